What follows belongs to an exercise in optimizing a design on an open flow for small area, a short achievable clock period and few clock cycles; a production flow would make more cautious choices. At most, simulation tests tie the RTL to the original design; equivalence was not proved. The runs stand in the order in which they began. Some may have run side by side, so a run need not build on the results above it, and the first need not be the original design. Not every run is shown, and edits may drop behaviour that the tests do not exercise. Function not checked in run 3: the RTL went through the layout flow alone.

File: flow/run.sh
#!/bin/bash
# synth_recipe.tcl (not shown) runs the flow's synth.tcl, then flattens the netlist and writes it again
# the make line also repeats each setting of config.mk as NAME=value (left out here)
make -C /OpenROAD-flow-scripts/flow DESIGN_CONFIG=/design/flow/config.mk WORK_HOME=/design/flow/orfs CLKGATE_MAP_FILE= SYNTH_SCRIPT=/design/flow/synth_recipe.tcl finish
File: flow/config.mk
export PLATFORM = sky130hd
export DESIGN_NAME = mnt_fxu
export DESIGN_NICKNAME = mnt_fxu
export VERILOG_FILES = /design/flow/design.v
export SDC_FILE = /design/flow/constraint.sdc
export NUM_CORES = 4
export LEC_CHECK = 0
export CAP_MARGIN = 20
export CORE_MARGIN = 2
export CORE_UTILIZATION = 40
export SLEW_MARGIN = 20
File: flow/constraint.sdc
create_clock -name core_clock -period 14.0 [get_ports {clk}]
set_input_delay 2.8000 -clock core_clock [delete_from_list [all_inputs] [get_ports {clk}]]
set_output_delay 2.8000 -clock core_clock [all_outputs]
set_load 0.01 [all_outputs]
File: flow/design.v
module mnt_fxu (
    input  wire        clk,
    input  wire        rst,       
    input  wire        req,
    input  wire        we,
    input  wire [5:0]  addr,      
    input  wire [31:0] wdata,
    output wire        ready,
    output reg  [31:0] rdata
);
    localparam [31:0] ID_VALUE = 32'h4D4E5431;
    localparam [5:0] A_ID = 6'h00, A_STATUS = 6'h02, A_CMD = 6'h03;
    localparam [5:0] OP_FADD   = 6'h01, OP_FSUB  = 6'h02, OP_FADDI = 6'h03,
                     OP_FSUBI  = 6'h04, OP_FMUL  = 6'h05, OP_FMULI = 6'h06,
                     OP_FDIVI  = 6'h07, OP_FSHL  = 6'h08, OP_FSHR  = 6'h09,
                     OP_FAND   = 6'h0A, OP_FFLOOR= 6'h0B, OP_FFRACT= 6'h0C,
                     OP_FROMI  = 6'h10, OP_FROMU = 6'h11, OP_FROMB = 6'h12,
                     OP_FROMF  = 6'h13, OP_TOI   = 6'h14, OP_TOU   = 6'h15,
                     OP_TOB    = 6'h16, OP_TOF   = 6'h17, OP_LI    = 6'h30;
    reg [31:0] regs [0:15];
    reg        ill;           
    reg        lipend;        
    reg [3:0]  lird;
    reg        div_busy;
    reg [5:0]  div_cnt;
    reg [31:0] div_rem;
    reg [31:0] div_quo;
    reg [31:0] div_dsr;
    reg        div_neg;
    reg        div_zero;
    reg [3:0]  div_rd;
    wire [5:0]  op = wdata[31:26];
    wire [3:0]  rd = wdata[25:22];
    wire [3:0]  ra = wdata[21:18];
    wire [3:0]  rb = wdata[17:14];
    wire [4:0]  sh = wdata[4:0];
    wire fmt_rrr = (op >= OP_FADD && op <= OP_FDIVI) || op == OP_FAND;
    wire fmt_rrs = (op == OP_FSHL) || (op == OP_FSHR);
    wire fmt_rr  = (op == OP_FFLOOR) || (op == OP_FFRACT) ||
                   (op >= OP_FROMI && op <= OP_TOF);
    wire fmt_ri  = (op == OP_LI);
    reg legal;
    always @(*) begin
        if (fmt_rrr)      legal = (wdata[13:0] == 14'd0);
        else if (fmt_rrs) legal = (wdata[17:5] == 13'd0);
        else if (fmt_rr)  legal = (wdata[17:0] == 18'd0);
        else if (fmt_ri)  legal = (wdata[21:0] == 22'd0);
        else              legal = 1'b0;
    end
    wire [31:0] va = regs[ra];
    wire [31:0] vb = regs[rb];
    wire        f_sign = va[31];
    wire [7:0]  f_exp  = va[30:23];
    wire [22:0] f_frac = va[22:0];
    wire [23:0] f_mant = {1'b1, f_frac};
    reg  [31:0] fromf_mag;
    reg  [31:0] fromf_res;
    always @(*) begin
        fromf_mag = 32'd0;
        if (f_exp >= 8'd140)
            fromf_mag = {8'd0, f_mant} << (f_exp - 8'd140);
        else if (f_exp > 8'd116)
            fromf_mag = {8'd0, f_mant} >> (8'd140 - f_exp);
        if (f_exp == 8'hFF && f_frac != 23'd0)
            fromf_res = 32'd0;
        else if (f_exp >= 8'd148)
            fromf_res = f_sign ? 32'h80000000 : 32'h7FFFFFFF;
        else
            fromf_res = f_sign ? (~fromf_mag + 32'd1) : fromf_mag;
    end
    wire [31:0] t_mag = va[31] ? (~va + 32'd1) : va;
    reg  [4:0]  t_lead;
    integer     i;
    always @(*) begin
        t_lead = 5'd0;
        for (i = 0; i < 32; i = i + 1)
            if (t_mag[i]) t_lead = i[4:0];
    end
    wire [31:0] t_norm  = t_mag << (5'd31 - t_lead);
    wire [23:0] t_keep  = t_norm[31:8];
    wire        t_guard = t_norm[7];
    wire        t_stick = |t_norm[6:0];
    wire        t_up    = t_guard & (t_stick | t_keep[0]);
    wire [24:0] t_rnd   = {1'b0, t_keep} + {24'd0, t_up};
    wire [7:0]  t_exp   = {3'd0, t_lead} + 8'd117 + {7'd0, t_rnd[24]};
    wire [22:0] t_man   = t_rnd[24] ? t_rnd[23:1] : t_rnd[22:0];
    wire [31:0] tof_res = (va == 32'd0) ? 32'd0 : {va[31], t_exp, t_man};
    wire [31:0] prod = va * vb;
    reg  [31:0] result;
    always @(*) begin
        case (op)
            OP_FADD:   result = va + vb;
            OP_FSUB:   result = va - vb;
            OP_FADDI:  result = va + {vb[21:0], 10'd0};
            OP_FSUBI:  result = va - {vb[21:0], 10'd0};
            OP_FMUL:   result = $signed(prod) >>> 10;
            OP_FMULI:  result = prod;
            OP_FSHL:   result = va << sh;
            OP_FSHR:   result = $signed(va) >>> sh;
            OP_FAND:   result = va & vb;
            OP_FFLOOR: result = {va[31:10], 10'd0};
            OP_FFRACT: result = {22'd0, va[9:0]};
            OP_FROMI,
            OP_FROMU:  result = {va[21:0], 10'd0};
            OP_FROMB:  result = {14'd0, va[7:0], 10'd0};
            OP_FROMF:  result = fromf_res;
            OP_TOI,
            OP_TOU:    result = $signed(va) >>> 10;
            OP_TOB:    result = {24'd0, va[17:10]};
            OP_TOF:    result = tof_res;
            default:   result = 32'd0;
        endcase
    end
    wire [32:0] div_trial = {div_rem, div_quo[31]} - {1'b0, div_dsr};
    wire        div_ge    = ~div_trial[32];
    wire        div_done  = div_busy && (div_cnt == 6'd32);
    wire [31:0] div_res   = div_zero ? 32'd0 :
                            (div_neg ? (~div_quo + 32'd1) : div_quo);
    wire is_cmd   = req && we && (addr == A_CMD);
    wire cmd_exec = is_cmd && !lipend && legal;
    wire start_div = !div_busy && cmd_exec && (op == OP_FDIVI);
    assign ready = req && (div_busy ? div_done : !start_div);
    always @(*) begin
        rdata = 32'd0;
        if (addr == A_ID)
            rdata = ID_VALUE;
        else if (addr == A_STATUS)
            rdata = {27'd0, lipend, 2'b00, ill, 1'b0};
        else if (addr[5:4] == 2'b10)
            rdata = regs[addr[3:0]];
    end
    always @(posedge clk) begin
        if (rst) begin
            ill      <= 1'b0;
            lipend   <= 1'b0;
            lird     <= 4'd0;
            div_busy <= 1'b0;
            div_cnt  <= 6'd0;
        end else if (div_busy) begin
            if (div_done) begin
                regs[div_rd] <= div_res;
                div_busy     <= 1'b0;
            end else begin
                div_rem <= div_ge ? div_trial[31:0] : {div_rem[30:0], div_quo[31]};
                div_quo <= {div_quo[30:0], div_ge};
                div_cnt <= div_cnt + 6'd1;
            end
        end else if (req && we) begin
            if (addr == A_STATUS) begin
                if (wdata[1]) ill <= 1'b0;
            end else if (addr[5:4] == 2'b10) begin
                regs[addr[3:0]] <= wdata;
            end else if (addr == A_CMD) begin
                if (lipend) begin
                    regs[lird] <= wdata;
                    lipend     <= 1'b0;
                end else if (!legal) begin
                    ill <= 1'b1;
                end else if (op == OP_LI) begin
                    lipend <= 1'b1;
                    lird   <= rd;
                end else if (op == OP_FDIVI) begin
                    div_busy <= 1'b1;
                    div_cnt  <= 6'd0;
                    div_rem  <= 32'd0;
                    div_quo  <= va[31] ? (~va + 32'd1) : va;
                    div_dsr  <= vb[31] ? (~vb + 32'd1) : vb;
                    div_neg  <= va[31] ^ vb[31];
                    div_zero <= (vb == 32'd0);
                    div_rd   <= rd;
                end else begin
                    regs[rd] <= result;
                end
            end
        end
    end
endmodule
==> results.sh, run 1 <==
export IMPL_clkLatencyLatePin_ns=0.78
export IMPL_maxCapViolations=0
export IMPL_setup_viol=0
export IMPL_cp_endpoint="regs[15][31]$_DFFE_PP_"
export IMPL_grt_usage_pct=35.6
export IMPL_critPathRequiredTime_ns=14.44
export IMPL_synthSimpleGateAreaFrac_pct=13.3
export IMPL_dieArea_mm2=0.176
export IMPL_cts_buffers=74
export IMPL_r2r_start="regs[12][13]$_DFFE_PP_"
export IMPL_dpl_hpwl_um=237000
export IMPL_viasPerCell=6.50
export IMPL_synth_cell_types=117
export IMPL_final_common_cell="nand2_1"
export IMPL_synth_edff_count=614
export IMPL_synthCells=6865
export IMPL_vias=60500
export IMPL_ys_ff_latch=627
export IMPL_ys_flop_type="edfxtp_1"
export IMPL_layout_common_cells="855 x nand2_1, 656 x inv_1, 614 x edfxtp_1"
export IMPL_r2r_setup_slack_ns=3.43
export IMPL_grt_pass1_vias=59000
export IMPL_postCtsSetupBuffers=0
export IMPL_synth_compound_area_share_pct=12.6
export IMPL_drt_antenna_violating_nets=0
export IMPL_max_freq_mhz=77.9
export IMPL_clk_path_buf_depth=3
export IMPL_gp_congestion=1.06
export IMPL_synth_top_area_share_pct=26.7
export IMPL_finalWirelength_um=315000
export IMPL_clkSinkCount=627
export IMPL_cts_max_level=3
export IMPL_drt_pass1_iter_count=6
export IMPL_wire_per_inst_um=33.8
export IMPL_dieWidth_um=419
export IMPL_r2r_cells=34
export IMPL_start_kind="input pin"
export IMPL_antenna_found_initial=15
export IMPL_yosys_top_cells_area="edfxtp_1 27%, mux4_2 15%, fa_1 12%, nand2_1 4.7%, ha_1 4.1%"
export IMPL_ctsRootBufferMaster="clkbuf_16"
export IMPL_cts_resized=0
export IMPL_yosys_area_share_adder_pct=16.0
export IMPL_tns_ns=0
export IMPL_drive_gt1_share_pct=17.5
export IMPL_core_mm2=0.172
export IMPL_die_h_um=419
export IMPL_hold_viol=0
export IMPL_area_growth_pct=11.1
export IMPL_critPathMostFrequentCell="xnor2_1"
export IMPL_cp_arrival_ns=13.27
export IMPL_synthMuxAreaShare_pct=20.1
export IMPL_start_util_pct=40.2
export IMPL_ys_seq_area_share_pct=27.1
export IMPL_std_cell_rows=152
export IMPL_rsz0062_at_grt="no"
export IMPL_cp_startpoint="wdata[19]"
export IMPL_cp_top_family="adder cells"
export IMPL_drv_slew=0
export IMPL_io_pin_count=75
export IMPL_synthXorXnorAreaFrac_pct=4.11
export IMPL_drc=0
export IMPL_syn_cell_area_mm2=0.0690
export IMPL_grt_pass1_wl_um=445000
export IMPL_yosysWarnings=1
export IMPL_relSlewSlack_pct=9.23
export IMPL_cp_depth=35
export IMPL_worst_pin_slew_ns=1.36
export IMPL_slowest_stage="mux4_2"
export IMPL_drtIter0Drc=8181
export IMPL_cpPeakStageDelay_ns=0.60
export IMPL_synth_avg_cell_area_um2=10.1
export IMPL_syn_nets=7542
export IMPL_grt_max_degree=86
export IMPL_status="complete, no violations"
export IMPL_crit_buf_inv=9
export IMPL_crit_path_end_kind="flop"
export IMPL_skew_ns=0.106
export IMPL_portBuffers=74
export IMPL_synth_comb_area_leader="multiplexers"
export IMPL_period_share_pct=91.7
export IMPL_cts_hold_buf=0
export IMPL_critPathKind="input pin to flop"
export IMPL_period_minus_slack_ns=12.84
export IMPL_cts_tree="built"
export IMPL_hp_class="flop to flop"
export IMPL_r2r_end="regs[15][31]$_DFFE_PP_"
export IMPL_yosysTopAreaCell="edfxtp_1"
export IMPL_nets=7619
export IMPL_grt_ovfl_total=0
export IMPL_clkTransAtPathRegs_ns=0.06
export IMPL_cp_max_fo=38
export IMPL_async_flop_share_pct=0
[Yosys cell counts (31+ instances only)]
master / instances
nand2_1: 856
inv_1: 656
edfxtp_1: 614
mux4_2: 472
nor2_1: 442
fa_1: 411
a21oi_1: 341
clkbuf_1: 337
o21ai_0: 299
mux2i_1: 246
xnor2_1: 246
ha_1: 224
and2_1: 135
nor3_1: 123
nand3_1: 114
buf_1: 86
xor2_1: 78
o211ai_1: 66
mux2_2: 65
nor2b_1: 65
a211oi_1: 62
a221oi_1: 55
and3_1: 44
a31oi_1: 43
nand2b_1: 41
buf_2: 40
or3_1: 35
o31ai_1: 33
a21o_1: 31
o21a_1: 31
[sequential cells by signal, indices dropped and copies added, names as in the netlist, 4 cells and up]
register  count
regs        512
div_dsr      32
div_quo      32
div_rem      32
div_cnt       6
div_rd        4
lird          4
[per-layer routing]
| metal | share of wire (%) | up-vias | GRT usage [%] | routed length (um) |
|---|---|---|---|---|
| li1 | - | 25000 | - | - |
| met1 | 38 | 30700 | 46.3 | 121000 |
| met2 | 43 | 3934 | 53.2 | 136000 |
| met3 | 10 | 928 | 8.25 | 32700 |
| met4 | 7.9 | 8 | 22.9 | 25000 |
| met5 | 0.015 | - | 0 | 46 |
[metrics by stage]
stage          cells  hold WS, ns  cell area [um2]  util [%]  setup slack (ns)
3_3_place_gp    9175        0.477            74200      43.2             0.694
2_1_floorplan   6865        0.458            69000         -            0.0227
4_1_cts         9311        0.504            76700      44.7              1.24
6_report        9316        0.507            76700      44.7              1.16
3_5_place_dp    9175        0.495            74200      43.2             0.538
5_1_grt         9312        0.520            76700      44.7             0.679
[cell families after synthesis]
group                      after synthesis
and+or+nand+nor                       2005
xor gates and xnor gates               324
muxes                                  786
buffers and inverters                 1174
adders and majority gates              635
DFF                                    627
AOI/OAI and AO/OA                     1314
[final cells by class]
type	count	area, um2
multi-input cells	5064	45900
repair buffers	501	4110
fillers	16400	94900
clock inverters	51	598
flip-flops and latches	627	18700
diodes	4	10.0
well taps	2310	2890
inverters	674	2530
clock buffers	85	1890
[worst min-delay path by stage]
stage                                        from                      end  slack, ns  depth (start not counted)
after global placement    div_cnt[5]$_SDFFE_PP0P_  div_cnt[5]$_SDFFE_PP0P_       0.48                          2
after detailed placement     lird[2]$_SDFFE_PP0P_     lird[2]$_SDFFE_PP0P_       0.49                          2
after floorplan           div_cnt[5]$_SDFFE_PP0P_  div_cnt[5]$_SDFFE_PP0P_       0.46                          2
after global routing      div_cnt[5]$_SDFFE_PP0P_  div_cnt[5]$_SDFFE_PP0P_       0.52                          2
final                     div_cnt[5]$_SDFFE_PP0P_  div_cnt[5]$_SDFFE_PP0P_       0.51                          2
after CTS                 div_cnt[5]$_SDFFE_PP0P_  div_cnt[5]$_SDFFE_PP0P_       0.50                          2
[worst reg2reg max path, delay by kind of cell (launching register included)]
family	cells	cell delay, ns
AO/OA/AOI/OAI	5	1.55
flip-flops	1	0.41
AND/OR/NAND/NOR	1	0.24
adder cells (fa/ha/maj)	8	3.88
XOR/XNOR	11	2.27
multiplexers	1	0.50
buffers and inverters	8	1.48
Testbench counts, summed over its fixed seeds: cycles 53,879.
Power of run 1 is not shown: the default activity estimate is doubtful for this run.
==> run 2, diff against run 1 <==
==> flow/design.v (replaced) <==
module mnt_fxu (
    input  wire        clk,
    input  wire        rst,       
    input  wire        req,
    input  wire        we,
    input  wire [5:0]  addr,      
    input  wire [31:0] wdata,
    output wire        ready,
    output reg  [31:0] rdata
);
    localparam [31:0] ID_VALUE = 32'h4D4E5431;
    localparam [5:0] A_ID = 6'h00, A_STATUS = 6'h02, A_CMD = 6'h03;
    localparam [5:0] OP_FADD   = 6'h01, OP_FSUB  = 6'h02, OP_FADDI = 6'h03,
                     OP_FSUBI  = 6'h04, OP_FMUL  = 6'h05, OP_FMULI = 6'h06,
                     OP_FDIVI  = 6'h07, OP_FSHL  = 6'h08, OP_FSHR  = 6'h09,
                     OP_FAND   = 6'h0A, OP_FFLOOR= 6'h0B, OP_FFRACT= 6'h0C,
                     OP_FROMI  = 6'h10, OP_FROMU = 6'h11, OP_FROMB = 6'h12,
                     OP_FROMF  = 6'h13, OP_TOI   = 6'h14, OP_TOU   = 6'h15,
                     OP_TOB    = 6'h16, OP_TOF   = 6'h17, OP_LI    = 6'h30;
    reg [31:0] regs [0:15];
    reg        ill;           
    reg        lipend;        
    reg [3:0]  lird;
    reg        e_valid;       
    reg        e_alu;         
    reg [3:0]  e_rd;
    reg [31:0] e_word;
    reg        busy;          
    reg        div_run;       
    reg [4:0]  div_cnt;       
    reg [31:0] div_rem;
    reg [31:0] div_quo;
    reg [31:0] div_dsr;
    reg        div_neg;
    reg [3:0]  div_rd;
    wire [5:0]  op = wdata[31:26];
    wire fmt_rrr = (op >= OP_FADD && op <= OP_FDIVI) || op == OP_FAND;
    wire fmt_rrs = (op == OP_FSHL) || (op == OP_FSHR);
    wire fmt_rr  = (op == OP_FFLOOR) || (op == OP_FFRACT) ||
                   (op >= OP_FROMI && op <= OP_TOF);
    wire fmt_ri  = (op == OP_LI);
    reg legal;
    always @(*) begin
        if (fmt_rrr)      legal = (wdata[13:0] == 14'd0);
        else if (fmt_rrs) legal = (wdata[17:5] == 13'd0);
        else if (fmt_rr)  legal = (wdata[17:0] == 18'd0);
        else if (fmt_ri)  legal = (wdata[21:0] == 22'd0);
        else              legal = 1'b0;
    end
    wire is_reg   = (addr[5:4] == 2'b10);
    wire hazard   = !we && is_reg && e_valid && (addr[3:0] == e_rd);
    assign ready = !busy && !hazard;
    wire acc      = req && ready;
    wire wr_reg   = acc && we && is_reg;
    wire wr_cmd   = acc && we && (addr == A_CMD);
    wire wr_stat  = acc && we && (addr == A_STATUS);
    wire cmd_li_d = wr_cmd && lipend;
    wire cmd_ok   = wr_cmd && !lipend && legal;
    wire cmd_ill  = wr_cmd && !lipend && !legal;
    wire cmd_li   = cmd_ok && (op == OP_LI);
    wire cmd_div  = cmd_ok && (op == OP_FDIVI);
    wire cmd_alu  = cmd_ok && (op != OP_LI);
    always @(*) begin
        rdata = 32'd0;
        if (addr == A_ID)
            rdata = ID_VALUE;
        else if (addr == A_STATUS)
            rdata = {27'd0, lipend, 2'b00, ill, 1'b0};
        else if (is_reg)
            rdata = regs[addr[3:0]];
    end
    wire [5:0]  x_op = e_word[31:26];
    wire [3:0]  x_ra = e_word[21:18];
    wire [3:0]  x_rb = e_word[17:14];
    wire [4:0]  x_sh = e_word[4:0];
    wire [31:0] va = regs[x_ra];
    wire [31:0] vb = regs[x_rb];
    wire        f_sign = va[31];
    wire [7:0]  f_exp  = va[30:23];
    wire [22:0] f_frac = va[22:0];
    wire [23:0] f_mant = {1'b1, f_frac};
    reg  [31:0] fromf_mag;
    reg  [31:0] fromf_res;
    always @(*) begin
        fromf_mag = 32'd0;
        if (f_exp >= 8'd140)
            fromf_mag = {8'd0, f_mant} << (f_exp - 8'd140);
        else if (f_exp > 8'd116)
            fromf_mag = {8'd0, f_mant} >> (8'd140 - f_exp);
        if (f_exp == 8'hFF && f_frac != 23'd0)
            fromf_res = 32'd0;
        else if (f_exp >= 8'd148)
            fromf_res = f_sign ? 32'h80000000 : 32'h7FFFFFFF;
        else
            fromf_res = f_sign ? (~fromf_mag + 32'd1) : fromf_mag;
    end
    wire [31:0] a_mag = va[31] ? (~va + 32'd1) : va;
    wire [31:0] b_mag = vb[31] ? (~vb + 32'd1) : vb;
    reg  [4:0]  a_lead;
    reg  [4:0]  b_lead;
    integer     i;
    always @(*) begin
        a_lead = 5'd0;
        b_lead = 5'd0;
        for (i = 0; i < 32; i = i + 1) begin
            if (a_mag[i]) a_lead = i[4:0];
            if (b_mag[i]) b_lead = i[4:0];
        end
    end
    wire [31:0] t_norm  = a_mag << (5'd31 - a_lead);
    wire [23:0] t_keep  = t_norm[31:8];
    wire        t_guard = t_norm[7];
    wire        t_stick = |t_norm[6:0];
    wire        t_up    = t_guard & (t_stick | t_keep[0]);
    wire [24:0] t_rnd   = {1'b0, t_keep} + {24'd0, t_up};
    wire [7:0]  t_exp   = {3'd0, a_lead} + 8'd117 + {7'd0, t_rnd[24]};
    wire [22:0] t_man   = t_rnd[24] ? t_rnd[23:1] : t_rnd[22:0];
    wire [31:0] tof_res = (va == 32'd0) ? 32'd0 : {va[31], t_exp, t_man};
    wire [31:0] prod = va * vb;
    reg  [31:0] result;
    always @(*) begin
        case (x_op)
            OP_FADD:   result = va + vb;
            OP_FSUB:   result = va - vb;
            OP_FADDI:  result = va + {vb[21:0], 10'd0};
            OP_FSUBI:  result = va - {vb[21:0], 10'd0};
            OP_FMUL:   result = $signed(prod) >>> 10;
            OP_FMULI:  result = prod;
            OP_FSHL:   result = va << x_sh;
            OP_FSHR:   result = $signed(va) >>> x_sh;
            OP_FAND:   result = va & vb;
            OP_FFLOOR: result = {va[31:10], 10'd0};
            OP_FFRACT: result = {22'd0, va[9:0]};
            OP_FROMI,
            OP_FROMU:  result = {va[21:0], 10'd0};
            OP_FROMB:  result = {14'd0, va[7:0], 10'd0};
            OP_FROMF:  result = fromf_res;
            OP_TOI,
            OP_TOU:    result = $signed(va) >>> 10;
            OP_TOB:    result = {24'd0, va[17:10]};
            OP_TOF:    result = tof_res;
            default:   result = 32'd0;    
        endcase
    end
    wire        x_div   = e_valid && e_alu && (x_op == OP_FDIVI);
    wire        d_zero  = (vb == 32'd0) || (va == 32'd0) || (a_lead < b_lead);
    wire [4:0]  d_k     = a_lead - b_lead;
    wire [31:0] d_dsr   = b_mag << d_k;
    wire [32:0] div_trial = {1'b0, div_rem} - {1'b0, div_dsr};
    wire        div_ge    = ~div_trial[32];
    wire [31:0] quo_next  = {div_quo[30:0], div_ge};
    wire        div_done  = div_run && (div_cnt == 5'd0);
    wire [31:0] div_res   = div_neg ? (~quo_next + 32'd1) : quo_next;
    wire        x_wr    = e_valid && !(x_div && !d_zero);
    wire        rf_we   = div_done || x_wr;
    wire [3:0]  rf_wa   = div_done ? div_rd : e_rd;
    wire [31:0] rf_wd   = div_done ? div_res : (e_alu ? result : e_word);
    always @(posedge clk) begin
        if (rf_we)
            regs[rf_wa] <= rf_wd;
    end
    always @(posedge clk) begin
        if (rst) begin
            ill     <= 1'b0;
            lipend  <= 1'b0;
            lird    <= 4'd0;
            e_valid <= 1'b0;
            busy    <= 1'b0;
            div_run <= 1'b0;
        end else begin
            e_valid <= wr_reg || cmd_li_d || cmd_alu;
            if (wr_stat && wdata[1]) ill <= 1'b0;
            if (cmd_ill) ill <= 1'b1;
            if (cmd_li_d) lipend <= 1'b0;
            if (cmd_li) begin
                lipend <= 1'b1;
                lird   <= wdata[25:22];
            end
            if (cmd_div) busy <= 1'b1;
            if (x_div) begin
                if (d_zero) begin
                    busy <= 1'b0;
                end else begin
                    div_run <= 1'b1;
                end
            end
            if (div_run) begin
                if (div_done) begin
                    div_run <= 1'b0;
                    busy    <= 1'b0;
                end
            end
        end
    end
    always @(posedge clk) begin
        e_alu  <= !(wr_reg || cmd_li_d);
        e_rd   <= wr_reg ? addr[3:0] : (cmd_li_d ? lird : wdata[25:22]);
        e_word <= wdata;
        if (x_div) begin
            div_cnt <= d_k;
            div_rem <= a_mag;
            div_quo <= 32'd0;
            div_dsr <= d_dsr;
            div_neg <= va[31] ^ vb[31];
            div_rd  <= e_rd;
        end else if (div_run) begin
            if (div_ge) div_rem <= div_trial[31:0];
            div_quo <= quo_next;
            div_dsr <= {1'b0, div_dsr[31:1]};
            div_cnt <= div_cnt - 5'd1;
        end
    end
endmodule
==> results.sh, run 2 <==
export IMPL_status="complete, no violations"
export IMPL_grt_max_degree=88
export IMPL_synthCells=7239
export IMPL_clkTransAtPathRegs_ns=0.07
export IMPL_viasPerCell=6.52
export IMPL_finalWirelength_um=313000
export IMPL_whs_endpoint="lird[1]$_SDFFE_PP0P_"
export IMPL_grt_pass1_vias=60500
export IMPL_wl_met2_um=136000
export IMPL_antenna_found_initial=26
export IMPL_drc=0
export IMPL_hp_start="lird[1]$_SDFFE_PP0P_"
export IMPL_synth_edff_count=586
export IMPL_slowest_stage="a221oi_2"
export IMPL_synth_common_cells="899 x nand2_1, 676 x inv_1, 586 x edfxtp_1, 556 x nor2_1, 432 x mux4_2"
export IMPL_syn_cell_area_mm2=0.0707
export IMPL_synth_top_area_share_pct=24.9
export IMPL_drt_pass1_iter_count=7
export IMPL_async_flop_share_pct=0
export IMPL_start_kind="flop"
export IMPL_dpl_hpwl_um=228000
export IMPL_yosysWarnings=1
export IMPL_start_util_pct=40.2
export IMPL_relSlewSlack_pct=16.0
export IMPL_grt_pass1_wl_um=444000
export IMPL_cpPeakStageDelay_ns=0.81
export IMPL_drt_antenna_violating_nets=0
export IMPL_period_minus_slack_ns=13.13
export IMPL_drtIter0Drc=8819
export IMPL_layout_common_cells="898 x nand2_1, 673 x inv_1, 586 x edfxtp_1"
export IMPL_max_freq_mhz=76.2
export IMPL_clkSinkCount=663
export IMPL_cp_max_fo=34
export IMPL_r2r_start="e_word[18]$_DFF_P_"
export IMPL_maxCapViolations=0
export IMPL_met1_length_um=118000
export IMPL_post_place_cells=9368
export IMPL_cts_resized=0
export IMPL_std_cell_rows=154
export IMPL_cts_hold_buf=0
export IMPL_cts_buffers=74
export IMPL_synth_cell_types=119
export IMPL_die_h_um=424
export IMPL_synth_avg_cell_area_um2=9.77
export IMPL_multi_input_area_mm2=0.0470
export IMPL_skew_ns=0.0504
export IMPL_ctsRootBufferMaster="clkbuf_16"
export IMPL_highest_layer="met5"
export IMPL_ys_seq_area_share_pct=27.1
export IMPL_area_growth_pct=8.98
export IMPL_synth_most_common_cell="nand2_1"
export IMPL_fin_cells=9518
export IMPL_dieWidth_um=424
export IMPL_grt_ovfl_total=0
export IMPL_hold_path_cell_count=2
export IMPL_fin_area_mm2=0.0771
export IMPL_tns_ns=0
export IMPL_fillerInstances=16700
export IMPL_critPathKind="flop to flop"
export IMPL_drv_slew=0
export IMPL_period_share_pct=93.8
export IMPL_worst_pin_slew_ns=1.25
export IMPL_r2r_end="regs[0][26]$_DFFE_PP_"
export IMPL_wire_per_inst_um=32.9
export IMPL_gp_congestion=1.12
export IMPL_crit_path_end_kind="flop"
export IMPL_hold_viol=0
export IMPL_vias=62100
export IMPL_largest_reg_flops=512
export IMPL_nets=7792
export IMPL_cts_tree="built"
export IMPL_critPathMostFrequentCell="fa_1"
export IMPL_cp_arrival_ns=13.44
export IMPL_critPathRequiredTime_ns=14.31
export IMPL_final_common_cell="nand2_1"
export IMPL_r2r_cells=35
export IMPL_register_area_mm2=0.0192
export IMPL_dieArea_mm2=0.180
export IMPL_ys_flop_type="edfxtp_1"
export IMPL_setup_viol=0
export IMPL_io_pin_count=75
export IMPL_r2r_setup_slack_ns=0.87
export IMPL_place_area_mm2=0.0744
export IMPL_largest_register="regs"
export IMPL_hp_class="flop to flop"
export IMPL_route_met3_wl_um=35500
export IMPL_drive_gt1_share_pct=14.1
export IMPL_clk_path_buf_depth=3
export IMPL_yosys_top_cells_area="edfxtp_1 25%, mux4_2 14%, fa_1 12%, nand2_1 4.8%, ha_1 4.1%"
export IMPL_grt_usage_pct=34.1
export IMPL_ys_ff_latch=663
export IMPL_core_mm2=0.176
export IMPL_cts_max_level=3
export IMPL_syn_nets=7924
export IMPL_yosysTopAreaCell="edfxtp_1"
export IMPL_clkLatencyLatePin_ns=0.69
export IMPL_portBuffers=74
export IMPL_rsz0062_at_grt="no"
## run 2: cell types whose count changed after synthesis, moves of 22 or more
cell | before | now
xor2_1 | 78 | 139
xnor2_1 | 246 | 204
nand2_1 | 856 | 899
nor2_1 | 442 | 556
buf_1 | 86 | 110
dfxtp_1 | 13 | 77
mux4_2 | 472 | 432
mux2_2 | 65 | 43
edfxtp_1 | 614 | 586
a21oi_1 | 341 | 425
o21ai_0 | 299 | 384
## run 2: cell type report
class / count / area share (%)
multi-input cells: 5344 / 61.0
flip-flops and latches: 663 / 24.9
well taps: 2340 / 3.80
repair buffers: 321 / 3.56
inverters: 703 / 3.43
clock buffers: 92 / 2.58
clock inverters: 44 / 0.698
diodes: 11 / 0.0357
## run 2: per-stage QoR
stage	utilization (%)	hold slack, ns	setup WS, ns
floorplan	-	0.460	1.35
global placement	42.3	0.477	1.01
detailed placement	42.3	0.480	0.890
CTS	43.7	0.494	0.822
global route	43.8	0.515	0.324
finish	43.8	0.487	0.868
## run 2: kinds of logic (layout without fill, tap and decap cells)
| kind of cell | after synthesis | after routing | share of synthesized area (%) |
|---|---|---|---|
| compound gates | 1508 | 1508 | 13.8 |
| fa+ha+maj | 643 | 643 | 15.7 |
| flops | 663 | 663 | 27.1 |
| buf+inv | 1232 | 1160 | 6.94 |
| xor+xnor | 347 | 347 | 4.34 |
| other cells | 0 | 11 | 0 |
| simple gates | 2100 | 2100 | 13.4 |
| mux | 746 | 746 | 18.7 |
## run 2: what timing repair did
item,4_1_cts,5_1_grt
endpoints found under the setup margin,0,16
setup buffers,0,2
hold endpoints to repair,0,0
## run 2: layer usage
metal / global-route usage, % / vias to the layer above
li1: - / 25800
met1: 43.4 / 31100
met2: 51.9 / 4098
met3: 9.55 / 1064
met4: 20.1 / 20
met5: 0 / -
## run 2: worst max-delay path by stage
stage                                  start                endpoint  slack, ns  depth (start not counted)
final                     e_word[18]$_DFF_P_   regs[0][26]$_DFFE_PP_       0.87                         35
after global routing      e_word[18]$_DFF_P_  regs[14][27]$_DFFE_PP_       0.32                         37
after CTS                 e_word[18]$_DFF_P_  regs[13][27]$_DFFE_PP_       0.82                         36
after detailed placement  e_word[18]$_DFF_P_  regs[10][27]$_DFFE_PP_       0.89                         36
after global placement    e_word[18]$_DFF_P_  regs[13][27]$_DFFE_PP_       1.01                         36
after floorplan           e_word[14]$_DFF_P_   regs[0][27]$_DFFE_PP_       1.35                         39
## run 2: worst max-delay path: cells and delay by family (launching register included)
kind / cells / cell delay [ns]
AOI/OAI and AO/OA: 14 / 4.14
and+or+nand+nor: 3 / 1.44
DFF: 1 / 0.72
buffers and inverters: 8 / 1.48
xor gates and xnor gates: 1 / 0.75
adders and majority gates: 9 / 4.14
Testbench counts for the RTL of run 2, summed over its fixed seeds: cycles 35,047.
Power of run 2 is not shown: the default activity estimate is doubtful for this run.
==> run 3, diff against run 2 <==
--- a/flow/design.v
+++ b/flow/design.v
@@ -75,25 +75,12 @@
     wire [4:0]  x_sh = e_word[4:0];
     wire [31:0] va = regs[x_ra];
     wire [31:0] vb = regs[x_rb];
-    wire        f_sign = va[31];
-    wire [7:0]  f_exp  = va[30:23];
-    wire [22:0] f_frac = va[22:0];
-    wire [23:0] f_mant = {1'b1, f_frac};
-    reg  [31:0] fromf_mag;
-    reg  [31:0] fromf_res;
-    always @(*) begin
-        fromf_mag = 32'd0;
-        if (f_exp >= 8'd140)
-            fromf_mag = {8'd0, f_mant} << (f_exp - 8'd140);
-        else if (f_exp > 8'd116)
-            fromf_mag = {8'd0, f_mant} >> (8'd140 - f_exp);
-        if (f_exp == 8'hFF && f_frac != 23'd0)
-            fromf_res = 32'd0;
-        else if (f_exp >= 8'd148)
-            fromf_res = f_sign ? 32'h80000000 : 32'h7FFFFFFF;
-        else
-            fromf_res = f_sign ? (~fromf_mag + 32'd1) : fromf_mag;
-    end
+    wire o_fshl  = (x_op == OP_FSHL);
+    wire o_tof   = (x_op == OP_TOF);
+    wire o_fromf = (x_op == OP_FROMF);
+    wire o_div   = (x_op == OP_FDIVI);
+    wire o_sub   = (x_op == OP_FSUB)  || (x_op == OP_FSUBI);
+    wire o_imm   = (x_op == OP_FADDI) || (x_op == OP_FSUBI);
     wire [31:0] a_mag = va[31] ? (~va + 32'd1) : va;
     wire [31:0] b_mag = vb[31] ? (~vb + 32'd1) : vb;
     reg  [4:0]  a_lead;
@@ -107,7 +94,42 @@
             if (b_mag[i]) b_lead = i[4:0];
         end
     end
-    wire [31:0] t_norm  = a_mag << (5'd31 - a_lead);
+    wire        f_sign = va[31];
+    wire [7:0]  f_exp  = va[30:23];
+    wire [22:0] f_frac = va[22:0];
+    wire [31:0] f_mant = {8'd0, 1'b1, f_frac};
+    wire [7:0]  f_up   = f_exp - 8'd140;    
+    wire [7:0]  f_dn   = 8'd140 - f_exp;    
+    wire [4:0]  d_k    = a_lead - b_lead;
+    reg  [31:0] ls_in;
+    reg  [4:0]  ls_amt;
+    always @(*) begin
+        if (o_fshl) begin
+            ls_in = va;      ls_amt = x_sh;
+        end else if (o_tof) begin
+            ls_in = a_mag;   ls_amt = ~a_lead;
+        end else if (o_fromf) begin
+            ls_in = f_mant;  ls_amt = f_up[4:0];
+        end else begin
+            ls_in = b_mag;   ls_amt = d_k;
+        end
+    end
+    wire [31:0] ls_out = ls_in << ls_amt;
+    wire [31:0] rs_in  = o_fromf ? f_mant : va;
+    wire [4:0]  rs_amt = o_fromf ? f_dn[4:0] : x_sh;
+    wire [31:0] rs_out = $signed(rs_in) >>> rs_amt;
+    wire        f_nan  = (f_exp == 8'hFF) && (f_frac != 23'd0);
+    wire        f_sat  = (f_exp >= 8'd148);
+    wire [31:0] f_mag  = (f_exp >= 8'd140) ? ls_out :
+                         (f_exp > 8'd116)  ? rs_out : 32'd0;
+    wire [31:0] opb    = o_imm ? {vb[21:0], 10'd0} : vb;
+    wire [31:0] ad_a   = o_fromf ? 32'd0 : va;
+    wire [31:0] ad_b   = o_fromf ? (f_mag ^ {32{f_sign}}) : (opb ^ {32{o_sub}});
+    wire        ad_ci  = o_fromf ? f_sign : o_sub;
+    wire [31:0] sum    = ad_a + ad_b + {31'd0, ad_ci};
+    wire [31:0] fromf_res = f_nan ? 32'd0 :
+                            f_sat ? (f_sign ? 32'h80000000 : 32'h7FFFFFFF) : sum;
+    wire [31:0] t_norm  = ls_out;
     wire [23:0] t_keep  = t_norm[31:8];
     wire        t_guard = t_norm[7];
     wire        t_stick = |t_norm[6:0];
@@ -116,18 +138,17 @@
     wire [7:0]  t_exp   = {3'd0, a_lead} + 8'd117 + {7'd0, t_rnd[24]};
     wire [22:0] t_man   = t_rnd[24] ? t_rnd[23:1] : t_rnd[22:0];
     wire [31:0] tof_res = (va == 32'd0) ? 32'd0 : {va[31], t_exp, t_man};
-    wire [31:0] prod = va * vb;
+    wire [31:0] prod;
+    fxu_mul32 u_mul (.a(va), .b(vb), .y(prod));
     reg  [31:0] result;
     always @(*) begin
         case (x_op)
-            OP_FADD:   result = va + vb;
-            OP_FSUB:   result = va - vb;
-            OP_FADDI:  result = va + {vb[21:0], 10'd0};
-            OP_FSUBI:  result = va - {vb[21:0], 10'd0};
+            OP_FADD, OP_FSUB,
+            OP_FADDI, OP_FSUBI: result = sum;
             OP_FMUL:   result = $signed(prod) >>> 10;
             OP_FMULI:  result = prod;
-            OP_FSHL:   result = va << x_sh;
-            OP_FSHR:   result = $signed(va) >>> x_sh;
+            OP_FSHL:   result = ls_out;
+            OP_FSHR:   result = rs_out;
             OP_FAND:   result = va & vb;
             OP_FFLOOR: result = {va[31:10], 10'd0};
             OP_FFRACT: result = {22'd0, va[9:0]};
@@ -142,10 +163,9 @@
             default:   result = 32'd0;    
         endcase
     end
-    wire        x_div   = e_valid && e_alu && (x_op == OP_FDIVI);
+    wire        x_div   = e_valid && e_alu && o_div;
     wire        d_zero  = (vb == 32'd0) || (va == 32'd0) || (a_lead < b_lead);
-    wire [4:0]  d_k     = a_lead - b_lead;
-    wire [31:0] d_dsr   = b_mag << d_k;
+    wire [31:0] d_dsr   = ls_out;
     wire [32:0] div_trial = {1'b0, div_rem} - {1'b0, div_dsr};
     wire        div_ge    = ~div_trial[32];
     wire [31:0] quo_next  = {div_quo[30:0], div_ge};
@@ -211,3 +231,1656 @@
         end
     end
 endmodule
+module fxu_mul32 (input wire [31:0] a, input wire [31:0] b, output wire [31:0] y);
+    wire p0_0 = a[0] & b[0];
+    wire p0_1 = a[1] & b[0];
+    wire p0_2 = a[2] & b[0];
+    wire p0_3 = a[3] & b[0];
+    wire p0_4 = a[4] & b[0];
+    wire p0_5 = a[5] & b[0];
+    wire p0_6 = a[6] & b[0];
+    wire p0_7 = a[7] & b[0];
+    wire p0_8 = a[8] & b[0];
+    wire p0_9 = a[9] & b[0];
+    wire p0_10 = a[10] & b[0];
+    wire p0_11 = a[11] & b[0];
+    wire p0_12 = a[12] & b[0];
+    wire p0_13 = a[13] & b[0];
+    wire p0_14 = a[14] & b[0];
+    wire p0_15 = a[15] & b[0];
+    wire p0_16 = a[16] & b[0];
+    wire p0_17 = a[17] & b[0];
+    wire p0_18 = a[18] & b[0];
+    wire p0_19 = a[19] & b[0];
+    wire p0_20 = a[20] & b[0];
+    wire p0_21 = a[21] & b[0];
+    wire p0_22 = a[22] & b[0];
+    wire p0_23 = a[23] & b[0];
+    wire p0_24 = a[24] & b[0];
+    wire p0_25 = a[25] & b[0];
+    wire p0_26 = a[26] & b[0];
+    wire p0_27 = a[27] & b[0];
+    wire p0_28 = a[28] & b[0];
+    wire p0_29 = a[29] & b[0];
+    wire p0_30 = a[30] & b[0];
+    wire p0_31 = a[31] & b[0];
+    wire p1_1 = a[0] & b[1];
+    wire p1_2 = a[1] & b[1];
+    wire p1_3 = a[2] & b[1];
+    wire p1_4 = a[3] & b[1];
+    wire p1_5 = a[4] & b[1];
+    wire p1_6 = a[5] & b[1];
+    wire p1_7 = a[6] & b[1];
+    wire p1_8 = a[7] & b[1];
+    wire p1_9 = a[8] & b[1];
+    wire p1_10 = a[9] & b[1];
+    wire p1_11 = a[10] & b[1];
+    wire p1_12 = a[11] & b[1];
+    wire p1_13 = a[12] & b[1];
+    wire p1_14 = a[13] & b[1];
+    wire p1_15 = a[14] & b[1];
+    wire p1_16 = a[15] & b[1];
+    wire p1_17 = a[16] & b[1];
+    wire p1_18 = a[17] & b[1];
+    wire p1_19 = a[18] & b[1];
+    wire p1_20 = a[19] & b[1];
+    wire p1_21 = a[20] & b[1];
+    wire p1_22 = a[21] & b[1];
+    wire p1_23 = a[22] & b[1];
+    wire p1_24 = a[23] & b[1];
+    wire p1_25 = a[24] & b[1];
+    wire p1_26 = a[25] & b[1];
+    wire p1_27 = a[26] & b[1];
+    wire p1_28 = a[27] & b[1];
+    wire p1_29 = a[28] & b[1];
+    wire p1_30 = a[29] & b[1];
+    wire p1_31 = a[30] & b[1];
+    wire p2_2 = a[0] & b[2];
+    wire p2_3 = a[1] & b[2];
+    wire p2_4 = a[2] & b[2];
+    wire p2_5 = a[3] & b[2];
+    wire p2_6 = a[4] & b[2];
+    wire p2_7 = a[5] & b[2];
+    wire p2_8 = a[6] & b[2];
+    wire p2_9 = a[7] & b[2];
+    wire p2_10 = a[8] & b[2];
+    wire p2_11 = a[9] & b[2];
+    wire p2_12 = a[10] & b[2];
+    wire p2_13 = a[11] & b[2];
+    wire p2_14 = a[12] & b[2];
+    wire p2_15 = a[13] & b[2];
+    wire p2_16 = a[14] & b[2];
+    wire p2_17 = a[15] & b[2];
+    wire p2_18 = a[16] & b[2];
+    wire p2_19 = a[17] & b[2];
+    wire p2_20 = a[18] & b[2];
+    wire p2_21 = a[19] & b[2];
+    wire p2_22 = a[20] & b[2];
+    wire p2_23 = a[21] & b[2];
+    wire p2_24 = a[22] & b[2];
+    wire p2_25 = a[23] & b[2];
+    wire p2_26 = a[24] & b[2];
+    wire p2_27 = a[25] & b[2];
+    wire p2_28 = a[26] & b[2];
+    wire p2_29 = a[27] & b[2];
+    wire p2_30 = a[28] & b[2];
+    wire p2_31 = a[29] & b[2];
+    wire p3_3 = a[0] & b[3];
+    wire p3_4 = a[1] & b[3];
+    wire p3_5 = a[2] & b[3];
+    wire p3_6 = a[3] & b[3];
+    wire p3_7 = a[4] & b[3];
+    wire p3_8 = a[5] & b[3];
+    wire p3_9 = a[6] & b[3];
+    wire p3_10 = a[7] & b[3];
+    wire p3_11 = a[8] & b[3];
+    wire p3_12 = a[9] & b[3];
+    wire p3_13 = a[10] & b[3];
+    wire p3_14 = a[11] & b[3];
+    wire p3_15 = a[12] & b[3];
+    wire p3_16 = a[13] & b[3];
+    wire p3_17 = a[14] & b[3];
+    wire p3_18 = a[15] & b[3];
+    wire p3_19 = a[16] & b[3];
+    wire p3_20 = a[17] & b[3];
+    wire p3_21 = a[18] & b[3];
+    wire p3_22 = a[19] & b[3];
+    wire p3_23 = a[20] & b[3];
+    wire p3_24 = a[21] & b[3];
+    wire p3_25 = a[22] & b[3];
+    wire p3_26 = a[23] & b[3];
+    wire p3_27 = a[24] & b[3];
+    wire p3_28 = a[25] & b[3];
+    wire p3_29 = a[26] & b[3];
+    wire p3_30 = a[27] & b[3];
+    wire p3_31 = a[28] & b[3];
+    wire p4_4 = a[0] & b[4];
+    wire p4_5 = a[1] & b[4];
+    wire p4_6 = a[2] & b[4];
+    wire p4_7 = a[3] & b[4];
+    wire p4_8 = a[4] & b[4];
+    wire p4_9 = a[5] & b[4];
+    wire p4_10 = a[6] & b[4];
+    wire p4_11 = a[7] & b[4];
+    wire p4_12 = a[8] & b[4];
+    wire p4_13 = a[9] & b[4];
+    wire p4_14 = a[10] & b[4];
+    wire p4_15 = a[11] & b[4];
+    wire p4_16 = a[12] & b[4];
+    wire p4_17 = a[13] & b[4];
+    wire p4_18 = a[14] & b[4];
+    wire p4_19 = a[15] & b[4];
+    wire p4_20 = a[16] & b[4];
+    wire p4_21 = a[17] & b[4];
+    wire p4_22 = a[18] & b[4];
+    wire p4_23 = a[19] & b[4];
+    wire p4_24 = a[20] & b[4];
+    wire p4_25 = a[21] & b[4];
+    wire p4_26 = a[22] & b[4];
+    wire p4_27 = a[23] & b[4];
+    wire p4_28 = a[24] & b[4];
+    wire p4_29 = a[25] & b[4];
+    wire p4_30 = a[26] & b[4];
+    wire p4_31 = a[27] & b[4];
+    wire p5_5 = a[0] & b[5];
+    wire p5_6 = a[1] & b[5];
+    wire p5_7 = a[2] & b[5];
+    wire p5_8 = a[3] & b[5];
+    wire p5_9 = a[4] & b[5];
+    wire p5_10 = a[5] & b[5];
+    wire p5_11 = a[6] & b[5];
+    wire p5_12 = a[7] & b[5];
+    wire p5_13 = a[8] & b[5];
+    wire p5_14 = a[9] & b[5];
+    wire p5_15 = a[10] & b[5];
+    wire p5_16 = a[11] & b[5];
+    wire p5_17 = a[12] & b[5];
+    wire p5_18 = a[13] & b[5];
+    wire p5_19 = a[14] & b[5];
+    wire p5_20 = a[15] & b[5];
+    wire p5_21 = a[16] & b[5];
+    wire p5_22 = a[17] & b[5];
+    wire p5_23 = a[18] & b[5];
+    wire p5_24 = a[19] & b[5];
+    wire p5_25 = a[20] & b[5];
+    wire p5_26 = a[21] & b[5];
+    wire p5_27 = a[22] & b[5];
+    wire p5_28 = a[23] & b[5];
+    wire p5_29 = a[24] & b[5];
+    wire p5_30 = a[25] & b[5];
+    wire p5_31 = a[26] & b[5];
+    wire p6_6 = a[0] & b[6];
+    wire p6_7 = a[1] & b[6];
+    wire p6_8 = a[2] & b[6];
+    wire p6_9 = a[3] & b[6];
+    wire p6_10 = a[4] & b[6];
+    wire p6_11 = a[5] & b[6];
+    wire p6_12 = a[6] & b[6];
+    wire p6_13 = a[7] & b[6];
+    wire p6_14 = a[8] & b[6];
+    wire p6_15 = a[9] & b[6];
+    wire p6_16 = a[10] & b[6];
+    wire p6_17 = a[11] & b[6];
+    wire p6_18 = a[12] & b[6];
+    wire p6_19 = a[13] & b[6];
+    wire p6_20 = a[14] & b[6];
+    wire p6_21 = a[15] & b[6];
+    wire p6_22 = a[16] & b[6];
+    wire p6_23 = a[17] & b[6];
+    wire p6_24 = a[18] & b[6];
+    wire p6_25 = a[19] & b[6];
+    wire p6_26 = a[20] & b[6];
+    wire p6_27 = a[21] & b[6];
+    wire p6_28 = a[22] & b[6];
+    wire p6_29 = a[23] & b[6];
+    wire p6_30 = a[24] & b[6];
+    wire p6_31 = a[25] & b[6];
+    wire p7_7 = a[0] & b[7];
+    wire p7_8 = a[1] & b[7];
+    wire p7_9 = a[2] & b[7];
+    wire p7_10 = a[3] & b[7];
+    wire p7_11 = a[4] & b[7];
+    wire p7_12 = a[5] & b[7];
+    wire p7_13 = a[6] & b[7];
+    wire p7_14 = a[7] & b[7];
+    wire p7_15 = a[8] & b[7];
+    wire p7_16 = a[9] & b[7];
+    wire p7_17 = a[10] & b[7];
+    wire p7_18 = a[11] & b[7];
+    wire p7_19 = a[12] & b[7];
+    wire p7_20 = a[13] & b[7];
+    wire p7_21 = a[14] & b[7];
+    wire p7_22 = a[15] & b[7];
+    wire p7_23 = a[16] & b[7];
+    wire p7_24 = a[17] & b[7];
+    wire p7_25 = a[18] & b[7];
+    wire p7_26 = a[19] & b[7];
+    wire p7_27 = a[20] & b[7];
+    wire p7_28 = a[21] & b[7];
+    wire p7_29 = a[22] & b[7];
+    wire p7_30 = a[23] & b[7];
+    wire p7_31 = a[24] & b[7];
+    wire p8_8 = a[0] & b[8];
+    wire p8_9 = a[1] & b[8];
+    wire p8_10 = a[2] & b[8];
+    wire p8_11 = a[3] & b[8];
+    wire p8_12 = a[4] & b[8];
+    wire p8_13 = a[5] & b[8];
+    wire p8_14 = a[6] & b[8];
+    wire p8_15 = a[7] & b[8];
+    wire p8_16 = a[8] & b[8];
+    wire p8_17 = a[9] & b[8];
+    wire p8_18 = a[10] & b[8];
+    wire p8_19 = a[11] & b[8];
+    wire p8_20 = a[12] & b[8];
+    wire p8_21 = a[13] & b[8];
+    wire p8_22 = a[14] & b[8];
+    wire p8_23 = a[15] & b[8];
+    wire p8_24 = a[16] & b[8];
+    wire p8_25 = a[17] & b[8];
+    wire p8_26 = a[18] & b[8];
+    wire p8_27 = a[19] & b[8];
+    wire p8_28 = a[20] & b[8];
+    wire p8_29 = a[21] & b[8];
+    wire p8_30 = a[22] & b[8];
+    wire p8_31 = a[23] & b[8];
+    wire p9_9 = a[0] & b[9];
+    wire p9_10 = a[1] & b[9];
+    wire p9_11 = a[2] & b[9];
+    wire p9_12 = a[3] & b[9];
+    wire p9_13 = a[4] & b[9];
+    wire p9_14 = a[5] & b[9];
+    wire p9_15 = a[6] & b[9];
+    wire p9_16 = a[7] & b[9];
+    wire p9_17 = a[8] & b[9];
+    wire p9_18 = a[9] & b[9];
+    wire p9_19 = a[10] & b[9];
+    wire p9_20 = a[11] & b[9];
+    wire p9_21 = a[12] & b[9];
+    wire p9_22 = a[13] & b[9];
+    wire p9_23 = a[14] & b[9];
+    wire p9_24 = a[15] & b[9];
+    wire p9_25 = a[16] & b[9];
+    wire p9_26 = a[17] & b[9];
+    wire p9_27 = a[18] & b[9];
+    wire p9_28 = a[19] & b[9];
+    wire p9_29 = a[20] & b[9];
+    wire p9_30 = a[21] & b[9];
+    wire p9_31 = a[22] & b[9];
+    wire p10_10 = a[0] & b[10];
+    wire p10_11 = a[1] & b[10];
+    wire p10_12 = a[2] & b[10];
+    wire p10_13 = a[3] & b[10];
+    wire p10_14 = a[4] & b[10];
+    wire p10_15 = a[5] & b[10];
+    wire p10_16 = a[6] & b[10];
+    wire p10_17 = a[7] & b[10];
+    wire p10_18 = a[8] & b[10];
+    wire p10_19 = a[9] & b[10];
+    wire p10_20 = a[10] & b[10];
+    wire p10_21 = a[11] & b[10];
+    wire p10_22 = a[12] & b[10];
+    wire p10_23 = a[13] & b[10];
+    wire p10_24 = a[14] & b[10];
+    wire p10_25 = a[15] & b[10];
+    wire p10_26 = a[16] & b[10];
+    wire p10_27 = a[17] & b[10];
+    wire p10_28 = a[18] & b[10];
+    wire p10_29 = a[19] & b[10];
+    wire p10_30 = a[20] & b[10];
+    wire p10_31 = a[21] & b[10];
+    wire p11_11 = a[0] & b[11];
+    wire p11_12 = a[1] & b[11];
+    wire p11_13 = a[2] & b[11];
+    wire p11_14 = a[3] & b[11];
+    wire p11_15 = a[4] & b[11];
+    wire p11_16 = a[5] & b[11];
+    wire p11_17 = a[6] & b[11];
+    wire p11_18 = a[7] & b[11];
+    wire p11_19 = a[8] & b[11];
+    wire p11_20 = a[9] & b[11];
+    wire p11_21 = a[10] & b[11];
+    wire p11_22 = a[11] & b[11];
+    wire p11_23 = a[12] & b[11];
+    wire p11_24 = a[13] & b[11];
+    wire p11_25 = a[14] & b[11];
+    wire p11_26 = a[15] & b[11];
+    wire p11_27 = a[16] & b[11];
+    wire p11_28 = a[17] & b[11];
+    wire p11_29 = a[18] & b[11];
+    wire p11_30 = a[19] & b[11];
+    wire p11_31 = a[20] & b[11];
+    wire p12_12 = a[0] & b[12];
+    wire p12_13 = a[1] & b[12];
+    wire p12_14 = a[2] & b[12];
+    wire p12_15 = a[3] & b[12];
+    wire p12_16 = a[4] & b[12];
+    wire p12_17 = a[5] & b[12];
+    wire p12_18 = a[6] & b[12];
+    wire p12_19 = a[7] & b[12];
+    wire p12_20 = a[8] & b[12];
+    wire p12_21 = a[9] & b[12];
+    wire p12_22 = a[10] & b[12];
+    wire p12_23 = a[11] & b[12];
+    wire p12_24 = a[12] & b[12];
+    wire p12_25 = a[13] & b[12];
+    wire p12_26 = a[14] & b[12];
+    wire p12_27 = a[15] & b[12];
+    wire p12_28 = a[16] & b[12];
+    wire p12_29 = a[17] & b[12];
+    wire p12_30 = a[18] & b[12];
+    wire p12_31 = a[19] & b[12];
+    wire p13_13 = a[0] & b[13];
+    wire p13_14 = a[1] & b[13];
+    wire p13_15 = a[2] & b[13];
+    wire p13_16 = a[3] & b[13];
+    wire p13_17 = a[4] & b[13];
+    wire p13_18 = a[5] & b[13];
+    wire p13_19 = a[6] & b[13];
+    wire p13_20 = a[7] & b[13];
+    wire p13_21 = a[8] & b[13];
+    wire p13_22 = a[9] & b[13];
+    wire p13_23 = a[10] & b[13];
+    wire p13_24 = a[11] & b[13];
+    wire p13_25 = a[12] & b[13];
+    wire p13_26 = a[13] & b[13];
+    wire p13_27 = a[14] & b[13];
+    wire p13_28 = a[15] & b[13];
+    wire p13_29 = a[16] & b[13];
+    wire p13_30 = a[17] & b[13];
+    wire p13_31 = a[18] & b[13];
+    wire p14_14 = a[0] & b[14];
+    wire p14_15 = a[1] & b[14];
+    wire p14_16 = a[2] & b[14];
+    wire p14_17 = a[3] & b[14];
+    wire p14_18 = a[4] & b[14];
+    wire p14_19 = a[5] & b[14];
+    wire p14_20 = a[6] & b[14];
+    wire p14_21 = a[7] & b[14];
+    wire p14_22 = a[8] & b[14];
+    wire p14_23 = a[9] & b[14];
+    wire p14_24 = a[10] & b[14];
+    wire p14_25 = a[11] & b[14];
+    wire p14_26 = a[12] & b[14];
+    wire p14_27 = a[13] & b[14];
+    wire p14_28 = a[14] & b[14];
+    wire p14_29 = a[15] & b[14];
+    wire p14_30 = a[16] & b[14];
+    wire p14_31 = a[17] & b[14];
+    wire p15_15 = a[0] & b[15];
+    wire p15_16 = a[1] & b[15];
+    wire p15_17 = a[2] & b[15];
+    wire p15_18 = a[3] & b[15];
+    wire p15_19 = a[4] & b[15];
+    wire p15_20 = a[5] & b[15];
+    wire p15_21 = a[6] & b[15];
+    wire p15_22 = a[7] & b[15];
+    wire p15_23 = a[8] & b[15];
+    wire p15_24 = a[9] & b[15];
+    wire p15_25 = a[10] & b[15];
+    wire p15_26 = a[11] & b[15];
+    wire p15_27 = a[12] & b[15];
+    wire p15_28 = a[13] & b[15];
+    wire p15_29 = a[14] & b[15];
+    wire p15_30 = a[15] & b[15];
+    wire p15_31 = a[16] & b[15];
+    wire p16_16 = a[0] & b[16];
+    wire p16_17 = a[1] & b[16];
+    wire p16_18 = a[2] & b[16];
+    wire p16_19 = a[3] & b[16];
+    wire p16_20 = a[4] & b[16];
+    wire p16_21 = a[5] & b[16];
+    wire p16_22 = a[6] & b[16];
+    wire p16_23 = a[7] & b[16];
+    wire p16_24 = a[8] & b[16];
+    wire p16_25 = a[9] & b[16];
+    wire p16_26 = a[10] & b[16];
+    wire p16_27 = a[11] & b[16];
+    wire p16_28 = a[12] & b[16];
+    wire p16_29 = a[13] & b[16];
+    wire p16_30 = a[14] & b[16];
+    wire p16_31 = a[15] & b[16];
+    wire p17_17 = a[0] & b[17];
+    wire p17_18 = a[1] & b[17];
+    wire p17_19 = a[2] & b[17];
+    wire p17_20 = a[3] & b[17];
+    wire p17_21 = a[4] & b[17];
+    wire p17_22 = a[5] & b[17];
+    wire p17_23 = a[6] & b[17];
+    wire p17_24 = a[7] & b[17];
+    wire p17_25 = a[8] & b[17];
+    wire p17_26 = a[9] & b[17];
+    wire p17_27 = a[10] & b[17];
+    wire p17_28 = a[11] & b[17];
+    wire p17_29 = a[12] & b[17];
+    wire p17_30 = a[13] & b[17];
+    wire p17_31 = a[14] & b[17];
+    wire p18_18 = a[0] & b[18];
+    wire p18_19 = a[1] & b[18];
+    wire p18_20 = a[2] & b[18];
+    wire p18_21 = a[3] & b[18];
+    wire p18_22 = a[4] & b[18];
+    wire p18_23 = a[5] & b[18];
+    wire p18_24 = a[6] & b[18];
+    wire p18_25 = a[7] & b[18];
+    wire p18_26 = a[8] & b[18];
+    wire p18_27 = a[9] & b[18];
+    wire p18_28 = a[10] & b[18];
+    wire p18_29 = a[11] & b[18];
+    wire p18_30 = a[12] & b[18];
+    wire p18_31 = a[13] & b[18];
+    wire p19_19 = a[0] & b[19];
+    wire p19_20 = a[1] & b[19];
+    wire p19_21 = a[2] & b[19];
+    wire p19_22 = a[3] & b[19];
+    wire p19_23 = a[4] & b[19];
+    wire p19_24 = a[5] & b[19];
+    wire p19_25 = a[6] & b[19];
+    wire p19_26 = a[7] & b[19];
+    wire p19_27 = a[8] & b[19];
+    wire p19_28 = a[9] & b[19];
+    wire p19_29 = a[10] & b[19];
+    wire p19_30 = a[11] & b[19];
+    wire p19_31 = a[12] & b[19];
+    wire p20_20 = a[0] & b[20];
+    wire p20_21 = a[1] & b[20];
+    wire p20_22 = a[2] & b[20];
+    wire p20_23 = a[3] & b[20];
+    wire p20_24 = a[4] & b[20];
+    wire p20_25 = a[5] & b[20];
+    wire p20_26 = a[6] & b[20];
+    wire p20_27 = a[7] & b[20];
+    wire p20_28 = a[8] & b[20];
+    wire p20_29 = a[9] & b[20];
+    wire p20_30 = a[10] & b[20];
+    wire p20_31 = a[11] & b[20];
+    wire p21_21 = a[0] & b[21];
+    wire p21_22 = a[1] & b[21];
+    wire p21_23 = a[2] & b[21];
+    wire p21_24 = a[3] & b[21];
+    wire p21_25 = a[4] & b[21];
+    wire p21_26 = a[5] & b[21];
+    wire p21_27 = a[6] & b[21];
+    wire p21_28 = a[7] & b[21];
+    wire p21_29 = a[8] & b[21];
+    wire p21_30 = a[9] & b[21];
+    wire p21_31 = a[10] & b[21];
+    wire p22_22 = a[0] & b[22];
+    wire p22_23 = a[1] & b[22];
+    wire p22_24 = a[2] & b[22];
+    wire p22_25 = a[3] & b[22];
+    wire p22_26 = a[4] & b[22];
+    wire p22_27 = a[5] & b[22];
+    wire p22_28 = a[6] & b[22];
+    wire p22_29 = a[7] & b[22];
+    wire p22_30 = a[8] & b[22];
+    wire p22_31 = a[9] & b[22];
+    wire p23_23 = a[0] & b[23];
+    wire p23_24 = a[1] & b[23];
+    wire p23_25 = a[2] & b[23];
+    wire p23_26 = a[3] & b[23];
+    wire p23_27 = a[4] & b[23];
+    wire p23_28 = a[5] & b[23];
+    wire p23_29 = a[6] & b[23];
+    wire p23_30 = a[7] & b[23];
+    wire p23_31 = a[8] & b[23];
+    wire p24_24 = a[0] & b[24];
+    wire p24_25 = a[1] & b[24];
+    wire p24_26 = a[2] & b[24];
+    wire p24_27 = a[3] & b[24];
+    wire p24_28 = a[4] & b[24];
+    wire p24_29 = a[5] & b[24];
+    wire p24_30 = a[6] & b[24];
+    wire p24_31 = a[7] & b[24];
+    wire p25_25 = a[0] & b[25];
+    wire p25_26 = a[1] & b[25];
+    wire p25_27 = a[2] & b[25];
+    wire p25_28 = a[3] & b[25];
+    wire p25_29 = a[4] & b[25];
+    wire p25_30 = a[5] & b[25];
+    wire p25_31 = a[6] & b[25];
+    wire p26_26 = a[0] & b[26];
+    wire p26_27 = a[1] & b[26];
+    wire p26_28 = a[2] & b[26];
+    wire p26_29 = a[3] & b[26];
+    wire p26_30 = a[4] & b[26];
+    wire p26_31 = a[5] & b[26];
+    wire p27_27 = a[0] & b[27];
+    wire p27_28 = a[1] & b[27];
+    wire p27_29 = a[2] & b[27];
+    wire p27_30 = a[3] & b[27];
+    wire p27_31 = a[4] & b[27];
+    wire p28_28 = a[0] & b[28];
+    wire p28_29 = a[1] & b[28];
+    wire p28_30 = a[2] & b[28];
+    wire p28_31 = a[3] & b[28];
+    wire p29_29 = a[0] & b[29];
+    wire p29_30 = a[1] & b[29];
+    wire p29_31 = a[2] & b[29];
+    wire p30_30 = a[0] & b[30];
+    wire p30_31 = a[1] & b[30];
+    wire p31_31 = a[0] & b[31];
+    wire s1 = p0_28 ^ p1_28;
+    wire c2 = p0_28 & p1_28;
+    wire s3 = p0_29 ^ p1_29 ^ p2_29;
+    wire c4 = (p0_29 & p1_29) | (p2_29 & (p0_29 ^ p1_29));
+    wire s5 = p3_29 ^ p4_29;
+    wire c6 = p3_29 & p4_29;
+    wire s7 = p0_30 ^ p1_30 ^ p2_30;
+    wire c8 = (p0_30 & p1_30) | (p2_30 & (p0_30 ^ p1_30));
+    wire s9 = p3_30 ^ p4_30 ^ p5_30;
+    wire c10 = (p3_30 & p4_30) | (p5_30 & (p3_30 ^ p4_30));
+    wire s11 = p6_30 ^ p7_30;
+    wire c12 = p6_30 & p7_30;
+    wire s13 = p0_31 ^ p1_31 ^ p2_31;
+    wire s15 = p3_31 ^ p4_31 ^ p5_31;
+    wire s17 = p6_31 ^ p7_31 ^ p8_31;
+    wire s19 = p9_31 ^ p10_31;
+    wire s21 = p0_19 ^ p1_19;
+    wire c22 = p0_19 & p1_19;
+    wire s23 = p0_20 ^ p1_20 ^ p2_20;
+    wire c24 = (p0_20 & p1_20) | (p2_20 & (p0_20 ^ p1_20));
+    wire s25 = p3_20 ^ p4_20;
+    wire c26 = p3_20 & p4_20;
+    wire s27 = p0_21 ^ p1_21 ^ p2_21;
+    wire c28 = (p0_21 & p1_21) | (p2_21 & (p0_21 ^ p1_21));
+    wire s29 = p3_21 ^ p4_21 ^ p5_21;
+    wire c30 = (p3_21 & p4_21) | (p5_21 & (p3_21 ^ p4_21));
+    wire s31 = p6_21 ^ p7_21;
+    wire c32 = p6_21 & p7_21;
+    wire s33 = p0_22 ^ p1_22 ^ p2_22;
+    wire c34 = (p0_22 & p1_22) | (p2_22 & (p0_22 ^ p1_22));
+    wire s35 = p3_22 ^ p4_22 ^ p5_22;
+    wire c36 = (p3_22 & p4_22) | (p5_22 & (p3_22 ^ p4_22));
+    wire s37 = p6_22 ^ p7_22 ^ p8_22;
+    wire c38 = (p6_22 & p7_22) | (p8_22 & (p6_22 ^ p7_22));
+    wire s39 = p9_22 ^ p10_22;
+    wire c40 = p9_22 & p10_22;
+    wire s41 = p0_23 ^ p1_23 ^ p2_23;
+    wire c42 = (p0_23 & p1_23) | (p2_23 & (p0_23 ^ p1_23));
+    wire s43 = p3_23 ^ p4_23 ^ p5_23;
+    wire c44 = (p3_23 & p4_23) | (p5_23 & (p3_23 ^ p4_23));
+    wire s45 = p6_23 ^ p7_23 ^ p8_23;
+    wire c46 = (p6_23 & p7_23) | (p8_23 & (p6_23 ^ p7_23));
+    wire s47 = p9_23 ^ p10_23 ^ p11_23;
+    wire c48 = (p9_23 & p10_23) | (p11_23 & (p9_23 ^ p10_23));
+    wire s49 = p12_23 ^ p13_23;
+    wire c50 = p12_23 & p13_23;
+    wire s51 = p0_24 ^ p1_24 ^ p2_24;
+    wire c52 = (p0_24 & p1_24) | (p2_24 & (p0_24 ^ p1_24));
+    wire s53 = p3_24 ^ p4_24 ^ p5_24;
+    wire c54 = (p3_24 & p4_24) | (p5_24 & (p3_24 ^ p4_24));
+    wire s55 = p6_24 ^ p7_24 ^ p8_24;
+    wire c56 = (p6_24 & p7_24) | (p8_24 & (p6_24 ^ p7_24));
+    wire s57 = p9_24 ^ p10_24 ^ p11_24;
+    wire c58 = (p9_24 & p10_24) | (p11_24 & (p9_24 ^ p10_24));
+    wire s59 = p12_24 ^ p13_24 ^ p14_24;
+    wire c60 = (p12_24 & p13_24) | (p14_24 & (p12_24 ^ p13_24));
+    wire s61 = p15_24 ^ p16_24;
+    wire c62 = p15_24 & p16_24;
+    wire s63 = p0_25 ^ p1_25 ^ p2_25;
+    wire c64 = (p0_25 & p1_25) | (p2_25 & (p0_25 ^ p1_25));
+    wire s65 = p3_25 ^ p4_25 ^ p5_25;
+    wire c66 = (p3_25 & p4_25) | (p5_25 & (p3_25 ^ p4_25));
+    wire s67 = p6_25 ^ p7_25 ^ p8_25;
+    wire c68 = (p6_25 & p7_25) | (p8_25 & (p6_25 ^ p7_25));
+    wire s69 = p9_25 ^ p10_25 ^ p11_25;
+    wire c70 = (p9_25 & p10_25) | (p11_25 & (p9_25 ^ p10_25));
+    wire s71 = p12_25 ^ p13_25 ^ p14_25;
+    wire c72 = (p12_25 & p13_25) | (p14_25 & (p12_25 ^ p13_25));
+    wire s73 = p15_25 ^ p16_25 ^ p17_25;
+    wire c74 = (p15_25 & p16_25) | (p17_25 & (p15_25 ^ p16_25));
+    wire s75 = p18_25 ^ p19_25;
+    wire c76 = p18_25 & p19_25;
+    wire s77 = p0_26 ^ p1_26 ^ p2_26;
+    wire c78 = (p0_26 & p1_26) | (p2_26 & (p0_26 ^ p1_26));
+    wire s79 = p3_26 ^ p4_26 ^ p5_26;
+    wire c80 = (p3_26 & p4_26) | (p5_26 & (p3_26 ^ p4_26));
+    wire s81 = p6_26 ^ p7_26 ^ p8_26;
+    wire c82 = (p6_26 & p7_26) | (p8_26 & (p6_26 ^ p7_26));
+    wire s83 = p9_26 ^ p10_26 ^ p11_26;
+    wire c84 = (p9_26 & p10_26) | (p11_26 & (p9_26 ^ p10_26));
+    wire s85 = p12_26 ^ p13_26 ^ p14_26;
+    wire c86 = (p12_26 & p13_26) | (p14_26 & (p12_26 ^ p13_26));
+    wire s87 = p15_26 ^ p16_26 ^ p17_26;
+    wire c88 = (p15_26 & p16_26) | (p17_26 & (p15_26 ^ p16_26));
+    wire s89 = p18_26 ^ p19_26 ^ p20_26;
+    wire c90 = (p18_26 & p19_26) | (p20_26 & (p18_26 ^ p19_26));
+    wire s91 = p21_26 ^ p22_26;
+    wire c92 = p21_26 & p22_26;
+    wire s93 = p0_27 ^ p1_27 ^ p2_27;
+    wire c94 = (p0_27 & p1_27) | (p2_27 & (p0_27 ^ p1_27));
+    wire s95 = p3_27 ^ p4_27 ^ p5_27;
+    wire c96 = (p3_27 & p4_27) | (p5_27 & (p3_27 ^ p4_27));
+    wire s97 = p6_27 ^ p7_27 ^ p8_27;
+    wire c98 = (p6_27 & p7_27) | (p8_27 & (p6_27 ^ p7_27));
+    wire s99 = p9_27 ^ p10_27 ^ p11_27;
+    wire c100 = (p9_27 & p10_27) | (p11_27 & (p9_27 ^ p10_27));
+    wire s101 = p12_27 ^ p13_27 ^ p14_27;
+    wire c102 = (p12_27 & p13_27) | (p14_27 & (p12_27 ^ p13_27));
+    wire s103 = p15_27 ^ p16_27 ^ p17_27;
+    wire c104 = (p15_27 & p16_27) | (p17_27 & (p15_27 ^ p16_27));
+    wire s105 = p18_27 ^ p19_27 ^ p20_27;
+    wire c106 = (p18_27 & p19_27) | (p20_27 & (p18_27 ^ p19_27));
+    wire s107 = p21_27 ^ p22_27 ^ p23_27;
+    wire c108 = (p21_27 & p22_27) | (p23_27 & (p21_27 ^ p22_27));
+    wire s109 = p24_27 ^ p25_27;
+    wire c110 = p24_27 & p25_27;
+    wire s111 = s1 ^ p2_28 ^ p3_28;
+    wire c112 = (s1 & p2_28) | (p3_28 & (s1 ^ p2_28));
+    wire s113 = p4_28 ^ p5_28 ^ p6_28;
+    wire c114 = (p4_28 & p5_28) | (p6_28 & (p4_28 ^ p5_28));
+    wire s115 = p7_28 ^ p8_28 ^ p9_28;
+    wire c116 = (p7_28 & p8_28) | (p9_28 & (p7_28 ^ p8_28));
+    wire s117 = p10_28 ^ p11_28 ^ p12_28;
+    wire c118 = (p10_28 & p11_28) | (p12_28 & (p10_28 ^ p11_28));
+    wire s119 = p13_28 ^ p14_28 ^ p15_28;
+    wire c120 = (p13_28 & p14_28) | (p15_28 & (p13_28 ^ p14_28));
+    wire s121 = p16_28 ^ p17_28 ^ p18_28;
+    wire c122 = (p16_28 & p17_28) | (p18_28 & (p16_28 ^ p17_28));
+    wire s123 = p19_28 ^ p20_28 ^ p21_28;
+    wire c124 = (p19_28 & p20_28) | (p21_28 & (p19_28 ^ p20_28));
+    wire s125 = p22_28 ^ p23_28 ^ p24_28;
+    wire c126 = (p22_28 & p23_28) | (p24_28 & (p22_28 ^ p23_28));
+    wire s127 = p25_28 ^ p26_28 ^ p27_28;
+    wire c128 = (p25_28 & p26_28) | (p27_28 & (p25_28 ^ p26_28));
+    wire s129 = s3 ^ s5 ^ p5_29;
+    wire c130 = (s3 & s5) | (p5_29 & (s3 ^ s5));
+    wire s131 = p6_29 ^ p7_29 ^ p8_29;
+    wire c132 = (p6_29 & p7_29) | (p8_29 & (p6_29 ^ p7_29));
+    wire s133 = p9_29 ^ p10_29 ^ p11_29;
+    wire c134 = (p9_29 & p10_29) | (p11_29 & (p9_29 ^ p10_29));
+    wire s135 = p12_29 ^ p13_29 ^ p14_29;
+    wire c136 = (p12_29 & p13_29) | (p14_29 & (p12_29 ^ p13_29));
+    wire s137 = p15_29 ^ p16_29 ^ p17_29;
+    wire c138 = (p15_29 & p16_29) | (p17_29 & (p15_29 ^ p16_29));
+    wire s139 = p18_29 ^ p19_29 ^ p20_29;
+    wire c140 = (p18_29 & p19_29) | (p20_29 & (p18_29 ^ p19_29));
+    wire s141 = p21_29 ^ p22_29 ^ p23_29;
+    wire c142 = (p21_29 & p22_29) | (p23_29 & (p21_29 ^ p22_29));
+    wire s143 = p24_29 ^ p25_29 ^ p26_29;
+    wire c144 = (p24_29 & p25_29) | (p26_29 & (p24_29 ^ p25_29));
+    wire s145 = p27_29 ^ p28_29 ^ p29_29;
+    wire c146 = (p27_29 & p28_29) | (p29_29 & (p27_29 ^ p28_29));
+    wire s147 = s7 ^ s9 ^ s11;
+    wire c148 = (s7 & s9) | (s11 & (s7 ^ s9));
+    wire s149 = p8_30 ^ p9_30 ^ p10_30;
+    wire c150 = (p8_30 & p9_30) | (p10_30 & (p8_30 ^ p9_30));
+    wire s151 = p11_30 ^ p12_30 ^ p13_30;
+    wire c152 = (p11_30 & p12_30) | (p13_30 & (p11_30 ^ p12_30));
+    wire s153 = p14_30 ^ p15_30 ^ p16_30;
+    wire c154 = (p14_30 & p15_30) | (p16_30 & (p14_30 ^ p15_30));
+    wire s155 = p17_30 ^ p18_30 ^ p19_30;
+    wire c156 = (p17_30 & p18_30) | (p19_30 & (p17_30 ^ p18_30));
+    wire s157 = p20_30 ^ p21_30 ^ p22_30;
+    wire c158 = (p20_30 & p21_30) | (p22_30 & (p20_30 ^ p21_30));
+    wire s159 = p23_30 ^ p24_30 ^ p25_30;
+    wire c160 = (p23_30 & p24_30) | (p25_30 & (p23_30 ^ p24_30));
+    wire s161 = p26_30 ^ p27_30 ^ p28_30;
+    wire c162 = (p26_30 & p27_30) | (p28_30 & (p26_30 ^ p27_30));
+    wire s163 = p29_30 ^ p30_30 ^ c4;
+    wire c164 = (p29_30 & p30_30) | (c4 & (p29_30 ^ p30_30));
+    wire s165 = s13 ^ s15 ^ s17;
+    wire s167 = s19 ^ p11_31 ^ p12_31;
+    wire s169 = p13_31 ^ p14_31 ^ p15_31;
+    wire s171 = p16_31 ^ p17_31 ^ p18_31;
+    wire s173 = p19_31 ^ p20_31 ^ p21_31;
+    wire s175 = p22_31 ^ p23_31 ^ p24_31;
+    wire s177 = p25_31 ^ p26_31 ^ p27_31;
+    wire s179 = p28_31 ^ p29_31 ^ p30_31;
+    wire s181 = p31_31 ^ c8 ^ c10;
+    wire s183 = p0_13 ^ p1_13;
+    wire c184 = p0_13 & p1_13;
+    wire s185 = p0_14 ^ p1_14 ^ p2_14;
+    wire c186 = (p0_14 & p1_14) | (p2_14 & (p0_14 ^ p1_14));
+    wire s187 = p3_14 ^ p4_14;
+    wire c188 = p3_14 & p4_14;
+    wire s189 = p0_15 ^ p1_15 ^ p2_15;
+    wire c190 = (p0_15 & p1_15) | (p2_15 & (p0_15 ^ p1_15));
+    wire s191 = p3_15 ^ p4_15 ^ p5_15;
+    wire c192 = (p3_15 & p4_15) | (p5_15 & (p3_15 ^ p4_15));
+    wire s193 = p6_15 ^ p7_15;
+    wire c194 = p6_15 & p7_15;
+    wire s195 = p0_16 ^ p1_16 ^ p2_16;
+    wire c196 = (p0_16 & p1_16) | (p2_16 & (p0_16 ^ p1_16));
+    wire s197 = p3_16 ^ p4_16 ^ p5_16;
+    wire c198 = (p3_16 & p4_16) | (p5_16 & (p3_16 ^ p4_16));
+    wire s199 = p6_16 ^ p7_16 ^ p8_16;
+    wire c200 = (p6_16 & p7_16) | (p8_16 & (p6_16 ^ p7_16));
+    wire s201 = p9_16 ^ p10_16;
+    wire c202 = p9_16 & p10_16;
+    wire s203 = p0_17 ^ p1_17 ^ p2_17;
+    wire c204 = (p0_17 & p1_17) | (p2_17 & (p0_17 ^ p1_17));
+    wire s205 = p3_17 ^ p4_17 ^ p5_17;
+    wire c206 = (p3_17 & p4_17) | (p5_17 & (p3_17 ^ p4_17));
+    wire s207 = p6_17 ^ p7_17 ^ p8_17;
+    wire c208 = (p6_17 & p7_17) | (p8_17 & (p6_17 ^ p7_17));
+    wire s209 = p9_17 ^ p10_17 ^ p11_17;
+    wire c210 = (p9_17 & p10_17) | (p11_17 & (p9_17 ^ p10_17));
+    wire s211 = p12_17 ^ p13_17;
+    wire c212 = p12_17 & p13_17;
+    wire s213 = p0_18 ^ p1_18 ^ p2_18;
+    wire c214 = (p0_18 & p1_18) | (p2_18 & (p0_18 ^ p1_18));
+    wire s215 = p3_18 ^ p4_18 ^ p5_18;
+    wire c216 = (p3_18 & p4_18) | (p5_18 & (p3_18 ^ p4_18));
+    wire s217 = p6_18 ^ p7_18 ^ p8_18;
+    wire c218 = (p6_18 & p7_18) | (p8_18 & (p6_18 ^ p7_18));
+    wire s219 = p9_18 ^ p10_18 ^ p11_18;
+    wire c220 = (p9_18 & p10_18) | (p11_18 & (p9_18 ^ p10_18));
+    wire s221 = p12_18 ^ p13_18 ^ p14_18;
+    wire c222 = (p12_18 & p13_18) | (p14_18 & (p12_18 ^ p13_18));
+    wire s223 = p15_18 ^ p16_18;
+    wire c224 = p15_18 & p16_18;
+    wire s225 = s21 ^ p2_19 ^ p3_19;
+    wire c226 = (s21 & p2_19) | (p3_19 & (s21 ^ p2_19));
+    wire s227 = p4_19 ^ p5_19 ^ p6_19;
+    wire c228 = (p4_19 & p5_19) | (p6_19 & (p4_19 ^ p5_19));
+    wire s229 = p7_19 ^ p8_19 ^ p9_19;
+    wire c230 = (p7_19 & p8_19) | (p9_19 & (p7_19 ^ p8_19));
+    wire s231 = p10_19 ^ p11_19 ^ p12_19;
+    wire c232 = (p10_19 & p11_19) | (p12_19 & (p10_19 ^ p11_19));
+    wire s233 = p13_19 ^ p14_19 ^ p15_19;
+    wire c234 = (p13_19 & p14_19) | (p15_19 & (p13_19 ^ p14_19));
+    wire s235 = p16_19 ^ p17_19 ^ p18_19;
+    wire c236 = (p16_19 & p17_19) | (p18_19 & (p16_19 ^ p17_19));
+    wire s237 = s23 ^ s25 ^ p5_20;
+    wire c238 = (s23 & s25) | (p5_20 & (s23 ^ s25));
+    wire s239 = p6_20 ^ p7_20 ^ p8_20;
+    wire c240 = (p6_20 & p7_20) | (p8_20 & (p6_20 ^ p7_20));
+    wire s241 = p9_20 ^ p10_20 ^ p11_20;
+    wire c242 = (p9_20 & p10_20) | (p11_20 & (p9_20 ^ p10_20));
+    wire s243 = p12_20 ^ p13_20 ^ p14_20;
+    wire c244 = (p12_20 & p13_20) | (p14_20 & (p12_20 ^ p13_20));
+    wire s245 = p15_20 ^ p16_20 ^ p17_20;
+    wire c246 = (p15_20 & p16_20) | (p17_20 & (p15_20 ^ p16_20));
+    wire s247 = p18_20 ^ p19_20 ^ p20_20;
+    wire c248 = (p18_20 & p19_20) | (p20_20 & (p18_20 ^ p19_20));
+    wire s249 = s27 ^ s29 ^ s31;
+    wire c250 = (s27 & s29) | (s31 & (s27 ^ s29));
+    wire s251 = p8_21 ^ p9_21 ^ p10_21;
+    wire c252 = (p8_21 & p9_21) | (p10_21 & (p8_21 ^ p9_21));
+    wire s253 = p11_21 ^ p12_21 ^ p13_21;
+    wire c254 = (p11_21 & p12_21) | (p13_21 & (p11_21 ^ p12_21));
+    wire s255 = p14_21 ^ p15_21 ^ p16_21;
+    wire c256 = (p14_21 & p15_21) | (p16_21 & (p14_21 ^ p15_21));
+    wire s257 = p17_21 ^ p18_21 ^ p19_21;
+    wire c258 = (p17_21 & p18_21) | (p19_21 & (p17_21 ^ p18_21));
+    wire s259 = p20_21 ^ p21_21 ^ c24;
+    wire c260 = (p20_21 & p21_21) | (c24 & (p20_21 ^ p21_21));
+    wire s261 = s33 ^ s35 ^ s37;
+    wire c262 = (s33 & s35) | (s37 & (s33 ^ s35));
+    wire s263 = s39 ^ p11_22 ^ p12_22;
+    wire c264 = (s39 & p11_22) | (p12_22 & (s39 ^ p11_22));
+    wire s265 = p13_22 ^ p14_22 ^ p15_22;
+    wire c266 = (p13_22 & p14_22) | (p15_22 & (p13_22 ^ p14_22));
+    wire s267 = p16_22 ^ p17_22 ^ p18_22;
+    wire c268 = (p16_22 & p17_22) | (p18_22 & (p16_22 ^ p17_22));
+    wire s269 = p19_22 ^ p20_22 ^ p21_22;
+    wire c270 = (p19_22 & p20_22) | (p21_22 & (p19_22 ^ p20_22));
+    wire s271 = p22_22 ^ c28 ^ c30;
+    wire c272 = (p22_22 & c28) | (c30 & (p22_22 ^ c28));
+    wire s273 = s41 ^ s43 ^ s45;
+    wire c274 = (s41 & s43) | (s45 & (s41 ^ s43));
+    wire s275 = s47 ^ s49 ^ p14_23;
+    wire c276 = (s47 & s49) | (p14_23 & (s47 ^ s49));
+    wire s277 = p15_23 ^ p16_23 ^ p17_23;
+    wire c278 = (p15_23 & p16_23) | (p17_23 & (p15_23 ^ p16_23));
+    wire s279 = p18_23 ^ p19_23 ^ p20_23;
+    wire c280 = (p18_23 & p19_23) | (p20_23 & (p18_23 ^ p19_23));
+    wire s281 = p21_23 ^ p22_23 ^ p23_23;
+    wire c282 = (p21_23 & p22_23) | (p23_23 & (p21_23 ^ p22_23));
+    wire s283 = c34 ^ c36 ^ c38;
+    wire c284 = (c34 & c36) | (c38 & (c34 ^ c36));
+    wire s285 = s51 ^ s53 ^ s55;
+    wire c286 = (s51 & s53) | (s55 & (s51 ^ s53));
+    wire s287 = s57 ^ s59 ^ s61;
+    wire c288 = (s57 & s59) | (s61 & (s57 ^ s59));
+    wire s289 = p17_24 ^ p18_24 ^ p19_24;
+    wire c290 = (p17_24 & p18_24) | (p19_24 & (p17_24 ^ p18_24));
+    wire s291 = p20_24 ^ p21_24 ^ p22_24;
+    wire c292 = (p20_24 & p21_24) | (p22_24 & (p20_24 ^ p21_24));
+    wire s293 = p23_24 ^ p24_24 ^ c42;
+    wire c294 = (p23_24 & p24_24) | (c42 & (p23_24 ^ p24_24));
+    wire s295 = c44 ^ c46 ^ c48;
+    wire c296 = (c44 & c46) | (c48 & (c44 ^ c46));
+    wire s297 = s63 ^ s65 ^ s67;
+    wire c298 = (s63 & s65) | (s67 & (s63 ^ s65));
+    wire s299 = s69 ^ s71 ^ s73;
+    wire c300 = (s69 & s71) | (s73 & (s69 ^ s71));
+    wire s301 = s75 ^ p20_25 ^ p21_25;
+    wire c302 = (s75 & p20_25) | (p21_25 & (s75 ^ p20_25));
+    wire s303 = p22_25 ^ p23_25 ^ p24_25;
+    wire c304 = (p22_25 & p23_25) | (p24_25 & (p22_25 ^ p23_25));
+    wire s305 = p25_25 ^ c52 ^ c54;
+    wire c306 = (p25_25 & c52) | (c54 & (p25_25 ^ c52));
+    wire s307 = c56 ^ c58 ^ c60;
+    wire c308 = (c56 & c58) | (c60 & (c56 ^ c58));
+    wire s309 = s77 ^ s79 ^ s81;
+    wire c310 = (s77 & s79) | (s81 & (s77 ^ s79));
+    wire s311 = s83 ^ s85 ^ s87;
+    wire c312 = (s83 & s85) | (s87 & (s83 ^ s85));
+    wire s313 = s89 ^ s91 ^ p23_26;
+    wire c314 = (s89 & s91) | (p23_26 & (s89 ^ s91));
+    wire s315 = p24_26 ^ p25_26 ^ p26_26;
+    wire c316 = (p24_26 & p25_26) | (p26_26 & (p24_26 ^ p25_26));
+    wire s317 = c64 ^ c66 ^ c68;
+    wire c318 = (c64 & c66) | (c68 & (c64 ^ c66));
+    wire s319 = c70 ^ c72 ^ c74;
+    wire c320 = (c70 & c72) | (c74 & (c70 ^ c72));
+    wire s321 = s93 ^ s95 ^ s97;
+    wire c322 = (s93 & s95) | (s97 & (s93 ^ s95));
+    wire s323 = s99 ^ s101 ^ s103;
+    wire c324 = (s99 & s101) | (s103 & (s99 ^ s101));
+    wire s325 = s105 ^ s107 ^ s109;
+    wire c326 = (s105 & s107) | (s109 & (s105 ^ s107));
+    wire s327 = p26_27 ^ p27_27 ^ c78;
+    wire c328 = (p26_27 & p27_27) | (c78 & (p26_27 ^ p27_27));
+    wire s329 = c80 ^ c82 ^ c84;
+    wire c330 = (c80 & c82) | (c84 & (c80 ^ c82));
+    wire s331 = c86 ^ c88 ^ c90;
+    wire c332 = (c86 & c88) | (c90 & (c86 ^ c88));
+    wire s333 = s111 ^ s113 ^ s115;
+    wire c334 = (s111 & s113) | (s115 & (s111 ^ s113));
+    wire s335 = s117 ^ s119 ^ s121;
+    wire c336 = (s117 & s119) | (s121 & (s117 ^ s119));
+    wire s337 = s123 ^ s125 ^ s127;
+    wire c338 = (s123 & s125) | (s127 & (s123 ^ s125));
+    wire s339 = p28_28 ^ c94 ^ c96;
+    wire c340 = (p28_28 & c94) | (c96 & (p28_28 ^ c94));
+    wire s341 = c98 ^ c100 ^ c102;
+    wire c342 = (c98 & c100) | (c102 & (c98 ^ c100));
+    wire s343 = c104 ^ c106 ^ c108;
+    wire c344 = (c104 & c106) | (c108 & (c104 ^ c106));
+    wire s345 = s129 ^ s131 ^ s133;
+    wire c346 = (s129 & s131) | (s133 & (s129 ^ s131));
+    wire s347 = s135 ^ s137 ^ s139;
+    wire c348 = (s135 & s137) | (s139 & (s135 ^ s137));
+    wire s349 = s141 ^ s143 ^ s145;
+    wire c350 = (s141 & s143) | (s145 & (s141 ^ s143));
+    wire s351 = c2 ^ c112 ^ c114;
+    wire c352 = (c2 & c112) | (c114 & (c2 ^ c112));
+    wire s353 = c116 ^ c118 ^ c120;
+    wire c354 = (c116 & c118) | (c120 & (c116 ^ c118));
+    wire s355 = c122 ^ c124 ^ c126;
+    wire c356 = (c122 & c124) | (c126 & (c122 ^ c124));
+    wire s357 = s147 ^ s149 ^ s151;
+    wire c358 = (s147 & s149) | (s151 & (s147 ^ s149));
+    wire s359 = s153 ^ s155 ^ s157;
+    wire c360 = (s153 & s155) | (s157 & (s153 ^ s155));
+    wire s361 = s159 ^ s161 ^ s163;
+    wire c362 = (s159 & s161) | (s163 & (s159 ^ s161));
+    wire s363 = c6 ^ c130 ^ c132;
+    wire c364 = (c6 & c130) | (c132 & (c6 ^ c130));
+    wire s365 = c134 ^ c136 ^ c138;
+    wire c366 = (c134 & c136) | (c138 & (c134 ^ c136));
+    wire s367 = c140 ^ c142 ^ c144;
+    wire c368 = (c140 & c142) | (c144 & (c140 ^ c142));
+    wire s369 = s165 ^ s167 ^ s169;
+    wire s371 = s171 ^ s173 ^ s175;
+    wire s373 = s177 ^ s179 ^ s181;
+    wire s375 = c12 ^ c148 ^ c150;
+    wire s377 = c152 ^ c154 ^ c156;
+    wire s379 = c158 ^ c160 ^ c162;
+    wire s381 = p0_9 ^ p1_9;
+    wire c382 = p0_9 & p1_9;
+    wire s383 = p0_10 ^ p1_10 ^ p2_10;
+    wire c384 = (p0_10 & p1_10) | (p2_10 & (p0_10 ^ p1_10));
+    wire s385 = p3_10 ^ p4_10;
+    wire c386 = p3_10 & p4_10;
+    wire s387 = p0_11 ^ p1_11 ^ p2_11;
+    wire c388 = (p0_11 & p1_11) | (p2_11 & (p0_11 ^ p1_11));
+    wire s389 = p3_11 ^ p4_11 ^ p5_11;
+    wire c390 = (p3_11 & p4_11) | (p5_11 & (p3_11 ^ p4_11));
+    wire s391 = p6_11 ^ p7_11;
+    wire c392 = p6_11 & p7_11;
+    wire s393 = p0_12 ^ p1_12 ^ p2_12;
+    wire c394 = (p0_12 & p1_12) | (p2_12 & (p0_12 ^ p1_12));
+    wire s395 = p3_12 ^ p4_12 ^ p5_12;
+    wire c396 = (p3_12 & p4_12) | (p5_12 & (p3_12 ^ p4_12));
+    wire s397 = p6_12 ^ p7_12 ^ p8_12;
+    wire c398 = (p6_12 & p7_12) | (p8_12 & (p6_12 ^ p7_12));
+    wire s399 = p9_12 ^ p10_12;
+    wire c400 = p9_12 & p10_12;
+    wire s401 = s183 ^ p2_13 ^ p3_13;
+    wire c402 = (s183 & p2_13) | (p3_13 & (s183 ^ p2_13));
+    wire s403 = p4_13 ^ p5_13 ^ p6_13;
+    wire c404 = (p4_13 & p5_13) | (p6_13 & (p4_13 ^ p5_13));
+    wire s405 = p7_13 ^ p8_13 ^ p9_13;
+    wire c406 = (p7_13 & p8_13) | (p9_13 & (p7_13 ^ p8_13));
+    wire s407 = p10_13 ^ p11_13 ^ p12_13;
+    wire c408 = (p10_13 & p11_13) | (p12_13 & (p10_13 ^ p11_13));
+    wire s409 = s185 ^ s187 ^ p5_14;
+    wire c410 = (s185 & s187) | (p5_14 & (s185 ^ s187));
+    wire s411 = p6_14 ^ p7_14 ^ p8_14;
+    wire c412 = (p6_14 & p7_14) | (p8_14 & (p6_14 ^ p7_14));
+    wire s413 = p9_14 ^ p10_14 ^ p11_14;
+    wire c414 = (p9_14 & p10_14) | (p11_14 & (p9_14 ^ p10_14));
+    wire s415 = p12_14 ^ p13_14 ^ p14_14;
+    wire c416 = (p12_14 & p13_14) | (p14_14 & (p12_14 ^ p13_14));
+    wire s417 = s189 ^ s191 ^ s193;
+    wire c418 = (s189 & s191) | (s193 & (s189 ^ s191));
+    wire s419 = p8_15 ^ p9_15 ^ p10_15;
+    wire c420 = (p8_15 & p9_15) | (p10_15 & (p8_15 ^ p9_15));
+    wire s421 = p11_15 ^ p12_15 ^ p13_15;
+    wire c422 = (p11_15 & p12_15) | (p13_15 & (p11_15 ^ p12_15));
+    wire s423 = p14_15 ^ p15_15 ^ c186;
+    wire c424 = (p14_15 & p15_15) | (c186 & (p14_15 ^ p15_15));
+    wire s425 = s195 ^ s197 ^ s199;
+    wire c426 = (s195 & s197) | (s199 & (s195 ^ s197));
+    wire s427 = s201 ^ p11_16 ^ p12_16;
+    wire c428 = (s201 & p11_16) | (p12_16 & (s201 ^ p11_16));
+    wire s429 = p13_16 ^ p14_16 ^ p15_16;
+    wire c430 = (p13_16 & p14_16) | (p15_16 & (p13_16 ^ p14_16));
+    wire s431 = p16_16 ^ c190 ^ c192;
+    wire c432 = (p16_16 & c190) | (c192 & (p16_16 ^ c190));
+    wire s433 = s203 ^ s205 ^ s207;
+    wire c434 = (s203 & s205) | (s207 & (s203 ^ s205));
+    wire s435 = s209 ^ s211 ^ p14_17;
+    wire c436 = (s209 & s211) | (p14_17 & (s209 ^ s211));
+    wire s437 = p15_17 ^ p16_17 ^ p17_17;
+    wire c438 = (p15_17 & p16_17) | (p17_17 & (p15_17 ^ p16_17));
+    wire s439 = c196 ^ c198 ^ c200;
+    wire c440 = (c196 & c198) | (c200 & (c196 ^ c198));
+    wire s441 = s213 ^ s215 ^ s217;
+    wire c442 = (s213 & s215) | (s217 & (s213 ^ s215));
+    wire s443 = s219 ^ s221 ^ s223;
+    wire c444 = (s219 & s221) | (s223 & (s219 ^ s221));
+    wire s445 = p17_18 ^ p18_18 ^ c204;
+    wire c446 = (p17_18 & p18_18) | (c204 & (p17_18 ^ p18_18));
+    wire s447 = c206 ^ c208 ^ c210;
+    wire c448 = (c206 & c208) | (c210 & (c206 ^ c208));
+    wire s449 = s225 ^ s227 ^ s229;
+    wire c450 = (s225 & s227) | (s229 & (s225 ^ s227));
+    wire s451 = s231 ^ s233 ^ s235;
+    wire c452 = (s231 & s233) | (s235 & (s231 ^ s233));
+    wire s453 = p19_19 ^ c214 ^ c216;
+    wire c454 = (p19_19 & c214) | (c216 & (p19_19 ^ c214));
+    wire s455 = c218 ^ c220 ^ c222;
+    wire c456 = (c218 & c220) | (c222 & (c218 ^ c220));
+    wire s457 = s237 ^ s239 ^ s241;
+    wire c458 = (s237 & s239) | (s241 & (s237 ^ s239));
+    wire s459 = s243 ^ s245 ^ s247;
+    wire c460 = (s243 & s245) | (s247 & (s243 ^ s245));
+    wire s461 = c22 ^ c226 ^ c228;
+    wire c462 = (c22 & c226) | (c228 & (c22 ^ c226));
+    wire s463 = c230 ^ c232 ^ c234;
+    wire c464 = (c230 & c232) | (c234 & (c230 ^ c232));
+    wire s465 = s249 ^ s251 ^ s253;
+    wire c466 = (s249 & s251) | (s253 & (s249 ^ s251));
+    wire s467 = s255 ^ s257 ^ s259;
+    wire c468 = (s255 & s257) | (s259 & (s255 ^ s257));
+    wire s469 = c26 ^ c238 ^ c240;
+    wire c470 = (c26 & c238) | (c240 & (c26 ^ c238));
+    wire s471 = c242 ^ c244 ^ c246;
+    wire c472 = (c242 & c244) | (c246 & (c242 ^ c244));
+    wire s473 = s261 ^ s263 ^ s265;
+    wire c474 = (s261 & s263) | (s265 & (s261 ^ s263));
+    wire s475 = s267 ^ s269 ^ s271;
+    wire c476 = (s267 & s269) | (s271 & (s267 ^ s269));
+    wire s477 = c32 ^ c250 ^ c252;
+    wire c478 = (c32 & c250) | (c252 & (c32 ^ c250));
+    wire s479 = c254 ^ c256 ^ c258;
+    wire c480 = (c254 & c256) | (c258 & (c254 ^ c256));
+    wire s481 = s273 ^ s275 ^ s277;
+    wire c482 = (s273 & s275) | (s277 & (s273 ^ s275));
+    wire s483 = s279 ^ s281 ^ s283;
+    wire c484 = (s279 & s281) | (s283 & (s279 ^ s281));
+    wire s485 = c40 ^ c262 ^ c264;
+    wire c486 = (c40 & c262) | (c264 & (c40 ^ c262));
+    wire s487 = c266 ^ c268 ^ c270;
+    wire c488 = (c266 & c268) | (c270 & (c266 ^ c268));
+    wire s489 = s285 ^ s287 ^ s289;
+    wire c490 = (s285 & s287) | (s289 & (s285 ^ s287));
+    wire s491 = s291 ^ s293 ^ s295;
+    wire c492 = (s291 & s293) | (s295 & (s291 ^ s293));
+    wire s493 = c50 ^ c274 ^ c276;
+    wire c494 = (c50 & c274) | (c276 & (c50 ^ c274));
+    wire s495 = c278 ^ c280 ^ c282;
+    wire c496 = (c278 & c280) | (c282 & (c278 ^ c280));
+    wire s497 = s297 ^ s299 ^ s301;
+    wire c498 = (s297 & s299) | (s301 & (s297 ^ s299));
+    wire s499 = s303 ^ s305 ^ s307;
+    wire c500 = (s303 & s305) | (s307 & (s303 ^ s305));
+    wire s501 = c62 ^ c286 ^ c288;
+    wire c502 = (c62 & c286) | (c288 & (c62 ^ c286));
+    wire s503 = c290 ^ c292 ^ c294;
+    wire c504 = (c290 & c292) | (c294 & (c290 ^ c292));
+    wire s505 = s309 ^ s311 ^ s313;
+    wire c506 = (s309 & s311) | (s313 & (s309 ^ s311));
+    wire s507 = s315 ^ s317 ^ s319;
+    wire c508 = (s315 & s317) | (s319 & (s315 ^ s317));
+    wire s509 = c76 ^ c298 ^ c300;
+    wire c510 = (c76 & c298) | (c300 & (c76 ^ c298));
+    wire s511 = c302 ^ c304 ^ c306;
+    wire c512 = (c302 & c304) | (c306 & (c302 ^ c304));
+    wire s513 = s321 ^ s323 ^ s325;
+    wire c514 = (s321 & s323) | (s325 & (s321 ^ s323));
+    wire s515 = s327 ^ s329 ^ s331;
+    wire c516 = (s327 & s329) | (s331 & (s327 ^ s329));
+    wire s517 = c92 ^ c310 ^ c312;
+    wire c518 = (c92 & c310) | (c312 & (c92 ^ c310));
+    wire s519 = c314 ^ c316 ^ c318;
+    wire c520 = (c314 & c316) | (c318 & (c314 ^ c316));
+    wire s521 = s333 ^ s335 ^ s337;
+    wire c522 = (s333 & s335) | (s337 & (s333 ^ s335));
+    wire s523 = s339 ^ s341 ^ s343;
+    wire c524 = (s339 & s341) | (s343 & (s339 ^ s341));
+    wire s525 = c110 ^ c322 ^ c324;
+    wire c526 = (c110 & c322) | (c324 & (c110 ^ c322));
+    wire s527 = c326 ^ c328 ^ c330;
+    wire c528 = (c326 & c328) | (c330 & (c326 ^ c328));
+    wire s529 = s345 ^ s347 ^ s349;
+    wire c530 = (s345 & s347) | (s349 & (s345 ^ s347));
+    wire s531 = s351 ^ s353 ^ s355;
+    wire c532 = (s351 & s353) | (s355 & (s351 ^ s353));
+    wire s533 = c128 ^ c334 ^ c336;
+    wire c534 = (c128 & c334) | (c336 & (c128 ^ c334));
+    wire s535 = c338 ^ c340 ^ c342;
+    wire c536 = (c338 & c340) | (c342 & (c338 ^ c340));
+    wire s537 = s357 ^ s359 ^ s361;
+    wire c538 = (s357 & s359) | (s361 & (s357 ^ s359));
+    wire s539 = s363 ^ s365 ^ s367;
+    wire c540 = (s363 & s365) | (s367 & (s363 ^ s365));
+    wire s541 = c146 ^ c346 ^ c348;
+    wire c542 = (c146 & c346) | (c348 & (c146 ^ c346));
+    wire s543 = c350 ^ c352 ^ c354;
+    wire c544 = (c350 & c352) | (c354 & (c350 ^ c352));
+    wire s545 = s369 ^ s371 ^ s373;
+    wire s547 = s375 ^ s377 ^ s379;
+    wire s549 = c164 ^ c358 ^ c360;
+    wire s551 = c362 ^ c364 ^ c366;
+    wire s553 = p0_6 ^ p1_6;
+    wire c554 = p0_6 & p1_6;
+    wire s555 = p0_7 ^ p1_7 ^ p2_7;
+    wire c556 = (p0_7 & p1_7) | (p2_7 & (p0_7 ^ p1_7));
+    wire s557 = p3_7 ^ p4_7;
+    wire c558 = p3_7 & p4_7;
+    wire s559 = p0_8 ^ p1_8 ^ p2_8;
+    wire c560 = (p0_8 & p1_8) | (p2_8 & (p0_8 ^ p1_8));
+    wire s561 = p3_8 ^ p4_8 ^ p5_8;
+    wire c562 = (p3_8 & p4_8) | (p5_8 & (p3_8 ^ p4_8));
+    wire s563 = p6_8 ^ p7_8;
+    wire c564 = p6_8 & p7_8;
+    wire s565 = s381 ^ p2_9 ^ p3_9;
+    wire c566 = (s381 & p2_9) | (p3_9 & (s381 ^ p2_9));
+    wire s567 = p4_9 ^ p5_9 ^ p6_9;
+    wire c568 = (p4_9 & p5_9) | (p6_9 & (p4_9 ^ p5_9));
+    wire s569 = p7_9 ^ p8_9 ^ p9_9;
+    wire c570 = (p7_9 & p8_9) | (p9_9 & (p7_9 ^ p8_9));
+    wire s571 = s383 ^ s385 ^ p5_10;
+    wire c572 = (s383 & s385) | (p5_10 & (s383 ^ s385));
+    wire s573 = p6_10 ^ p7_10 ^ p8_10;
+    wire c574 = (p6_10 & p7_10) | (p8_10 & (p6_10 ^ p7_10));
+    wire s575 = p9_10 ^ p10_10 ^ c382;
+    wire c576 = (p9_10 & p10_10) | (c382 & (p9_10 ^ p10_10));
+    wire s577 = s387 ^ s389 ^ s391;
+    wire c578 = (s387 & s389) | (s391 & (s387 ^ s389));
+    wire s579 = p8_11 ^ p9_11 ^ p10_11;
+    wire c580 = (p8_11 & p9_11) | (p10_11 & (p8_11 ^ p9_11));
+    wire s581 = p11_11 ^ c384 ^ c386;
+    wire c582 = (p11_11 & c384) | (c386 & (p11_11 ^ c384));
+    wire s583 = s393 ^ s395 ^ s397;
+    wire c584 = (s393 & s395) | (s397 & (s393 ^ s395));
+    wire s585 = s399 ^ p11_12 ^ p12_12;
+    wire c586 = (s399 & p11_12) | (p12_12 & (s399 ^ p11_12));
+    wire s587 = c388 ^ c390 ^ c392;
+    wire c588 = (c388 & c390) | (c392 & (c388 ^ c390));
+    wire s589 = s401 ^ s403 ^ s405;
+    wire c590 = (s401 & s403) | (s405 & (s401 ^ s403));
+    wire s591 = s407 ^ p13_13 ^ c394;
+    wire c592 = (s407 & p13_13) | (c394 & (s407 ^ p13_13));
+    wire s593 = c396 ^ c398 ^ c400;
+    wire c594 = (c396 & c398) | (c400 & (c396 ^ c398));
+    wire s595 = s409 ^ s411 ^ s413;
+    wire c596 = (s409 & s411) | (s413 & (s409 ^ s411));
+    wire s597 = s415 ^ c184 ^ c402;
+    wire c598 = (s415 & c184) | (c402 & (s415 ^ c184));
+    wire s599 = c404 ^ c406 ^ c408;
+    wire c600 = (c404 & c406) | (c408 & (c404 ^ c406));
+    wire s601 = s417 ^ s419 ^ s421;
+    wire c602 = (s417 & s419) | (s421 & (s417 ^ s419));
+    wire s603 = s423 ^ c188 ^ c410;
+    wire c604 = (s423 & c188) | (c410 & (s423 ^ c188));
+    wire s605 = c412 ^ c414 ^ c416;
+    wire c606 = (c412 & c414) | (c416 & (c412 ^ c414));
+    wire s607 = s425 ^ s427 ^ s429;
+    wire c608 = (s425 & s427) | (s429 & (s425 ^ s427));
+    wire s609 = s431 ^ c194 ^ c418;
+    wire c610 = (s431 & c194) | (c418 & (s431 ^ c194));
+    wire s611 = c420 ^ c422 ^ c424;
+    wire c612 = (c420 & c422) | (c424 & (c420 ^ c422));
+    wire s613 = s433 ^ s435 ^ s437;
+    wire c614 = (s433 & s435) | (s437 & (s433 ^ s435));
+    wire s615 = s439 ^ c202 ^ c426;
+    wire c616 = (s439 & c202) | (c426 & (s439 ^ c202));
+    wire s617 = c428 ^ c430 ^ c432;
+    wire c618 = (c428 & c430) | (c432 & (c428 ^ c430));
+    wire s619 = s441 ^ s443 ^ s445;
+    wire c620 = (s441 & s443) | (s445 & (s441 ^ s443));
+    wire s621 = s447 ^ c212 ^ c434;
+    wire c622 = (s447 & c212) | (c434 & (s447 ^ c212));
+    wire s623 = c436 ^ c438 ^ c440;
+    wire c624 = (c436 & c438) | (c440 & (c436 ^ c438));
+    wire s625 = s449 ^ s451 ^ s453;
+    wire c626 = (s449 & s451) | (s453 & (s449 ^ s451));
+    wire s627 = s455 ^ c224 ^ c442;
+    wire c628 = (s455 & c224) | (c442 & (s455 ^ c224));
+    wire s629 = c444 ^ c446 ^ c448;
+    wire c630 = (c444 & c446) | (c448 & (c444 ^ c446));
+    wire s631 = s457 ^ s459 ^ s461;
+    wire c632 = (s457 & s459) | (s461 & (s457 ^ s459));
+    wire s633 = s463 ^ c236 ^ c450;
+    wire c634 = (s463 & c236) | (c450 & (s463 ^ c236));
+    wire s635 = c452 ^ c454 ^ c456;
+    wire c636 = (c452 & c454) | (c456 & (c452 ^ c454));
+    wire s637 = s465 ^ s467 ^ s469;
+    wire c638 = (s465 & s467) | (s469 & (s465 ^ s467));
+    wire s639 = s471 ^ c248 ^ c458;
+    wire c640 = (s471 & c248) | (c458 & (s471 ^ c248));
+    wire s641 = c460 ^ c462 ^ c464;
+    wire c642 = (c460 & c462) | (c464 & (c460 ^ c462));
+    wire s643 = s473 ^ s475 ^ s477;
+    wire c644 = (s473 & s475) | (s477 & (s473 ^ s475));
+    wire s645 = s479 ^ c260 ^ c466;
+    wire c646 = (s479 & c260) | (c466 & (s479 ^ c260));
+    wire s647 = c468 ^ c470 ^ c472;
+    wire c648 = (c468 & c470) | (c472 & (c468 ^ c470));
+    wire s649 = s481 ^ s483 ^ s485;
+    wire c650 = (s481 & s483) | (s485 & (s481 ^ s483));
+    wire s651 = s487 ^ c272 ^ c474;
+    wire c652 = (s487 & c272) | (c474 & (s487 ^ c272));
+    wire s653 = c476 ^ c478 ^ c480;
+    wire c654 = (c476 & c478) | (c480 & (c476 ^ c478));
+    wire s655 = s489 ^ s491 ^ s493;
+    wire c656 = (s489 & s491) | (s493 & (s489 ^ s491));
+    wire s657 = s495 ^ c284 ^ c482;
+    wire c658 = (s495 & c284) | (c482 & (s495 ^ c284));
+    wire s659 = c484 ^ c486 ^ c488;
+    wire c660 = (c484 & c486) | (c488 & (c484 ^ c486));
+    wire s661 = s497 ^ s499 ^ s501;
+    wire c662 = (s497 & s499) | (s501 & (s497 ^ s499));
+    wire s663 = s503 ^ c296 ^ c490;
+    wire c664 = (s503 & c296) | (c490 & (s503 ^ c296));
+    wire s665 = c492 ^ c494 ^ c496;
+    wire c666 = (c492 & c494) | (c496 & (c492 ^ c494));
+    wire s667 = s505 ^ s507 ^ s509;
+    wire c668 = (s505 & s507) | (s509 & (s505 ^ s507));
+    wire s669 = s511 ^ c308 ^ c498;
+    wire c670 = (s511 & c308) | (c498 & (s511 ^ c308));
+    wire s671 = c500 ^ c502 ^ c504;
+    wire c672 = (c500 & c502) | (c504 & (c500 ^ c502));
+    wire s673 = s513 ^ s515 ^ s517;
+    wire c674 = (s513 & s515) | (s517 & (s513 ^ s515));
+    wire s675 = s519 ^ c320 ^ c506;
+    wire c676 = (s519 & c320) | (c506 & (s519 ^ c320));
+    wire s677 = c508 ^ c510 ^ c512;
+    wire c678 = (c508 & c510) | (c512 & (c508 ^ c510));
+    wire s679 = s521 ^ s523 ^ s525;
+    wire c680 = (s521 & s523) | (s525 & (s521 ^ s523));
+    wire s681 = s527 ^ c332 ^ c514;
+    wire c682 = (s527 & c332) | (c514 & (s527 ^ c332));
+    wire s683 = c516 ^ c518 ^ c520;
+    wire c684 = (c516 & c518) | (c520 & (c516 ^ c518));
+    wire s685 = s529 ^ s531 ^ s533;
+    wire c686 = (s529 & s531) | (s533 & (s529 ^ s531));
+    wire s687 = s535 ^ c344 ^ c522;
+    wire c688 = (s535 & c344) | (c522 & (s535 ^ c344));
+    wire s689 = c524 ^ c526 ^ c528;
+    wire c690 = (c524 & c526) | (c528 & (c524 ^ c526));
+    wire s691 = s537 ^ s539 ^ s541;
+    wire c692 = (s537 & s539) | (s541 & (s537 ^ s539));
+    wire s693 = s543 ^ c356 ^ c530;
+    wire c694 = (s543 & c356) | (c530 & (s543 ^ c356));
+    wire s695 = c532 ^ c534 ^ c536;
+    wire c696 = (c532 & c534) | (c536 & (c532 ^ c534));
+    wire s697 = s545 ^ s547 ^ s549;
+    wire s699 = s551 ^ c368 ^ c538;
+    wire s701 = c540 ^ c542 ^ c544;
+    wire s703 = p0_4 ^ p1_4;
+    wire c704 = p0_4 & p1_4;
+    wire s705 = p0_5 ^ p1_5 ^ p2_5;
+    wire c706 = (p0_5 & p1_5) | (p2_5 & (p0_5 ^ p1_5));
+    wire s707 = p3_5 ^ p4_5;
+    wire c708 = p3_5 & p4_5;
+    wire s709 = s553 ^ p2_6 ^ p3_6;
+    wire c710 = (s553 & p2_6) | (p3_6 & (s553 ^ p2_6));
+    wire s711 = p4_6 ^ p5_6 ^ p6_6;
+    wire c712 = (p4_6 & p5_6) | (p6_6 & (p4_6 ^ p5_6));
+    wire s713 = s555 ^ s557 ^ p5_7;
+    wire c714 = (s555 & s557) | (p5_7 & (s555 ^ s557));
+    wire s715 = p6_7 ^ p7_7 ^ c554;
+    wire c716 = (p6_7 & p7_7) | (c554 & (p6_7 ^ p7_7));
+    wire s717 = s559 ^ s561 ^ s563;
+    wire c718 = (s559 & s561) | (s563 & (s559 ^ s561));
+    wire s719 = p8_8 ^ c556 ^ c558;
+    wire c720 = (p8_8 & c556) | (c558 & (p8_8 ^ c556));
+    wire s721 = s565 ^ s567 ^ s569;
+    wire c722 = (s565 & s567) | (s569 & (s565 ^ s567));
+    wire s723 = c560 ^ c562 ^ c564;
+    wire c724 = (c560 & c562) | (c564 & (c560 ^ c562));
+    wire s725 = s571 ^ s573 ^ s575;
+    wire c726 = (s571 & s573) | (s575 & (s571 ^ s573));
+    wire s727 = c566 ^ c568 ^ c570;
+    wire c728 = (c566 & c568) | (c570 & (c566 ^ c568));
+    wire s729 = s577 ^ s579 ^ s581;
+    wire c730 = (s577 & s579) | (s581 & (s577 ^ s579));
+    wire s731 = c572 ^ c574 ^ c576;
+    wire c732 = (c572 & c574) | (c576 & (c572 ^ c574));
+    wire s733 = s583 ^ s585 ^ s587;
+    wire c734 = (s583 & s585) | (s587 & (s583 ^ s585));
+    wire s735 = c578 ^ c580 ^ c582;
+    wire c736 = (c578 & c580) | (c582 & (c578 ^ c580));
+    wire s737 = s589 ^ s591 ^ s593;
+    wire c738 = (s589 & s591) | (s593 & (s589 ^ s591));
+    wire s739 = c584 ^ c586 ^ c588;
+    wire c740 = (c584 & c586) | (c588 & (c584 ^ c586));
+    wire s741 = s595 ^ s597 ^ s599;
+    wire c742 = (s595 & s597) | (s599 & (s595 ^ s597));
+    wire s743 = c590 ^ c592 ^ c594;
+    wire c744 = (c590 & c592) | (c594 & (c590 ^ c592));
+    wire s745 = s601 ^ s603 ^ s605;
+    wire c746 = (s601 & s603) | (s605 & (s601 ^ s603));
+    wire s747 = c596 ^ c598 ^ c600;
+    wire c748 = (c596 & c598) | (c600 & (c596 ^ c598));
+    wire s749 = s607 ^ s609 ^ s611;
+    wire c750 = (s607 & s609) | (s611 & (s607 ^ s609));
+    wire s751 = c602 ^ c604 ^ c606;
+    wire c752 = (c602 & c604) | (c606 & (c602 ^ c604));
+    wire s753 = s613 ^ s615 ^ s617;
+    wire c754 = (s613 & s615) | (s617 & (s613 ^ s615));
+    wire s755 = c608 ^ c610 ^ c612;
+    wire c756 = (c608 & c610) | (c612 & (c608 ^ c610));
+    wire s757 = s619 ^ s621 ^ s623;
+    wire c758 = (s619 & s621) | (s623 & (s619 ^ s621));
+    wire s759 = c614 ^ c616 ^ c618;
+    wire c760 = (c614 & c616) | (c618 & (c614 ^ c616));
+    wire s761 = s625 ^ s627 ^ s629;
+    wire c762 = (s625 & s627) | (s629 & (s625 ^ s627));
+    wire s763 = c620 ^ c622 ^ c624;
+    wire c764 = (c620 & c622) | (c624 & (c620 ^ c622));
+    wire s765 = s631 ^ s633 ^ s635;
+    wire c766 = (s631 & s633) | (s635 & (s631 ^ s633));
+    wire s767 = c626 ^ c628 ^ c630;
+    wire c768 = (c626 & c628) | (c630 & (c626 ^ c628));
+    wire s769 = s637 ^ s639 ^ s641;
+    wire c770 = (s637 & s639) | (s641 & (s637 ^ s639));
+    wire s771 = c632 ^ c634 ^ c636;
+    wire c772 = (c632 & c634) | (c636 & (c632 ^ c634));
+    wire s773 = s643 ^ s645 ^ s647;
+    wire c774 = (s643 & s645) | (s647 & (s643 ^ s645));
+    wire s775 = c638 ^ c640 ^ c642;
+    wire c776 = (c638 & c640) | (c642 & (c638 ^ c640));
+    wire s777 = s649 ^ s651 ^ s653;
+    wire c778 = (s649 & s651) | (s653 & (s649 ^ s651));
+    wire s779 = c644 ^ c646 ^ c648;
+    wire c780 = (c644 & c646) | (c648 & (c644 ^ c646));
+    wire s781 = s655 ^ s657 ^ s659;
+    wire c782 = (s655 & s657) | (s659 & (s655 ^ s657));
+    wire s783 = c650 ^ c652 ^ c654;
+    wire c784 = (c650 & c652) | (c654 & (c650 ^ c652));
+    wire s785 = s661 ^ s663 ^ s665;
+    wire c786 = (s661 & s663) | (s665 & (s661 ^ s663));
+    wire s787 = c656 ^ c658 ^ c660;
+    wire c788 = (c656 & c658) | (c660 & (c656 ^ c658));
+    wire s789 = s667 ^ s669 ^ s671;
+    wire c790 = (s667 & s669) | (s671 & (s667 ^ s669));
+    wire s791 = c662 ^ c664 ^ c666;
+    wire c792 = (c662 & c664) | (c666 & (c662 ^ c664));
+    wire s793 = s673 ^ s675 ^ s677;
+    wire c794 = (s673 & s675) | (s677 & (s673 ^ s675));
+    wire s795 = c668 ^ c670 ^ c672;
+    wire c796 = (c668 & c670) | (c672 & (c668 ^ c670));
+    wire s797 = s679 ^ s681 ^ s683;
+    wire c798 = (s679 & s681) | (s683 & (s679 ^ s681));
+    wire s799 = c674 ^ c676 ^ c678;
+    wire c800 = (c674 & c676) | (c678 & (c674 ^ c676));
+    wire s801 = s685 ^ s687 ^ s689;
+    wire c802 = (s685 & s687) | (s689 & (s685 ^ s687));
+    wire s803 = c680 ^ c682 ^ c684;
+    wire c804 = (c680 & c682) | (c684 & (c680 ^ c682));
+    wire s805 = s691 ^ s693 ^ s695;
+    wire c806 = (s691 & s693) | (s695 & (s691 ^ s693));
+    wire s807 = c686 ^ c688 ^ c690;
+    wire c808 = (c686 & c688) | (c690 & (c686 ^ c688));
+    wire s809 = s697 ^ s699 ^ s701;
+    wire s811 = c692 ^ c694 ^ c696;
+    wire s813 = p0_3 ^ p1_3;
+    wire c814 = p0_3 & p1_3;
+    wire s815 = s703 ^ p2_4 ^ p3_4;
+    wire c816 = (s703 & p2_4) | (p3_4 & (s703 ^ p2_4));
+    wire s817 = s705 ^ s707 ^ p5_5;
+    wire c818 = (s705 & s707) | (p5_5 & (s705 ^ s707));
+    wire s819 = s709 ^ s711 ^ c706;
+    wire c820 = (s709 & s711) | (c706 & (s709 ^ s711));
+    wire s821 = s713 ^ s715 ^ c710;
+    wire c822 = (s713 & s715) | (c710 & (s713 ^ s715));
+    wire s823 = s717 ^ s719 ^ c714;
+    wire c824 = (s717 & s719) | (c714 & (s717 ^ s719));
+    wire s825 = s721 ^ s723 ^ c718;
+    wire c826 = (s721 & s723) | (c718 & (s721 ^ s723));
+    wire s827 = s725 ^ s727 ^ c722;
+    wire c828 = (s725 & s727) | (c722 & (s725 ^ s727));
+    wire s829 = s729 ^ s731 ^ c726;
+    wire c830 = (s729 & s731) | (c726 & (s729 ^ s731));
+    wire s831 = s733 ^ s735 ^ c730;
+    wire c832 = (s733 & s735) | (c730 & (s733 ^ s735));
+    wire s833 = s737 ^ s739 ^ c734;
+    wire c834 = (s737 & s739) | (c734 & (s737 ^ s739));
+    wire s835 = s741 ^ s743 ^ c738;
+    wire c836 = (s741 & s743) | (c738 & (s741 ^ s743));
+    wire s837 = s745 ^ s747 ^ c742;
+    wire c838 = (s745 & s747) | (c742 & (s745 ^ s747));
+    wire s839 = s749 ^ s751 ^ c746;
+    wire c840 = (s749 & s751) | (c746 & (s749 ^ s751));
+    wire s841 = s753 ^ s755 ^ c750;
+    wire c842 = (s753 & s755) | (c750 & (s753 ^ s755));
+    wire s843 = s757 ^ s759 ^ c754;
+    wire c844 = (s757 & s759) | (c754 & (s757 ^ s759));
+    wire s845 = s761 ^ s763 ^ c758;
+    wire c846 = (s761 & s763) | (c758 & (s761 ^ s763));
+    wire s847 = s765 ^ s767 ^ c762;
+    wire c848 = (s765 & s767) | (c762 & (s765 ^ s767));
+    wire s849 = s769 ^ s771 ^ c766;
+    wire c850 = (s769 & s771) | (c766 & (s769 ^ s771));
+    wire s851 = s773 ^ s775 ^ c770;
+    wire c852 = (s773 & s775) | (c770 & (s773 ^ s775));
+    wire s853 = s777 ^ s779 ^ c774;
+    wire c854 = (s777 & s779) | (c774 & (s777 ^ s779));
+    wire s855 = s781 ^ s783 ^ c778;
+    wire c856 = (s781 & s783) | (c778 & (s781 ^ s783));
+    wire s857 = s785 ^ s787 ^ c782;
+    wire c858 = (s785 & s787) | (c782 & (s785 ^ s787));
+    wire s859 = s789 ^ s791 ^ c786;
+    wire c860 = (s789 & s791) | (c786 & (s789 ^ s791));
+    wire s861 = s793 ^ s795 ^ c790;
+    wire c862 = (s793 & s795) | (c790 & (s793 ^ s795));
+    wire s863 = s797 ^ s799 ^ c794;
+    wire c864 = (s797 & s799) | (c794 & (s797 ^ s799));
+    wire s865 = s801 ^ s803 ^ c798;
+    wire c866 = (s801 & s803) | (c798 & (s801 ^ s803));
+    wire s867 = s805 ^ s807 ^ c802;
+    wire c868 = (s805 & s807) | (c802 & (s805 ^ s807));
+    wire s869 = s809 ^ s811 ^ c806;
+    wire s871 = p0_2 ^ p1_2;
+    wire c872 = p0_2 & p1_2;
+    wire s873 = s813 ^ p2_3 ^ p3_3;
+    wire c874 = (s813 & p2_3) | (p3_3 & (s813 ^ p2_3));
+    wire s875 = s815 ^ p4_4 ^ c814;
+    wire c876 = (s815 & p4_4) | (c814 & (s815 ^ p4_4));
+    wire s877 = s817 ^ c704 ^ c816;
+    wire c878 = (s817 & c704) | (c816 & (s817 ^ c704));
+    wire s879 = s819 ^ c708 ^ c818;
+    wire c880 = (s819 & c708) | (c818 & (s819 ^ c708));
+    wire s881 = s821 ^ c712 ^ c820;
+    wire c882 = (s821 & c712) | (c820 & (s821 ^ c712));
+    wire s883 = s823 ^ c716 ^ c822;
+    wire c884 = (s823 & c716) | (c822 & (s823 ^ c716));
+    wire s885 = s825 ^ c720 ^ c824;
+    wire c886 = (s825 & c720) | (c824 & (s825 ^ c720));
+    wire s887 = s827 ^ c724 ^ c826;
+    wire c888 = (s827 & c724) | (c826 & (s827 ^ c724));
+    wire s889 = s829 ^ c728 ^ c828;
+    wire c890 = (s829 & c728) | (c828 & (s829 ^ c728));
+    wire s891 = s831 ^ c732 ^ c830;
+    wire c892 = (s831 & c732) | (c830 & (s831 ^ c732));
+    wire s893 = s833 ^ c736 ^ c832;
+    wire c894 = (s833 & c736) | (c832 & (s833 ^ c736));
+    wire s895 = s835 ^ c740 ^ c834;
+    wire c896 = (s835 & c740) | (c834 & (s835 ^ c740));
+    wire s897 = s837 ^ c744 ^ c836;
+    wire c898 = (s837 & c744) | (c836 & (s837 ^ c744));
+    wire s899 = s839 ^ c748 ^ c838;
+    wire c900 = (s839 & c748) | (c838 & (s839 ^ c748));
+    wire s901 = s841 ^ c752 ^ c840;
+    wire c902 = (s841 & c752) | (c840 & (s841 ^ c752));
+    wire s903 = s843 ^ c756 ^ c842;
+    wire c904 = (s843 & c756) | (c842 & (s843 ^ c756));
+    wire s905 = s845 ^ c760 ^ c844;
+    wire c906 = (s845 & c760) | (c844 & (s845 ^ c760));
+    wire s907 = s847 ^ c764 ^ c846;
+    wire c908 = (s847 & c764) | (c846 & (s847 ^ c764));
+    wire s909 = s849 ^ c768 ^ c848;
+    wire c910 = (s849 & c768) | (c848 & (s849 ^ c768));
+    wire s911 = s851 ^ c772 ^ c850;
+    wire c912 = (s851 & c772) | (c850 & (s851 ^ c772));
+    wire s913 = s853 ^ c776 ^ c852;
+    wire c914 = (s853 & c776) | (c852 & (s853 ^ c776));
+    wire s915 = s855 ^ c780 ^ c854;
+    wire c916 = (s855 & c780) | (c854 & (s855 ^ c780));
+    wire s917 = s857 ^ c784 ^ c856;
+    wire c918 = (s857 & c784) | (c856 & (s857 ^ c784));
+    wire s919 = s859 ^ c788 ^ c858;
+    wire c920 = (s859 & c788) | (c858 & (s859 ^ c788));
+    wire s921 = s861 ^ c792 ^ c860;
+    wire c922 = (s861 & c792) | (c860 & (s861 ^ c792));
+    wire s923 = s863 ^ c796 ^ c862;
+    wire c924 = (s863 & c796) | (c862 & (s863 ^ c796));
+    wire s925 = s865 ^ c800 ^ c864;
+    wire c926 = (s865 & c800) | (c864 & (s865 ^ c800));
+    wire s927 = s867 ^ c804 ^ c866;
+    wire c928 = (s867 & c804) | (c866 & (s867 ^ c804));
+    wire s929 = s869 ^ c808 ^ c868;
+    wire [31:0] r0 = {s929, s927, s925, s923, s921, s919, s917, s915, s913, s911, s909, s907, s905, s903, s901, s899, s897, s895, s893, s891, s889, s887, s885, s883, s881, s879, s877, s875, s873, s871, p0_1, p0_0};
+    wire [31:0] r1 = {c928, c926, c924, c922, c920, c918, c916, c914, c912, c910, c908, c906, c904, c902, c900, c898, c896, c894, c892, c890, c888, c886, c884, c882, c880, c878, c876, c874, c872, p2_2, p1_1, 1'b0};
+    wire [31:0] g0 = r0 & r1;
+    wire [31:0] p0 = r0 ^ r1;
+    wire G1_1 = g0[1] | (p0[1] & g0[0]);
+    wire G1_2 = g0[2] | (p0[2] & g0[1]);
+    wire P1_2 = p0[2] & p0[1];
+    wire G1_3 = g0[3] | (p0[3] & g0[2]);
+    wire P1_3 = p0[3] & p0[2];
+    wire G1_4 = g0[4] | (p0[4] & g0[3]);
+    wire P1_4 = p0[4] & p0[3];
+    wire G1_5 = g0[5] | (p0[5] & g0[4]);
+    wire P1_5 = p0[5] & p0[4];
+    wire G1_6 = g0[6] | (p0[6] & g0[5]);
+    wire P1_6 = p0[6] & p0[5];
+    wire G1_7 = g0[7] | (p0[7] & g0[6]);
+    wire P1_7 = p0[7] & p0[6];
+    wire G1_8 = g0[8] | (p0[8] & g0[7]);
+    wire P1_8 = p0[8] & p0[7];
+    wire G1_9 = g0[9] | (p0[9] & g0[8]);
+    wire P1_9 = p0[9] & p0[8];
+    wire G1_10 = g0[10] | (p0[10] & g0[9]);
+    wire P1_10 = p0[10] & p0[9];
+    wire G1_11 = g0[11] | (p0[11] & g0[10]);
+    wire P1_11 = p0[11] & p0[10];
+    wire G1_12 = g0[12] | (p0[12] & g0[11]);
+    wire P1_12 = p0[12] & p0[11];
+    wire G1_13 = g0[13] | (p0[13] & g0[12]);
+    wire P1_13 = p0[13] & p0[12];
+    wire G1_14 = g0[14] | (p0[14] & g0[13]);
+    wire P1_14 = p0[14] & p0[13];
+    wire G1_15 = g0[15] | (p0[15] & g0[14]);
+    wire P1_15 = p0[15] & p0[14];
+    wire G1_16 = g0[16] | (p0[16] & g0[15]);
+    wire P1_16 = p0[16] & p0[15];
+    wire G1_17 = g0[17] | (p0[17] & g0[16]);
+    wire P1_17 = p0[17] & p0[16];
+    wire G1_18 = g0[18] | (p0[18] & g0[17]);
+    wire P1_18 = p0[18] & p0[17];
+    wire G1_19 = g0[19] | (p0[19] & g0[18]);
+    wire P1_19 = p0[19] & p0[18];
+    wire G1_20 = g0[20] | (p0[20] & g0[19]);
+    wire P1_20 = p0[20] & p0[19];
+    wire G1_21 = g0[21] | (p0[21] & g0[20]);
+    wire P1_21 = p0[21] & p0[20];
+    wire G1_22 = g0[22] | (p0[22] & g0[21]);
+    wire P1_22 = p0[22] & p0[21];
+    wire G1_23 = g0[23] | (p0[23] & g0[22]);
+    wire P1_23 = p0[23] & p0[22];
+    wire G1_24 = g0[24] | (p0[24] & g0[23]);
+    wire P1_24 = p0[24] & p0[23];
+    wire G1_25 = g0[25] | (p0[25] & g0[24]);
+    wire P1_25 = p0[25] & p0[24];
+    wire G1_26 = g0[26] | (p0[26] & g0[25]);
+    wire P1_26 = p0[26] & p0[25];
+    wire G1_27 = g0[27] | (p0[27] & g0[26]);
+    wire P1_27 = p0[27] & p0[26];
+    wire G1_28 = g0[28] | (p0[28] & g0[27]);
+    wire P1_28 = p0[28] & p0[27];
+    wire G1_29 = g0[29] | (p0[29] & g0[28]);
+    wire P1_29 = p0[29] & p0[28];
+    wire G1_30 = g0[30] | (p0[30] & g0[29]);
+    wire P1_30 = p0[30] & p0[29];
+    wire G2_2 = G1_2 | (P1_2 & g0[0]);
+    wire G2_3 = G1_3 | (P1_3 & G1_1);
+    wire G2_4 = G1_4 | (P1_4 & G1_2);
+    wire P2_4 = P1_4 & P1_2;
+    wire G2_5 = G1_5 | (P1_5 & G1_3);
+    wire P2_5 = P1_5 & P1_3;
+    wire G2_6 = G1_6 | (P1_6 & G1_4);
+    wire P2_6 = P1_6 & P1_4;
+    wire G2_7 = G1_7 | (P1_7 & G1_5);
+    wire P2_7 = P1_7 & P1_5;
+    wire G2_8 = G1_8 | (P1_8 & G1_6);
+    wire P2_8 = P1_8 & P1_6;
+    wire G2_9 = G1_9 | (P1_9 & G1_7);
+    wire P2_9 = P1_9 & P1_7;
+    wire G2_10 = G1_10 | (P1_10 & G1_8);
+    wire P2_10 = P1_10 & P1_8;
+    wire G2_11 = G1_11 | (P1_11 & G1_9);
+    wire P2_11 = P1_11 & P1_9;
+    wire G2_12 = G1_12 | (P1_12 & G1_10);
+    wire P2_12 = P1_12 & P1_10;
+    wire G2_13 = G1_13 | (P1_13 & G1_11);
+    wire P2_13 = P1_13 & P1_11;
+    wire G2_14 = G1_14 | (P1_14 & G1_12);
+    wire P2_14 = P1_14 & P1_12;
+    wire G2_15 = G1_15 | (P1_15 & G1_13);
+    wire P2_15 = P1_15 & P1_13;
+    wire G2_16 = G1_16 | (P1_16 & G1_14);
+    wire P2_16 = P1_16 & P1_14;
+    wire G2_17 = G1_17 | (P1_17 & G1_15);
+    wire P2_17 = P1_17 & P1_15;
+    wire G2_18 = G1_18 | (P1_18 & G1_16);
+    wire P2_18 = P1_18 & P1_16;
+    wire G2_19 = G1_19 | (P1_19 & G1_17);
+    wire P2_19 = P1_19 & P1_17;
+    wire G2_20 = G1_20 | (P1_20 & G1_18);
+    wire P2_20 = P1_20 & P1_18;
+    wire G2_21 = G1_21 | (P1_21 & G1_19);
+    wire P2_21 = P1_21 & P1_19;
+    wire G2_22 = G1_22 | (P1_22 & G1_20);
+    wire P2_22 = P1_22 & P1_20;
+    wire G2_23 = G1_23 | (P1_23 & G1_21);
+    wire P2_23 = P1_23 & P1_21;
+    wire G2_24 = G1_24 | (P1_24 & G1_22);
+    wire P2_24 = P1_24 & P1_22;
+    wire G2_25 = G1_25 | (P1_25 & G1_23);
+    wire P2_25 = P1_25 & P1_23;
+    wire G2_26 = G1_26 | (P1_26 & G1_24);
+    wire P2_26 = P1_26 & P1_24;
+    wire G2_27 = G1_27 | (P1_27 & G1_25);
+    wire P2_27 = P1_27 & P1_25;
+    wire G2_28 = G1_28 | (P1_28 & G1_26);
+    wire P2_28 = P1_28 & P1_26;
+    wire G2_29 = G1_29 | (P1_29 & G1_27);
+    wire P2_29 = P1_29 & P1_27;
+    wire G2_30 = G1_30 | (P1_30 & G1_28);
+    wire P2_30 = P1_30 & P1_28;
+    wire G3_4 = G2_4 | (P2_4 & g0[0]);
+    wire G3_5 = G2_5 | (P2_5 & G1_1);
+    wire G3_6 = G2_6 | (P2_6 & G2_2);
+    wire G3_7 = G2_7 | (P2_7 & G2_3);
+    wire G3_8 = G2_8 | (P2_8 & G2_4);
+    wire P3_8 = P2_8 & P2_4;
+    wire G3_9 = G2_9 | (P2_9 & G2_5);
+    wire P3_9 = P2_9 & P2_5;
+    wire G3_10 = G2_10 | (P2_10 & G2_6);
+    wire P3_10 = P2_10 & P2_6;
+    wire G3_11 = G2_11 | (P2_11 & G2_7);
+    wire P3_11 = P2_11 & P2_7;
+    wire G3_12 = G2_12 | (P2_12 & G2_8);
+    wire P3_12 = P2_12 & P2_8;
+    wire G3_13 = G2_13 | (P2_13 & G2_9);
+    wire P3_13 = P2_13 & P2_9;
+    wire G3_14 = G2_14 | (P2_14 & G2_10);
+    wire P3_14 = P2_14 & P2_10;
+    wire G3_15 = G2_15 | (P2_15 & G2_11);
+    wire P3_15 = P2_15 & P2_11;
+    wire G3_16 = G2_16 | (P2_16 & G2_12);
+    wire P3_16 = P2_16 & P2_12;
+    wire G3_17 = G2_17 | (P2_17 & G2_13);
+    wire P3_17 = P2_17 & P2_13;
+    wire G3_18 = G2_18 | (P2_18 & G2_14);
+    wire P3_18 = P2_18 & P2_14;
+    wire G3_19 = G2_19 | (P2_19 & G2_15);
+    wire P3_19 = P2_19 & P2_15;
+    wire G3_20 = G2_20 | (P2_20 & G2_16);
+    wire P3_20 = P2_20 & P2_16;
+    wire G3_21 = G2_21 | (P2_21 & G2_17);
+    wire P3_21 = P2_21 & P2_17;
+    wire G3_22 = G2_22 | (P2_22 & G2_18);
+    wire P3_22 = P2_22 & P2_18;
+    wire G3_23 = G2_23 | (P2_23 & G2_19);
+    wire P3_23 = P2_23 & P2_19;
+    wire G3_24 = G2_24 | (P2_24 & G2_20);
+    wire P3_24 = P2_24 & P2_20;
+    wire G3_25 = G2_25 | (P2_25 & G2_21);
+    wire P3_25 = P2_25 & P2_21;
+    wire G3_26 = G2_26 | (P2_26 & G2_22);
+    wire P3_26 = P2_26 & P2_22;
+    wire G3_27 = G2_27 | (P2_27 & G2_23);
+    wire P3_27 = P2_27 & P2_23;
+    wire G3_28 = G2_28 | (P2_28 & G2_24);
+    wire P3_28 = P2_28 & P2_24;
+    wire G3_29 = G2_29 | (P2_29 & G2_25);
+    wire P3_29 = P2_29 & P2_25;
+    wire G3_30 = G2_30 | (P2_30 & G2_26);
+    wire P3_30 = P2_30 & P2_26;
+    wire G4_8 = G3_8 | (P3_8 & g0[0]);
+    wire G4_9 = G3_9 | (P3_9 & G1_1);
+    wire G4_10 = G3_10 | (P3_10 & G2_2);
+    wire G4_11 = G3_11 | (P3_11 & G2_3);
+    wire G4_12 = G3_12 | (P3_12 & G3_4);
+    wire G4_13 = G3_13 | (P3_13 & G3_5);
+    wire G4_14 = G3_14 | (P3_14 & G3_6);
+    wire G4_15 = G3_15 | (P3_15 & G3_7);
+    wire G4_16 = G3_16 | (P3_16 & G3_8);
+    wire P4_16 = P3_16 & P3_8;
+    wire G4_17 = G3_17 | (P3_17 & G3_9);
+    wire P4_17 = P3_17 & P3_9;
+    wire G4_18 = G3_18 | (P3_18 & G3_10);
+    wire P4_18 = P3_18 & P3_10;
+    wire G4_19 = G3_19 | (P3_19 & G3_11);
+    wire P4_19 = P3_19 & P3_11;
+    wire G4_20 = G3_20 | (P3_20 & G3_12);
+    wire P4_20 = P3_20 & P3_12;
+    wire G4_21 = G3_21 | (P3_21 & G3_13);
+    wire P4_21 = P3_21 & P3_13;
+    wire G4_22 = G3_22 | (P3_22 & G3_14);
+    wire P4_22 = P3_22 & P3_14;
+    wire G4_23 = G3_23 | (P3_23 & G3_15);
+    wire P4_23 = P3_23 & P3_15;
+    wire G4_24 = G3_24 | (P3_24 & G3_16);
+    wire P4_24 = P3_24 & P3_16;
+    wire G4_25 = G3_25 | (P3_25 & G3_17);
+    wire P4_25 = P3_25 & P3_17;
+    wire G4_26 = G3_26 | (P3_26 & G3_18);
+    wire P4_26 = P3_26 & P3_18;
+    wire G4_27 = G3_27 | (P3_27 & G3_19);
+    wire P4_27 = P3_27 & P3_19;
+    wire G4_28 = G3_28 | (P3_28 & G3_20);
+    wire P4_28 = P3_28 & P3_20;
+    wire G4_29 = G3_29 | (P3_29 & G3_21);
+    wire P4_29 = P3_29 & P3_21;
+    wire G4_30 = G3_30 | (P3_30 & G3_22);
+    wire P4_30 = P3_30 & P3_22;
+    wire G5_16 = G4_16 | (P4_16 & g0[0]);
+    wire G5_17 = G4_17 | (P4_17 & G1_1);
+    wire G5_18 = G4_18 | (P4_18 & G2_2);
+    wire G5_19 = G4_19 | (P4_19 & G2_3);
+    wire G5_20 = G4_20 | (P4_20 & G3_4);
+    wire G5_21 = G4_21 | (P4_21 & G3_5);
+    wire G5_22 = G4_22 | (P4_22 & G3_6);
+    wire G5_23 = G4_23 | (P4_23 & G3_7);
+    wire G5_24 = G4_24 | (P4_24 & G4_8);
+    wire G5_25 = G4_25 | (P4_25 & G4_9);
+    wire G5_26 = G4_26 | (P4_26 & G4_10);
+    wire G5_27 = G4_27 | (P4_27 & G4_11);
+    wire G5_28 = G4_28 | (P4_28 & G4_12);
+    wire G5_29 = G4_29 | (P4_29 & G4_13);
+    wire G5_30 = G4_30 | (P4_30 & G4_14);
+    assign y = p0 ^ {G5_30, G5_29, G5_28, G5_27, G5_26, G5_25, G5_24, G5_23, G5_22, G5_21, G5_20, G5_19, G5_18, G5_17, G5_16, G4_15, G4_14, G4_13, G4_12, G4_11, G4_10, G4_9, G4_8, G3_7, G3_6, G3_5, G3_4, G2_3, G2_2, G1_1, g0[0], 1'b0};
+endmodule
--- a/flow/config.mk
+++ b/flow/config.mk
@@ -8,4 +8,5 @@
 export CAP_MARGIN = 20
 export CORE_MARGIN = 2
 export CORE_UTILIZATION = 40
+export SETUP_SLACK_MARGIN = 5
 export SLEW_MARGIN = 20
==> results.sh, run 3 <==
export IMPL_status="complete, no violations"
export IMPL_portBuffers=74
export IMPL_wire_per_inst_um=35.9
export IMPL_cp_arrival_ns=11.90
export IMPL_cts_max_level=3
export IMPL_layout_common_cells="681 x nand2_1, 586 x edfxtp_1, 459 x mux4_2"
export IMPL_setup_viol=0
export IMPL_tns_ns=0
export IMPL_grt_usage_pct=36.5
export IMPL_clkLatencyLatePin_ns=0.73
export IMPL_vias=57100
export IMPL_worst_pin_slew_ns=1.31
export IMPL_dpl_hpwl_um=214000
export IMPL_ys_seq_area_share_pct=29.8
export IMPL_hp_class="flop to flop"
export IMPL_synth_top_area_share_pct=27.4
export IMPL_antenna_found_initial=17
export IMPL_cp_max_fo=8
export IMPL_grt_ovfl_total=0
export IMPL_synth_common_cells="693 x nand2_1, 586 x edfxtp_1, 459 x mux4_2, 441 x inv_1, 429 x nor2_1"
export IMPL_dieWidth_um=405
export IMPL_synth_most_common_cell="nand2_1"
export IMPL_synth_edff_count=586
export IMPL_post_place_cells=8109
export IMPL_start_util_pct=40.1
export IMPL_r2r_start="e_word[14]$_DFF_P_"
export IMPL_die_h_um=405
export IMPL_clkSinkCount=663
export IMPL_core_mm2=0.160
export IMPL_synth_cell_types=120
export IMPL_ys_flop_type="edfxtp_1"
export IMPL_finalWirelength_um=304000
export IMPL_synth_avg_cell_area_um2=10.6
export IMPL_cts_tree="built"
export IMPL_rsz0062_at_grt="yes"
export IMPL_ys_ff_latch=663
export IMPL_start_kind="flop"
export IMPL_area_growth_pct=17.6
export IMPL_grt_pass1_vias=55900
export IMPL_largest_register="regs"
export IMPL_drt_pass1_iter_count=7
export IMPL_post_route_util_pct=47.2
export IMPL_cp_startpoint="e_word[14]$_DFF_P_"
export IMPL_yosysWarnings=1
export IMPL_hold_slack_ns=0.487
export IMPL_critPathRequiredTime_ns=14.41
export IMPL_dieArea_mm2=0.164
export IMPL_hold_viol=0
export IMPL_clkTransAtPathRegs_ns=0.06
export IMPL_grt_pass1_wl_um=423000
export IMPL_fin_cells=8469
export IMPL_yosys_top_cells_area="edfxtp_1 27%, mux4_2 16%, fa_1 13%, nand2_1 4.1%, xnor2_1 3.1%"
export IMPL_nets=6906
export IMPL_gp_congestion=1.05
export IMPL_max_freq_mhz=87.0
export IMPL_critPathKind="flop to flop"
export IMPL_io_pin_count=75
export IMPL_relSlewSlack_pct=12.1
export IMPL_drc=0
export IMPL_period_minus_slack_ns=11.49
export IMPL_slowest_stage="mux4_2"
export IMPL_cts_buffers=74
export IMPL_synthCells=6069
export IMPL_largest_reg_flops=512
export IMPL_yosysTopAreaCell="edfxtp_1"
export IMPL_grt_max_degree=97
export IMPL_period_share_pct=82.1
export IMPL_maxCapViolations=0
export IMPL_hp_start="div_quo[0]$_SDFFE_PP0P_"
export IMPL_drtIter0Drc=8280
export IMPL_syn_cell_area_mm2=0.0642
export IMPL_viasPerCell=6.74
export IMPL_skew_ns=0.0529
export IMPL_async_flop_share_pct=0
export IMPL_critPathMostFrequentCell="o21ai_1"
export IMPL_final_common_cell="nand2_1"
export IMPL_cpPeakStageDelay_ns=0.62
export IMPL_ctsRootBufferMaster="clkbuf_16"
export IMPL_syn_nets=6664
export IMPL_fillerInstances=14800
export IMPL_drt_antenna_violating_nets=0
export IMPL_drive_gt1_share_pct=24.6
export IMPL_clk_path_buf_depth=3
export IMPL_drv_slew=0
export IMPL_std_cell_rows=147
export IMPL_crit_path_end_kind="flop"
run 3: changes by cell type after synthesis, moves of 27 or more:
cell     before  now
a21oi_1     425  299
and2_1      126  201
buf_1       110   51
ha_1        231  142
inv_1       676  441
mux2_2       43   14
mux2i_1     250  140
mux4_2      432  459
nand2_1     899  693
nand3_1     113   61
nor2_1      556  429
o21ai_0     384  281
xor2_1      139   78
run 3: what timing repair did:
item / 4_1_cts / 5_1_grt
hold buffers: 0 / 0
gates cloned: 10 / 5
pin swaps: 100 / 95
resized for setup: 219 / 161
setup buffers: 128 / 69
endpoints found under the setup margin: 1036 / 530
run 3: cell families after synthesis:
group | count (synthesis) | share of synthesized area [%]
DFF | 663 | 29.8
xor gates and xnor gates | 302 | 4.12
adders and majority gates | 553 | 15.6
buffers and inverters | 904 | 5.64
muxes | 615 | 18.6
and+or+nand+nor | 1767 | 12.9
AOI/OAI and AO/OA | 1265 | 13.4
run 3: worst paths after layout:
kind / end / slack [ns] / cells after the start
max: regs[12][31]$_DFFE_PP_ / 2.51 / 57
min: div_quo[0]$_SDFFE_PP0P_ / 0.49 / 2
max reg2reg: regs[12][31]$_DFFE_PP_ / 2.51 / 57
min reg2reg: div_quo[0]$_SDFFE_PP0P_ / 0.49 / 2
run 3: critical path, delay by kind of cell (launching register included):
kind	cells	cell delay [ns]
xor+xnor	4	0.58
simple gates	7	1.72
compound gates	30	4.72
fa+ha+maj	3	0.87
buf+inv	10	1.51
flops	1	0.36
mux	3	1.34
run 3: metrics by stage:
step                      area (um2)  worst slack (ns)
after floorplan                64800              3.41
after global placement         69000             0.454
after detailed placement       69000             0.896
after CTS                      74000              2.69
after global routing           75500              2.27
final                          75500              2.51
run 3: routing by layer:
layer | track usage, % | part of all wire (%) | wire, um | vias to the layer above
met4 | 24.6 | 8.7 | 26600 | 14
met5 | 0.178 | 0.039 | 117 | -
met2 | 54.3 | 43 | 130000 | 4353
li1 | - | - | - | 22800
met3 | 9.81 | 13 | 38300 | 1136
met1 | 46.6 | 36 | 109000 | 28800
run 3: cell type report:
type | count | area [um2] | share of cell area [%]
inverters | 449 | 1700 | 2.26
clock inverters | 42 | 460 | 0.610
diodes | 14 | 35.0 | 0.0464
repair buffers | 616 | 5840 | 7.74
flip-flops and latches | 663 | 19200 | 25.4
clock buffers | 92 | 1950 | 2.58
multi-input cells | 4507 | 43700 | 57.9
well taps | 2086 | 2610 | 3.46
Power of run 3 is not shown: default switching activity piles up to over one toggle a cycle in this logic, so the estimate is an artifact.
==> run 4, diff against run 3 <==
--- a/flow/design.v
+++ b/flow/design.v
@@ -17,23 +17,30 @@
                      OP_FROMI  = 6'h10, OP_FROMU = 6'h11, OP_FROMB = 6'h12,
                      OP_FROMF  = 6'h13, OP_TOI   = 6'h14, OP_TOU   = 6'h15,
                      OP_TOB    = 6'h16, OP_TOF   = 6'h17, OP_LI    = 6'h30;
+    localparam S_ADD = 0, S_MUL = 1, S_MULS = 2, S_SHL = 3, S_SHR = 4,
+               S_AND = 5, S_FLOOR = 6, S_FRACT = 7, S_FROMI = 8, S_FROMB = 9,
+               S_TOI = 10, S_TOB = 11, S_PASS = 12, S_TOF2 = 13,
+               S_TOF1 = 14, S_FROMF1 = 15, S_DIV = 16, NSEL = 17;
     reg [31:0] regs [0:15];
     reg        ill;           
     reg        lipend;        
     reg [3:0]  lird;
-    reg        e_valid;       
-    reg        e_alu;         
-    reg [3:0]  e_rd;
-    reg [31:0] e_word;
+    reg            e_valid;   
+    reg [NSEL-1:0] e_sel;
+    reg            e_sub;     
+    reg            e_imm;     
+    reg [4:0]      e_sh;
+    reg [3:0]      e_rd;
+    reg [31:0]     oa;        
+    reg [31:0]     ob;        
     reg        busy;          
-    reg        div_run;       
-    reg [4:0]  div_cnt;       
-    reg [31:0] div_rem;
-    reg [31:0] div_quo;
-    reg [31:0] div_dsr;
-    reg        div_neg;
-    reg [3:0]  div_rd;
+    reg        d_iter;        
+    reg        d_neg;
+    reg [4:0]  d_cnt;         
+    reg [31:0] d_quo;
     wire [5:0]  op = wdata[31:26];
+    wire [3:0]  ra = wdata[21:18];
+    wire [3:0]  rb = wdata[17:14];
     wire fmt_rrr = (op >= OP_FADD && op <= OP_FDIVI) || op == OP_FAND;
     wire fmt_rrs = (op == OP_FSHL) || (op == OP_FSHR);
     wire fmt_rr  = (op == OP_FFLOOR) || (op == OP_FFRACT) ||
@@ -47,19 +54,47 @@
         else if (fmt_ri)  legal = (wdata[21:0] == 22'd0);
         else              legal = 1'b0;
     end
+    reg [NSEL-1:0] sel;
+    always @(*) begin
+        sel = {NSEL{1'b0}};
+        case (op)
+            OP_FADD, OP_FSUB,
+            OP_FADDI, OP_FSUBI: sel[S_ADD]   = 1'b1;
+            OP_FMUL:            sel[S_MULS]  = 1'b1;
+            OP_FMULI:           sel[S_MUL]   = 1'b1;
+            OP_FDIVI:           sel[S_DIV]   = 1'b1;
+            OP_FSHL:            sel[S_SHL]   = 1'b1;
+            OP_FSHR:            sel[S_SHR]   = 1'b1;
+            OP_FAND:            sel[S_AND]   = 1'b1;
+            OP_FFLOOR:          sel[S_FLOOR] = 1'b1;
+            OP_FFRACT:          sel[S_FRACT] = 1'b1;
+            OP_FROMI, OP_FROMU: sel[S_FROMI] = 1'b1;
+            OP_FROMB:           sel[S_FROMB] = 1'b1;
+            OP_FROMF:           sel[S_FROMF1] = 1'b1;
+            OP_TOI, OP_TOU:     sel[S_TOI]   = 1'b1;
+            OP_TOB:             sel[S_TOB]   = 1'b1;
+            OP_TOF:             sel[S_TOF1]  = 1'b1;
+            default:            sel = {NSEL{1'b0}};
+        endcase
+    end
     wire is_reg   = (addr[5:4] == 2'b10);
     wire hazard   = !we && is_reg && e_valid && (addr[3:0] == e_rd);
-    assign ready = !busy && !hazard;
+    wire e_first  = e_sel[S_TOF1] || e_sel[S_FROMF1] || e_sel[S_DIV];
+    wire take     = !busy || (e_valid && !e_first);
+    assign ready = take && !hazard;
     wire acc      = req && ready;
     wire wr_reg   = acc && we && is_reg;
     wire wr_cmd   = acc && we && (addr == A_CMD);
     wire wr_stat  = acc && we && (addr == A_STATUS);
-    wire cmd_li_d = wr_cmd && lipend;
+    wire cmd_data = wr_cmd && lipend;
     wire cmd_ok   = wr_cmd && !lipend && legal;
     wire cmd_ill  = wr_cmd && !lipend && !legal;
     wire cmd_li   = cmd_ok && (op == OP_LI);
-    wire cmd_div  = cmd_ok && (op == OP_FDIVI);
+    wire cmd_long = cmd_ok && ((op == OP_FDIVI) || (op == OP_TOF) || (op == OP_FROMF));
     wire cmd_alu  = cmd_ok && (op != OP_LI);
+    wire wr_data  = wr_reg || cmd_data;
+    wire [3:0]  pa     = addr[5] ? addr[3:0] : ra;
+    wire [31:0] pa_val = regs[pa];
     always @(*) begin
         rdata = 32'd0;
         if (addr == A_ID)
@@ -67,22 +102,10 @@
         else if (addr == A_STATUS)
             rdata = {27'd0, lipend, 2'b00, ill, 1'b0};
         else if (is_reg)
-            rdata = regs[addr[3:0]];
+            rdata = pa_val;
     end
-    wire [5:0]  x_op = e_word[31:26];
-    wire [3:0]  x_ra = e_word[21:18];
-    wire [3:0]  x_rb = e_word[17:14];
-    wire [4:0]  x_sh = e_word[4:0];
-    wire [31:0] va = regs[x_ra];
-    wire [31:0] vb = regs[x_rb];
-    wire o_fshl  = (x_op == OP_FSHL);
-    wire o_tof   = (x_op == OP_TOF);
-    wire o_fromf = (x_op == OP_FROMF);
-    wire o_div   = (x_op == OP_FDIVI);
-    wire o_sub   = (x_op == OP_FSUB)  || (x_op == OP_FSUBI);
-    wire o_imm   = (x_op == OP_FADDI) || (x_op == OP_FSUBI);
-    wire [31:0] a_mag = va[31] ? (~va + 32'd1) : va;
-    wire [31:0] b_mag = vb[31] ? (~vb + 32'd1) : vb;
+    wire [31:0] a_mag = oa[31] ? (~oa + 32'd1) : oa;
+    wire [31:0] b_mag = ob[31] ? (~ob + 32'd1) : ob;
     reg  [4:0]  a_lead;
     reg  [4:0]  b_lead;
     integer     i;
@@ -94,91 +117,84 @@
             if (b_mag[i]) b_lead = i[4:0];
         end
     end
-    wire        f_sign = va[31];
-    wire [7:0]  f_exp  = va[30:23];
-    wire [22:0] f_frac = va[22:0];
-    wire [31:0] f_mant = {8'd0, 1'b1, f_frac};
-    wire [7:0]  f_up   = f_exp - 8'd140;    
-    wire [7:0]  f_dn   = 8'd140 - f_exp;    
     wire [4:0]  d_k    = a_lead - b_lead;
     reg  [31:0] ls_in;
     reg  [4:0]  ls_amt;
     always @(*) begin
-        if (o_fshl) begin
-            ls_in = va;      ls_amt = x_sh;
-        end else if (o_tof) begin
+        if (e_sel[S_SHL]) begin
+            ls_in = oa;      ls_amt = e_sh;
+        end else if (e_sel[S_TOF1]) begin
             ls_in = a_mag;   ls_amt = ~a_lead;
-        end else if (o_fromf) begin
-            ls_in = f_mant;  ls_amt = f_up[4:0];
         end else begin
             ls_in = b_mag;   ls_amt = d_k;
         end
     end
     wire [31:0] ls_out = ls_in << ls_amt;
-    wire [31:0] rs_in  = o_fromf ? f_mant : va;
-    wire [4:0]  rs_amt = o_fromf ? f_dn[4:0] : x_sh;
-    wire [31:0] rs_out = $signed(rs_in) >>> rs_amt;
+    wire        f_sign = oa[31];
+    wire [7:0]  f_exp  = oa[30:23];
+    wire [22:0] f_frac = oa[22:0];
+    wire [31:0] f_top  = {1'b1, f_frac, 8'd0};
+    wire [7:0]  f_dn   = 8'd148 - f_exp;
     wire        f_nan  = (f_exp == 8'hFF) && (f_frac != 23'd0);
     wire        f_sat  = (f_exp >= 8'd148);
-    wire [31:0] f_mag  = (f_exp >= 8'd140) ? ls_out :
-                         (f_exp > 8'd116)  ? rs_out : 32'd0;
-    wire [31:0] opb    = o_imm ? {vb[21:0], 10'd0} : vb;
-    wire [31:0] ad_a   = o_fromf ? 32'd0 : va;
-    wire [31:0] ad_b   = o_fromf ? (f_mag ^ {32{f_sign}}) : (opb ^ {32{o_sub}});
-    wire        ad_ci  = o_fromf ? f_sign : o_sub;
-    wire [31:0] sum    = ad_a + ad_b + {31'd0, ad_ci};
-    wire [31:0] fromf_res = f_nan ? 32'd0 :
-                            f_sat ? (f_sign ? 32'h80000000 : 32'h7FFFFFFF) : sum;
-    wire [31:0] t_norm  = ls_out;
-    wire [23:0] t_keep  = t_norm[31:8];
-    wire        t_guard = t_norm[7];
-    wire        t_stick = |t_norm[6:0];
+    wire [31:0] rs_in   = e_sel[S_FROMF1] ? f_top : oa;
+    wire        rs_fill = !e_sel[S_FROMF1] && oa[31];
+    wire [4:0]  rs_amt  = e_sel[S_FROMF1] ? f_dn[4:0] : e_sh;
+    wire [31:0] rs_out  = $signed({rs_fill, rs_in}) >>> rs_amt;
+    wire [31:0] f_mag   = f_nan ? 32'd0 :
+                          f_sat ? (f_sign ? 32'h80000000 : 32'h7FFFFFFF) :
+                          (f_exp > 8'd116) ? rs_out : 32'd0;
+    wire        f_neg   = f_sign && !f_nan && !f_sat;
+    wire        ad_sub = e_sub || d_iter;
+    wire [31:0] opb    = e_imm ? {ob[21:0], 10'd0} : ob;
+    wire [32:0] sum    = {1'b0, oa} + {1'b0, opb ^ {32{ad_sub}}} + {32'd0, ad_sub};
+    wire [23:0] t_keep  = ob[31:8];
+    wire        t_guard = ob[7];
+    wire        t_stick = |ob[6:0];
     wire        t_up    = t_guard & (t_stick | t_keep[0]);
     wire [24:0] t_rnd   = {1'b0, t_keep} + {24'd0, t_up};
-    wire [7:0]  t_exp   = {3'd0, a_lead} + 8'd117 + {7'd0, t_rnd[24]};
+    wire [7:0]  t_exp   = {3'd0, d_cnt} + 8'd117 + {7'd0, t_rnd[24]};
     wire [22:0] t_man   = t_rnd[24] ? t_rnd[23:1] : t_rnd[22:0];
-    wire [31:0] tof_res = (va == 32'd0) ? 32'd0 : {va[31], t_exp, t_man};
+    wire [31:0] tof_res = (oa == 32'd0) ? 32'd0 : {oa[31], t_exp, t_man};
     wire [31:0] prod;
-    fxu_mul32 u_mul (.a(va), .b(vb), .y(prod));
+    fxu_mul32 u_mul (.a(oa), .b(ob), .y(prod));
     reg  [31:0] result;
     always @(*) begin
-        case (x_op)
-            OP_FADD, OP_FSUB,
-            OP_FADDI, OP_FSUBI: result = sum;
-            OP_FMUL:   result = $signed(prod) >>> 10;
-            OP_FMULI:  result = prod;
-            OP_FSHL:   result = ls_out;
-            OP_FSHR:   result = rs_out;
-            OP_FAND:   result = va & vb;
-            OP_FFLOOR: result = {va[31:10], 10'd0};
-            OP_FFRACT: result = {22'd0, va[9:0]};
-            OP_FROMI,
-            OP_FROMU:  result = {va[21:0], 10'd0};
-            OP_FROMB:  result = {14'd0, va[7:0], 10'd0};
-            OP_FROMF:  result = fromf_res;
-            OP_TOI,
-            OP_TOU:    result = $signed(va) >>> 10;
-            OP_TOB:    result = {24'd0, va[17:10]};
-            OP_TOF:    result = tof_res;
-            default:   result = 32'd0;    
-        endcase
-    end
-    wire        x_div   = e_valid && e_alu && o_div;
-    wire        d_zero  = (vb == 32'd0) || (va == 32'd0) || (a_lead < b_lead);
-    wire [31:0] d_dsr   = ls_out;
-    wire [32:0] div_trial = {1'b0, div_rem} - {1'b0, div_dsr};
-    wire        div_ge    = ~div_trial[32];
-    wire [31:0] quo_next  = {div_quo[30:0], div_ge};
-    wire        div_done  = div_run && (div_cnt == 5'd0);
-    wire [31:0] div_res   = div_neg ? (~quo_next + 32'd1) : quo_next;
-    wire        x_wr    = e_valid && !(x_div && !d_zero);
-    wire        rf_we   = div_done || x_wr;
-    wire [3:0]  rf_wa   = div_done ? div_rd : e_rd;
-    wire [31:0] rf_wd   = div_done ? div_res : (e_alu ? result : e_word);
+        result = 32'd0;    
+        if (e_sel[S_ADD])   result = result | sum[31:0];
+        if (e_sel[S_MUL])   result = result | prod;
+        if (e_sel[S_MULS])  result = result | {{10{prod[31]}}, prod[31:10]};
+        if (e_sel[S_SHL])   result = result | ls_out;
+        if (e_sel[S_SHR])   result = result | rs_out;
+        if (e_sel[S_AND])   result = result | (oa & ob);
+        if (e_sel[S_FLOOR]) result = result | {oa[31:10], 10'd0};
+        if (e_sel[S_FRACT]) result = result | {22'd0, oa[9:0]};
+        if (e_sel[S_FROMI]) result = result | {oa[21:0], 10'd0};
+        if (e_sel[S_FROMB]) result = result | {14'd0, oa[7:0], 10'd0};
+        if (e_sel[S_TOI])   result = result | {{10{oa[31]}}, oa[31:10]};
+        if (e_sel[S_TOB])   result = result | {24'd0, oa[17:10]};
+        if (e_sel[S_TOF2])  result = result | tof_res;
+        if (e_sel[S_PASS])  result = result | oa;
+    end
+    wire        d_setup  = e_valid && e_sel[S_DIV];
+    wire        d_zero   = (ob == 32'd0) || (oa == 32'd0) || (a_lead < b_lead);
+    wire        d_ge     = sum[32];
+    wire [31:0] quo_next = {d_quo[30:0], d_ge};
+    wire        d_last   = d_iter && (d_cnt == 5'd0);
+    wire        e_write  = e_valid && (!e_first || (d_setup && d_zero));
+    wire        rf_we = e_write || (d_last && !d_neg);
+    wire [31:0] rf_wd = d_iter ? quo_next : result;
     always @(posedge clk) begin
         if (rf_we)
-            regs[rf_wa] <= rf_wd;
+            regs[e_rd] <= rf_wd;
     end
+    wire fwd_a = e_valid && (e_rd == ra);
+    wire fwd_b = e_valid && (e_rd == rb);
+    wire [31:0] ra_val = fwd_a ? result : pa_val;
+    wire [31:0] rb_val = fwd_b ? result : regs[rb];
+    localparam [NSEL-1:0] SEL_ADD  = 1 << S_ADD;
+    localparam [NSEL-1:0] SEL_PASS = 1 << S_PASS;
+    localparam [NSEL-1:0] SEL_TOF2 = 1 << S_TOF2;
     always @(posedge clk) begin
         if (rst) begin
             ill     <= 1'b0;
@@ -186,48 +202,68 @@
             lird    <= 4'd0;
             e_valid <= 1'b0;
             busy    <= 1'b0;
-            div_run <= 1'b0;
+            d_iter  <= 1'b0;
         end else begin
-            e_valid <= wr_reg || cmd_li_d || cmd_alu;
             if (wr_stat && wdata[1]) ill <= 1'b0;
             if (cmd_ill) ill <= 1'b1;
-            if (cmd_li_d) lipend <= 1'b0;
+            if (cmd_data) lipend <= 1'b0;
             if (cmd_li) begin
                 lipend <= 1'b1;
                 lird   <= wdata[25:22];
             end
-            if (cmd_div) busy <= 1'b1;
-            if (x_div) begin
-                if (d_zero) begin
-                    busy <= 1'b0;
-                end else begin
-                    div_run <= 1'b1;
-                end
-            end
-            if (div_run) begin
-                if (div_done) begin
-                    div_run <= 1'b0;
+            if (take) begin
+                e_valid <= wr_data || cmd_alu;
+                busy    <= cmd_long;
+            end else if (e_valid) begin
+                if (e_write) begin
+                    e_valid <= 1'b0;
                     busy    <= 1'b0;
+                end else if (d_setup) begin
+                    e_valid <= 1'b0;
+                    d_iter  <= 1'b1;
                 end
+            end else if (d_last) begin
+                d_iter <= 1'b0;
+                if (d_neg) e_valid <= 1'b1;
+                else       busy    <= 1'b0;
             end
         end
     end
     always @(posedge clk) begin
-        e_alu  <= !(wr_reg || cmd_li_d);
-        e_rd   <= wr_reg ? addr[3:0] : (cmd_li_d ? lird : wdata[25:22]);
-        e_word <= wdata;
-        if (x_div) begin
-            div_cnt <= d_k;
-            div_rem <= a_mag;
-            div_quo <= 32'd0;
-            div_dsr <= d_dsr;
-            div_neg <= va[31] ^ vb[31];
-            div_rd  <= e_rd;
-        end else if (div_run) begin
-            if (div_ge) div_rem <= div_trial[31:0];
-            div_quo <= quo_next;
-            div_dsr <= {1'b0, div_dsr[31:1]};
-            div_cnt <= div_cnt - 5'd1;
+        if (take) begin
+            e_sel <= wr_data ? SEL_PASS : sel;
+            e_sub <= !wr_data && ((op == OP_FSUB) || (op == OP_FSUBI));
+            e_imm <= !wr_data && ((op == OP_FADDI) || (op == OP_FSUBI));
+            e_sh  <= wdata[4:0];
+            e_rd  <= wr_reg ? addr[3:0] : (cmd_data ? lird : wdata[25:22]);
+            oa    <= wr_data ? wdata : ra_val;
+            ob    <= rb_val;
+        end else if (e_sel[S_TOF1]) begin
+            e_sel <= SEL_TOF2;
+            ob    <= ls_out;
+            d_cnt <= a_lead;
+        end else if (e_sel[S_FROMF1]) begin
+            e_sel <= SEL_ADD;
+            e_sub <= f_neg;
+            oa    <= 32'd0;
+            ob    <= f_mag;
+        end else if (d_setup) begin
+            oa    <= a_mag;
+            ob    <= ls_out;
+            d_quo <= 32'd0;
+            d_cnt <= d_k;
+            d_neg <= oa[31] ^ ob[31];
+        end else if (d_iter) begin
+            if (d_ge) oa <= sum[31:0];
+            ob    <= {1'b0, ob[31:1]};
+            d_quo <= quo_next;
+            d_cnt <= d_cnt - 5'd1;
+            if (d_last) begin
+                e_sel <= SEL_ADD;
+                e_sub <= 1'b1;
+                oa    <= 32'd0;
+                ob    <= quo_next;
+            end
         end
     end
 endmodule
==> results.sh, run 4 <==
export IMPL_syn_nets=6107
export IMPL_place_area_mm2=0.0620
export IMPL_viasPerCell=6.72
export IMPL_largest_reg_flops=512
export IMPL_skew_ns=0.0388
export IMPL_status="complete, no violations"
export IMPL_grt_pass1_vias=48100
export IMPL_r2r_setup_slack_ns=4.88
export IMPL_final_common_cell="nand2_1"
export IMPL_cts_buffers=73
export IMPL_setup_viol=0
export IMPL_io_pin_count=75
export IMPL_std_cell_rows=140
export IMPL_cp_max_fo=30
export IMPL_synth_edff_count=639
export IMPL_r2r_start="oa[9]$_DFFE_PP_"
export IMPL_drt_antenna_violating_nets=0
export IMPL_synth_cell_types=101
export IMPL_gp_congestion=1.08
export IMPL_drive_gt1_share_pct=14.3
export IMPL_reg_top3="regs (512), oa (32), ob (32)"
export IMPL_synth_top_area_share_pct=32.6
export IMPL_drtIter0Drc=7587
export IMPL_finalWirelength_um=263000
export IMPL_relSlewSlack_pct=11.7
export IMPL_start_kind="flop"
export IMPL_dpl_hpwl_um=180000
export IMPL_start_util_pct=40.4
export IMPL_antenna_found_initial=33
export IMPL_max_freq_mhz=110
export IMPL_hold_viol=0
export IMPL_crit_path_end_kind="flop"
export IMPL_worst_pin_slew_ns=1.31
export IMPL_clkLatencyLatePin_ns=0.65
export IMPL_dieWidth_um=388
export IMPL_syn_cell_area_mm2=0.0590
export IMPL_r2r_cells=24
export IMPL_period_share_pct=65.2
export IMPL_post_place_cells=7267
export IMPL_ys_ff_latch=650
export IMPL_die_h_um=388
export IMPL_grt_max_degree=65
export IMPL_vias=49800
export IMPL_ys_flop_type="edfxtp_1"
export IMPL_wire_per_inst_um=35.4
export IMPL_largest_register="regs"
export IMPL_synthCells=5551
export IMPL_nets=5989
export IMPL_grt_ovfl_total=0
export IMPL_synth_common_cells="702 x nand2_1, 639 x edfxtp_1, 409 x fa_1, 376 x inv_1, 361 x clkbuf_1"
export IMPL_yosysWarnings=1
export IMPL_async_flop_share_pct=0
export IMPL_rsz0062_at_grt="yes"
export IMPL_maxCapViolations=0
export IMPL_r2r_end="regs[5][8]$_DFFE_PP_"
export IMPL_clkSinkCount=650
export IMPL_cp_startpoint="oa[9]$_DFFE_PP_"
export IMPL_ys_seq_area_share_pct=32.9
export IMPL_cp_arrival_ns=9.59
export IMPL_drt_pass1_iter_count=8
export IMPL_yosys_top_cells_area="edfxtp_1 33%, fa_1 14%, mux4_2 12%, nand2_1 4.5%, and2_1 3.3%"
export IMPL_grt_usage_pct=34.2
export IMPL_core_mm2=0.146
export IMPL_cts_max_level=3
export IMPL_synth_avg_cell_area_um2=10.6
export IMPL_drv_slew=0
export IMPL_layout_common_cells="701 x nand2_1, 639 x edfxtp_1, 409 x fa_1"
export IMPL_hold_slack_ns=0.495
export IMPL_period_minus_slack_ns=9.12
export IMPL_drc=0
export IMPL_clk_path_buf_depth=3
export IMPL_hp_class="flop to flop"
export IMPL_fin_area_mm2=0.0649
export IMPL_area_growth_pct=10.0
export IMPL_fin_cells=7421
export IMPL_portBuffers=74
export IMPL_tns_ns=0
export IMPL_critPathKind="flop to flop"
export IMPL_cts_tree="built"
export IMPL_critPathRequiredTime_ns=14.47
export IMPL_cp_endpoint="regs[5][8]$_DFFE_PP_"
export IMPL_dieArea_mm2=0.150
export IMPL_grt_pass1_wl_um=367000
export IMPL_synth_most_common_cell="nand2_1"
export IMPL_ctsRootBufferMaster="clkbuf_16"
export IMPL_cts_hold_buf=0
export IMPL_clkTransAtPathRegs_ns=0.06
export IMPL_yosysTopAreaCell="edfxtp_1"
[run 4: cell types whose count changed in the layout (fill, tap and decap cells not counted), moves of 33 or more]
| cell | previous run | this run |
|---|---|---|
| buf_4 | 441 | 173 |
| mux4_2 | 459 | 309 |
| nor2_1 | 394 | 255 |
| and2_1 | 197 | 308 |
| dfxtp_1 | 68 | 8 |
| inv_1 | 436 | 376 |
| edfxtp_1 | 586 | 639 |
| buf_12 | 46 | 5 |
| a21oi_2 | 40 | 5 |
| a211oi_1 | 43 | 77 |
| a21oi_1 | 252 | 218 |
| ha_1 | 138 | 104 |
| xnor2_1 | 201 | 168 |
[run 4: routing by layer]
layer | up-vias | share of wire, % | track usage (%)
met4 | 18 | 7.0 | 20.5
li1 | 19900 | - | -
met1 | 25200 | 37 | 45.3
met5 | - | 0.048 | 0
met2 | 3914 | 42 | 50.1
met3 | 823 | 13 | 9.25
[run 4: critical path, cell delays in order (launching register included)]
cell,delay [ns]
edfxtp_1,0.37
buf_4,0.28
buf_4,0.29
nor2_1,0.55
nand4_1,0.48
o21ai_1,0.38
xnor2_1,0.39
a311oi_1,0.47
o31ai_2,0.19
o21ai_0,0.44
o211ai_1,0.18
a21oi_1,0.24
ha_1,0.19
inv_1,0.07
fa_1,0.55
a22oi_1,0.29
and2_1,0.23
nand3_1,0.25
nand2_1,0.13
buf_4,0.36
nand4_1,0.62
mux2i_1,0.86
a221oi_2,0.24
mux2i_1,0.56
buf_4,0.29
[run 4: what timing repair did]
item                       4_1_cts  5_1_grt
pin swaps                        0        1
resized for setup               19       41
gates cloned                     1        1
setup buffers                    4        2
setup endpoints to repair       81      289
[run 4: kinds of logic (layout without fill, tap and decap cells)]
logic type | Yosys count | in the layout | synth area share (%)
and+or+nand+nor | 1688 | 1688 | 13.7
AOI/OAI and AO/OA | 1076 | 1076 | 12.4
buffers and inverters | 843 | 780 | 5.47
DFF | 650 | 650 | 32.9
muxes | 529 | 529 | 15.6
adders and majority gates | 514 | 514 | 16.1
xor gates and xnor gates | 251 | 251 | 3.74
other | 0 | 16 | 0
[run 4: area by class of cell]
cell class	instances	area, um2
diodes	16	40.0
clock buffers	85	1980
clock inverters	45	472
fillers	13600	81000
inverters	378	1420
multi-input cells	4058	36700
flip-flops and latches	650	19400
well taps	1917	2400
repair buffers	272	2410
[run 4: how the worst min path moves through the flow]
| stage | start | endpoint | slack (ns) | cells past startpoint |
|---|---|---|---|---|
| 3_3_place_gp | lird[3]$_SDFFE_PP0P_ | lird[3]$_SDFFE_PP0P_ | 0.48 | 2 |
| 6_report | lird[3]$_SDFFE_PP0P_ | lird[3]$_SDFFE_PP0P_ | 0.50 | 2 |
| 5_1_grt | lird[3]$_SDFFE_PP0P_ | lird[3]$_SDFFE_PP0P_ | 0.53 | 2 |
| 2_1_floorplan | ill$_SDFFE_PP0P_ | ill$_SDFFE_PP0P_ | 0.46 | 2 |
| 4_1_cts | lird[3]$_SDFFE_PP0P_ | lird[3]$_SDFFE_PP0P_ | 0.50 | 2 |
| 3_5_place_dp | lird[3]$_SDFFE_PP0P_ | lird[3]$_SDFFE_PP0P_ | 0.49 | 2 |
[run 4: through the flow]
stage | setup slack, ns | utilization (%)
floorplan | 5.21 | -
global placement | 3.73 | 42.5
detailed placement | 3.68 | 42.5
CTS | 5.01 | 44.3
global route | 4.92 | 44.4
finish | 4.88 | 44.5
Testbench counts for the RTL of run 4, summed over its fixed seeds: cycles 35,932.
Power of run 4 is left out for the same reason.
==> run 5, diff against run 4 <==
==> flow/flow/run.sh (new file) <==
#!/bin/bash
set -euo pipefail
bash standard.sh SETUP_SLACK_MARGIN=6 finish > standard.log 2>&1
==> flow/standard.sh (new file) <==
#!/bin/bash
# synth_recipe.tcl (not shown) runs the flow's synth.tcl, then flattens the netlist and writes it again
# the make line also repeats each setting of config.mk as NAME=value (left out here)
make -C /OpenROAD-flow-scripts/flow DESIGN_CONFIG=/design/flow/config.mk WORK_HOME=/design/flow/orfs CLKGATE_MAP_FILE= SYNTH_SCRIPT=/design/flow/synth_recipe.tcl "${@:-finish}"
--- a/flow/config.mk
+++ b/flow/config.mk
@@ -8,5 +8,4 @@
 export CAP_MARGIN = 20
 export CORE_MARGIN = 2
 export CORE_UTILIZATION = 40
-export SETUP_SLACK_MARGIN = 5
 export SLEW_MARGIN = 20
removed: flow/run.sh
==> results.sh, run 5 <==
export IMPL_cp_endpoint="rdata[23]"
export IMPL_cp_startpoint="wdata[19]"
export IMPL_synth_avg_cell_area_um2=10.6
export IMPL_wire_per_inst_um=37.8
export IMPL_dieArea_mm2=0.150
export IMPL_synth_edff_count=639
export IMPL_drt_antenna_violating_nets=0
export IMPL_largest_register="regs"
export IMPL_critPathRequiredTime_ns=11.20
export IMPL_gp_congestion=1.10
export IMPL_die_h_um=388
export IMPL_period_share_pct=59.0
export IMPL_place_area_mm2=0.0622
export IMPL_std_cell_rows=140
export IMPL_grt_max_degree=69
export IMPL_hold_viol=0
export IMPL_drv_slew=0
export IMPL_tns_ns=0
export IMPL_dieWidth_um=388
export IMPL_setup_viol=0
export IMPL_worst_pin_slew_ns=1.27
export IMPL_dpl_hpwl_um=191000
export IMPL_clkSinkCount=650
export IMPL_cts_hold_buf=0
export IMPL_finalWirelength_um=291000
export IMPL_largest_reg_flops=512
export IMPL_cts_max_level=3
export IMPL_io_pin_count=75
export IMPL_grt_usage_pct=37.6
export IMPL_period_minus_slack_ns=8.26
export IMPL_cts_buffers=75
export IMPL_status="complete, no violations"
export IMPL_ys_ff_latch=650
export IMPL_async_flop_share_pct=0
export IMPL_nets=6256
export IMPL_critPathKind="input pin to primary output"
export IMPL_cp_arrival_ns=5.46
export IMPL_synthCells=5551
export IMPL_r2r_cells=28
export IMPL_syn_nets=6107
export IMPL_drive_gt1_share_pct=22.2
export IMPL_viasPerCell=6.77
export IMPL_highest_layer="met5"
export IMPL_synth_cell_types=101
export IMPL_ctsRootBufferMaster="clkbuf_16"
export IMPL_final_common_cell="nand2_1"
export IMPL_synth_most_common_cell="nand2_1"
export IMPL_start_kind="input pin"
export IMPL_clkLatencyLatePin_ns=0.69
export IMPL_synth_common_cells="702 x nand2_1, 639 x edfxtp_1, 409 x fa_1, 376 x inv_1, 361 x clkbuf_1"
export IMPL_portBuffers=74
export IMPL_fin_ws_ns=5.74
export IMPL_r2r_start="ob[1]$_DFFE_PP_"
export IMPL_relSlewSlack_pct=14.6
export IMPL_clkTransAtPathRegs_ns=0.06
export IMPL_route_met3_wl_um=39500
export IMPL_vias=52100
export IMPL_yosysWarnings=1
export IMPL_grt_pass1_vias=50100
export IMPL_skew_ns=0.0482
export IMPL_yosys_top_cells_area="edfxtp_1 33%, fa_1 14%, mux4_2 12%, nand2_1 4.5%, and2_1 3.3%"
export IMPL_clk_path_buf_depth=3
export IMPL_drtIter0Drc=8818
export IMPL_crit_path_end_kind="primary output"
export IMPL_syn_cell_area_mm2=0.0590
export IMPL_ys_flop_type="edfxtp_1"
export IMPL_hp_class="flop to flop"
export IMPL_ys_seq_area_share_pct=32.9
export IMPL_yosysTopAreaCell="edfxtp_1"
export IMPL_wl_met2_um=123000
export IMPL_layout_common_cells="694 x nand2_1, 639 x edfxtp_1, 407 x fa_1"
export IMPL_fin_cells=7686
export IMPL_core_mm2=0.146
export IMPL_cp_max_fo=5
export IMPL_synth_top_area_share_pct=32.6
export IMPL_maxCapViolations=0
export IMPL_area_growth_pct=18.4
export IMPL_reg_top3="regs (512), oa (32), ob (32)"
export IMPL_dp_slack_ns=3.73
export IMPL_antenna_found_initial=24
export IMPL_start_util_pct=40.4
export IMPL_max_freq_mhz=121
export IMPL_r2r_end="regs[14][31]$_DFFE_PP_"
export IMPL_drt_pass1_iter_count=10
export IMPL_post_place_cells=7286
export IMPL_drc=0
export IMPL_met1_length_um=106000
export IMPL_rsz0062_at_grt="yes"
export IMPL_fin_area_mm2=0.0698
export IMPL_cts_tree="built"
export IMPL_grt_ovfl_total=0
export IMPL_r2r_setup_slack_ns=5.88
export IMPL_grt_pass1_wl_um=397000
## run 5: cell counts after synthesis
Identical to the previous run, type by type.
## run 5: worst min path at each step
stage	to	cells past startpoint	slack (ns)	start
CTS	lird[2]$_SDFFE_PP0P_	2	0.51	lird[2]$_SDFFE_PP0P_
global route	lird[2]$_SDFFE_PP0P_	2	0.55	lird[2]$_SDFFE_PP0P_
floorplan	ill$_SDFFE_PP0P_	2	0.46	ill$_SDFFE_PP0P_
detailed placement	lird[2]$_SDFFE_PP0P_	2	0.49	lird[2]$_SDFFE_PP0P_
finish	lird[2]$_SDFFE_PP0P_	2	0.50	lird[2]$_SDFFE_PP0P_
global placement	lird[2]$_SDFFE_PP0P_	2	0.48	lird[2]$_SDFFE_PP0P_
## run 5: cell type report
cell class | instances | area (um2)
Fill cell | 13200 | 76100
Clock inverter | 41 | 389
Tap cell | 1917 | 2400
Clock buffer | 92 | 1970
Timing Repair Buffer | 528 | 5650
Antenna cell | 13 | 32.5
Multi-Input combinational cell | 4067 | 38500
Sequential cell | 650 | 19400
Inverter | 378 | 1440
## run 5: routing by layer
layer | GRT usage, % | vias to the layer above
met4 | 24.7 | 12
met2 | 54.7 | 4322
met5 | 0 | -
met1 | 48.5 | 26300
met3 | 11.3 | 976
li1 | - | 20500
## run 5: logic make-up after synthesis
logic type | synth area share, %
XOR/XNOR | 3.74
AO/OA/AOI/OAI | 12.4
AND/OR/NAND/NOR | 13.7
adder cells (fa/ha/maj) | 16.1
multiplexers | 15.6
buffers and inverters | 5.47
flip-flops | 32.9
## run 5: what timing repair did
| item | in CTS | in global routing |
|---|---|---|
| setup buffers | 141 | 75 |
| pin swaps | 46 | 68 |
| setup endpoints to repair | 591 | 571 |
| cloned | 25 | 9 |
| resized for setup | 438 | 237 |
## run 5: per-stage QoR
stage | util (%) | hold slack [ns]
global route | 47.8 | 0.551
floorplan | - | 0.457
global placement | 42.6 | 0.477
finish | 47.8 | 0.503
CTS | 46.6 | 0.506
detailed placement | 42.6 | 0.493
## run 5: critical path, stage by stage
cell and delay [ns]:
buf_6 0.10, buf_12 0.14, mux2i_4 0.17, buf_12 0.14, buf_12 0.11, buf_16 0.13
buf_6 0.09, buf_6 0.08, buf_6 0.10, buf_16 0.11, buf_8 0.11, mux4_2 0.52
a211oi_4 0.30, a31oi_4 0.10, and2_4 0.29, buf_6 0.13
Power of run 5 is left out for the same reason.
==> run 6, diff against run 5 <==
==> flow/flow/run.sh (replaced) <==
#!/bin/bash
set -euo pipefail
bash standard.sh SETUP_SLACK_MARGIN=7 finish > standard.log 2>&1
==> results.sh, run 6 <==
export IMPL_grt_pass1_wl_um=396000
export IMPL_period_minus_slack_ns=8.11
export IMPL_critPathRequiredTime_ns=14.32
export IMPL_fillerInstances=12700
export IMPL_hold_viol=0
export IMPL_clkTransAtPathRegs_ns=0.06
export IMPL_yosysTopAreaCell="edfxtp_1"
export IMPL_core_mm2=0.146
export IMPL_area_growth_pct=25.1
export IMPL_cpPeakStageDelay_ns=0.57
export IMPL_crit_path_end_kind="flop"
export IMPL_clkSinkCount=650
export IMPL_start_util_pct=40.4
export IMPL_ys_ff_latch=650
export IMPL_syn_nets=6107
export IMPL_cp_max_fo=16
export IMPL_synth_cell_types=101
export IMPL_critPathKind="flop to flop"
export IMPL_worst_pin_slew_ns=1.25
export IMPL_io_pin_count=75
export IMPL_syn_cell_area_mm2=0.0590
export IMPL_clk_path_buf_depth=3
export IMPL_grt_usage_pct=37.2
export IMPL_synthCells=5551
export IMPL_viasPerCell=6.88
export IMPL_setup_viol=0
export IMPL_drt_antenna_violating_nets=0
export IMPL_largest_reg_flops=512
export IMPL_nets=6441
export IMPL_cts_buffers=73
export IMPL_cts_tree="built"
export IMPL_relSlewSlack_pct=15.8
export IMPL_ctsRootBufferMaster="clkbuf_16"
export IMPL_reg_top3="regs (512), oa (32), ob (32)"
export IMPL_tns_ns=0
export IMPL_dieArea_mm2=0.150
export IMPL_layout_common_cells="670 x nand2_1, 639 x edfxtp_1, 398 x fa_1"
export IMPL_synth_common_cells="702 x nand2_1, 639 x edfxtp_1, 409 x fa_1, 376 x inv_1, 361 x clkbuf_1"
export IMPL_period_share_pct=57.9
export IMPL_cp_arrival_ns=8.43
export IMPL_hp_class="flop to flop"
export IMPL_portBuffers=74
export IMPL_wire_per_inst_um=37.5
export IMPL_drt_pass1_iter_count=7
export IMPL_grt_ovfl_total=0
export IMPL_finalWirelength_um=295000
export IMPL_drive_gt1_share_pct=27.4
export IMPL_start_kind="flop"
export IMPL_skew_ns=0.0485
export IMPL_maxCapViolations=0
export IMPL_yosysWarnings=1
export IMPL_synth_edff_count=639
export IMPL_grt_pass1_vias=51400
export IMPL_synth_avg_cell_area_um2=10.6
export IMPL_largest_register="regs"
export IMPL_drc=0
export IMPL_final_common_cell="nand2_1"
export IMPL_synth_top_area_share_pct=32.6
export IMPL_die_h_um=388
export IMPL_clkLatencyLatePin_ns=0.67
export IMPL_vias=54200
export IMPL_ys_flop_type="edfxtp_1"
export IMPL_yosys_top_cells_area="edfxtp_1 33%, fa_1 14%, mux4_2 12%, nand2_1 4.5%, and2_1 3.3%"
export IMPL_antenna_found_initial=37
export IMPL_dieWidth_um=388
export IMPL_gp_congestion=1.14
export IMPL_std_cell_rows=140
export IMPL_ys_seq_area_share_pct=32.9
export IMPL_synth_most_common_cell="nand2_1"
export IMPL_drtIter0Drc=8958
export IMPL_slowest_stage="fa_2"
export IMPL_grt_max_degree=71
export IMPL_status="complete, no violations"
export IMPL_cts_max_level=3
export IMPL_rsz0062_at_grt="yes"
export IMPL_dpl_hpwl_um=178000
export IMPL_max_freq_mhz=123
export IMPL_critPathMostFrequentCell="fa_1"
export IMPL_drv_slew=0
export IMPL_async_flop_share_pct=0
run 6: cell counts after synthesis:
Identical to the previous run, type by type.
run 6: path summary, 6_finish.rpt:
check                           cells past startpoint                 start                     end  slack [ns]
worst min register to register                      2  lird[1]$_SDFFE_PP0P_    lird[1]$_SDFFE_PP0P_        0.50
worst max register to register                     28       ob[2]$_DFFE_PP_  regs[12][30]$_DFFE_PP_        5.89
worst max-delay path                               28       ob[2]$_DFFE_PP_  regs[12][30]$_DFFE_PP_        5.89
worst min-delay path                                2  lird[1]$_SDFFE_PP0P_    lird[1]$_SDFFE_PP0P_        0.50
run 6: worst max-delay path: cells and delay by family (launching register included):
| family | cells | cell delay (ns) |
|---|---|---|
| compound gates | 6 | 1.22 |
| xor+xnor | 1 | 0.13 |
| buf+inv | 8 | 0.82 |
| simple gates | 3 | 0.33 |
| mux | 1 | 0.50 |
| flops | 1 | 0.41 |
| fa+ha+maj | 9 | 4.35 |
run 6: logic make-up after synthesis:
group / count (synthesis) / share of synthesized area (%)
compound gates: 1076 / 12.4
xor+xnor: 251 / 3.74
fa+ha+maj: 514 / 16.1
buf+inv: 843 / 5.47
flops: 650 / 32.9
mux: 529 / 15.6
simple gates: 1688 / 13.7
run 6: metal layers:
| metal | share of wire [%] | track usage (%) |
|---|---|---|
| met3 | 16 | 14.5 |
| met2 | 41 | 52.9 |
| met4 | 7.9 | 22.7 |
| met5 | 0.062 | 0 |
| met1 | 35 | 47.4 |
run 6: final cells by class:
cell class                      count  area (um2)  area share [%]
Antenna cell                       16        40.0          0.0543
Clock buffer                       84        1870            2.53
Inverter                          378        1440            1.95
Timing Repair Buffer              709        8380            11.4
Tap cell                         1917        2400            3.25
Clock inverter                     50         522           0.708
Sequential cell                   650       19400            26.3
Multi-Input combinational cell   4073       39700            53.8
run 6: through the flow:
stage | setup slack (ns) | instance area (um2) | hold WS, ns | util [%] | std cells
final | 5.89 | 73700 | 0.499 | 50.5 | 7877
after global routing | 5.82 | 73700 | 0.534 | 50.5 | 7865
after CTS | 6.05 | 70200 | 0.504 | 48.1 | 7661
after detailed placement | 3.97 | 62300 | 0.489 | 42.7 | 7261
after global placement | 3.99 | 62300 | 0.477 | 42.7 | 7261
after floorplan | 6.48 | 59900 | 0.456 | - | 5551
run 6: what timing repair did:
item	CTS	global route
setup endpoints to repair	1121	1121
gates resized for setup	705	349
pin swaps	102	149
cloned	48	21
hold buffers	0	0
setup buffers	218	178
Power of run 6 is left out for the same reason.
==> run 7, diff against run 6 <==
==> flow/design.v (replaced) <==
module mnt_fxu (
    input  wire        clk,
    input  wire        rst,       
    input  wire        req,
    input  wire        we,
    input  wire [5:0]  addr,      
    input  wire [31:0] wdata,
    output wire        ready,
    output reg  [31:0] rdata
);
    localparam [31:0] ID_VALUE = 32'h4D4E5431;
    localparam [5:0] A_ID = 6'h00, A_STATUS = 6'h02, A_CMD = 6'h03;
    localparam [5:0] OP_FADD   = 6'h01, OP_FSUB  = 6'h02, OP_FADDI = 6'h03,
                     OP_FSUBI  = 6'h04, OP_FMUL  = 6'h05, OP_FMULI = 6'h06,
                     OP_FDIVI  = 6'h07, OP_FSHL  = 6'h08, OP_FSHR  = 6'h09,
                     OP_FAND   = 6'h0A, OP_FFLOOR= 6'h0B, OP_FFRACT= 6'h0C,
                     OP_FROMI  = 6'h10, OP_FROMU = 6'h11, OP_FROMB = 6'h12,
                     OP_FROMF  = 6'h13, OP_TOI   = 6'h14, OP_TOU   = 6'h15,
                     OP_TOB    = 6'h16, OP_TOF   = 6'h17, OP_LI    = 6'h30;
    localparam S_ADD = 0, S_MUL = 1, S_MULS = 2, S_SHL = 3, S_SHR = 4,
               S_AND = 5, S_FLOOR = 6, S_FRACT = 7, S_FROMI = 8, S_FROMB = 9,
               S_TOI = 10, S_TOB = 11, S_PASS = 12, S_TOF = 13,
               S_FROMF = 14, S_DIV = 15, NSEL = 16;
    reg [31:0] regs [0:15];
    reg        ill;           
    reg        lipend;        
    reg [3:0]  lird;
    reg            e_valid;   
    reg [NSEL-1:0] e_sel;
    reg            e_sub;     
    reg            e_imm;     
    reg [4:0]      e_sh;
    reg [3:0]      e_rd;
    reg [31:0]     oa;        
    reg [31:0]     ob;        
    reg        busy;          
    reg        d_align;       
    reg        d_iter;        
    reg        d_neg;
    reg [4:0]  d_cnt;         
    reg [31:0] d_quo;
    wire [5:0]  op = wdata[31:26];
    wire [3:0]  ra = wdata[21:18];
    wire [3:0]  rb = wdata[17:14];
    wire fmt_rrr = (op >= OP_FADD && op <= OP_FDIVI) || op == OP_FAND;
    wire fmt_rrs = (op == OP_FSHL) || (op == OP_FSHR);
    wire fmt_rr  = (op == OP_FFLOOR) || (op == OP_FFRACT) ||
                   (op >= OP_FROMI && op <= OP_TOF);
    wire fmt_ri  = (op == OP_LI);
    reg legal;
    always @(*) begin
        if (fmt_rrr)      legal = (wdata[13:0] == 14'd0);
        else if (fmt_rrs) legal = (wdata[17:5] == 13'd0);
        else if (fmt_rr)  legal = (wdata[17:0] == 18'd0);
        else if (fmt_ri)  legal = (wdata[21:0] == 22'd0);
        else              legal = 1'b0;
    end
    reg [NSEL-1:0] sel;
    always @(*) begin
        sel = {NSEL{1'b0}};
        case (op)
            OP_FADD, OP_FSUB,
            OP_FADDI, OP_FSUBI: sel[S_ADD]   = 1'b1;
            OP_FMUL:            sel[S_MULS]  = 1'b1;
            OP_FMULI:           sel[S_MUL]   = 1'b1;
            OP_FDIVI:           sel[S_DIV]   = 1'b1;
            OP_FSHL:            sel[S_SHL]   = 1'b1;
            OP_FSHR:            sel[S_SHR]   = 1'b1;
            OP_FAND:            sel[S_AND]   = 1'b1;
            OP_FFLOOR:          sel[S_FLOOR] = 1'b1;
            OP_FFRACT:          sel[S_FRACT] = 1'b1;
            OP_FROMI, OP_FROMU: sel[S_FROMI] = 1'b1;
            OP_FROMB:           sel[S_FROMB] = 1'b1;
            OP_FROMF:           sel[S_FROMF] = 1'b1;
            OP_TOI, OP_TOU:     sel[S_TOI]   = 1'b1;
            OP_TOB:             sel[S_TOB]   = 1'b1;
            OP_TOF:             sel[S_TOF]   = 1'b1;
            default:            sel = {NSEL{1'b0}};
        endcase
    end
    wire is_reg   = (addr[5:4] == 2'b10);
    wire hazard   = !we && is_reg && e_valid && (addr[3:0] == e_rd);
    wire e_first  = e_sel[S_DIV];
    wire take     = !busy || (e_valid && !e_first);
    assign ready = take && !hazard;
    wire acc      = req && ready;
    wire wr_reg   = acc && we && is_reg;
    wire wr_cmd   = acc && we && (addr == A_CMD);
    wire wr_stat  = acc && we && (addr == A_STATUS);
    wire cmd_data = wr_cmd && lipend;
    wire cmd_ok   = wr_cmd && !lipend && legal;
    wire cmd_ill  = wr_cmd && !lipend && !legal;
    wire cmd_li   = cmd_ok && (op == OP_LI);
    wire cmd_long = cmd_ok && (op == OP_FDIVI);
    wire cmd_alu  = cmd_ok && (op != OP_LI);
    wire wr_data  = wr_reg || cmd_data;
    wire [3:0]  pa     = addr[5] ? addr[3:0] : ra;
    wire [31:0] pa_val = regs[pa];
    always @(*) begin
        rdata = 32'd0;
        if (addr == A_ID)
            rdata = ID_VALUE;
        else if (addr == A_STATUS)
            rdata = {27'd0, lipend, 2'b00, ill, 1'b0};
        else if (is_reg)
            rdata = pa_val;
    end
    wire [31:0] a_mag, b_mag;
    fxu_cneg u_amag (.neg(oa[31]), .x(oa), .y(a_mag));
    fxu_cneg u_bmag (.neg(ob[31]), .x(ob), .y(b_mag));
    reg  [4:0]  a_lead;
    reg  [4:0]  b_lead;
    integer     i;
    always @(*) begin
        a_lead = 5'd0;
        b_lead = 5'd0;
        for (i = 0; i < 32; i = i + 1) begin
            if (a_mag[i]) a_lead = i[4:0];
            if (b_mag[i]) b_lead = i[4:0];
        end
    end
    wire [4:0]  d_k    = a_lead - b_lead;
    reg  [31:0] ls_in;
    reg  [4:0]  ls_amt;
    always @(*) begin
        if (e_sel[S_SHL]) begin
            ls_in = oa;      ls_amt = e_sh;
        end else if (e_sel[S_TOF]) begin
            ls_in = a_mag;   ls_amt = ~a_lead;
        end else begin
            ls_in = ob;      ls_amt = d_cnt;
        end
    end
    wire [31:0] ls_out = ls_in << ls_amt;
    wire        f_sign = oa[31];
    wire [7:0]  f_exp  = oa[30:23];
    wire [22:0] f_frac = oa[22:0];
    wire [31:0] f_top  = {1'b1, f_frac, 8'd0};
    wire [7:0]  f_dn   = 8'd148 - f_exp;
    wire        f_nan  = (f_exp == 8'hFF) && (f_frac != 23'd0);
    wire        f_sat  = (f_exp >= 8'd148);
    wire [31:0] rs_in   = e_sel[S_FROMF] ? f_top : oa;
    wire        rs_fill = !e_sel[S_FROMF] && oa[31];
    wire [4:0]  rs_amt  = e_sel[S_FROMF] ? f_dn[4:0] : e_sh;
    wire [31:0] rs_out  = $signed({rs_fill, rs_in}) >>> rs_amt;
    wire [31:0] f_mag   = f_nan ? 32'd0 :
                          f_sat ? (f_sign ? 32'h80000000 : 32'h7FFFFFFF) :
                          (f_exp > 8'd116) ? rs_out : 32'd0;
    wire        f_neg   = f_sign && !f_nan && !f_sat;
    wire [31:0] fromf_res;
    fxu_cneg u_fneg (.neg(f_neg), .x(f_mag), .y(fromf_res));
    wire        ad_sub = e_sub || d_iter;
    wire [31:0] opb    = e_imm ? {ob[21:0], 10'd0} : ob;
    wire [32:0] sum;
    assign sum = {1'b0, oa} + {1'b0, opb ^ {32{ad_sub}}} + {32'd0, ad_sub};
    wire [23:0] t_keep  = ls_out[31:8];
    wire        t_guard = ls_out[7];
    wire        t_stick = |ls_out[6:0];
    wire        t_up    = t_guard & (t_stick | t_keep[0]);
    reg  [23:0] t_all;    
    integer     j;
    always @(*) begin
        t_all = t_keep;
        for (j = 1; j < 24; j = j * 2)
            t_all = t_all & ((t_all << j) | ((24'd1 << j) - 24'd1));
    end
    wire [24:0] t_rnd   = {t_up & t_all[23],
                           t_keep ^ ({24{t_up}} & {t_all[22:0], 1'b1})};
    wire [7:0]  t_exp   = {3'd0, a_lead} + 8'd117 + {7'd0, t_rnd[24]};
    wire [22:0] t_man   = t_rnd[24] ? t_rnd[23:1] : t_rnd[22:0];
    wire [31:0] tof_res = (oa == 32'd0) ? 32'd0 : {oa[31], t_exp, t_man};
    wire [31:0] prod;
    fxu_mul32 u_mul (.a(oa), .b(ob), .y(prod));
    reg  [31:0] result;
    always @(*) begin
        result = 32'd0;    
        if (e_sel[S_ADD])   result = result | sum[31:0];
        if (e_sel[S_FROMF]) result = result | fromf_res;
        if (e_sel[S_MUL])   result = result | prod;
        if (e_sel[S_MULS])  result = result | {{10{prod[31]}}, prod[31:10]};
        if (e_sel[S_SHL])   result = result | ls_out;
        if (e_sel[S_SHR])   result = result | rs_out;
        if (e_sel[S_AND])   result = result | (oa & ob);
        if (e_sel[S_FLOOR]) result = result | {oa[31:10], 10'd0};
        if (e_sel[S_FRACT]) result = result | {22'd0, oa[9:0]};
        if (e_sel[S_FROMI]) result = result | {oa[21:0], 10'd0};
        if (e_sel[S_FROMB]) result = result | {14'd0, oa[7:0], 10'd0};
        if (e_sel[S_TOI])   result = result | {{10{oa[31]}}, oa[31:10]};
        if (e_sel[S_TOB])   result = result | {24'd0, oa[17:10]};
        if (e_sel[S_TOF])   result = result | tof_res;
        if (e_sel[S_PASS])  result = result | oa;
    end
    wire        d_setup  = e_valid && e_sel[S_DIV];    
    wire        d_zero   = (ob == 32'd0) || (oa == 32'd0) || (a_lead < b_lead);
    wire        d_ge     = sum[32];
    wire [31:0] quo_next = {d_quo[30:0], d_ge};
    wire        d_last   = d_iter && (d_cnt == 5'd0);
    wire        e_write  = e_valid && !e_first;
    wire        rf_we = e_write || (d_last && !d_neg);
    wire [31:0] rf_wd = d_iter ? quo_next : result;
    always @(posedge clk) begin
        if (rf_we)
            regs[e_rd] <= rf_wd;
    end
    wire fwd_a = e_valid && (e_rd == ra);
    wire fwd_b = e_valid && (e_rd == rb);
    wire [31:0] ra_val = fwd_a ? result : pa_val;
    wire [31:0] rb_val = fwd_b ? result : regs[rb];
    localparam [NSEL-1:0] SEL_ADD  = 1 << S_ADD;
    localparam [NSEL-1:0] SEL_PASS = 1 << S_PASS;
    always @(posedge clk) begin
        if (rst) begin
            ill     <= 1'b0;
            lipend  <= 1'b0;
            lird    <= 4'd0;
            e_valid <= 1'b0;
            busy    <= 1'b0;
            d_iter  <= 1'b0;
            d_align <= 1'b0;
        end else begin
            if (wr_stat && wdata[1]) ill <= 1'b0;
            if (cmd_ill) ill <= 1'b1;
            if (cmd_data) lipend <= 1'b0;
            if (cmd_li) begin
                lipend <= 1'b1;
                lird   <= wdata[25:22];
            end
            if (take) begin
                e_valid <= wr_data || cmd_alu;
                busy    <= cmd_long;
            end else if (e_valid) begin
                if (e_write) begin
                    e_valid <= 1'b0;
                    busy    <= 1'b0;
                end else if (d_setup && !d_zero) begin
                    e_valid <= 1'b0;
                    d_align <= 1'b1;
                end
            end else if (d_align) begin
                d_align <= 1'b0;
                d_iter  <= 1'b1;
            end else if (d_last) begin
                d_iter <= 1'b0;
                if (d_neg) e_valid <= 1'b1;
                else       busy    <= 1'b0;
            end
        end
    end
    always @(posedge clk) begin
        if (take) begin
            e_sel <= wr_data ? SEL_PASS : sel;
            e_sub <= !wr_data && ((op == OP_FSUB) || (op == OP_FSUBI));
            e_imm <= !wr_data && ((op == OP_FADDI) || (op == OP_FSUBI));
            e_sh  <= wdata[4:0];
            e_rd  <= wr_reg ? addr[3:0] : (cmd_data ? lird : wdata[25:22]);
            oa    <= wr_data ? wdata : ra_val;
            ob    <= rb_val;
        end else if (d_setup) begin
            if (d_zero) e_sel <= {NSEL{1'b0}};
            oa    <= a_mag;
            ob    <= b_mag;
            d_cnt <= d_k;
            d_neg <= oa[31] ^ ob[31];
        end else if (d_align) begin
            ob    <= ls_out;    
            d_quo <= 32'd0;
        end else if (d_iter) begin
            if (d_ge) oa <= sum[31:0];
            ob    <= {1'b0, ob[31:1]};
            d_quo <= quo_next;
            d_cnt <= d_cnt - 5'd1;
            if (d_last) begin
                e_sel <= SEL_ADD;
                e_sub <= 1'b1;
                oa    <= 32'd0;
                ob    <= quo_next;
            end
        end
    end
endmodule
module fxu_cneg (input wire neg, input wire [31:0] x, output wire [31:0] y);
    reg [31:0] p;    
    integer k;
    always @(*) begin
        p = x;
        for (k = 1; k < 32; k = k * 2)
            p = p | (p << k);
    end
    assign y = x ^ ({32{neg}} & {p[30:0], 1'b0});
endmodule
module fxu_mul32 (input wire [31:0] a, input wire [31:0] b, output wire [31:0] y);
    wire [32:0] bx = {b, 1'b0};
    wire one0 = bx[1] ^ bx[0];
    wire two0 = (bx[2] & ~bx[1] & ~bx[0]) | (~bx[2] & bx[1] & bx[0]);
    wire neg0 = bx[2];
    wire p0_0 = (one0 & a[0]) ^ neg0;
    wire p0_1 = ((one0 & a[1]) | (two0 & a[0])) ^ neg0;
    wire p0_2 = ((one0 & a[2]) | (two0 & a[1])) ^ neg0;
    wire p0_3 = ((one0 & a[3]) | (two0 & a[2])) ^ neg0;
    wire p0_4 = ((one0 & a[4]) | (two0 & a[3])) ^ neg0;
    wire p0_5 = ((one0 & a[5]) | (two0 & a[4])) ^ neg0;
    wire p0_6 = ((one0 & a[6]) | (two0 & a[5])) ^ neg0;
    wire p0_7 = ((one0 & a[7]) | (two0 & a[6])) ^ neg0;
    wire p0_8 = ((one0 & a[8]) | (two0 & a[7])) ^ neg0;
    wire p0_9 = ((one0 & a[9]) | (two0 & a[8])) ^ neg0;
    wire p0_10 = ((one0 & a[10]) | (two0 & a[9])) ^ neg0;
    wire p0_11 = ((one0 & a[11]) | (two0 & a[10])) ^ neg0;
    wire p0_12 = ((one0 & a[12]) | (two0 & a[11])) ^ neg0;
    wire p0_13 = ((one0 & a[13]) | (two0 & a[12])) ^ neg0;
    wire p0_14 = ((one0 & a[14]) | (two0 & a[13])) ^ neg0;
    wire p0_15 = ((one0 & a[15]) | (two0 & a[14])) ^ neg0;
    wire p0_16 = ((one0 & a[16]) | (two0 & a[15])) ^ neg0;
    wire p0_17 = ((one0 & a[17]) | (two0 & a[16])) ^ neg0;
    wire p0_18 = ((one0 & a[18]) | (two0 & a[17])) ^ neg0;
    wire p0_19 = ((one0 & a[19]) | (two0 & a[18])) ^ neg0;
    wire p0_20 = ((one0 & a[20]) | (two0 & a[19])) ^ neg0;
    wire p0_21 = ((one0 & a[21]) | (two0 & a[20])) ^ neg0;
    wire p0_22 = ((one0 & a[22]) | (two0 & a[21])) ^ neg0;
    wire p0_23 = ((one0 & a[23]) | (two0 & a[22])) ^ neg0;
    wire p0_24 = ((one0 & a[24]) | (two0 & a[23])) ^ neg0;
    wire p0_25 = ((one0 & a[25]) | (two0 & a[24])) ^ neg0;
    wire p0_26 = ((one0 & a[26]) | (two0 & a[25])) ^ neg0;
    wire p0_27 = ((one0 & a[27]) | (two0 & a[26])) ^ neg0;
    wire p0_28 = ((one0 & a[28]) | (two0 & a[27])) ^ neg0;
    wire p0_29 = ((one0 & a[29]) | (two0 & a[28])) ^ neg0;
    wire p0_30 = ((one0 & a[30]) | (two0 & a[29])) ^ neg0;
    wire p0_31 = ((one0 & a[31]) | (two0 & a[30])) ^ neg0;
    wire one1 = bx[3] ^ bx[2];
    wire two1 = (bx[4] & ~bx[3] & ~bx[2]) | (~bx[4] & bx[3] & bx[2]);
    wire neg1 = bx[4];
    wire p1_2 = (one1 & a[0]) ^ neg1;
    wire p1_3 = ((one1 & a[1]) | (two1 & a[0])) ^ neg1;
    wire p1_4 = ((one1 & a[2]) | (two1 & a[1])) ^ neg1;
    wire p1_5 = ((one1 & a[3]) | (two1 & a[2])) ^ neg1;
    wire p1_6 = ((one1 & a[4]) | (two1 & a[3])) ^ neg1;
    wire p1_7 = ((one1 & a[5]) | (two1 & a[4])) ^ neg1;
    wire p1_8 = ((one1 & a[6]) | (two1 & a[5])) ^ neg1;
    wire p1_9 = ((one1 & a[7]) | (two1 & a[6])) ^ neg1;
    wire p1_10 = ((one1 & a[8]) | (two1 & a[7])) ^ neg1;
    wire p1_11 = ((one1 & a[9]) | (two1 & a[8])) ^ neg1;
    wire p1_12 = ((one1 & a[10]) | (two1 & a[9])) ^ neg1;
    wire p1_13 = ((one1 & a[11]) | (two1 & a[10])) ^ neg1;
    wire p1_14 = ((one1 & a[12]) | (two1 & a[11])) ^ neg1;
    wire p1_15 = ((one1 & a[13]) | (two1 & a[12])) ^ neg1;
    wire p1_16 = ((one1 & a[14]) | (two1 & a[13])) ^ neg1;
    wire p1_17 = ((one1 & a[15]) | (two1 & a[14])) ^ neg1;
    wire p1_18 = ((one1 & a[16]) | (two1 & a[15])) ^ neg1;
    wire p1_19 = ((one1 & a[17]) | (two1 & a[16])) ^ neg1;
    wire p1_20 = ((one1 & a[18]) | (two1 & a[17])) ^ neg1;
    wire p1_21 = ((one1 & a[19]) | (two1 & a[18])) ^ neg1;
    wire p1_22 = ((one1 & a[20]) | (two1 & a[19])) ^ neg1;
    wire p1_23 = ((one1 & a[21]) | (two1 & a[20])) ^ neg1;
    wire p1_24 = ((one1 & a[22]) | (two1 & a[21])) ^ neg1;
    wire p1_25 = ((one1 & a[23]) | (two1 & a[22])) ^ neg1;
    wire p1_26 = ((one1 & a[24]) | (two1 & a[23])) ^ neg1;
    wire p1_27 = ((one1 & a[25]) | (two1 & a[24])) ^ neg1;
    wire p1_28 = ((one1 & a[26]) | (two1 & a[25])) ^ neg1;
    wire p1_29 = ((one1 & a[27]) | (two1 & a[26])) ^ neg1;
    wire p1_30 = ((one1 & a[28]) | (two1 & a[27])) ^ neg1;
    wire p1_31 = ((one1 & a[29]) | (two1 & a[28])) ^ neg1;
    wire one2 = bx[5] ^ bx[4];
    wire two2 = (bx[6] & ~bx[5] & ~bx[4]) | (~bx[6] & bx[5] & bx[4]);
    wire neg2 = bx[6];
    wire p2_4 = (one2 & a[0]) ^ neg2;
    wire p2_5 = ((one2 & a[1]) | (two2 & a[0])) ^ neg2;
    wire p2_6 = ((one2 & a[2]) | (two2 & a[1])) ^ neg2;
    wire p2_7 = ((one2 & a[3]) | (two2 & a[2])) ^ neg2;
    wire p2_8 = ((one2 & a[4]) | (two2 & a[3])) ^ neg2;
    wire p2_9 = ((one2 & a[5]) | (two2 & a[4])) ^ neg2;
    wire p2_10 = ((one2 & a[6]) | (two2 & a[5])) ^ neg2;
    wire p2_11 = ((one2 & a[7]) | (two2 & a[6])) ^ neg2;
    wire p2_12 = ((one2 & a[8]) | (two2 & a[7])) ^ neg2;
    wire p2_13 = ((one2 & a[9]) | (two2 & a[8])) ^ neg2;
    wire p2_14 = ((one2 & a[10]) | (two2 & a[9])) ^ neg2;
    wire p2_15 = ((one2 & a[11]) | (two2 & a[10])) ^ neg2;
    wire p2_16 = ((one2 & a[12]) | (two2 & a[11])) ^ neg2;
    wire p2_17 = ((one2 & a[13]) | (two2 & a[12])) ^ neg2;
    wire p2_18 = ((one2 & a[14]) | (two2 & a[13])) ^ neg2;
    wire p2_19 = ((one2 & a[15]) | (two2 & a[14])) ^ neg2;
    wire p2_20 = ((one2 & a[16]) | (two2 & a[15])) ^ neg2;
    wire p2_21 = ((one2 & a[17]) | (two2 & a[16])) ^ neg2;
    wire p2_22 = ((one2 & a[18]) | (two2 & a[17])) ^ neg2;
    wire p2_23 = ((one2 & a[19]) | (two2 & a[18])) ^ neg2;
    wire p2_24 = ((one2 & a[20]) | (two2 & a[19])) ^ neg2;
    wire p2_25 = ((one2 & a[21]) | (two2 & a[20])) ^ neg2;
    wire p2_26 = ((one2 & a[22]) | (two2 & a[21])) ^ neg2;
    wire p2_27 = ((one2 & a[23]) | (two2 & a[22])) ^ neg2;
    wire p2_28 = ((one2 & a[24]) | (two2 & a[23])) ^ neg2;
    wire p2_29 = ((one2 & a[25]) | (two2 & a[24])) ^ neg2;
    wire p2_30 = ((one2 & a[26]) | (two2 & a[25])) ^ neg2;
    wire p2_31 = ((one2 & a[27]) | (two2 & a[26])) ^ neg2;
    wire one3 = bx[7] ^ bx[6];
    wire two3 = (bx[8] & ~bx[7] & ~bx[6]) | (~bx[8] & bx[7] & bx[6]);
    wire neg3 = bx[8];
    wire p3_6 = (one3 & a[0]) ^ neg3;
    wire p3_7 = ((one3 & a[1]) | (two3 & a[0])) ^ neg3;
    wire p3_8 = ((one3 & a[2]) | (two3 & a[1])) ^ neg3;
    wire p3_9 = ((one3 & a[3]) | (two3 & a[2])) ^ neg3;
    wire p3_10 = ((one3 & a[4]) | (two3 & a[3])) ^ neg3;
    wire p3_11 = ((one3 & a[5]) | (two3 & a[4])) ^ neg3;
    wire p3_12 = ((one3 & a[6]) | (two3 & a[5])) ^ neg3;
    wire p3_13 = ((one3 & a[7]) | (two3 & a[6])) ^ neg3;
    wire p3_14 = ((one3 & a[8]) | (two3 & a[7])) ^ neg3;
    wire p3_15 = ((one3 & a[9]) | (two3 & a[8])) ^ neg3;
    wire p3_16 = ((one3 & a[10]) | (two3 & a[9])) ^ neg3;
    wire p3_17 = ((one3 & a[11]) | (two3 & a[10])) ^ neg3;
    wire p3_18 = ((one3 & a[12]) | (two3 & a[11])) ^ neg3;
    wire p3_19 = ((one3 & a[13]) | (two3 & a[12])) ^ neg3;
    wire p3_20 = ((one3 & a[14]) | (two3 & a[13])) ^ neg3;
    wire p3_21 = ((one3 & a[15]) | (two3 & a[14])) ^ neg3;
    wire p3_22 = ((one3 & a[16]) | (two3 & a[15])) ^ neg3;
    wire p3_23 = ((one3 & a[17]) | (two3 & a[16])) ^ neg3;
    wire p3_24 = ((one3 & a[18]) | (two3 & a[17])) ^ neg3;
    wire p3_25 = ((one3 & a[19]) | (two3 & a[18])) ^ neg3;
    wire p3_26 = ((one3 & a[20]) | (two3 & a[19])) ^ neg3;
    wire p3_27 = ((one3 & a[21]) | (two3 & a[20])) ^ neg3;
    wire p3_28 = ((one3 & a[22]) | (two3 & a[21])) ^ neg3;
    wire p3_29 = ((one3 & a[23]) | (two3 & a[22])) ^ neg3;
    wire p3_30 = ((one3 & a[24]) | (two3 & a[23])) ^ neg3;
    wire p3_31 = ((one3 & a[25]) | (two3 & a[24])) ^ neg3;
    wire one4 = bx[9] ^ bx[8];
    wire two4 = (bx[10] & ~bx[9] & ~bx[8]) | (~bx[10] & bx[9] & bx[8]);
    wire neg4 = bx[10];
    wire p4_8 = (one4 & a[0]) ^ neg4;
    wire p4_9 = ((one4 & a[1]) | (two4 & a[0])) ^ neg4;
    wire p4_10 = ((one4 & a[2]) | (two4 & a[1])) ^ neg4;
    wire p4_11 = ((one4 & a[3]) | (two4 & a[2])) ^ neg4;
    wire p4_12 = ((one4 & a[4]) | (two4 & a[3])) ^ neg4;
    wire p4_13 = ((one4 & a[5]) | (two4 & a[4])) ^ neg4;
    wire p4_14 = ((one4 & a[6]) | (two4 & a[5])) ^ neg4;
    wire p4_15 = ((one4 & a[7]) | (two4 & a[6])) ^ neg4;
    wire p4_16 = ((one4 & a[8]) | (two4 & a[7])) ^ neg4;
    wire p4_17 = ((one4 & a[9]) | (two4 & a[8])) ^ neg4;
    wire p4_18 = ((one4 & a[10]) | (two4 & a[9])) ^ neg4;
    wire p4_19 = ((one4 & a[11]) | (two4 & a[10])) ^ neg4;
    wire p4_20 = ((one4 & a[12]) | (two4 & a[11])) ^ neg4;
    wire p4_21 = ((one4 & a[13]) | (two4 & a[12])) ^ neg4;
    wire p4_22 = ((one4 & a[14]) | (two4 & a[13])) ^ neg4;
    wire p4_23 = ((one4 & a[15]) | (two4 & a[14])) ^ neg4;
    wire p4_24 = ((one4 & a[16]) | (two4 & a[15])) ^ neg4;
    wire p4_25 = ((one4 & a[17]) | (two4 & a[16])) ^ neg4;
    wire p4_26 = ((one4 & a[18]) | (two4 & a[17])) ^ neg4;
    wire p4_27 = ((one4 & a[19]) | (two4 & a[18])) ^ neg4;
    wire p4_28 = ((one4 & a[20]) | (two4 & a[19])) ^ neg4;
    wire p4_29 = ((one4 & a[21]) | (two4 & a[20])) ^ neg4;
    wire p4_30 = ((one4 & a[22]) | (two4 & a[21])) ^ neg4;
    wire p4_31 = ((one4 & a[23]) | (two4 & a[22])) ^ neg4;
    wire one5 = bx[11] ^ bx[10];
    wire two5 = (bx[12] & ~bx[11] & ~bx[10]) | (~bx[12] & bx[11] & bx[10]);
    wire neg5 = bx[12];
    wire p5_10 = (one5 & a[0]) ^ neg5;
    wire p5_11 = ((one5 & a[1]) | (two5 & a[0])) ^ neg5;
    wire p5_12 = ((one5 & a[2]) | (two5 & a[1])) ^ neg5;
    wire p5_13 = ((one5 & a[3]) | (two5 & a[2])) ^ neg5;
    wire p5_14 = ((one5 & a[4]) | (two5 & a[3])) ^ neg5;
    wire p5_15 = ((one5 & a[5]) | (two5 & a[4])) ^ neg5;
    wire p5_16 = ((one5 & a[6]) | (two5 & a[5])) ^ neg5;
    wire p5_17 = ((one5 & a[7]) | (two5 & a[6])) ^ neg5;
    wire p5_18 = ((one5 & a[8]) | (two5 & a[7])) ^ neg5;
    wire p5_19 = ((one5 & a[9]) | (two5 & a[8])) ^ neg5;
    wire p5_20 = ((one5 & a[10]) | (two5 & a[9])) ^ neg5;
    wire p5_21 = ((one5 & a[11]) | (two5 & a[10])) ^ neg5;
    wire p5_22 = ((one5 & a[12]) | (two5 & a[11])) ^ neg5;
    wire p5_23 = ((one5 & a[13]) | (two5 & a[12])) ^ neg5;
    wire p5_24 = ((one5 & a[14]) | (two5 & a[13])) ^ neg5;
    wire p5_25 = ((one5 & a[15]) | (two5 & a[14])) ^ neg5;
    wire p5_26 = ((one5 & a[16]) | (two5 & a[15])) ^ neg5;
    wire p5_27 = ((one5 & a[17]) | (two5 & a[16])) ^ neg5;
    wire p5_28 = ((one5 & a[18]) | (two5 & a[17])) ^ neg5;
    wire p5_29 = ((one5 & a[19]) | (two5 & a[18])) ^ neg5;
    wire p5_30 = ((one5 & a[20]) | (two5 & a[19])) ^ neg5;
    wire p5_31 = ((one5 & a[21]) | (two5 & a[20])) ^ neg5;
    wire one6 = bx[13] ^ bx[12];
    wire two6 = (bx[14] & ~bx[13] & ~bx[12]) | (~bx[14] & bx[13] & bx[12]);
    wire neg6 = bx[14];
    wire p6_12 = (one6 & a[0]) ^ neg6;
    wire p6_13 = ((one6 & a[1]) | (two6 & a[0])) ^ neg6;
    wire p6_14 = ((one6 & a[2]) | (two6 & a[1])) ^ neg6;
    wire p6_15 = ((one6 & a[3]) | (two6 & a[2])) ^ neg6;
    wire p6_16 = ((one6 & a[4]) | (two6 & a[3])) ^ neg6;
    wire p6_17 = ((one6 & a[5]) | (two6 & a[4])) ^ neg6;
    wire p6_18 = ((one6 & a[6]) | (two6 & a[5])) ^ neg6;
    wire p6_19 = ((one6 & a[7]) | (two6 & a[6])) ^ neg6;
    wire p6_20 = ((one6 & a[8]) | (two6 & a[7])) ^ neg6;
    wire p6_21 = ((one6 & a[9]) | (two6 & a[8])) ^ neg6;
    wire p6_22 = ((one6 & a[10]) | (two6 & a[9])) ^ neg6;
    wire p6_23 = ((one6 & a[11]) | (two6 & a[10])) ^ neg6;
    wire p6_24 = ((one6 & a[12]) | (two6 & a[11])) ^ neg6;
    wire p6_25 = ((one6 & a[13]) | (two6 & a[12])) ^ neg6;
    wire p6_26 = ((one6 & a[14]) | (two6 & a[13])) ^ neg6;
    wire p6_27 = ((one6 & a[15]) | (two6 & a[14])) ^ neg6;
    wire p6_28 = ((one6 & a[16]) | (two6 & a[15])) ^ neg6;
    wire p6_29 = ((one6 & a[17]) | (two6 & a[16])) ^ neg6;
    wire p6_30 = ((one6 & a[18]) | (two6 & a[17])) ^ neg6;
    wire p6_31 = ((one6 & a[19]) | (two6 & a[18])) ^ neg6;
    wire one7 = bx[15] ^ bx[14];
    wire two7 = (bx[16] & ~bx[15] & ~bx[14]) | (~bx[16] & bx[15] & bx[14]);
    wire neg7 = bx[16];
    wire p7_14 = (one7 & a[0]) ^ neg7;
    wire p7_15 = ((one7 & a[1]) | (two7 & a[0])) ^ neg7;
    wire p7_16 = ((one7 & a[2]) | (two7 & a[1])) ^ neg7;
    wire p7_17 = ((one7 & a[3]) | (two7 & a[2])) ^ neg7;
    wire p7_18 = ((one7 & a[4]) | (two7 & a[3])) ^ neg7;
    wire p7_19 = ((one7 & a[5]) | (two7 & a[4])) ^ neg7;
    wire p7_20 = ((one7 & a[6]) | (two7 & a[5])) ^ neg7;
    wire p7_21 = ((one7 & a[7]) | (two7 & a[6])) ^ neg7;
    wire p7_22 = ((one7 & a[8]) | (two7 & a[7])) ^ neg7;
    wire p7_23 = ((one7 & a[9]) | (two7 & a[8])) ^ neg7;
    wire p7_24 = ((one7 & a[10]) | (two7 & a[9])) ^ neg7;
    wire p7_25 = ((one7 & a[11]) | (two7 & a[10])) ^ neg7;
    wire p7_26 = ((one7 & a[12]) | (two7 & a[11])) ^ neg7;
    wire p7_27 = ((one7 & a[13]) | (two7 & a[12])) ^ neg7;
    wire p7_28 = ((one7 & a[14]) | (two7 & a[13])) ^ neg7;
    wire p7_29 = ((one7 & a[15]) | (two7 & a[14])) ^ neg7;
    wire p7_30 = ((one7 & a[16]) | (two7 & a[15])) ^ neg7;
    wire p7_31 = ((one7 & a[17]) | (two7 & a[16])) ^ neg7;
    wire one8 = bx[17] ^ bx[16];
    wire two8 = (bx[18] & ~bx[17] & ~bx[16]) | (~bx[18] & bx[17] & bx[16]);
    wire neg8 = bx[18];
    wire p8_16 = (one8 & a[0]) ^ neg8;
    wire p8_17 = ((one8 & a[1]) | (two8 & a[0])) ^ neg8;
    wire p8_18 = ((one8 & a[2]) | (two8 & a[1])) ^ neg8;
    wire p8_19 = ((one8 & a[3]) | (two8 & a[2])) ^ neg8;
    wire p8_20 = ((one8 & a[4]) | (two8 & a[3])) ^ neg8;
    wire p8_21 = ((one8 & a[5]) | (two8 & a[4])) ^ neg8;
    wire p8_22 = ((one8 & a[6]) | (two8 & a[5])) ^ neg8;
    wire p8_23 = ((one8 & a[7]) | (two8 & a[6])) ^ neg8;
    wire p8_24 = ((one8 & a[8]) | (two8 & a[7])) ^ neg8;
    wire p8_25 = ((one8 & a[9]) | (two8 & a[8])) ^ neg8;
    wire p8_26 = ((one8 & a[10]) | (two8 & a[9])) ^ neg8;
    wire p8_27 = ((one8 & a[11]) | (two8 & a[10])) ^ neg8;
    wire p8_28 = ((one8 & a[12]) | (two8 & a[11])) ^ neg8;
    wire p8_29 = ((one8 & a[13]) | (two8 & a[12])) ^ neg8;
    wire p8_30 = ((one8 & a[14]) | (two8 & a[13])) ^ neg8;
    wire p8_31 = ((one8 & a[15]) | (two8 & a[14])) ^ neg8;
    wire one9 = bx[19] ^ bx[18];
    wire two9 = (bx[20] & ~bx[19] & ~bx[18]) | (~bx[20] & bx[19] & bx[18]);
    wire neg9 = bx[20];
    wire p9_18 = (one9 & a[0]) ^ neg9;
    wire p9_19 = ((one9 & a[1]) | (two9 & a[0])) ^ neg9;
    wire p9_20 = ((one9 & a[2]) | (two9 & a[1])) ^ neg9;
    wire p9_21 = ((one9 & a[3]) | (two9 & a[2])) ^ neg9;
    wire p9_22 = ((one9 & a[4]) | (two9 & a[3])) ^ neg9;
    wire p9_23 = ((one9 & a[5]) | (two9 & a[4])) ^ neg9;
    wire p9_24 = ((one9 & a[6]) | (two9 & a[5])) ^ neg9;
    wire p9_25 = ((one9 & a[7]) | (two9 & a[6])) ^ neg9;
    wire p9_26 = ((one9 & a[8]) | (two9 & a[7])) ^ neg9;
    wire p9_27 = ((one9 & a[9]) | (two9 & a[8])) ^ neg9;
    wire p9_28 = ((one9 & a[10]) | (two9 & a[9])) ^ neg9;
    wire p9_29 = ((one9 & a[11]) | (two9 & a[10])) ^ neg9;
    wire p9_30 = ((one9 & a[12]) | (two9 & a[11])) ^ neg9;
    wire p9_31 = ((one9 & a[13]) | (two9 & a[12])) ^ neg9;
    wire one10 = bx[21] ^ bx[20];
    wire two10 = (bx[22] & ~bx[21] & ~bx[20]) | (~bx[22] & bx[21] & bx[20]);
    wire neg10 = bx[22];
    wire p10_20 = (one10 & a[0]) ^ neg10;
    wire p10_21 = ((one10 & a[1]) | (two10 & a[0])) ^ neg10;
    wire p10_22 = ((one10 & a[2]) | (two10 & a[1])) ^ neg10;
    wire p10_23 = ((one10 & a[3]) | (two10 & a[2])) ^ neg10;
    wire p10_24 = ((one10 & a[4]) | (two10 & a[3])) ^ neg10;
    wire p10_25 = ((one10 & a[5]) | (two10 & a[4])) ^ neg10;
    wire p10_26 = ((one10 & a[6]) | (two10 & a[5])) ^ neg10;
    wire p10_27 = ((one10 & a[7]) | (two10 & a[6])) ^ neg10;
    wire p10_28 = ((one10 & a[8]) | (two10 & a[7])) ^ neg10;
    wire p10_29 = ((one10 & a[9]) | (two10 & a[8])) ^ neg10;
    wire p10_30 = ((one10 & a[10]) | (two10 & a[9])) ^ neg10;
    wire p10_31 = ((one10 & a[11]) | (two10 & a[10])) ^ neg10;
    wire one11 = bx[23] ^ bx[22];
    wire two11 = (bx[24] & ~bx[23] & ~bx[22]) | (~bx[24] & bx[23] & bx[22]);
    wire neg11 = bx[24];
    wire p11_22 = (one11 & a[0]) ^ neg11;
    wire p11_23 = ((one11 & a[1]) | (two11 & a[0])) ^ neg11;
    wire p11_24 = ((one11 & a[2]) | (two11 & a[1])) ^ neg11;
    wire p11_25 = ((one11 & a[3]) | (two11 & a[2])) ^ neg11;
    wire p11_26 = ((one11 & a[4]) | (two11 & a[3])) ^ neg11;
    wire p11_27 = ((one11 & a[5]) | (two11 & a[4])) ^ neg11;
    wire p11_28 = ((one11 & a[6]) | (two11 & a[5])) ^ neg11;
    wire p11_29 = ((one11 & a[7]) | (two11 & a[6])) ^ neg11;
    wire p11_30 = ((one11 & a[8]) | (two11 & a[7])) ^ neg11;
    wire p11_31 = ((one11 & a[9]) | (two11 & a[8])) ^ neg11;
    wire one12 = bx[25] ^ bx[24];
    wire two12 = (bx[26] & ~bx[25] & ~bx[24]) | (~bx[26] & bx[25] & bx[24]);
    wire neg12 = bx[26];
    wire p12_24 = (one12 & a[0]) ^ neg12;
    wire p12_25 = ((one12 & a[1]) | (two12 & a[0])) ^ neg12;
    wire p12_26 = ((one12 & a[2]) | (two12 & a[1])) ^ neg12;
    wire p12_27 = ((one12 & a[3]) | (two12 & a[2])) ^ neg12;
    wire p12_28 = ((one12 & a[4]) | (two12 & a[3])) ^ neg12;
    wire p12_29 = ((one12 & a[5]) | (two12 & a[4])) ^ neg12;
    wire p12_30 = ((one12 & a[6]) | (two12 & a[5])) ^ neg12;
    wire p12_31 = ((one12 & a[7]) | (two12 & a[6])) ^ neg12;
    wire one13 = bx[27] ^ bx[26];
    wire two13 = (bx[28] & ~bx[27] & ~bx[26]) | (~bx[28] & bx[27] & bx[26]);
    wire neg13 = bx[28];
    wire p13_26 = (one13 & a[0]) ^ neg13;
    wire p13_27 = ((one13 & a[1]) | (two13 & a[0])) ^ neg13;
    wire p13_28 = ((one13 & a[2]) | (two13 & a[1])) ^ neg13;
    wire p13_29 = ((one13 & a[3]) | (two13 & a[2])) ^ neg13;
    wire p13_30 = ((one13 & a[4]) | (two13 & a[3])) ^ neg13;
    wire p13_31 = ((one13 & a[5]) | (two13 & a[4])) ^ neg13;
    wire one14 = bx[29] ^ bx[28];
    wire two14 = (bx[30] & ~bx[29] & ~bx[28]) | (~bx[30] & bx[29] & bx[28]);
    wire neg14 = bx[30];
    wire p14_28 = (one14 & a[0]) ^ neg14;
    wire p14_29 = ((one14 & a[1]) | (two14 & a[0])) ^ neg14;
    wire p14_30 = ((one14 & a[2]) | (two14 & a[1])) ^ neg14;
    wire p14_31 = ((one14 & a[3]) | (two14 & a[2])) ^ neg14;
    wire one15 = bx[31] ^ bx[30];
    wire two15 = (bx[32] & ~bx[31] & ~bx[30]) | (~bx[32] & bx[31] & bx[30]);
    wire neg15 = bx[32];
    wire p15_30 = (one15 & a[0]) ^ neg15;
    wire p15_31 = ((one15 & a[1]) | (two15 & a[0])) ^ neg15;
    wire s1 = p0_24 ^ p1_24;
    wire c2 = p0_24 & p1_24;
    wire s3 = p0_25 ^ p1_25;
    wire c4 = p0_25 & p1_25;
    wire s5 = p0_26 ^ p1_26 ^ p2_26;
    wire c6 = (p0_26 & p1_26) | (p2_26 & (p0_26 ^ p1_26));
    wire s7 = p3_26 ^ p4_26;
    wire c8 = p3_26 & p4_26;
    wire s9 = p0_27 ^ p1_27 ^ p2_27;
    wire c10 = (p0_27 & p1_27) | (p2_27 & (p0_27 ^ p1_27));
    wire s11 = p3_27 ^ p4_27;
    wire c12 = p3_27 & p4_27;
    wire s13 = p0_28 ^ p1_28 ^ p2_28;
    wire c14 = (p0_28 & p1_28) | (p2_28 & (p0_28 ^ p1_28));
    wire s15 = p3_28 ^ p4_28 ^ p5_28;
    wire c16 = (p3_28 & p4_28) | (p5_28 & (p3_28 ^ p4_28));
    wire s17 = p6_28 ^ p7_28;
    wire c18 = p6_28 & p7_28;
    wire s19 = p0_29 ^ p1_29 ^ p2_29;
    wire c20 = (p0_29 & p1_29) | (p2_29 & (p0_29 ^ p1_29));
    wire s21 = p3_29 ^ p4_29 ^ p5_29;
    wire c22 = (p3_29 & p4_29) | (p5_29 & (p3_29 ^ p4_29));
    wire s23 = p6_29 ^ p7_29;
    wire c24 = p6_29 & p7_29;
    wire s25 = p0_30 ^ p1_30 ^ p2_30;
    wire c26 = (p0_30 & p1_30) | (p2_30 & (p0_30 ^ p1_30));
    wire s27 = p3_30 ^ p4_30 ^ p5_30;
    wire c28 = (p3_30 & p4_30) | (p5_30 & (p3_30 ^ p4_30));
    wire s29 = p6_30 ^ p7_30 ^ p8_30;
    wire c30 = (p6_30 & p7_30) | (p8_30 & (p6_30 ^ p7_30));
    wire s31 = p9_30 ^ p10_30;
    wire c32 = p9_30 & p10_30;
    wire s33 = p0_31 ^ p1_31 ^ p2_31;
    wire s35 = p3_31 ^ p4_31 ^ p5_31;
    wire s37 = p6_31 ^ p7_31 ^ p8_31;
    wire s39 = p9_31 ^ p10_31;
    wire s41 = p0_16 ^ p1_16;
    wire c42 = p0_16 & p1_16;
    wire s43 = p0_17 ^ p1_17;
    wire c44 = p0_17 & p1_17;
    wire s45 = p0_18 ^ p1_18 ^ p2_18;
    wire c46 = (p0_18 & p1_18) | (p2_18 & (p0_18 ^ p1_18));
    wire s47 = p3_18 ^ p4_18;
    wire c48 = p3_18 & p4_18;
    wire s49 = p0_19 ^ p1_19 ^ p2_19;
    wire c50 = (p0_19 & p1_19) | (p2_19 & (p0_19 ^ p1_19));
    wire s51 = p3_19 ^ p4_19;
    wire c52 = p3_19 & p4_19;
    wire s53 = p0_20 ^ p1_20 ^ p2_20;
    wire c54 = (p0_20 & p1_20) | (p2_20 & (p0_20 ^ p1_20));
    wire s55 = p3_20 ^ p4_20 ^ p5_20;
    wire c56 = (p3_20 & p4_20) | (p5_20 & (p3_20 ^ p4_20));
    wire s57 = p6_20 ^ p7_20;
    wire c58 = p6_20 & p7_20;
    wire s59 = p0_21 ^ p1_21 ^ p2_21;
    wire c60 = (p0_21 & p1_21) | (p2_21 & (p0_21 ^ p1_21));
    wire s61 = p3_21 ^ p4_21 ^ p5_21;
    wire c62 = (p3_21 & p4_21) | (p5_21 & (p3_21 ^ p4_21));
    wire s63 = p6_21 ^ p7_21;
    wire c64 = p6_21 & p7_21;
    wire s65 = p0_22 ^ p1_22 ^ p2_22;
    wire c66 = (p0_22 & p1_22) | (p2_22 & (p0_22 ^ p1_22));
    wire s67 = p3_22 ^ p4_22 ^ p5_22;
    wire c68 = (p3_22 & p4_22) | (p5_22 & (p3_22 ^ p4_22));
    wire s69 = p6_22 ^ p7_22 ^ p8_22;
    wire c70 = (p6_22 & p7_22) | (p8_22 & (p6_22 ^ p7_22));
    wire s71 = p9_22 ^ p10_22;
    wire c72 = p9_22 & p10_22;
    wire s73 = p0_23 ^ p1_23 ^ p2_23;
    wire c74 = (p0_23 & p1_23) | (p2_23 & (p0_23 ^ p1_23));
    wire s75 = p3_23 ^ p4_23 ^ p5_23;
    wire c76 = (p3_23 & p4_23) | (p5_23 & (p3_23 ^ p4_23));
    wire s77 = p6_23 ^ p7_23 ^ p8_23;
    wire c78 = (p6_23 & p7_23) | (p8_23 & (p6_23 ^ p7_23));
    wire s79 = p9_23 ^ p10_23;
    wire c80 = p9_23 & p10_23;
    wire s81 = s1 ^ p2_24 ^ p3_24;
    wire c82 = (s1 & p2_24) | (p3_24 & (s1 ^ p2_24));
    wire s83 = p4_24 ^ p5_24 ^ p6_24;
    wire c84 = (p4_24 & p5_24) | (p6_24 & (p4_24 ^ p5_24));
    wire s85 = p7_24 ^ p8_24 ^ p9_24;
    wire c86 = (p7_24 & p8_24) | (p9_24 & (p7_24 ^ p8_24));
    wire s87 = p10_24 ^ p11_24 ^ p12_24;
    wire c88 = (p10_24 & p11_24) | (p12_24 & (p10_24 ^ p11_24));
    wire s89 = s3 ^ p2_25 ^ p3_25;
    wire c90 = (s3 & p2_25) | (p3_25 & (s3 ^ p2_25));
    wire s91 = p4_25 ^ p5_25 ^ p6_25;
    wire c92 = (p4_25 & p5_25) | (p6_25 & (p4_25 ^ p5_25));
    wire s93 = p7_25 ^ p8_25 ^ p9_25;
    wire c94 = (p7_25 & p8_25) | (p9_25 & (p7_25 ^ p8_25));
    wire s95 = p10_25 ^ p11_25 ^ p12_25;
    wire c96 = (p10_25 & p11_25) | (p12_25 & (p10_25 ^ p11_25));
    wire s97 = s5 ^ s7 ^ p5_26;
    wire c98 = (s5 & s7) | (p5_26 & (s5 ^ s7));
    wire s99 = p6_26 ^ p7_26 ^ p8_26;
    wire c100 = (p6_26 & p7_26) | (p8_26 & (p6_26 ^ p7_26));
    wire s101 = p9_26 ^ p10_26 ^ p11_26;
    wire c102 = (p9_26 & p10_26) | (p11_26 & (p9_26 ^ p10_26));
    wire s103 = p12_26 ^ p13_26 ^ neg13;
    wire c104 = (p12_26 & p13_26) | (neg13 & (p12_26 ^ p13_26));
    wire s105 = s9 ^ s11 ^ p5_27;
    wire c106 = (s9 & s11) | (p5_27 & (s9 ^ s11));
    wire s107 = p6_27 ^ p7_27 ^ p8_27;
    wire c108 = (p6_27 & p7_27) | (p8_27 & (p6_27 ^ p7_27));
    wire s109 = p9_27 ^ p10_27 ^ p11_27;
    wire c110 = (p9_27 & p10_27) | (p11_27 & (p9_27 ^ p10_27));
    wire s111 = p12_27 ^ p13_27 ^ c6;
    wire c112 = (p12_27 & p13_27) | (c6 & (p12_27 ^ p13_27));
    wire s113 = s13 ^ s15 ^ s17;
    wire c114 = (s13 & s15) | (s17 & (s13 ^ s15));
    wire s115 = p8_28 ^ p9_28 ^ p10_28;
    wire c116 = (p8_28 & p9_28) | (p10_28 & (p8_28 ^ p9_28));
    wire s117 = p11_28 ^ p12_28 ^ p13_28;
    wire c118 = (p11_28 & p12_28) | (p13_28 & (p11_28 ^ p12_28));
    wire s119 = p14_28 ^ neg14 ^ c10;
    wire c120 = (p14_28 & neg14) | (c10 & (p14_28 ^ neg14));
    wire s121 = s19 ^ s21 ^ s23;
    wire c122 = (s19 & s21) | (s23 & (s19 ^ s21));
    wire s123 = p8_29 ^ p9_29 ^ p10_29;
    wire c124 = (p8_29 & p9_29) | (p10_29 & (p8_29 ^ p9_29));
    wire s125 = p11_29 ^ p12_29 ^ p13_29;
    wire c126 = (p11_29 & p12_29) | (p13_29 & (p11_29 ^ p12_29));
    wire s127 = p14_29 ^ c14 ^ c16;
    wire c128 = (p14_29 & c14) | (c16 & (p14_29 ^ c14));
    wire s129 = s25 ^ s27 ^ s29;
    wire c130 = (s25 & s27) | (s29 & (s25 ^ s27));
    wire s131 = s31 ^ p11_30 ^ p12_30;
    wire c132 = (s31 & p11_30) | (p12_30 & (s31 ^ p11_30));
    wire s133 = p13_30 ^ p14_30 ^ p15_30;
    wire c134 = (p13_30 & p14_30) | (p15_30 & (p13_30 ^ p14_30));
    wire s135 = neg15 ^ c20 ^ c22;
    wire c136 = (neg15 & c20) | (c22 & (neg15 ^ c20));
    wire s137 = s33 ^ s35 ^ s37;
    wire s139 = s39 ^ p11_31 ^ p12_31;
    wire s141 = p13_31 ^ p14_31 ^ p15_31;
    wire s143 = c26 ^ c28 ^ c30;
    wire s145 = p0_10 ^ p1_10;
    wire c146 = p0_10 & p1_10;
    wire s147 = p0_11 ^ p1_11;
    wire c148 = p0_11 & p1_11;
    wire s149 = p0_12 ^ p1_12 ^ p2_12;
    wire c150 = (p0_12 & p1_12) | (p2_12 & (p0_12 ^ p1_12));
    wire s151 = p3_12 ^ p4_12;
    wire c152 = p3_12 & p4_12;
    wire s153 = p0_13 ^ p1_13 ^ p2_13;
    wire c154 = (p0_13 & p1_13) | (p2_13 & (p0_13 ^ p1_13));
    wire s155 = p3_13 ^ p4_13;
    wire c156 = p3_13 & p4_13;
    wire s157 = p0_14 ^ p1_14 ^ p2_14;
    wire c158 = (p0_14 & p1_14) | (p2_14 & (p0_14 ^ p1_14));
    wire s159 = p3_14 ^ p4_14 ^ p5_14;
    wire c160 = (p3_14 & p4_14) | (p5_14 & (p3_14 ^ p4_14));
    wire s161 = p6_14 ^ p7_14;
    wire c162 = p6_14 & p7_14;
    wire s163 = p0_15 ^ p1_15 ^ p2_15;
    wire c164 = (p0_15 & p1_15) | (p2_15 & (p0_15 ^ p1_15));
    wire s165 = p3_15 ^ p4_15 ^ p5_15;
    wire c166 = (p3_15 & p4_15) | (p5_15 & (p3_15 ^ p4_15));
    wire s167 = p6_15 ^ p7_15;
    wire c168 = p6_15 & p7_15;
    wire s169 = s41 ^ p2_16 ^ p3_16;
    wire c170 = (s41 & p2_16) | (p3_16 & (s41 ^ p2_16));
    wire s171 = p4_16 ^ p5_16 ^ p6_16;
    wire c172 = (p4_16 & p5_16) | (p6_16 & (p4_16 ^ p5_16));
    wire s173 = p7_16 ^ p8_16 ^ neg8;
    wire c174 = (p7_16 & p8_16) | (neg8 & (p7_16 ^ p8_16));
    wire s175 = s43 ^ p2_17 ^ p3_17;
    wire c176 = (s43 & p2_17) | (p3_17 & (s43 ^ p2_17));
    wire s177 = p4_17 ^ p5_17 ^ p6_17;
    wire c178 = (p4_17 & p5_17) | (p6_17 & (p4_17 ^ p5_17));
    wire s179 = p7_17 ^ p8_17 ^ c42;
    wire c180 = (p7_17 & p8_17) | (c42 & (p7_17 ^ p8_17));
    wire s181 = s45 ^ s47 ^ p5_18;
    wire c182 = (s45 & s47) | (p5_18 & (s45 ^ s47));
    wire s183 = p6_18 ^ p7_18 ^ p8_18;
    wire c184 = (p6_18 & p7_18) | (p8_18 & (p6_18 ^ p7_18));
    wire s185 = p9_18 ^ neg9 ^ c44;
    wire c186 = (p9_18 & neg9) | (c44 & (p9_18 ^ neg9));
    wire s187 = s49 ^ s51 ^ p5_19;
    wire c188 = (s49 & s51) | (p5_19 & (s49 ^ s51));
    wire s189 = p6_19 ^ p7_19 ^ p8_19;
    wire c190 = (p6_19 & p7_19) | (p8_19 & (p6_19 ^ p7_19));
    wire s191 = p9_19 ^ c46 ^ c48;
    wire c192 = (p9_19 & c46) | (c48 & (p9_19 ^ c46));
    wire s193 = s53 ^ s55 ^ s57;
    wire c194 = (s53 & s55) | (s57 & (s53 ^ s55));
    wire s195 = p8_20 ^ p9_20 ^ p10_20;
    wire c196 = (p8_20 & p9_20) | (p10_20 & (p8_20 ^ p9_20));
    wire s197 = neg10 ^ c50 ^ c52;
    wire c198 = (neg10 & c50) | (c52 & (neg10 ^ c50));
    wire s199 = s59 ^ s61 ^ s63;
    wire c200 = (s59 & s61) | (s63 & (s59 ^ s61));
    wire s201 = p8_21 ^ p9_21 ^ p10_21;
    wire c202 = (p8_21 & p9_21) | (p10_21 & (p8_21 ^ p9_21));
    wire s203 = c54 ^ c56 ^ c58;
    wire c204 = (c54 & c56) | (c58 & (c54 ^ c56));
    wire s205 = s65 ^ s67 ^ s69;
    wire c206 = (s65 & s67) | (s69 & (s65 ^ s67));
    wire s207 = s71 ^ p11_22 ^ neg11;
    wire c208 = (s71 & p11_22) | (neg11 & (s71 ^ p11_22));
    wire s209 = c60 ^ c62 ^ c64;
    wire c210 = (c60 & c62) | (c64 & (c60 ^ c62));
    wire s211 = s73 ^ s75 ^ s77;
    wire c212 = (s73 & s75) | (s77 & (s73 ^ s75));
    wire s213 = s79 ^ p11_23 ^ c66;
    wire c214 = (s79 & p11_23) | (c66 & (s79 ^ p11_23));
    wire s215 = c68 ^ c70 ^ c72;
    wire c216 = (c68 & c70) | (c72 & (c68 ^ c70));
    wire s217 = s81 ^ s83 ^ s85;
    wire c218 = (s81 & s83) | (s85 & (s81 ^ s83));
    wire s219 = s87 ^ neg12 ^ c74;
    wire c220 = (s87 & neg12) | (c74 & (s87 ^ neg12));
    wire s221 = c76 ^ c78 ^ c80;
    wire c222 = (c76 & c78) | (c80 & (c76 ^ c78));
    wire s223 = s89 ^ s91 ^ s93;
    wire c224 = (s89 & s91) | (s93 & (s89 ^ s91));
    wire s225 = s95 ^ c2 ^ c82;
    wire c226 = (s95 & c2) | (c82 & (s95 ^ c2));
    wire s227 = c84 ^ c86 ^ c88;
    wire c228 = (c84 & c86) | (c88 & (c84 ^ c86));
    wire s229 = s97 ^ s99 ^ s101;
    wire c230 = (s97 & s99) | (s101 & (s97 ^ s99));
    wire s231 = s103 ^ c4 ^ c90;
    wire c232 = (s103 & c4) | (c90 & (s103 ^ c4));
    wire s233 = c92 ^ c94 ^ c96;
    wire c234 = (c92 & c94) | (c96 & (c92 ^ c94));
    wire s235 = s105 ^ s107 ^ s109;
    wire c236 = (s105 & s107) | (s109 & (s105 ^ s107));
    wire s237 = s111 ^ c8 ^ c98;
    wire c238 = (s111 & c8) | (c98 & (s111 ^ c8));
    wire s239 = c100 ^ c102 ^ c104;
    wire c240 = (c100 & c102) | (c104 & (c100 ^ c102));
    wire s241 = s113 ^ s115 ^ s117;
    wire c242 = (s113 & s115) | (s117 & (s113 ^ s115));
    wire s243 = s119 ^ c12 ^ c106;
    wire c244 = (s119 & c12) | (c106 & (s119 ^ c12));
    wire s245 = c108 ^ c110 ^ c112;
    wire c246 = (c108 & c110) | (c112 & (c108 ^ c110));
    wire s247 = s121 ^ s123 ^ s125;
    wire c248 = (s121 & s123) | (s125 & (s121 ^ s123));
    wire s249 = s127 ^ c18 ^ c114;
    wire c250 = (s127 & c18) | (c114 & (s127 ^ c18));
    wire s251 = c116 ^ c118 ^ c120;
    wire c252 = (c116 & c118) | (c120 & (c116 ^ c118));
    wire s253 = s129 ^ s131 ^ s133;
    wire c254 = (s129 & s131) | (s133 & (s129 ^ s131));
    wire s255 = s135 ^ c24 ^ c122;
    wire c256 = (s135 & c24) | (c122 & (s135 ^ c24));
    wire s257 = c124 ^ c126 ^ c128;
    wire c258 = (c124 & c126) | (c128 & (c124 ^ c126));
    wire s259 = s137 ^ s139 ^ s141;
    wire s261 = s143 ^ c32 ^ c130;
    wire s263 = c132 ^ c134 ^ c136;
    wire s265 = p0_6 ^ p1_6;
    wire c266 = p0_6 & p1_6;
    wire s267 = p0_7 ^ p1_7;
    wire c268 = p0_7 & p1_7;
    wire s269 = p0_8 ^ p1_8 ^ p2_8;
    wire c270 = (p0_8 & p1_8) | (p2_8 & (p0_8 ^ p1_8));
    wire s271 = p3_8 ^ p4_8;
    wire c272 = p3_8 & p4_8;
    wire s273 = p0_9 ^ p1_9 ^ p2_9;
    wire c274 = (p0_9 & p1_9) | (p2_9 & (p0_9 ^ p1_9));
    wire s275 = p3_9 ^ p4_9;
    wire c276 = p3_9 & p4_9;
    wire s277 = s145 ^ p2_10 ^ p3_10;
    wire c278 = (s145 & p2_10) | (p3_10 & (s145 ^ p2_10));
    wire s279 = p4_10 ^ p5_10 ^ neg5;
    wire c280 = (p4_10 & p5_10) | (neg5 & (p4_10 ^ p5_10));
    wire s281 = s147 ^ p2_11 ^ p3_11;
    wire c282 = (s147 & p2_11) | (p3_11 & (s147 ^ p2_11));
    wire s283 = p4_11 ^ p5_11 ^ c146;
    wire c284 = (p4_11 & p5_11) | (c146 & (p4_11 ^ p5_11));
    wire s285 = s149 ^ s151 ^ p5_12;
    wire c286 = (s149 & s151) | (p5_12 & (s149 ^ s151));
    wire s287 = p6_12 ^ neg6 ^ c148;
    wire c288 = (p6_12 & neg6) | (c148 & (p6_12 ^ neg6));
    wire s289 = s153 ^ s155 ^ p5_13;
    wire c290 = (s153 & s155) | (p5_13 & (s153 ^ s155));
    wire s291 = p6_13 ^ c150 ^ c152;
    wire c292 = (p6_13 & c150) | (c152 & (p6_13 ^ c150));
    wire s293 = s157 ^ s159 ^ s161;
    wire c294 = (s157 & s159) | (s161 & (s157 ^ s159));
    wire s295 = neg7 ^ c154 ^ c156;
    wire c296 = (neg7 & c154) | (c156 & (neg7 ^ c154));
    wire s297 = s163 ^ s165 ^ s167;
    wire c298 = (s163 & s165) | (s167 & (s163 ^ s165));
    wire s299 = c158 ^ c160 ^ c162;
    wire c300 = (c158 & c160) | (c162 & (c158 ^ c160));
    wire s301 = s169 ^ s171 ^ s173;
    wire c302 = (s169 & s171) | (s173 & (s169 ^ s171));
    wire s303 = c164 ^ c166 ^ c168;
    wire c304 = (c164 & c166) | (c168 & (c164 ^ c166));
    wire s305 = s175 ^ s177 ^ s179;
    wire c306 = (s175 & s177) | (s179 & (s175 ^ s177));
    wire s307 = c170 ^ c172 ^ c174;
    wire c308 = (c170 & c172) | (c174 & (c170 ^ c172));
    wire s309 = s181 ^ s183 ^ s185;
    wire c310 = (s181 & s183) | (s185 & (s181 ^ s183));
    wire s311 = c176 ^ c178 ^ c180;
    wire c312 = (c176 & c178) | (c180 & (c176 ^ c178));
    wire s313 = s187 ^ s189 ^ s191;
    wire c314 = (s187 & s189) | (s191 & (s187 ^ s189));
    wire s315 = c182 ^ c184 ^ c186;
    wire c316 = (c182 & c184) | (c186 & (c182 ^ c184));
    wire s317 = s193 ^ s195 ^ s197;
    wire c318 = (s193 & s195) | (s197 & (s193 ^ s195));
    wire s319 = c188 ^ c190 ^ c192;
    wire c320 = (c188 & c190) | (c192 & (c188 ^ c190));
    wire s321 = s199 ^ s201 ^ s203;
    wire c322 = (s199 & s201) | (s203 & (s199 ^ s201));
    wire s323 = c194 ^ c196 ^ c198;
    wire c324 = (c194 & c196) | (c198 & (c194 ^ c196));
    wire s325 = s205 ^ s207 ^ s209;
    wire c326 = (s205 & s207) | (s209 & (s205 ^ s207));
    wire s327 = c200 ^ c202 ^ c204;
    wire c328 = (c200 & c202) | (c204 & (c200 ^ c202));
    wire s329 = s211 ^ s213 ^ s215;
    wire c330 = (s211 & s213) | (s215 & (s211 ^ s213));
    wire s331 = c206 ^ c208 ^ c210;
    wire c332 = (c206 & c208) | (c210 & (c206 ^ c208));
    wire s333 = s217 ^ s219 ^ s221;
    wire c334 = (s217 & s219) | (s221 & (s217 ^ s219));
    wire s335 = c212 ^ c214 ^ c216;
    wire c336 = (c212 & c214) | (c216 & (c212 ^ c214));
    wire s337 = s223 ^ s225 ^ s227;
    wire c338 = (s223 & s225) | (s227 & (s223 ^ s225));
    wire s339 = c218 ^ c220 ^ c222;
    wire c340 = (c218 & c220) | (c222 & (c218 ^ c220));
    wire s341 = s229 ^ s231 ^ s233;
    wire c342 = (s229 & s231) | (s233 & (s229 ^ s231));
    wire s343 = c224 ^ c226 ^ c228;
    wire c344 = (c224 & c226) | (c228 & (c224 ^ c226));
    wire s345 = s235 ^ s237 ^ s239;
    wire c346 = (s235 & s237) | (s239 & (s235 ^ s237));
    wire s347 = c230 ^ c232 ^ c234;
    wire c348 = (c230 & c232) | (c234 & (c230 ^ c232));
    wire s349 = s241 ^ s243 ^ s245;
    wire c350 = (s241 & s243) | (s245 & (s241 ^ s243));
    wire s351 = c236 ^ c238 ^ c240;
    wire c352 = (c236 & c238) | (c240 & (c236 ^ c238));
    wire s353 = s247 ^ s249 ^ s251;
    wire c354 = (s247 & s249) | (s251 & (s247 ^ s249));
    wire s355 = c242 ^ c244 ^ c246;
    wire c356 = (c242 & c244) | (c246 & (c242 ^ c244));
    wire s357 = s253 ^ s255 ^ s257;
    wire c358 = (s253 & s255) | (s257 & (s253 ^ s255));
    wire s359 = c248 ^ c250 ^ c252;
    wire c360 = (c248 & c250) | (c252 & (c248 ^ c250));
    wire s361 = s259 ^ s261 ^ s263;
    wire s363 = c254 ^ c256 ^ c258;
    wire s365 = p0_4 ^ p1_4;
    wire c366 = p0_4 & p1_4;
    wire s367 = p0_5 ^ p1_5;
    wire c368 = p0_5 & p1_5;
    wire s369 = s265 ^ p2_6 ^ p3_6;
    wire c370 = (s265 & p2_6) | (p3_6 & (s265 ^ p2_6));
    wire s371 = s267 ^ p2_7 ^ p3_7;
    wire c372 = (s267 & p2_7) | (p3_7 & (s267 ^ p2_7));
    wire s373 = s269 ^ s271 ^ neg4;
    wire c374 = (s269 & s271) | (neg4 & (s269 ^ s271));
    wire s375 = s273 ^ s275 ^ c270;
    wire c376 = (s273 & s275) | (c270 & (s273 ^ s275));
    wire s377 = s277 ^ s279 ^ c274;
    wire c378 = (s277 & s279) | (c274 & (s277 ^ s279));
    wire s379 = s281 ^ s283 ^ c278;
    wire c380 = (s281 & s283) | (c278 & (s281 ^ s283));
    wire s381 = s285 ^ s287 ^ c282;
    wire c382 = (s285 & s287) | (c282 & (s285 ^ s287));
    wire s383 = s289 ^ s291 ^ c286;
    wire c384 = (s289 & s291) | (c286 & (s289 ^ s291));
    wire s385 = s293 ^ s295 ^ c290;
    wire c386 = (s293 & s295) | (c290 & (s293 ^ s295));
    wire s387 = s297 ^ s299 ^ c294;
    wire c388 = (s297 & s299) | (c294 & (s297 ^ s299));
    wire s389 = s301 ^ s303 ^ c298;
    wire c390 = (s301 & s303) | (c298 & (s301 ^ s303));
    wire s391 = s305 ^ s307 ^ c302;
    wire c392 = (s305 & s307) | (c302 & (s305 ^ s307));
    wire s393 = s309 ^ s311 ^ c306;
    wire c394 = (s309 & s311) | (c306 & (s309 ^ s311));
    wire s395 = s313 ^ s315 ^ c310;
    wire c396 = (s313 & s315) | (c310 & (s313 ^ s315));
    wire s397 = s317 ^ s319 ^ c314;
    wire c398 = (s317 & s319) | (c314 & (s317 ^ s319));
    wire s399 = s321 ^ s323 ^ c318;
    wire c400 = (s321 & s323) | (c318 & (s321 ^ s323));
    wire s401 = s325 ^ s327 ^ c322;
    wire c402 = (s325 & s327) | (c322 & (s325 ^ s327));
    wire s403 = s329 ^ s331 ^ c326;
    wire c404 = (s329 & s331) | (c326 & (s329 ^ s331));
    wire s405 = s333 ^ s335 ^ c330;
    wire c406 = (s333 & s335) | (c330 & (s333 ^ s335));
    wire s407 = s337 ^ s339 ^ c334;
    wire c408 = (s337 & s339) | (c334 & (s337 ^ s339));
    wire s409 = s341 ^ s343 ^ c338;
    wire c410 = (s341 & s343) | (c338 & (s341 ^ s343));
    wire s411 = s345 ^ s347 ^ c342;
    wire c412 = (s345 & s347) | (c342 & (s345 ^ s347));
    wire s413 = s349 ^ s351 ^ c346;
    wire c414 = (s349 & s351) | (c346 & (s349 ^ s351));
    wire s415 = s353 ^ s355 ^ c350;
    wire c416 = (s353 & s355) | (c350 & (s353 ^ s355));
    wire s417 = s357 ^ s359 ^ c354;
    wire c418 = (s357 & s359) | (c354 & (s357 ^ s359));
    wire s419 = s361 ^ s363 ^ c358;
    wire s421 = p0_2 ^ p1_2;
    wire c422 = p0_2 & p1_2;
    wire s423 = p0_3 ^ p1_3;
    wire c424 = p0_3 & p1_3;
    wire s425 = s365 ^ p2_4 ^ neg2;
    wire c426 = (s365 & p2_4) | (neg2 & (s365 ^ p2_4));
    wire s427 = s367 ^ p2_5 ^ c366;
    wire c428 = (s367 & p2_5) | (c366 & (s367 ^ p2_5));
    wire s429 = s369 ^ neg3 ^ c368;
    wire c430 = (s369 & neg3) | (c368 & (s369 ^ neg3));
    wire s431 = s371 ^ c266 ^ c370;
    wire c432 = (s371 & c266) | (c370 & (s371 ^ c266));
    wire s433 = s373 ^ c268 ^ c372;
    wire c434 = (s373 & c268) | (c372 & (s373 ^ c268));
    wire s435 = s375 ^ c272 ^ c374;
    wire c436 = (s375 & c272) | (c374 & (s375 ^ c272));
    wire s437 = s377 ^ c276 ^ c376;
    wire c438 = (s377 & c276) | (c376 & (s377 ^ c276));
    wire s439 = s379 ^ c280 ^ c378;
    wire c440 = (s379 & c280) | (c378 & (s379 ^ c280));
    wire s441 = s381 ^ c284 ^ c380;
    wire c442 = (s381 & c284) | (c380 & (s381 ^ c284));
    wire s443 = s383 ^ c288 ^ c382;
    wire c444 = (s383 & c288) | (c382 & (s383 ^ c288));
    wire s445 = s385 ^ c292 ^ c384;
    wire c446 = (s385 & c292) | (c384 & (s385 ^ c292));
    wire s447 = s387 ^ c296 ^ c386;
    wire c448 = (s387 & c296) | (c386 & (s387 ^ c296));
    wire s449 = s389 ^ c300 ^ c388;
    wire c450 = (s389 & c300) | (c388 & (s389 ^ c300));
    wire s451 = s391 ^ c304 ^ c390;
    wire c452 = (s391 & c304) | (c390 & (s391 ^ c304));
    wire s453 = s393 ^ c308 ^ c392;
    wire c454 = (s393 & c308) | (c392 & (s393 ^ c308));
    wire s455 = s395 ^ c312 ^ c394;
    wire c456 = (s395 & c312) | (c394 & (s395 ^ c312));
    wire s457 = s397 ^ c316 ^ c396;
    wire c458 = (s397 & c316) | (c396 & (s397 ^ c316));
    wire s459 = s399 ^ c320 ^ c398;
    wire c460 = (s399 & c320) | (c398 & (s399 ^ c320));
    wire s461 = s401 ^ c324 ^ c400;
    wire c462 = (s401 & c324) | (c400 & (s401 ^ c324));
    wire s463 = s403 ^ c328 ^ c402;
    wire c464 = (s403 & c328) | (c402 & (s403 ^ c328));
    wire s465 = s405 ^ c332 ^ c404;
    wire c466 = (s405 & c332) | (c404 & (s405 ^ c332));
    wire s467 = s407 ^ c336 ^ c406;
    wire c468 = (s407 & c336) | (c406 & (s407 ^ c336));
    wire s469 = s409 ^ c340 ^ c408;
    wire c470 = (s409 & c340) | (c408 & (s409 ^ c340));
    wire s471 = s411 ^ c344 ^ c410;
    wire c472 = (s411 & c344) | (c410 & (s411 ^ c344));
    wire s473 = s413 ^ c348 ^ c412;
    wire c474 = (s413 & c348) | (c412 & (s413 ^ c348));
    wire s475 = s415 ^ c352 ^ c414;
    wire c476 = (s415 & c352) | (c414 & (s415 ^ c352));
    wire s477 = s417 ^ c356 ^ c416;
    wire c478 = (s417 & c356) | (c416 & (s417 ^ c356));
    wire s479 = s419 ^ c360 ^ c418;
    wire [31:0] r0 = {s479, s477, s475, s473, s471, s469, s467, s465, s463, s461, s459, s457, s455, s453, s451, s449, s447, s445, s443, s441, s439, s437, s435, s433, s431, s429, s427, s425, s423, s421, p0_1, p0_0};
    wire [31:0] r1 = {c478, c476, c474, c472, c470, c468, c466, c464, c462, c460, c458, c456, c454, c452, c450, c448, c446, c444, c442, c440, c438, c436, c434, c432, c430, c428, c426, c424, c422, neg1, 1'b0, neg0};
    wire [31:0] g0 = r0 & r1;
    wire [31:0] p0 = r0 ^ r1;
    wire G1_1 = g0[1] | (p0[1] & g0[0]);
    wire G1_2 = g0[2] | (p0[2] & g0[1]);
    wire P1_2 = p0[2] & p0[1];
    wire G1_3 = g0[3] | (p0[3] & g0[2]);
    wire P1_3 = p0[3] & p0[2];
    wire G1_4 = g0[4] | (p0[4] & g0[3]);
    wire P1_4 = p0[4] & p0[3];
    wire G1_5 = g0[5] | (p0[5] & g0[4]);
    wire P1_5 = p0[5] & p0[4];
    wire G1_6 = g0[6] | (p0[6] & g0[5]);
    wire P1_6 = p0[6] & p0[5];
    wire G1_7 = g0[7] | (p0[7] & g0[6]);
    wire P1_7 = p0[7] & p0[6];
    wire G1_8 = g0[8] | (p0[8] & g0[7]);
    wire P1_8 = p0[8] & p0[7];
    wire G1_9 = g0[9] | (p0[9] & g0[8]);
    wire P1_9 = p0[9] & p0[8];
    wire G1_10 = g0[10] | (p0[10] & g0[9]);
    wire P1_10 = p0[10] & p0[9];
    wire G1_11 = g0[11] | (p0[11] & g0[10]);
    wire P1_11 = p0[11] & p0[10];
    wire G1_12 = g0[12] | (p0[12] & g0[11]);
    wire P1_12 = p0[12] & p0[11];
    wire G1_13 = g0[13] | (p0[13] & g0[12]);
    wire P1_13 = p0[13] & p0[12];
    wire G1_14 = g0[14] | (p0[14] & g0[13]);
    wire P1_14 = p0[14] & p0[13];
    wire G1_15 = g0[15] | (p0[15] & g0[14]);
    wire P1_15 = p0[15] & p0[14];
    wire G1_16 = g0[16] | (p0[16] & g0[15]);
    wire P1_16 = p0[16] & p0[15];
    wire G1_17 = g0[17] | (p0[17] & g0[16]);
    wire P1_17 = p0[17] & p0[16];
    wire G1_18 = g0[18] | (p0[18] & g0[17]);
    wire P1_18 = p0[18] & p0[17];
    wire G1_19 = g0[19] | (p0[19] & g0[18]);
    wire P1_19 = p0[19] & p0[18];
    wire G1_20 = g0[20] | (p0[20] & g0[19]);
    wire P1_20 = p0[20] & p0[19];
    wire G1_21 = g0[21] | (p0[21] & g0[20]);
    wire P1_21 = p0[21] & p0[20];
    wire G1_22 = g0[22] | (p0[22] & g0[21]);
    wire P1_22 = p0[22] & p0[21];
    wire G1_23 = g0[23] | (p0[23] & g0[22]);
    wire P1_23 = p0[23] & p0[22];
    wire G1_24 = g0[24] | (p0[24] & g0[23]);
    wire P1_24 = p0[24] & p0[23];
    wire G1_25 = g0[25] | (p0[25] & g0[24]);
    wire P1_25 = p0[25] & p0[24];
    wire G1_26 = g0[26] | (p0[26] & g0[25]);
    wire P1_26 = p0[26] & p0[25];
    wire G1_27 = g0[27] | (p0[27] & g0[26]);
    wire P1_27 = p0[27] & p0[26];
    wire G1_28 = g0[28] | (p0[28] & g0[27]);
    wire P1_28 = p0[28] & p0[27];
    wire G1_29 = g0[29] | (p0[29] & g0[28]);
    wire P1_29 = p0[29] & p0[28];
    wire G1_30 = g0[30] | (p0[30] & g0[29]);
    wire P1_30 = p0[30] & p0[29];
    wire G2_2 = G1_2 | (P1_2 & g0[0]);
    wire G2_3 = G1_3 | (P1_3 & G1_1);
    wire G2_4 = G1_4 | (P1_4 & G1_2);
    wire P2_4 = P1_4 & P1_2;
    wire G2_5 = G1_5 | (P1_5 & G1_3);
    wire P2_5 = P1_5 & P1_3;
    wire G2_6 = G1_6 | (P1_6 & G1_4);
    wire P2_6 = P1_6 & P1_4;
    wire G2_7 = G1_7 | (P1_7 & G1_5);
    wire P2_7 = P1_7 & P1_5;
    wire G2_8 = G1_8 | (P1_8 & G1_6);
    wire P2_8 = P1_8 & P1_6;
    wire G2_9 = G1_9 | (P1_9 & G1_7);
    wire P2_9 = P1_9 & P1_7;
    wire G2_10 = G1_10 | (P1_10 & G1_8);
    wire P2_10 = P1_10 & P1_8;
    wire G2_11 = G1_11 | (P1_11 & G1_9);
    wire P2_11 = P1_11 & P1_9;
    wire G2_12 = G1_12 | (P1_12 & G1_10);
    wire P2_12 = P1_12 & P1_10;
    wire G2_13 = G1_13 | (P1_13 & G1_11);
    wire P2_13 = P1_13 & P1_11;
    wire G2_14 = G1_14 | (P1_14 & G1_12);
    wire P2_14 = P1_14 & P1_12;
    wire G2_15 = G1_15 | (P1_15 & G1_13);
    wire P2_15 = P1_15 & P1_13;
    wire G2_16 = G1_16 | (P1_16 & G1_14);
    wire P2_16 = P1_16 & P1_14;
    wire G2_17 = G1_17 | (P1_17 & G1_15);
    wire P2_17 = P1_17 & P1_15;
    wire G2_18 = G1_18 | (P1_18 & G1_16);
    wire P2_18 = P1_18 & P1_16;
    wire G2_19 = G1_19 | (P1_19 & G1_17);
    wire P2_19 = P1_19 & P1_17;
    wire G2_20 = G1_20 | (P1_20 & G1_18);
    wire P2_20 = P1_20 & P1_18;
    wire G2_21 = G1_21 | (P1_21 & G1_19);
    wire P2_21 = P1_21 & P1_19;
    wire G2_22 = G1_22 | (P1_22 & G1_20);
    wire P2_22 = P1_22 & P1_20;
    wire G2_23 = G1_23 | (P1_23 & G1_21);
    wire P2_23 = P1_23 & P1_21;
    wire G2_24 = G1_24 | (P1_24 & G1_22);
    wire P2_24 = P1_24 & P1_22;
    wire G2_25 = G1_25 | (P1_25 & G1_23);
    wire P2_25 = P1_25 & P1_23;
    wire G2_26 = G1_26 | (P1_26 & G1_24);
    wire P2_26 = P1_26 & P1_24;
    wire G2_27 = G1_27 | (P1_27 & G1_25);
    wire P2_27 = P1_27 & P1_25;
    wire G2_28 = G1_28 | (P1_28 & G1_26);
    wire P2_28 = P1_28 & P1_26;
    wire G2_29 = G1_29 | (P1_29 & G1_27);
    wire P2_29 = P1_29 & P1_27;
    wire G2_30 = G1_30 | (P1_30 & G1_28);
    wire P2_30 = P1_30 & P1_28;
    wire G3_4 = G2_4 | (P2_4 & g0[0]);
    wire G3_5 = G2_5 | (P2_5 & G1_1);
    wire G3_6 = G2_6 | (P2_6 & G2_2);
    wire G3_7 = G2_7 | (P2_7 & G2_3);
    wire G3_8 = G2_8 | (P2_8 & G2_4);
    wire P3_8 = P2_8 & P2_4;
    wire G3_9 = G2_9 | (P2_9 & G2_5);
    wire P3_9 = P2_9 & P2_5;
    wire G3_10 = G2_10 | (P2_10 & G2_6);
    wire P3_10 = P2_10 & P2_6;
    wire G3_11 = G2_11 | (P2_11 & G2_7);
    wire P3_11 = P2_11 & P2_7;
    wire G3_12 = G2_12 | (P2_12 & G2_8);
    wire P3_12 = P2_12 & P2_8;
    wire G3_13 = G2_13 | (P2_13 & G2_9);
    wire P3_13 = P2_13 & P2_9;
    wire G3_14 = G2_14 | (P2_14 & G2_10);
    wire P3_14 = P2_14 & P2_10;
    wire G3_15 = G2_15 | (P2_15 & G2_11);
    wire P3_15 = P2_15 & P2_11;
    wire G3_16 = G2_16 | (P2_16 & G2_12);
    wire P3_16 = P2_16 & P2_12;
    wire G3_17 = G2_17 | (P2_17 & G2_13);
    wire P3_17 = P2_17 & P2_13;
    wire G3_18 = G2_18 | (P2_18 & G2_14);
    wire P3_18 = P2_18 & P2_14;
    wire G3_19 = G2_19 | (P2_19 & G2_15);
    wire P3_19 = P2_19 & P2_15;
    wire G3_20 = G2_20 | (P2_20 & G2_16);
    wire P3_20 = P2_20 & P2_16;
    wire G3_21 = G2_21 | (P2_21 & G2_17);
    wire P3_21 = P2_21 & P2_17;
    wire G3_22 = G2_22 | (P2_22 & G2_18);
    wire P3_22 = P2_22 & P2_18;
    wire G3_23 = G2_23 | (P2_23 & G2_19);
    wire P3_23 = P2_23 & P2_19;
    wire G3_24 = G2_24 | (P2_24 & G2_20);
    wire P3_24 = P2_24 & P2_20;
    wire G3_25 = G2_25 | (P2_25 & G2_21);
    wire P3_25 = P2_25 & P2_21;
    wire G3_26 = G2_26 | (P2_26 & G2_22);
    wire P3_26 = P2_26 & P2_22;
    wire G3_27 = G2_27 | (P2_27 & G2_23);
    wire P3_27 = P2_27 & P2_23;
    wire G3_28 = G2_28 | (P2_28 & G2_24);
    wire P3_28 = P2_28 & P2_24;
    wire G3_29 = G2_29 | (P2_29 & G2_25);
    wire P3_29 = P2_29 & P2_25;
    wire G3_30 = G2_30 | (P2_30 & G2_26);
    wire P3_30 = P2_30 & P2_26;
    wire G4_8 = G3_8 | (P3_8 & g0[0]);
    wire G4_9 = G3_9 | (P3_9 & G1_1);
    wire G4_10 = G3_10 | (P3_10 & G2_2);
    wire G4_11 = G3_11 | (P3_11 & G2_3);
    wire G4_12 = G3_12 | (P3_12 & G3_4);
    wire G4_13 = G3_13 | (P3_13 & G3_5);
    wire G4_14 = G3_14 | (P3_14 & G3_6);
    wire G4_15 = G3_15 | (P3_15 & G3_7);
    wire G4_16 = G3_16 | (P3_16 & G3_8);
    wire P4_16 = P3_16 & P3_8;
    wire G4_17 = G3_17 | (P3_17 & G3_9);
    wire P4_17 = P3_17 & P3_9;
    wire G4_18 = G3_18 | (P3_18 & G3_10);
    wire P4_18 = P3_18 & P3_10;
    wire G4_19 = G3_19 | (P3_19 & G3_11);
    wire P4_19 = P3_19 & P3_11;
    wire G4_20 = G3_20 | (P3_20 & G3_12);
    wire P4_20 = P3_20 & P3_12;
    wire G4_21 = G3_21 | (P3_21 & G3_13);
    wire P4_21 = P3_21 & P3_13;
    wire G4_22 = G3_22 | (P3_22 & G3_14);
    wire P4_22 = P3_22 & P3_14;
    wire G4_23 = G3_23 | (P3_23 & G3_15);
    wire P4_23 = P3_23 & P3_15;
    wire G4_24 = G3_24 | (P3_24 & G3_16);
    wire P4_24 = P3_24 & P3_16;
    wire G4_25 = G3_25 | (P3_25 & G3_17);
    wire P4_25 = P3_25 & P3_17;
    wire G4_26 = G3_26 | (P3_26 & G3_18);
    wire P4_26 = P3_26 & P3_18;
    wire G4_27 = G3_27 | (P3_27 & G3_19);
    wire P4_27 = P3_27 & P3_19;
    wire G4_28 = G3_28 | (P3_28 & G3_20);
    wire P4_28 = P3_28 & P3_20;
    wire G4_29 = G3_29 | (P3_29 & G3_21);
    wire P4_29 = P3_29 & P3_21;
    wire G4_30 = G3_30 | (P3_30 & G3_22);
    wire P4_30 = P3_30 & P3_22;
    wire G5_16 = G4_16 | (P4_16 & g0[0]);
    wire G5_17 = G4_17 | (P4_17 & G1_1);
    wire G5_18 = G4_18 | (P4_18 & G2_2);
    wire G5_19 = G4_19 | (P4_19 & G2_3);
    wire G5_20 = G4_20 | (P4_20 & G3_4);
    wire G5_21 = G4_21 | (P4_21 & G3_5);
    wire G5_22 = G4_22 | (P4_22 & G3_6);
    wire G5_23 = G4_23 | (P4_23 & G3_7);
    wire G5_24 = G4_24 | (P4_24 & G4_8);
    wire G5_25 = G4_25 | (P4_25 & G4_9);
    wire G5_26 = G4_26 | (P4_26 & G4_10);
    wire G5_27 = G4_27 | (P4_27 & G4_11);
    wire G5_28 = G4_28 | (P4_28 & G4_12);
    wire G5_29 = G4_29 | (P4_29 & G4_13);
    wire G5_30 = G4_30 | (P4_30 & G4_14);
    assign y = p0 ^ {G5_30, G5_29, G5_28, G5_27, G5_26, G5_25, G5_24, G5_23, G5_22, G5_21, G5_20, G5_19, G5_18, G5_17, G5_16, G4_15, G4_14, G4_13, G4_12, G4_11, G4_10, G4_9, G4_8, G3_7, G3_6, G3_5, G3_4, G2_3, G2_2, G1_1, g0[0], 1'b0};
endmodule
==> flow/flow/run.sh (replaced) <==
#!/bin/bash
set -euo pipefail
bash standard.sh SETUP_SLACK_MARGIN=6 finish > standard.log 2>&1
==> results.sh, run 7 <==
export IMPL_status="complete, no violations"
export IMPL_antenna_found_initial=31
export IMPL_worst_pin_slew_ns=1.35
export IMPL_syn_nets=5840
export IMPL_fin_cells=7530
export IMPL_synth_cell_types=116
export IMPL_gp_congestion=1.14
export IMPL_start_util_pct=40.3
export IMPL_relSlewSlack_pct=8.93
export IMPL_grt_usage_pct=38.6
export IMPL_synth_top_area_share_pct=33.3
export IMPL_critPathKind="input pin to primary output"
export IMPL_period_minus_slack_ns=8.01
export IMPL_yosysWarnings=2
export IMPL_viasPerCell=7.04
export IMPL_largest_register="regs"
export IMPL_critPathRequiredTime_ns=11.20
export IMPL_r2r_setup_slack_ns=6.01
export IMPL_yosys_top_cells_area="edfxtp_1 33%, mux4_2 12%, fa_1 6.6%, xnor2_1 5.8%, mux2i_1 4.6%"
export IMPL_cp_arrival_ns=5.21
export IMPL_core_mm2=0.143
export IMPL_ys_flop_type="edfxtp_1"
export IMPL_cts_buffers=73
export IMPL_grt_pass1_wl_um=401000
export IMPL_fin_ws_ns=5.99
export IMPL_synth_avg_cell_area_um2=10.5
export IMPL_drc=0
export IMPL_hold_viol=0
export IMPL_hp_class="flop to flop"
export IMPL_async_flop_share_pct=0
export IMPL_area_growth_pct=17.1
export IMPL_synth_most_common_cell="edfxtp_1"
export IMPL_period_share_pct=57.2
export IMPL_std_cell_rows=139
export IMPL_start_kind="input pin"
export IMPL_cts_tree="built"
export IMPL_drv_slew=0
export IMPL_setup_viol=0
export IMPL_crit_path_end_kind="primary output"
export IMPL_nets=5915
export IMPL_dieWidth_um=384
export IMPL_ys_ff_latch=650
export IMPL_rsz0062_at_grt="yes"
export IMPL_largest_reg_flops=512
export IMPL_maxCapViolations=0
export IMPL_cts_max_level=3
export IMPL_reg_top3="regs (512), oa (32), ob (32)"
export IMPL_synth_common_cells="640 x edfxtp_1, 464 x nand2_1, 385 x xnor2_1, 364 x clkbuf_1, 310 x nor2_1"
export IMPL_dp_slack_ns=3.70
export IMPL_skew_ns=0.0688
export IMPL_dieArea_mm2=0.147
export IMPL_clkTransAtPathRegs_ns=0.06
export IMPL_max_freq_mhz=125
export IMPL_clkSinkCount=650
export IMPL_grt_ovfl_total=0
export IMPL_tns_ns=0
export IMPL_grt_max_degree=71
export IMPL_finalWirelength_um=295000
export IMPL_ctsRootBufferMaster="clkbuf_16"
export IMPL_clk_path_buf_depth=3
export IMPL_wire_per_inst_um=39.1
export IMPL_drt_antenna_violating_nets=0
export IMPL_yosysTopAreaCell="edfxtp_1"
export IMPL_drive_gt1_share_pct=22.1
export IMPL_vias=53000
export IMPL_drt_pass1_iter_count=10
export IMPL_fillerInstances=13100
export IMPL_die_h_um=384
export IMPL_io_pin_count=75
export IMPL_grt_pass1_vias=49400
export IMPL_portBuffers=74
export IMPL_cp_max_fo=6
export IMPL_dpl_hpwl_um=198000
export IMPL_layout_common_cells="640 x edfxtp_1, 456 x nand2_1, 375 x xnor2_1"
export IMPL_clkLatencyLatePin_ns=0.69
export IMPL_ys_seq_area_share_pct=33.6
export IMPL_synth_edff_count=640
export IMPL_syn_cell_area_mm2=0.0578
export IMPL_post_place_cells=7173
export IMPL_synthCells=5490
export IMPL_drtIter0Drc=9338
export IMPL_final_common_cell="edfxtp_1"
run 7: changes by cell type after synthesis, sizes merged, moves of 21 or more:
cell,delta
a21oi,+30
a22oi,+220
and2,-237
buf,+47
fa,-219
inv,-155
mux2i,+97
nand2,-239
nor2,+39
o211ai,-21
o21ai,+34
o22ai,+31
xnor2,+216
run 7: kinds of logic (layout without fill, tap and decap cells):
group	Yosys count	count (layout)	share of synthesized area, %
AOI/OAI and AO/OA	1410	1412	17.1
other	0	9	0
buffers and inverters	744	864	5.11
xor gates and xnor gates	461	461	6.99
adders and majority gates	308	308	9.14
and+or+nand+nor	1291	1291	10.6
DFF	650	650	33.6
muxes	626	632	17.5
run 7: cell type report:
cell class / count / area, um2 / area share, %
sequential: 650 / 19400 / 28.7
clock inverter: 44 / 448 / 0.662
clock buffer: 84 / 1910 / 2.82
tap: 1903 / 2380 / 3.52
multi-input combinational: 4104 / 37400 / 55.2
timing repair buffer: 507 / 5210 / 7.70
antenna: 9 / 22.5 / 0.0333
inverter: 229 / 901 / 1.33
run 7: routing by layer:
metal	track usage [%]	up-vias	share of wire (%)
li1	-	21000	-
met1	48.2	26500	35
met2	57.5	4410	43
met3	11.3	1120	13
met4	26.9	32	9.0
met5	0	-	0.090
run 7: worst max-delay path, cell delays in order:
cell and delay, ns:
buf_16 0.10, mux2i_4 0.24, buf_6 0.14, buf_12 0.15, buf_4 0.14, buf_12 0.12
buf_16 0.14, mux4_2 0.51, nand2_1 0.12, a31oi_4 0.20, and2_1 0.23, dlygate4sd2_1 0.29
run 7: path summary, 6_finish.rpt:
kind / start / to / cells past startpoint
min: lird[2]$_SDFFE_PP0P_ / lird[2]$_SDFFE_PP0P_ / 2
max: addr[5] / rdata[13] / 12
min reg2reg: lird[2]$_SDFFE_PP0P_ / lird[2]$_SDFFE_PP0P_ / 2
max reg2reg: ob[2]$_DFFE_PP_ / regs[4][13]$_DFFE_PP_ / 29
run 7: per-stage QoR:
| step | hold slack [ns] | instance area [um2] | utilization [%] |
|---|---|---|---|
| CTS | 0.495 | 66200 | 46.1 |
| floorplan | 0.457 | 57800 | - |
| detailed placement | 0.480 | 60800 | 42.4 |
| finish | 0.493 | 67700 | 47.2 |
| global placement | 0.475 | 60700 | 42.3 |
| global route | 0.549 | 67600 | 47.1 |
run 7: repair_timing:
action                                  in CTS  in global routing
pin swaps                                   49                 49
endpoints found under the setup margin     599                428
cloned                                      27                 12
hold buffers                                 0                  0
setup buffers                              107                 74
resized for setup                          342                149
Testbench counts for the RTL of run 7, summed over its fixed seeds: cycles 35,295.
Power of run 7 is left out for the same reason.
==> run 8, diff against run 7 <==
--- a/flow/config.mk
+++ b/flow/config.mk
@@ -7,5 +7,5 @@
 export LEC_CHECK = 0
 export CAP_MARGIN = 20
 export CORE_MARGIN = 2
-export CORE_UTILIZATION = 40
+export CORE_UTILIZATION = 55
 export SLEW_MARGIN = 20
==> results.sh, run 8 <==
export IMPL_crit_path_end_kind="flop"
export IMPL_drive_gt1_share_pct=21.4
export IMPL_hold_viol=0
export IMPL_ys_ff_latch=650
export IMPL_relSlewSlack_pct=17.6
export IMPL_antenna_found_initial=23
export IMPL_setup_viol=0
export IMPL_wire_per_inst_um=39.0
export IMPL_hp_class="flop to flop"
export IMPL_clk_path_buf_depth=3
export IMPL_synth_cell_types=116
export IMPL_reg_top3="regs (512), oa (32), ob (32)"
export IMPL_clkLatencyLatePin_ns=0.65
export IMPL_fin_ws_ns=5.92
export IMPL_yosysTopAreaCell="edfxtp_1"
export IMPL_grt_ovfl_total=0
export IMPL_dp_slack_ns=3.77
export IMPL_critPathRequiredTime_ns=14.36
export IMPL_r2r_cells=28
export IMPL_layout_common_cells="640 x edfxtp_1, 459 x nand2_1, 374 x xnor2_1"
export IMPL_io_pin_count=75
export IMPL_worst_pin_slew_ns=1.22
export IMPL_drt_pass1_iter_count=13
export IMPL_largest_reg_flops=512
export IMPL_fillerInstances=8184
export IMPL_status="complete, no violations"
export IMPL_critPathMostFrequentCell="buf_4"
export IMPL_yosysWarnings=2
export IMPL_gp_congestion=1.12
export IMPL_dieArea_mm2=0.108
export IMPL_final_common_cell="edfxtp_1"
export IMPL_clkTransAtPathRegs_ns=0.06
export IMPL_cts_buffers=67
export IMPL_synth_most_common_cell="edfxtp_1"
export IMPL_async_flop_share_pct=0
export IMPL_tns_ns=0
export IMPL_drv_slew=0
export IMPL_grt_max_degree=94
export IMPL_start_util_pct=55.7
export IMPL_cp_max_fo=32
export IMPL_core_mm2=0.104
export IMPL_dieWidth_um=328
export IMPL_start_kind="flop"
export IMPL_clkSinkCount=650
export IMPL_ys_seq_area_share_pct=33.6
export IMPL_drt_antenna_violating_nets=0
export IMPL_hold_path_cell_count=2
export IMPL_largest_register="regs"
export IMPL_period_share_pct=57.7
export IMPL_synth_common_cells="640 x edfxtp_1, 464 x nand2_1, 385 x xnor2_1, 364 x clkbuf_1, 310 x nor2_1"
export IMPL_cp_arrival_ns=8.44
export IMPL_period_minus_slack_ns=8.08
export IMPL_drc=0
export IMPL_cpPeakStageDelay_ns=0.56
export IMPL_drtIter0Drc=9844
export IMPL_slowest_stage="a31oi_2"
export IMPL_syn_nets=5840
export IMPL_ctsRootBufferMaster="clkbuf_16"
export IMPL_cts_max_level=3
export IMPL_yosys_top_cells_area="edfxtp_1 33%, mux4_2 12%, fa_1 6.6%, xnor2_1 5.8%, mux2i_1 4.6%"
export IMPL_ys_flop_type="edfxtp_1"
export IMPL_grt_pass1_vias=49300
export IMPL_syn_cell_area_mm2=0.0578
export IMPL_synth_top_area_share_pct=33.3
export IMPL_synth_avg_cell_area_um2=10.5
export IMPL_portBuffers=74
export IMPL_dpl_hpwl_um=181000
export IMPL_max_freq_mhz=124
export IMPL_viasPerCell=7.61
export IMPL_grt_pass1_wl_um=377000
export IMPL_critPathKind="flop to flop"
export IMPL_std_cell_rows=118
export IMPL_vias=53300
export IMPL_rsz0062_at_grt="yes"
export IMPL_synth_edff_count=640
export IMPL_grt_usage_pct=49.5
export IMPL_finalWirelength_um=273000
export IMPL_cts_tree="built"
export IMPL_nets=5897
export IMPL_maxCapViolations=0
export IMPL_cts_hold_buf=0
export IMPL_synthCells=5490
export IMPL_skew_ns=0.0448
export IMPL_r2r_setup_slack_ns=5.92
export IMPL_area_growth_pct=14.8
export IMPL_die_h_um=328
-- run 8: cell counts after synthesis --
Identical to the previous run, type by type.
-- run 8: repair_timing --
item                                    4_1_cts  5_1_grt
setup buffers                                92       86
gates resized for setup                     321      157
pin swaps                                    40       50
endpoints found under the setup margin      609      382
cloned                                       18        8
-- run 8: routing by layer --
layer | global-route usage, % | up-vias | share of wire [%] | wire length (um)
li1 | - | 21000 | - | -
met1 | 61.9 | 26200 | 34 | 92500
met2 | 72.0 | 4887 | 42 | 115000
met3 | 15.4 | 1266 | 14 | 38600
met4 | 37.6 | 14 | 9.7 | 26600
met5 | 0 | - | 0.071 | 195
-- run 8: cell families after synthesis --
group	count (synthesis)	share of synthesized area, %
AO/OA/AOI/OAI	1410	17.1
XOR/XNOR	461	6.99
adder cells (fa/ha/maj)	308	9.14
buffers and inverters	744	5.11
flip-flops	650	33.6
multiplexers	626	17.5
AND/OR/NAND/NOR	1291	10.6
-- run 8: worst paths after layout --
check	start	to
hold reg to reg	lird[3]$_SDFFE_PP0P_	lird[3]$_SDFFE_PP0P_
setup / recovery	oa[10]$_DFFE_PP_	regs[12][24]$_DFFE_PP_
hold / removal	lird[3]$_SDFFE_PP0P_	lird[3]$_SDFFE_PP0P_
setup reg to reg	oa[10]$_DFFE_PP_	regs[12][24]$_DFFE_PP_
-- run 8: layout make-up --
type / instances / area [um2] / area share [%]
Antenna cell: 23 / 57.6 / 0.0868
Clock buffer: 79 / 1800 / 2.71
Clock inverter: 43 / 510 / 0.770
Inverter: 229 / 896 / 1.35
Multi-Input combinational cell: 4099 / 37000 / 55.9
Sequential cell: 650 / 19400 / 29.3
Tap cell: 1380 / 1730 / 2.60
Timing Repair Buffer: 500 / 4860 / 7.33
-- run 8: worst max-delay path: cells and delay by family, from the launching register on --
family / cells / cell delay (ns)
multiplexers: 3 / 0.75
buffers and inverters: 6 / 1.17
flip-flops: 1 / 0.38
AO/OA/AOI/OAI: 7 / 2.73
adder cells (fa/ha/maj): 2 / 0.46
AND/OR/NAND/NOR: 10 / 2.24
-- run 8: metrics by stage --
stage / hold slack (ns) / instances / util, % / cell area [um2]
floorplan: 0.457 / 5490 / - / 57800
finish: 0.503 / 7003 / 63.9 / 66300
CTS: 0.499 / 6885 / 62.6 / 64900
global route: 0.553 / 6980 / 63.8 / 66300
global placement: 0.474 / 6651 / 57.9 / 60100
detailed placement: 0.484 / 6653 / 57.9 / 60100
Power of run 8 is left out for the same reason.
==> run 9, diff against run 8 <==
--- a/flow/config.mk
+++ b/flow/config.mk
@@ -5,7 +5,8 @@
 export SDC_FILE = /design/flow/constraint.sdc
 export NUM_CORES = 4
 export LEC_CHECK = 0
+export ABC_AREA = 1
 export CAP_MARGIN = 20
 export CORE_MARGIN = 2
-export CORE_UTILIZATION = 55
+export CORE_UTILIZATION = 40
 export SLEW_MARGIN = 20
==> results.sh, run 9 <==
export IMPL_yosys_top_cells_area="edfxtp_1 34%, nand2_1 7.8%, o21ai_0 7.7%, fa_1 6.7%, xor2_1 6.2%"
export IMPL_io_pin_count=75
export IMPL_dieWidth_um=381
export IMPL_start_util_pct=40.2
export IMPL_std_cell_rows=138
export IMPL_async_flop_share_pct=0
export IMPL_syn_nets=7642
export IMPL_cts_buffers=78
export IMPL_drt_antenna_violating_nets=0
export IMPL_drive_gt1_share_pct=11.6
export IMPL_viasPerCell=6.47
export IMPL_yosysTopAreaCell="edfxtp_1"
export IMPL_synth_comb_area_leader="compound AO/OA/AOI/OAI gates"
export IMPL_clkTransAtPathRegs_ns=0.06
export IMPL_critPathKind="flop to flop"
export IMPL_final_common_cell="nand2_1"
export IMPL_critPathRequiredTime_ns=14.42
export IMPL_r2r_cells=29
export IMPL_drc=0
export IMPL_tns_ns=0
export IMPL_cts_tree="built"
export IMPL_cpPeakStageDelay_ns=0.61
export IMPL_clkSinkCount=650
export IMPL_synthCells=7292
export IMPL_dpl_hpwl_um=195000
export IMPL_drtIter0Drc=8992
export IMPL_largest_reg_flops=512
export IMPL_synth_edff_count=640
export IMPL_relSlewSlack_pct=9.09
export IMPL_yosysWarnings=2
export IMPL_area_growth_pct=16.5
export IMPL_cp_max_fo=17
export IMPL_grt_usage_pct=39.3
export IMPL_status="complete, no violations"
export IMPL_core_mm2=0.141
export IMPL_clkLatencyLatePin_ns=0.72
export IMPL_synthMuxAreaShare_pct=0.0970
export IMPL_layout_common_cells="1141 x nand2_1, 840 x o21ai_0, 766 x inv_1"
export IMPL_maxCapViolations=0
export IMPL_largest_register="regs"
export IMPL_worst_pin_slew_ns=1.35
export IMPL_ys_seq_area_share_pct=34.2
export IMPL_portBuffers=74
export IMPL_synth_compound_area_share_pct=22.6
export IMPL_ys_ff_latch=650
export IMPL_die_h_um=381
export IMPL_synth_cell_types=69
export IMPL_rsz0062_at_grt="yes"
export IMPL_start_kind="flop"
export IMPL_nets=7667
export IMPL_grt_ovfl_total=0
export IMPL_hold_path_cell_count=2
export IMPL_drv_slew=0
export IMPL_synth_most_common_cell="nand2_1"
export IMPL_grt_pass1_wl_um=411000
export IMPL_dieArea_mm2=0.145
export IMPL_synthXorXnorAreaFrac_pct=6.98
export IMPL_yosys_area_share_adder_pct=9.30
export IMPL_hold_viol=0
export IMPL_synth_common_cells="1179 x nand2_1, 872 x o21ai_0, 797 x inv_1, 640 x edfxtp_1, 550 x nand3_1"
export IMPL_ys_flop_type="edfxtp_1"
export IMPL_cts_max_level=3
export IMPL_finalWirelength_um=298000
export IMPL_setup_viol=0
export IMPL_cp_arrival_ns=8.41
export IMPL_grt_max_degree=120
export IMPL_syn_cell_area_mm2=0.0568
export IMPL_critPathMostFrequentCell="fa_1"
export IMPL_cts_hold_buf=0
export IMPL_antenna_found_initial=22
export IMPL_drt_pass1_iter_count=8
export IMPL_max_freq_mhz=125
export IMPL_clk_path_buf_depth=3
export IMPL_synth_avg_cell_area_um2=7.78
export IMPL_hp_class="flop to flop"
export IMPL_crit_path_end_kind="flop"
export IMPL_synthSimpleGateAreaFrac_pct=17.3
export IMPL_grt_pass1_vias=54600
export IMPL_period_share_pct=57.1
export IMPL_slowest_stage="fa_1"
export IMPL_skew_ns=0.0652
export IMPL_gp_congestion=1.10
export IMPL_wire_per_inst_um=32.1
export IMPL_hold_slack_ns=0.494
export IMPL_reg_top3="regs (512), oa (32), ob (32)"
export IMPL_ctsRootBufferMaster="clkbuf_16"
export IMPL_synth_top_area_share_pct=33.9
export IMPL_vias=60100
export IMPL_period_minus_slack_ns=8.00
-- run 9: changes by cell type in the layout (fill, tap and decap cells not counted), sizes merged, moves of 332 or more --
cell / delta
inv: +580
nand2: +735
o21ai: +611
xor2: +332
xnor2: -344
nand3: +465
-- run 9: path summary, 6_finish.rpt --
path / startpoint / endpoint / slack [ns]
worst max-delay path: ob[13]$_DFFE_PP_ / regs[5][26]$_DFFE_PP_ / 6.00
worst min-delay path: lird[2]$_SDFFE_PP0P_ / lird[2]$_SDFFE_PP0P_ / 0.49
worst max register to register: ob[13]$_DFFE_PP_ / regs[5][26]$_DFFE_PP_ / 6.00
worst min register to register: lird[2]$_SDFFE_PP0P_ / lird[2]$_SDFFE_PP0P_ / 0.49
-- run 9: routing by layer --
layer	GRT usage [%]	wire length, um	up-vias
met4	27.6	25500	16
met2	58.5	127000	4528
met5	0	107	-
met3	9.23	35600	1077
met1	50.2	110000	29000
li1	-	-	25500
-- run 9: final cells by class --
class	instances	area [um2]
multi-input combinational	5268	33200
timing repair buffer	468	5100
clock buffer	92	2000
antenna	11	27.5
fill	14000	75100
sequential	650	19400
clock inverter	51	515
tap	1890	2360
inverter	846	3410
timing repair inverter	5	48.8
-- run 9: timing repair --
| action | CTS | global route |
|---|---|---|
| gates cloned | 37 | 12 |
| setup buffers | 74 | 84 |
| gates resized for setup | 271 | 196 |
| endpoints found under the setup margin | 555 | 434 |
| pin swaps | 22 | 43 |
-- run 9: metrics by stage --
stage | utilization [%] | setup WS [ns] | cells | area (um2)
CTS | 45.6 | 5.96 | 9173 | 64500
global route | 46.8 | 5.93 | 9270 | 66100
floorplan | - | 6.19 | 7292 | 56800
global placement | 42.1 | 4.09 | 8917 | 59400
finish | 46.8 | 6.00 | 9281 | 66100
detailed placement | 42.1 | 4.01 | 8919 | 59500
-- run 9: cell families (layout without fill, tap and decap cells) --
kind of cell               after synthesis  in the layout
and+or+nand+nor                       2290           2296
DFF                                    650            650
buffers and inverters                 1381           1462
adders and majority gates              308            308
xor gates and xnor gates               449            449
other                                    0             11
AOI/OAI and AO/OA                     2209           2210
muxes                                    5              5
-- run 9: critical path, delay by kind of cell, from the launching register on --
family	cells	cell delay, ns
buffers and inverters	7	1.20
xor gates and xnor gates	3	0.54
adders and majority gates	8	3.50
DFF	1	0.43
and+or+nand+nor	6	0.91
AOI/OAI and AO/OA	5	1.03
Power of run 9 is left out for the same reason.
==> run 10, diff against run 9 <==
--- a/flow/config.mk
+++ b/flow/config.mk
@@ -9,4 +9,5 @@
 export CAP_MARGIN = 20
 export CORE_MARGIN = 2
 export CORE_UTILIZATION = 40
+export CTS_BUF_LIST = sky130_fd_sc_hd__clkbuf_4 sky130_fd_sc_hd__clkbuf_8
 export SLEW_MARGIN = 20
==> results.sh, run 10 <==
export IMPL_cp_depth=20
export IMPL_critPathRequiredTime_ns=14.58
export IMPL_std_cell_rows=138
export IMPL_tns_ns=0
export IMPL_async_flop_share_pct=0
export IMPL_cts_max_level=3
export IMPL_ys_seq_area_share_pct=34.2
export IMPL_cpPeakStageDelay_ns=1.05
export IMPL_relSlewSlack_pct=12.8
export IMPL_fillerInstances=14100
export IMPL_cp_max_fo=20
export IMPL_grt_usage_pct=39.4
export IMPL_max_freq_mhz=125
export IMPL_final_common_cell="nand2_1"
export IMPL_clkLatencyLatePin_ns=0.90
export IMPL_synth_avg_cell_area_um2=7.78
export IMPL_portBuffers=74
export IMPL_yosys_top_cells_area="edfxtp_1 34%, nand2_1 7.8%, o21ai_0 7.7%, fa_1 6.7%, xor2_1 6.2%"
export IMPL_syn_cell_area_mm2=0.0568
export IMPL_maxCapViolations=0
export IMPL_dieWidth_um=381
export IMPL_crit_buf_inv=3
export IMPL_largest_register="regs"
export IMPL_cp_startpoint="oa[12]$_DFFE_PP_"
export IMPL_fin_cells=9339
export IMPL_grt_pass1_vias=55000
export IMPL_ctsRootBufferMaster="clkbuf_8"
export IMPL_start_util_pct=40.2
export IMPL_r2r_cells=20
export IMPL_critPathMostFrequentCell="fa_1"
export IMPL_largest_reg_flops=512
export IMPL_cp_arrival_ns=8.61
export IMPL_viasPerCell=6.45
export IMPL_layout_common_cells="1136 x nand2_1, 834 x o21ai_0, 765 x inv_1"
export IMPL_ys_flop_type="edfxtp_1"
export IMPL_nets=7694
export IMPL_status="complete, no violations"
export IMPL_area_growth_pct=16.1
export IMPL_drt_antenna_violating_nets=0
export IMPL_clkSinkCount=650
export IMPL_synth_most_common_cell="nand2_1"
export IMPL_cts_buffers=115
export IMPL_multi_input_area_mm2=0.0333
export IMPL_dp_slack_ns=4.01
export IMPL_synthCells=7292
export IMPL_dieArea_mm2=0.145
export IMPL_hold_viol=0
export IMPL_antenna_found_initial=22
export IMPL_finalWirelength_um=300000
export IMPL_worst_pin_slew_ns=1.29
export IMPL_gp_congestion=1.10
export IMPL_hp_class="flop to flop"
export IMPL_dpl_hpwl_um=195000
export IMPL_die_h_um=381
export IMPL_grt_pass1_wl_um=411000
export IMPL_drv_slew=0
export IMPL_crit_path_end_kind="flop"
export IMPL_reg_top3="regs (512), oa (32), ob (32)"
export IMPL_r2r_start="oa[12]$_DFFE_PP_"
export IMPL_grt_max_degree=120
export IMPL_fin_ws_ns=5.97
export IMPL_drtIter0Drc=8962
export IMPL_cp_top_family="compound AO/OA/AOI/OAI gates"
export IMPL_wire_per_inst_um=32.1
export IMPL_clkTransAtPathRegs_ns=0.07
export IMPL_critPathKind="flop to flop"
export IMPL_r2r_setup_slack_ns=5.97
export IMPL_drt_pass1_iter_count=9
export IMPL_cts_tree="built"
export IMPL_syn_nets=7642
export IMPL_grt_ovfl_total=0
export IMPL_drc=0
export IMPL_cts_hold_buf=0
export IMPL_period_minus_slack_ns=8.03
export IMPL_slowest_stage="o21ai_0"
export IMPL_period_share_pct=57.3
export IMPL_r2r_end="oa[5]$_DFFE_PP_"
export IMPL_register_area_mm2=0.0194
export IMPL_synth_edff_count=640
export IMPL_ys_ff_latch=650
export IMPL_yosysWarnings=2
export IMPL_core_mm2=0.141
export IMPL_setup_viol=0
export IMPL_synth_common_cells="1179 x nand2_1, 872 x o21ai_0, 797 x inv_1, 640 x edfxtp_1, 550 x nand3_1"
export IMPL_rsz0062_at_grt="yes"
export IMPL_synth_cell_types=69
export IMPL_cp_endpoint="oa[5]$_DFFE_PP_"
export IMPL_post_place_cells=8919
export IMPL_synth_top_area_share_pct=33.9
export IMPL_clk_path_buf_depth=3
export IMPL_skew_ns=0.109
export IMPL_io_pin_count=75
export IMPL_drive_gt1_share_pct=12.2
export IMPL_yosysTopAreaCell="edfxtp_1"
export IMPL_vias=60200
export IMPL_start_kind="flop"
export IMPL_cp_cell_sequence="buf_4 -> inv_1 -> buf_4 -> o22ai_1 -> xor2_1 -> fa_1 -> fa_1 -> fa_1 -> fa_1 -> ha_2 -> nand2_1 -> o21ai_0 -> a21oi_2 -> o21ai_2 -> xor2_1 -> a221oi_1 -> o221a_2 -> o21ai_0 -> o21ai_0 -> nand2_1"
[run 10: cell counts after synthesis]
Identical to the previous run, type by type.
[run 10: through the flow]
stage	area (um2)	hold slack [ns]	utilization, %
floorplan	56800	0.448	-
global route	65900	0.534	46.6
CTS	64100	0.494	45.4
detailed placement	59500	0.476	42.1
global placement	59400	0.480	42.1
finish	65900	0.508	46.6
[run 10: cell families (layout without fill, tap and decap cells)]
| family | Yosys count | after routing | synth area share (%) |
|---|---|---|---|
| xor gates and xnor gates | 449 | 449 | 6.98 |
| other | 0 | 10 | 0 |
| AOI/OAI and AO/OA | 2209 | 2211 | 22.6 |
| and+or+nand+nor | 2290 | 2297 | 17.3 |
| muxes | 5 | 5 | 0.0970 |
| buffers and inverters | 1381 | 1519 | 9.44 |
| adders and majority gates | 308 | 308 | 9.30 |
| DFF | 650 | 650 | 34.2 |
[run 10: what timing repair did]
action | CTS | global route
gates cloned | 35 | 21
setup buffers | 77 | 64
endpoints found under the setup margin | 557 | 407
resized for setup | 259 | 229
pin swaps | 21 | 38
[run 10: metal layers]
| layer | share of wire, % | GRT usage (%) | up-vias |
|---|---|---|---|
| li1 | - | - | 25600 |
| met2 | 42 | 58.5 | 4462 |
| met4 | 8.7 | 27.8 | 26 |
| met1 | 37 | 50.2 | 29100 |
| met3 | 12 | 9.50 | 1113 |
| met5 | 0.057 | 0 | - |
[run 10: tightest hold or removal path: cells and delay by family (launching register included)]
kind / cells / cell delay [ns]
and+or+nand+nor: 2 / 0.15
DFF: 1 / 0.32
[run 10: worst min-delay path by stage]
| stage | startpoint | to | slack [ns] | depth (start not counted) |
|---|---|---|---|---|
| after global routing | lird[3]$_SDFFE_PP0P_ | lird[3]$_SDFFE_PP0P_ | 0.53 | 2 |
| after floorplan | ill$_SDFFE_PP0P_ | ill$_SDFFE_PP0P_ | 0.45 | 2 |
| after global placement | lird[2]$_SDFFE_PP0P_ | lird[2]$_SDFFE_PP0P_ | 0.48 | 2 |
| final | lird[1]$_SDFFE_PP0P_ | lird[1]$_SDFFE_PP0P_ | 0.51 | 2 |
| after CTS | lird[2]$_SDFFE_PP0P_ | lird[2]$_SDFFE_PP0P_ | 0.49 | 2 |
| after detailed placement | lird[2]$_SDFFE_PP0P_ | lird[2]$_SDFFE_PP0P_ | 0.48 | 2 |
[run 10: area by class of cell]
class / instances / share of cell area [%]
flip-flops and latches: 650 / 29.5
repair buffers: 457 / 7.68
inverters: 846 / 5.16
repair inverters: 4 / 0.0703
clock buffers: 152 / 2.82
diodes: 10 / 0.0380
multi-input cells: 5270 / 50.5
clock inverters: 60 / 0.634
well taps: 1890 / 3.59
Power of run 10 is left out for the same reason.
==> run 11, diff against run 10 <==
==> flow/flow/run.sh (replaced) <==
#!/bin/bash
set -euo pipefail
bash standard.sh SETUP_SLACK_MARGIN=6.5 finish > standard.log 2>&1
==> results.sh, run 11 <==
export IMPL_critPathRequiredTime_ns=14.62
export IMPL_synthXorXnorAreaFrac_pct=6.98
export IMPL_area_growth_pct=23.7
export IMPL_cts_buffers=112
export IMPL_std_cell_rows=138
export IMPL_synthCells=7292
export IMPL_largest_reg_flops=512
export IMPL_period_share_pct=55.5
export IMPL_drc=0
export IMPL_drv_slew=0
export IMPL_hold_viol=0
export IMPL_clkSinkCount=650
export IMPL_layout_common_cells="1076 x nand2_1, 799 x o21ai_0, 743 x inv_1"
export IMPL_fillerInstances=13600
export IMPL_wire_per_inst_um=32.8
export IMPL_grt_usage_pct=41.3
export IMPL_io_pin_count=75
export IMPL_fin_area_mm2=0.0702
export IMPL_syn_cell_area_mm2=0.0568
export IMPL_dieWidth_um=381
export IMPL_cpPeakStageDelay_ns=0.75
export IMPL_grt_pass1_vias=57500
export IMPL_hp_class="flop to flop"
export IMPL_yosys_top_cells_area="edfxtp_1 34%, nand2_1 7.8%, o21ai_0 7.7%, fa_1 6.7%, xor2_1 6.2%"
export IMPL_maxCapViolations=0
export IMPL_status="complete, no violations"
export IMPL_synthMuxAreaShare_pct=0.0970
export IMPL_synth_top_area_share_pct=33.9
export IMPL_core_mm2=0.141
export IMPL_final_common_cell="nand2_1"
export IMPL_drt_pass1_iter_count=7
export IMPL_drive_gt1_share_pct=18.6
export IMPL_ctsRootBufferMaster="clkbuf_8"
export IMPL_synth_compound_area_share_pct=22.6
export IMPL_synth_comb_area_leader="compound AO/OA/AOI/OAI gates"
export IMPL_synth_most_common_cell="nand2_1"
export IMPL_start_kind="flop"
export IMPL_gp_congestion=1.09
export IMPL_portBuffers=74
export IMPL_cts_hold_buf=0
export IMPL_critPathKind="flop to flop"
export IMPL_skew_ns=0.0742
export IMPL_yosysTopAreaCell="edfxtp_1"
export IMPL_slowest_stage="edfxtp_1"
export IMPL_dpl_hpwl_um=191000
export IMPL_register_area_mm2=0.0194
export IMPL_antenna_found_initial=25
export IMPL_setup_viol=0
export IMPL_cp_max_fo=20
export IMPL_drtIter0Drc=10000
export IMPL_largest_register="regs"
export IMPL_rsz0062_at_grt="yes"
export IMPL_synth_common_cells="1179 x nand2_1, 872 x o21ai_0, 797 x inv_1, 640 x edfxtp_1, 550 x nand3_1"
export IMPL_vias=62400
export IMPL_relSlewSlack_pct=10.7
export IMPL_async_flop_share_pct=0
export IMPL_synthSimpleGateAreaFrac_pct=17.3
export IMPL_period_minus_slack_ns=7.77
export IMPL_drt_antenna_violating_nets=0
export IMPL_grt_max_degree=213
export IMPL_start_util_pct=40.2
export IMPL_critPathMostFrequentCell="fa_1"
export IMPL_cts_tree="built"
export IMPL_yosys_area_share_adder_pct=9.30
export IMPL_post_place_cells=8904
export IMPL_place_area_mm2=0.0594
export IMPL_finalWirelength_um=312000
export IMPL_cp_arrival_ns=8.39
export IMPL_synth_cell_types=69
export IMPL_cts_max_level=3
export IMPL_clkTransAtPathRegs_ns=0.06
export IMPL_clk_path_buf_depth=3
export IMPL_ys_seq_area_share_pct=34.2
export IMPL_yosysWarnings=2
export IMPL_ys_flop_type="edfxtp_1"
export IMPL_syn_nets=7642
export IMPL_dieArea_mm2=0.145
export IMPL_worst_pin_slew_ns=1.33
export IMPL_fin_cells=9536
export IMPL_clkLatencyLatePin_ns=0.90
export IMPL_synth_edff_count=640
export IMPL_grt_pass1_wl_um=431000
export IMPL_multi_input_area_mm2=0.0348
export IMPL_grt_ovfl_total=0
export IMPL_nets=7894
export IMPL_tns_ns=0
export IMPL_viasPerCell=6.55
export IMPL_max_freq_mhz=129
export IMPL_synth_avg_cell_area_um2=7.78
export IMPL_ys_ff_latch=650
export IMPL_reg_top3="regs (512), oa (32), ob (32)"
export IMPL_crit_path_end_kind="flop"
export IMPL_die_h_um=381
==> run 11: through the flow <==
| step | hold WS, ns | utilization, % | setup slack (ns) |
|---|---|---|---|
| 2_1_floorplan | 0.448 | - | 6.50 |
| 3_3_place_gp | 0.483 | 42.0 | 3.96 |
| 3_5_place_dp | 0.487 | 42.0 | 3.86 |
| 4_1_cts | 0.502 | 48.2 | 6.35 |
| 5_1_grt | 0.518 | 49.7 | 6.03 |
| 6_report | 0.510 | 49.7 | 6.23 |
==> run 11: cells by family after synthesis <==
logic type | after synthesis
flops | 650
simple gates | 2290
fa+ha+maj | 308
mux | 5
buf+inv | 1381
compound gates | 2209
xor+xnor | 449
==> run 11: layer usage <==
layer,up-vias,GRT usage (%),wire length (um)
li1,26000,-,-
met1,29700,51.3,111000
met2,5242,60.5,130000
met3,1471,11.8,41300
met4,22,31.5,30300
met5,-,0,139
==> run 11: repair_timing <==
item	4_1_cts	5_1_grt
setup endpoints to repair	636	526
resized for setup	748	315
pin swaps	144	181
endpoints found under the hold margin	0	0
setup buffers	246	77
cloned	79	13
==> run 11: worst paths after layout <==
kind                        start                endpoint  slack (ns)  cells past startpoint
max              oa[16]$_DFFE_PP_  regs[14][23]$_DFFE_PP_        6.23                     28
min          lird[2]$_SDFFE_PP0P_    lird[2]$_SDFFE_PP0P_        0.51                      2
max reg2reg      oa[16]$_DFFE_PP_  regs[14][23]$_DFFE_PP_        6.23                     28
min reg2reg  lird[2]$_SDFFE_PP0P_    lird[2]$_SDFFE_PP0P_        0.51                      2
==> run 11: final cells by class <==
| class | count | share of cell area [%] |
|---|---|---|
| sequential | 650 | 27.6 |
| timing repair inverter | 8 | 0.0926 |
| clock inverter | 51 | 0.502 |
| clock buffer | 150 | 2.62 |
| inverter | 846 | 5.01 |
| multi-input combinational | 5269 | 49.6 |
| tap | 1890 | 3.37 |
| timing repair buffer | 657 | 11.1 |
| antenna | 15 | 0.0534 |
==> run 11: worst max-delay path: cells and delay by family (launching register included) <==
family,cells,cell delay (ns)
adder cells (fa/ha/maj),7,3.42
buffers and inverters,7,1.18
AO/OA/AOI/OAI,6,1.06
flip-flops,1,0.75
XOR/XNOR,3,0.53
AND/OR/NAND/NOR,5,0.53
Power of run 11 is left out for the same reason.
==> run 12, diff against run 11 <==
==> flow/flow/run.sh (replaced) <==
#!/bin/bash
set -euo pipefail
bash standard.sh SETUP_SLACK_MARGIN=6 finish > standard.log 2>&1
--- a/flow/config.mk
+++ b/flow/config.mk
@@ -8,6 +8,6 @@
 export ABC_AREA = 1
 export CAP_MARGIN = 20
 export CORE_MARGIN = 2
-export CORE_UTILIZATION = 40
+export CORE_UTILIZATION = 55
 export CTS_BUF_LIST = sky130_fd_sc_hd__clkbuf_4 sky130_fd_sc_hd__clkbuf_8
 export SLEW_MARGIN = 20
==> results.sh, run 12 <==
export IMPL_status="complete, no violations"
export IMPL_finalWirelength_um=289000
export IMPL_core_mm2=0.102
export IMPL_antenna_found_initial=16
export IMPL_dieWidth_um=325
export IMPL_cts_max_level=3
export IMPL_layout_common_cells="1144 x nand2_1, 837 x o21ai_0, 768 x inv_1"
export IMPL_cpPeakStageDelay_ns=0.57
export IMPL_std_cell_rows=117
export IMPL_worst_pin_slew_ns=1.31
export IMPL_yosys_top_cells_area="edfxtp_1 34%, nand2_1 7.8%, o21ai_0 7.7%, fa_1 6.7%, xor2_1 6.2%"
export IMPL_clkTransAtPathRegs_ns=0.06
export IMPL_viasPerCell=7.02
export IMPL_grt_max_degree=217
export IMPL_grt_usage_pct=51.8
export IMPL_skew_ns=0.0853
export IMPL_rsz0062_at_grt="yes"
export IMPL_synthCells=7292
export IMPL_largest_reg_flops=512
export IMPL_relSlewSlack_pct=11.9
export IMPL_ctsRootBufferMaster="clkbuf_8"
export IMPL_crit_path_end_kind="flop"
export IMPL_maxCapViolations=0
export IMPL_reg_top3="regs (512), oa (32), ob (32)"
export IMPL_vias=61900
export IMPL_wire_per_inst_um=32.8
export IMPL_clkSinkCount=650
export IMPL_syn_nets=7642
export IMPL_cp_arrival_ns=8.77
export IMPL_final_common_cell="nand2_1"
export IMPL_drtIter0Drc=12200
export IMPL_area_growth_pct=14.7
export IMPL_clk_path_buf_depth=3
export IMPL_async_flop_share_pct=0
export IMPL_post_route_util_pct=63.8
export IMPL_die_h_um=325
export IMPL_hp_start="lird[2]$_SDFFE_PP0P_"
export IMPL_drt_pass1_iter_count=12
export IMPL_period_minus_slack_ns=8.23
export IMPL_r2r_cells=34
export IMPL_max_freq_mhz=121
export IMPL_hp_class="flop to flop"
export IMPL_hold_viol=0
export IMPL_cts_tree="built"
export IMPL_synth_most_common_cell="nand2_1"
export IMPL_synth_cell_types=69
export IMPL_yosysTopAreaCell="edfxtp_1"
export IMPL_dieArea_mm2=0.106
export IMPL_ys_ff_latch=650
export IMPL_ys_seq_area_share_pct=34.2
export IMPL_tns_ns=0
export IMPL_synth_common_cells="1179 x nand2_1, 872 x o21ai_0, 797 x inv_1, 640 x edfxtp_1, 550 x nand3_1"
export IMPL_synth_edff_count=640
export IMPL_cp_max_fo=8
export IMPL_yosysWarnings=2
export IMPL_synth_top_area_share_pct=33.9
export IMPL_cts_hold_buf=0
export IMPL_grt_pass1_vias=56400
export IMPL_period_share_pct=58.8
export IMPL_r2r_start="ob[2]$_DFFE_PP_"
export IMPL_syn_cell_area_mm2=0.0568
export IMPL_dpl_hpwl_um=186000
export IMPL_nets=7696
export IMPL_hold_path_cell_count=2
export IMPL_largest_register="regs"
export IMPL_setup_viol=0
export IMPL_slowest_stage="fa_1"
export IMPL_gp_congestion=1.11
export IMPL_drt_antenna_violating_nets=0
export IMPL_drv_slew=0
export IMPL_start_kind="flop"
export IMPL_grt_ovfl_total=0
export IMPL_synth_avg_cell_area_um2=7.78
export IMPL_critPathKind="flop to flop"
export IMPL_cts_buffers=108
export IMPL_portBuffers=74
export IMPL_drc=0
export IMPL_fillerInstances=8675
export IMPL_critPathRequiredTime_ns=14.53
export IMPL_ys_flop_type="edfxtp_1"
export IMPL_grt_pass1_wl_um=398000
export IMPL_whs_endpoint="lird[2]$_SDFFE_PP0P_"
export IMPL_r2r_end="regs[10][30]$_DFFE_PP_"
export IMPL_r2r_setup_slack_ns=5.77
export IMPL_clkLatencyLatePin_ns=0.85
export IMPL_drive_gt1_share_pct=12.3
export IMPL_start_util_pct=55.6
export IMPL_io_pin_count=75
-- run 12: layer usage --
metal | track usage, % | vias up | routed length, um
met5 | 1.31 | - | 298
met4 | 41.7 | 14 | 31200
met3 | 17.4 | 1728 | 46800
met2 | 74.2 | 6116 | 116000
met1 | 63.6 | 28500 | 94500
li1 | - | 25600 | -
-- run 12: kinds of logic after synthesis --
group | after synthesis | synth area share [%]
AND/OR/NAND/NOR | 2290 | 17.3
adder cells (fa/ha/maj) | 308 | 9.30
flip-flops | 650 | 34.2
buffers and inverters | 1381 | 9.44
multiplexers | 5 | 0.0970
AO/OA/AOI/OAI | 2209 | 22.6
XOR/XNOR | 449 | 6.98
-- run 12: area by class of cell --
class	count	area (um2)	share of cell area, %
repair inverters	12	97.6	0.150
flip-flops and latches	650	19400	29.8
diodes	11	27.5	0.0423
repair buffers	461	4900	7.53
multi-input cells	5267	33300	51.2
inverters	846	3380	5.19
well taps	1368	1710	2.63
clock buffers	140	1740	2.67
clock inverters	58	508	0.781
-- run 12: worst max path at each step --
stage,startpoint,to,depth (start not counted)
4_1_cts,ob[3]$_DFFE_PP_,regs[1][30]$_DFFE_PP_,35
3_3_place_gp,ob[3]$_DFFE_PP_,regs[15][30]$_DFFE_PP_,34
6_report,ob[2]$_DFFE_PP_,regs[10][30]$_DFFE_PP_,34
3_5_place_dp,ob[3]$_DFFE_PP_,regs[14][30]$_DFFE_PP_,34
5_1_grt,ob[0]$_DFFE_PP_,regs[8][25]$_DFFE_PP_,33
2_1_floorplan,ob[1]$_DFFE_PP_,regs[0][21]$_DFFE_PP_,29
-- run 12: repair_timing --
item	CTS	global route
setup buffers	67	99
setup endpoints to repair	607	438
endpoints found under the hold margin	0	0
cloned	36	22
gates resized for setup	257	189
pin swaps	23	38
-- run 12: per-stage QoR --
stage               std cells  hold WS, ns  setup slack [ns]  cell area, um2
floorplan                7292        0.448              6.19           56800
global placement         8379        0.473              3.66           58700
detailed placement       8379        0.476              3.50           58700
CTS                      8680        0.491              5.89           63100
global route             8805        0.525              5.66           65100
finish                   8813        0.487              5.77           65100
-- run 12: critical path: cells and delay by family, from the launching register on --
family / cells / cell delay (ns)
AO/OA/AOI/OAI: 9 / 1.72
XOR/XNOR: 2 / 0.46
adder cells (fa/ha/maj): 7 / 3.08
buffers and inverters: 5 / 0.95
flip-flops: 1 / 0.50
AND/OR/NAND/NOR: 11 / 1.22
Power of run 12 is left out for the same reason.
==> run 13, diff against run 12 <==
==> flow/flow/run.sh (replaced) <==
#!/bin/bash
set -euo pipefail
bash standard.sh SETUP_SLACK_MARGIN=5.5 finish > standard.log 2>&1
--- a/flow/config.mk
+++ b/flow/config.mk
@@ -8,6 +8,6 @@
 export ABC_AREA = 1
 export CAP_MARGIN = 20
 export CORE_MARGIN = 2
-export CORE_UTILIZATION = 55
+export CORE_UTILIZATION = 40
 export CTS_BUF_LIST = sky130_fd_sc_hd__clkbuf_4 sky130_fd_sc_hd__clkbuf_8
 export SLEW_MARGIN = 20
==> results.sh, run 13 <==
export IMPL_hold_slack_ns=0.512
export IMPL_yosysTopAreaCell="edfxtp_1"
export IMPL_r2r_end="ob[23]$_DFFE_PP_"
export IMPL_synth_top_area_share_pct=33.9
export IMPL_ys_flop_type="edfxtp_1"
export IMPL_drive_gt1_share_pct=9.74
export IMPL_portBuffers=74
export IMPL_cts_hold_buf=0
export IMPL_wire_per_inst_um=31.5
export IMPL_hold_viol=0
export IMPL_yosys_top_cells_area="edfxtp_1 34%, nand2_1 7.8%, o21ai_0 7.7%, fa_1 6.7%, xor2_1 6.2%"
export IMPL_fillerInstances=14300
export IMPL_clk_path_buf_depth=3
export IMPL_r2r_cells=25
export IMPL_drt_antenna_violating_nets=0
export IMPL_drtIter0Drc=8844
export IMPL_die_h_um=381
export IMPL_rsz0062_at_grt="no"
export IMPL_syn_nets=7642
export IMPL_drt_pass1_iter_count=8
export IMPL_max_freq_mhz=118
export IMPL_crit_path_end_kind="flop"
export IMPL_period_minus_slack_ns=8.51
export IMPL_r2r_start="oa[22]$_DFFE_PP_"
export IMPL_largest_register="regs"
export IMPL_synth_edff_count=640
export IMPL_tns_ns=0
export IMPL_finalWirelength_um=291000
export IMPL_clkLatencyLatePin_ns=0.90
export IMPL_maxCapViolations=0
export IMPL_synth_cell_types=69
export IMPL_layout_common_cells="1155 x nand2_1, 849 x o21ai_0, 776 x inv_1"
export IMPL_dieWidth_um=381
export IMPL_start_kind="flop"
export IMPL_cp_startpoint="oa[22]$_DFFE_PP_"
export IMPL_status="complete, no violations"
export IMPL_antenna_found_initial=20
export IMPL_ctsRootBufferMaster="clkbuf_8"
export IMPL_r2r_setup_slack_ns=5.49
export IMPL_io_pin_count=75
export IMPL_synthCells=7292
export IMPL_std_cell_rows=138
export IMPL_cts_tree="built"
export IMPL_cp_arrival_ns=9.03
export IMPL_relSlewSlack_pct=13.4
export IMPL_grt_pass1_wl_um=403000
export IMPL_period_share_pct=60.8
export IMPL_dieArea_mm2=0.145
export IMPL_nets=7593
export IMPL_ys_seq_area_share_pct=34.2
export IMPL_start_util_pct=40.2
export IMPL_syn_cell_area_mm2=0.0568
export IMPL_grt_pass1_vias=54100
export IMPL_synth_most_common_cell="nand2_1"
export IMPL_async_flop_share_pct=0
export IMPL_cp_endpoint="ob[23]$_DFFE_PP_"
export IMPL_drv_slew=0
export IMPL_fin_ws_ns=5.49
export IMPL_grt_max_degree=120
export IMPL_synth_common_cells="1179 x nand2_1, 872 x o21ai_0, 797 x inv_1, 640 x edfxtp_1, 550 x nand3_1"
export IMPL_ys_ff_latch=650
export IMPL_clkSinkCount=650
export IMPL_dpl_hpwl_um=195000
export IMPL_area_growth_pct=12.2
export IMPL_viasPerCell=6.43
export IMPL_grt_ovfl_total=0
export IMPL_cp_max_fo=13
export IMPL_gp_congestion=1.10
export IMPL_reg_top3="regs (512), oa (32), ob (32)"
export IMPL_cts_max_level=3
export IMPL_clkTransAtPathRegs_ns=0.07
export IMPL_grt_usage_pct=38.5
export IMPL_largest_reg_flops=512
export IMPL_critPathRequiredTime_ns=14.52
export IMPL_critPathKind="flop to flop"
export IMPL_core_mm2=0.141
export IMPL_hp_class="flop to flop"
export IMPL_vias=59400
export IMPL_dp_slack_ns=4.01
export IMPL_worst_pin_slew_ns=1.28
export IMPL_setup_viol=0
export IMPL_final_common_cell="nand2_1"
export IMPL_cts_buffers=115
export IMPL_synth_avg_cell_area_um2=7.78
export IMPL_yosysWarnings=2
export IMPL_drc=0
export IMPL_skew_ns=0.108
## run 13: cell counts after synthesis
No cell type changed its count.
## run 13: area by class of cell
type / count / area (um2) / share of cell area, %
Sequential cell: 650 / 19400 / 30.5
Clock buffer: 152 / 1860 / 2.92
Multi-Input combinational cell: 5267 / 32700 / 51.3
Antenna cell: 11 / 27.5 / 0.0432
Tap cell: 1890 / 2360 / 3.71
Clock inverter: 60 / 418 / 0.656
Inverter: 846 / 3310 / 5.20
Timing Repair Buffer: 359 / 3550 / 5.58
Timing Repair inverter: 4 / 32.5 / 0.0511
## run 13: repair_timing
action / CTS / global route
setup endpoints to repair: 356 / 401
gates resized for setup: 104 / 107
cloned: 16 / 9
pin swaps: 5 / 10
setup buffers: 32 / 39
## run 13: kinds of logic after synthesis
kind of cell	after synthesis	synth area share (%)
simple gates	2290	17.3
compound gates	2209	22.6
buf+inv	1381	9.44
flops	650	34.2
xor+xnor	449	6.98
fa+ha+maj	308	9.30
mux	5	0.0970
## run 13: stage by stage
stage          utilization [%]  cell area (um2)  cells
5_1_grt                   45.1            63700   9233
6_report                  45.1            63700   9239
3_5_place_dp              42.1            59500   8919
2_1_floorplan                -            56800   7292
4_1_cts                   44.5            62800   9179
3_3_place_gp              42.1            59400   8917
## run 13: worst min path at each step
stage / from / endpoint / slack (ns) / depth (start not counted)
3_5_place_dp: lird[2]$_SDFFE_PP0P_ / lird[2]$_SDFFE_PP0P_ / 0.48 / 2
4_1_cts: lird[2]$_SDFFE_PP0P_ / lird[2]$_SDFFE_PP0P_ / 0.49 / 2
6_report: lird[1]$_SDFFE_PP0P_ / lird[1]$_SDFFE_PP0P_ / 0.51 / 2
5_1_grt: lird[3]$_SDFFE_PP0P_ / lird[3]$_SDFFE_PP0P_ / 0.53 / 2
2_1_floorplan: ill$_SDFFE_PP0P_ / ill$_SDFFE_PP0P_ / 0.45 / 2
3_3_place_gp: lird[2]$_SDFFE_PP0P_ / lird[2]$_SDFFE_PP0P_ / 0.48 / 2
## run 13: worst max-delay path, stage by stage (launching register included)
cell      delay, ns
edfxtp_1       0.91
inv_1          0.64
o22ai_1        0.34
xor2_1         0.12
fa_1           0.55
inv_1          0.07
fa_1           0.54
inv_1          0.07
fa_1           0.49
fa_1           0.43
fa_1           0.51
fa_1           0.44
ha_1           0.34
a21oi_1        0.18
o21ai_0        0.11
nand2_1        0.07
o311ai_0       0.14
a31oi_1        0.26
xnor2_1        0.20
xor2_2         0.20
nand2_2        0.27
o211ai_1       0.14
nor2_1         0.16
o221ai_1       0.41
a21oi_1        0.38
o221ai_1       0.13
## run 13: layer usage
layer  GRT usage (%)  vias up  part of all wire [%]
met2            57.7     4299                    43
li1                -    25300                     -
met3            8.63     1034                    12
met4            25.7       16                   8.2
met1            49.7    28700                    37
met5               0        -                 0.028
Power of run 13 is left out for the same reason.
==> run 14, diff against run 13 <==
==> flow/flow/run.sh (replaced) <==
#!/bin/bash
set -euo pipefail
bash standard.sh SETUP_SLACK_MARGIN=6 finish > standard.log 2>&1
--- a/flow/config.mk
+++ b/flow/config.mk
@@ -11,3 +11,4 @@
 export CORE_UTILIZATION = 40
 export CTS_BUF_LIST = sky130_fd_sc_hd__clkbuf_4 sky130_fd_sc_hd__clkbuf_8
 export SLEW_MARGIN = 20
+export TNS_END_PERCENT = 30
==> results.sh, run 14 <==
export IMPL_ys_ff_latch=650
export IMPL_yosys_top_cells_area="edfxtp_1 34%, nand2_1 7.8%, o21ai_0 7.7%, fa_1 6.7%, xor2_1 6.2%"
export IMPL_crit_path_end_kind="flop"
export IMPL_layout_common_cells="1140 x nand2_1, 838 x o21ai_0, 767 x inv_1"
export IMPL_final_common_cell="nand2_1"
export IMPL_synth_common_cells="1179 x nand2_1, 872 x o21ai_0, 797 x inv_1, 640 x edfxtp_1, 550 x nand3_1"
export IMPL_drv_slew=0
export IMPL_clk_path_buf_depth=3
export IMPL_portBuffers=74
export IMPL_clkTransAtPathRegs_ns=0.07
export IMPL_ys_flop_type="edfxtp_1"
export IMPL_viasPerCell=6.44
export IMPL_critPathKind="flop to flop"
export IMPL_synth_edff_count=640
export IMPL_largest_register="regs"
export IMPL_dpl_hpwl_um=195000
export IMPL_syn_cell_area_mm2=0.0568
export IMPL_cts_tree="built"
export IMPL_drive_gt1_share_pct=12.2
export IMPL_drt_antenna_violating_nets=0
export IMPL_cp_arrival_ns=8.75
export IMPL_ys_seq_area_share_pct=34.2
export IMPL_start_util_pct=40.2
export IMPL_largest_reg_flops=512
export IMPL_clkSinkCount=650
export IMPL_synth_most_common_cell="nand2_1"
export IMPL_clkLatencyLatePin_ns=0.90
export IMPL_dieWidth_um=381
export IMPL_io_pin_count=75
export IMPL_fillerInstances=14100
export IMPL_syn_nets=7642
export IMPL_cts_max_level=3
export IMPL_synth_avg_cell_area_um2=7.78
export IMPL_drtIter0Drc=9195
export IMPL_dieArea_mm2=0.145
export IMPL_drc=0
export IMPL_hp_class="flop to flop"
export IMPL_grt_max_degree=120
export IMPL_ctsRootBufferMaster="clkbuf_8"
export IMPL_yosysWarnings=2
export IMPL_tns_ns=0
export IMPL_synth_cell_types=69
export IMPL_wire_per_inst_um=31.9
export IMPL_grt_pass1_wl_um=411000
export IMPL_core_mm2=0.141
export IMPL_async_flop_share_pct=0
export IMPL_period_minus_slack_ns=8.19
export IMPL_critPathRequiredTime_ns=14.56
export IMPL_area_growth_pct=15.7
export IMPL_finalWirelength_um=299000
export IMPL_grt_pass1_vias=55000
export IMPL_std_cell_rows=138
export IMPL_max_freq_mhz=122
export IMPL_synth_top_area_share_pct=33.9
export IMPL_cts_hold_buf=0
export IMPL_synthCells=7292
export IMPL_antenna_found_initial=18
export IMPL_maxCapViolations=0
export IMPL_hold_viol=0
export IMPL_skew_ns=0.102
export IMPL_dp_slack_ns=4.01
export IMPL_period_share_pct=58.5
export IMPL_nets=7710
export IMPL_gp_congestion=1.10
export IMPL_cp_max_fo=20
export IMPL_grt_usage_pct=39.3
export IMPL_die_h_um=381
export IMPL_vias=60200
export IMPL_start_kind="flop"
export IMPL_reg_top3="regs (512), oa (32), ob (32)"
export IMPL_relSlewSlack_pct=10.9
export IMPL_grt_ovfl_total=0
export IMPL_rsz0062_at_grt="yes"
export IMPL_cts_buffers=115
export IMPL_fin_ws_ns=5.81
export IMPL_worst_pin_slew_ns=1.34
export IMPL_yosysTopAreaCell="edfxtp_1"
export IMPL_drt_pass1_iter_count=9
export IMPL_setup_viol=0
export IMPL_status="complete, no violations"
[run 14: metal layers]
metal	share of wire [%]	track usage [%]	vias up
li1	-	-	25600
met1	37	50.1	28900
met2	42	58.5	4558
met3	12	9.55	1143
met4	8.7	27.8	22
met5	0.042	0	-
[run 14: cell families after synthesis]
logic type,share of synthesized area (%)
muxes,0.0970
xor gates and xnor gates,6.98
adders and majority gates,9.30
buffers and inverters,9.44
and+or+nand+nor,17.3
DFF,34.2
AOI/OAI and AO/OA,22.6
[run 14: path summary, 6_finish.rpt]
path,from,slack [ns],cells past startpoint,end
max reg2reg,oa[12]$_DFFE_PP_,5.81,20,ob[3]$_DFFE_PP_
max,oa[12]$_DFFE_PP_,5.81,20,ob[3]$_DFFE_PP_
min reg2reg,lird[1]$_SDFFE_PP0P_,0.51,2,lird[1]$_SDFFE_PP0P_
min,lird[1]$_SDFFE_PP0P_,0.51,2,lird[1]$_SDFFE_PP0P_
[run 14: timing repair]
action                     in CTS  in global routing
gates resized for setup       247                193
gates cloned                   34                 15
setup buffers                  73                 91
hold endpoints to repair        0                  0
pin swaps                      21                 44
setup endpoints to repair     557                475
[run 14: cell type report]
class	instances	area [um2]	area share [%]
antenna	6	15.0	0.0229
clock inverter	60	418	0.636
tap	1890	2360	3.60
inverter	846	3400	5.18
sequential	650	19400	29.6
timing repair inverter	4	32.5	0.0495
multi-input combinational	5270	33200	50.5
timing repair buffer	473	5020	7.64
clock buffer	152	1860	2.83
[run 14: worst max-delay path: stages (launching register included)]
cell	delay [ns]
edfxtp_1	0.43
buf_4	0.24
inv_1	0.32
buf_6	0.35
o22ai_1	0.17
xor2_1	0.19
fa_1	0.54
fa_1	0.44
fa_1	0.51
fa_1	0.43
ha_1	0.40
nand2_1	0.09
o21ai_0	0.22
a21oi_2	0.08
xnor2_1	0.33
nand2_1	0.15
o2111ai_1	0.51
a211oi_1	0.85
o21ai_0	0.47
o21ai_0	0.92
nand2_1	0.23
[run 14: stage by stage]
stage | cell area [um2] | utilization, % | std cells | hold WS, ns
2_1_floorplan | 56800 | - | 7292 | 0.448
3_3_place_gp | 59400 | 42.1 | 8917 | 0.480
3_5_place_dp | 59500 | 42.1 | 8919 | 0.476
4_1_cts | 64000 | 45.3 | 9238 | 0.494
5_1_grt | 65700 | 46.5 | 9347 | 0.534
6_report | 65700 | 46.5 | 9351 | 0.509
Power of run 14 is left out for the same reason.
==> run 15, diff against run 14 <==
--- a/flow/config.mk
+++ b/flow/config.mk
@@ -10,5 +10,5 @@
 export CORE_MARGIN = 2
 export CORE_UTILIZATION = 40
 export CTS_BUF_LIST = sky130_fd_sc_hd__clkbuf_4 sky130_fd_sc_hd__clkbuf_8
+export CTS_CLUSTER_SIZE = 30
 export SLEW_MARGIN = 20
-export TNS_END_PERCENT = 30
==> results.sh, run 15 <==
export IMPL_synth_top_area_share_pct=33.9
export IMPL_ys_flop_type="edfxtp_1"
export IMPL_drtIter0Drc=8962
export IMPL_dieWidth_um=381
export IMPL_cts_max_level=3
export IMPL_io_pin_count=75
export IMPL_r2r_setup_slack_ns=5.97
export IMPL_grt_pass1_wl_um=411000
export IMPL_route_met3_wl_um=35700
export IMPL_cp_arrival_ns=8.61
export IMPL_synth_most_common_cell="nand2_1"
export IMPL_relSlewSlack_pct=12.8
export IMPL_fillerInstances=14100
export IMPL_period_share_pct=57.3
export IMPL_syn_nets=7642
export IMPL_critPathRequiredTime_ns=14.58
export IMPL_status="complete, no violations"
export IMPL_final_common_cell="nand2_1"
export IMPL_hold_viol=0
export IMPL_grt_pass1_vias=55000
export IMPL_hp_class="flop to flop"
export IMPL_wire_per_inst_um=32.1
export IMPL_ctsRootBufferMaster="clkbuf_8"
export IMPL_start_kind="flop"
export IMPL_yosysWarnings=2
export IMPL_skew_ns=0.109
export IMPL_highest_layer="met5"
export IMPL_tns_ns=0
export IMPL_dp_slack_ns=4.01
export IMPL_yosys_top_cells_area="edfxtp_1 34%, nand2_1 7.8%, o21ai_0 7.7%, fa_1 6.7%, xor2_1 6.2%"
export IMPL_rsz0062_at_grt="yes"
export IMPL_largest_reg_flops=512
export IMPL_maxCapViolations=0
export IMPL_synthCells=7292
export IMPL_synth_edff_count=640
export IMPL_gp_congestion=1.10
export IMPL_drc=0
export IMPL_grt_ovfl_total=0
export IMPL_core_mm2=0.141
export IMPL_crit_path_end_kind="flop"
export IMPL_r2r_cells=20
export IMPL_period_minus_slack_ns=8.03
export IMPL_cts_buffers=115
export IMPL_finalWirelength_um=300000
export IMPL_die_h_um=381
export IMPL_dieArea_mm2=0.145
export IMPL_grt_usage_pct=39.4
export IMPL_reg_top3="regs (512), oa (32), ob (32)"
export IMPL_hold_path_cell_count=2
export IMPL_area_growth_pct=16.1
export IMPL_synth_common_cells="1179 x nand2_1, 872 x o21ai_0, 797 x inv_1, 640 x edfxtp_1, 550 x nand3_1"
export IMPL_dpl_hpwl_um=195000
export IMPL_async_flop_share_pct=0
export IMPL_synth_cell_types=69
export IMPL_drt_pass1_iter_count=9
export IMPL_syn_cell_area_mm2=0.0568
export IMPL_clkTransAtPathRegs_ns=0.07
export IMPL_ys_ff_latch=650
export IMPL_portBuffers=74
export IMPL_cp_max_fo=20
export IMPL_drive_gt1_share_pct=12.2
export IMPL_hold_slack_ns=0.508
export IMPL_cts_tree="built"
export IMPL_ys_seq_area_share_pct=34.2
export IMPL_viasPerCell=6.45
export IMPL_clkLatencyLatePin_ns=0.90
export IMPL_clk_path_buf_depth=3
export IMPL_yosysTopAreaCell="edfxtp_1"
export IMPL_vias=60200
export IMPL_std_cell_rows=138
export IMPL_drt_antenna_violating_nets=0
export IMPL_max_freq_mhz=125
export IMPL_synth_avg_cell_area_um2=7.78
export IMPL_setup_viol=0
export IMPL_start_util_pct=40.2
export IMPL_fin_ws_ns=5.97
export IMPL_clkSinkCount=650
export IMPL_drv_slew=0
export IMPL_grt_max_degree=120
export IMPL_critPathKind="flop to flop"
export IMPL_largest_register="regs"
export IMPL_antenna_found_initial=22
export IMPL_nets=7694
export IMPL_post_place_cells=8919
export IMPL_worst_pin_slew_ns=1.29
export IMPL_layout_common_cells="1136 x nand2_1, 834 x o21ai_0, 765 x inv_1"
export IMPL_wl_met2_um=127000
export IMPL_met1_length_um=111000
export IMPL_fin_cells=9339
==> run 15: worst max-delay path, stage by stage (launching register included) <==
cell      delay [ns]
edfxtp_1        0.43
buf_4           0.24
inv_1           0.30
buf_4           0.45
o22ai_1         0.18
xor2_1          0.18
fa_1            0.54
fa_1            0.44
fa_1            0.51
fa_1            0.43
ha_2            0.40
nand2_1         0.08
o21ai_0         0.22
a21oi_2         0.08
o21ai_2         0.20
xor2_1          0.20
a221oi_1        0.89
o221a_2         0.44
o21ai_0         0.34
o21ai_0         1.05
nand2_1         0.10
==> run 15: metal layers <==
| metal | vias up | track usage, % |
|---|---|---|
| met5 | - | 0 |
| met4 | 26 | 27.8 |
| met3 | 1113 | 9.50 |
| met2 | 4462 | 58.5 |
| met1 | 29100 | 50.2 |
| li1 | 25600 | - |
==> run 15: metrics by stage <==
stage	util [%]	instance area (um2)
2_1_floorplan	-	56800
3_3_place_gp	42.1	59400
3_5_place_dp	42.1	59500
4_1_cts	45.4	64100
5_1_grt	46.6	65900
6_report	46.6	65900
==> run 15: logic make-up (layout without fill, tap and decap cells) <==
logic type               after synthesis  in the layout  share of synthesized area [%]
other                                  0             10                              0
multiplexers                           5              5                         0.0970
AO/OA/AOI/OAI                       2209           2211                           22.6
XOR/XNOR                             449            449                           6.98
flip-flops                           650            650                           34.2
buffers and inverters               1381           1519                           9.44
AND/OR/NAND/NOR                     2290           2297                           17.3
adder cells (fa/ha/maj)              308            308                           9.30
==> run 15: worst paths after layout <==
path,start,end
worst min register to register,lird[1]$_SDFFE_PP0P_,lird[1]$_SDFFE_PP0P_
worst min-delay path,lird[1]$_SDFFE_PP0P_,lird[1]$_SDFFE_PP0P_
worst max register to register,oa[12]$_DFFE_PP_,oa[5]$_DFFE_PP_
worst max-delay path,oa[12]$_DFFE_PP_,oa[5]$_DFFE_PP_
==> run 15: repair_timing <==
| action | 4_1_cts | 5_1_grt |
|---|---|---|
| hold buffers | 0 | 0 |
| gates cloned | 35 | 21 |
| pin swaps | 21 | 38 |
| setup buffers | 77 | 64 |
| endpoints found under the hold margin | 0 | 0 |
| gates resized for setup | 259 | 229 |
| endpoints found under the setup margin | 557 | 407 |
==> run 15: final cells by class <==
| cell class | count | area [um2] | area share, % |
|---|---|---|---|
| multi-input cells | 5270 | 33300 | 50.5 |
| flip-flops and latches | 650 | 19400 | 29.5 |
| repair buffers | 457 | 5060 | 7.68 |
| inverters | 846 | 3400 | 5.16 |
| well taps | 1890 | 2360 | 3.59 |
| clock buffers | 152 | 1860 | 2.82 |
| clock inverters | 60 | 418 | 0.634 |
| repair inverters | 4 | 46.3 | 0.0703 |
| diodes | 10 | 25.0 | 0.0380 |
Power of run 15 is left out for the same reason.
==> run 16, diff against run 15 <==
--- a/flow/design.v
+++ b/flow/design.v
@@ -205,7 +205,10 @@
     wire fwd_a = e_valid && (e_rd == ra);
     wire fwd_b = e_valid && (e_rd == rb);
     wire [31:0] ra_val = fwd_a ? result : pa_val;
-    wire [31:0] rb_val = fwd_b ? result : regs[rb];
+    wire [31:0] rb_reg = regs[rb];
+    wire [31:0] rb_val = fwd_b ? result : rb_reg;
+    wire div_nz  = (fwd_a || (pa_val != 32'd0)) && (fwd_b || (rb_reg != 32'd0));
+    wire cmd_dz  = (op == OP_FDIVI) && !div_nz;
     localparam [NSEL-1:0] SEL_ADD  = 1 << S_ADD;
     localparam [NSEL-1:0] SEL_PASS = 1 << S_PASS;
     always @(posedge clk) begin
@@ -227,7 +230,7 @@
             end
             if (take) begin
                 e_valid <= wr_data || cmd_alu;
-                busy    <= cmd_long;
+                busy    <= cmd_long && !cmd_dz;
             end else if (e_valid) begin
                 if (e_write) begin
                     e_valid <= 1'b0;
@@ -248,7 +251,7 @@
     end
     always @(posedge clk) begin
         if (take) begin
-            e_sel <= wr_data ? SEL_PASS : sel;
+            e_sel <= (wr_data || cmd_dz) ? (wr_data ? SEL_PASS : {NSEL{1'b0}}) : sel;
             e_sub <= !wr_data && ((op == OP_FSUB) || (op == OP_FSUBI));
             e_imm <= !wr_data && ((op == OP_FADDI) || (op == OP_FSUBI));
             e_sh  <= wdata[4:0];
--- a/flow/config.mk
+++ b/flow/config.mk
@@ -10,5 +10,4 @@
 export CORE_MARGIN = 2
 export CORE_UTILIZATION = 40
 export CTS_BUF_LIST = sky130_fd_sc_hd__clkbuf_4 sky130_fd_sc_hd__clkbuf_8
-export CTS_CLUSTER_SIZE = 30
 export SLEW_MARGIN = 20
==> results.sh, run 16 <==
export IMPL_status="complete, no violations"
export IMPL_drt_pass1_iter_count=7
export IMPL_cts_tree="built"
export IMPL_synth_avg_cell_area_um2=7.79
export IMPL_dpl_hpwl_um=206000
export IMPL_syn_cell_area_mm2=0.0576
export IMPL_worst_pin_slew_ns=1.34
export IMPL_die_h_um=383
export IMPL_vias=60600
export IMPL_use_met3_pct=9.44
export IMPL_synthCells=7392
export IMPL_cts_max_level=3
export IMPL_largest_register="regs"
export IMPL_portBuffers=74
export IMPL_yosysTopAreaCell="edfxtp_1"
export IMPL_start_util_pct=40.2
export IMPL_max_freq_mhz=125
export IMPL_synth_edff_count=640
export IMPL_hold_viol=0
export IMPL_cp_endpoint="regs[7][27]$_DFFE_PP_"
export IMPL_async_flop_share_pct=0
export IMPL_grt_pass1_vias=55600
export IMPL_maxCapViolations=0
export IMPL_grt_pass1_wl_um=422000
export IMPL_final_common_cell="nand2_1"
export IMPL_fin_cells=9485
export IMPL_grtUsageMet2_pct=60.5
export IMPL_cts_buffers=115
export IMPL_synth_most_common_cell="nand2_1"
export IMPL_drt_antenna_violating_nets=0
export IMPL_crit_path_end_kind="flop"
export IMPL_hp_class="flop to flop"
export IMPL_period_minus_slack_ns=8.02
export IMPL_cpPeakStageDelay_ns=0.68
export IMPL_layout_common_cells="1174 x nand2_1, 822 x o21ai_0, 782 x inv_1"
export IMPL_rsz0062_at_grt="yes"
export IMPL_yosys_top_cells_area="edfxtp_1 33%, nand2_1 8.0%, o21ai_0 7.5%, fa_1 6.6%, xor2_1 6.1%"
export IMPL_r2r_cells=28
export IMPL_cp_arrival_ns=8.73
export IMPL_post_place_cells=9034
export IMPL_grt_max_degree=172
export IMPL_nets=7820
export IMPL_io_pin_count=75
export IMPL_ys_flop_type="edfxtp_1"
export IMPL_clkSinkCount=650
export IMPL_ctsRootBufferMaster="clkbuf_8"
export IMPL_largest_reg_flops=512
export IMPL_cp_max_fo=11
export IMPL_hold_slack_ns=0.506
export IMPL_drtIter0Drc=8400
export IMPL_critPathRequiredTime_ns=14.71
export IMPL_critPathKind="flop to flop"
export IMPL_area_growth_pct=17.3
export IMPL_slowest_stage="inv_1"
export IMPL_clkLatencyLatePin_ns=0.93
export IMPL_r2r_end="regs[7][27]$_DFFE_PP_"
export IMPL_setup_viol=0
export IMPL_grt_use_met1_pct=50.1
export IMPL_r2r_setup_slack_ns=5.98
export IMPL_viasPerCell=6.39
export IMPL_std_cell_rows=139
export IMPL_ys_ff_latch=650
export IMPL_period_share_pct=57.3
export IMPL_clk_path_buf_depth=3
export IMPL_antenna_found_initial=21
export IMPL_core_mm2=0.143
export IMPL_ys_seq_area_share_pct=33.7
export IMPL_drive_gt1_share_pct=13.9
export IMPL_synth_top_area_share_pct=33.4
export IMPL_finalWirelength_um=309000
export IMPL_r2r_start="ob[20]$_DFFE_PP_"
export IMPL_dieArea_mm2=0.147
export IMPL_skew_ns=0.133
export IMPL_grt_ovfl_total=0
export IMPL_clkTransAtPathRegs_ns=0.06
export IMPL_drc=0
export IMPL_gp_congestion=1.16
export IMPL_reg_top3="regs (512), oa (32), ob (32)"
export IMPL_start_kind="flop"
export IMPL_cp_startpoint="ob[20]$_DFFE_PP_"
export IMPL_wire_per_inst_um=32.6
export IMPL_dieWidth_um=383
export IMPL_synth_cell_types=80
export IMPL_post_route_util_pct=47.2
export IMPL_syn_nets=7742
export IMPL_relSlewSlack_pct=10.4
export IMPL_grt_busiest_layer="met2"
export IMPL_drv_slew=0
export IMPL_tns_ns=0
export IMPL_synth_common_cells="1234 x nand2_1, 863 x o21ai_0, 810 x inv_1, 640 x edfxtp_1, 532 x a21oi_1"
export IMPL_grt_usage_pct=40.3
export IMPL_yosysWarnings=2
==> run 16: changes by cell type after synthesis, sizes merged, moves of 11 or more <==
cell	previous run	this run
nand3	566	544
nand4	42	55
a41oi	16	1
a21oi	510	534
nor2	406	422
inv	819	831
a22o	2	21
a31oi	60	75
nand2	1193	1257
o2111ai	12	23
o22ai	334	299
==> run 16: cell type report <==
type / count / area [um2]
sequential: 650 / 19400
timing repair inverter: 8 / 87.6
timing repair buffer: 480 / 5240
fill: 14100 / 75600
multi-input combinational: 5353 / 34400
antenna: 10 / 25.0
clock buffer: 167 / 2020
inverter: 862 / 3450
clock inverter: 52 / 470
tap: 1903 / 2380
==> run 16: worst min path at each step <==
| stage | from | endpoint | slack, ns | cells after the start |
|---|---|---|---|---|
| floorplan | ill$_SDFFE_PP0P_ | ill$_SDFFE_PP0P_ | 0.45 | 2 |
| global placement | ill$_SDFFE_PP0P_ | ill$_SDFFE_PP0P_ | 0.48 | 2 |
| detailed placement | ill$_SDFFE_PP0P_ | ill$_SDFFE_PP0P_ | 0.49 | 2 |
| CTS | ill$_SDFFE_PP0P_ | ill$_SDFFE_PP0P_ | 0.50 | 2 |
| global route | ill$_SDFFE_PP0P_ | ill$_SDFFE_PP0P_ | 0.53 | 2 |
| finish | ill$_SDFFE_PP0P_ | ill$_SDFFE_PP0P_ | 0.51 | 2 |
==> run 16: stage by stage <==
step / setup slack (ns) / cell area, um2
floorplan: 6.23 / 57600
global placement: 3.17 / 60100
detailed placement: 3.13 / 60100
CTS: 5.90 / 65700
global route: 5.95 / 67500
finish: 5.98 / 67500
==> run 16: kinds of logic (layout without fill, tap and decap cells) <==
group	after synthesis	count (layout)	synth area share (%)
simple gates	2362	2366	17.9
flops	650	650	33.7
mux	5	5	0.0956
xor+xnor	446	446	6.81
compound gates	2224	2228	22.4
fa+ha+maj	308	308	9.17
buf+inv	1397	1569	9.83
other cells	0	10	0
==> run 16: per-layer routing <==
| metal | share of wire, % | wire length [um] |
|---|---|---|
| met2 | 43 | 132000 |
| met1 | 36 | 113000 |
| met5 | 0.030 | 93 |
| met3 | 11 | 34800 |
| met4 | 9.6 | 29700 |
==> run 16: critical path: cells and delay by family, from the launching register on <==
kind,cells,cell delay (ns)
XOR/XNOR,2,0.27
adder cells (fa/ha/maj),7,3.17
AND/OR/NAND/NOR,3,0.51
flip-flops,1,0.38
buffers and inverters,9,2.16
AO/OA/AOI/OAI,7,1.32
==> run 16: timing repair <==
action | 4_1_cts | 5_1_grt
endpoints found under the setup margin | 575 | 405
cloned | 40 | 18
setup buffers | 56 | 107
hold buffers | 0 | 0
pin swaps | 54 | 50
gates resized for setup | 432 | 190
Testbench counts for the RTL of run 16, summed over its fixed seeds: cycles 35,048.
Power of run 16 is left out for the same reason.

port drivers added, routing unchanged:
The results above use ideal ports. As a check the final layouts listed here were re-extracted and re-timed, cells and wires unchanged.
Step 1 assumes that a clkbuf_16 drives the clock port and a buf_2 every other input.
Step 2, shift: input delay + t, output delay - t, t = (earliest + latest rising clock arrival at the registers) / 2. This alone moves slack from input paths to output paths.
Three values: ideal ports, drivers, drivers and shift; two values: the first two.
| run | shift t [ns] | slack for setup (ns) | latest minus earliest clock arrival (ns) |
|---|---|---|---|
| run 1 | 0.818 | 1.163 / 1.218 / 0.400 | 0.106 / 0.106 |
| run 2 | 0.740 | 0.868 / 0.868 / 0.868 | 0.051 / 0.050 |
| run 3 | 0.782 | 2.510 / 2.510 / 2.510 | 0.052 / 0.053 |
| run 4 | 0.702 | 4.877 / 4.877 / 4.877 | 0.039 / 0.039 |
| run 5 | 0.733 | 5.742 / 5.697 / 5.277 | 0.048 / 0.048 |
| run 6 | 0.714 | 5.892 / 5.805 / 5.799 | 0.052 / 0.051 |
| run 7 | 0.722 | 5.989 / 5.898 / 5.898 | 0.069 / 0.069 |
| run 8 | 0.704 | 5.923 / 5.895 / 5.895 | 0.044 / 0.045 |
| run 9 | 0.766 | 6.004 / 6.004 / 6.004 | 0.065 / 0.065 |
| run 10 | 0.920 | 5.971 / 5.971 / 5.971 | 0.109 / 0.108 |
| run 11 | 0.941 | 6.230 / 6.230 / 6.230 | 0.074 / 0.074 |
| run 12 | 0.881 | 5.768 / 5.768 / 5.768 | 0.085 / 0.085 |
| run 13 | 0.918 | 5.491 / 5.491 / 5.491 | 0.108 / 0.107 |
| run 14 | 0.924 | 5.806 / 5.795 / 5.795 | 0.102 / 0.102 |
| run 15 | 0.920 | 5.971 / 5.971 / 5.971 | 0.109 / 0.108 |
| run 16 | 0.934 | 5.980 / 5.980 / 5.556 | 0.133 / 0.132 |
After both steps setup and hold are still met in every run listed. For run 1, which loses most, drivers alone change the setup slack by +0.055 ns; drivers and shift together by -0.763 ns.
